This design comes from an exercise in tuning for small area on the open sky130 flow, not from production work. RTL that was checked went through simulation tests only; none was proved equivalent to the original. The runs stand in the order in which they began. Some may have run side by side, so a run need not build on the results above it, and the first need not be the original design. Some runs may be left out. An edit can pass the tests and still lose a function that they never use. The RTL of runs 6, 7, 10 and 12 was laid out without a check of its function. No activity file was given, so power comes from the tool's default toggle rates.

`design/flow/constraint.sdc`:
```
create_clock -name core_clock -period 10.0 [get_ports {clk}]
set_input_delay 2.0000 -clock core_clock [delete_from_list [all_inputs] [get_ports {clk}]]
set_output_delay 2.0000 -clock core_clock [all_outputs]
set_load 0.01 [all_outputs]
```
`design/flow/config.mk`:
```
export PLATFORM = sky130hd
export DESIGN_NAME = ycc_to_rgb
export DESIGN_NICKNAME = ycc_to_rgb
export VERILOG_FILES = /design/flow/design.v
export SDC_FILE = /design/flow/constraint.sdc
export NUM_CORES = 4
export LEC_CHECK = 0
export CAP_MARGIN = 20
export CORE_MARGIN = 2
export CORE_UTILIZATION = 40
export SLEW_MARGIN = 20
```
`design/flow/run.sh`:
```
#!/bin/bash
# synth_recipe.tcl (not shown) runs the flow's synth.tcl, then flattens the netlist and writes it again
# the make line also repeats each setting of config.mk as NAME=value (left out here)
make -C /OpenROAD-flow-scripts/flow DESIGN_CONFIG=/design/flow/config.mk WORK_HOME=/design/flow/orfs CLKGATE_MAP_FILE= SYNTH_SCRIPT=/design/flow/synth_recipe.tcl finish
```
`design/flow/design.v`:
```
module ycc_to_rgb (
    input  wire        clk,
    input  wire        rst,           
    input  wire        in_valid,
    input  wire        in_mode,       
    input  wire [2:0]  in_cll,        
    input  wire [15:0] in_e0,         
    input  wire [15:0] in_e1,         
    input  wire [15:0] in_e2,         
    output reg         out_valid,
    output reg  [31:0] out_pixel      
);
    localparam signed [18:0] CR_R = 19'sd91915;
    localparam signed [18:0] CR_G = 19'sd46818;
    localparam signed [18:0] CB_G = 19'sd22526;
    localparam signed [18:0] CB_B = 19'sd115992;
    reg         v1;
    reg         mode1;
    reg  [2:0]  cll1;
    reg  [15:0] e0, e1, e2;
    always @(posedge clk) begin
        if (rst) begin
            v1 <= 1'b0;
        end else begin
            v1 <= in_valid;
        end
        mode1 <= in_mode;
        cll1  <= in_cll;
        e0    <= in_e0;
        e1    <= in_e1;
        e2    <= in_e2;
    end
    function [7:0] clip8_ycbcr;
        input signed [39:0] v;      
        reg   signed [39:0] s;
        begin
            s = v >>> 21;
            if (s < 0)
                clip8_ycbcr = 8'd0;
            else if (s > 255)
                clip8_ycbcr = 8'd255;
            else
                clip8_ycbcr = s[7:0];
        end
    endfunction
    function [7:0] clip8_ycocg;
        input signed [10:0] v;
        begin
            if (v < 0)
                clip8_ycocg = 8'd0;
            else if (v > 255)
                clip8_ycocg = 8'd255;
            else
                clip8_ycocg = v[7:0];
        end
    endfunction
    wire signed [15:0] y  = e0;
    wire signed [15:0] cb = e1;
    wire signed [15:0] cr = e2;
    wire signed [39:0] yv    = ($signed({{24{y[15]}}, y}) + 40'sd4096) <<< 16;
    wire signed [39:0] r_sum = yv + CR_R * cr;
    wire signed [39:0] g_sum = yv - CB_G * cb - CR_G * cr;
    wire signed [39:0] b_sum = yv + CB_B * cb;
    wire [7:0] r_ycbcr = clip8_ycbcr(r_sum);
    wire [7:0] g_ycbcr = clip8_ycbcr(g_sum);
    wire [7:0] b_ycbcr = clip8_ycbcr(b_sum);
    wire [2:0]         sh     = cll1 - 3'd1;
    wire [7:0]         co_sh  = e1[7:0] << sh;
    wire [7:0]         cg_sh  = e2[7:0] << sh;
    wire signed [10:0] yy     = {3'b000, e0[7:0]};
    wire signed [10:0] co     = {{3{co_sh[7]}}, co_sh};
    wire signed [10:0] cg     = {{3{cg_sh[7]}}, cg_sh};
    wire [7:0] r_ycocg = clip8_ycocg(yy + co - cg);
    wire [7:0] g_ycocg = clip8_ycocg(yy + cg);
    wire [7:0] b_ycocg = clip8_ycocg(yy - co - cg);
    always @(posedge clk) begin
        if (rst) begin
            out_valid <= 1'b0;
        end else begin
            out_valid <= v1;
        end
        if (mode1)
            out_pixel <= {8'hff, b_ycocg, g_ycocg, r_ycocg};
        else
            out_pixel <= {8'hff, b_ycbcr, g_ycbcr, r_ycbcr};
    end
endmodule
```
==> results.toml, run 1 <==
[run_status]
status = "timing/DRC/antenna clean"

[synth]
syn_area_sq_um = 24500
yosysMostFrequentCell = "inv_1"
yosysWarnings = 1
synth.top_cell.area_share_pct = 32.1
syn_inst = 2589
synth.area.top_cells = "fa_1, ha_1, inv_1"
synth-async-reset-ratio_pct = 0
synth_ff_type = "dfxtp_1"
synth_area_leader_cell = "fa_1"
synth_edf_count = 0
synth_seq_area_share_pct = 6.38
synth_common_cells = "inv_1, ha_1, fa_1"
ys_types = 81
syn_avg_cell_area_sq_um = 9.45
synth-seq-cells = 78

[drt]
dr_total_vias = 17700
wl_per_cell_um = 18.8
drc = 0
firstDrtPassIters = 5
finalWirelength_mm = 65.4
drt-initial-drc-count = 902
ant_nets = 0
vias_per_cell = 5.07

[clock_network]
cts_root_buf = "clkbuf_16"
cts.sinks = 78
hold_buffers = 0
numCtsBuffers = 9
cts_tree = "done"
clk_pin_slew_worst_paths_ns = 0.08
cts_resized = 0
htreeDepth = 3
cts_buffer_depth = 2
clock_latency_ns = 0.42
cts_setup_buffers = 0

[timing]
hold_slack_ns = 0.442
rsz0062_at_grt = "no"
fin_crit_ns = 9.34
setup_violations = 0
fin_setup_tns_ns = 0
slew_violations = 0
worst_slew_pin_slew_ns = 0.859
fmax_ghz = 0.107
slew_headroom_pct = 41.1
fin_crit_sh_pct = 93.4
report.final.hold_viol_count = 0
clock_skew_ns = 0.0310

[layout]
syn_to_final_growth_pct = 9.18
nets = 3676
multiInputGateArea_sq_um = 20500
fin_cells = 3485
ff_latch_area_sq_um = 1560
drive_gt1_share_pct = 3.48
fillers = 5825

[critical_path]
worstRegToRegCells = 34
critPathRequiredTime_ns = 10.31
worstReg2RegEnd = "out_pixel[10]$_DFF_P_"
crit_top_cell = "fa_1"
reg2reg_slack_ns = 0.66
reg2reg_from = "e1[6]$_DFF_P_"
arrival_ns = 9.65
cp-end-kind = "flip-flop"
cp_slowest_cell = "fa_1"
slowest_delay_ns = 0.56
crit_type = "flip-flop to flip-flop"
crit_fanout = 5
cp-start-kind = "flip-flop"

[global_route]
grt_max_degree = 33
grt_pass1_wl_mm = 106
antenna_found_initial = 0
grt_overflow_total = 0
grt_pass1_vias = 19500
grt_usage_pct = 21.8

[placed_design]
dp_cells = 3468
gp_congestion = 0.932
portBuffers = 79
hpwlAfterDp_mm = 57.7

[floorplanning]
initial_core_util_pct = 40.5
die_w_um = 251
die-height_um = 251
core-area_sq_um = 60500
rows = 90
dieArea_sq_um = 63200
ioPinCount = 88

[flow_run]
cap_violations = 0

[hold_path]
min-delay-start = "v1$_SDFF_PP0_"
min_path_type = "flip-flop to flip-flop"
worstHoldEndpoint = "out_valid$_SDFF_PP0_"
holdPathStages = 1
-- per-layer routing --
metal	track usage [%]	vias to the layer above	wire, um
met2	39.9	282	33400
met5	0	-	0
met4	5.05	0	1320
met3	1.77	58	1740
met1	28.0	8758	28900
li1	-	8573	-
-- cell type report --
class                   count  area share, %
flip-flops and latches     78           5.85
clock inverters             7          0.276
well taps                 782           3.66
multi-input cells        1861           76.6
clock buffers               9          0.843
inverters                 636           8.93
diodes                      1        0.00936
repair buffers            111           3.86
-- critical path, delay by kind of cell (launching register included) --
| kind | cells | cell delay, ns |
|---|---|---|
| buffers and inverters | 4 | 0.36 |
| DFF | 1 | 0.31 |
| AOI/OAI and AO/OA | 13 | 3.48 |
| xor gates and xnor gates | 2 | 0.36 |
| and+or+nand+nor | 6 | 0.75 |
| adders and majority gates | 9 | 3.95 |
-- through the flow --
stage / util, % / instance area, sq um / setup slack (ns)
global placement: 43.7 / 26400 / 0.652
finish: 44.2 / 26700 / 0.656
CTS: 44.2 / 26700 / 0.300
global route: 44.2 / 26700 / 0.0146
detailed placement: 43.7 / 26400 / 0.342
floorplan: - / 24500 / 1.35
-- cell usage in the layout, fill, tap and decap left out, drive strengths merged, types with 6 or more instances in the layout --
cell type,instances
a31oi,7
a21boi,7
nand4,13
and2,7
dfxtp,78
and3,17
nor2,97
or3,13
or2,17
a21o,47
nor2b,18
clkbuf,9
nand3,38
a22oi,6
xor2,51
o21ai,90
a211oi,11
a211o,7
o31ai,10
clkdlybuf4s50,79
ha,531
a21oi,110
o21bai,19
nor3,38
conb,8
nand2b,17
mux2i,7
xnor2,82
nand2,85
o21a,31
fa,393
buf,32
o211ai,11
inv,640
-- kinds of logic (layout without fill, tap and decap cells) --
group / count (synthesis) / after routing / share of synthesized area (%)
compound gates: 402 / 402 / 10.9
xor+xnor: 133 / 133 / 4.76
fa+ha+maj: 924 / 924 / 59.3
buf+inv: 657 / 763 / 10.2
flops: 78 / 78 / 6.38
mux: 15 / 15 / 0.838
other cells: 1 / 9 / 0.0153
simple gates: 379 / 379 / 7.63
-- flip-flops by register name, summed over array words and instances (netlist names) --
signal     cells
cll1           3
out_pixel     24
mode1          1
e1            16
e0            16
v1             1
out_valid      1
e2            16
-- worst max-delay path by stage --
stage | startpoint | endpoint | slack, ns | cells past startpoint
after floorplan | e1[15]$_DFF_P_ | out_pixel[10]$_DFF_P_ | 1.35 | 28
after global placement | e1[6]$_DFF_P_ | out_pixel[10]$_DFF_P_ | 0.65 | 34
after detailed placement | e1[5]$_DFF_P_ | out_pixel[10]$_DFF_P_ | 0.34 | 34
after CTS | e1[9]$_DFF_P_ | out_pixel[10]$_DFF_P_ | 0.30 | 34
after global routing | e1[9]$_DFF_P_ | out_pixel[10]$_DFF_P_ | 0.01 | 34
final | e1[6]$_DFF_P_ | out_pixel[10]$_DFF_P_ | 0.66 | 34
Power of run 1 is not shown: default switching activity piles up to over one toggle a cycle in this logic, so the estimate is an artifact.
==> run 2, diff against run 1 <==
==> design/flow/design.v (replaced) <==
module ycc_to_rgb (
    input  wire        clk,
    input  wire        rst,           
    input  wire        in_valid,
    input  wire        in_mode,       
    input  wire [2:0]  in_cll,        
    input  wire [15:0] in_e0,         
    input  wire [15:0] in_e1,         
    input  wire [15:0] in_e2,         
    output reg         out_valid,
    output wire [31:0] out_pixel      
);
  wire [15:0] y    = in_e0;
  wire [15:0] cb   = in_e1;
  wire [15:0] cr   = in_e2;
  wire [15:0] y_n  = ~in_e0;
  wire [15:0] cb_n = ~in_e1;
  wire [15:0] cr_n = ~in_e2;
  wire ri1 = ~cr_n[13];
  wire rs2, rc3;
  ha u_rs2 (cr_n[14], cr_n[12], rs2, rc3);
  wire rs4, rc5;
  fa u_rs4 (cr[15], cr_n[13], cr[11], rs4, rc5);
  wire rs6, rc7;
  fa u_rs6 (y[0], cr_n[14], cr[12], rs6, rc7);
  wire rs8, rc9;
  fa u_rs8 (y[1], cr[15], cr[13], rs8, rc9);
  wire rs10, rc11;
  fa u_rs10 (cr_n[9], cr[6], cr_n[4], rs10, rc11);
  wire rs12, rc13;
  fa u_rs12 (y[2], cr[14], cr_n[10], rs12, rc13);
  wire rs14, rc15;
  fa u_rs14 (cr[7], cr_n[5], cr_n[3], rs14, rc15);
  wire rs16, rc17;
  fa u_rs16 (y[3], cr_n[15], cr_n[11], rs16, rc17);
  wire rs18, rc19;
  ha u_rs18 (cr[8], cr_n[6], rs18, rc19);
  wire rs20, rc21;
  fa u_rs20 (y[4], cr_n[12], cr[9], rs20, rc21);
  wire ri22 = ~cr_n[7];
  wire rs23, rc24;
  fa u_rs23 (y[5], cr_n[13], cr[10], rs23, rc24);
  wire ri25 = ~cr_n[8];
  wire rs26, rc27;
  fa u_rs26 (y[6], cr_n[14], cr[11], rs26, rc27);
  wire ri28 = ~cr_n[9];
  wire rs29, rc30;
  fa u_rs29 (y[7], cr[15], cr[12], rs29, rc30);
  wire ri31 = ~y[8];
  wire ri32 = ~y[9];
  wire ri33 = ~cr_n[8];
  wire rs34, rc35;
  ha u_rs34 (cr_n[9], cr_n[7], rs34, rc35);
  wire rs36, rc37;
  ha u_rs36 (cr_n[10], cr_n[8], rs36, rc37);
  wire rs38, rc39;
  fa u_rs38 (cr_n[11], cr_n[9], cr[7], rs38, rc39);
  wire rs40, rc41;
  fa u_rs40 (cr_n[12], cr_n[10], cr[8], rs40, rc41);
  wire rs42, rc43;
  fa u_rs42 (cr_n[11], cr[9], cr_n[5], rs42, rc43);
  wire rs44, rc45;
  ha u_rs44 (cr[2], cr_n[0], rs44, rc45);
  wire rs46, rc47;
  fa u_rs46 (cr_n[13], cr[10], cr_n[6], rs46, rc47);
  wire rs48, rc49;
  fa u_rs48 (cr[3], cr_n[1], rs2, rs48, rc49);
  wire rs50, rc51;
  fa u_rs50 (cr_n[7], cr[4], cr_n[2], rs50, rc51);
  wire rs52, rc53;
  fa u_rs52 (cr_n[0], rc3, rs4, rs52, rc53);
  wire rs54, rc55;
  fa u_rs54 (cr_n[8], cr[5], cr_n[3], rs54, rc55);
  wire rs56, rc57;
  fa u_rs56 (cr_n[1], rc5, rs6, rs56, rc57);
  wire rs58, rc59;
  fa u_rs58 (cr_n[2], cr[0], rc7, rs58, rc59);
  wire rs60, rc61;
  fa u_rs60 (1'b1, rs8, rs10, rs60, rc61);
  wire rs62, rc63;
  fa u_rs62 (cr[1], rc9, rc11, rs62, rc63);
  wire rs64, rc65;
  fa u_rs64 (1'b1, rs12, rs14, rs64, rc65);
  wire rs66, rc67;
  fa u_rs66 (cr_n[4], cr[2], rs18, rs66, rc67);
  wire rs68, rc69;
  fa u_rs68 (rc13, rc15, rs16, rs68, rc69);
  wire rs70, rc71;
  fa u_rs70 (cr_n[5], cr[3], ri22, rs70, rc71);
  wire rs72, rc73;
  fa u_rs72 (rc19, rc17, rs20, rs72, rc73);
  wire rs74, rc75;
  fa u_rs74 (cr_n[7], cr_n[6], cr[4], rs74, rc75);
  wire rs76, rc77;
  fa u_rs76 (ri25, rc21, rs23, rs76, rc77);
  wire rs78, rc79;
  fa u_rs78 (cr_n[8], cr_n[7], cr[5], rs78, rc79);
  wire rs80, rc81;
  fa u_rs80 (ri28, rc24, rs26, rs80, rc81);
  wire rs82, rc83;
  fa u_rs82 (cr_n[9], cr_n[10], cr_n[8], rs82, rc83);
  wire rs84, rc85;
  fa u_rs84 (cr[6], rc27, rs29, rs84, rc85);
  wire rs86, rc87;
  fa u_rs86 (cr[13], cr_n[11], cr_n[9], rs86, rc87);
  wire rs88, rc89;
  fa u_rs88 (cr[7], ri31, rc30, rs88, rc89);
  wire rs90, rc91;
  fa u_rs90 (y[8], cr[14], cr_n[12], rs90, rc91);
  wire rs92, rc93;
  fa u_rs92 (cr_n[10], cr[8], ri32, rs92, rc93);
  wire rs94, rc95;
  fa u_rs94 (y[9], y[10], cr_n[15], rs94, rc95);
  wire rs96, rc97;
  fa u_rs96 (cr_n[13], cr_n[11], cr[9], rs96, rc97);
  wire rs98, rc99;
  fa u_rs98 (y[11], cr_n[14], cr_n[12], rs98, rc99);
  wire ri100 = ~cr[10];
  wire rs101, rc102;
  fa u_rs101 (y[12], cr[15], cr_n[13], rs101, rc102);
  wire ri103 = ~cr[11];
  wire rs104, rc105;
  fa u_rs104 (y[13], cr_n[14], cr[12], rs104, rc105);
  wire rs106, rc107;
  ha u_rs106 (cr_n[6], cr[4], rs106, rc107);
  wire rs108, rc109;
  fa u_rs108 (cr_n[8], cr[5], cr_n[1], rs108, rc109);
  wire rs110, rc111;
  fa u_rs110 (cr[6], cr_n[2], rc35, rs110, rc111);
  wire rs112, rc113;
  fa u_rs112 (cr_n[3], cr[0], rc37, rs112, rc113);
  wire rs114, rc115;
  fa u_rs114 (cr_n[4], cr[1], rc39, rs114, rc115);
  wire rs116, rc117;
  fa u_rs116 (ri1, rs44, rc41, rs116, rc117);
  wire rs118, rc119;
  fa u_rs118 (rc45, rc43, rs46, rs118, rc119);
  wire rs120, rc121;
  fa u_rs120 (rc47, rs50, rc49, rs120, rc121);
  wire rs122, rc123;
  fa u_rs122 (rc51, rs54, rc53, rs122, rc123);
  wire rs124, rc125;
  fa u_rs124 (rc55, rc57, rs58, rs124, rc125);
  wire rs126, rc127;
  fa u_rs126 (rc59, rc61, rs62, rs126, rc127);
  wire rs128, rc129;
  fa u_rs128 (rs66, rc63, rc65, rs128, rc129);
  wire rs130, rc131;
  fa u_rs130 (rs70, rc67, rc69, rs130, rc131);
  wire rs132, rc133;
  fa u_rs132 (rs74, rc71, rc73, rs132, rc133);
  wire rs134, rc135;
  fa u_rs134 (rc75, rs78, rc77, rs134, rc135);
  wire rs136, rc137;
  fa u_rs136 (rc79, rs82, rc81, rs136, rc137);
  wire rs138, rc139;
  fa u_rs138 (rc83, rs86, rc85, rs138, rc139);
  wire rs140, rc141;
  fa u_rs140 (rc87, rs90, rs92, rs140, rc141);
  wire rs142, rc143;
  fa u_rs142 (rc91, rs94, rs96, rs142, rc143);
  wire rs144, rc145;
  fa u_rs144 (ri100, rc95, rc97, rs144, rc145);
  wire rs146, rc147;
  fa u_rs146 (cr[10], ri103, rc99, rs146, rc147);
  wire rs148, rc149;
  fa u_rs148 (cr[11], rc102, rs104, rs148, rc149);
  wire rs150, rc151;
  fa u_rs150 (y[14], cr[15], cr[13], rs150, rc151);
  wire ri152 = ~cr_n[2];
  wire rs153, rc154;
  ha u_rs153 (cr_n[3], cr_n[1], rs153, rc154);
  wire rs155, rc156;
  fa u_rs155 (cr_n[4], cr_n[2], cr[0], rs155, rc156);
  wire rs157, rc158;
  fa u_rs157 (cr_n[5], cr_n[3], cr[1], rs157, rc158);
  wire rs159, rc160;
  fa u_rs159 (cr_n[6], cr_n[4], cr[2], rs159, rc160);
  wire rs161, rc162;
  fa u_rs161 (cr_n[7], cr_n[5], cr[3], rs161, rc162);
  wire rs163, rc164;
  fa u_rs163 (cr_n[0], ri33, rs106, rs163, rc164);
  wire rs165, rc166;
  fa u_rs165 (rc107, rs34, rs108, rs165, rc166);
  wire rs167, rc168;
  fa u_rs167 (rs36, rc109, rs110, rs167, rc168);
  wire rs169, rc170;
  fa u_rs169 (rs38, rc111, rs112, rs169, rc170);
  wire rs171, rc172;
  fa u_rs171 (rs40, rc113, rs114, rs171, rc172);
  wire rs173, rc174;
  fa u_rs173 (rs42, rc115, rs116, rs173, rc174);
  wire rs175, rc176;
  fa u_rs175 (rs48, rc117, rs118, rs175, rc176);
  wire rs177, rc178;
  fa u_rs177 (rc119, rs52, rs120, rs177, rc178);
  wire rs179, rc180;
  fa u_rs179 (rs56, rc121, rs122, rs179, rc180);
  wire rs181, rc182;
  fa u_rs181 (rs60, rc123, rs124, rs181, rc182);
  wire rs183, rc184;
  fa u_rs183 (rs64, rc125, rs126, rs183, rc184);
  wire rs185, rc186;
  fa u_rs185 (rs68, rc127, rs128, rs185, rc186);
  wire rs187, rc188;
  fa u_rs187 (rs72, rc129, rs130, rs187, rc188);
  wire rs189, rc190;
  fa u_rs189 (rs76, rc131, rs132, rs189, rc190);
  wire rs191, rc192;
  fa u_rs191 (rs80, rc133, rs134, rs191, rc192);
  wire rs193, rc194;
  fa u_rs193 (rs84, rc135, rs136, rs193, rc194);
  wire rs195, rc196;
  fa u_rs195 (rs88, rc137, rs138, rs195, rc196);
  wire rs197, rc198;
  fa u_rs197 (rc89, rs140, rc139, rs197, rc198);
  wire rs199, rc200;
  fa u_rs199 (rc93, rs142, rc141, rs199, rc200);
  wire rs201, rc202;
  fa u_rs201 (rs98, rc143, rs144, rs201, rc202);
  wire rs203, rc204;
  fa u_rs203 (rs101, rc145, rs146, rs203, rc204);
  wire rs205, rc206;
  fa u_rs205 (1'b1, rc147, rs148, rs205, rc206);
  wire rs207, rc208;
  fa u_rs207 (rc105, rs150, rc149, rs207, rc208);
  wire rs209, rc210;
  fa u_rs209 (y_n[15], cr[14], rc151, rs209, rc210);
  wire [29:0] r_cy;
  assign r_cy[0] = 1'b0;
  wire rs211, rc212;
  ha u_rs211 (rc188, rs189, rs211, rc212);
  wire rs213, rc214;
  ha u_rs213 (rc190, rs191, rs213, rc214);
  wire rs215, rc216;
  ha u_rs215 (rc192, rs193, rs215, rc216);
  wire rs217, rc218;
  ha u_rs217 (rc194, rs195, rs217, rc218);
  wire rs219, rc220;
  ha u_rs219 (rc196, rs197, rs219, rc220);
  wire rs221, rc222;
  ha u_rs221 (rc198, rs199, rs221, rc222);
  wire rs223, rc224;
  ha u_rs223 (rc200, rs201, rs223, rc224);
  wire rs225, rc226;
  ha u_rs225 (rc202, rs203, rs225, rc226);
  wire r_G0 = ((cr_n[2] & rs153) | ((cr_n[2] | rs153) & ((ri152 & cr_n[0]) | ((ri152 | cr_n[0]) & ((cr_n[1] & 1'b0) | ((cr_n[1] | 1'b0) & (1'b1 & cr_n[0])))))));
  wire r_P0 = (1'b1 | cr_n[0]) & (cr_n[1] | 1'b0) & (ri152 | cr_n[0]) & (cr_n[2] | rs153);
  assign r_cy[4] = r_G0 | (r_P0 & r_cy[0]);
  wire r_G4 = ((rc160 & rs161) | ((rc160 | rs161) & ((rc158 & rs159) | ((rc158 | rs159) & ((rc156 & rs157) | ((rc156 | rs157) & (rc154 & rs155)))))));
  wire r_P4 = (rc154 | rs155) & (rc156 | rs157) & (rc158 | rs159) & (rc160 | rs161);
  assign r_cy[8] = r_G4 | (r_P4 & r_cy[4]);
  wire r_G8 = ((rc168 & rs169) | ((rc168 | rs169) & ((rc166 & rs167) | ((rc166 | rs167) & ((rc164 & rs165) | ((rc164 | rs165) & (rc162 & rs163)))))));
  wire r_P8 = (rc162 | rs163) & (rc164 | rs165) & (rc166 | rs167) & (rc168 | rs169);
  assign r_cy[12] = r_G8 | (r_P8 & r_cy[8]);
  wire r_G12 = ((rc176 & rs177) | ((rc176 | rs177) & ((rc174 & rs175) | ((rc174 | rs175) & ((rc172 & rs173) | ((rc172 | rs173) & (rc170 & rs171)))))));
  wire r_P12 = (rc170 | rs171) & (rc172 | rs173) & (rc174 | rs175) & (rc176 | rs177);
  assign r_cy[16] = r_G12 | (r_P12 & r_cy[12]);
  wire r_G16 = ((rc184 & rs185) | ((rc184 | rs185) & ((rc182 & rs183) | ((rc182 | rs183) & ((rc180 & rs181) | ((rc180 | rs181) & (rc178 & rs179)))))));
  wire r_P16 = (rc178 | rs179) & (rc180 | rs181) & (rc182 | rs183) & (rc184 | rs185);
  assign r_cy[20] = r_G16 | (r_P16 & r_cy[16]);
  wire r_G20 = (rc186 & rs187);
  wire r_P20 = (rc186 | rs187);
  assign r_cy[21] = r_G20 | (r_P20 & r_cy[20]);
  assign r_cy[22] = rc212 | (rs211 & r_cy[21]);
  assign r_cy[23] = rc214 | (rs213 & r_cy[22]);
  assign r_cy[24] = rc216 | (rs215 & r_cy[23]);
  wire r_G21 = (rc218 | (rs217 & (rc216 | (rs215 & (rc214 | (rs213 & rc212))))));
  wire r_P21 = rs211 & rs213 & rs215 & rs217;
  assign r_cy[25] = r_G21 | (r_P21 & r_cy[21]);
  assign r_cy[26] = rc220 | (rs219 & r_cy[25]);
  assign r_cy[27] = rc222 | (rs221 & r_cy[26]);
  assign r_cy[28] = rc224 | (rs223 & r_cy[27]);
  wire r_G25 = (rc226 | (rs225 & (rc224 | (rs223 & (rc222 | (rs221 & rc220))))));
  wire r_P25 = rs219 & rs221 & rs223 & rs225;
  assign r_cy[29] = r_G25 | (r_P25 & r_cy[25]);
  wire rx227;
  xr u_rx227 (rs211, r_cy[21], rx227);
  wire rx228;
  xr u_rx228 (rs213, r_cy[22], rx228);
  wire rx229;
  xr u_rx229 (rs215, r_cy[23], rx229);
  wire rx230;
  xr u_rx230 (rs217, r_cy[24], rx230);
  wire rx231;
  xr u_rx231 (rs219, r_cy[25], rx231);
  wire rx232;
  xr u_rx232 (rs221, r_cy[26], rx232);
  wire rx233;
  xr u_rx233 (rs223, r_cy[27], rx233);
  wire rx234;
  xr u_rx234 (rs225, r_cy[28], rx234);
  wire [7:0] r_m = {rx234, rx233, rx232, rx231, rx230, rx229, rx228, rx227};
  wire rs235, rc236;
  ha u_rs235 (rc204, rs205, rs235, rc236);
  wire rs237, rc238;
  fa u_rs237 (rc206, rs207, rc236, rs237, rc238);
  wire rs239, rc240;
  fa u_rs239 (rc208, rs209, rc238, rs239, rc240);
  wire rs241, rc242;
  fa u_rs241 (rc210, cr_n[15], rc240, rs241, rc242);
  wire ri243 = ~rc242;
  wire [4:0] r_t = {ri243, rs241, rs239, rs237, rs235};
  wire r_in = r_cy[29] ? (&r_t) : ~(|r_t);
  wire [7:0] r0 = r_in ? r_m : {8{~r_t[4]}};
  wire gi244 = ~cb[14];
  wire gs245, gc246;
  fa u_gs245 (y[0], cb_n[15], cb[5], gs245, gc246);
  wire gs247, gc248;
  fa u_gs247 (cb[3], cb_n[1], cr[15], gs247, gc248);
  wire gs249, gc250;
  fa u_gs249 (y[1], cb[6], cb[4], gs249, gc250);
  wire gi251 = ~cb_n[2];
  wire gs252, gc253;
  fa u_gs252 (y[2], cb[7], cb[5], gs252, gc253);
  wire gi254 = ~cb_n[3];
  wire gs255, gc256;
  fa u_gs255 (y[3], cb[8], cb[6], gs255, gc256);
  wire gi257 = ~cb_n[4];
  wire gs258, gc259;
  fa u_gs258 (y[4], cb[9], cb[7], gs258, gc259);
  wire gi260 = ~y[5];
  wire gi261 = ~y[6];
  wire gs262, gc263;
  ha u_gs262 (cb[12], cb[2], gs262, gc263);
  wire gs264, gc265;
  fa u_gs264 (cb[13], cb[3], cb[1], gs264, gc265);
  wire gs266, gc267;
  ha u_gs266 (cr_n[13], cr[9], gs266, gc267);
  wire gs268, gc269;
  fa u_gs268 (cb[4], cb[2], cb_n[0], gs268, gc269);
  wire gs270, gc271;
  fa u_gs270 (cr_n[14], cr[10], cr[7], gs270, gc271);
  wire gs272, gc273;
  ha u_gs272 (cr[4], cr[1], gs272, gc273);
  wire gs274, gc275;
  fa u_gs274 (cb[14], cr[11], cr[8], gs274, gc275);
  wire gs276, gc277;
  fa u_gs276 (cr[5], cr[2], cr_n[0], gs276, gc277);
  wire gs278, gc279;
  fa u_gs278 (1'b1, gs245, gs247, gs278, gc279);
  wire gs280, gc281;
  fa u_gs280 (cr[12], cr[9], cr[6], gs280, gc281);
  wire gs282, gc283;
  fa u_gs282 (cr[3], cr_n[1], gi251, gs282, gc283);
  wire gs284, gc285;
  fa u_gs284 (gc246, gc248, gs249, gs284, gc285);
  wire gs286, gc287;
  fa u_gs286 (cb_n[2], cr[13], cr[10], gs286, gc287);
  wire gs288, gc289;
  fa u_gs288 (cr[7], cr[4], cr_n[2], gs288, gc289);
  wire gs290, gc291;
  fa u_gs290 (gi254, gc250, gs252, gs290, gc291);
  wire gs292, gc293;
  fa u_gs292 (cb_n[3], cr[14], cr[11], gs292, gc293);
  wire gs294, gc295;
  fa u_gs294 (cr[8], cr[5], cr_n[3], gs294, gc295);
  wire gs296, gc297;
  fa u_gs296 (gi257, gc253, gs255, gs296, gc297);
  wire gs298, gc299;
  fa u_gs298 (cb_n[4], cb_n[5], cr_n[15], gs298, gc299);
  wire gs300, gc301;
  fa u_gs300 (cr[12], cr[9], cr[6], gs300, gc301);
  wire gs302, gc303;
  fa u_gs302 (cr_n[4], gc256, gs258, gs302, gc303);
  wire gs304, gc305;
  fa u_gs304 (cb[10], cb[8], cb_n[6], gs304, gc305);
  wire gs306, gc307;
  fa u_gs306 (cr[13], cr[10], cr[7], gs306, gc307);
  wire gs308, gc309;
  fa u_gs308 (cr_n[5], gi260, gc259, gs308, gc309);
  wire gs310, gc311;
  fa u_gs310 (y[5], cb[11], cb[9], gs310, gc311);
  wire gs312, gc313;
  fa u_gs312 (cb_n[7], cr[14], cr[11], gs312, gc313);
  wire gs314, gc315;
  fa u_gs314 (cr[8], cr_n[6], gi261, gs314, gc315);
  wire gs316, gc317;
  fa u_gs316 (y[6], y[7], cb[12], gs316, gc317);
  wire gs318, gc319;
  fa u_gs318 (cb[10], cb_n[8], cr_n[15], gs318, gc319);
  wire gs320, gc321;
  fa u_gs320 (cr[12], cr[9], cr_n[7], gs320, gc321);
  wire gs322, gc323;
  fa u_gs322 (y[8], cb[13], cb[11], gs322, gc323);
  wire gs324, gc325;
  fa u_gs324 (cb_n[9], cr[13], cr[10], gs324, gc325);
  wire gi326 = ~cr_n[8];
  wire gs327, gc328;
  fa u_gs327 (y[9], cb[14], cb[12], gs327, gc328);
  wire gs329, gc330;
  fa u_gs329 (cb_n[10], cr[14], cr[11], gs329, gc330);
  wire gi331 = ~cr_n[9];
  wire gs332, gc333;
  fa u_gs332 (y[10], cb_n[15], cb[13], gs332, gc333);
  wire gs334, gc335;
  fa u_gs334 (cb_n[11], cr_n[15], cr[12], gs334, gc335);
  wire gi336 = ~cr_n[10];
  wire gs337, gc338;
  fa u_gs337 (y[11], cb[14], cb_n[12], gs337, gc338);
  wire gi339 = ~y[12];
  wire gs340, gc341;
  fa u_gs340 (cb[10], cb[0], cr_n[10], gs340, gc341);
  wire gs342, gc343;
  fa u_gs342 (cb[11], cb[1], cr_n[11], gs342, gc343);
  wire gs344, gc345;
  ha u_gs344 (cr[7], cr[4], gs344, gc345);
  wire gs346, gc347;
  fa u_gs346 (cb[0], cr_n[12], cr[8], gs346, gc347);
  wire gs348, gc349;
  fa u_gs348 (cr[5], cr[2], gs262, gs348, gc349);
  wire gs350, gc351;
  fa u_gs350 (cr[6], cr[3], cr[0], gs350, gc351);
  wire gs352, gc353;
  fa u_gs352 (gc263, gs266, gs264, gs352, gc353);
  wire gs354, gc355;
  fa u_gs354 (gi244, gc267, gs272, gs354, gc355);
  wire gs356, gc357;
  fa u_gs356 (gc265, gs268, gs270, gs356, gc357);
  wire gs358, gc359;
  fa u_gs358 (gc273, gc269, gc271, gs358, gc359);
  wire gs360, gc361;
  fa u_gs360 (gs274, gs276, gs278, gs360, gc361);
  wire gs362, gc363;
  fa u_gs362 (gc275, gc277, gs280, gs362, gc363);
  wire gs364, gc365;
  fa u_gs364 (gs282, gc279, gs284, gs364, gc365);
  wire gs366, gc367;
  fa u_gs366 (gc281, gs286, gs288, gs366, gc367);
  wire gs368, gc369;
  fa u_gs368 (gc283, gc285, gs290, gs368, gc369);
  wire gs370, gc371;
  fa u_gs370 (gc287, gc289, gs292, gs370, gc371);
  wire gs372, gc373;
  fa u_gs372 (gs294, gc291, gs296, gs372, gc373);
  wire gs374, gc375;
  fa u_gs374 (gc293, gc295, gs298, gs374, gc375);
  wire gs376, gc377;
  fa u_gs376 (gs300, gc297, gs302, gs376, gc377);
  wire gs378, gc379;
  fa u_gs378 (gc299, gc301, gs304, gs378, gc379);
  wire gs380, gc381;
  fa u_gs380 (gs306, gc303, gs308, gs380, gc381);
  wire gs382, gc383;
  fa u_gs382 (gc305, gc307, gs310, gs382, gc383);
  wire gs384, gc385;
  fa u_gs384 (gs312, gs314, gc309, gs384, gc385);
  wire gs386, gc387;
  fa u_gs386 (gc311, gc313, gs316, gs386, gc387);
  wire gs388, gc389;
  fa u_gs388 (gs318, gs320, gc315, gs388, gc389);
  wire gs390, gc391;
  fa u_gs390 (gi326, gc317, gc319, gs390, gc391);
  wire gs392, gc393;
  fa u_gs392 (gc321, gs322, gs324, gs392, gc393);
  wire gs394, gc395;
  fa u_gs394 (cr_n[8], gi331, gc323, gs394, gc395);
  wire gs396, gc397;
  fa u_gs396 (gc325, gs327, gs329, gs396, gc397);
  wire gs398, gc399;
  fa u_gs398 (cr_n[9], gi336, gc328, gs398, gc399);
  wire gs400, gc401;
  fa u_gs400 (gc330, gs332, gs334, gs400, gc401);
  wire gs402, gc403;
  fa u_gs402 (cr_n[10], cr[13], cr_n[11], gs402, gc403);
  wire gs404, gc405;
  fa u_gs404 (gc333, gc335, gs337, gs404, gc405);
  wire gs406, gc407;
  fa u_gs406 (cb_n[15], cb_n[13], cr[14], gs406, gc407);
  wire gs408, gc409;
  fa u_gs408 (cr_n[12], gi339, gc338, gs408, gc409);
  wire gs410, gc411;
  fa u_gs410 (y[12], y[13], cb_n[14], gs410, gc411);
  wire gs412, gc413;
  ha u_gs412 (cr_n[15], cr_n[13], gs412, gc413);
  wire gs414, gc415;
  ha u_gs414 (y[14], cb[15], gs414, gc415);
  wire gs416, gc417;
  ha u_gs416 (cb[7], cr_n[7], gs416, gc417);
  wire gs418, gc419;
  fa u_gs418 (cb[8], cr_n[8], cr[4], gs418, gc419);
  wire gs420, gc421;
  fa u_gs420 (cb[9], cr_n[9], cr[5], gs420, gc421);
  wire gs422, gc423;
  fa u_gs422 (cr[6], cr[3], cr[0], gs422, gc423);
  wire gs424, gc425;
  fa u_gs424 (cr[1], gs344, gc341, gs424, gc425);
  wire gs426, gc427;
  fa u_gs426 (gc345, gc343, gs346, gs426, gc427);
  wire gs428, gc429;
  fa u_gs428 (gc347, gs350, gc349, gs428, gc429);
  wire gs430, gc431;
  fa u_gs430 (gc351, gs354, gc353, gs430, gc431);
  wire gs432, gc433;
  fa u_gs432 (gc355, gc357, gs358, gs432, gc433);
  wire gs434, gc435;
  fa u_gs434 (gc359, gs362, gc361, gs434, gc435);
  wire gs436, gc437;
  fa u_gs436 (gc363, gs366, gc365, gs436, gc437);
  wire gs438, gc439;
  fa u_gs438 (gc367, gs370, gc369, gs438, gc439);
  wire gs440, gc441;
  fa u_gs440 (gc371, gs374, gc373, gs440, gc441);
  wire gs442, gc443;
  fa u_gs442 (gc375, gs378, gc377, gs442, gc443);
  wire gs444, gc445;
  fa u_gs444 (gc379, gs382, gs384, gs444, gc445);
  wire gs446, gc447;
  fa u_gs446 (gc383, gs386, gs388, gs446, gc447);
  wire gs448, gc449;
  fa u_gs448 (gc387, gs390, gc389, gs448, gc449);
  wire gs450, gc451;
  fa u_gs450 (gc391, gc393, gs394, gs450, gc451);
  wire gs452, gc453;
  fa u_gs452 (gc395, gc397, gs398, gs452, gc453);
  wire gs454, gc455;
  fa u_gs454 (gs402, gc399, gc401, gs454, gc455);
  wire gs456, gc457;
  fa u_gs456 (gc403, gs406, gc405, gs456, gc457);
  wire gs458, gc459;
  fa u_gs458 (gs412, gc407, gs410, gs458, gc459);
  wire gs460, gc461;
  fa u_gs460 (cr_n[14], gc413, gs414, gs460, gc461);
  wire gs462, gc463;
  fa u_gs462 (y_n[15], cr[15], gc415, gs462, gc463);
  wire gi464 = ~cb[0];
  wire gs465, gc466;
  ha u_gs465 (cb[1], cr_n[1], gs465, gc466);
  wire gs467, gc468;
  ha u_gs467 (cb[2], cr_n[2], gs467, gc468);
  wire gs469, gc470;
  ha u_gs469 (cb[3], cr_n[3], gs469, gc470);
  wire gs471, gc472;
  fa u_gs471 (cb[4], cr_n[4], cr[0], gs471, gc472);
  wire gs473, gc474;
  fa u_gs473 (cb[5], cr_n[5], cr[1], gs473, gc474);
  wire gs475, gc476;
  fa u_gs475 (cb[6], cr_n[6], cr[2], gs475, gc476);
  wire gs477, gc478;
  fa u_gs477 (cr[3], cr[0], gs416, gs477, gc478);
  wire gs479, gc480;
  fa u_gs479 (cr[1], gc417, gs418, gs479, gc480);
  wire gs481, gc482;
  fa u_gs481 (cr[2], gc419, gs420, gs481, gc482);
  wire gs483, gc484;
  fa u_gs483 (gc421, gs422, gs340, gs483, gc484);
  wire gs485, gc486;
  fa u_gs485 (gc423, gs342, gs424, gs485, gc486);
  wire gs487, gc488;
  fa u_gs487 (gs348, gc425, gs426, gs487, gc488);
  wire gs489, gc490;
  fa u_gs489 (gc427, gs352, gs428, gs489, gc490);
  wire gs491, gc492;
  fa u_gs491 (gs356, gc429, gs430, gs491, gc492);
  wire gs493, gc494;
  fa u_gs493 (gc431, gs432, gs360, gs493, gc494);
  wire gs495, gc496;
  fa u_gs495 (gc433, gs364, gs434, gs495, gc496);
  wire gs497, gc498;
  fa u_gs497 (gs368, gc435, gs436, gs497, gc498);
  wire gs499, gc500;
  fa u_gs499 (gs372, gc437, gs438, gs499, gc500);
  wire gs501, gc502;
  fa u_gs501 (gs376, gc439, gs440, gs501, gc502);
  wire gs503, gc504;
  fa u_gs503 (gs380, gc441, gs442, gs503, gc504);
  wire gs505, gc506;
  fa u_gs505 (gc381, gs444, gc443, gs505, gc506);
  wire gs507, gc508;
  fa u_gs507 (gc385, gs446, gc445, gs507, gc508);
  wire gs509, gc510;
  fa u_gs509 (gs392, gc447, gs448, gs509, gc510);
  wire gs511, gc512;
  fa u_gs511 (gs396, gc449, gs450, gs511, gc512);
  wire gs513, gc514;
  fa u_gs513 (gs400, gc451, gs452, gs513, gc514);
  wire gs515, gc516;
  fa u_gs515 (gs404, gc453, gs454, gs515, gc516);
  wire gs517, gc518;
  fa u_gs517 (gs408, gc455, gs456, gs517, gc518);
  wire gs519, gc520;
  fa u_gs519 (gc409, gs458, gc457, gs519, gc520);
  wire gs521, gc522;
  fa u_gs521 (gc411, gs460, gc459, gs521, gc522);
  wire gs523, gc524;
  fa u_gs523 (1'b1, gs462, gc461, gs523, gc524);
  wire [29:0] g_cy;
  assign g_cy[0] = 1'b0;
  wire gs525, gc526;
  ha u_gs525 (gc502, gs503, gs525, gc526);
  wire gs527, gc528;
  ha u_gs527 (gc504, gs505, gs527, gc528);
  wire gs529, gc530;
  ha u_gs529 (gc506, gs507, gs529, gc530);
  wire gs531, gc532;
  ha u_gs531 (gc508, gs509, gs531, gc532);
  wire gs533, gc534;
  ha u_gs533 (gc510, gs511, gs533, gc534);
  wire gs535, gc536;
  ha u_gs535 (gc512, gs513, gs535, gc536);
  wire gs537, gc538;
  ha u_gs537 (gc514, gs515, gs537, gc538);
  wire gs539, gc540;
  ha u_gs539 (gc516, gs517, gs539, gc540);
  wire g_G0 = ((gc466 & gs467) | ((gc466 | gs467) & ((cb[0] & gs465) | ((cb[0] | gs465) & ((gi464 & cr_n[0]) | ((gi464 | cr_n[0]) & (1'b0 & 1'b0)))))));
  wire g_P0 = (1'b0 | 1'b0) & (gi464 | cr_n[0]) & (cb[0] | gs465) & (gc466 | gs467);
  assign g_cy[4] = g_G0 | (g_P0 & g_cy[0]);
  wire g_G4 = ((gc474 & gs475) | ((gc474 | gs475) & ((gc472 & gs473) | ((gc472 | gs473) & ((gc470 & gs471) | ((gc470 | gs471) & (gc468 & gs469)))))));
  wire g_P4 = (gc468 | gs469) & (gc470 | gs471) & (gc472 | gs473) & (gc474 | gs475);
  assign g_cy[8] = g_G4 | (g_P4 & g_cy[4]);
  wire g_G8 = ((gc482 & gs483) | ((gc482 | gs483) & ((gc480 & gs481) | ((gc480 | gs481) & ((gc478 & gs479) | ((gc478 | gs479) & (gc476 & gs477)))))));
  wire g_P8 = (gc476 | gs477) & (gc478 | gs479) & (gc480 | gs481) & (gc482 | gs483);
  assign g_cy[12] = g_G8 | (g_P8 & g_cy[8]);
  wire g_G12 = ((gc490 & gs491) | ((gc490 | gs491) & ((gc488 & gs489) | ((gc488 | gs489) & ((gc486 & gs487) | ((gc486 | gs487) & (gc484 & gs485)))))));
  wire g_P12 = (gc484 | gs485) & (gc486 | gs487) & (gc488 | gs489) & (gc490 | gs491);
  assign g_cy[16] = g_G12 | (g_P12 & g_cy[12]);
  wire g_G16 = ((gc498 & gs499) | ((gc498 | gs499) & ((gc496 & gs497) | ((gc496 | gs497) & ((gc494 & gs495) | ((gc494 | gs495) & (gc492 & gs493)))))));
  wire g_P16 = (gc492 | gs493) & (gc494 | gs495) & (gc496 | gs497) & (gc498 | gs499);
  assign g_cy[20] = g_G16 | (g_P16 & g_cy[16]);
  wire g_G20 = (gc500 & gs501);
  wire g_P20 = (gc500 | gs501);
  assign g_cy[21] = g_G20 | (g_P20 & g_cy[20]);
  assign g_cy[22] = gc526 | (gs525 & g_cy[21]);
  assign g_cy[23] = gc528 | (gs527 & g_cy[22]);
  assign g_cy[24] = gc530 | (gs529 & g_cy[23]);
  wire g_G21 = (gc532 | (gs531 & (gc530 | (gs529 & (gc528 | (gs527 & gc526))))));
  wire g_P21 = gs525 & gs527 & gs529 & gs531;
  assign g_cy[25] = g_G21 | (g_P21 & g_cy[21]);
  assign g_cy[26] = gc534 | (gs533 & g_cy[25]);
  assign g_cy[27] = gc536 | (gs535 & g_cy[26]);
  assign g_cy[28] = gc538 | (gs537 & g_cy[27]);
  wire g_G25 = (gc540 | (gs539 & (gc538 | (gs537 & (gc536 | (gs535 & gc534))))));
  wire g_P25 = gs533 & gs535 & gs537 & gs539;
  assign g_cy[29] = g_G25 | (g_P25 & g_cy[25]);
  wire gx541;
  xr u_gx541 (gs525, g_cy[21], gx541);
  wire gx542;
  xr u_gx542 (gs527, g_cy[22], gx542);
  wire gx543;
  xr u_gx543 (gs529, g_cy[23], gx543);
  wire gx544;
  xr u_gx544 (gs531, g_cy[24], gx544);
  wire gx545;
  xr u_gx545 (gs533, g_cy[25], gx545);
  wire gx546;
  xr u_gx546 (gs535, g_cy[26], gx546);
  wire gx547;
  xr u_gx547 (gs537, g_cy[27], gx547);
  wire gx548;
  xr u_gx548 (gs539, g_cy[28], gx548);
  wire [7:0] g_m = {gx548, gx547, gx546, gx545, gx544, gx543, gx542, gx541};
  wire gs549, gc550;
  ha u_gs549 (gc518, gs519, gs549, gc550);
  wire gs551, gc552;
  fa u_gs551 (gc520, gs521, gc550, gs551, gc552);
  wire gs553, gc554;
  fa u_gs553 (gc522, gs523, gc552, gs553, gc554);
  wire gs555, gc556;
  fa u_gs555 (gc524, gc463, gc554, gs555, gc556);
  wire gi557 = ~gc556;
  wire [4:0] g_t = {gi557, gs555, gs553, gs551, gs549};
  wire g_in = g_cy[29] ? (&g_t) : ~(|g_t);
  wire [7:0] g0 = g_in ? g_m : {8{~g_t[4]}};
  wire bs558, bc559;
  ha u_bs558 (y[1], cb_n[14], bs558, bc559);
  wire bs560, bc561;
  fa u_bs560 (y[2], cb[15], cb[13], bs560, bc561);
  wire bi562 = ~cb[10];
  wire bs563, bc564;
  fa u_bs563 (y[3], cb[14], cb[11], bs563, bc564);
  wire bi565 = ~cb[9];
  wire bs566, bc567;
  fa u_bs566 (y[4], cb_n[15], cb[12], bs566, bc567);
  wire bi568 = ~y[5];
  wire bi569 = ~y[6];
  wire bs570, bc571;
  fa u_bs570 (cb_n[11], cb[9], cb[6], bs570, bc571);
  wire bs572, bc573;
  fa u_bs572 (cb_n[12], cb[10], cb[7], bs572, bc573);
  wire bs574, bc575;
  fa u_bs574 (y[0], cb_n[13], cb[11], bs574, bc575);
  wire bs576, bc577;
  ha u_bs576 (cb[8], cb[6], bs576, bc577);
  wire bs578, bc579;
  fa u_bs578 (cb[12], cb[9], cb[7], bs578, bc579);
  wire bs580, bc581;
  fa u_bs580 (cb_n[3], cb[0], bs558, bs580, bc581);
  wire bs582, bc583;
  fa u_bs582 (cb[8], cb_n[4], cb[1], bs582, bc583);
  wire bs584, bc585;
  fa u_bs584 (bi562, bc559, bs560, bs584, bc585);
  wire bs586, bc587;
  fa u_bs586 (cb[10], cb_n[5], cb[2], bs586, bc587);
  wire bs588, bc589;
  fa u_bs588 (bi565, bc561, bs563, bs588, bc589);
  wire bs590, bc591;
  fa u_bs590 (cb[9], cb[10], cb_n[6], bs590, bc591);
  wire bs592, bc593;
  fa u_bs592 (cb[3], bc564, bs566, bs592, bc593);
  wire bs594, bc595;
  fa u_bs594 (cb[13], cb[11], cb_n[7], bs594, bc595);
  wire bs596, bc597;
  fa u_bs596 (cb[4], bi568, bc567, bs596, bc597);
  wire bs598, bc599;
  fa u_bs598 (y[5], cb[14], cb[12], bs598, bc599);
  wire bs600, bc601;
  fa u_bs600 (cb_n[8], cb[5], bi569, bs600, bc601);
  wire bs602, bc603;
  fa u_bs602 (y[6], y[7], cb_n[15], bs602, bc603);
  wire bs604, bc605;
  fa u_bs604 (cb[13], cb_n[9], cb[6], bs604, bc605);
  wire bs606, bc607;
  fa u_bs606 (y[8], cb[14], cb_n[10], bs606, bc607);
  wire bi608 = ~cb[7];
  wire bs609, bc610;
  fa u_bs609 (y[9], cb_n[15], cb_n[11], bs609, bc610);
  wire bi611 = ~y[10];
  wire bi612 = ~y[11];
  wire bs613, bc614;
  ha u_bs613 (cb_n[7], cb[5], bs613, bc614);
  wire bs615, bc616;
  fa u_bs615 (cb_n[8], cb[6], cb[3], bs615, bc616);
  wire bs617, bc618;
  fa u_bs617 (cb_n[9], cb[7], cb[4], bs617, bc618);
  wire bs619, bc620;
  fa u_bs619 (cb_n[10], cb[8], cb[5], bs619, bc620);
  wire bs621, bc622;
  fa u_bs621 (cb[4], cb_n[0], bs570, bs621, bc622);
  wire bs623, bc624;
  fa u_bs623 (cb[5], cb_n[1], bc571, bs623, bc624);
  wire bs625, bc626;
  fa u_bs625 (cb_n[2], bs576, bc573, bs625, bc626);
  wire bs627, bc628;
  fa u_bs627 (bc577, bc575, bs578, bs627, bc628);
  wire bs629, bc630;
  fa u_bs629 (bc579, bs582, bc581, bs629, bc630);
  wire bs631, bc632;
  fa u_bs631 (bc583, bs586, bc585, bs631, bc632);
  wire bs633, bc634;
  fa u_bs633 (bc587, bs590, bc589, bs633, bc634);
  wire bs635, bc636;
  fa u_bs635 (bc591, bs594, bc593, bs635, bc636);
  wire bs637, bc638;
  fa u_bs637 (bc595, bs598, bs600, bs637, bc638);
  wire bs639, bc640;
  fa u_bs639 (bc599, bs602, bs604, bs639, bc640);
  wire bs641, bc642;
  fa u_bs641 (bi608, bc603, bc605, bs641, bc642);
  wire bs643, bc644;
  fa u_bs643 (cb[7], cb[8], bc607, bs643, bc644);
  wire bs645, bc646;
  fa u_bs645 (cb_n[12], cb[9], bi611, bs645, bc646);
  wire bs647, bc648;
  fa u_bs647 (y[10], cb_n[13], cb[10], bs647, bc648);
  wire bs649, bc650;
  fa u_bs649 (y[11], y[12], cb_n[14], bs649, bc650);
  wire bs651, bc652;
  fa u_bs651 (y[13], cb[15], cb[12], bs651, bc652);
  wire bi653 = ~y[14];
  wire bs654, bc655;
  ha u_bs654 (cb_n[5], cb[3], bs654, bc655);
  wire bs656, bc657;
  fa u_bs656 (cb_n[6], cb[4], cb[1], bs656, bc657);
  wire bs658, bc659;
  fa u_bs658 (cb[2], cb[0], bs613, bs658, bc659);
  wire bs660, bc661;
  fa u_bs660 (cb[1], bc614, bs615, bs660, bc661);
  wire bs662, bc663;
  fa u_bs662 (cb[2], bc616, bs617, bs662, bc663);
  wire bs664, bc665;
  fa u_bs664 (cb[3], bc618, bs619, bs664, bc665);
  wire bs666, bc667;
  fa u_bs666 (1'b1, bc620, bs621, bs666, bc667);
  wire bs668, bc669;
  fa u_bs668 (bs572, bc622, bs623, bs668, bc669);
  wire bs670, bc671;
  fa u_bs670 (bs574, bc624, bs625, bs670, bc671);
  wire bs672, bc673;
  fa u_bs672 (bs580, bc626, bs627, bs672, bc673);
  wire bs674, bc675;
  fa u_bs674 (bc628, bs584, bs629, bs674, bc675);
  wire bs676, bc677;
  fa u_bs676 (bs588, bc630, bs631, bs676, bc677);
  wire bs678, bc679;
  fa u_bs678 (bs592, bc632, bs633, bs678, bc679);
  wire bs680, bc681;
  fa u_bs680 (bs596, bc634, bs635, bs680, bc681);
  wire bs682, bc683;
  fa u_bs682 (bc597, bs637, bc636, bs682, bc683);
  wire bs684, bc685;
  fa u_bs684 (bc601, bs639, bc638, bs684, bc685);
  wire bs686, bc687;
  fa u_bs686 (bs606, bc640, bs641, bs686, bc687);
  wire bs688, bc689;
  fa u_bs688 (bs609, bc642, bs643, bs688, bc689);
  wire bs690, bc691;
  fa u_bs690 (bc610, bs645, bc644, bs690, bc691);
  wire bs692, bc693;
  fa u_bs692 (bi612, bs647, bc646, bs692, bc693);
  wire bs694, bc695;
  fa u_bs694 (cb[11], bc648, bs649, bs694, bc695);
  wire bs696, bc697;
  fa u_bs696 (1'b1, bc650, bs651, bs696, bc697);
  wire bs698, bc699;
  fa u_bs698 (cb[13], bi653, bc652, bs698, bc699);
  wire bs700, bc701;
  fa u_bs700 (y[14], y_n[15], cb[14], bs700, bc701);
  wire [29:0] b_cy;
  assign b_cy[0] = 1'b0;
  wire bs702, bc703;
  ha u_bs702 (bc679, bs680, bs702, bc703);
  wire bs704, bc705;
  ha u_bs704 (bc681, bs682, bs704, bc705);
  wire bs706, bc707;
  ha u_bs706 (bc683, bs684, bs706, bc707);
  wire bs708, bc709;
  ha u_bs708 (bc685, bs686, bs708, bc709);
  wire bs710, bc711;
  ha u_bs710 (bc687, bs688, bs710, bc711);
  wire bs712, bc713;
  ha u_bs712 (bc689, bs690, bs712, bc713);
  wire bs714, bc715;
  ha u_bs714 (bc691, bs692, bs714, bc715);
  wire bs716, bc717;
  ha u_bs716 (bc693, bs694, bs716, bc717);
  wire b_G0 = ((1'b1 & cb_n[0]) | ((1'b1 | cb_n[0]) & ((1'b0 & 1'b0) | ((1'b0 | 1'b0) & ((1'b0 & 1'b0) | ((1'b0 | 1'b0) & (1'b0 & 1'b0)))))));
  wire b_P0 = (1'b0 | 1'b0) & (1'b0 | 1'b0) & (1'b0 | 1'b0) & (1'b1 | cb_n[0]);
  assign b_cy[4] = b_G0 | (b_P0 & b_cy[0]);
  wire b_G4 = ((cb_n[4] & cb[2]) | ((cb_n[4] | cb[2]) & ((cb_n[3] & cb[1]) | ((cb_n[3] | cb[1]) & ((cb_n[2] & cb[0]) | ((cb_n[2] | cb[0]) & (cb_n[1] & 1'b0)))))));
  wire b_P4 = (cb_n[1] | 1'b0) & (cb_n[2] | cb[0]) & (cb_n[3] | cb[1]) & (cb_n[4] | cb[2]);
  assign b_cy[8] = b_G4 | (b_P4 & b_cy[4]);
  wire b_G8 = ((bc659 & bs660) | ((bc659 | bs660) & ((bc657 & bs658) | ((bc657 | bs658) & ((bc655 & bs656) | ((bc655 | bs656) & (bs654 & cb[0])))))));
  wire b_P8 = (bs654 | cb[0]) & (bc655 | bs656) & (bc657 | bs658) & (bc659 | bs660);
  assign b_cy[12] = b_G8 | (b_P8 & b_cy[8]);
  wire b_G12 = ((bc667 & bs668) | ((bc667 | bs668) & ((bc665 & bs666) | ((bc665 | bs666) & ((bc663 & bs664) | ((bc663 | bs664) & (bc661 & bs662)))))));
  wire b_P12 = (bc661 | bs662) & (bc663 | bs664) & (bc665 | bs666) & (bc667 | bs668);
  assign b_cy[16] = b_G12 | (b_P12 & b_cy[12]);
  wire b_G16 = ((bc675 & bs676) | ((bc675 | bs676) & ((bc673 & bs674) | ((bc673 | bs674) & ((bc671 & bs672) | ((bc671 | bs672) & (bc669 & bs670)))))));
  wire b_P16 = (bc669 | bs670) & (bc671 | bs672) & (bc673 | bs674) & (bc675 | bs676);
  assign b_cy[20] = b_G16 | (b_P16 & b_cy[16]);
  wire b_G20 = (bc677 & bs678);
  wire b_P20 = (bc677 | bs678);
  assign b_cy[21] = b_G20 | (b_P20 & b_cy[20]);
  assign b_cy[22] = bc703 | (bs702 & b_cy[21]);
  assign b_cy[23] = bc705 | (bs704 & b_cy[22]);
  assign b_cy[24] = bc707 | (bs706 & b_cy[23]);
  wire b_G21 = (bc709 | (bs708 & (bc707 | (bs706 & (bc705 | (bs704 & bc703))))));
  wire b_P21 = bs702 & bs704 & bs706 & bs708;
  assign b_cy[25] = b_G21 | (b_P21 & b_cy[21]);
  assign b_cy[26] = bc711 | (bs710 & b_cy[25]);
  assign b_cy[27] = bc713 | (bs712 & b_cy[26]);
  assign b_cy[28] = bc715 | (bs714 & b_cy[27]);
  wire b_G25 = (bc717 | (bs716 & (bc715 | (bs714 & (bc713 | (bs712 & bc711))))));
  wire b_P25 = bs710 & bs712 & bs714 & bs716;
  assign b_cy[29] = b_G25 | (b_P25 & b_cy[25]);
  wire bx718;
  xr u_bx718 (bs702, b_cy[21], bx718);
  wire bx719;
  xr u_bx719 (bs704, b_cy[22], bx719);
  wire bx720;
  xr u_bx720 (bs706, b_cy[23], bx720);
  wire bx721;
  xr u_bx721 (bs708, b_cy[24], bx721);
  wire bx722;
  xr u_bx722 (bs710, b_cy[25], bx722);
  wire bx723;
  xr u_bx723 (bs712, b_cy[26], bx723);
  wire bx724;
  xr u_bx724 (bs714, b_cy[27], bx724);
  wire bx725;
  xr u_bx725 (bs716, b_cy[28], bx725);
  wire [7:0] b_m = {bx725, bx724, bx723, bx722, bx721, bx720, bx719, bx718};
  wire bs726, bc727;
  ha u_bs726 (bc695, bs696, bs726, bc727);
  wire bs728, bc729;
  fa u_bs728 (bc697, bs698, bc727, bs728, bc729);
  wire bs730, bc731;
  fa u_bs730 (bc699, bs700, bc729, bs730, bc731);
  wire bs732, bc733;
  fa u_bs732 (bc701, cb_n[15], bc731, bs732, bc733);
  wire bi734 = ~bc733;
  wire [4:0] b_t = {bi734, bs732, bs730, bs728, bs726};
  wire b_in = b_cy[29] ? (&b_t) : ~(|b_t);
  wire [7:0] b0 = b_in ? b_m : {8{~b_t[4]}};
  wire [2:0] sh   = in_cll - 3'd1;
  wire [7:0] yy   = in_e0[7:0];
  wire [7:0] co   = in_e1[7:0] << sh;
  wire [7:0] cg   = in_e2[7:0] << sh;
  wire [7:0] yy_n = ~yy;
  wire [7:0] co_n = ~co;
  wire [7:0] cg_n = ~cg;
  wire r1i735 = ~yy[0];
  wire r1s736, r1c737;
  ha u_r1s736 (yy[1], co[1], r1s736, r1c737);
  wire r1s738, r1c739;
  ha u_r1s738 (yy[2], co[2], r1s738, r1c739);
  wire r1s740, r1c741;
  ha u_r1s740 (yy[3], co[3], r1s740, r1c741);
  wire r1s742, r1c743;
  ha u_r1s742 (yy[4], co[4], r1s742, r1c743);
  wire r1s744, r1c745;
  ha u_r1s744 (yy[5], co[5], r1s744, r1c745);
  wire r1s746, r1c747;
  ha u_r1s746 (yy[6], co[6], r1s746, r1c747);
  wire r1s748, r1c749;
  ha u_r1s748 (yy[7], co_n[7], r1s748, r1c749);
  wire r1s750, r1c751;
  ha u_r1s750 (co[0], cg_n[0], r1s750, r1c751);
  wire r1s752, r1c753;
  fa u_r1s752 (yy[0], cg_n[1], r1s736, r1s752, r1c753);
  wire r1s754, r1c755;
  fa u_r1s754 (cg_n[2], r1c737, r1s738, r1s754, r1c755);
  wire r1s756, r1c757;
  fa u_r1s756 (cg_n[3], r1c739, r1s740, r1s756, r1c757);
  wire r1s758, r1c759;
  fa u_r1s758 (cg_n[4], r1c741, r1s742, r1s758, r1c759);
  wire r1s760, r1c761;
  fa u_r1s760 (cg_n[5], r1c743, r1s744, r1s760, r1c761);
  wire r1s762, r1c763;
  fa u_r1s762 (cg_n[6], r1c745, r1s746, r1s762, r1c763);
  wire r1s764, r1c765;
  fa u_r1s764 (cg[7], r1c747, r1s748, r1s764, r1c765);
  wire r1i766 = ~r1c749;
  wire r1s767, r1c768;
  ha u_r1s767 (r1s750, r1i735, r1s767, r1c768);
  wire r1s769, r1c770;
  fa u_r1s769 (r1c751, r1s752, r1c768, r1s769, r1c770);
  wire r1s771, r1c772;
  fa u_r1s771 (r1c753, r1s754, r1c770, r1s771, r1c772);
  wire r1s773, r1c774;
  fa u_r1s773 (r1c755, r1s756, r1c772, r1s773, r1c774);
  wire r1s775, r1c776;
  fa u_r1s775 (r1c757, r1s758, r1c774, r1s775, r1c776);
  wire r1s777, r1c778;
  fa u_r1s777 (r1c759, r1s760, r1c776, r1s777, r1c778);
  wire r1s779, r1c780;
  fa u_r1s779 (r1c761, r1s762, r1c778, r1s779, r1c780);
  wire r1s781, r1c782;
  fa u_r1s781 (r1c763, r1s764, r1c780, r1s781, r1c782);
  wire r1s783, r1c784;
  fa u_r1s783 (r1c765, r1i766, r1c782, r1s783, r1c784);
  wire r1x785 = ~r1c749;
  wire r1x786;
  xr u_r1x786 (r1x785, r1c784, r1x786);
  wire [9:0] r1s = {r1x786, r1s783, r1s781, r1s779, r1s777, r1s775, r1s773, r1s771, r1s769, r1s767};
  wire [7:0] r1 = r1s[9] ? 8'd0 : r1s[8] ? 8'd255 : r1s[7:0];
  wire b1i787 = ~yy[1];
  wire b1s788, b1c789;
  ha u_b1s788 (yy[2], co_n[2], b1s788, b1c789);
  wire b1s790, b1c791;
  ha u_b1s790 (yy[3], co_n[3], b1s790, b1c791);
  wire b1s792, b1c793;
  ha u_b1s792 (yy[4], co_n[4], b1s792, b1c793);
  wire b1s794, b1c795;
  ha u_b1s794 (yy[5], co_n[5], b1s794, b1c795);
  wire b1s796, b1c797;
  ha u_b1s796 (yy[6], co_n[6], b1s796, b1c797);
  wire b1s798, b1c799;
  ha u_b1s798 (yy[7], co[7], b1s798, b1c799);
  wire b1s800, b1c801;
  ha u_b1s800 (yy[0], co_n[0], b1s800, b1c801);
  wire b1s802, b1c803;
  fa u_b1s802 (co_n[1], cg_n[1], b1i787, b1s802, b1c803);
  wire b1s804, b1c805;
  fa u_b1s804 (yy[1], cg_n[2], b1s788, b1s804, b1c805);
  wire b1s806, b1c807;
  fa u_b1s806 (cg_n[3], b1c789, b1s790, b1s806, b1c807);
  wire b1s808, b1c809;
  fa u_b1s808 (cg_n[4], b1c791, b1s792, b1s808, b1c809);
  wire b1s810, b1c811;
  fa u_b1s810 (cg_n[5], b1c793, b1s794, b1s810, b1c811);
  wire b1s812, b1c813;
  fa u_b1s812 (cg_n[6], b1c795, b1s796, b1s812, b1c813);
  wire b1s814, b1c815;
  fa u_b1s814 (cg[7], b1c797, b1s798, b1s814, b1c815);
  wire b1i816 = ~b1c799;
  wire b1s817, b1c818;
  ha u_b1s817 (b1s800, cg_n[0], b1s817, b1c818);
  wire b1s819, b1c820;
  fa u_b1s819 (b1c801, b1s802, b1c818, b1s819, b1c820);
  wire b1s821, b1c822;
  fa u_b1s821 (b1c803, b1s804, b1c820, b1s821, b1c822);
  wire b1s823, b1c824;
  fa u_b1s823 (b1c805, b1s806, b1c822, b1s823, b1c824);
  wire b1s825, b1c826;
  fa u_b1s825 (b1c807, b1s808, b1c824, b1s825, b1c826);
  wire b1s827, b1c828;
  fa u_b1s827 (b1c809, b1s810, b1c826, b1s827, b1c828);
  wire b1s829, b1c830;
  fa u_b1s829 (b1c811, b1s812, b1c828, b1s829, b1c830);
  wire b1s831, b1c832;
  fa u_b1s831 (b1c813, b1s814, b1c830, b1s831, b1c832);
  wire b1s833, b1c834;
  fa u_b1s833 (b1c815, b1i816, b1c832, b1s833, b1c834);
  wire b1x835 = ~b1c799;
  wire b1x836;
  xr u_b1x836 (b1x835, b1c834, b1x836);
  wire [9:0] b1s = {b1x836, b1s833, b1s831, b1s829, b1s827, b1s825, b1s823, b1s821, b1s819, b1s817};
  wire [7:0] b1 = b1s[9] ? 8'd0 : b1s[8] ? 8'd255 : b1s[7:0];
  wire g1s837, g1c838;
  ha u_g1s837 (yy[0], cg[0], g1s837, g1c838);
  wire g1s839, g1c840;
  fa u_g1s839 (yy[1], cg[1], g1c838, g1s839, g1c840);
  wire g1s841, g1c842;
  fa u_g1s841 (yy[2], cg[2], g1c840, g1s841, g1c842);
  wire g1s843, g1c844;
  fa u_g1s843 (yy[3], cg[3], g1c842, g1s843, g1c844);
  wire g1s845, g1c846;
  fa u_g1s845 (yy[4], cg[4], g1c844, g1s845, g1c846);
  wire g1s847, g1c848;
  fa u_g1s847 (yy[5], cg[5], g1c846, g1s847, g1c848);
  wire g1s849, g1c850;
  fa u_g1s849 (yy[6], cg[6], g1c848, g1s849, g1c850);
  wire g1s851, g1c852;
  fa u_g1s851 (yy[7], cg[7], g1c850, g1s851, g1c852);
  wire [8:0] g1s = {g1c852, g1s851, g1s849, g1s847, g1s845, g1s843, g1s841, g1s839, g1s837};
  wire [7:0] g1 = (g1s[8] == cg[7]) ? g1s[7:0] : {8{g1s[8]}};
  reg [23:0] pix;
  always @(posedge clk) begin
    if (rst) out_valid <= 1'b0;
    else     out_valid <= in_valid;
    pix <= in_mode ? {b1, g1, r1} : {b0, g0, r0};
  end
  assign out_pixel = {8'hff, pix};
endmodule
module fa (input wire a, input wire b, input wire c, output wire s, output wire co);
  assign s  = a ^ b ^ c;
  assign co = (a & b) | (a & c) | (b & c);
endmodule
module xr (input wire a, input wire b, output wire s);
  assign s = a ^ b;
endmodule
module ha (input wire a, input wire b, output wire s, output wire co);
  assign s  = a ^ b;
  assign co = a & b;
endmodule
--- a/design/flow/config.mk
+++ b/design/flow/config.mk
@@ -9,3 +9,5 @@
 export CORE_MARGIN = 2
 export CORE_UTILIZATION = 40
 export SLEW_MARGIN = 20
+export SYNTH_HIERARCHICAL = 1
+export SYNTH_MINIMUM_KEEP_SIZE = 0
==> run 2 against run 1 <==
Still clean; die area is 55% lower; design area is 54% lower; count of clock-buffer cells in the layout is 5 lower; first-iteration DRC count is 30% lower; global-route usage is 0.86 points higher; area after synthesis is 56% lower; hold slack better by 1.8 ns; fmax is 8.9% higher; final cell count is 62% lower; critical path depth is 15 lower.
==> results.toml, run 2 <==
[run_status]
status = "timing/DRC/antenna clean"

[layout]
largest_reg_flops = 24
fin_cells = 1317
reg.largest.list = "pix x24, out_valid x1"
layout_common_cells = "fa_1, inv_1, clkdlybuf4s50_1, ha_1, nor2_1"
syn_to_final_growth_pct = 12.9
layout_commonest_cell = "fa_1"
drive_gt1_share_pct = 5.23
fillers = 2484
nets = 1427
largest_register = "pix"
diodes = 0
stdcell_area_sq_um = 12200

[hold_path]
min-delay-start = "rst"
min_path_type = "input port to flip-flop"

[synth]
yosysMostFrequentCell = "fa_1"
synth_seq_area_share_pct = 4.64
synthXorXnorAreaFrac_pct = 2.27
synth_ff_type = "dfxtp_1"
synth-seq-cells = 25
ys_types = 67
yosysWarnings = 7
synthMuxAreaShare_pct = 1.39
syn_inst = 880
synth_comb_area_leader = "adder cells"
synth_common_cells = "fa_1, inv_1, ha_1"
synth.top_cell.area_share_pct = 60.8
synth.area.top_cells = "fa_1, ha_1, dfxtp_1"
syn_area_sq_um = 10800
synth-compound-area-share_pct = 12.4
synth-async-reset-ratio_pct = 0
synth_edf_count = 0
synth_area_leader_cell = "fa_1"
syn_avg_cell_area_sq_um = 12.3
synthAdderAreaFrac_pct = 69.7
yosys.area_share.simple_pct = 5.27

[critical_path]
arrival_ns = 8.72
critPathBufInv = 4
crit_top_cell = "fa_1"
crit_path_start = "in_cll[0]"
crit_path_end = "pix[7]$_DFF_P_"
cp_slowest_cell = "ha_1"
critPathRequiredTime_ns = 10.14
cp.depth = 19
path_cells = "clkdlybuf4s50_1 > buf_4 > inv_1 > ha_1 > nand3_1 > inv_1 > ha_1 > fa_1 > fa_1 > fa_1 > fa_1 > fa_1 > fa_1 > fa_1 > fa_1 > fa_1 > xor2_1 > nand2b_1 > o221ai_2"
cp-end-kind = "flip-flop"
slowest_delay_ns = 0.83
crit_fanout = 31
crit_type = "input port to flip-flop"
crit_family = "adder cells"
cp-start-kind = "input port"

[drt]
vias_per_cell = 5.60
firstDrtPassIters = 5
dr_total_vias = 7381
drt-initial-drc-count = 632
wl_per_cell_um = 22.9
ant_nets = 0
finalWirelength_mm = 30.2
drc = 0

[clock_network]
cts_root_buf = "clkbuf_16"
cts_tree = "done"
cts_resized = 0
cts_buffer_depth = 2
htreeDepth = 1
hold_buffers = 0
cts.sinks = 25
cts_setup_buffers = 0
clk_pin_slew_worst_paths_ns = 0.07
numCtsBuffers = 3

[timing]
fin_crit_ns = 8.58
slew_headroom_pct = 31.2
slew_violations = 0
fmax_ghz = 0.117
fin_crit_sh_pct = 85.8
report.final.hold_viol_count = 0
fin_setup_tns_ns = 0
setup_violations = 0
worst_slew_pin_slew_ns = 1.00
rsz0062_at_grt = "no"

[global_route]
grt_overflow_total = 0
grt_pass1_wl_mm = 47.8
grtUsageMet3_pct = 5.03
grtUsageMet1_pct = 30.5
busiest_layer = "met2"
grt_max_degree = 32
grt_pass1_vias = 8408
met2_usage_pct = 37.8
grt_usage_pct = 22.7
antenna_found_initial = 0

[floorplanning]
ioPinCount = 88
core-area_sq_um = 26700
initial_core_util_pct = 40.4
rows = 60
dieArea_sq_um = 28300
die_w_um = 168
die-height_um = 168

[power_and_ir_drop]
ir_drop_v = 0.000222
pwr-share-clk_pct = 3.4
pwr-share-comb_pct = 90.5
seq_power_share_pct = 6.0
power_switching_w = 0.00147
power_leakage_nw = 5.05
switching_share_pct = 51.8
p_per_area_nw_per_um2 = 233
p_int_w = 0.00137

[placed_design]
place_area_sq_um = 12100
gp_congestion = 0.922
dp_cells = 1313
hpwlAfterDp_mm = 25.0
portBuffers = 79

[flow_run]
cap_violations = 0
[run 2: cell types whose count changed in the layout (fill, tap and decap cells not counted), sizes merged, moves of 26 or more]
cell and change:
nor3 -26, nor2 -55, ha -464, a21oi -92
o21a -29, nand3 -34, inv -548, a21o -26
nand2 -58, o21ai -60, xnor2 -81, dfxtp -53
fa -65
[run 2: worst min-delay path by stage]
stage                                 to  slack [ns]  cells after the start
floorplan           out_valid$_SDFF_PP0_        2.07                      1
global placement    out_valid$_SDFF_PP0_        2.53                      2
detailed placement  out_valid$_SDFF_PP0_        2.55                      2
CTS                 out_valid$_SDFF_PP0_        2.26                      2
global route        out_valid$_SDFF_PP0_        2.29                      2
finish              out_valid$_SDFF_PP0_        2.26                      2
[run 2: per-layer routing]
layer / vias up / wire length, um
li1: 3171 / -
met1: 3913 / 12500
met2: 259 / 14700
met3: 38 / 2260
met4: 0 / 694
met5: - / 0
[run 2: kinds of logic (layout without fill, tap and decap cells)]
| group | after synthesis | in the layout |
|---|---|---|
| xor gates and xnor gates | 28 | 28 |
| muxes | 12 | 12 |
| buffers and inverters | 114 | 196 |
| and+or+nand+nor | 121 | 121 |
| DFF | 25 | 25 |
| other | 1 | 15 |
| AOI/OAI and AO/OA | 172 | 172 |
| adders and majority gates | 407 | 407 |
[run 2: power groups by stage]
stage                     registers [W]  logic, W  clock network, W
after floorplan                0.000195   0.00185                 0
after global placement         0.000175   0.00254                 0
after detailed placement       0.000173   0.00256                 0
after CTS                      0.000173   0.00258         0.0000984
after global routing           0.000176   0.00292          0.000101
final                          0.000172   0.00258         0.0000972
[run 2: final cells by class]
type / count / area, sq um / area share [%]
multi-input combinational: 755 / 9890 / 81.1
timing repair buffer: 100 / 948 / 7.78
sequential: 25 / 500 / 4.11
tap: 341 / 427 / 3.50
inverter: 92 / 345 / 2.83
clock buffer: 4 / 78.8 / 0.647
[run 2: Yosys stat by module, one instance, submodules excluded]
module / cells inside / flops+latches
ha: 1 / 0
fa: 1 / 0
xr: 1 / 0
ycc_to_rgb: 460 / 25
[run 2: per-stage QoR]
stage | utilization, % | total power, W | worst slack [ns] | hold slack, ns
final | 45.6 | 0.00285 | 1.42 | 2.26
after global routing | 45.6 | 0.00320 | 1.09 | 2.29
after CTS | 45.6 | 0.00285 | 1.43 | 2.26
after detailed placement | 45.3 | 0.00273 | 1.12 | 2.55
after global placement | 45.3 | 0.00271 | 1.20 | 2.53
after floorplan | - | 0.00204 | 1.94 | 2.07
==> run 3, diff against run 2 <==
==> design/flow/flow/run.sh (new file) <==
#!/bin/bash
# The standard layout, with the port buffers made from sky130_fd_sc_hd__buf_1 cells.
set -euo pipefail
bash standard.sh BUFFER_PORTS_ARGS="-buffer_cell sky130_fd_sc_hd__buf_1" finish > standard_flow.log 2>&1
==> design/flow/standard.sh (new file) <==
#!/bin/bash
# synth_recipe.tcl (not shown) runs the flow's synth.tcl, then flattens the netlist and writes it again
# the make line also repeats each setting of config.mk as NAME=value (left out here)
make -C /OpenROAD-flow-scripts/flow DESIGN_CONFIG=/design/flow/config.mk WORK_HOME=/design/flow/orfs CLKGATE_MAP_FILE= SYNTH_SCRIPT=/design/flow/synth_recipe.tcl "${@:-finish}"
removed: design/flow/run.sh
==> run 3 against run 2 <==
Hold slack got worse by 0.39 ns; largest cell class unchanged; first-iteration DRC count decreased by 5.4%; count of clock-buffer cells in the layout unchanged; design area decreased by 3.2%; die area unchanged.
==> results.toml, run 3 <==
[floorplanning]
die-height_um = 168
core-area_sq_um = 26700
die_w_um = 168
initial_core_util_pct = 40.4
ioPinCount = 88
dieArea_sq_um = 28300
rows = 60

[timing]
rsz0062_at_grt = "no"
hold_slack_ns = 1.87
report.final.hold_viol_count = 0
slew_headroom_pct = 29.3
setup_violations = 0
fmax_ghz = 0.121
fin_crit_ns = 8.24
fin_setup_tns_ns = 0
worst_slew_pin_slew_ns = 1.03
fin_crit_sh_pct = 82.4
slew_violations = 0

[drt]
drc = 0
firstDrtPassIters = 5
vias_per_cell = 5.54
drt-initial-drc-count = 598
finalWirelength_mm = 29.6
wl_per_cell_um = 22.2
dr_total_vias = 7375
ant_nets = 0

[synth]
synth_common_cells = "fa_1, inv_1, ha_1"
synth_area_leader_cell = "fa_1"
synth_ff_type = "dfxtp_1"
syn_avg_cell_area_sq_um = 12.3
syn_area_sq_um = 10800
yosysWarnings = 7
synthMuxAreaShare_pct = 1.39
yosys.area_share.simple_pct = 5.27
synth.area.top_cells = "fa_1, ha_1, dfxtp_1"
ys_types = 67
synth-compound-area-share_pct = 12.4
synth_seq_area_share_pct = 4.64
synth-async-reset-ratio_pct = 0
synth_edf_count = 0
syn_inst = 880
yosysMostFrequentCell = "fa_1"
synthAdderAreaFrac_pct = 69.7
synthXorXnorAreaFrac_pct = 2.27
synth.top_cell.area_share_pct = 60.8
synth_comb_area_leader = "adder cells"
synth-seq-cells = 25

[clock_network]
cts.sinks = 25
cts_setup_buffers = 0
cts_root_buf = "clkbuf_16"
numCtsBuffers = 3
cts_tree = "done"
cts_resized = 0
cts_buffer_depth = 2
htreeDepth = 1
clk_pin_slew_worst_paths_ns = 0.07
hold_buffers = 0

[critical_path]
arrival_ns = 8.43
slowest_delay_ns = 0.83
crit_top_cell = "fa_1"
path_cells = "buf_1 > buf_4 > inv_1 > ha_1 > nand3_1 > inv_1 > ha_1 > fa_1 > fa_1 > fa_1 > fa_1 > fa_1 > fa_1 > fa_1 > fa_1 > fa_1 > xor2_1 > nand2b_1 > o221ai_2"
crit_type = "input port to flip-flop"
critPathRequiredTime_ns = 10.20
cp_slowest_cell = "ha_1"
cp-end-kind = "flip-flop"
crit_fanout = 31
cp-start-kind = "input port"

[global_route]
grt_max_degree = 32
antenna_found_initial = 0
grt_pass1_wl_mm = 46.9
grt_pass1_vias = 8370
grt_overflow_total = 0
grt_usage_pct = 22.3

[hold_path]
min_path_type = "input port to flip-flop"

[layout]
reg.largest.list = "pix x24, out_valid x1"
layout_common_cells = "fa_1, inv_1, buf_1, ha_1, nor2_1"
nets = 1441
syn_to_final_growth_pct = 9.31
fin_util_pct = 44.1
largest_register = "pix"
drive_gt1_share_pct = 6.57
largest_reg_flops = 24
diodes = 0
layout_commonest_cell = "fa_1"

[flow_run]
cap_violations = 0

[placed_design]
gp_congestion = 0.893
portBuffers = 79
hpwlAfterDp_mm = 24.7

[power_and_ir_drop]
p_per_area_nw_per_um2 = 235
ir_drop_v = 0.000191
power_leakage_nw = 4.91

[run_status]
status = "timing/DRC/antenna clean"
## run 3: worst max-delay path: cells and delay by family
family	cells	cell delay [ns]
adders and majority gates	11	4.73
xor gates and xnor gates	1	0.16
and+or+nand+nor	2	0.64
AOI/OAI and AO/OA	1	0.28
buffers and inverters	4	0.63
## run 3: through the flow
step	power (W)	std cells	setup slack [ns]	instance area, sq um
after floorplan	0.00204	894	1.94	10800
after global placement	0.00264	1327	1.60	11700
after detailed placement	0.00266	1327	1.46	11700
after CTS	0.00279	1331	1.75	11800
after global routing	0.00311	1331	1.39	11800
final	0.00278	1331	1.76	11800
## run 3: area by class of cell
cell class	count	area (sq um)
Fill cell	2557	14900
Multi-Input combinational cell	755	9890
Timing Repair Buffer	114	559
Sequential cell	25	500
Tap cell	341	427
Inverter	92	345
Clock buffer	4	78.8
## run 3: power by group
part	internal, W	switching [W]	total (W)
logic	0.00109	0.00142	0.00251
registers	0.000155	0.0000155	0.000170
clock network	0.0000549	0.0000417	0.0000966
total	0.00130	0.00147	0.00278
## run 3: per-layer routing
layer  vias up  track usage (%)  part of all wire (%)
met4         0             5.51                   2.4
met3        39             3.90                   7.3
li1       3200                -                     -
met5         -                0                     0
met2       287             37.2                    49
met1      3849             30.4                    42
## run 3: worst paths after layout
check / from / to / slack [ns] / cells past startpoint
setup / recovery: in_cll[0] / pix[6]$_DFF_P_ / 1.76 / 19
hold / removal: rst / out_valid$_SDFF_PP0_ / 1.87 / 2
## run 3: cell families (layout without fill, tap and decap cells)
| group | after synthesis | count (layout) |
|---|---|---|
| adder cells (fa/ha/maj) | 407 | 407 |
| AO/OA/AOI/OAI | 172 | 172 |
| AND/OR/NAND/NOR | 121 | 121 |
| buffers and inverters | 114 | 210 |
| XOR/XNOR | 28 | 28 |
| flip-flops | 25 | 25 |
| multiplexers | 12 | 12 |
| other | 1 | 15 |
## run 3: modules after synthesis, one instance, submodules excluded
module	cell area, sq um	flip-flops and latches
ycc_to_rgb	3170	25
ha	12.5	0
xr	8.76	0
fa	20.0	0
==> run 4, diff against run 3 <==
==> design/flow/flow/run.sh (replaced) <==
#!/bin/bash
# The standard layout, with the port buffers made from sky130_fd_sc_hd__buf_2 cells.
set -euo pipefail
bash standard.sh BUFFER_PORTS_ARGS="-buffer_cell sky130_fd_sc_hd__buf_2" finish > standard_flow.log 2>&1
==> run 4 against run 3 <==
Synthesized cell count did not move; sequential power barely moved; clock power rose by 2.6%; hold slack got worse by 0.0022 ns; highest routed layer unchanged; first-iteration DRC count fell by 5.2%; critical path depth fell by 1; final cell count fell by 2.4%; die area did not move; wire length rose by 0.33%; sequential cell count did not move; count of clock-buffer cells in the layout fell by 1.
==> results.toml, run 4 <==
[clock_network]
numCtsBuffers = 3
clk_pin_slew_worst_paths_ns = 0.07
cts_buffer_depth = 2
cts_resized = 0
hold_buffers = 0
cts_tree = "done"
cts_root_buf = "clkbuf_16"
htreeDepth = 1
cts.sinks = 25
cts_setup_buffers = 0

[global_route]
grt_overflow_total = 0
grt_usage_pct = 22.6
grt_max_degree = 32
antenna_found_initial = 0
grt_pass1_wl_mm = 47.7
grt_pass1_vias = 8315

[layout]
largest_reg_flops = 24
diodes = 0
largest_register = "pix"
stdcell_area_sq_um = 11700
fin_cells = 1299
nets = 1409
layout_common_cells = "fa_1, inv_1, buf_2, ha_1, nor2_1"
reg.largest.list = "pix x24, out_valid x1"
drive_gt1_share_pct = 11.8
syn_to_final_growth_pct = 8.01
layout_commonest_cell = "fa_1"

[synth]
synth_edf_count = 0
synthMuxAreaShare_pct = 1.39
synth_common_cells = "fa_1, inv_1, ha_1"
synth-seq-cells = 25
synth.area.top_cells = "fa_1, ha_1, dfxtp_1"
syn_area_sq_um = 10800
syn_avg_cell_area_sq_um = 12.3
synthAdderAreaFrac_pct = 69.7
synth_seq_area_share_pct = 4.64
yosysWarnings = 7
yosys.area_share.simple_pct = 5.27
synth_comb_area_leader = "adder cells"
synth.top_cell.area_share_pct = 60.8
yosysMostFrequentCell = "fa_1"
synth-compound-area-share_pct = 12.4
synthXorXnorAreaFrac_pct = 2.27
ys_types = 67
synth_area_leader_cell = "fa_1"
synth_ff_type = "dfxtp_1"
syn_inst = 880
synth-async-reset-ratio_pct = 0

[placed_design]
dp_slack_ns = 1.38
gp_congestion = 0.927
dp_cells = 1295
portBuffers = 79
hpwlAfterDp_mm = 24.7
place_area_sq_um = 11600

[hold_path]
min-delay-start = "rst"
min_path_type = "input port to flip-flop"
worstHoldEndpoint = "out_valid$_SDFF_PP0_"
holdPathStages = 2

[critical_path]
critPathRequiredTime_ns = 10.20
cp-start-kind = "input port"
cp-end-kind = "flip-flop"
crit_type = "input port to flip-flop"
arrival_ns = 8.54
crit_fanout = 31

[floorplanning]
die_w_um = 168
dieArea_sq_um = 28300
initial_core_util_pct = 40.4
ioPinCount = 88
core-area_sq_um = 26700
die-height_um = 168
rows = 60

[timing]
report.final.hold_viol_count = 0
hold_slack_ns = 1.87
fin_crit_sh_pct = 83.4
fmax_ghz = 0.120
slew_violations = 0
fin_setup_tns_ns = 0
rsz0062_at_grt = "no"
slew_headroom_pct = 32.3
worst_slew_pin_slew_ns = 0.987
finalWorstSetupSlack_ns = 1.66
fin_crit_ns = 8.34
setup_violations = 0

[drt]
dr_total_vias = 7364
firstDrtPassIters = 5
ant_nets = 0
vias_per_cell = 5.67
drt-initial-drc-count = 567
wl_per_cell_um = 22.9
finalWirelength_mm = 29.7
drc = 0

[power_and_ir_drop]
power_switching_w = 0.00147
ir_drop_v = 0.000213
p_int_w = 0.00131
power_leakage_nw = 4.98
seq_power_share_pct = 6.1
p_per_area_nw_per_um2 = 238
pwr-share-clk_pct = 3.6
switching_share_pct = 52.9
pwr-share-comb_pct = 90.3

[run_status]
status = "timing/DRC/antenna clean"

[flow_run]
cap_violations = 0
## run 4: cell count changes in the layout (fill, tap and decap cells not counted)
cell      previous run  this run
clkbuf_1             1         0
buf_1               79         0
buf_4               35         3
buf_2                0        79
clkinv_2             0         1
## run 4: logic make-up after synthesis
group	Yosys count
other	1
muxes	12
buffers and inverters	114
xor gates and xnor gates	28
adders and majority gates	407
and+or+nand+nor	121
AOI/OAI and AO/OA	172
DFF	25
## run 4: worst max-delay path by stage
stage,startpoint,end,slack [ns]
2_1_floorplan,in_cll[0],pix[0]$_DFF_P_,1.94
3_3_place_gp,in_cll[0],pix[0]$_DFF_P_,1.47
3_5_place_dp,in_cll[0],pix[0]$_DFF_P_,1.38
4_1_cts,in_cll[0],pix[7]$_DFF_P_,1.69
5_1_grt,in_cll[0],pix[2]$_DFF_P_,1.26
6_report,in_cll[0],pix[7]$_DFF_P_,1.66
## run 4: routing by layer
layer	global-route usage, %	vias up	routed length [um]
li1	-	3143	-
met1	31.5	3926	12600
met2	38.1	271	14500
met3	3.62	24	2080
met4	3.37	0	474
met5	0	-	0
## run 4: modules after synthesis, one instance, submodules excluded
module,times used,cells inside,flops+latches,area [sq um]
fa,328,1,0,20.0
ha,66,1,0,12.5
ycc_to_rgb,1,460,25,3170
xr,26,1,0,8.76
## run 4: area by class of cell
class	instances	area, sq um
tap	341	427
fill	2571	15100
inverter	92	345
clock buffer	3	75.1
multi-input combinational	755	9890
sequential	25	500
timing repair buffer	82	418
clock inverter	1	5.00
## run 4: stage by stage
step / power (W) / util [%]
final: 0.00277 / 43.6
after global routing: 0.00312 / 43.6
after CTS: 0.00279 / 43.6
after detailed placement: 0.00266 / 43.3
after global placement: 0.00265 / 43.3
after floorplan: 0.00204 / -
## run 4: critical path, stage by stage
cell,delay (ns)
buf_2,0.45
inv_1,0.16
ha_1,0.84
nand3_1,0.28
inv_1,0.12
ha_1,0.24
fa_1,0.48
fa_1,0.42
fa_1,0.38
fa_1,0.38
fa_1,0.39
fa_1,0.39
fa_1,0.39
fa_1,0.40
fa_1,0.38
xor2_1,0.16
nand2b_1,0.37
o221ai_2,0.29
## run 4: power by group through the flow
stage | clock (W) | combinational (W) | sequential [W]
3_5_place_dp | 0 | 0.00249 | 0.000171
2_1_floorplan | 0 | 0.00185 | 0.000195
5_1_grt | 0.000103 | 0.00285 | 0.000174
4_1_cts | 0.000100 | 0.00251 | 0.000170
6_report | 0.0000991 | 0.00251 | 0.000169
3_3_place_gp | 0 | 0.00247 | 0.000173
==> run 5, diff against run 4 <==
==> design/flow/design.v (replaced) <==
module ycc_to_rgb (
    input  wire        clk,
    input  wire        rst,           
    input  wire        in_valid,
    input  wire        in_mode,       
    input  wire [2:0]  in_cll,        
    input  wire [15:0] in_e0,         
    input  wire [15:0] in_e1,         
    input  wire [15:0] in_e2,         
    output reg         out_valid,
    output wire [31:0] out_pixel      
);
  wire [15:0] y    = in_e0;
  wire [15:0] cb   = in_e1;
  wire [15:0] cr   = in_e2;
  wire [15:0] y_n  = ~in_e0;
  wire [15:0] cb_n = ~in_e1;
  wire [15:0] cr_n = ~in_e2;
  wire ri1 = ~cr_n[13];
  wire rs2, rc3;
  ha u_rs2 (cr_n[14], cr_n[12], rs2, rc3);
  wire rs4, rc5;
  fa u_rs4 (cr[15], cr_n[13], cr[11], rs4, rc5);
  wire rs6, rc7;
  fa u_rs6 (y[0], cr_n[14], cr[12], rs6, rc7);
  wire rs8, rc9;
  fa u_rs8 (y[1], cr[15], cr[13], rs8, rc9);
  wire rs10, rc11;
  fa u_rs10 (cr_n[9], cr[6], cr_n[4], rs10, rc11);
  wire rs12, rc13;
  fa u_rs12 (y[2], cr[14], cr_n[10], rs12, rc13);
  wire rs14, rc15;
  fa u_rs14 (cr[7], cr_n[5], cr_n[3], rs14, rc15);
  wire rs16, rc17;
  fa u_rs16 (y[3], cr_n[15], cr_n[11], rs16, rc17);
  wire rs18, rc19;
  ha u_rs18 (cr[8], cr_n[6], rs18, rc19);
  wire rs20, rc21;
  fa u_rs20 (y[4], cr_n[12], cr[9], rs20, rc21);
  wire ri22 = ~cr_n[7];
  wire rs23, rc24;
  fa u_rs23 (y[5], cr_n[13], cr[10], rs23, rc24);
  wire ri25 = ~cr_n[8];
  wire rs26, rc27;
  fa u_rs26 (y[6], cr_n[14], cr[11], rs26, rc27);
  wire ri28 = ~cr_n[9];
  wire rs29, rc30;
  fa u_rs29 (y[7], cr[15], cr[12], rs29, rc30);
  wire ri31 = ~y[8];
  wire ri32 = ~y[9];
  wire ri33 = ~cr_n[8];
  wire rs34, rc35;
  ha u_rs34 (cr_n[9], cr_n[7], rs34, rc35);
  wire rs36, rc37;
  ha u_rs36 (cr_n[10], cr_n[8], rs36, rc37);
  wire rs38, rc39;
  fa u_rs38 (cr_n[11], cr_n[9], cr[7], rs38, rc39);
  wire rs40, rc41;
  fa u_rs40 (cr_n[12], cr_n[10], cr[8], rs40, rc41);
  wire rs42, rc43;
  fa u_rs42 (cr_n[11], cr[9], cr_n[5], rs42, rc43);
  wire rs44, rc45;
  ha u_rs44 (cr[2], cr_n[0], rs44, rc45);
  wire rs46, rc47;
  fa u_rs46 (cr_n[13], cr[10], cr_n[6], rs46, rc47);
  wire rs48, rc49;
  fa u_rs48 (cr[3], cr_n[1], rs2, rs48, rc49);
  wire rs50, rc51;
  fa u_rs50 (cr_n[7], cr[4], cr_n[2], rs50, rc51);
  wire rs52, rc53;
  fa u_rs52 (cr_n[0], rc3, rs4, rs52, rc53);
  wire rs54, rc55;
  fa u_rs54 (cr_n[8], cr[5], cr_n[3], rs54, rc55);
  wire rs56, rc57;
  fa u_rs56 (cr_n[1], rc5, rs6, rs56, rc57);
  wire rs58, rc59;
  fa u_rs58 (cr_n[2], cr[0], rc7, rs58, rc59);
  wire rs60, rc61;
  fa u_rs60 (1'b1, rs8, rs10, rs60, rc61);
  wire rs62, rc63;
  fa u_rs62 (cr[1], rc9, rc11, rs62, rc63);
  wire rs64, rc65;
  fa u_rs64 (1'b1, rs12, rs14, rs64, rc65);
  wire rs66, rc67;
  fa u_rs66 (cr_n[4], cr[2], rs18, rs66, rc67);
  wire rs68, rc69;
  fa u_rs68 (rc13, rc15, rs16, rs68, rc69);
  wire rs70, rc71;
  fa u_rs70 (cr_n[5], cr[3], ri22, rs70, rc71);
  wire rs72, rc73;
  fa u_rs72 (rc19, rc17, rs20, rs72, rc73);
  wire rs74, rc75;
  fa u_rs74 (cr_n[7], cr_n[6], cr[4], rs74, rc75);
  wire rs76, rc77;
  fa u_rs76 (ri25, rc21, rs23, rs76, rc77);
  wire rs78, rc79;
  fa u_rs78 (cr_n[8], cr_n[7], cr[5], rs78, rc79);
  wire rs80, rc81;
  fa u_rs80 (ri28, rc24, rs26, rs80, rc81);
  wire rs82, rc83;
  fa u_rs82 (cr_n[9], cr_n[10], cr_n[8], rs82, rc83);
  wire rs84, rc85;
  fa u_rs84 (cr[6], rc27, rs29, rs84, rc85);
  wire rs86, rc87;
  fa u_rs86 (cr[13], cr_n[11], cr_n[9], rs86, rc87);
  wire rs88, rc89;
  fa u_rs88 (cr[7], ri31, rc30, rs88, rc89);
  wire rs90, rc91;
  fa u_rs90 (y[8], cr[14], cr_n[12], rs90, rc91);
  wire rs92, rc93;
  fa u_rs92 (cr_n[10], cr[8], ri32, rs92, rc93);
  wire rs94, rc95;
  fa u_rs94 (y[9], y[10], cr_n[15], rs94, rc95);
  wire rs96, rc97;
  fa u_rs96 (cr_n[13], cr_n[11], cr[9], rs96, rc97);
  wire rs98, rc99;
  fa u_rs98 (y[11], cr_n[14], cr_n[12], rs98, rc99);
  wire ri100 = ~cr[10];
  wire rs101, rc102;
  fa u_rs101 (y[12], cr[15], cr_n[13], rs101, rc102);
  wire ri103 = ~cr[11];
  wire rs104, rc105;
  fa u_rs104 (y[13], cr_n[14], cr[12], rs104, rc105);
  wire rs106, rc107;
  ha u_rs106 (cr_n[6], cr[4], rs106, rc107);
  wire rs108, rc109;
  fa u_rs108 (cr_n[8], cr[5], cr_n[1], rs108, rc109);
  wire rs110, rc111;
  fa u_rs110 (cr[6], cr_n[2], rc35, rs110, rc111);
  wire rs112, rc113;
  fa u_rs112 (cr_n[3], cr[0], rc37, rs112, rc113);
  wire rs114, rc115;
  fa u_rs114 (cr_n[4], cr[1], rc39, rs114, rc115);
  wire rs116, rc117;
  fa u_rs116 (ri1, rs44, rc41, rs116, rc117);
  wire rs118, rc119;
  fa u_rs118 (rc45, rc43, rs46, rs118, rc119);
  wire rs120, rc121;
  fa u_rs120 (rc47, rs50, rc49, rs120, rc121);
  wire rs122, rc123;
  fa u_rs122 (rc51, rs54, rc53, rs122, rc123);
  wire rs124, rc125;
  fa u_rs124 (rc55, rc57, rs58, rs124, rc125);
  wire rs126, rc127;
  fa u_rs126 (rc59, rc61, rs62, rs126, rc127);
  wire rs128, rc129;
  fa u_rs128 (rs66, rc63, rc65, rs128, rc129);
  wire rs130, rc131;
  fa u_rs130 (rs70, rc67, rc69, rs130, rc131);
  wire rs132, rc133;
  fa u_rs132 (rs74, rc71, rc73, rs132, rc133);
  wire rs134, rc135;
  fa u_rs134 (rc75, rs78, rc77, rs134, rc135);
  wire rs136, rc137;
  fa u_rs136 (rc79, rs82, rc81, rs136, rc137);
  wire rs138, rc139;
  fa u_rs138 (rc83, rs86, rc85, rs138, rc139);
  wire rs140, rc141;
  fa u_rs140 (rc87, rs90, rs92, rs140, rc141);
  wire rs142, rc143;
  fa u_rs142 (rc91, rs94, rs96, rs142, rc143);
  wire rs144, rc145;
  fa u_rs144 (ri100, rc95, rc97, rs144, rc145);
  wire rs146, rc147;
  fa u_rs146 (cr[10], ri103, rc99, rs146, rc147);
  wire rs148, rc149;
  fa u_rs148 (cr[11], rc102, rs104, rs148, rc149);
  wire rs150, rc151;
  fa u_rs150 (y[14], cr[15], cr[13], rs150, rc151);
  wire ri152 = ~cr_n[2];
  wire rs153, rc154;
  ha u_rs153 (cr_n[3], cr_n[1], rs153, rc154);
  wire rs155, rc156;
  fa u_rs155 (cr_n[4], cr_n[2], cr[0], rs155, rc156);
  wire rs157, rc158;
  fa u_rs157 (cr_n[5], cr_n[3], cr[1], rs157, rc158);
  wire rs159, rc160;
  fa u_rs159 (cr_n[6], cr_n[4], cr[2], rs159, rc160);
  wire rs161, rc162;
  fa u_rs161 (cr_n[7], cr_n[5], cr[3], rs161, rc162);
  wire rs163, rc164;
  fa u_rs163 (cr_n[0], ri33, rs106, rs163, rc164);
  wire rs165, rc166;
  fa u_rs165 (rc107, rs34, rs108, rs165, rc166);
  wire rs167, rc168;
  fa u_rs167 (rs36, rc109, rs110, rs167, rc168);
  wire rs169, rc170;
  fa u_rs169 (rs38, rc111, rs112, rs169, rc170);
  wire rs171, rc172;
  fa u_rs171 (rs40, rc113, rs114, rs171, rc172);
  wire rs173, rc174;
  fa u_rs173 (rs42, rc115, rs116, rs173, rc174);
  wire rs175, rc176;
  fa u_rs175 (rs48, rc117, rs118, rs175, rc176);
  wire rs177, rc178;
  fa u_rs177 (rc119, rs52, rs120, rs177, rc178);
  wire rs179, rc180;
  fa u_rs179 (rs56, rc121, rs122, rs179, rc180);
  wire rs181, rc182;
  fa u_rs181 (rs60, rc123, rs124, rs181, rc182);
  wire rs183, rc184;
  fa u_rs183 (rs64, rc125, rs126, rs183, rc184);
  wire rs185, rc186;
  fa u_rs185 (rs68, rc127, rs128, rs185, rc186);
  wire rs187, rc188;
  fa u_rs187 (rs72, rc129, rs130, rs187, rc188);
  wire rs189, rc190;
  fa u_rs189 (rs76, rc131, rs132, rs189, rc190);
  wire rs191, rc192;
  fa u_rs191 (rs80, rc133, rs134, rs191, rc192);
  wire rs193, rc194;
  fa u_rs193 (rs84, rc135, rs136, rs193, rc194);
  wire rs195, rc196;
  fa u_rs195 (rs88, rc137, rs138, rs195, rc196);
  wire rs197, rc198;
  fa u_rs197 (rc89, rs140, rc139, rs197, rc198);
  wire rs199, rc200;
  fa u_rs199 (rc93, rs142, rc141, rs199, rc200);
  wire rs201, rc202;
  fa u_rs201 (rs98, rc143, rs144, rs201, rc202);
  wire rs203, rc204;
  fa u_rs203 (rs101, rc145, rs146, rs203, rc204);
  wire rs205, rc206;
  fa u_rs205 (1'b1, rc147, rs148, rs205, rc206);
  wire rs207, rc208;
  fa u_rs207 (rc105, rs150, rc149, rs207, rc208);
  wire rs209, rc210;
  fa u_rs209 (y_n[15], cr[14], rc151, rs209, rc210);
  wire [29:0] r_cy;
  assign r_cy[0] = 1'b0;
  wire r_G0 = ((cr_n[2] & rs153) | ((cr_n[2] | rs153) & ((ri152 & cr_n[0]) | ((ri152 | cr_n[0]) & ((cr_n[1] & 1'b0) | ((cr_n[1] | 1'b0) & (1'b1 & cr_n[0])))))));
  wire r_P0 = (1'b1 | cr_n[0]) & (cr_n[1] | 1'b0) & (ri152 | cr_n[0]) & (cr_n[2] | rs153);
  assign r_cy[4] = r_G0 | (r_P0 & r_cy[0]);
  wire r_G4 = ((rc160 & rs161) | ((rc160 | rs161) & ((rc158 & rs159) | ((rc158 | rs159) & ((rc156 & rs157) | ((rc156 | rs157) & (rc154 & rs155)))))));
  wire r_P4 = (rc154 | rs155) & (rc156 | rs157) & (rc158 | rs159) & (rc160 | rs161);
  assign r_cy[8] = r_G4 | (r_P4 & r_cy[4]);
  wire r_G8 = ((rc168 & rs169) | ((rc168 | rs169) & ((rc166 & rs167) | ((rc166 | rs167) & ((rc164 & rs165) | ((rc164 | rs165) & (rc162 & rs163)))))));
  wire r_P8 = (rc162 | rs163) & (rc164 | rs165) & (rc166 | rs167) & (rc168 | rs169);
  assign r_cy[12] = r_G8 | (r_P8 & r_cy[8]);
  wire r_G12 = ((rc176 & rs177) | ((rc176 | rs177) & ((rc174 & rs175) | ((rc174 | rs175) & ((rc172 & rs173) | ((rc172 | rs173) & (rc170 & rs171)))))));
  wire r_P12 = (rc170 | rs171) & (rc172 | rs173) & (rc174 | rs175) & (rc176 | rs177);
  assign r_cy[16] = r_G12 | (r_P12 & r_cy[12]);
  wire r_G16 = ((rc184 & rs185) | ((rc184 | rs185) & ((rc182 & rs183) | ((rc182 | rs183) & ((rc180 & rs181) | ((rc180 | rs181) & (rc178 & rs179)))))));
  wire r_P16 = (rc178 | rs179) & (rc180 | rs181) & (rc182 | rs183) & (rc184 | rs185);
  assign r_cy[20] = r_G16 | (r_P16 & r_cy[16]);
  wire r_G20 = (rc186 & rs187);
  wire r_P20 = (rc186 | rs187);
  assign r_cy[21] = r_G20 | (r_P20 & r_cy[20]);
  wire rs211, rc212;
  fa u_rs211 (rc188, rs189, r_cy[21], rs211, rc212);
  wire rs213, rc214;
  fa u_rs213 (rc190, rs191, rc212, rs213, rc214);
  wire rs215, rc216;
  fa u_rs215 (rc192, rs193, rc214, rs215, rc216);
  wire rs217, rc218;
  fa u_rs217 (rc194, rs195, rc216, rs217, rc218);
  wire rs219, rc220;
  fa u_rs219 (rc196, rs197, rc218, rs219, rc220);
  wire rs221, rc222;
  fa u_rs221 (rc198, rs199, rc220, rs221, rc222);
  wire rs223, rc224;
  fa u_rs223 (rc200, rs201, rc222, rs223, rc224);
  wire rs225, rc226;
  fa u_rs225 (rc202, rs203, rc224, rs225, rc226);
  assign r_cy[29] = rc226;
  wire [7:0] r_m = {rs225, rs223, rs221, rs219, rs217, rs215, rs213, rs211};
  wire rs227, rc228;
  ha u_rs227 (rc204, rs205, rs227, rc228);
  wire rs229, rc230;
  fa u_rs229 (rc206, rs207, rc228, rs229, rc230);
  wire rs231, rc232;
  fa u_rs231 (rc208, rs209, rc230, rs231, rc232);
  wire rs233, rc234;
  fa u_rs233 (rc210, cr_n[15], rc232, rs233, rc234);
  wire ri235 = ~rc234;
  wire [4:0] r_t = {ri235, rs233, rs231, rs229, rs227};
  wire r_in = r_cy[29] ? (&r_t) : ~(|r_t);
  wire [7:0] r0 = r_in ? r_m : {8{~r_t[4]}};
  wire gi236 = ~cb[14];
  wire gs237, gc238;
  fa u_gs237 (y[0], cb_n[15], cb[5], gs237, gc238);
  wire gs239, gc240;
  fa u_gs239 (cb[3], cb_n[1], cr[15], gs239, gc240);
  wire gs241, gc242;
  fa u_gs241 (y[1], cb[6], cb[4], gs241, gc242);
  wire gi243 = ~cb_n[2];
  wire gs244, gc245;
  fa u_gs244 (y[2], cb[7], cb[5], gs244, gc245);
  wire gi246 = ~cb_n[3];
  wire gs247, gc248;
  fa u_gs247 (y[3], cb[8], cb[6], gs247, gc248);
  wire gi249 = ~cb_n[4];
  wire gs250, gc251;
  fa u_gs250 (y[4], cb[9], cb[7], gs250, gc251);
  wire gi252 = ~y[5];
  wire gi253 = ~y[6];
  wire gs254, gc255;
  ha u_gs254 (cb[12], cb[2], gs254, gc255);
  wire gs256, gc257;
  fa u_gs256 (cb[13], cb[3], cb[1], gs256, gc257);
  wire gs258, gc259;
  ha u_gs258 (cr_n[13], cr[9], gs258, gc259);
  wire gs260, gc261;
  fa u_gs260 (cb[4], cb[2], cb_n[0], gs260, gc261);
  wire gs262, gc263;
  fa u_gs262 (cr_n[14], cr[10], cr[7], gs262, gc263);
  wire gs264, gc265;
  ha u_gs264 (cr[4], cr[1], gs264, gc265);
  wire gs266, gc267;
  fa u_gs266 (cb[14], cr[11], cr[8], gs266, gc267);
  wire gs268, gc269;
  fa u_gs268 (cr[5], cr[2], cr_n[0], gs268, gc269);
  wire gs270, gc271;
  fa u_gs270 (1'b1, gs237, gs239, gs270, gc271);
  wire gs272, gc273;
  fa u_gs272 (cr[12], cr[9], cr[6], gs272, gc273);
  wire gs274, gc275;
  fa u_gs274 (cr[3], cr_n[1], gi243, gs274, gc275);
  wire gs276, gc277;
  fa u_gs276 (gc238, gc240, gs241, gs276, gc277);
  wire gs278, gc279;
  fa u_gs278 (cb_n[2], cr[13], cr[10], gs278, gc279);
  wire gs280, gc281;
  fa u_gs280 (cr[7], cr[4], cr_n[2], gs280, gc281);
  wire gs282, gc283;
  fa u_gs282 (gi246, gc242, gs244, gs282, gc283);
  wire gs284, gc285;
  fa u_gs284 (cb_n[3], cr[14], cr[11], gs284, gc285);
  wire gs286, gc287;
  fa u_gs286 (cr[8], cr[5], cr_n[3], gs286, gc287);
  wire gs288, gc289;
  fa u_gs288 (gi249, gc245, gs247, gs288, gc289);
  wire gs290, gc291;
  fa u_gs290 (cb_n[4], cb_n[5], cr_n[15], gs290, gc291);
  wire gs292, gc293;
  fa u_gs292 (cr[12], cr[9], cr[6], gs292, gc293);
  wire gs294, gc295;
  fa u_gs294 (cr_n[4], gc248, gs250, gs294, gc295);
  wire gs296, gc297;
  fa u_gs296 (cb[10], cb[8], cb_n[6], gs296, gc297);
  wire gs298, gc299;
  fa u_gs298 (cr[13], cr[10], cr[7], gs298, gc299);
  wire gs300, gc301;
  fa u_gs300 (cr_n[5], gi252, gc251, gs300, gc301);
  wire gs302, gc303;
  fa u_gs302 (y[5], cb[11], cb[9], gs302, gc303);
  wire gs304, gc305;
  fa u_gs304 (cb_n[7], cr[14], cr[11], gs304, gc305);
  wire gs306, gc307;
  fa u_gs306 (cr[8], cr_n[6], gi253, gs306, gc307);
  wire gs308, gc309;
  fa u_gs308 (y[6], y[7], cb[12], gs308, gc309);
  wire gs310, gc311;
  fa u_gs310 (cb[10], cb_n[8], cr_n[15], gs310, gc311);
  wire gs312, gc313;
  fa u_gs312 (cr[12], cr[9], cr_n[7], gs312, gc313);
  wire gs314, gc315;
  fa u_gs314 (y[8], cb[13], cb[11], gs314, gc315);
  wire gs316, gc317;
  fa u_gs316 (cb_n[9], cr[13], cr[10], gs316, gc317);
  wire gi318 = ~cr_n[8];
  wire gs319, gc320;
  fa u_gs319 (y[9], cb[14], cb[12], gs319, gc320);
  wire gs321, gc322;
  fa u_gs321 (cb_n[10], cr[14], cr[11], gs321, gc322);
  wire gi323 = ~cr_n[9];
  wire gs324, gc325;
  fa u_gs324 (y[10], cb_n[15], cb[13], gs324, gc325);
  wire gs326, gc327;
  fa u_gs326 (cb_n[11], cr_n[15], cr[12], gs326, gc327);
  wire gi328 = ~cr_n[10];
  wire gs329, gc330;
  fa u_gs329 (y[11], cb[14], cb_n[12], gs329, gc330);
  wire gi331 = ~y[12];
  wire gs332, gc333;
  fa u_gs332 (cb[10], cb[0], cr_n[10], gs332, gc333);
  wire gs334, gc335;
  fa u_gs334 (cb[11], cb[1], cr_n[11], gs334, gc335);
  wire gs336, gc337;
  ha u_gs336 (cr[7], cr[4], gs336, gc337);
  wire gs338, gc339;
  fa u_gs338 (cb[0], cr_n[12], cr[8], gs338, gc339);
  wire gs340, gc341;
  fa u_gs340 (cr[5], cr[2], gs254, gs340, gc341);
  wire gs342, gc343;
  fa u_gs342 (cr[6], cr[3], cr[0], gs342, gc343);
  wire gs344, gc345;
  fa u_gs344 (gc255, gs258, gs256, gs344, gc345);
  wire gs346, gc347;
  fa u_gs346 (gi236, gc259, gs264, gs346, gc347);
  wire gs348, gc349;
  fa u_gs348 (gc257, gs260, gs262, gs348, gc349);
  wire gs350, gc351;
  fa u_gs350 (gc265, gc261, gc263, gs350, gc351);
  wire gs352, gc353;
  fa u_gs352 (gs266, gs268, gs270, gs352, gc353);
  wire gs354, gc355;
  fa u_gs354 (gc267, gc269, gs272, gs354, gc355);
  wire gs356, gc357;
  fa u_gs356 (gs274, gc271, gs276, gs356, gc357);
  wire gs358, gc359;
  fa u_gs358 (gc273, gs278, gs280, gs358, gc359);
  wire gs360, gc361;
  fa u_gs360 (gc275, gc277, gs282, gs360, gc361);
  wire gs362, gc363;
  fa u_gs362 (gc279, gc281, gs284, gs362, gc363);
  wire gs364, gc365;
  fa u_gs364 (gs286, gc283, gs288, gs364, gc365);
  wire gs366, gc367;
  fa u_gs366 (gc285, gc287, gs290, gs366, gc367);
  wire gs368, gc369;
  fa u_gs368 (gs292, gc289, gs294, gs368, gc369);
  wire gs370, gc371;
  fa u_gs370 (gc291, gc293, gs296, gs370, gc371);
  wire gs372, gc373;
  fa u_gs372 (gs298, gc295, gs300, gs372, gc373);
  wire gs374, gc375;
  fa u_gs374 (gc297, gc299, gs302, gs374, gc375);
  wire gs376, gc377;
  fa u_gs376 (gs304, gs306, gc301, gs376, gc377);
  wire gs378, gc379;
  fa u_gs378 (gc303, gc305, gs308, gs378, gc379);
  wire gs380, gc381;
  fa u_gs380 (gs310, gs312, gc307, gs380, gc381);
  wire gs382, gc383;
  fa u_gs382 (gi318, gc309, gc311, gs382, gc383);
  wire gs384, gc385;
  fa u_gs384 (gc313, gs314, gs316, gs384, gc385);
  wire gs386, gc387;
  fa u_gs386 (cr_n[8], gi323, gc315, gs386, gc387);
  wire gs388, gc389;
  fa u_gs388 (gc317, gs319, gs321, gs388, gc389);
  wire gs390, gc391;
  fa u_gs390 (cr_n[9], gi328, gc320, gs390, gc391);
  wire gs392, gc393;
  fa u_gs392 (gc322, gs324, gs326, gs392, gc393);
  wire gs394, gc395;
  fa u_gs394 (cr_n[10], cr[13], cr_n[11], gs394, gc395);
  wire gs396, gc397;
  fa u_gs396 (gc325, gc327, gs329, gs396, gc397);
  wire gs398, gc399;
  fa u_gs398 (cb_n[15], cb_n[13], cr[14], gs398, gc399);
  wire gs400, gc401;
  fa u_gs400 (cr_n[12], gi331, gc330, gs400, gc401);
  wire gs402, gc403;
  fa u_gs402 (y[12], y[13], cb_n[14], gs402, gc403);
  wire gs404, gc405;
  ha u_gs404 (cr_n[15], cr_n[13], gs404, gc405);
  wire gs406, gc407;
  ha u_gs406 (y[14], cb[15], gs406, gc407);
  wire gs408, gc409;
  ha u_gs408 (cb[7], cr_n[7], gs408, gc409);
  wire gs410, gc411;
  fa u_gs410 (cb[8], cr_n[8], cr[4], gs410, gc411);
  wire gs412, gc413;
  fa u_gs412 (cb[9], cr_n[9], cr[5], gs412, gc413);
  wire gs414, gc415;
  fa u_gs414 (cr[6], cr[3], cr[0], gs414, gc415);
  wire gs416, gc417;
  fa u_gs416 (cr[1], gs336, gc333, gs416, gc417);
  wire gs418, gc419;
  fa u_gs418 (gc337, gc335, gs338, gs418, gc419);
  wire gs420, gc421;
  fa u_gs420 (gc339, gs342, gc341, gs420, gc421);
  wire gs422, gc423;
  fa u_gs422 (gc343, gs346, gc345, gs422, gc423);
  wire gs424, gc425;
  fa u_gs424 (gc347, gc349, gs350, gs424, gc425);
  wire gs426, gc427;
  fa u_gs426 (gc351, gs354, gc353, gs426, gc427);
  wire gs428, gc429;
  fa u_gs428 (gc355, gs358, gc357, gs428, gc429);
  wire gs430, gc431;
  fa u_gs430 (gc359, gs362, gc361, gs430, gc431);
  wire gs432, gc433;
  fa u_gs432 (gc363, gs366, gc365, gs432, gc433);
  wire gs434, gc435;
  fa u_gs434 (gc367, gs370, gc369, gs434, gc435);
  wire gs436, gc437;
  fa u_gs436 (gc371, gs374, gs376, gs436, gc437);
  wire gs438, gc439;
  fa u_gs438 (gc375, gs378, gs380, gs438, gc439);
  wire gs440, gc441;
  fa u_gs440 (gc379, gs382, gc381, gs440, gc441);
  wire gs442, gc443;
  fa u_gs442 (gc383, gc385, gs386, gs442, gc443);
  wire gs444, gc445;
  fa u_gs444 (gc387, gc389, gs390, gs444, gc445);
  wire gs446, gc447;
  fa u_gs446 (gs394, gc391, gc393, gs446, gc447);
  wire gs448, gc449;
  fa u_gs448 (gc395, gs398, gc397, gs448, gc449);
  wire gs450, gc451;
  fa u_gs450 (gs404, gc399, gs402, gs450, gc451);
  wire gs452, gc453;
  fa u_gs452 (cr_n[14], gc405, gs406, gs452, gc453);
  wire gs454, gc455;
  fa u_gs454 (y_n[15], cr[15], gc407, gs454, gc455);
  wire gi456 = ~cb[0];
  wire gs457, gc458;
  ha u_gs457 (cb[1], cr_n[1], gs457, gc458);
  wire gs459, gc460;
  ha u_gs459 (cb[2], cr_n[2], gs459, gc460);
  wire gs461, gc462;
  ha u_gs461 (cb[3], cr_n[3], gs461, gc462);
  wire gs463, gc464;
  fa u_gs463 (cb[4], cr_n[4], cr[0], gs463, gc464);
  wire gs465, gc466;
  fa u_gs465 (cb[5], cr_n[5], cr[1], gs465, gc466);
  wire gs467, gc468;
  fa u_gs467 (cb[6], cr_n[6], cr[2], gs467, gc468);
  wire gs469, gc470;
  fa u_gs469 (cr[3], cr[0], gs408, gs469, gc470);
  wire gs471, gc472;
  fa u_gs471 (cr[1], gc409, gs410, gs471, gc472);
  wire gs473, gc474;
  fa u_gs473 (cr[2], gc411, gs412, gs473, gc474);
  wire gs475, gc476;
  fa u_gs475 (gc413, gs414, gs332, gs475, gc476);
  wire gs477, gc478;
  fa u_gs477 (gc415, gs334, gs416, gs477, gc478);
  wire gs479, gc480;
  fa u_gs479 (gs340, gc417, gs418, gs479, gc480);
  wire gs481, gc482;
  fa u_gs481 (gc419, gs344, gs420, gs481, gc482);
  wire gs483, gc484;
  fa u_gs483 (gs348, gc421, gs422, gs483, gc484);
  wire gs485, gc486;
  fa u_gs485 (gc423, gs424, gs352, gs485, gc486);
  wire gs487, gc488;
  fa u_gs487 (gc425, gs356, gs426, gs487, gc488);
  wire gs489, gc490;
  fa u_gs489 (gs360, gc427, gs428, gs489, gc490);
  wire gs491, gc492;
  fa u_gs491 (gs364, gc429, gs430, gs491, gc492);
  wire gs493, gc494;
  fa u_gs493 (gs368, gc431, gs432, gs493, gc494);
  wire gs495, gc496;
  fa u_gs495 (gs372, gc433, gs434, gs495, gc496);
  wire gs497, gc498;
  fa u_gs497 (gc373, gs436, gc435, gs497, gc498);
  wire gs499, gc500;
  fa u_gs499 (gc377, gs438, gc437, gs499, gc500);
  wire gs501, gc502;
  fa u_gs501 (gs384, gc439, gs440, gs501, gc502);
  wire gs503, gc504;
  fa u_gs503 (gs388, gc441, gs442, gs503, gc504);
  wire gs505, gc506;
  fa u_gs505 (gs392, gc443, gs444, gs505, gc506);
  wire gs507, gc508;
  fa u_gs507 (gs396, gc445, gs446, gs507, gc508);
  wire gs509, gc510;
  fa u_gs509 (gs400, gc447, gs448, gs509, gc510);
  wire gs511, gc512;
  fa u_gs511 (gc401, gs450, gc449, gs511, gc512);
  wire gs513, gc514;
  fa u_gs513 (gc403, gs452, gc451, gs513, gc514);
  wire gs515, gc516;
  fa u_gs515 (1'b1, gs454, gc453, gs515, gc516);
  wire [29:0] g_cy;
  assign g_cy[0] = 1'b0;
  wire g_G0 = ((gc458 & gs459) | ((gc458 | gs459) & ((cb[0] & gs457) | ((cb[0] | gs457) & ((gi456 & cr_n[0]) | ((gi456 | cr_n[0]) & (1'b0 & 1'b0)))))));
  wire g_P0 = (1'b0 | 1'b0) & (gi456 | cr_n[0]) & (cb[0] | gs457) & (gc458 | gs459);
  assign g_cy[4] = g_G0 | (g_P0 & g_cy[0]);
  wire g_G4 = ((gc466 & gs467) | ((gc466 | gs467) & ((gc464 & gs465) | ((gc464 | gs465) & ((gc462 & gs463) | ((gc462 | gs463) & (gc460 & gs461)))))));
  wire g_P4 = (gc460 | gs461) & (gc462 | gs463) & (gc464 | gs465) & (gc466 | gs467);
  assign g_cy[8] = g_G4 | (g_P4 & g_cy[4]);
  wire g_G8 = ((gc474 & gs475) | ((gc474 | gs475) & ((gc472 & gs473) | ((gc472 | gs473) & ((gc470 & gs471) | ((gc470 | gs471) & (gc468 & gs469)))))));
  wire g_P8 = (gc468 | gs469) & (gc470 | gs471) & (gc472 | gs473) & (gc474 | gs475);
  assign g_cy[12] = g_G8 | (g_P8 & g_cy[8]);
  wire g_G12 = ((gc482 & gs483) | ((gc482 | gs483) & ((gc480 & gs481) | ((gc480 | gs481) & ((gc478 & gs479) | ((gc478 | gs479) & (gc476 & gs477)))))));
  wire g_P12 = (gc476 | gs477) & (gc478 | gs479) & (gc480 | gs481) & (gc482 | gs483);
  assign g_cy[16] = g_G12 | (g_P12 & g_cy[12]);
  wire g_G16 = ((gc490 & gs491) | ((gc490 | gs491) & ((gc488 & gs489) | ((gc488 | gs489) & ((gc486 & gs487) | ((gc486 | gs487) & (gc484 & gs485)))))));
  wire g_P16 = (gc484 | gs485) & (gc486 | gs487) & (gc488 | gs489) & (gc490 | gs491);
  assign g_cy[20] = g_G16 | (g_P16 & g_cy[16]);
  wire g_G20 = (gc492 & gs493);
  wire g_P20 = (gc492 | gs493);
  assign g_cy[21] = g_G20 | (g_P20 & g_cy[20]);
  wire gs517, gc518;
  fa u_gs517 (gc494, gs495, g_cy[21], gs517, gc518);
  wire gs519, gc520;
  fa u_gs519 (gc496, gs497, gc518, gs519, gc520);
  wire gs521, gc522;
  fa u_gs521 (gc498, gs499, gc520, gs521, gc522);
  wire gs523, gc524;
  fa u_gs523 (gc500, gs501, gc522, gs523, gc524);
  wire gs525, gc526;
  fa u_gs525 (gc502, gs503, gc524, gs525, gc526);
  wire gs527, gc528;
  fa u_gs527 (gc504, gs505, gc526, gs527, gc528);
  wire gs529, gc530;
  fa u_gs529 (gc506, gs507, gc528, gs529, gc530);
  wire gs531, gc532;
  fa u_gs531 (gc508, gs509, gc530, gs531, gc532);
  assign g_cy[29] = gc532;
  wire [7:0] g_m = {gs531, gs529, gs527, gs525, gs523, gs521, gs519, gs517};
  wire gs533, gc534;
  ha u_gs533 (gc510, gs511, gs533, gc534);
  wire gs535, gc536;
  fa u_gs535 (gc512, gs513, gc534, gs535, gc536);
  wire gs537, gc538;
  fa u_gs537 (gc514, gs515, gc536, gs537, gc538);
  wire gs539, gc540;
  fa u_gs539 (gc516, gc455, gc538, gs539, gc540);
  wire gi541 = ~gc540;
  wire [4:0] g_t = {gi541, gs539, gs537, gs535, gs533};
  wire g_in = g_cy[29] ? (&g_t) : ~(|g_t);
  wire [7:0] g0 = g_in ? g_m : {8{~g_t[4]}};
  wire bs542, bc543;
  ha u_bs542 (y[1], cb_n[14], bs542, bc543);
  wire bs544, bc545;
  fa u_bs544 (y[2], cb[15], cb[13], bs544, bc545);
  wire bi546 = ~cb[10];
  wire bs547, bc548;
  fa u_bs547 (y[3], cb[14], cb[11], bs547, bc548);
  wire bi549 = ~cb[9];
  wire bs550, bc551;
  fa u_bs550 (y[4], cb_n[15], cb[12], bs550, bc551);
  wire bi552 = ~y[5];
  wire bi553 = ~y[6];
  wire bs554, bc555;
  fa u_bs554 (cb_n[11], cb[9], cb[6], bs554, bc555);
  wire bs556, bc557;
  fa u_bs556 (cb_n[12], cb[10], cb[7], bs556, bc557);
  wire bs558, bc559;
  fa u_bs558 (y[0], cb_n[13], cb[11], bs558, bc559);
  wire bs560, bc561;
  ha u_bs560 (cb[8], cb[6], bs560, bc561);
  wire bs562, bc563;
  fa u_bs562 (cb[12], cb[9], cb[7], bs562, bc563);
  wire bs564, bc565;
  fa u_bs564 (cb_n[3], cb[0], bs542, bs564, bc565);
  wire bs566, bc567;
  fa u_bs566 (cb[8], cb_n[4], cb[1], bs566, bc567);
  wire bs568, bc569;
  fa u_bs568 (bi546, bc543, bs544, bs568, bc569);
  wire bs570, bc571;
  fa u_bs570 (cb[10], cb_n[5], cb[2], bs570, bc571);
  wire bs572, bc573;
  fa u_bs572 (bi549, bc545, bs547, bs572, bc573);
  wire bs574, bc575;
  fa u_bs574 (cb[9], cb[10], cb_n[6], bs574, bc575);
  wire bs576, bc577;
  fa u_bs576 (cb[3], bc548, bs550, bs576, bc577);
  wire bs578, bc579;
  fa u_bs578 (cb[13], cb[11], cb_n[7], bs578, bc579);
  wire bs580, bc581;
  fa u_bs580 (cb[4], bi552, bc551, bs580, bc581);
  wire bs582, bc583;
  fa u_bs582 (y[5], cb[14], cb[12], bs582, bc583);
  wire bs584, bc585;
  fa u_bs584 (cb_n[8], cb[5], bi553, bs584, bc585);
  wire bs586, bc587;
  fa u_bs586 (y[6], y[7], cb_n[15], bs586, bc587);
  wire bs588, bc589;
  fa u_bs588 (cb[13], cb_n[9], cb[6], bs588, bc589);
  wire bs590, bc591;
  fa u_bs590 (y[8], cb[14], cb_n[10], bs590, bc591);
  wire bi592 = ~cb[7];
  wire bs593, bc594;
  fa u_bs593 (y[9], cb_n[15], cb_n[11], bs593, bc594);
  wire bi595 = ~y[10];
  wire bi596 = ~y[11];
  wire bs597, bc598;
  ha u_bs597 (cb_n[7], cb[5], bs597, bc598);
  wire bs599, bc600;
  fa u_bs599 (cb_n[8], cb[6], cb[3], bs599, bc600);
  wire bs601, bc602;
  fa u_bs601 (cb_n[9], cb[7], cb[4], bs601, bc602);
  wire bs603, bc604;
  fa u_bs603 (cb_n[10], cb[8], cb[5], bs603, bc604);
  wire bs605, bc606;
  fa u_bs605 (cb[4], cb_n[0], bs554, bs605, bc606);
  wire bs607, bc608;
  fa u_bs607 (cb[5], cb_n[1], bc555, bs607, bc608);
  wire bs609, bc610;
  fa u_bs609 (cb_n[2], bs560, bc557, bs609, bc610);
  wire bs611, bc612;
  fa u_bs611 (bc561, bc559, bs562, bs611, bc612);
  wire bs613, bc614;
  fa u_bs613 (bc563, bs566, bc565, bs613, bc614);
  wire bs615, bc616;
  fa u_bs615 (bc567, bs570, bc569, bs615, bc616);
  wire bs617, bc618;
  fa u_bs617 (bc571, bs574, bc573, bs617, bc618);
  wire bs619, bc620;
  fa u_bs619 (bc575, bs578, bc577, bs619, bc620);
  wire bs621, bc622;
  fa u_bs621 (bc579, bs582, bs584, bs621, bc622);
  wire bs623, bc624;
  fa u_bs623 (bc583, bs586, bs588, bs623, bc624);
  wire bs625, bc626;
  fa u_bs625 (bi592, bc587, bc589, bs625, bc626);
  wire bs627, bc628;
  fa u_bs627 (cb[7], cb[8], bc591, bs627, bc628);
  wire bs629, bc630;
  fa u_bs629 (cb_n[12], cb[9], bi595, bs629, bc630);
  wire bs631, bc632;
  fa u_bs631 (y[10], cb_n[13], cb[10], bs631, bc632);
  wire bs633, bc634;
  fa u_bs633 (y[11], y[12], cb_n[14], bs633, bc634);
  wire bs635, bc636;
  fa u_bs635 (y[13], cb[15], cb[12], bs635, bc636);
  wire bi637 = ~y[14];
  wire bs638, bc639;
  ha u_bs638 (cb_n[5], cb[3], bs638, bc639);
  wire bs640, bc641;
  fa u_bs640 (cb_n[6], cb[4], cb[1], bs640, bc641);
  wire bs642, bc643;
  fa u_bs642 (cb[2], cb[0], bs597, bs642, bc643);
  wire bs644, bc645;
  fa u_bs644 (cb[1], bc598, bs599, bs644, bc645);
  wire bs646, bc647;
  fa u_bs646 (cb[2], bc600, bs601, bs646, bc647);
  wire bs648, bc649;
  fa u_bs648 (cb[3], bc602, bs603, bs648, bc649);
  wire bs650, bc651;
  fa u_bs650 (1'b1, bc604, bs605, bs650, bc651);
  wire bs652, bc653;
  fa u_bs652 (bs556, bc606, bs607, bs652, bc653);
  wire bs654, bc655;
  fa u_bs654 (bs558, bc608, bs609, bs654, bc655);
  wire bs656, bc657;
  fa u_bs656 (bs564, bc610, bs611, bs656, bc657);
  wire bs658, bc659;
  fa u_bs658 (bc612, bs568, bs613, bs658, bc659);
  wire bs660, bc661;
  fa u_bs660 (bs572, bc614, bs615, bs660, bc661);
  wire bs662, bc663;
  fa u_bs662 (bs576, bc616, bs617, bs662, bc663);
  wire bs664, bc665;
  fa u_bs664 (bs580, bc618, bs619, bs664, bc665);
  wire bs666, bc667;
  fa u_bs666 (bc581, bs621, bc620, bs666, bc667);
  wire bs668, bc669;
  fa u_bs668 (bc585, bs623, bc622, bs668, bc669);
  wire bs670, bc671;
  fa u_bs670 (bs590, bc624, bs625, bs670, bc671);
  wire bs672, bc673;
  fa u_bs672 (bs593, bc626, bs627, bs672, bc673);
  wire bs674, bc675;
  fa u_bs674 (bc594, bs629, bc628, bs674, bc675);
  wire bs676, bc677;
  fa u_bs676 (bi596, bs631, bc630, bs676, bc677);
  wire bs678, bc679;
  fa u_bs678 (cb[11], bc632, bs633, bs678, bc679);
  wire bs680, bc681;
  fa u_bs680 (1'b1, bc634, bs635, bs680, bc681);
  wire bs682, bc683;
  fa u_bs682 (cb[13], bi637, bc636, bs682, bc683);
  wire bs684, bc685;
  fa u_bs684 (y[14], y_n[15], cb[14], bs684, bc685);
  wire [29:0] b_cy;
  assign b_cy[0] = 1'b0;
  wire b_G0 = ((1'b1 & cb_n[0]) | ((1'b1 | cb_n[0]) & ((1'b0 & 1'b0) | ((1'b0 | 1'b0) & ((1'b0 & 1'b0) | ((1'b0 | 1'b0) & (1'b0 & 1'b0)))))));
  wire b_P0 = (1'b0 | 1'b0) & (1'b0 | 1'b0) & (1'b0 | 1'b0) & (1'b1 | cb_n[0]);
  assign b_cy[4] = b_G0 | (b_P0 & b_cy[0]);
  wire b_G4 = ((cb_n[4] & cb[2]) | ((cb_n[4] | cb[2]) & ((cb_n[3] & cb[1]) | ((cb_n[3] | cb[1]) & ((cb_n[2] & cb[0]) | ((cb_n[2] | cb[0]) & (cb_n[1] & 1'b0)))))));
  wire b_P4 = (cb_n[1] | 1'b0) & (cb_n[2] | cb[0]) & (cb_n[3] | cb[1]) & (cb_n[4] | cb[2]);
  assign b_cy[8] = b_G4 | (b_P4 & b_cy[4]);
  wire b_G8 = ((bc643 & bs644) | ((bc643 | bs644) & ((bc641 & bs642) | ((bc641 | bs642) & ((bc639 & bs640) | ((bc639 | bs640) & (bs638 & cb[0])))))));
  wire b_P8 = (bs638 | cb[0]) & (bc639 | bs640) & (bc641 | bs642) & (bc643 | bs644);
  assign b_cy[12] = b_G8 | (b_P8 & b_cy[8]);
  wire b_G12 = ((bc651 & bs652) | ((bc651 | bs652) & ((bc649 & bs650) | ((bc649 | bs650) & ((bc647 & bs648) | ((bc647 | bs648) & (bc645 & bs646)))))));
  wire b_P12 = (bc645 | bs646) & (bc647 | bs648) & (bc649 | bs650) & (bc651 | bs652);
  assign b_cy[16] = b_G12 | (b_P12 & b_cy[12]);
  wire b_G16 = ((bc659 & bs660) | ((bc659 | bs660) & ((bc657 & bs658) | ((bc657 | bs658) & ((bc655 & bs656) | ((bc655 | bs656) & (bc653 & bs654)))))));
  wire b_P16 = (bc653 | bs654) & (bc655 | bs656) & (bc657 | bs658) & (bc659 | bs660);
  assign b_cy[20] = b_G16 | (b_P16 & b_cy[16]);
  wire b_G20 = (bc661 & bs662);
  wire b_P20 = (bc661 | bs662);
  assign b_cy[21] = b_G20 | (b_P20 & b_cy[20]);
  wire bs686, bc687;
  fa u_bs686 (bc663, bs664, b_cy[21], bs686, bc687);
  wire bs688, bc689;
  fa u_bs688 (bc665, bs666, bc687, bs688, bc689);
  wire bs690, bc691;
  fa u_bs690 (bc667, bs668, bc689, bs690, bc691);
  wire bs692, bc693;
  fa u_bs692 (bc669, bs670, bc691, bs692, bc693);
  wire bs694, bc695;
  fa u_bs694 (bc671, bs672, bc693, bs694, bc695);
  wire bs696, bc697;
  fa u_bs696 (bc673, bs674, bc695, bs696, bc697);
  wire bs698, bc699;
  fa u_bs698 (bc675, bs676, bc697, bs698, bc699);
  wire bs700, bc701;
  fa u_bs700 (bc677, bs678, bc699, bs700, bc701);
  assign b_cy[29] = bc701;
  wire [7:0] b_m = {bs700, bs698, bs696, bs694, bs692, bs690, bs688, bs686};
  wire bs702, bc703;
  ha u_bs702 (bc679, bs680, bs702, bc703);
  wire bs704, bc705;
  fa u_bs704 (bc681, bs682, bc703, bs704, bc705);
  wire bs706, bc707;
  fa u_bs706 (bc683, bs684, bc705, bs706, bc707);
  wire bs708, bc709;
  fa u_bs708 (bc685, cb_n[15], bc707, bs708, bc709);
  wire bi710 = ~bc709;
  wire [4:0] b_t = {bi710, bs708, bs706, bs704, bs702};
  wire b_in = b_cy[29] ? (&b_t) : ~(|b_t);
  wire [7:0] b0 = b_in ? b_m : {8{~b_t[4]}};
  wire [7:0]  yy   = in_e0[7:0];
  wire [15:0] co_w = {8'd0, in_e1[7:0]} << in_cll;
  wire [15:0] cg_w = {8'd0, in_e2[7:0]} << in_cll;
  wire [7:0]  co   = co_w[8:1];
  wire [7:0]  cg   = cg_w[8:1];
  wire [7:0] yy_n = ~yy;
  wire [7:0] co_n = ~co;
  wire [7:0] cg_n = ~cg;
  wire r1i711 = ~yy[0];
  wire r1s712, r1c713;
  ha u_r1s712 (yy[1], co[1], r1s712, r1c713);
  wire r1s714, r1c715;
  ha u_r1s714 (yy[2], co[2], r1s714, r1c715);
  wire r1s716, r1c717;
  ha u_r1s716 (yy[3], co[3], r1s716, r1c717);
  wire r1s718, r1c719;
  ha u_r1s718 (yy[4], co[4], r1s718, r1c719);
  wire r1s720, r1c721;
  ha u_r1s720 (yy[5], co[5], r1s720, r1c721);
  wire r1s722, r1c723;
  ha u_r1s722 (yy[6], co[6], r1s722, r1c723);
  wire r1s724, r1c725;
  ha u_r1s724 (yy[7], co_n[7], r1s724, r1c725);
  wire r1s726, r1c727;
  ha u_r1s726 (co[0], cg_n[0], r1s726, r1c727);
  wire r1s728, r1c729;
  fa u_r1s728 (yy[0], cg_n[1], r1s712, r1s728, r1c729);
  wire r1s730, r1c731;
  fa u_r1s730 (cg_n[2], r1c713, r1s714, r1s730, r1c731);
  wire r1s732, r1c733;
  fa u_r1s732 (cg_n[3], r1c715, r1s716, r1s732, r1c733);
  wire r1s734, r1c735;
  fa u_r1s734 (cg_n[4], r1c717, r1s718, r1s734, r1c735);
  wire r1s736, r1c737;
  fa u_r1s736 (cg_n[5], r1c719, r1s720, r1s736, r1c737);
  wire r1s738, r1c739;
  fa u_r1s738 (cg_n[6], r1c721, r1s722, r1s738, r1c739);
  wire r1s740, r1c741;
  fa u_r1s740 (cg[7], r1c723, r1s724, r1s740, r1c741);
  wire r1i742 = ~r1c725;
  wire r1s743, r1c744;
  ha u_r1s743 (r1s726, r1i711, r1s743, r1c744);
  wire r1s745, r1c746;
  fa u_r1s745 (r1c727, r1s728, r1c744, r1s745, r1c746);
  wire r1s747, r1c748;
  fa u_r1s747 (r1c729, r1s730, r1c746, r1s747, r1c748);
  wire r1s749, r1c750;
  fa u_r1s749 (r1c731, r1s732, r1c748, r1s749, r1c750);
  wire r1s751, r1c752;
  fa u_r1s751 (r1c733, r1s734, r1c750, r1s751, r1c752);
  wire r1s753, r1c754;
  fa u_r1s753 (r1c735, r1s736, r1c752, r1s753, r1c754);
  wire r1s755, r1c756;
  fa u_r1s755 (r1c737, r1s738, r1c754, r1s755, r1c756);
  wire r1s757, r1c758;
  fa u_r1s757 (r1c739, r1s740, r1c756, r1s757, r1c758);
  wire r1s759, r1c760;
  fa u_r1s759 (r1c741, r1i742, r1c758, r1s759, r1c760);
  wire r1x761 = ~r1c725;
  wire r1x762;
  xr u_r1x762 (r1x761, r1c760, r1x762);
  wire [9:0] r1s = {r1x762, r1s759, r1s757, r1s755, r1s753, r1s751, r1s749, r1s747, r1s745, r1s743};
  wire [7:0] r1 = r1s[9] ? 8'd0 : r1s[8] ? 8'd255 : r1s[7:0];
  wire b1i763 = ~yy[1];
  wire b1s764, b1c765;
  ha u_b1s764 (yy[2], co_n[2], b1s764, b1c765);
  wire b1s766, b1c767;
  ha u_b1s766 (yy[3], co_n[3], b1s766, b1c767);
  wire b1s768, b1c769;
  ha u_b1s768 (yy[4], co_n[4], b1s768, b1c769);
  wire b1s770, b1c771;
  ha u_b1s770 (yy[5], co_n[5], b1s770, b1c771);
  wire b1s772, b1c773;
  ha u_b1s772 (yy[6], co_n[6], b1s772, b1c773);
  wire b1s774, b1c775;
  ha u_b1s774 (yy[7], co[7], b1s774, b1c775);
  wire b1s776, b1c777;
  ha u_b1s776 (yy[0], co_n[0], b1s776, b1c777);
  wire b1s778, b1c779;
  fa u_b1s778 (co_n[1], cg_n[1], b1i763, b1s778, b1c779);
  wire b1s780, b1c781;
  fa u_b1s780 (yy[1], cg_n[2], b1s764, b1s780, b1c781);
  wire b1s782, b1c783;
  fa u_b1s782 (cg_n[3], b1c765, b1s766, b1s782, b1c783);
  wire b1s784, b1c785;
  fa u_b1s784 (cg_n[4], b1c767, b1s768, b1s784, b1c785);
  wire b1s786, b1c787;
  fa u_b1s786 (cg_n[5], b1c769, b1s770, b1s786, b1c787);
  wire b1s788, b1c789;
  fa u_b1s788 (cg_n[6], b1c771, b1s772, b1s788, b1c789);
  wire b1s790, b1c791;
  fa u_b1s790 (cg[7], b1c773, b1s774, b1s790, b1c791);
  wire b1i792 = ~b1c775;
  wire b1s793, b1c794;
  ha u_b1s793 (b1s776, cg_n[0], b1s793, b1c794);
  wire b1s795, b1c796;
  fa u_b1s795 (b1c777, b1s778, b1c794, b1s795, b1c796);
  wire b1s797, b1c798;
  fa u_b1s797 (b1c779, b1s780, b1c796, b1s797, b1c798);
  wire b1s799, b1c800;
  fa u_b1s799 (b1c781, b1s782, b1c798, b1s799, b1c800);
  wire b1s801, b1c802;
  fa u_b1s801 (b1c783, b1s784, b1c800, b1s801, b1c802);
  wire b1s803, b1c804;
  fa u_b1s803 (b1c785, b1s786, b1c802, b1s803, b1c804);
  wire b1s805, b1c806;
  fa u_b1s805 (b1c787, b1s788, b1c804, b1s805, b1c806);
  wire b1s807, b1c808;
  fa u_b1s807 (b1c789, b1s790, b1c806, b1s807, b1c808);
  wire b1s809, b1c810;
  fa u_b1s809 (b1c791, b1i792, b1c808, b1s809, b1c810);
  wire b1x811 = ~b1c775;
  wire b1x812;
  xr u_b1x812 (b1x811, b1c810, b1x812);
  wire [9:0] b1s = {b1x812, b1s809, b1s807, b1s805, b1s803, b1s801, b1s799, b1s797, b1s795, b1s793};
  wire [7:0] b1 = b1s[9] ? 8'd0 : b1s[8] ? 8'd255 : b1s[7:0];
  wire g1s813, g1c814;
  ha u_g1s813 (yy[0], cg[0], g1s813, g1c814);
  wire g1s815, g1c816;
  fa u_g1s815 (yy[1], cg[1], g1c814, g1s815, g1c816);
  wire g1s817, g1c818;
  fa u_g1s817 (yy[2], cg[2], g1c816, g1s817, g1c818);
  wire g1s819, g1c820;
  fa u_g1s819 (yy[3], cg[3], g1c818, g1s819, g1c820);
  wire g1s821, g1c822;
  fa u_g1s821 (yy[4], cg[4], g1c820, g1s821, g1c822);
  wire g1s823, g1c824;
  fa u_g1s823 (yy[5], cg[5], g1c822, g1s823, g1c824);
  wire g1s825, g1c826;
  fa u_g1s825 (yy[6], cg[6], g1c824, g1s825, g1c826);
  wire g1s827, g1c828;
  fa u_g1s827 (yy[7], cg[7], g1c826, g1s827, g1c828);
  wire [8:0] g1s = {g1c828, g1s827, g1s825, g1s823, g1s821, g1s819, g1s817, g1s815, g1s813};
  wire [7:0] g1 = (g1s[8] == cg[7]) ? g1s[7:0] : {8{g1s[8]}};
  reg [23:0] pix;
  always @(posedge clk) begin
    if (rst) out_valid <= 1'b0;
    else     out_valid <= in_valid;
    pix <= in_mode ? {b1, g1, r1} : {b0, g0, r0};
  end
  assign out_pixel = {8'hff, pix};
endmodule
module fa (input wire a, input wire b, input wire c, output wire s, output wire co);
  assign s  = a ^ b ^ c;
  assign co = (a & b) | (a & c) | (b & c);
endmodule
module xr (input wire a, input wire b, output wire s);
  assign s = a ^ b;
endmodule
module ha (input wire a, input wire b, output wire s, output wire co);
  assign s  = a ^ b;
  assign co = a & b;
endmodule
==> run 5 against run 4 <==
Still clean; total power fell by 20%; sequential share of layout area grew 0.16 points; fmax down 11%; global-route usage grew 0.56 points; critical path depth rose by 7; clock power shrank 11%; non-clock buffer count grew 33; hold slack improved by 0.019 ns; utilization up 1.2 points; sequential power is about 10% lower; critical path type unchanged.
==> results.toml, run 5 <==
[synth]
yosysWarnings = 7
ys_types = 51
synth_seq_area_share_pct = 4.93
synth_edf_count = 0
yosysMostFrequentCell = "fa_1"
synth_area_leader_cell = "fa_1"
synth_ff_type = "dfxtp_1"
syn_inst = 789
synth.area.top_cells = "fa_1, ha_1, dfxtp_1"
synth-seq-cells = 25
synth_common_cells = "fa_1, inv_1, a21oi_1"
synth.top_cell.area_share_pct = 69.5
synth-async-reset-ratio_pct = 0
syn_avg_cell_area_sq_um = 12.9
syn_area_sq_um = 10100

[global_route]
antenna_found_initial = 0
grt_max_degree = 36
grt_usage_pct = 23.1
grt_overflow_total = 0
grt_pass1_wl_mm = 44.9
grt_pass1_vias = 7710

[layout]
layout_commonest_cell = "fa_1"
layout_common_cells = "fa_1, buf_2, inv_1, a21oi_1, ha_1"
syn_to_final_growth_pct = 10.7
drive_gt1_share_pct = 14.3
stdcell_area_sq_um = 11200
reg.largest.list = "pix x24, out_valid x1"
largest_register = "pix"
fillers = 2310
largest_reg_flops = 24
nets = 1349
diodes = 0

[drt]
dr_total_vias = 6649
wl_per_cell_um = 23.0
drc = 0
drt-initial-drc-count = 403
ant_nets = 0
firstDrtPassIters = 5
vias_per_cell = 5.41
finalWirelength_mm = 28.3

[clock_network]
cts_resized = 0
htreeDepth = 1
cts_setup_buffers = 0
cts.sinks = 25
cts_buffer_depth = 2
numCtsBuffers = 3
clk_pin_slew_worst_paths_ns = 0.06
hold_buffers = 0
cts_root_buf = "clkbuf_16"
cts_tree = "done"

[critical_path]
crit_path_end = "pix[12]$_DFF_P_"
crit_fanout = 9
critPathRequiredTime_ns = 10.20
cp_slowest_cell = "fa_1"
critPathBufInv = 1
crit_type = "input port to flip-flop"
crit_top_cell = "fa_1"
crit_path_start = "in_e1[5]"
crit_family = "adder cells"
cp.depth = 25
cp-end-kind = "flip-flop"
arrival_ns = 9.53
cp-start-kind = "input port"
slowest_delay_ns = 0.52

[power_and_ir_drop]
seq_power_share_pct = 6.9
ir_drop_v = 0.000140
switching_share_pct = 51.1
pwr-share-comb_pct = 89.1
pwr-share-clk_pct = 4.0
p_per_area_nw_per_um2 = 197
p_int_w = 0.00108
power_switching_w = 0.00113
power_leakage_nw = 4.66

[flow_run]
cap_violations = 0

[placed_design]
portBuffers = 79
hpwlAfterDp_mm = 24.8
place_area_sq_um = 11200
gp_congestion = 0.927

[timing]
worst_slew_pin_slew_ns = 0.778
setup_violations = 0
slew_headroom_pct = 47.8
fmax_ghz = 0.107
fin_crit_ns = 9.33
fin_crit_sh_pct = 93.3
hold_slack_ns = 1.89
report.final.hold_viol_count = 0
slew_violations = 0
rsz0062_at_grt = "no"
fin_setup_tns_ns = 0

[run_status]
status = "timing/DRC/antenna clean"

[floorplanning]
core-area_sq_um = 25000
die_w_um = 163
die-height_um = 163
initial_core_util_pct = 40.5
ioPinCount = 88
dieArea_sq_um = 26700
rows = 58

[hold_path]
min_path_type = "input port to flip-flop"
==> run 5: per-stage QoR <==
step	setup WS, ns	std cells	utilization [%]	power [W]
final	0.668	1229	44.9	0.00221
after global routing	0.273	1229	44.9	0.00244
after CTS	0.672	1229	44.9	0.00224
after detailed placement	0.422	1225	44.5	0.00214
after global placement	0.587	1225	44.5	0.00212
after floorplan	0.922	803	-	0.00142
==> run 5: worst min path at each step <==
stage	from	endpoint	cells after the start
3_5_place_dp	rst	out_valid$_SDFF_PP0_	2
3_3_place_gp	rst	out_valid$_SDFF_PP0_	2
4_1_cts	rst	out_valid$_SDFF_PP0_	2
5_1_grt	rst	out_valid$_SDFF_PP0_	2
6_report	rst	out_valid$_SDFF_PP0_	2
2_1_floorplan	rst	out_valid$_SDFF_PP0_	1
==> run 5: Yosys stat by module (local to each module, per instance) <==
module	cells	flip-flops and latches
fa	1	0
ycc_to_rgb	393	25
ha	1	0
xr	1	0
==> run 5: cell families (layout without fill, tap and decap cells) <==
family	count (synthesis)	after routing	share of synthesized area [%]
fa+ha+maj	398	398	75.1
compound gates	160	160	10.5
simple gates	108	108	4.77
buf+inv	85	181	3.52
flops	25	25	4.93
mux	10	10	0.987
xor+xnor	2	2	0.173
other cells	1	15	0.0370
==> run 5: power by group through the flow <==
stage,combinational (W),clock (W),sequential (W)
finish,0.00197,0.0000884,0.000152
global route,0.00219,0.0000951,0.000156
CTS,0.00200,0.0000902,0.000153
detailed placement,0.00198,0,0.000154
global placement,0.00196,0,0.000154
floorplan,0.00124,0,0.000177
==> run 5: per-layer routing <==
layer | vias to the layer above | routed length (um) | global-route usage [%] | share of wire [%]
met5 | - | 0 | 0 | 0
met4 | 0 | 783 | 5.39 | 2.8
met3 | 41 | 1670 | 3.94 | 5.9
met2 | 205 | 14000 | 38.3 | 49
met1 | 3576 | 11900 | 32.0 | 42
li1 | 2827 | - | - | -
==> run 5: area by class of cell <==
| class | instances | area [sq um] | area share (%) |
|---|---|---|---|
| clock buffers | 4 | 78.8 | 0.702 |
| flip-flops and latches | 25 | 500 | 4.46 |
| multi-input cells | 693 | 9340 | 83.2 |
| inverters | 62 | 233 | 2.07 |
| repair buffers | 115 | 666 | 5.93 |
| well taps | 330 | 413 | 3.68 |
==> run 6, diff against run 5 <==
==> design/flow/design.v (replaced) <==
module ycc_to_rgb (
    input  wire        clk,
    input  wire        rst,           
    input  wire        in_valid,
    input  wire        in_mode,       
    input  wire [2:0]  in_cll,        
    input  wire [15:0] in_e0,         
    input  wire [15:0] in_e1,         
    input  wire [15:0] in_e2,         
    output reg         out_valid,
    output wire [31:0] out_pixel      
);
  wire [15:0] y    = in_e0;
  wire [15:0] cb   = in_e1;
  wire [15:0] cr   = in_e2;
  wire [15:0] y_n  = ~in_e0;
  wire [15:0] cb_n = ~in_e1;
  wire [15:0] cr_n = ~in_e2;
  wire [7:0]  yy   = in_e0[7:0];
  wire [15:0] co_w = {8'd0, in_e1[7:0]} << in_cll;
  wire [15:0] cg_w = {8'd0, in_e2[7:0]} << in_cll;
  wire [7:0]  co   = co_w[8:1];
  wire [7:0]  cg   = cg_w[8:1];
  wire [7:0]  co_n = ~co;
  wire [7:0]  cg_n = ~cg;
  wire ri1 = ~cr_n[13];
  wire rs2, rc3;
  ha u_rs2 (cr_n[14], cr_n[12], rs2, rc3);
  wire rs4, rc5;
  fa u_rs4 (cr[15], cr_n[13], cr[11], rs4, rc5);
  wire rs6, rc7;
  fa u_rs6 (y[0], cr_n[14], cr[12], rs6, rc7);
  wire rs8, rc9;
  fa u_rs8 (y[1], cr[15], cr[13], rs8, rc9);
  wire rs10, rc11;
  fa u_rs10 (cr_n[9], cr[6], cr_n[4], rs10, rc11);
  wire rs12, rc13;
  fa u_rs12 (y[2], cr[14], cr_n[10], rs12, rc13);
  wire rs14, rc15;
  fa u_rs14 (cr[7], cr_n[5], cr_n[3], rs14, rc15);
  wire rs16, rc17;
  fa u_rs16 (y[3], cr_n[15], cr_n[11], rs16, rc17);
  wire rs18, rc19;
  ha u_rs18 (cr[8], cr_n[6], rs18, rc19);
  wire rs20, rc21;
  fa u_rs20 (y[4], cr_n[12], cr[9], rs20, rc21);
  wire ri22 = ~cr_n[7];
  wire rs23, rc24;
  fa u_rs23 (y[5], cr_n[13], cr[10], rs23, rc24);
  wire ri25 = ~cr_n[8];
  wire rs26, rc27;
  fa u_rs26 (y[6], cr_n[14], cr[11], rs26, rc27);
  wire ri28 = ~cr_n[9];
  wire rs29, rc30;
  fa u_rs29 (y[7], cr[15], cr[12], rs29, rc30);
  wire ri31 = ~y[8];
  wire ri32 = ~y[9];
  wire ri33 = ~cr_n[8];
  wire rs34, rc35;
  ha u_rs34 (cr_n[9], cr_n[7], rs34, rc35);
  wire rs36, rc37;
  ha u_rs36 (cr_n[10], cr_n[8], rs36, rc37);
  wire rs38, rc39;
  fa u_rs38 (cr_n[11], cr_n[9], cr[7], rs38, rc39);
  wire rs40, rc41;
  fa u_rs40 (cr_n[12], cr_n[10], cr[8], rs40, rc41);
  wire rs42, rc43;
  fa u_rs42 (cr_n[11], cr[9], cr_n[5], rs42, rc43);
  wire rs44, rc45;
  ha u_rs44 (cr[2], cr_n[0], rs44, rc45);
  wire rs46, rc47;
  fa u_rs46 (cr_n[13], cr[10], cr_n[6], rs46, rc47);
  wire rs48, rc49;
  fa u_rs48 (cr[3], cr_n[1], rs2, rs48, rc49);
  wire rs50, rc51;
  fa u_rs50 (cr_n[7], cr[4], cr_n[2], rs50, rc51);
  wire rs52, rc53;
  fa u_rs52 (cr_n[0], rc3, rs4, rs52, rc53);
  wire rs54, rc55;
  fa u_rs54 (cr_n[8], cr[5], cr_n[3], rs54, rc55);
  wire rs56, rc57;
  fa u_rs56 (cr_n[1], rc5, rs6, rs56, rc57);
  wire rs58, rc59;
  fa u_rs58 (cr_n[2], cr[0], rc7, rs58, rc59);
  wire rs60, rc61;
  fa u_rs60 (1'b1, rs8, rs10, rs60, rc61);
  wire rs62, rc63;
  fa u_rs62 (cr[1], rc9, rc11, rs62, rc63);
  wire rs64, rc65;
  fa u_rs64 (1'b1, rs12, rs14, rs64, rc65);
  wire rs66, rc67;
  fa u_rs66 (cr_n[4], cr[2], rs18, rs66, rc67);
  wire rs68, rc69;
  fa u_rs68 (rc13, rc15, rs16, rs68, rc69);
  wire rs70, rc71;
  fa u_rs70 (cr_n[5], cr[3], ri22, rs70, rc71);
  wire rs72, rc73;
  fa u_rs72 (rc19, rc17, rs20, rs72, rc73);
  wire rs74, rc75;
  fa u_rs74 (cr_n[7], cr_n[6], cr[4], rs74, rc75);
  wire rs76, rc77;
  fa u_rs76 (ri25, rc21, rs23, rs76, rc77);
  wire rs78, rc79;
  fa u_rs78 (cr_n[8], cr_n[7], cr[5], rs78, rc79);
  wire rs80, rc81;
  fa u_rs80 (ri28, rc24, rs26, rs80, rc81);
  wire rs82, rc83;
  fa u_rs82 (cr_n[9], cr_n[10], cr_n[8], rs82, rc83);
  wire rs84, rc85;
  fa u_rs84 (cr[6], rc27, rs29, rs84, rc85);
  wire rs86, rc87;
  fa u_rs86 (cr[13], cr_n[11], cr_n[9], rs86, rc87);
  wire rs88, rc89;
  fa u_rs88 (cr[7], ri31, rc30, rs88, rc89);
  wire rs90, rc91;
  fa u_rs90 (y[8], cr[14], cr_n[12], rs90, rc91);
  wire rs92, rc93;
  fa u_rs92 (cr_n[10], cr[8], ri32, rs92, rc93);
  wire rs94, rc95;
  fa u_rs94 (y[9], y[10], cr_n[15], rs94, rc95);
  wire rs96, rc97;
  fa u_rs96 (cr_n[13], cr_n[11], cr[9], rs96, rc97);
  wire rs98, rc99;
  fa u_rs98 (y[11], cr_n[14], cr_n[12], rs98, rc99);
  wire ri100 = ~cr[10];
  wire rs101, rc102;
  fa u_rs101 (y[12], cr[15], cr_n[13], rs101, rc102);
  wire ri103 = ~cr[11];
  wire rs104, rc105;
  fa u_rs104 (y[13], cr_n[14], cr[12], rs104, rc105);
  wire rs106, rc107;
  ha u_rs106 (cr_n[6], cr[4], rs106, rc107);
  wire rs108, rc109;
  fa u_rs108 (cr_n[8], cr[5], cr_n[1], rs108, rc109);
  wire rs110, rc111;
  fa u_rs110 (cr[6], cr_n[2], rc35, rs110, rc111);
  wire rs112, rc113;
  fa u_rs112 (cr_n[3], cr[0], rc37, rs112, rc113);
  wire rs114, rc115;
  fa u_rs114 (cr_n[4], cr[1], rc39, rs114, rc115);
  wire rs116, rc117;
  fa u_rs116 (ri1, rs44, rc41, rs116, rc117);
  wire rs118, rc119;
  fa u_rs118 (rc45, rc43, rs46, rs118, rc119);
  wire rs120, rc121;
  fa u_rs120 (rc47, rs50, rc49, rs120, rc121);
  wire rs122, rc123;
  fa u_rs122 (rc51, rs54, rc53, rs122, rc123);
  wire rs124, rc125;
  fa u_rs124 (rc55, rc57, rs58, rs124, rc125);
  wire rs126, rc127;
  fa u_rs126 (rc59, rc61, rs62, rs126, rc127);
  wire rs128, rc129;
  fa u_rs128 (rs66, rc63, rc65, rs128, rc129);
  wire rs130, rc131;
  fa u_rs130 (rs70, rc67, rc69, rs130, rc131);
  wire rs132, rc133;
  fa u_rs132 (rs74, rc71, rc73, rs132, rc133);
  wire rs134, rc135;
  fa u_rs134 (rc75, rs78, rc77, rs134, rc135);
  wire rs136, rc137;
  fa u_rs136 (rc79, rs82, rc81, rs136, rc137);
  wire rs138, rc139;
  fa u_rs138 (rc83, rs86, rc85, rs138, rc139);
  wire rs140, rc141;
  fa u_rs140 (rc87, rs90, rs92, rs140, rc141);
  wire rs142, rc143;
  fa u_rs142 (rc91, rs94, rs96, rs142, rc143);
  wire rs144, rc145;
  fa u_rs144 (ri100, rc95, rc97, rs144, rc145);
  wire rs146, rc147;
  fa u_rs146 (cr[10], ri103, rc99, rs146, rc147);
  wire rs148, rc149;
  fa u_rs148 (cr[11], rc102, rs104, rs148, rc149);
  wire rs150, rc151;
  fa u_rs150 (y[14], cr[15], cr[13], rs150, rc151);
  wire ri152 = ~cr_n[2];
  wire rs153, rc154;
  ha u_rs153 (cr_n[3], cr_n[1], rs153, rc154);
  wire rs155, rc156;
  fa u_rs155 (cr_n[4], cr_n[2], cr[0], rs155, rc156);
  wire rs157, rc158;
  fa u_rs157 (cr_n[5], cr_n[3], cr[1], rs157, rc158);
  wire rs159, rc160;
  fa u_rs159 (cr_n[6], cr_n[4], cr[2], rs159, rc160);
  wire rs161, rc162;
  fa u_rs161 (cr_n[7], cr_n[5], cr[3], rs161, rc162);
  wire rs163, rc164;
  fa u_rs163 (cr_n[0], ri33, rs106, rs163, rc164);
  wire rs165, rc166;
  fa u_rs165 (rc107, rs34, rs108, rs165, rc166);
  wire rs167, rc168;
  fa u_rs167 (rs36, rc109, rs110, rs167, rc168);
  wire rs169, rc170;
  fa u_rs169 (rs38, rc111, rs112, rs169, rc170);
  wire rs171, rc172;
  fa u_rs171 (rs40, rc113, rs114, rs171, rc172);
  wire rs173, rc174;
  fa u_rs173 (rs42, rc115, rs116, rs173, rc174);
  wire rs175, rc176;
  fa u_rs175 (rs48, rc117, rs118, rs175, rc176);
  wire rs177, rc178;
  fa u_rs177 (rc119, rs52, rs120, rs177, rc178);
  wire rs179, rc180;
  fa u_rs179 (rs56, rc121, rs122, rs179, rc180);
  wire rs181, rc182;
  fa u_rs181 (rs60, rc123, rs124, rs181, rc182);
  wire rs183, rc184;
  fa u_rs183 (rs64, rc125, rs126, rs183, rc184);
  wire rs185, rc186;
  fa u_rs185 (rs68, rc127, rs128, rs185, rc186);
  wire rs187, rc188;
  fa u_rs187 (rs72, rc129, rs130, rs187, rc188);
  wire rs189, rc190;
  fa u_rs189 (rs76, rc131, rs132, rs189, rc190);
  wire rs191, rc192;
  fa u_rs191 (rs80, rc133, rs134, rs191, rc192);
  wire rs193, rc194;
  fa u_rs193 (rs84, rc135, rs136, rs193, rc194);
  wire rs195, rc196;
  fa u_rs195 (rs88, rc137, rs138, rs195, rc196);
  wire rs197, rc198;
  fa u_rs197 (rc89, rs140, rc139, rs197, rc198);
  wire rs199, rc200;
  fa u_rs199 (rc93, rs142, rc141, rs199, rc200);
  wire rs201, rc202;
  fa u_rs201 (rs98, rc143, rs144, rs201, rc202);
  wire rs203, rc204;
  fa u_rs203 (rs101, rc145, rs146, rs203, rc204);
  wire rs205, rc206;
  fa u_rs205 (1'b1, rc147, rs148, rs205, rc206);
  wire rs207, rc208;
  fa u_rs207 (rc105, rs150, rc149, rs207, rc208);
  wire rs209, rc210;
  fa u_rs209 (y_n[15], cr[14], rc151, rs209, rc210);
  wire [21:0] r_cy;
  assign r_cy[0] = 1'b0;
  wire r_G0 = ((cr_n[2] & rs153) | ((cr_n[2] | rs153) & ((ri152 & cr_n[0]) | ((ri152 | cr_n[0]) & ((cr_n[1] & 1'b0) | ((cr_n[1] | 1'b0) & (1'b1 & cr_n[0])))))));
  wire r_P0 = (1'b1 | cr_n[0]) & (cr_n[1] | 1'b0) & (ri152 | cr_n[0]) & (cr_n[2] | rs153);
  assign r_cy[4] = r_G0 | (r_P0 & r_cy[0]);
  wire r_G4 = ((rc160 & rs161) | ((rc160 | rs161) & ((rc158 & rs159) | ((rc158 | rs159) & ((rc156 & rs157) | ((rc156 | rs157) & (rc154 & rs155)))))));
  wire r_P4 = (rc154 | rs155) & (rc156 | rs157) & (rc158 | rs159) & (rc160 | rs161);
  assign r_cy[8] = r_G4 | (r_P4 & r_cy[4]);
  wire r_G8 = ((rc168 & rs169) | ((rc168 | rs169) & ((rc166 & rs167) | ((rc166 | rs167) & ((rc164 & rs165) | ((rc164 | rs165) & (rc162 & rs163)))))));
  wire r_P8 = (rc162 | rs163) & (rc164 | rs165) & (rc166 | rs167) & (rc168 | rs169);
  assign r_cy[12] = r_G8 | (r_P8 & r_cy[8]);
  wire r_G12 = ((rc176 & rs177) | ((rc176 | rs177) & ((rc174 & rs175) | ((rc174 | rs175) & ((rc172 & rs173) | ((rc172 | rs173) & (rc170 & rs171)))))));
  wire r_P12 = (rc170 | rs171) & (rc172 | rs173) & (rc174 | rs175) & (rc176 | rs177);
  assign r_cy[16] = r_G12 | (r_P12 & r_cy[12]);
  wire r_G16 = ((rc184 & rs185) | ((rc184 | rs185) & ((rc182 & rs183) | ((rc182 | rs183) & ((rc180 & rs181) | ((rc180 | rs181) & (rc178 & rs179)))))));
  wire r_P16 = (rc178 | rs179) & (rc180 | rs181) & (rc182 | rs183) & (rc184 | rs185);
  assign r_cy[20] = r_G16 | (r_P16 & r_cy[16]);
  wire r_G20 = (rc186 & rs187);
  wire r_P20 = (rc186 | rs187);
  assign r_cy[21] = r_G20 | (r_P20 & r_cy[20]);
  wire r1s211, r1c212;
  fa u_r1s211 (yy[0], co[0], cg_n[0], r1s211, r1c212);
  wire r1s213, r1c214;
  fa u_r1s213 (yy[1], co[1], cg_n[1], r1s213, r1c214);
  wire r1s215, r1c216;
  fa u_r1s215 (yy[2], co[2], cg_n[2], r1s215, r1c216);
  wire r1s217, r1c218;
  fa u_r1s217 (yy[3], co[3], cg_n[3], r1s217, r1c218);
  wire r1s219, r1c220;
  fa u_r1s219 (yy[4], co[4], cg_n[4], r1s219, r1c220);
  wire r1s221, r1c222;
  fa u_r1s221 (yy[5], co[5], cg_n[5], r1s221, r1c222);
  wire r1s223, r1c224;
  fa u_r1s223 (yy[6], co[6], cg_n[6], r1s223, r1c224);
  wire r1s225, r1c226;
  fa u_r1s225 (yy[7], co[7], cg_n[7], r1s225, r1c226);
  wire rs227, rc228;
  fa u_rs227 (rc188, rs189, r_cy[21], rs227, rc228);
  wire rs229, rc230;
  fa u_rs229 (rc190, rs191, rc228, rs229, rc230);
  wire rs231, rc232;
  fa u_rs231 (rc192, rs193, rc230, rs231, rc232);
  wire rs233, rc234;
  fa u_rs233 (rc194, rs195, rc232, rs233, rc234);
  wire rs235, rc236;
  fa u_rs235 (rc196, rs197, rc234, rs235, rc236);
  wire rs237, rc238;
  fa u_rs237 (rc198, rs199, rc236, rs237, rc238);
  wire rs239, rc240;
  fa u_rs239 (rc200, rs201, rc238, rs239, rc240);
  wire rs241, rc242;
  fa u_rs241 (rc202, rs203, rc240, rs241, rc242);
  wire [7:0] r_m0 = {rs241, rs239, rs237, rs235, rs233, rs231, rs229, rs227};
  wire r1i243 = ~r1s211;
  wire r1s244, r1c245;
  fa u_r1s244 (r1s213, r1c212, r1s211, r1s244, r1c245);
  wire r1s246, r1c247;
  fa u_r1s246 (r1s215, r1c214, r1c245, r1s246, r1c247);
  wire r1s248, r1c249;
  fa u_r1s248 (r1s217, r1c216, r1c247, r1s248, r1c249);
  wire r1s250, r1c251;
  fa u_r1s250 (r1s219, r1c218, r1c249, r1s250, r1c251);
  wire r1s252, r1c253;
  fa u_r1s252 (r1s221, r1c220, r1c251, r1s252, r1c253);
  wire r1s254, r1c255;
  fa u_r1s254 (r1s223, r1c222, r1c253, r1s254, r1c255);
  wire r1s256, r1c257;
  fa u_r1s256 (r1s225, r1c224, r1c255, r1s256, r1c257);
  wire [7:0] r_m1 = {r1s256, r1s254, r1s252, r1s250, r1s248, r1s246, r1s244, r1i243};
  wire [7:0] r_m = in_mode ? r_m1 : r_m0;
  wire rs258, rc259;
  ha u_rs258 (rc204, rs205, rs258, rc259);
  wire rs260, rc261;
  fa u_rs260 (rc206, rs207, rc259, rs260, rc261);
  wire rs262, rc263;
  fa u_rs262 (rc208, rs209, rc261, rs262, rc263);
  wire rs264, rc265;
  fa u_rs264 (rc210, cr_n[15], rc263, rs264, rc265);
  wire ri266 = ~rc265;
  wire [4:0] r_t = {ri266, rs264, rs262, rs260, rs258};
  wire r_in0 = rc242 ? (&r_t) : ~(|r_t);
  wire [2:0] r_k = {r1c226, cg[7], co[7]};
  wire r_q0 = (r_k == 3'b000) | (r_k == 3'b101) | (r_k == 3'b011);
  wire r_q1 = (r_k == 3'b100) | (r_k == 3'b010) | (r_k == 3'b111);
  wire r_qn = (r_k == 3'b001);
  wire r_in1 = r1c257 ? r_q0 : r_q1;
  wire r_ng1 = r1c257 ? r_qn : (r_qn | r_q0);
  wire r_in = in_mode ? r_in1 : r_in0;
  wire r_hi = in_mode ? ~r_ng1 : ~r_t[4];
  wire [7:0] r_o = r_in ? r_m : {8{r_hi}};
  wire gi267 = ~cb[14];
  wire gs268, gc269;
  fa u_gs268 (y[0], cb_n[15], cb[5], gs268, gc269);
  wire gs270, gc271;
  fa u_gs270 (cb[3], cb_n[1], cr[15], gs270, gc271);
  wire gs272, gc273;
  fa u_gs272 (y[1], cb[6], cb[4], gs272, gc273);
  wire gi274 = ~cb_n[2];
  wire gs275, gc276;
  fa u_gs275 (y[2], cb[7], cb[5], gs275, gc276);
  wire gi277 = ~cb_n[3];
  wire gs278, gc279;
  fa u_gs278 (y[3], cb[8], cb[6], gs278, gc279);
  wire gi280 = ~cb_n[4];
  wire gs281, gc282;
  fa u_gs281 (y[4], cb[9], cb[7], gs281, gc282);
  wire gi283 = ~y[5];
  wire gi284 = ~y[6];
  wire gs285, gc286;
  ha u_gs285 (cb[12], cb[2], gs285, gc286);
  wire gs287, gc288;
  fa u_gs287 (cb[13], cb[3], cb[1], gs287, gc288);
  wire gs289, gc290;
  ha u_gs289 (cr_n[13], cr[9], gs289, gc290);
  wire gs291, gc292;
  fa u_gs291 (cb[4], cb[2], cb_n[0], gs291, gc292);
  wire gs293, gc294;
  fa u_gs293 (cr_n[14], cr[10], cr[7], gs293, gc294);
  wire gs295, gc296;
  ha u_gs295 (cr[4], cr[1], gs295, gc296);
  wire gs297, gc298;
  fa u_gs297 (cb[14], cr[11], cr[8], gs297, gc298);
  wire gs299, gc300;
  fa u_gs299 (cr[5], cr[2], cr_n[0], gs299, gc300);
  wire gs301, gc302;
  fa u_gs301 (1'b1, gs268, gs270, gs301, gc302);
  wire gs303, gc304;
  fa u_gs303 (cr[12], cr[9], cr[6], gs303, gc304);
  wire gs305, gc306;
  fa u_gs305 (cr[3], cr_n[1], gi274, gs305, gc306);
  wire gs307, gc308;
  fa u_gs307 (gc269, gc271, gs272, gs307, gc308);
  wire gs309, gc310;
  fa u_gs309 (cb_n[2], cr[13], cr[10], gs309, gc310);
  wire gs311, gc312;
  fa u_gs311 (cr[7], cr[4], cr_n[2], gs311, gc312);
  wire gs313, gc314;
  fa u_gs313 (gi277, gc273, gs275, gs313, gc314);
  wire gs315, gc316;
  fa u_gs315 (cb_n[3], cr[14], cr[11], gs315, gc316);
  wire gs317, gc318;
  fa u_gs317 (cr[8], cr[5], cr_n[3], gs317, gc318);
  wire gs319, gc320;
  fa u_gs319 (gi280, gc276, gs278, gs319, gc320);
  wire gs321, gc322;
  fa u_gs321 (cb_n[4], cb_n[5], cr_n[15], gs321, gc322);
  wire gs323, gc324;
  fa u_gs323 (cr[12], cr[9], cr[6], gs323, gc324);
  wire gs325, gc326;
  fa u_gs325 (cr_n[4], gc279, gs281, gs325, gc326);
  wire gs327, gc328;
  fa u_gs327 (cb[10], cb[8], cb_n[6], gs327, gc328);
  wire gs329, gc330;
  fa u_gs329 (cr[13], cr[10], cr[7], gs329, gc330);
  wire gs331, gc332;
  fa u_gs331 (cr_n[5], gi283, gc282, gs331, gc332);
  wire gs333, gc334;
  fa u_gs333 (y[5], cb[11], cb[9], gs333, gc334);
  wire gs335, gc336;
  fa u_gs335 (cb_n[7], cr[14], cr[11], gs335, gc336);
  wire gs337, gc338;
  fa u_gs337 (cr[8], cr_n[6], gi284, gs337, gc338);
  wire gs339, gc340;
  fa u_gs339 (y[6], y[7], cb[12], gs339, gc340);
  wire gs341, gc342;
  fa u_gs341 (cb[10], cb_n[8], cr_n[15], gs341, gc342);
  wire gs343, gc344;
  fa u_gs343 (cr[12], cr[9], cr_n[7], gs343, gc344);
  wire gs345, gc346;
  fa u_gs345 (y[8], cb[13], cb[11], gs345, gc346);
  wire gs347, gc348;
  fa u_gs347 (cb_n[9], cr[13], cr[10], gs347, gc348);
  wire gi349 = ~cr_n[8];
  wire gs350, gc351;
  fa u_gs350 (y[9], cb[14], cb[12], gs350, gc351);
  wire gs352, gc353;
  fa u_gs352 (cb_n[10], cr[14], cr[11], gs352, gc353);
  wire gi354 = ~cr_n[9];
  wire gs355, gc356;
  fa u_gs355 (y[10], cb_n[15], cb[13], gs355, gc356);
  wire gs357, gc358;
  fa u_gs357 (cb_n[11], cr_n[15], cr[12], gs357, gc358);
  wire gi359 = ~cr_n[10];
  wire gs360, gc361;
  fa u_gs360 (y[11], cb[14], cb_n[12], gs360, gc361);
  wire gi362 = ~y[12];
  wire gs363, gc364;
  fa u_gs363 (cb[10], cb[0], cr_n[10], gs363, gc364);
  wire gs365, gc366;
  fa u_gs365 (cb[11], cb[1], cr_n[11], gs365, gc366);
  wire gs367, gc368;
  ha u_gs367 (cr[7], cr[4], gs367, gc368);
  wire gs369, gc370;
  fa u_gs369 (cb[0], cr_n[12], cr[8], gs369, gc370);
  wire gs371, gc372;
  fa u_gs371 (cr[5], cr[2], gs285, gs371, gc372);
  wire gs373, gc374;
  fa u_gs373 (cr[6], cr[3], cr[0], gs373, gc374);
  wire gs375, gc376;
  fa u_gs375 (gc286, gs289, gs287, gs375, gc376);
  wire gs377, gc378;
  fa u_gs377 (gi267, gc290, gs295, gs377, gc378);
  wire gs379, gc380;
  fa u_gs379 (gc288, gs291, gs293, gs379, gc380);
  wire gs381, gc382;
  fa u_gs381 (gc296, gc292, gc294, gs381, gc382);
  wire gs383, gc384;
  fa u_gs383 (gs297, gs299, gs301, gs383, gc384);
  wire gs385, gc386;
  fa u_gs385 (gc298, gc300, gs303, gs385, gc386);
  wire gs387, gc388;
  fa u_gs387 (gs305, gc302, gs307, gs387, gc388);
  wire gs389, gc390;
  fa u_gs389 (gc304, gs309, gs311, gs389, gc390);
  wire gs391, gc392;
  fa u_gs391 (gc306, gc308, gs313, gs391, gc392);
  wire gs393, gc394;
  fa u_gs393 (gc310, gc312, gs315, gs393, gc394);
  wire gs395, gc396;
  fa u_gs395 (gs317, gc314, gs319, gs395, gc396);
  wire gs397, gc398;
  fa u_gs397 (gc316, gc318, gs321, gs397, gc398);
  wire gs399, gc400;
  fa u_gs399 (gs323, gc320, gs325, gs399, gc400);
  wire gs401, gc402;
  fa u_gs401 (gc322, gc324, gs327, gs401, gc402);
  wire gs403, gc404;
  fa u_gs403 (gs329, gc326, gs331, gs403, gc404);
  wire gs405, gc406;
  fa u_gs405 (gc328, gc330, gs333, gs405, gc406);
  wire gs407, gc408;
  fa u_gs407 (gs335, gs337, gc332, gs407, gc408);
  wire gs409, gc410;
  fa u_gs409 (gc334, gc336, gs339, gs409, gc410);
  wire gs411, gc412;
  fa u_gs411 (gs341, gs343, gc338, gs411, gc412);
  wire gs413, gc414;
  fa u_gs413 (gi349, gc340, gc342, gs413, gc414);
  wire gs415, gc416;
  fa u_gs415 (gc344, gs345, gs347, gs415, gc416);
  wire gs417, gc418;
  fa u_gs417 (cr_n[8], gi354, gc346, gs417, gc418);
  wire gs419, gc420;
  fa u_gs419 (gc348, gs350, gs352, gs419, gc420);
  wire gs421, gc422;
  fa u_gs421 (cr_n[9], gi359, gc351, gs421, gc422);
  wire gs423, gc424;
  fa u_gs423 (gc353, gs355, gs357, gs423, gc424);
  wire gs425, gc426;
  fa u_gs425 (cr_n[10], cr[13], cr_n[11], gs425, gc426);
  wire gs427, gc428;
  fa u_gs427 (gc356, gc358, gs360, gs427, gc428);
  wire gs429, gc430;
  fa u_gs429 (cb_n[15], cb_n[13], cr[14], gs429, gc430);
  wire gs431, gc432;
  fa u_gs431 (cr_n[12], gi362, gc361, gs431, gc432);
  wire gs433, gc434;
  fa u_gs433 (y[12], y[13], cb_n[14], gs433, gc434);
  wire gs435, gc436;
  ha u_gs435 (cr_n[15], cr_n[13], gs435, gc436);
  wire gs437, gc438;
  ha u_gs437 (y[14], cb[15], gs437, gc438);
  wire gs439, gc440;
  ha u_gs439 (cb[7], cr_n[7], gs439, gc440);
  wire gs441, gc442;
  fa u_gs441 (cb[8], cr_n[8], cr[4], gs441, gc442);
  wire gs443, gc444;
  fa u_gs443 (cb[9], cr_n[9], cr[5], gs443, gc444);
  wire gs445, gc446;
  fa u_gs445 (cr[6], cr[3], cr[0], gs445, gc446);
  wire gs447, gc448;
  fa u_gs447 (cr[1], gs367, gc364, gs447, gc448);
  wire gs449, gc450;
  fa u_gs449 (gc368, gc366, gs369, gs449, gc450);
  wire gs451, gc452;
  fa u_gs451 (gc370, gs373, gc372, gs451, gc452);
  wire gs453, gc454;
  fa u_gs453 (gc374, gs377, gc376, gs453, gc454);
  wire gs455, gc456;
  fa u_gs455 (gc378, gc380, gs381, gs455, gc456);
  wire gs457, gc458;
  fa u_gs457 (gc382, gs385, gc384, gs457, gc458);
  wire gs459, gc460;
  fa u_gs459 (gc386, gs389, gc388, gs459, gc460);
  wire gs461, gc462;
  fa u_gs461 (gc390, gs393, gc392, gs461, gc462);
  wire gs463, gc464;
  fa u_gs463 (gc394, gs397, gc396, gs463, gc464);
  wire gs465, gc466;
  fa u_gs465 (gc398, gs401, gc400, gs465, gc466);
  wire gs467, gc468;
  fa u_gs467 (gc402, gs405, gs407, gs467, gc468);
  wire gs469, gc470;
  fa u_gs469 (gc406, gs409, gs411, gs469, gc470);
  wire gs471, gc472;
  fa u_gs471 (gc410, gs413, gc412, gs471, gc472);
  wire gs473, gc474;
  fa u_gs473 (gc414, gc416, gs417, gs473, gc474);
  wire gs475, gc476;
  fa u_gs475 (gc418, gc420, gs421, gs475, gc476);
  wire gs477, gc478;
  fa u_gs477 (gs425, gc422, gc424, gs477, gc478);
  wire gs479, gc480;
  fa u_gs479 (gc426, gs429, gc428, gs479, gc480);
  wire gs481, gc482;
  fa u_gs481 (gs435, gc430, gs433, gs481, gc482);
  wire gs483, gc484;
  fa u_gs483 (cr_n[14], gc436, gs437, gs483, gc484);
  wire gs485, gc486;
  fa u_gs485 (y_n[15], cr[15], gc438, gs485, gc486);
  wire gi487 = ~cb[0];
  wire gs488, gc489;
  ha u_gs488 (cb[1], cr_n[1], gs488, gc489);
  wire gs490, gc491;
  ha u_gs490 (cb[2], cr_n[2], gs490, gc491);
  wire gs492, gc493;
  ha u_gs492 (cb[3], cr_n[3], gs492, gc493);
  wire gs494, gc495;
  fa u_gs494 (cb[4], cr_n[4], cr[0], gs494, gc495);
  wire gs496, gc497;
  fa u_gs496 (cb[5], cr_n[5], cr[1], gs496, gc497);
  wire gs498, gc499;
  fa u_gs498 (cb[6], cr_n[6], cr[2], gs498, gc499);
  wire gs500, gc501;
  fa u_gs500 (cr[3], cr[0], gs439, gs500, gc501);
  wire gs502, gc503;
  fa u_gs502 (cr[1], gc440, gs441, gs502, gc503);
  wire gs504, gc505;
  fa u_gs504 (cr[2], gc442, gs443, gs504, gc505);
  wire gs506, gc507;
  fa u_gs506 (gc444, gs445, gs363, gs506, gc507);
  wire gs508, gc509;
  fa u_gs508 (gc446, gs365, gs447, gs508, gc509);
  wire gs510, gc511;
  fa u_gs510 (gs371, gc448, gs449, gs510, gc511);
  wire gs512, gc513;
  fa u_gs512 (gc450, gs375, gs451, gs512, gc513);
  wire gs514, gc515;
  fa u_gs514 (gs379, gc452, gs453, gs514, gc515);
  wire gs516, gc517;
  fa u_gs516 (gc454, gs455, gs383, gs516, gc517);
  wire gs518, gc519;
  fa u_gs518 (gc456, gs387, gs457, gs518, gc519);
  wire gs520, gc521;
  fa u_gs520 (gs391, gc458, gs459, gs520, gc521);
  wire gs522, gc523;
  fa u_gs522 (gs395, gc460, gs461, gs522, gc523);
  wire gs524, gc525;
  fa u_gs524 (gs399, gc462, gs463, gs524, gc525);
  wire gs526, gc527;
  fa u_gs526 (gs403, gc464, gs465, gs526, gc527);
  wire gs528, gc529;
  fa u_gs528 (gc404, gs467, gc466, gs528, gc529);
  wire gs530, gc531;
  fa u_gs530 (gc408, gs469, gc468, gs530, gc531);
  wire gs532, gc533;
  fa u_gs532 (gs415, gc470, gs471, gs532, gc533);
  wire gs534, gc535;
  fa u_gs534 (gs419, gc472, gs473, gs534, gc535);
  wire gs536, gc537;
  fa u_gs536 (gs423, gc474, gs475, gs536, gc537);
  wire gs538, gc539;
  fa u_gs538 (gs427, gc476, gs477, gs538, gc539);
  wire gs540, gc541;
  fa u_gs540 (gs431, gc478, gs479, gs540, gc541);
  wire gs542, gc543;
  fa u_gs542 (gc432, gs481, gc480, gs542, gc543);
  wire gs544, gc545;
  fa u_gs544 (gc434, gs483, gc482, gs544, gc545);
  wire gs546, gc547;
  fa u_gs546 (1'b1, gs485, gc484, gs546, gc547);
  wire [21:0] g_cy;
  assign g_cy[0] = 1'b0;
  wire g_G0 = ((gc489 & gs490) | ((gc489 | gs490) & ((cb[0] & gs488) | ((cb[0] | gs488) & ((gi487 & cr_n[0]) | ((gi487 | cr_n[0]) & (1'b0 & 1'b0)))))));
  wire g_P0 = (1'b0 | 1'b0) & (gi487 | cr_n[0]) & (cb[0] | gs488) & (gc489 | gs490);
  assign g_cy[4] = g_G0 | (g_P0 & g_cy[0]);
  wire g_G4 = ((gc497 & gs498) | ((gc497 | gs498) & ((gc495 & gs496) | ((gc495 | gs496) & ((gc493 & gs494) | ((gc493 | gs494) & (gc491 & gs492)))))));
  wire g_P4 = (gc491 | gs492) & (gc493 | gs494) & (gc495 | gs496) & (gc497 | gs498);
  assign g_cy[8] = g_G4 | (g_P4 & g_cy[4]);
  wire g_G8 = ((gc505 & gs506) | ((gc505 | gs506) & ((gc503 & gs504) | ((gc503 | gs504) & ((gc501 & gs502) | ((gc501 | gs502) & (gc499 & gs500)))))));
  wire g_P8 = (gc499 | gs500) & (gc501 | gs502) & (gc503 | gs504) & (gc505 | gs506);
  assign g_cy[12] = g_G8 | (g_P8 & g_cy[8]);
  wire g_G12 = ((gc513 & gs514) | ((gc513 | gs514) & ((gc511 & gs512) | ((gc511 | gs512) & ((gc509 & gs510) | ((gc509 | gs510) & (gc507 & gs508)))))));
  wire g_P12 = (gc507 | gs508) & (gc509 | gs510) & (gc511 | gs512) & (gc513 | gs514);
  assign g_cy[16] = g_G12 | (g_P12 & g_cy[12]);
  wire g_G16 = ((gc521 & gs522) | ((gc521 | gs522) & ((gc519 & gs520) | ((gc519 | gs520) & ((gc517 & gs518) | ((gc517 | gs518) & (gc515 & gs516)))))));
  wire g_P16 = (gc515 | gs516) & (gc517 | gs518) & (gc519 | gs520) & (gc521 | gs522);
  assign g_cy[20] = g_G16 | (g_P16 & g_cy[16]);
  wire g_G20 = (gc523 & gs524);
  wire g_P20 = (gc523 | gs524);
  assign g_cy[21] = g_G20 | (g_P20 & g_cy[20]);
  wire gs548, gc549;
  fa u_gs548 (gc525, gs526, g_cy[21], gs548, gc549);
  wire gs550, gc551;
  fa u_gs550 (gc527, gs528, gc549, gs550, gc551);
  wire gs552, gc553;
  fa u_gs552 (gc529, gs530, gc551, gs552, gc553);
  wire gs554, gc555;
  fa u_gs554 (gc531, gs532, gc553, gs554, gc555);
  wire gs556, gc557;
  fa u_gs556 (gc533, gs534, gc555, gs556, gc557);
  wire gs558, gc559;
  fa u_gs558 (gc535, gs536, gc557, gs558, gc559);
  wire gs560, gc561;
  fa u_gs560 (gc537, gs538, gc559, gs560, gc561);
  wire gs562, gc563;
  fa u_gs562 (gc539, gs540, gc561, gs562, gc563);
  wire [7:0] g_m0 = {gs562, gs560, gs558, gs556, gs554, gs552, gs550, gs548};
  wire g1s564, g1c565;
  ha u_g1s564 (yy[0], cg[0], g1s564, g1c565);
  wire g1s566, g1c567;
  fa u_g1s566 (yy[1], cg[1], g1c565, g1s566, g1c567);
  wire g1s568, g1c569;
  fa u_g1s568 (yy[2], cg[2], g1c567, g1s568, g1c569);
  wire g1s570, g1c571;
  fa u_g1s570 (yy[3], cg[3], g1c569, g1s570, g1c571);
  wire g1s572, g1c573;
  fa u_g1s572 (yy[4], cg[4], g1c571, g1s572, g1c573);
  wire g1s574, g1c575;
  fa u_g1s574 (yy[5], cg[5], g1c573, g1s574, g1c575);
  wire g1s576, g1c577;
  fa u_g1s576 (yy[6], cg[6], g1c575, g1s576, g1c577);
  wire g1s578, g1c579;
  fa u_g1s578 (yy[7], cg[7], g1c577, g1s578, g1c579);
  wire [7:0] g_m1 = {g1s578, g1s576, g1s574, g1s572, g1s570, g1s568, g1s566, g1s564};
  wire [7:0] g_m = in_mode ? g_m1 : g_m0;
  wire gs580, gc581;
  ha u_gs580 (gc541, gs542, gs580, gc581);
  wire gs582, gc583;
  fa u_gs582 (gc543, gs544, gc581, gs582, gc583);
  wire gs584, gc585;
  fa u_gs584 (gc545, gs546, gc583, gs584, gc585);
  wire gs586, gc587;
  fa u_gs586 (gc547, gc486, gc585, gs586, gc587);
  wire gi588 = ~gc587;
  wire [4:0] g_t = {gi588, gs586, gs584, gs582, gs580};
  wire g_in0 = gc563 ? (&g_t) : ~(|g_t);
  wire g_in1 = g1c579 == cg[7];
  wire g_ng1 = ~g1c579 & cg[7];
  wire g_in = in_mode ? g_in1 : g_in0;
  wire g_hi = in_mode ? ~g_ng1 : ~g_t[4];
  wire [7:0] g_o = g_in ? g_m : {8{g_hi}};
  wire bs589, bc590;
  ha u_bs589 (y[1], cb_n[14], bs589, bc590);
  wire bs591, bc592;
  fa u_bs591 (y[2], cb[15], cb[13], bs591, bc592);
  wire bi593 = ~cb[10];
  wire bs594, bc595;
  fa u_bs594 (y[3], cb[14], cb[11], bs594, bc595);
  wire bi596 = ~cb[9];
  wire bs597, bc598;
  fa u_bs597 (y[4], cb_n[15], cb[12], bs597, bc598);
  wire bi599 = ~y[5];
  wire bi600 = ~y[6];
  wire bs601, bc602;
  fa u_bs601 (cb_n[11], cb[9], cb[6], bs601, bc602);
  wire bs603, bc604;
  fa u_bs603 (cb_n[12], cb[10], cb[7], bs603, bc604);
  wire bs605, bc606;
  fa u_bs605 (y[0], cb_n[13], cb[11], bs605, bc606);
  wire bs607, bc608;
  ha u_bs607 (cb[8], cb[6], bs607, bc608);
  wire bs609, bc610;
  fa u_bs609 (cb[12], cb[9], cb[7], bs609, bc610);
  wire bs611, bc612;
  fa u_bs611 (cb_n[3], cb[0], bs589, bs611, bc612);
  wire bs613, bc614;
  fa u_bs613 (cb[8], cb_n[4], cb[1], bs613, bc614);
  wire bs615, bc616;
  fa u_bs615 (bi593, bc590, bs591, bs615, bc616);
  wire bs617, bc618;
  fa u_bs617 (cb[10], cb_n[5], cb[2], bs617, bc618);
  wire bs619, bc620;
  fa u_bs619 (bi596, bc592, bs594, bs619, bc620);
  wire bs621, bc622;
  fa u_bs621 (cb[9], cb[10], cb_n[6], bs621, bc622);
  wire bs623, bc624;
  fa u_bs623 (cb[3], bc595, bs597, bs623, bc624);
  wire bs625, bc626;
  fa u_bs625 (cb[13], cb[11], cb_n[7], bs625, bc626);
  wire bs627, bc628;
  fa u_bs627 (cb[4], bi599, bc598, bs627, bc628);
  wire bs629, bc630;
  fa u_bs629 (y[5], cb[14], cb[12], bs629, bc630);
  wire bs631, bc632;
  fa u_bs631 (cb_n[8], cb[5], bi600, bs631, bc632);
  wire bs633, bc634;
  fa u_bs633 (y[6], y[7], cb_n[15], bs633, bc634);
  wire bs635, bc636;
  fa u_bs635 (cb[13], cb_n[9], cb[6], bs635, bc636);
  wire bs637, bc638;
  fa u_bs637 (y[8], cb[14], cb_n[10], bs637, bc638);
  wire bi639 = ~cb[7];
  wire bs640, bc641;
  fa u_bs640 (y[9], cb_n[15], cb_n[11], bs640, bc641);
  wire bi642 = ~y[10];
  wire bi643 = ~y[11];
  wire bs644, bc645;
  ha u_bs644 (cb_n[7], cb[5], bs644, bc645);
  wire bs646, bc647;
  fa u_bs646 (cb_n[8], cb[6], cb[3], bs646, bc647);
  wire bs648, bc649;
  fa u_bs648 (cb_n[9], cb[7], cb[4], bs648, bc649);
  wire bs650, bc651;
  fa u_bs650 (cb_n[10], cb[8], cb[5], bs650, bc651);
  wire bs652, bc653;
  fa u_bs652 (cb[4], cb_n[0], bs601, bs652, bc653);
  wire bs654, bc655;
  fa u_bs654 (cb[5], cb_n[1], bc602, bs654, bc655);
  wire bs656, bc657;
  fa u_bs656 (cb_n[2], bs607, bc604, bs656, bc657);
  wire bs658, bc659;
  fa u_bs658 (bc608, bc606, bs609, bs658, bc659);
  wire bs660, bc661;
  fa u_bs660 (bc610, bs613, bc612, bs660, bc661);
  wire bs662, bc663;
  fa u_bs662 (bc614, bs617, bc616, bs662, bc663);
  wire bs664, bc665;
  fa u_bs664 (bc618, bs621, bc620, bs664, bc665);
  wire bs666, bc667;
  fa u_bs666 (bc622, bs625, bc624, bs666, bc667);
  wire bs668, bc669;
  fa u_bs668 (bc626, bs629, bs631, bs668, bc669);
  wire bs670, bc671;
  fa u_bs670 (bc630, bs633, bs635, bs670, bc671);
  wire bs672, bc673;
  fa u_bs672 (bi639, bc634, bc636, bs672, bc673);
  wire bs674, bc675;
  fa u_bs674 (cb[7], cb[8], bc638, bs674, bc675);
  wire bs676, bc677;
  fa u_bs676 (cb_n[12], cb[9], bi642, bs676, bc677);
  wire bs678, bc679;
  fa u_bs678 (y[10], cb_n[13], cb[10], bs678, bc679);
  wire bs680, bc681;
  fa u_bs680 (y[11], y[12], cb_n[14], bs680, bc681);
  wire bs682, bc683;
  fa u_bs682 (y[13], cb[15], cb[12], bs682, bc683);
  wire bi684 = ~y[14];
  wire bs685, bc686;
  ha u_bs685 (cb_n[5], cb[3], bs685, bc686);
  wire bs687, bc688;
  fa u_bs687 (cb_n[6], cb[4], cb[1], bs687, bc688);
  wire bs689, bc690;
  fa u_bs689 (cb[2], cb[0], bs644, bs689, bc690);
  wire bs691, bc692;
  fa u_bs691 (cb[1], bc645, bs646, bs691, bc692);
  wire bs693, bc694;
  fa u_bs693 (cb[2], bc647, bs648, bs693, bc694);
  wire bs695, bc696;
  fa u_bs695 (cb[3], bc649, bs650, bs695, bc696);
  wire bs697, bc698;
  fa u_bs697 (1'b1, bc651, bs652, bs697, bc698);
  wire bs699, bc700;
  fa u_bs699 (bs603, bc653, bs654, bs699, bc700);
  wire bs701, bc702;
  fa u_bs701 (bs605, bc655, bs656, bs701, bc702);
  wire bs703, bc704;
  fa u_bs703 (bs611, bc657, bs658, bs703, bc704);
  wire bs705, bc706;
  fa u_bs705 (bc659, bs615, bs660, bs705, bc706);
  wire bs707, bc708;
  fa u_bs707 (bs619, bc661, bs662, bs707, bc708);
  wire bs709, bc710;
  fa u_bs709 (bs623, bc663, bs664, bs709, bc710);
  wire bs711, bc712;
  fa u_bs711 (bs627, bc665, bs666, bs711, bc712);
  wire bs713, bc714;
  fa u_bs713 (bc628, bs668, bc667, bs713, bc714);
  wire bs715, bc716;
  fa u_bs715 (bc632, bs670, bc669, bs715, bc716);
  wire bs717, bc718;
  fa u_bs717 (bs637, bc671, bs672, bs717, bc718);
  wire bs719, bc720;
  fa u_bs719 (bs640, bc673, bs674, bs719, bc720);
  wire bs721, bc722;
  fa u_bs721 (bc641, bs676, bc675, bs721, bc722);
  wire bs723, bc724;
  fa u_bs723 (bi643, bs678, bc677, bs723, bc724);
  wire bs725, bc726;
  fa u_bs725 (cb[11], bc679, bs680, bs725, bc726);
  wire bs727, bc728;
  fa u_bs727 (1'b1, bc681, bs682, bs727, bc728);
  wire bs729, bc730;
  fa u_bs729 (cb[13], bi684, bc683, bs729, bc730);
  wire bs731, bc732;
  fa u_bs731 (y[14], y_n[15], cb[14], bs731, bc732);
  wire [21:0] b_cy;
  assign b_cy[0] = 1'b0;
  wire b_G0 = ((1'b1 & cb_n[0]) | ((1'b1 | cb_n[0]) & ((1'b0 & 1'b0) | ((1'b0 | 1'b0) & ((1'b0 & 1'b0) | ((1'b0 | 1'b0) & (1'b0 & 1'b0)))))));
  wire b_P0 = (1'b0 | 1'b0) & (1'b0 | 1'b0) & (1'b0 | 1'b0) & (1'b1 | cb_n[0]);
  assign b_cy[4] = b_G0 | (b_P0 & b_cy[0]);
  wire b_G4 = ((cb_n[4] & cb[2]) | ((cb_n[4] | cb[2]) & ((cb_n[3] & cb[1]) | ((cb_n[3] | cb[1]) & ((cb_n[2] & cb[0]) | ((cb_n[2] | cb[0]) & (cb_n[1] & 1'b0)))))));
  wire b_P4 = (cb_n[1] | 1'b0) & (cb_n[2] | cb[0]) & (cb_n[3] | cb[1]) & (cb_n[4] | cb[2]);
  assign b_cy[8] = b_G4 | (b_P4 & b_cy[4]);
  wire b_G8 = ((bc690 & bs691) | ((bc690 | bs691) & ((bc688 & bs689) | ((bc688 | bs689) & ((bc686 & bs687) | ((bc686 | bs687) & (bs685 & cb[0])))))));
  wire b_P8 = (bs685 | cb[0]) & (bc686 | bs687) & (bc688 | bs689) & (bc690 | bs691);
  assign b_cy[12] = b_G8 | (b_P8 & b_cy[8]);
  wire b_G12 = ((bc698 & bs699) | ((bc698 | bs699) & ((bc696 & bs697) | ((bc696 | bs697) & ((bc694 & bs695) | ((bc694 | bs695) & (bc692 & bs693)))))));
  wire b_P12 = (bc692 | bs693) & (bc694 | bs695) & (bc696 | bs697) & (bc698 | bs699);
  assign b_cy[16] = b_G12 | (b_P12 & b_cy[12]);
  wire b_G16 = ((bc706 & bs707) | ((bc706 | bs707) & ((bc704 & bs705) | ((bc704 | bs705) & ((bc702 & bs703) | ((bc702 | bs703) & (bc700 & bs701)))))));
  wire b_P16 = (bc700 | bs701) & (bc702 | bs703) & (bc704 | bs705) & (bc706 | bs707);
  assign b_cy[20] = b_G16 | (b_P16 & b_cy[16]);
  wire b_G20 = (bc708 & bs709);
  wire b_P20 = (bc708 | bs709);
  assign b_cy[21] = b_G20 | (b_P20 & b_cy[20]);
  wire b1s733, b1c734;
  fa u_b1s733 (yy[0], co_n[0], cg_n[0], b1s733, b1c734);
  wire b1s735, b1c736;
  fa u_b1s735 (yy[1], co_n[1], cg_n[1], b1s735, b1c736);
  wire b1s737, b1c738;
  fa u_b1s737 (yy[2], co_n[2], cg_n[2], b1s737, b1c738);
  wire b1s739, b1c740;
  fa u_b1s739 (yy[3], co_n[3], cg_n[3], b1s739, b1c740);
  wire b1s741, b1c742;
  fa u_b1s741 (yy[4], co_n[4], cg_n[4], b1s741, b1c742);
  wire b1s743, b1c744;
  fa u_b1s743 (yy[5], co_n[5], cg_n[5], b1s743, b1c744);
  wire b1s745, b1c746;
  fa u_b1s745 (yy[6], co_n[6], cg_n[6], b1s745, b1c746);
  wire b1s747, b1c748;
  fa u_b1s747 (yy[7], co_n[7], cg_n[7], b1s747, b1c748);
  wire bs749, bc750;
  fa u_bs749 (bc710, bs711, b_cy[21], bs749, bc750);
  wire bs751, bc752;
  fa u_bs751 (bc712, bs713, bc750, bs751, bc752);
  wire bs753, bc754;
  fa u_bs753 (bc714, bs715, bc752, bs753, bc754);
  wire bs755, bc756;
  fa u_bs755 (bc716, bs717, bc754, bs755, bc756);
  wire bs757, bc758;
  fa u_bs757 (bc718, bs719, bc756, bs757, bc758);
  wire bs759, bc760;
  fa u_bs759 (bc720, bs721, bc758, bs759, bc760);
  wire bs761, bc762;
  fa u_bs761 (bc722, bs723, bc760, bs761, bc762);
  wire bs763, bc764;
  fa u_bs763 (bc724, bs725, bc762, bs763, bc764);
  wire [7:0] b_m0 = {bs763, bs761, bs759, bs757, bs755, bs753, bs751, bs749};
  wire b1s765, b1c766;
  fa u_b1s765 (b1s735, b1c734, 1'b1, b1s765, b1c766);
  wire b1s767, b1c768;
  fa u_b1s767 (b1s737, b1c736, b1c766, b1s767, b1c768);
  wire b1s769, b1c770;
  fa u_b1s769 (b1s739, b1c738, b1c768, b1s769, b1c770);
  wire b1s771, b1c772;
  fa u_b1s771 (b1s741, b1c740, b1c770, b1s771, b1c772);
  wire b1s773, b1c774;
  fa u_b1s773 (b1s743, b1c742, b1c772, b1s773, b1c774);
  wire b1s775, b1c776;
  fa u_b1s775 (b1s745, b1c744, b1c774, b1s775, b1c776);
  wire b1s777, b1c778;
  fa u_b1s777 (b1s747, b1c746, b1c776, b1s777, b1c778);
  wire [7:0] b_m1 = {b1s777, b1s775, b1s773, b1s771, b1s769, b1s767, b1s765, b1s733};
  wire [7:0] b_m = in_mode ? b_m1 : b_m0;
  wire bs779, bc780;
  ha u_bs779 (bc726, bs727, bs779, bc780);
  wire bs781, bc782;
  fa u_bs781 (bc728, bs729, bc780, bs781, bc782);
  wire bs783, bc784;
  fa u_bs783 (bc730, bs731, bc782, bs783, bc784);
  wire bs785, bc786;
  fa u_bs785 (bc732, cb_n[15], bc784, bs785, bc786);
  wire bi787 = ~bc786;
  wire [4:0] b_t = {bi787, bs785, bs783, bs781, bs779};
  wire b_in0 = bc764 ? (&b_t) : ~(|b_t);
  wire [2:0] b_k = {b1c748, cg[7], co[7]};
  wire b_q0 = (b_k == 3'b000);
  wire b_q1 = (b_k == 3'b100) | (b_k == 3'b010) | (b_k == 3'b001);
  wire b_q2 = (b_k == 3'b110) | (b_k == 3'b101) | (b_k == 3'b011);
  wire b_in1 = b1c778 ? b_q1 : b_q2;
  wire b_ng1 = b1c778 ? b_q0 : (b_q0 | b_q1);
  wire b_in = in_mode ? b_in1 : b_in0;
  wire b_hi = in_mode ? ~b_ng1 : ~b_t[4];
  wire [7:0] b_o = b_in ? b_m : {8{b_hi}};
  reg [23:0] pix;
  always @(posedge clk) begin
    if (rst) out_valid <= 1'b0;
    else     out_valid <= in_valid;
    pix <= {b_o, g_o, r_o};
  end
  assign out_pixel = {8'hff, pix};
endmodule
module fa (input wire a, input wire b, input wire c, output wire s, output wire co);
  assign s  = a ^ b ^ c;
  assign co = (a & b) | (a & c) | (b & c);
endmodule
module xr (input wire a, input wire b, output wire s);
  assign s = a ^ b;
endmodule
module ha (input wire a, input wire b, output wire s, output wire co);
  assign s  = a ^ b;
  assign co = a & b;
endmodule
==> run 6 against run 5 <==
Still clean on timing, DRC and antenna; worst setup slack got worse by 0.49 ns; via count grew 2.4%; global-route usage up 0.45 points; non-clock buffer count rose by 36; clock power is 6.8% higher; die area is 0.18% lower; highest routed layer unchanged.
==> results.toml, run 6 <==
[run_status]
status = "timing/DRC/antenna clean"

[timing]
slew_violations = 0
fin_crit_ns = 9.82
setup_violations = 0
fmax_ghz = 0.102
fin_setup_tns_ns = 0
slew_headroom_pct = 55.1
report.final.hold_viol_count = 0
worst_slew_pin_slew_ns = 0.672
fin_crit_sh_pct = 98.2

[hold_path]
min_path_type = "input port to flip-flop"
worstHoldEndpoint = "out_valid$_SDFF_PP0_"
holdPathStages = 2
min-delay-start = "rst"

[power_and_ir_drop]
pwr-share-comb_pct = 88.6
seq_power_share_pct = 7.2
p_total_w = 0.00229
p_per_area_nw_per_um2 = 198
ir_drop_v = 0.000164
power_leakage_nw = 4.75
switching_share_pct = 50.4
power_switching_w = 0.00115
p_int_w = 0.00113
pwr-share-clk_pct = 4.1

[floorplanning]
die-height_um = 163
rows = 58
die_w_um = 163
ioPinCount = 88
initial_core_util_pct = 40.4
dieArea_sq_um = 26600
core-area_sq_um = 25000

[layout]
fin_util_pct = 46.2
nets = 1344
fin_cells = 1240
layout_common_cells = "fa_1, buf_2, buf_4, inv_1, a21oi_1"
fillers = 2285
drive_gt1_share_pct = 19.7
layout_commonest_cell = "fa_1"
reg.largest.list = "pix x24, out_valid x1"
syn_to_final_growth_pct = 14.1
largest_reg_flops = 24
largest_register = "pix"
diodes = 0

[global_route]
grt_usage_pct = 23.6
grtUsageMet3_pct = 4.75
grtUsageMet1_pct = 32.1
grt_pass1_vias = 7753
grt_overflow_total = 0
grt_pass1_wl_mm = 45.5
grt_max_degree = 43
busiest_layer = "met2"
antenna_found_initial = 0
met2_usage_pct = 39.0

[synth]
yosysWarnings = 7
synth_seq_area_share_pct = 4.94
synth_area_leader_cell = "fa_1"
ys_types = 57
syn_inst = 762
syn_area_sq_um = 10100
synth_ff_type = "dfxtp_1"
synth-seq-cells = 25
yosysMostFrequentCell = "fa_1"
synth_edf_count = 0
synth.top_cell.area_share_pct = 69.6
synth_common_cells = "fa_1, inv_1, a21oi_1"
synth-async-reset-ratio_pct = 0
synth.area.top_cells = "fa_1, dfxtp_1, ha_1"
syn_avg_cell_area_sq_um = 13.3

[critical_path]
cp_slowest_cell = "fa_1"
crit_fanout = 6
critPathRequiredTime_ns = 10.12
arrival_ns = 9.94
crit_type = "input port to flip-flop"
cp-start-kind = "input port"
crit_path_start = "in_e1[15]"
slowest_delay_ns = 0.51
cp-end-kind = "flip-flop"
crit_top_cell = "fa_1"

[drt]
firstDrtPassIters = 5
dr_total_vias = 6806
finalWirelength_mm = 29.2
wl_per_cell_um = 23.6
drc = 0
vias_per_cell = 5.49
ant_nets = 0
drt-initial-drc-count = 498

[clock_network]
htreeDepth = 1
cts_root_buf = "clkbuf_16"
clk_pin_slew_worst_paths_ns = 0.07
cts.sinks = 25
hold_buffers = 0
cts_tree = "done"
numCtsBuffers = 3
cts_buffer_depth = 2

[placed_design]
dp_cells = 1234
hpwlAfterDp_mm = 25.8
portBuffers = 79
gp_congestion = 0.882

[flow_run]
cap_violations = 0
[run 6: final cells by class]
class | count | area, sq um | area share, %
Clock buffer | 3 | 75.1 | 0.650
Clock inverter | 1 | 7.51 | 0.0650
Inverter | 62 | 233 | 2.01
Multi-Input combinational cell | 668 | 9360 | 80.9
Sequential cell | 25 | 500 | 4.33
Tap cell | 330 | 413 | 3.57
Timing Repair Buffer | 151 | 973 | 8.42
[run 6: repair_timing]
action | CTS | global route
setup buffers | 0 | 2
setup endpoints to repair | 2 | 8
pin swaps | 0 | 1
resized for setup | 1 | 7
[run 6: critical path, delay by kind of cell]
family | cells | cell delay (ns)
adder cells (fa/ha/maj) | 15 | 6.15
AO/OA/AOI/OAI | 7 | 1.07
buffers and inverters | 5 | 0.72
[run 6: cells by family after synthesis]
logic type,after synthesis,share of synthesized area [%]
compound gates,144,9.66
buf+inv,84,3.50
flops,25,4.94
mux,32,3.45
other cells,1,0.0370
fa+ha+maj,387,73.7
simple gates,89,4.72
[run 6: worst max-delay path by stage]
stage | endpoint | slack [ns] | depth (start not counted)
floorplan | pix[10]$_DFF_P_ | 0.05 | 26
global placement | pix[8]$_DFF_P_ | -0.16 | 28
detailed placement | pix[10]$_DFF_P_ | -0.33 | 28
CTS | pix[10]$_DFF_P_ | 0.05 | 26
global route | pix[10]$_DFF_P_ | -0.04 | 28
finish | pix[9]$_DFF_P_ | 0.18 | 27
[run 6: modules after synthesis (local to each module, per instance)]
| module | flip-flops and latches | cell area (sq um) |
|---|---|---|
| ha | 0 | 12.5 |
| fa | 0 | 20.0 |
| ycc_to_rgb | 25 | 2770 |
[run 6: power groups by stage]
stage	logic (W)	clock network, W	registers [W]
after global routing	0.00224	0.0000990	0.000171
after CTS	0.00203	0.0000949	0.000167
after global placement	0.00199	0	0.000169
after detailed placement	0.00202	0	0.000169
after floorplan	0.00125	0	0.000195
final	0.00203	0.0000944	0.000165
[run 6: metal layers]
| metal | part of all wire, % | vias up |
|---|---|---|
| li1 | - | 2845 |
| met2 | 49 | 262 |
| met4 | 2.9 | 0 |
| met5 | 0 | - |
| met3 | 7.1 | 32 |
| met1 | 41 | 3667 |
[run 6: per-stage QoR]
| stage | setup slack (ns) | area [sq um] | hold WS (ns) |
|---|---|---|---|
| 6_report | 0.182 | 11600 | 1.88 |
| 5_1_grt | -0.0443 | 11600 | 1.88 |
| 4_1_cts | 0.0529 | 11500 | 1.88 |
| 3_5_place_dp | -0.327 | 11400 | 2.16 |
| 3_3_place_gp | -0.156 | 11400 | 2.15 |
| 2_1_floorplan | 0.0541 | 10200 | 2.07 |
==> run 7, diff against run 6 <==
==> design/flow/design.v (replaced) <==
module ycc_to_rgb (
    input  wire        clk,
    input  wire        rst,           
    input  wire        in_valid,
    input  wire        in_mode,       
    input  wire [2:0]  in_cll,        
    input  wire [15:0] in_e0,         
    input  wire [15:0] in_e1,         
    input  wire [15:0] in_e2,         
    output reg         out_valid,
    output wire [31:0] out_pixel      
);
  wire [15:0] y    = in_e0;
  wire [15:0] cb   = in_e1;
  wire [15:0] cr   = in_e2;
  wire [15:0] y_n  = ~in_e0;
  wire [15:0] cb_n = ~in_e1;
  wire [15:0] cr_n = ~in_e2;
  wire [7:0]  yy   = in_e0[7:0];
  wire [15:0] co_w = {8'd0, in_e1[7:0]} << in_cll;
  wire [15:0] cg_w = {8'd0, in_e2[7:0]} << in_cll;
  wire [7:0]  co   = co_w[8:1];
  wire [7:0]  cg   = cg_w[8:1];
  wire [7:0]  co_n = ~co;
  wire [7:0]  cg_n = ~cg;
  wire ri1 = ~cr_n[13];
  wire rs2, rc3;
  ha u_rs2 (cr_n[14], cr_n[12], rs2, rc3);
  wire rs4, rc5;
  fa u_rs4 (cr[15], cr_n[13], cr[11], rs4, rc5);
  wire rs6, rc7;
  fa u_rs6 (y[0], cr_n[14], cr[12], rs6, rc7);
  wire rs8, rc9;
  fa u_rs8 (y[1], cr[15], cr[13], rs8, rc9);
  wire rs10, rc11;
  fa u_rs10 (cr_n[9], cr[6], cr_n[4], rs10, rc11);
  wire rs12, rc13;
  fa u_rs12 (y[2], cr[14], cr_n[10], rs12, rc13);
  wire rs14, rc15;
  fa u_rs14 (cr[7], cr_n[5], cr_n[3], rs14, rc15);
  wire rs16, rc17;
  fa u_rs16 (y[3], cr_n[15], cr_n[11], rs16, rc17);
  wire rs18, rc19;
  ha u_rs18 (cr[8], cr_n[6], rs18, rc19);
  wire rs20, rc21;
  fa u_rs20 (y[4], cr_n[12], cr[9], rs20, rc21);
  wire ri22 = ~cr_n[7];
  wire rs23, rc24;
  fa u_rs23 (y[5], cr_n[13], cr[10], rs23, rc24);
  wire ri25 = ~cr_n[8];
  wire rs26, rc27;
  fa u_rs26 (y[6], cr_n[14], cr[11], rs26, rc27);
  wire ri28 = ~cr_n[9];
  wire rs29, rc30;
  fa u_rs29 (y[7], cr[15], cr[12], rs29, rc30);
  wire ri31 = ~y[8];
  wire ri32 = ~y[9];
  wire ri33 = ~cr_n[8];
  wire rs34, rc35;
  ha u_rs34 (cr_n[9], cr_n[7], rs34, rc35);
  wire rs36, rc37;
  ha u_rs36 (cr_n[10], cr_n[8], rs36, rc37);
  wire rs38, rc39;
  fa u_rs38 (cr_n[11], cr_n[9], cr[7], rs38, rc39);
  wire rs40, rc41;
  fa u_rs40 (cr_n[12], cr_n[10], cr[8], rs40, rc41);
  wire rs42, rc43;
  fa u_rs42 (cr_n[11], cr[9], cr_n[5], rs42, rc43);
  wire rs44, rc45;
  ha u_rs44 (cr[2], cr_n[0], rs44, rc45);
  wire rs46, rc47;
  fa u_rs46 (cr_n[13], cr[10], cr_n[6], rs46, rc47);
  wire rs48, rc49;
  fa u_rs48 (cr[3], cr_n[1], rs2, rs48, rc49);
  wire rs50, rc51;
  fa u_rs50 (cr_n[7], cr[4], cr_n[2], rs50, rc51);
  wire rs52, rc53;
  fa u_rs52 (cr_n[0], rc3, rs4, rs52, rc53);
  wire rs54, rc55;
  fa u_rs54 (cr_n[8], cr[5], cr_n[3], rs54, rc55);
  wire rs56, rc57;
  fa u_rs56 (cr_n[1], rc5, rs6, rs56, rc57);
  wire rs58, rc59;
  fa u_rs58 (cr_n[2], cr[0], rc7, rs58, rc59);
  wire rs60, rc61;
  fa u_rs60 (1'b1, rs8, rs10, rs60, rc61);
  wire rs62, rc63;
  fa u_rs62 (cr[1], rc9, rc11, rs62, rc63);
  wire rs64, rc65;
  fa u_rs64 (1'b1, rs12, rs14, rs64, rc65);
  wire rs66, rc67;
  fa u_rs66 (cr_n[4], cr[2], rs18, rs66, rc67);
  wire rs68, rc69;
  fa u_rs68 (rc13, rc15, rs16, rs68, rc69);
  wire rs70, rc71;
  fa u_rs70 (cr_n[5], cr[3], ri22, rs70, rc71);
  wire rs72, rc73;
  fa u_rs72 (rc19, rc17, rs20, rs72, rc73);
  wire rs74, rc75;
  fa u_rs74 (cr_n[7], cr_n[6], cr[4], rs74, rc75);
  wire rs76, rc77;
  fa u_rs76 (ri25, rc21, rs23, rs76, rc77);
  wire rs78, rc79;
  fa u_rs78 (cr_n[8], cr_n[7], cr[5], rs78, rc79);
  wire rs80, rc81;
  fa u_rs80 (ri28, rc24, rs26, rs80, rc81);
  wire rs82, rc83;
  fa u_rs82 (cr_n[9], cr_n[10], cr_n[8], rs82, rc83);
  wire rs84, rc85;
  fa u_rs84 (cr[6], rc27, rs29, rs84, rc85);
  wire rs86, rc87;
  fa u_rs86 (cr[13], cr_n[11], cr_n[9], rs86, rc87);
  wire rs88, rc89;
  fa u_rs88 (cr[7], ri31, rc30, rs88, rc89);
  wire rs90, rc91;
  fa u_rs90 (y[8], cr[14], cr_n[12], rs90, rc91);
  wire rs92, rc93;
  fa u_rs92 (cr_n[10], cr[8], ri32, rs92, rc93);
  wire rs94, rc95;
  fa u_rs94 (y[9], y[10], cr_n[15], rs94, rc95);
  wire rs96, rc97;
  fa u_rs96 (cr_n[13], cr_n[11], cr[9], rs96, rc97);
  wire rs98, rc99;
  fa u_rs98 (y[11], cr_n[14], cr_n[12], rs98, rc99);
  wire ri100 = ~cr[10];
  wire rs101, rc102;
  fa u_rs101 (y[12], cr[15], cr_n[13], rs101, rc102);
  wire ri103 = ~cr[11];
  wire rs104, rc105;
  fa u_rs104 (y[13], cr_n[14], cr[12], rs104, rc105);
  wire rs106, rc107;
  ha u_rs106 (cr_n[6], cr[4], rs106, rc107);
  wire rs108, rc109;
  fa u_rs108 (cr_n[8], cr[5], cr_n[1], rs108, rc109);
  wire rs110, rc111;
  fa u_rs110 (cr[6], cr_n[2], rc35, rs110, rc111);
  wire rs112, rc113;
  fa u_rs112 (cr_n[3], cr[0], rc37, rs112, rc113);
  wire rs114, rc115;
  fa u_rs114 (cr_n[4], cr[1], rc39, rs114, rc115);
  wire rs116, rc117;
  fa u_rs116 (ri1, rs44, rc41, rs116, rc117);
  wire rs118, rc119;
  fa u_rs118 (rc45, rc43, rs46, rs118, rc119);
  wire rs120, rc121;
  fa u_rs120 (rc47, rs50, rc49, rs120, rc121);
  wire rs122, rc123;
  fa u_rs122 (rc51, rs54, rc53, rs122, rc123);
  wire rs124, rc125;
  fa u_rs124 (rc55, rc57, rs58, rs124, rc125);
  wire rs126, rc127;
  fa u_rs126 (rc59, rc61, rs62, rs126, rc127);
  wire rs128, rc129;
  fa u_rs128 (rs66, rc63, rc65, rs128, rc129);
  wire rs130, rc131;
  fa u_rs130 (rs70, rc67, rc69, rs130, rc131);
  wire rs132, rc133;
  fa u_rs132 (rs74, rc71, rc73, rs132, rc133);
  wire rs134, rc135;
  fa u_rs134 (rc75, rs78, rc77, rs134, rc135);
  wire rs136, rc137;
  fa u_rs136 (rc79, rs82, rc81, rs136, rc137);
  wire rs138, rc139;
  fa u_rs138 (rc83, rs86, rc85, rs138, rc139);
  wire rs140, rc141;
  fa u_rs140 (rc87, rs90, rs92, rs140, rc141);
  wire rs142, rc143;
  fa u_rs142 (rc91, rs94, rs96, rs142, rc143);
  wire rs144, rc145;
  fa u_rs144 (ri100, rc95, rc97, rs144, rc145);
  wire rs146, rc147;
  fa u_rs146 (cr[10], ri103, rc99, rs146, rc147);
  wire rs148, rc149;
  fa u_rs148 (cr[11], rc102, rs104, rs148, rc149);
  wire rs150, rc151;
  fa u_rs150 (y[14], cr[15], cr[13], rs150, rc151);
  wire ri152 = ~cr_n[2];
  wire rs153, rc154;
  ha u_rs153 (cr_n[3], cr_n[1], rs153, rc154);
  wire rs155, rc156;
  fa u_rs155 (cr_n[4], cr_n[2], cr[0], rs155, rc156);
  wire rs157, rc158;
  fa u_rs157 (cr_n[5], cr_n[3], cr[1], rs157, rc158);
  wire rs159, rc160;
  fa u_rs159 (cr_n[6], cr_n[4], cr[2], rs159, rc160);
  wire rs161, rc162;
  fa u_rs161 (cr_n[7], cr_n[5], cr[3], rs161, rc162);
  wire rs163, rc164;
  fa u_rs163 (cr_n[0], ri33, rs106, rs163, rc164);
  wire rs165, rc166;
  fa u_rs165 (rc107, rs34, rs108, rs165, rc166);
  wire rs167, rc168;
  fa u_rs167 (rs36, rc109, rs110, rs167, rc168);
  wire rs169, rc170;
  fa u_rs169 (rs38, rc111, rs112, rs169, rc170);
  wire rs171, rc172;
  fa u_rs171 (rs40, rc113, rs114, rs171, rc172);
  wire rs173, rc174;
  fa u_rs173 (rs42, rc115, rs116, rs173, rc174);
  wire rs175, rc176;
  fa u_rs175 (rs48, rc117, rs118, rs175, rc176);
  wire rs177, rc178;
  fa u_rs177 (rc119, rs52, rs120, rs177, rc178);
  wire rs179, rc180;
  fa u_rs179 (rs56, rc121, rs122, rs179, rc180);
  wire rs181, rc182;
  fa u_rs181 (rs60, rc123, rs124, rs181, rc182);
  wire rs183, rc184;
  fa u_rs183 (rs64, rc125, rs126, rs183, rc184);
  wire rs185, rc186;
  fa u_rs185 (rs68, rc127, rs128, rs185, rc186);
  wire rs187, rc188;
  fa u_rs187 (rs72, rc129, rs130, rs187, rc188);
  wire rs189, rc190;
  fa u_rs189 (rs76, rc131, rs132, rs189, rc190);
  wire rs191, rc192;
  fa u_rs191 (rs80, rc133, rs134, rs191, rc192);
  wire rs193, rc194;
  fa u_rs193 (rs84, rc135, rs136, rs193, rc194);
  wire rs195, rc196;
  fa u_rs195 (rs88, rc137, rs138, rs195, rc196);
  wire rs197, rc198;
  fa u_rs197 (rc89, rs140, rc139, rs197, rc198);
  wire rs199, rc200;
  fa u_rs199 (rc93, rs142, rc141, rs199, rc200);
  wire rs201, rc202;
  fa u_rs201 (rs98, rc143, rs144, rs201, rc202);
  wire rs203, rc204;
  fa u_rs203 (rs101, rc145, rs146, rs203, rc204);
  wire rs205, rc206;
  fa u_rs205 (1'b1, rc147, rs148, rs205, rc206);
  wire rs207, rc208;
  fa u_rs207 (rc105, rs150, rc149, rs207, rc208);
  wire rs209, rc210;
  fa u_rs209 (y_n[15], cr[14], rc151, rs209, rc210);
  wire [21:0] r_cy;
  assign r_cy[0] = 1'b0;
  wire r_G0 = ((cr_n[2] & rs153) | ((cr_n[2] | rs153) & ((ri152 & cr_n[0]) | ((ri152 | cr_n[0]) & ((cr_n[1] & 1'b0) | ((cr_n[1] | 1'b0) & (1'b1 & cr_n[0])))))));
  wire r_P0 = (1'b1 | cr_n[0]) & (cr_n[1] | 1'b0) & (ri152 | cr_n[0]) & (cr_n[2] | rs153);
  assign r_cy[4] = r_G0 | (r_P0 & r_cy[0]);
  wire r_G4 = ((rc160 & rs161) | ((rc160 | rs161) & ((rc158 & rs159) | ((rc158 | rs159) & ((rc156 & rs157) | ((rc156 | rs157) & (rc154 & rs155)))))));
  wire r_P4 = (rc154 | rs155) & (rc156 | rs157) & (rc158 | rs159) & (rc160 | rs161);
  assign r_cy[8] = r_G4 | (r_P4 & r_cy[4]);
  wire r_G8 = ((rc168 & rs169) | ((rc168 | rs169) & ((rc166 & rs167) | ((rc166 | rs167) & ((rc164 & rs165) | ((rc164 | rs165) & (rc162 & rs163)))))));
  wire r_P8 = (rc162 | rs163) & (rc164 | rs165) & (rc166 | rs167) & (rc168 | rs169);
  assign r_cy[12] = r_G8 | (r_P8 & r_cy[8]);
  wire r_G12 = ((rc176 & rs177) | ((rc176 | rs177) & ((rc174 & rs175) | ((rc174 | rs175) & ((rc172 & rs173) | ((rc172 | rs173) & (rc170 & rs171)))))));
  wire r_P12 = (rc170 | rs171) & (rc172 | rs173) & (rc174 | rs175) & (rc176 | rs177);
  assign r_cy[16] = r_G12 | (r_P12 & r_cy[12]);
  wire r_G16 = ((rc184 & rs185) | ((rc184 | rs185) & ((rc182 & rs183) | ((rc182 | rs183) & ((rc180 & rs181) | ((rc180 | rs181) & (rc178 & rs179)))))));
  wire r_P16 = (rc178 | rs179) & (rc180 | rs181) & (rc182 | rs183) & (rc184 | rs185);
  assign r_cy[20] = r_G16 | (r_P16 & r_cy[16]);
  wire r_G20 = (rc186 & rs187);
  wire r_P20 = (rc186 | rs187);
  assign r_cy[21] = r_G20 | (r_P20 & r_cy[20]);
  wire r1s211, r1c212;
  fa u_r1s211 (yy[0], co[0], cg_n[0], r1s211, r1c212);
  wire r1s213, r1c214;
  fa u_r1s213 (yy[1], co[1], cg_n[1], r1s213, r1c214);
  wire r1s215, r1c216;
  fa u_r1s215 (yy[2], co[2], cg_n[2], r1s215, r1c216);
  wire r1s217, r1c218;
  fa u_r1s217 (yy[3], co[3], cg_n[3], r1s217, r1c218);
  wire r1s219, r1c220;
  fa u_r1s219 (yy[4], co[4], cg_n[4], r1s219, r1c220);
  wire r1s221, r1c222;
  fa u_r1s221 (yy[5], co[5], cg_n[5], r1s221, r1c222);
  wire r1s223, r1c224;
  fa u_r1s223 (yy[6], co[6], cg_n[6], r1s223, r1c224);
  wire r1s225, r1c226;
  fa u_r1s225 (yy[7], co[7], cg_n[7], r1s225, r1c226);
  wire r_ci = r_cy[21] | in_mode;
  wire r_a0 = in_mode ? r1s211 : rc188;
  wire r_b0 = rs189 & ~in_mode;
  wire rs227, rc228;
  fa u_rs227 (r_a0, r_b0, r_ci, rs227, rc228);
  wire r_a1 = in_mode ? r1s213 : rc190;
  wire r_b1 = in_mode ? r1c212 : rs191;
  wire rs229, rc230;
  fa u_rs229 (r_a1, r_b1, rc228, rs229, rc230);
  wire r_a2 = in_mode ? r1s215 : rc192;
  wire r_b2 = in_mode ? r1c214 : rs193;
  wire rs231, rc232;
  fa u_rs231 (r_a2, r_b2, rc230, rs231, rc232);
  wire r_a3 = in_mode ? r1s217 : rc194;
  wire r_b3 = in_mode ? r1c216 : rs195;
  wire rs233, rc234;
  fa u_rs233 (r_a3, r_b3, rc232, rs233, rc234);
  wire r_a4 = in_mode ? r1s219 : rc196;
  wire r_b4 = in_mode ? r1c218 : rs197;
  wire rs235, rc236;
  fa u_rs235 (r_a4, r_b4, rc234, rs235, rc236);
  wire r_a5 = in_mode ? r1s221 : rc198;
  wire r_b5 = in_mode ? r1c220 : rs199;
  wire rs237, rc238;
  fa u_rs237 (r_a5, r_b5, rc236, rs237, rc238);
  wire r_a6 = in_mode ? r1s223 : rc200;
  wire r_b6 = in_mode ? r1c222 : rs201;
  wire rs239, rc240;
  fa u_rs239 (r_a6, r_b6, rc238, rs239, rc240);
  wire r_a7 = in_mode ? r1s225 : rc202;
  wire r_b7 = in_mode ? r1c224 : rs203;
  wire rs241, rc242;
  fa u_rs241 (r_a7, r_b7, rc240, rs241, rc242);
  wire [7:0] r_m = {rs241, rs239, rs237, rs235, rs233, rs231, rs229, rs227};
  wire rs243, rc244;
  ha u_rs243 (rc204, rs205, rs243, rc244);
  wire rs245, rc246;
  fa u_rs245 (rc206, rs207, rc244, rs245, rc246);
  wire rs247, rc248;
  fa u_rs247 (rc208, rs209, rc246, rs247, rc248);
  wire rs249, rc250;
  fa u_rs249 (rc210, cr_n[15], rc248, rs249, rc250);
  wire ri251 = ~rc250;
  wire [4:0] r_t = {ri251, rs249, rs247, rs245, rs243};
  wire r_in0 = rc242 ? (&r_t) : ~(|r_t);
  wire [2:0] r_k = {r1c226, cg[7], co[7]};
  wire r_q0 = (r_k == 3'b000) | (r_k == 3'b101) | (r_k == 3'b011);
  wire r_q1 = (r_k == 3'b100) | (r_k == 3'b010) | (r_k == 3'b111);
  wire r_qn = (r_k == 3'b001);
  wire r_in1 = rc242 ? r_q0 : r_q1;
  wire r_ng1 = rc242 ? r_qn : (r_qn | r_q0);
  wire r_in = in_mode ? r_in1 : r_in0;
  wire r_hi = in_mode ? ~r_ng1 : ~r_t[4];
  wire [7:0] r_o = r_in ? r_m : {8{r_hi}};
  wire gi252 = ~cb[14];
  wire gs253, gc254;
  fa u_gs253 (y[0], cb_n[15], cb[5], gs253, gc254);
  wire gs255, gc256;
  fa u_gs255 (cb[3], cb_n[1], cr[15], gs255, gc256);
  wire gs257, gc258;
  fa u_gs257 (y[1], cb[6], cb[4], gs257, gc258);
  wire gi259 = ~cb_n[2];
  wire gs260, gc261;
  fa u_gs260 (y[2], cb[7], cb[5], gs260, gc261);
  wire gi262 = ~cb_n[3];
  wire gs263, gc264;
  fa u_gs263 (y[3], cb[8], cb[6], gs263, gc264);
  wire gi265 = ~cb_n[4];
  wire gs266, gc267;
  fa u_gs266 (y[4], cb[9], cb[7], gs266, gc267);
  wire gi268 = ~y[5];
  wire gi269 = ~y[6];
  wire gs270, gc271;
  ha u_gs270 (cb[12], cb[2], gs270, gc271);
  wire gs272, gc273;
  fa u_gs272 (cb[13], cb[3], cb[1], gs272, gc273);
  wire gs274, gc275;
  ha u_gs274 (cr_n[13], cr[9], gs274, gc275);
  wire gs276, gc277;
  fa u_gs276 (cb[4], cb[2], cb_n[0], gs276, gc277);
  wire gs278, gc279;
  fa u_gs278 (cr_n[14], cr[10], cr[7], gs278, gc279);
  wire gs280, gc281;
  ha u_gs280 (cr[4], cr[1], gs280, gc281);
  wire gs282, gc283;
  fa u_gs282 (cb[14], cr[11], cr[8], gs282, gc283);
  wire gs284, gc285;
  fa u_gs284 (cr[5], cr[2], cr_n[0], gs284, gc285);
  wire gs286, gc287;
  fa u_gs286 (1'b1, gs253, gs255, gs286, gc287);
  wire gs288, gc289;
  fa u_gs288 (cr[12], cr[9], cr[6], gs288, gc289);
  wire gs290, gc291;
  fa u_gs290 (cr[3], cr_n[1], gi259, gs290, gc291);
  wire gs292, gc293;
  fa u_gs292 (gc254, gc256, gs257, gs292, gc293);
  wire gs294, gc295;
  fa u_gs294 (cb_n[2], cr[13], cr[10], gs294, gc295);
  wire gs296, gc297;
  fa u_gs296 (cr[7], cr[4], cr_n[2], gs296, gc297);
  wire gs298, gc299;
  fa u_gs298 (gi262, gc258, gs260, gs298, gc299);
  wire gs300, gc301;
  fa u_gs300 (cb_n[3], cr[14], cr[11], gs300, gc301);
  wire gs302, gc303;
  fa u_gs302 (cr[8], cr[5], cr_n[3], gs302, gc303);
  wire gs304, gc305;
  fa u_gs304 (gi265, gc261, gs263, gs304, gc305);
  wire gs306, gc307;
  fa u_gs306 (cb_n[4], cb_n[5], cr_n[15], gs306, gc307);
  wire gs308, gc309;
  fa u_gs308 (cr[12], cr[9], cr[6], gs308, gc309);
  wire gs310, gc311;
  fa u_gs310 (cr_n[4], gc264, gs266, gs310, gc311);
  wire gs312, gc313;
  fa u_gs312 (cb[10], cb[8], cb_n[6], gs312, gc313);
  wire gs314, gc315;
  fa u_gs314 (cr[13], cr[10], cr[7], gs314, gc315);
  wire gs316, gc317;
  fa u_gs316 (cr_n[5], gi268, gc267, gs316, gc317);
  wire gs318, gc319;
  fa u_gs318 (y[5], cb[11], cb[9], gs318, gc319);
  wire gs320, gc321;
  fa u_gs320 (cb_n[7], cr[14], cr[11], gs320, gc321);
  wire gs322, gc323;
  fa u_gs322 (cr[8], cr_n[6], gi269, gs322, gc323);
  wire gs324, gc325;
  fa u_gs324 (y[6], y[7], cb[12], gs324, gc325);
  wire gs326, gc327;
  fa u_gs326 (cb[10], cb_n[8], cr_n[15], gs326, gc327);
  wire gs328, gc329;
  fa u_gs328 (cr[12], cr[9], cr_n[7], gs328, gc329);
  wire gs330, gc331;
  fa u_gs330 (y[8], cb[13], cb[11], gs330, gc331);
  wire gs332, gc333;
  fa u_gs332 (cb_n[9], cr[13], cr[10], gs332, gc333);
  wire gi334 = ~cr_n[8];
  wire gs335, gc336;
  fa u_gs335 (y[9], cb[14], cb[12], gs335, gc336);
  wire gs337, gc338;
  fa u_gs337 (cb_n[10], cr[14], cr[11], gs337, gc338);
  wire gi339 = ~cr_n[9];
  wire gs340, gc341;
  fa u_gs340 (y[10], cb_n[15], cb[13], gs340, gc341);
  wire gs342, gc343;
  fa u_gs342 (cb_n[11], cr_n[15], cr[12], gs342, gc343);
  wire gi344 = ~cr_n[10];
  wire gs345, gc346;
  fa u_gs345 (y[11], cb[14], cb_n[12], gs345, gc346);
  wire gi347 = ~y[12];
  wire gs348, gc349;
  fa u_gs348 (cb[10], cb[0], cr_n[10], gs348, gc349);
  wire gs350, gc351;
  fa u_gs350 (cb[11], cb[1], cr_n[11], gs350, gc351);
  wire gs352, gc353;
  ha u_gs352 (cr[7], cr[4], gs352, gc353);
  wire gs354, gc355;
  fa u_gs354 (cb[0], cr_n[12], cr[8], gs354, gc355);
  wire gs356, gc357;
  fa u_gs356 (cr[5], cr[2], gs270, gs356, gc357);
  wire gs358, gc359;
  fa u_gs358 (cr[6], cr[3], cr[0], gs358, gc359);
  wire gs360, gc361;
  fa u_gs360 (gc271, gs274, gs272, gs360, gc361);
  wire gs362, gc363;
  fa u_gs362 (gi252, gc275, gs280, gs362, gc363);
  wire gs364, gc365;
  fa u_gs364 (gc273, gs276, gs278, gs364, gc365);
  wire gs366, gc367;
  fa u_gs366 (gc281, gc277, gc279, gs366, gc367);
  wire gs368, gc369;
  fa u_gs368 (gs282, gs284, gs286, gs368, gc369);
  wire gs370, gc371;
  fa u_gs370 (gc283, gc285, gs288, gs370, gc371);
  wire gs372, gc373;
  fa u_gs372 (gs290, gc287, gs292, gs372, gc373);
  wire gs374, gc375;
  fa u_gs374 (gc289, gs294, gs296, gs374, gc375);
  wire gs376, gc377;
  fa u_gs376 (gc291, gc293, gs298, gs376, gc377);
  wire gs378, gc379;
  fa u_gs378 (gc295, gc297, gs300, gs378, gc379);
  wire gs380, gc381;
  fa u_gs380 (gs302, gc299, gs304, gs380, gc381);
  wire gs382, gc383;
  fa u_gs382 (gc301, gc303, gs306, gs382, gc383);
  wire gs384, gc385;
  fa u_gs384 (gs308, gc305, gs310, gs384, gc385);
  wire gs386, gc387;
  fa u_gs386 (gc307, gc309, gs312, gs386, gc387);
  wire gs388, gc389;
  fa u_gs388 (gs314, gc311, gs316, gs388, gc389);
  wire gs390, gc391;
  fa u_gs390 (gc313, gc315, gs318, gs390, gc391);
  wire gs392, gc393;
  fa u_gs392 (gs320, gs322, gc317, gs392, gc393);
  wire gs394, gc395;
  fa u_gs394 (gc319, gc321, gs324, gs394, gc395);
  wire gs396, gc397;
  fa u_gs396 (gs326, gs328, gc323, gs396, gc397);
  wire gs398, gc399;
  fa u_gs398 (gi334, gc325, gc327, gs398, gc399);
  wire gs400, gc401;
  fa u_gs400 (gc329, gs330, gs332, gs400, gc401);
  wire gs402, gc403;
  fa u_gs402 (cr_n[8], gi339, gc331, gs402, gc403);
  wire gs404, gc405;
  fa u_gs404 (gc333, gs335, gs337, gs404, gc405);
  wire gs406, gc407;
  fa u_gs406 (cr_n[9], gi344, gc336, gs406, gc407);
  wire gs408, gc409;
  fa u_gs408 (gc338, gs340, gs342, gs408, gc409);
  wire gs410, gc411;
  fa u_gs410 (cr_n[10], cr[13], cr_n[11], gs410, gc411);
  wire gs412, gc413;
  fa u_gs412 (gc341, gc343, gs345, gs412, gc413);
  wire gs414, gc415;
  fa u_gs414 (cb_n[15], cb_n[13], cr[14], gs414, gc415);
  wire gs416, gc417;
  fa u_gs416 (cr_n[12], gi347, gc346, gs416, gc417);
  wire gs418, gc419;
  fa u_gs418 (y[12], y[13], cb_n[14], gs418, gc419);
  wire gs420, gc421;
  ha u_gs420 (cr_n[15], cr_n[13], gs420, gc421);
  wire gs422, gc423;
  ha u_gs422 (y[14], cb[15], gs422, gc423);
  wire gs424, gc425;
  ha u_gs424 (cb[7], cr_n[7], gs424, gc425);
  wire gs426, gc427;
  fa u_gs426 (cb[8], cr_n[8], cr[4], gs426, gc427);
  wire gs428, gc429;
  fa u_gs428 (cb[9], cr_n[9], cr[5], gs428, gc429);
  wire gs430, gc431;
  fa u_gs430 (cr[6], cr[3], cr[0], gs430, gc431);
  wire gs432, gc433;
  fa u_gs432 (cr[1], gs352, gc349, gs432, gc433);
  wire gs434, gc435;
  fa u_gs434 (gc353, gc351, gs354, gs434, gc435);
  wire gs436, gc437;
  fa u_gs436 (gc355, gs358, gc357, gs436, gc437);
  wire gs438, gc439;
  fa u_gs438 (gc359, gs362, gc361, gs438, gc439);
  wire gs440, gc441;
  fa u_gs440 (gc363, gc365, gs366, gs440, gc441);
  wire gs442, gc443;
  fa u_gs442 (gc367, gs370, gc369, gs442, gc443);
  wire gs444, gc445;
  fa u_gs444 (gc371, gs374, gc373, gs444, gc445);
  wire gs446, gc447;
  fa u_gs446 (gc375, gs378, gc377, gs446, gc447);
  wire gs448, gc449;
  fa u_gs448 (gc379, gs382, gc381, gs448, gc449);
  wire gs450, gc451;
  fa u_gs450 (gc383, gs386, gc385, gs450, gc451);
  wire gs452, gc453;
  fa u_gs452 (gc387, gs390, gs392, gs452, gc453);
  wire gs454, gc455;
  fa u_gs454 (gc391, gs394, gs396, gs454, gc455);
  wire gs456, gc457;
  fa u_gs456 (gc395, gs398, gc397, gs456, gc457);
  wire gs458, gc459;
  fa u_gs458 (gc399, gc401, gs402, gs458, gc459);
  wire gs460, gc461;
  fa u_gs460 (gc403, gc405, gs406, gs460, gc461);
  wire gs462, gc463;
  fa u_gs462 (gs410, gc407, gc409, gs462, gc463);
  wire gs464, gc465;
  fa u_gs464 (gc411, gs414, gc413, gs464, gc465);
  wire gs466, gc467;
  fa u_gs466 (gs420, gc415, gs418, gs466, gc467);
  wire gs468, gc469;
  fa u_gs468 (cr_n[14], gc421, gs422, gs468, gc469);
  wire gs470, gc471;
  fa u_gs470 (y_n[15], cr[15], gc423, gs470, gc471);
  wire gi472 = ~cb[0];
  wire gs473, gc474;
  ha u_gs473 (cb[1], cr_n[1], gs473, gc474);
  wire gs475, gc476;
  ha u_gs475 (cb[2], cr_n[2], gs475, gc476);
  wire gs477, gc478;
  ha u_gs477 (cb[3], cr_n[3], gs477, gc478);
  wire gs479, gc480;
  fa u_gs479 (cb[4], cr_n[4], cr[0], gs479, gc480);
  wire gs481, gc482;
  fa u_gs481 (cb[5], cr_n[5], cr[1], gs481, gc482);
  wire gs483, gc484;
  fa u_gs483 (cb[6], cr_n[6], cr[2], gs483, gc484);
  wire gs485, gc486;
  fa u_gs485 (cr[3], cr[0], gs424, gs485, gc486);
  wire gs487, gc488;
  fa u_gs487 (cr[1], gc425, gs426, gs487, gc488);
  wire gs489, gc490;
  fa u_gs489 (cr[2], gc427, gs428, gs489, gc490);
  wire gs491, gc492;
  fa u_gs491 (gc429, gs430, gs348, gs491, gc492);
  wire gs493, gc494;
  fa u_gs493 (gc431, gs350, gs432, gs493, gc494);
  wire gs495, gc496;
  fa u_gs495 (gs356, gc433, gs434, gs495, gc496);
  wire gs497, gc498;
  fa u_gs497 (gc435, gs360, gs436, gs497, gc498);
  wire gs499, gc500;
  fa u_gs499 (gs364, gc437, gs438, gs499, gc500);
  wire gs501, gc502;
  fa u_gs501 (gc439, gs440, gs368, gs501, gc502);
  wire gs503, gc504;
  fa u_gs503 (gc441, gs372, gs442, gs503, gc504);
  wire gs505, gc506;
  fa u_gs505 (gs376, gc443, gs444, gs505, gc506);
  wire gs507, gc508;
  fa u_gs507 (gs380, gc445, gs446, gs507, gc508);
  wire gs509, gc510;
  fa u_gs509 (gs384, gc447, gs448, gs509, gc510);
  wire gs511, gc512;
  fa u_gs511 (gs388, gc449, gs450, gs511, gc512);
  wire gs513, gc514;
  fa u_gs513 (gc389, gs452, gc451, gs513, gc514);
  wire gs515, gc516;
  fa u_gs515 (gc393, gs454, gc453, gs515, gc516);
  wire gs517, gc518;
  fa u_gs517 (gs400, gc455, gs456, gs517, gc518);
  wire gs519, gc520;
  fa u_gs519 (gs404, gc457, gs458, gs519, gc520);
  wire gs521, gc522;
  fa u_gs521 (gs408, gc459, gs460, gs521, gc522);
  wire gs523, gc524;
  fa u_gs523 (gs412, gc461, gs462, gs523, gc524);
  wire gs525, gc526;
  fa u_gs525 (gs416, gc463, gs464, gs525, gc526);
  wire gs527, gc528;
  fa u_gs527 (gc417, gs466, gc465, gs527, gc528);
  wire gs529, gc530;
  fa u_gs529 (gc419, gs468, gc467, gs529, gc530);
  wire gs531, gc532;
  fa u_gs531 (1'b1, gs470, gc469, gs531, gc532);
  wire [21:0] g_cy;
  assign g_cy[0] = 1'b0;
  wire g_G0 = ((gc474 & gs475) | ((gc474 | gs475) & ((cb[0] & gs473) | ((cb[0] | gs473) & ((gi472 & cr_n[0]) | ((gi472 | cr_n[0]) & (1'b0 & 1'b0)))))));
  wire g_P0 = (1'b0 | 1'b0) & (gi472 | cr_n[0]) & (cb[0] | gs473) & (gc474 | gs475);
  assign g_cy[4] = g_G0 | (g_P0 & g_cy[0]);
  wire g_G4 = ((gc482 & gs483) | ((gc482 | gs483) & ((gc480 & gs481) | ((gc480 | gs481) & ((gc478 & gs479) | ((gc478 | gs479) & (gc476 & gs477)))))));
  wire g_P4 = (gc476 | gs477) & (gc478 | gs479) & (gc480 | gs481) & (gc482 | gs483);
  assign g_cy[8] = g_G4 | (g_P4 & g_cy[4]);
  wire g_G8 = ((gc490 & gs491) | ((gc490 | gs491) & ((gc488 & gs489) | ((gc488 | gs489) & ((gc486 & gs487) | ((gc486 | gs487) & (gc484 & gs485)))))));
  wire g_P8 = (gc484 | gs485) & (gc486 | gs487) & (gc488 | gs489) & (gc490 | gs491);
  assign g_cy[12] = g_G8 | (g_P8 & g_cy[8]);
  wire g_G12 = ((gc498 & gs499) | ((gc498 | gs499) & ((gc496 & gs497) | ((gc496 | gs497) & ((gc494 & gs495) | ((gc494 | gs495) & (gc492 & gs493)))))));
  wire g_P12 = (gc492 | gs493) & (gc494 | gs495) & (gc496 | gs497) & (gc498 | gs499);
  assign g_cy[16] = g_G12 | (g_P12 & g_cy[12]);
  wire g_G16 = ((gc506 & gs507) | ((gc506 | gs507) & ((gc504 & gs505) | ((gc504 | gs505) & ((gc502 & gs503) | ((gc502 | gs503) & (gc500 & gs501)))))));
  wire g_P16 = (gc500 | gs501) & (gc502 | gs503) & (gc504 | gs505) & (gc506 | gs507);
  assign g_cy[20] = g_G16 | (g_P16 & g_cy[16]);
  wire g_G20 = (gc508 & gs509);
  wire g_P20 = (gc508 | gs509);
  assign g_cy[21] = g_G20 | (g_P20 & g_cy[20]);
  wire g_ci = g_cy[21] & ~in_mode;
  wire g_a0 = in_mode ? yy[0] : gc510;
  wire g_b0 = in_mode ? cg[0] : gs511;
  wire gs533, gc534;
  fa u_gs533 (g_a0, g_b0, g_ci, gs533, gc534);
  wire g_a1 = in_mode ? yy[1] : gc512;
  wire g_b1 = in_mode ? cg[1] : gs513;
  wire gs535, gc536;
  fa u_gs535 (g_a1, g_b1, gc534, gs535, gc536);
  wire g_a2 = in_mode ? yy[2] : gc514;
  wire g_b2 = in_mode ? cg[2] : gs515;
  wire gs537, gc538;
  fa u_gs537 (g_a2, g_b2, gc536, gs537, gc538);
  wire g_a3 = in_mode ? yy[3] : gc516;
  wire g_b3 = in_mode ? cg[3] : gs517;
  wire gs539, gc540;
  fa u_gs539 (g_a3, g_b3, gc538, gs539, gc540);
  wire g_a4 = in_mode ? yy[4] : gc518;
  wire g_b4 = in_mode ? cg[4] : gs519;
  wire gs541, gc542;
  fa u_gs541 (g_a4, g_b4, gc540, gs541, gc542);
  wire g_a5 = in_mode ? yy[5] : gc520;
  wire g_b5 = in_mode ? cg[5] : gs521;
  wire gs543, gc544;
  fa u_gs543 (g_a5, g_b5, gc542, gs543, gc544);
  wire g_a6 = in_mode ? yy[6] : gc522;
  wire g_b6 = in_mode ? cg[6] : gs523;
  wire gs545, gc546;
  fa u_gs545 (g_a6, g_b6, gc544, gs545, gc546);
  wire g_a7 = in_mode ? yy[7] : gc524;
  wire g_b7 = in_mode ? cg[7] : gs525;
  wire gs547, gc548;
  fa u_gs547 (g_a7, g_b7, gc546, gs547, gc548);
  wire [7:0] g_m = {gs547, gs545, gs543, gs541, gs539, gs537, gs535, gs533};
  wire gs549, gc550;
  ha u_gs549 (gc526, gs527, gs549, gc550);
  wire gs551, gc552;
  fa u_gs551 (gc528, gs529, gc550, gs551, gc552);
  wire gs553, gc554;
  fa u_gs553 (gc530, gs531, gc552, gs553, gc554);
  wire gs555, gc556;
  fa u_gs555 (gc532, gc471, gc554, gs555, gc556);
  wire gi557 = ~gc556;
  wire [4:0] g_t = {gi557, gs555, gs553, gs551, gs549};
  wire g_in0 = gc548 ? (&g_t) : ~(|g_t);
  wire g_in1 = gc548 == cg[7];
  wire g_ng1 = ~gc548 & cg[7];
  wire g_in = in_mode ? g_in1 : g_in0;
  wire g_hi = in_mode ? ~g_ng1 : ~g_t[4];
  wire [7:0] g_o = g_in ? g_m : {8{g_hi}};
  wire bs558, bc559;
  ha u_bs558 (y[1], cb_n[14], bs558, bc559);
  wire bs560, bc561;
  fa u_bs560 (y[2], cb[15], cb[13], bs560, bc561);
  wire bi562 = ~cb[10];
  wire bs563, bc564;
  fa u_bs563 (y[3], cb[14], cb[11], bs563, bc564);
  wire bi565 = ~cb[9];
  wire bs566, bc567;
  fa u_bs566 (y[4], cb_n[15], cb[12], bs566, bc567);
  wire bi568 = ~y[5];
  wire bi569 = ~y[6];
  wire bs570, bc571;
  fa u_bs570 (cb_n[11], cb[9], cb[6], bs570, bc571);
  wire bs572, bc573;
  fa u_bs572 (cb_n[12], cb[10], cb[7], bs572, bc573);
  wire bs574, bc575;
  fa u_bs574 (y[0], cb_n[13], cb[11], bs574, bc575);
  wire bs576, bc577;
  ha u_bs576 (cb[8], cb[6], bs576, bc577);
  wire bs578, bc579;
  fa u_bs578 (cb[12], cb[9], cb[7], bs578, bc579);
  wire bs580, bc581;
  fa u_bs580 (cb_n[3], cb[0], bs558, bs580, bc581);
  wire bs582, bc583;
  fa u_bs582 (cb[8], cb_n[4], cb[1], bs582, bc583);
  wire bs584, bc585;
  fa u_bs584 (bi562, bc559, bs560, bs584, bc585);
  wire bs586, bc587;
  fa u_bs586 (cb[10], cb_n[5], cb[2], bs586, bc587);
  wire bs588, bc589;
  fa u_bs588 (bi565, bc561, bs563, bs588, bc589);
  wire bs590, bc591;
  fa u_bs590 (cb[9], cb[10], cb_n[6], bs590, bc591);
  wire bs592, bc593;
  fa u_bs592 (cb[3], bc564, bs566, bs592, bc593);
  wire bs594, bc595;
  fa u_bs594 (cb[13], cb[11], cb_n[7], bs594, bc595);
  wire bs596, bc597;
  fa u_bs596 (cb[4], bi568, bc567, bs596, bc597);
  wire bs598, bc599;
  fa u_bs598 (y[5], cb[14], cb[12], bs598, bc599);
  wire bs600, bc601;
  fa u_bs600 (cb_n[8], cb[5], bi569, bs600, bc601);
  wire bs602, bc603;
  fa u_bs602 (y[6], y[7], cb_n[15], bs602, bc603);
  wire bs604, bc605;
  fa u_bs604 (cb[13], cb_n[9], cb[6], bs604, bc605);
  wire bs606, bc607;
  fa u_bs606 (y[8], cb[14], cb_n[10], bs606, bc607);
  wire bi608 = ~cb[7];
  wire bs609, bc610;
  fa u_bs609 (y[9], cb_n[15], cb_n[11], bs609, bc610);
  wire bi611 = ~y[10];
  wire bi612 = ~y[11];
  wire bs613, bc614;
  ha u_bs613 (cb_n[7], cb[5], bs613, bc614);
  wire bs615, bc616;
  fa u_bs615 (cb_n[8], cb[6], cb[3], bs615, bc616);
  wire bs617, bc618;
  fa u_bs617 (cb_n[9], cb[7], cb[4], bs617, bc618);
  wire bs619, bc620;
  fa u_bs619 (cb_n[10], cb[8], cb[5], bs619, bc620);
  wire bs621, bc622;
  fa u_bs621 (cb[4], cb_n[0], bs570, bs621, bc622);
  wire bs623, bc624;
  fa u_bs623 (cb[5], cb_n[1], bc571, bs623, bc624);
  wire bs625, bc626;
  fa u_bs625 (cb_n[2], bs576, bc573, bs625, bc626);
  wire bs627, bc628;
  fa u_bs627 (bc577, bc575, bs578, bs627, bc628);
  wire bs629, bc630;
  fa u_bs629 (bc579, bs582, bc581, bs629, bc630);
  wire bs631, bc632;
  fa u_bs631 (bc583, bs586, bc585, bs631, bc632);
  wire bs633, bc634;
  fa u_bs633 (bc587, bs590, bc589, bs633, bc634);
  wire bs635, bc636;
  fa u_bs635 (bc591, bs594, bc593, bs635, bc636);
  wire bs637, bc638;
  fa u_bs637 (bc595, bs598, bs600, bs637, bc638);
  wire bs639, bc640;
  fa u_bs639 (bc599, bs602, bs604, bs639, bc640);
  wire bs641, bc642;
  fa u_bs641 (bi608, bc603, bc605, bs641, bc642);
  wire bs643, bc644;
  fa u_bs643 (cb[7], cb[8], bc607, bs643, bc644);
  wire bs645, bc646;
  fa u_bs645 (cb_n[12], cb[9], bi611, bs645, bc646);
  wire bs647, bc648;
  fa u_bs647 (y[10], cb_n[13], cb[10], bs647, bc648);
  wire bs649, bc650;
  fa u_bs649 (y[11], y[12], cb_n[14], bs649, bc650);
  wire bs651, bc652;
  fa u_bs651 (y[13], cb[15], cb[12], bs651, bc652);
  wire bi653 = ~y[14];
  wire bs654, bc655;
  ha u_bs654 (cb_n[5], cb[3], bs654, bc655);
  wire bs656, bc657;
  fa u_bs656 (cb_n[6], cb[4], cb[1], bs656, bc657);
  wire bs658, bc659;
  fa u_bs658 (cb[2], cb[0], bs613, bs658, bc659);
  wire bs660, bc661;
  fa u_bs660 (cb[1], bc614, bs615, bs660, bc661);
  wire bs662, bc663;
  fa u_bs662 (cb[2], bc616, bs617, bs662, bc663);
  wire bs664, bc665;
  fa u_bs664 (cb[3], bc618, bs619, bs664, bc665);
  wire bs666, bc667;
  fa u_bs666 (1'b1, bc620, bs621, bs666, bc667);
  wire bs668, bc669;
  fa u_bs668 (bs572, bc622, bs623, bs668, bc669);
  wire bs670, bc671;
  fa u_bs670 (bs574, bc624, bs625, bs670, bc671);
  wire bs672, bc673;
  fa u_bs672 (bs580, bc626, bs627, bs672, bc673);
  wire bs674, bc675;
  fa u_bs674 (bc628, bs584, bs629, bs674, bc675);
  wire bs676, bc677;
  fa u_bs676 (bs588, bc630, bs631, bs676, bc677);
  wire bs678, bc679;
  fa u_bs678 (bs592, bc632, bs633, bs678, bc679);
  wire bs680, bc681;
  fa u_bs680 (bs596, bc634, bs635, bs680, bc681);
  wire bs682, bc683;
  fa u_bs682 (bc597, bs637, bc636, bs682, bc683);
  wire bs684, bc685;
  fa u_bs684 (bc601, bs639, bc638, bs684, bc685);
  wire bs686, bc687;
  fa u_bs686 (bs606, bc640, bs641, bs686, bc687);
  wire bs688, bc689;
  fa u_bs688 (bs609, bc642, bs643, bs688, bc689);
  wire bs690, bc691;
  fa u_bs690 (bc610, bs645, bc644, bs690, bc691);
  wire bs692, bc693;
  fa u_bs692 (bi612, bs647, bc646, bs692, bc693);
  wire bs694, bc695;
  fa u_bs694 (cb[11], bc648, bs649, bs694, bc695);
  wire bs696, bc697;
  fa u_bs696 (1'b1, bc650, bs651, bs696, bc697);
  wire bs698, bc699;
  fa u_bs698 (cb[13], bi653, bc652, bs698, bc699);
  wire bs700, bc701;
  fa u_bs700 (y[14], y_n[15], cb[14], bs700, bc701);
  wire [21:0] b_cy;
  assign b_cy[0] = 1'b0;
  wire b_G0 = ((1'b1 & cb_n[0]) | ((1'b1 | cb_n[0]) & ((1'b0 & 1'b0) | ((1'b0 | 1'b0) & ((1'b0 & 1'b0) | ((1'b0 | 1'b0) & (1'b0 & 1'b0)))))));
  wire b_P0 = (1'b0 | 1'b0) & (1'b0 | 1'b0) & (1'b0 | 1'b0) & (1'b1 | cb_n[0]);
  assign b_cy[4] = b_G0 | (b_P0 & b_cy[0]);
  wire b_G4 = ((cb_n[4] & cb[2]) | ((cb_n[4] | cb[2]) & ((cb_n[3] & cb[1]) | ((cb_n[3] | cb[1]) & ((cb_n[2] & cb[0]) | ((cb_n[2] | cb[0]) & (cb_n[1] & 1'b0)))))));
  wire b_P4 = (cb_n[1] | 1'b0) & (cb_n[2] | cb[0]) & (cb_n[3] | cb[1]) & (cb_n[4] | cb[2]);
  assign b_cy[8] = b_G4 | (b_P4 & b_cy[4]);
  wire b_G8 = ((bc659 & bs660) | ((bc659 | bs660) & ((bc657 & bs658) | ((bc657 | bs658) & ((bc655 & bs656) | ((bc655 | bs656) & (bs654 & cb[0])))))));
  wire b_P8 = (bs654 | cb[0]) & (bc655 | bs656) & (bc657 | bs658) & (bc659 | bs660);
  assign b_cy[12] = b_G8 | (b_P8 & b_cy[8]);
  wire b_G12 = ((bc667 & bs668) | ((bc667 | bs668) & ((bc665 & bs666) | ((bc665 | bs666) & ((bc663 & bs664) | ((bc663 | bs664) & (bc661 & bs662)))))));
  wire b_P12 = (bc661 | bs662) & (bc663 | bs664) & (bc665 | bs666) & (bc667 | bs668);
  assign b_cy[16] = b_G12 | (b_P12 & b_cy[12]);
  wire b_G16 = ((bc675 & bs676) | ((bc675 | bs676) & ((bc673 & bs674) | ((bc673 | bs674) & ((bc671 & bs672) | ((bc671 | bs672) & (bc669 & bs670)))))));
  wire b_P16 = (bc669 | bs670) & (bc671 | bs672) & (bc673 | bs674) & (bc675 | bs676);
  assign b_cy[20] = b_G16 | (b_P16 & b_cy[16]);
  wire b_G20 = (bc677 & bs678);
  wire b_P20 = (bc677 | bs678);
  assign b_cy[21] = b_G20 | (b_P20 & b_cy[20]);
  wire b1s702, b1c703;
  fa u_b1s702 (yy[0], co_n[0], cg_n[0], b1s702, b1c703);
  wire b1s704, b1c705;
  fa u_b1s704 (yy[1], co_n[1], cg_n[1], b1s704, b1c705);
  wire b1s706, b1c707;
  fa u_b1s706 (yy[2], co_n[2], cg_n[2], b1s706, b1c707);
  wire b1s708, b1c709;
  fa u_b1s708 (yy[3], co_n[3], cg_n[3], b1s708, b1c709);
  wire b1s710, b1c711;
  fa u_b1s710 (yy[4], co_n[4], cg_n[4], b1s710, b1c711);
  wire b1s712, b1c713;
  fa u_b1s712 (yy[5], co_n[5], cg_n[5], b1s712, b1c713);
  wire b1s714, b1c715;
  fa u_b1s714 (yy[6], co_n[6], cg_n[6], b1s714, b1c715);
  wire b1s716, b1c717;
  fa u_b1s716 (yy[7], co_n[7], cg_n[7], b1s716, b1c717);
  wire b_ci = b_cy[21] | in_mode;
  wire b_a0 = in_mode ? b1s702 : bc679;
  wire b_b0 = bs680 | in_mode;
  wire bs718, bc719;
  fa u_bs718 (b_a0, b_b0, b_ci, bs718, bc719);
  wire b_a1 = in_mode ? b1s704 : bc681;
  wire b_b1 = in_mode ? b1c703 : bs682;
  wire bs720, bc721;
  fa u_bs720 (b_a1, b_b1, bc719, bs720, bc721);
  wire b_a2 = in_mode ? b1s706 : bc683;
  wire b_b2 = in_mode ? b1c705 : bs684;
  wire bs722, bc723;
  fa u_bs722 (b_a2, b_b2, bc721, bs722, bc723);
  wire b_a3 = in_mode ? b1s708 : bc685;
  wire b_b3 = in_mode ? b1c707 : bs686;
  wire bs724, bc725;
  fa u_bs724 (b_a3, b_b3, bc723, bs724, bc725);
  wire b_a4 = in_mode ? b1s710 : bc687;
  wire b_b4 = in_mode ? b1c709 : bs688;
  wire bs726, bc727;
  fa u_bs726 (b_a4, b_b4, bc725, bs726, bc727);
  wire b_a5 = in_mode ? b1s712 : bc689;
  wire b_b5 = in_mode ? b1c711 : bs690;
  wire bs728, bc729;
  fa u_bs728 (b_a5, b_b5, bc727, bs728, bc729);
  wire b_a6 = in_mode ? b1s714 : bc691;
  wire b_b6 = in_mode ? b1c713 : bs692;
  wire bs730, bc731;
  fa u_bs730 (b_a6, b_b6, bc729, bs730, bc731);
  wire b_a7 = in_mode ? b1s716 : bc693;
  wire b_b7 = in_mode ? b1c715 : bs694;
  wire bs732, bc733;
  fa u_bs732 (b_a7, b_b7, bc731, bs732, bc733);
  wire [7:0] b_m = {bs732, bs730, bs728, bs726, bs724, bs722, bs720, bs718};
  wire bs734, bc735;
  ha u_bs734 (bc695, bs696, bs734, bc735);
  wire bs736, bc737;
  fa u_bs736 (bc697, bs698, bc735, bs736, bc737);
  wire bs738, bc739;
  fa u_bs738 (bc699, bs700, bc737, bs738, bc739);
  wire bs740, bc741;
  fa u_bs740 (bc701, cb_n[15], bc739, bs740, bc741);
  wire bi742 = ~bc741;
  wire [4:0] b_t = {bi742, bs740, bs738, bs736, bs734};
  wire b_in0 = bc733 ? (&b_t) : ~(|b_t);
  wire [2:0] b_k = {b1c717, cg[7], co[7]};
  wire b_q0 = (b_k == 3'b000);
  wire b_q1 = (b_k == 3'b100) | (b_k == 3'b010) | (b_k == 3'b001);
  wire b_q2 = (b_k == 3'b110) | (b_k == 3'b101) | (b_k == 3'b011);
  wire b_in1 = bc733 ? b_q1 : b_q2;
  wire b_ng1 = bc733 ? b_q0 : (b_q0 | b_q1);
  wire b_in = in_mode ? b_in1 : b_in0;
  wire b_hi = in_mode ? ~b_ng1 : ~b_t[4];
  wire [7:0] b_o = b_in ? b_m : {8{b_hi}};
  reg [23:0] pix;
  always @(posedge clk) begin
    if (rst) out_valid <= 1'b0;
    else     out_valid <= in_valid;
    pix <= {b_o, g_o, r_o};
  end
  assign out_pixel = {8'hff, pix};
endmodule
module fa (input wire a, input wire b, input wire c, output wire s, output wire co);
  assign s  = a ^ b ^ c;
  assign co = (a & b) | (a & c) | (b & c);
endmodule
module xr (input wire a, input wire b, output wire s);
  assign s = a ^ b;
endmodule
module ha (input wire a, input wire b, output wire s, output wire co);
  assign s  = a ^ b;
  assign co = a & b;
endmodule
==> run 7 against run 6 <==
First-iteration DRC count rose by 8.0%; area after synthesis decreased by 1.1%; clock power is 7% higher; global-route usage is 1.2 points higher; largest cell class unchanged; largest power group unchanged; synthesized cell count up 3.0%; critical path type unchanged; critical endpoint is now pix[18]$_DFF_P_; worst setup slack improved by 0.21 ns.
==> results.toml, run 7 <==
[run_status]
status = "timing/DRC/antenna clean"

[drt]
drt-met1-wl_mm = 12.1
top_layer_used = "met4"
drt-initial-drc-count = 538
wl_met2_mm = 14.9
firstDrtPassIters = 5
finalWirelength_mm = 30.4
wl_per_cell_um = 24.5
ant_nets = 0
wl_met3_mm = 2.43
vias_per_cell = 5.54
drc = 0
dr_total_vias = 6894

[synth]
yosysWarnings = 7
synth-seq-cells = 25
syn_inst = 785
synth_edf_count = 0
yosysMostFrequentCell = "fa_1"
synth.top_cell.area_share_pct = 66.1
ys_types = 55
synth_area_leader_cell = "fa_1"
synth_ff_type = "dfxtp_1"
syn_avg_cell_area_sq_um = 12.8
syn_area_sq_um = 10000
synth-async-reset-ratio_pct = 0
synth_seq_area_share_pct = 5.00
synth.area.top_cells = "fa_1, dfxtp_1, mux2_2"
synth_common_cells = "fa_1, inv_1, mux2_2"

[global_route]
grt_pass1_wl_mm = 46.9
antenna_found_initial = 0
grt_max_degree = 34
grt_overflow_total = 0
grt_pass1_vias = 7727
grt_usage_pct = 24.8

[clock_network]
cts_tree = "done"
cts.sinks = 25
numCtsBuffers = 3
cts_buffer_depth = 2
hold_buffers = 0
htreeDepth = 1
clk_pin_slew_worst_paths_ns = 0.08
cts_root_buf = "clkbuf_16"

[flow_run]
cap_violations = 0

[timing]
slew_violations = 0
fin_setup_tns_ns = 0
rsz0062_at_grt = "no"
slew_headroom_pct = 50.0
report.final.hold_viol_count = 0
worst_slew_pin_slew_ns = 0.750
fin_crit_sh_pct = 96.1
fmax_ghz = 0.104
setup_violations = 0
fin_crit_ns = 9.61

[layout]
nets = 1332
drive_gt1_share_pct = 22.0
syn_to_final_growth_pct = 12.9
multiInputGateArea_sq_um = 9180
largest_register = "pix"
ff_latch_area_sq_um = 500
fillers = 2289
reg.largest.list = "pix x24, out_valid x1"
layout_commonest_cell = "fa_1"
diodes = 0
layout_common_cells = "fa_1, buf_2, inv_1, buf_4, mux2_2"
largest_reg_flops = 24

[floorplanning]
dieArea_sq_um = 26300
die_w_um = 162
die-height_um = 162
initial_core_util_pct = 41.0
rows = 57
ioPinCount = 88
core-area_sq_um = 24500

[placed_design]
portBuffers = 79
hpwlAfterDp_mm = 26.2
gp_congestion = 0.917

[critical_path]
critPathRequiredTime_ns = 10.20
slowest_delay_ns = 0.68
crit_family = "adder cells"
cp-start-kind = "input port"
cp-end-kind = "flip-flop"
cp_slowest_cell = "or4b_2"
arrival_ns = 9.80
crit_top_cell = "fa_1"
critPathBufInv = 2
crit_type = "input port to flip-flop"
crit_fanout = 8

[power_and_ir_drop]
p_per_area_nw_per_um2 = 168
p_total_w = 0.00190
ir_drop_v = 0.000111
power_leakage_nw = 4.66

[hold_path]
holdPathStages = 2
min-delay-start = "rst"
worstHoldEndpoint = "out_valid$_SDFF_PP0_"
min_path_type = "input port to flip-flop"
-- run 7: cell count changes in the layout (fill, tap and decap cells not counted), moves of 4 or more --
| cell | previous run | this run |
|---|---|---|
| mux2_2 | 2 | 40 |
| fa_1 | 351 | 330 |
| nand2_1 | 16 | 36 |
| nor2_1 | 21 | 39 |
| mux2i_1 | 27 | 15 |
| a21oi_1 | 47 | 37 |
| a211oi_1 | 10 | 1 |
| inv_1 | 60 | 69 |
| buf_4 | 69 | 61 |
| o21ai_0 | 26 | 20 |
| mux4_2 | 0 | 4 |
-- run 7: metal layers --
metal	track usage, %	up-vias
li1	-	2860
met1	33.2	3666
met3	5.23	61
met5	0	-
met2	40.5	307
met4	8.13	0
-- run 7: final cells by class --
type                    count  area share (%)
clock buffers               3           0.664
clock inverters             1          0.0664
inverters                  71            2.41
multi-input cells         679            81.1
flip-flops and latches     25            4.42
well taps                 324            3.58
repair buffers            141            7.72
-- run 7: power by group --
part / switching [W] / internal (W) / leakage (nW)
sequential: 0.0000196 / 0.000155 / 0.211
combinational: 0.000881 / 0.000741 / 4.41
clock: 0.0000466 / 0.0000548 / 0.0371
total: 0.000947 / 0.000951 / 4.66
-- run 7: kinds of logic after synthesis --
| group | Yosys count | share of synthesized area [%] |
|---|---|---|
| compound gates | 121 | 8.03 |
| xor+xnor | 2 | 0.175 |
| fa+ha+maj | 367 | 70.4 |
| buf+inv | 95 | 3.96 |
| flops | 25 | 5.00 |
| mux | 60 | 7.04 |
| other cells | 1 | 0.0374 |
| simple gates | 114 | 5.40 |
-- run 7: worst max path at each step --
stage / startpoint / to / slack [ns] / cells past startpoint
2_1_floorplan: in_e2[4] / pix[0]$_DFF_P_ / 0.55 / 25
3_3_place_gp: in_e1[10] / pix[18]$_DFF_P_ / 0.16 / 24
3_5_place_dp: in_e1[10] / pix[18]$_DFF_P_ / 0.06 / 24
4_1_cts: in_e2[13] / pix[6]$_DFF_P_ / 0.35 / 26
5_1_grt: in_e2[12] / pix[15]$_DFF_P_ / 0.02 / 27
6_report: in_e1[12] / pix[18]$_DFF_P_ / 0.39 / 25
-- run 7: repair_timing --
| action | in CTS | in global routing |
|---|---|---|
| setup buffers | 0 | 1 |
| endpoints found under the setup margin | 0 | 9 |
| gates resized for setup | 0 | 2 |
-- run 7: stage by stage --
| stage | std cells | utilization [%] | worst slack, ns | cell area (sq um) | hold WS, ns |
|---|---|---|---|---|---|
| CTS | 1243 | 46.1 | 0.348 | 11300 | 1.86 |
| global route | 1244 | 46.2 | 0.0237 | 11300 | 1.88 |
| detailed placement | 1239 | 45.8 | 0.0597 | 11200 | 2.16 |
| finish | 1244 | 46.2 | 0.394 | 11300 | 1.86 |
| floorplan | 799 | - | 0.555 | 10100 | 2.07 |
| global placement | 1239 | 45.8 | 0.162 | 11200 | 2.15 |
-- run 7: per-module statistics from Yosys, one instance, submodules excluded --
module	copies in the design	cell area [sq um]
ha	24	12.5
ycc_to_rgb	1	3090
fa	331	20.0
==> run 8, diff against run 7 <==
==> design/flow/design.v: back to that of run 5 <==
--- a/design/flow/config.mk
+++ b/design/flow/config.mk
@@ -7,7 +7,8 @@
 export LEC_CHECK = 0
 export CAP_MARGIN = 20
 export CORE_MARGIN = 2
-export CORE_UTILIZATION = 40
+export CORE_UTILIZATION = 65
+export PLACE_DENSITY = 0.75
 export SLEW_MARGIN = 20
 export SYNTH_HIERARCHICAL = 1
 export SYNTH_MINIMUM_KEEP_SIZE = 0
==> run 8 against run 7 <==
Still clean; utilization rose by 26 points; count of clock-buffer cells in the layout did not move; combinational power rose by 19%; sequential share of layout area rose by 0.13 points; sequential power fell by 13%; clock power fell by 6%; critical path depth fell by 1; area after synthesis rose by 1.3%; critical path type unchanged; critical endpoint is now pix[9]$_DFF_P_; highest routed layer unchanged.
==> results.toml, run 8 <==
[run_status]
status = "timing/DRC/antenna clean"

[synth]
synth-async-reset-ratio_pct = 0
yosysWarnings = 7
synth_seq_area_share_pct = 4.93
yosysMostFrequentCell = "fa_1"
synth_area_leader_cell = "fa_1"
syn_area_sq_um = 10100
synth-seq-cells = 25
synth_edf_count = 0
synth_common_cells = "fa_1, inv_1, a21oi_1"
syn_avg_cell_area_sq_um = 12.9
syn_inst = 789
synth.area.top_cells = "fa_1, ha_1, dfxtp_1"
ys_types = 51
synth.top_cell.area_share_pct = 69.5
synth_ff_type = "dfxtp_1"

[timing]
slew_headroom_pct = 56.6
report.final.hold_viol_count = 0
worst_slew_pin_slew_ns = 0.651
hold_slack_ns = 1.88
setup_violations = 0
rsz0062_at_grt = "no"
finalWorstSetupSlack_ns = 0.515
fin_setup_tns_ns = 0
slew_violations = 0
fmax_ghz = 0.105
fin_crit_ns = 9.49
fin_crit_sh_pct = 94.9

[drt]
dr_total_vias = 7138
firstDrtPassIters = 5
finalWirelength_mm = 29.8
drt-initial-drc-count = 694
ant_nets = 0
vias_per_cell = 6.63
drc = 0
wl_per_cell_um = 27.6

[layout]
layout_common_cells = "fa_1, buf_2, inv_1, a21oi_1, ha_1"
fillers = 1045
diodes = 0
drive_gt1_share_pct = 13.5
nets = 1339
largest_reg_flops = 24
syn_to_final_growth_pct = 8.26
reg.largest.list = "pix x24, out_valid x1"
largest_register = "pix"
layout_commonest_cell = "fa_1"

[placed_design]
portBuffers = 79
dp_slack_ns = 0.325
gp_congestion = 1.01
hpwlAfterDp_mm = 25.3

[floorplanning]
core-area_sq_um = 15200
die_w_um = 129
dieArea_sq_um = 16600
die-height_um = 129
rows = 45
ioPinCount = 88
initial_core_util_pct = 66.7

[clock_network]
cts_resized = 0
cts_buffer_depth = 2
hold_buffers = 0
htreeDepth = 1
cts_tree = "done"
cts.sinks = 25
cts_root_buf = "clkbuf_16"
numCtsBuffers = 3
cts_setup_buffers = 0
clk_pin_slew_worst_paths_ns = 0.07

[hold_path]
min_path_type = "input port to flip-flop"

[critical_path]
cp-start-kind = "input port"
crit_fanout = 8
arrival_ns = 9.65
critPathRequiredTime_ns = 10.17
cp-end-kind = "flip-flop"
crit_type = "input port to flip-flop"

[flow_run]
cap_violations = 0

[global_route]
grt_pass1_vias = 8199
grt_usage_pct = 39.7
grt_max_degree = 36
grt_pass1_wl_mm = 47.0
grt_overflow_total = 0
antenna_found_initial = 0

[power_and_ir_drop]
power_leakage_nw = 4.61
ir_drop_v = 0.000158
p_per_area_nw_per_um2 = 198
==> run 8: per-stage QoR <==
stage / util [%] / instance area, sq um / cells / total power, W
after floorplan: - / 10200 / 803 / 0.00142
after global placement: 71.7 / 10900 / 1073 / 0.00197
after detailed placement: 71.7 / 10900 / 1073 / 0.00206
after CTS: 72.2 / 11000 / 1077 / 0.00217
after global routing: 72.2 / 11000 / 1077 / 0.00240
final: 72.2 / 11000 / 1077 / 0.00218
==> run 8: worst paths after layout <==
check / from / end / slack (ns) / cells past startpoint
worst max-delay path: in_e2[15] / pix[9]$_DFF_P_ / 0.51 / 24
worst min-delay path: rst / out_valid$_SDFF_PP0_ / 1.88 / 2
==> run 8: metal layers <==
metal | track usage, % | share of wire (%) | routed length (um)
met4 | 14.2 | 4.5 | 1350
met2 | 63.1 | 48 | 14300
met3 | 10.3 | 9.8 | 2910
met1 | 54.2 | 38 | 11200
met5 | 0 | 0 | 0
==> run 8: logic make-up (layout without fill, tap and decap cells) <==
family | Yosys count | after routing | share of synthesized area (%)
xor gates and xnor gates | 2 | 2 | 0.173
DFF | 25 | 25 | 4.93
muxes | 10 | 10 | 0.987
adders and majority gates | 398 | 398 | 75.1
other | 1 | 15 | 0.0370
and+or+nand+nor | 108 | 108 | 4.77
AOI/OAI and AO/OA | 160 | 160 | 10.5
buffers and inverters | 85 | 171 | 3.52
==> run 8: final cells by class <==
type | instances | area, sq um | area share, %
multi-input combinational | 693 | 9340 | 85.0
timing repair buffer | 105 | 591 | 5.38
sequential | 25 | 500 | 4.56
tap | 188 | 235 | 2.14
inverter | 62 | 233 | 2.12
clock buffer | 3 | 75.1 | 0.684
clock inverter | 1 | 8.76 | 0.0797
==> run 8: where the power goes <==
part           switching [W]  leakage [nW]  internal (W)  total [W]
registers          0.0000101         0.211      0.000142   0.000152
clock network      0.0000393        0.0415     0.0000554  0.0000947
logic                0.00105          4.36      0.000876    0.00193
total                0.00110          4.61       0.00107    0.00218
==> run 8: critical path: stages <==
cell	delay, ns
buf_2	0.34
fa_1	0.52
fa_1	0.47
fa_1	0.39
fa_1	0.52
fa_1	0.45
o22a_1	0.19
o21ai_0	0.13
a21oi_1	0.07
o31ai_1	0.27
a21oi_1	0.14
fa_1	0.40
fa_1	0.39
fa_1	0.40
fa_1	0.39
fa_1	0.40
fa_1	0.39
fa_1	0.39
fa_1	0.39
nor2_1	0.10
nand2_1	0.07
a21oi_1	0.55
nand2_1	0.15
o211a_1	0.15
==> run 8: per-module statistics from Yosys, one instance, submodules excluded <==
module / flops+latches / area [sq um] / times used
ycc_to_rgb: 25 / 2550 / 1
fa: 0 / 20.0 / 352
ha: 0 / 12.5 / 42
xr: 0 / 8.76 / 2
==> run 9, diff against run 8 <==
--- a/design/flow/config.mk
+++ b/design/flow/config.mk
@@ -7,8 +7,8 @@
 export LEC_CHECK = 0
 export CAP_MARGIN = 20
 export CORE_MARGIN = 2
-export CORE_UTILIZATION = 65
-export PLACE_DENSITY = 0.75
+export CORE_UTILIZATION = 80
+export PLACE_DENSITY = 0.9
 export SLEW_MARGIN = 20
 export SYNTH_HIERARCHICAL = 1
 export SYNTH_MINIMUM_KEEP_SIZE = 0
==> run 9 against run 8 <==
Still clean on timing, DRC and antenna; clock power is 0.7% lower; total power is 3.1% higher; final cell count is 2.0% lower; global-route usage is 12 points higher; critical path type unchanged; critical endpoint is now pix[7]$_DFF_P_; highest routed layer is now met5.
==> results.toml, run 9 <==
[timing]
setup_violations = 0
fin_setup_tns_ns = 0
fin_crit_sh_pct = 95.1
finalWorstSetupSlack_ns = 0.492
slew_violations = 0
slew_headroom_pct = 49.8
hold_slack_ns = 1.89
rsz0062_at_grt = "no"
report.final.hold_viol_count = 0
worst_slew_pin_slew_ns = 0.753
fin_crit_ns = 9.51
fmax_ghz = 0.105

[drt]
finalWirelength_mm = 32.2
firstDrtPassIters = 6
dr_total_vias = 7781
drt-initial-drc-count = 1031
vias_per_cell = 7.38
drc = 0
wl_per_cell_um = 30.5
ant_nets = 0

[critical_path]
crit_fanout = 8
slowest_delay_ns = 0.58
arrival_ns = 9.62
critPathRequiredTime_ns = 10.12
cp-end-kind = "flip-flop"
cp_slowest_cell = "fa_1"
crit_top_cell = "fa_1"
cp-start-kind = "input port"
crit_type = "input port to flip-flop"
path_cells = "buf_2 > inv_1 > fa_1 > fa_1 > fa_1 > fa_1 > o21ai_0 > o21ai_0 > nor3_1 > a21oi_1 > fa_1 > fa_1 > fa_1 > fa_1 > fa_1 > fa_1 > fa_1 > fa_1 > nand3b_1 > and2_1 > a211oi_1 > a21oi_1"
crit_path_start = "in_e2[10]"

[clock_network]
clk_pin_slew_worst_paths_ns = 0.06
cts_buffer_depth = 2
cts_root_buf = "clkbuf_16"
cts_tree = "done"
cts_resized = 0
hold_buffers = 0
cts_setup_buffers = 0
htreeDepth = 1
cts.sinks = 25
numCtsBuffers = 3

[synth]
syn_inst = 789
synth_area_leader_cell = "fa_1"
synth.top_cell.area_share_pct = 69.5
synth.area.top_cells = "fa_1, ha_1, dfxtp_1"
synth_common_cells = "fa_1, inv_1, a21oi_1"
synth-seq-cells = 25
synth-async-reset-ratio_pct = 0
synth_ff_type = "dfxtp_1"
yosysMostFrequentCell = "fa_1"
yosysWarnings = 7
synth_edf_count = 0
syn_area_sq_um = 10100
syn_avg_cell_area_sq_um = 12.9
ys_types = 51
synth_seq_area_share_pct = 4.93

[layout]
diodes = 0
fin_cells = 1055
nets = 1333
layout_commonest_cell = "fa_1"
reg.largest.list = "pix x24, out_valid x1"
drive_gt1_share_pct = 12.9
largest_register = "pix"
fin_util_pct = 87.2
fillers = 602
largest_reg_flops = 24
syn_to_final_growth_pct = 7.62
layout_common_cells = "fa_1, buf_2, inv_1, a21oi_1, ha_1"

[global_route]
grt_pass1_vias = 8896
grt_overflow_total = 0
grt_pass1_wl_mm = 49.2
grt_max_degree = 36
grt_usage_pct = 52.0
antenna_found_initial = 0

[power_and_ir_drop]
pwr-share-clk_pct = 4.2
seq_power_share_pct = 6.9
power_switching_w = 0.00116
p_int_w = 0.00108
p_per_area_nw_per_um2 = 206
switching_share_pct = 51.8
ir_drop_v = 0.000202
pwr-share-comb_pct = 89.0
power_leakage_nw = 4.59

[placed_design]
portBuffers = 79
gp_congestion = 0.963
hpwlAfterDp_mm = 26.3
dp_cells = 1051
dp_slack_ns = 0.311

[floorplanning]
die_w_um = 117
core-area_sq_um = 12500
ioPinCount = 88
dieArea_sq_um = 13600
initial_core_util_pct = 81.0
rows = 41
die-height_um = 117

[flow_run]
cap_violations = 0

[hold_path]
min_path_type = "input port to flip-flop"
min-delay-start = "rst"

[run_status]
status = "timing/DRC/antenna clean"
==> run 9: cell types whose count changed in the layout (fill, tap and decap cells not counted) <==
cell / change
buf_4: -6
==> run 9: power groups by stage <==
stage	logic (W)	registers (W)	clock network, W
after floorplan	0.00124	0.000177	0
after global placement	0.00179	0.000153	0
after detailed placement	0.00192	0.000155	0
after CTS	0.00194	0.000154	0.0000936
after global routing	0.00218	0.000157	0.0000986
final	0.00200	0.000154	0.0000940
==> run 9: path summary, 6_finish.rpt <==
check | end | slack, ns | depth (start not counted)
setup / recovery | pix[7]$_DFF_P_ | 0.49 | 22
hold / removal | out_valid$_SDFF_PP0_ | 1.89 | 2
==> run 9: final cells by class <==
type | instances | area [sq um] | area share, %
Multi-Input combinational cell | 693 | 9340 | 85.5
Sequential cell | 25 | 500 | 4.58
Tap cell | 172 | 215 | 1.97
Clock buffer | 3 | 75.1 | 0.688
Inverter | 62 | 233 | 2.13
Timing Repair Buffer | 99 | 546 | 5.00
Clock inverter | 1 | 8.76 | 0.0802
==> run 9: metal layers <==
layer / share of wire [%] / vias to the layer above / global-route usage [%]
met1: 30 / 3827 / 61.6
met3: 15 / 290 / 24.3
met2: 46 / 864 / 78.4
li1: - / 2798 / -
met4: 8.4 / 2 / 31.1
met5: 0.093 / - / 2.22
==> run 9: kinds of logic after synthesis <==
group / count (synthesis) / share of synthesized area (%)
other: 1 / 0.0370
XOR/XNOR: 2 / 0.173
flip-flops: 25 / 4.93
AND/OR/NAND/NOR: 108 / 4.77
buffers and inverters: 85 / 3.52
adder cells (fa/ha/maj): 398 / 75.1
multiplexers: 10 / 0.987
AO/OA/AOI/OAI: 160 / 10.5
==> run 9: metrics by stage <==
| step | total power [W] | cell area [sq um] |
|---|---|---|
| global route | 0.00243 | 10900 |
| global placement | 0.00195 | 10800 |
| CTS | 0.00219 | 10900 |
| floorplan | 0.00142 | 10200 |
| detailed placement | 0.00208 | 10800 |
| finish | 0.00224 | 10900 |
==> run 9: modules after synthesis, one instance, submodules excluded <==
module	cell area, sq um	flip-flops and latches	times used	cells
ycc_to_rgb	2550	25	1	393
ha	12.5	0	42	1
xr	8.76	0	2	1
fa	20.0	0	352	1
==> run 9: worst max-delay path, delay by kind of cell <==
| kind | cells | cell delay, ns |
|---|---|---|
| compound gates | 5 | 1.06 |
| fa+ha+maj | 12 | 5.16 |
| buf+inv | 2 | 0.66 |
| simple gates | 3 | 0.74 |
## Run 10: large edit since run 9, in outline
design/flow/design.v: 956 -> 938 lines; modules unchanged: 3
  ycc_to_rgb: edited, 945 -> 924 lines, shown in part
  maj: new, 3 lines
==> module ycc_to_rgb, changes in run 10, first 46 of 1299 lines <==
@@ -16,6 +16,13 @@
   wire [15:0] y_n  = ~in_e0;
   wire [15:0] cb_n = ~in_e1;
   wire [15:0] cr_n = ~in_e2;
+  wire [7:0]  yy   = in_e0[7:0];
+  wire [15:0] co_w = {8'd0, in_e1[7:0]} << in_cll;
+  wire [15:0] cg_w = {8'd0, in_e2[7:0]} << in_cll;
+  wire [7:0]  co   = co_w[8:1];
+  wire [7:0]  cg   = cg_w[8:1];
+  wire [7:0]  co_n = ~co;
+  wire [7:0]  cg_n = ~cg;
   wire ri1 = ~cr_n[13];
   wire rs2, rc3;
   ha u_rs2 (cr_n[14], cr_n[12], rs2, rc3);
@@ -226,7 +233,7 @@
   fa u_rs207 (rc105, rs150, rc149, rs207, rc208);
   wire rs209, rc210;
   fa u_rs209 (y_n[15], cr[14], rc151, rs209, rc210);
-  wire [29:0] r_cy;
+  wire [21:0] r_cy;
   assign r_cy[0] = 1'b0;
   wire r_G0 = ((cr_n[2] & rs153) | ((cr_n[2] | rs153) & ((ri152 & cr_n[0]) | ((ri152 | cr_n[0]) & ((cr_n[1] & 1'b0) | ((cr_n[1] | 1'b0) & (1'b1 & cr_n[0])))))));
   wire r_P0 = (1'b1 | cr_n[0]) & (cr_n[1] | 1'b0) & (ri152 | cr_n[0]) & (cr_n[2] | rs153);
@@ -246,512 +253,577 @@
   wire r_G20 = (rc186 & rs187);
   wire r_P20 = (rc186 | rs187);
   assign r_cy[21] = r_G20 | (r_P20 & r_cy[20]);
-  wire rs211, rc212;
-  fa u_rs211 (rc188, rs189, r_cy[21], rs211, rc212);
-  wire rs213, rc214;
-  fa u_rs213 (rc190, rs191, rc212, rs213, rc214);
-  wire rs215, rc216;
-  fa u_rs215 (rc192, rs193, rc214, rs215, rc216);
-  wire rs217, rc218;
-  fa u_rs217 (rc194, rs195, rc216, rs217, rc218);
-  wire rs219, rc220;
-  fa u_rs219 (rc196, rs197, rc218, rs219, rc220);
-  wire rs221, rc222;
-  fa u_rs221 (rc198, rs199, rc220, rs221, rc222);
-  wire rs223, rc224;
-  fa u_rs223 (rc200, rs201, rc222, rs223, rc224);
-  wire rs225, rc226;
-  fa u_rs225 (rc202, rs203, rc224, rs225, rc226);
-  assign r_cy[29] = rc226;
-  wire [7:0] r_m = {rs225, rs223, rs221, rs219, rs217, rs215, rs213, rs211};
+  wire r1s211, r1c212;
==> module maj as of run 10 <==
module maj (input wire a, input wire b, input wire c, output wire co);
  assign co = (a & b) | (a & c) | (b & c);
endmodule
==> design/flow/flow/run.sh (replaced) <==
#!/bin/bash
# The standard layout with two changes:
#  - the synthesis is the standard flow's (synth_recipe.tcl), except that its final ABC
#    mapping uses flow/abc_map.script (area-oriented mapping) instead of ORFS's
#    speed script;
#  - the port buffers are sky130_fd_sc_hd__buf_2 cells.
set -euo pipefail
here=$(pwd)
{
  echo "# synth_recipe.tcl, with the final ABC mapping done by $here/flow/abc_map.script"
  echo "proc abc {args} {"
  echo "  set i [lsearch -exact \$args -script]"
  echo "  if {\$i >= 0} { lset args [expr {\$i + 1}] $here/flow/abc_map.script }"
  echo "  yosys abc {*}\$args"
  echo "}"
  cat "$here/synth_recipe.tcl"
} > "$here/synth_area.tcl"
bash standard.sh SYNTH_SCRIPT="$here/synth_area.tcl" \
  BUFFER_PORTS_ARGS="-buffer_cell sky130_fd_sc_hd__buf_2" finish > standard_flow.log 2>&1
==> design/flow/flow/abc_map.script (new file) <==
strash
dch
amap
topo
stime -c
--- a/design/flow/config.mk
+++ b/design/flow/config.mk
@@ -7,8 +7,8 @@
 export LEC_CHECK = 0
 export CAP_MARGIN = 20
 export CORE_MARGIN = 2
-export CORE_UTILIZATION = 80
-export PLACE_DENSITY = 0.9
+export CORE_UTILIZATION = 65
+export PLACE_DENSITY = 0.75
 export SLEW_MARGIN = 20
 export SYNTH_HIERARCHICAL = 1
 export SYNTH_MINIMUM_KEEP_SIZE = 0
==> run 10 against run 9 <==
Area after synthesis is 2.1% lower; worst setup slack improved by 1.4 ns; sequential cell count unchanged; highest routed layer is now met4; die area is 20% higher; fmax grew 18%; critical path type unchanged; clock power grew 4.4%; critical endpoint unchanged.
==> results.toml, run 10 <==
[run_status]
status = "timing/DRC/antenna clean"

[synth]
yosysWarnings = 7
synth.area.top_cells = "fa_1, dfxtp_1, o22ai_1"
synth.top_cell.area_share_pct = 71.0
syn_area_sq_um = 9930
synth_edf_count = 0
synth-seq-cells = 25
syn_avg_cell_area_sq_um = 12.5
synth_area_leader_cell = "fa_1"
synth_ff_type = "dfxtp_1"
synth_seq_area_share_pct = 5.04
ys_types = 38
synth-async-reset-ratio_pct = 0
yosysMostFrequentCell = "fa_1"
syn_inst = 792
synth_common_cells = "fa_1, clkinv_1, nor2_1, o22ai_1, o21ai_0"

[drt]
finalWirelength_mm = 28.3
drt-initial-drc-count = 618
wl_per_cell_um = 26.4
ant_nets = 0
vias_per_cell = 6.74
firstDrtPassIters = 6
drc = 0
dr_total_vias = 7221

[global_route]
antenna_found_initial = 0
grt_pass1_vias = 8082
grt_max_degree = 32
grt_usage_pct = 37.9
grt_pass1_wl_mm = 44.6
grt_overflow_total = 0

[critical_path]
critPathRequiredTime_ns = 10.13
crit_path_start = "in_e2[14]"
cp-end-kind = "flip-flop"
crit_fanout = 8
arrival_ns = 8.19
crit_type = "input port to flip-flop"
cp-start-kind = "input port"

[layout]
largest_register = "pix"
layout_commonest_cell = "fa_1"
drive_gt1_share_pct = 9.63
largest_reg_flops = 24
layout_common_cells = "fa_1, buf_2, clkinv_1, o22ai_1, nor2_1"
diodes = 0
fillers = 1084
nets = 1317
syn_to_final_growth_pct = 7.31
reg.largest.list = "pix x24, out_valid x1"

[floorplanning]
initial_core_util_pct = 65.8
die-height_um = 128
dieArea_sq_um = 16300
core-area_sq_um = 15100
ioPinCount = 88
rows = 45
die_w_um = 128

[power_and_ir_drop]
p_total_w = 0.00228
p_per_area_nw_per_um2 = 214
power_leakage_nw = 4.03
ir_drop_v = 0.000144

[flow_run]
cap_violations = 0

[timing]
worst_slew_pin_slew_ns = 0.920
fin_setup_tns_ns = 0
fmax_ghz = 0.124
setup_violations = 0
fin_crit_sh_pct = 80.6
fin_crit_ns = 8.06
rsz0062_at_grt = "no"
report.final.hold_viol_count = 0
slew_headroom_pct = 38.3
slew_violations = 0

[hold_path]
holdPathStages = 2
worstHoldEndpoint = "out_valid$_SDFF_PP0_"
min-delay-start = "rst"
min_path_type = "input port to flip-flop"

[clock_network]
cts_tree = "done"
htreeDepth = 1
hold_buffers = 0
cts_root_buf = "clkbuf_16"
numCtsBuffers = 3
cts_setup_buffers = 0
cts_resized = 0
cts_buffer_depth = 2
clk_pin_slew_worst_paths_ns = 0.07
cts.sinks = 25

[placed_design]
gp_congestion = 1.00
portBuffers = 79
hpwlAfterDp_mm = 23.4
## run 10: final cells by class
class / count / area, sq um / share of cell area (%)
clock inverters: 1 / 8.76 / 0.0822
well taps: 188 / 235 / 2.21
multi-input cells: 697 / 9140 / 85.8
inverters: 77 / 289 / 2.71
flip-flops and latches: 25 / 500 / 4.70
clock buffers: 3 / 75.1 / 0.705
repair buffers: 80 / 403 / 3.78
## run 10: logic make-up (layout without fill, tap and decap cells)
logic type | Yosys count | count (layout) | synth area share (%)
AOI/OAI and AO/OA | 183 | 183 | 11.8
adders and majority gates | 378 | 378 | 74.3
DFF | 25 | 25 | 5.04
buffers and inverters | 85 | 161 | 3.52
and+or+nand+nor | 120 | 120 | 5.34
other | 1 | 16 | 0.0378
## run 10: metal layers
metal	track usage [%]	vias up	wire (um)
li1	-	2865	-
met1	49.7	3838	10100
met2	64.4	430	14200
met3	6.91	88	2580
met4	13.8	0	1350
met5	0	-	0
## run 10: per-stage QoR
step,utilization [%],instances,hold WS (ns),setup slack (ns),cell area [sq um]
floorplan,-,807,2.07,2.56,9980
global placement,70.0,1067,2.16,1.66,10600
detailed placement,70.0,1067,2.16,1.61,10600
CTS,70.6,1071,1.88,1.86,10600
global route,70.6,1071,1.90,1.56,10700
finish,70.6,1071,1.88,1.94,10700
## run 10: worst max-delay path by stage
stage | end | slack, ns
after floorplan | pix[15]$_DFF_P_ | 2.56
after global placement | pix[13]$_DFF_P_ | 1.66
after detailed placement | pix[13]$_DFF_P_ | 1.61
after CTS | pix[13]$_DFF_P_ | 1.86
after global routing | pix[13]$_DFF_P_ | 1.56
final | pix[7]$_DFF_P_ | 1.94
## run 10: report_power, final
| part | switching [W] | internal, W | leakage [nW] |
|---|---|---|---|
| combinational | 0.00112 | 0.000884 | 3.77 |
| sequential | 0.0000231 | 0.000155 | 0.211 |
| clock | 0.0000426 | 0.0000555 | 0.0415 |
## run 10: Yosys stat by module (local to each module, per instance)
module,cells,area [sq um],copies in the design
ha,1,12.5,25
fa,1,20.0,352
ycc_to_rgb,415,2570,1
## run 10: critical path, cell delays in order
cell and delay [ns]:
buf_2 0.34, clkinv_1 0.63, fa_1 0.65, fa_1 0.41, fa_1 0.58, fa_1 0.45, o22ai_1 0.24, nor2_1 0.08
a221oi_1 0.20, o21ai_0 0.13, o21ai_0 0.14, a211oi_1 0.13, o22ai_1 0.25, clkinv_1 0.14, fa_1 0.39, fa_1 0.39
fa_1 0.40, fa_1 0.44, o22ai_1 0.12, o21ai_0 0.10
## Run 11: large edit since run 10, in outline
design/flow/design.v: 938 -> 938 lines; modules unchanged: 4
  ycc_to_rgb: edited, 924 -> 924 lines, shown in part
==> module ycc_to_rgb, changes in run 11, first 35 of 1203 lines <==
@@ -269,560 +269,559 @@
   fa u_r1s223 (yy[6], co[6], cg_n[6], r1s223, r1c224);
   wire r1s225, r1c226;
   fa u_r1s225 (yy[7], co[7], cg_n[7], r1s225, r1c226);
+  wire r_ci = r_cy[21] | in_mode;
+  wire r_a0 = in_mode ? r1s211 : rc188;
+  wire r_a1 = in_mode ? r1s213 : rc190;
+  wire r_a2 = in_mode ? r1s215 : rc192;
+  wire r_a3 = in_mode ? r1s217 : rc194;
+  wire r_a4 = in_mode ? r1s219 : rc196;
+  wire r_a5 = in_mode ? r1s221 : rc198;
+  wire r_a6 = in_mode ? r1s223 : rc200;
+  wire r_a7 = in_mode ? r1s225 : rc202;
+  wire r_b0 = rs189 & ~in_mode;
+  wire r_b1 = in_mode ? r1c212 : rs191;
+  wire r_b2 = in_mode ? r1c214 : rs193;
+  wire r_b3 = in_mode ? r1c216 : rs195;
+  wire r_b4 = in_mode ? r1c218 : rs197;
+  wire r_b5 = in_mode ? r1c220 : rs199;
+  wire r_b6 = in_mode ? r1c222 : rs201;
+  wire r_b7 = in_mode ? r1c224 : rs203;
   wire rs227, rc228;
-  fa u_rs227 (rc188, rs189, r_cy[21], rs227, rc228);
+  fa u_rs227 (r_a0, r_b0, r_ci, rs227, rc228);
   wire rs229, rc230;
-  fa u_rs229 (rc190, rs191, rc228, rs229, rc230);
+  fa u_rs229 (r_a1, r_b1, rc228, rs229, rc230);
   wire rs231, rc232;
-  fa u_rs231 (rc192, rs193, rc230, rs231, rc232);
+  fa u_rs231 (r_a2, r_b2, rc230, rs231, rc232);
   wire rs233, rc234;
-  fa u_rs233 (rc194, rs195, rc232, rs233, rc234);
-  wire r_zk0 = ((rc194 & rs195) | ((rc194 | rs195) & ((rc192 & rs193) | ((rc192 | rs193) & ((rc190 & rs191) | ((rc190 | rs191) & (rc188 & rs189))))))) | ((rc188 | rs189) & (rc190 | rs191) & (rc192 | rs193) & (rc194 | rs195) & r_cy[21]);
+  fa u_rs233 (r_a3, r_b3, rc232, rs233, rc234);
+  wire r_sk0 = ((r_a3 & r_b3) | ((r_a3 | r_b3) & ((r_a2 & r_b2) | ((r_a2 | r_b2) & ((r_a1 & r_b1) | ((r_a1 | r_b1) & (r_a0 & r_b0))))))) | ((r_a0 | r_b0) & (r_a1 | r_b1) & (r_a2 | r_b2) & (r_a3 | r_b3) & r_ci);
==> run 11 against run 10 <==
Via count is 3.0% higher; combinational power is 16% lower; hold slack worse by 0.0019 ns; non-clock buffer count is 2 higher; largest cell class unchanged; worst setup slack worse by 0.16 ns; first-iteration DRC count is 5.2% lower; still clean; count of clock-buffer cells in the layout stayed put; highest routed layer unchanged; critical endpoint is now pix[11]$_DFF_P_; critical path depth stayed put.
==> results.toml, run 11 <==
[placed_design]
gp_congestion = 1.02
dp_slack_ns = 1.58
portBuffers = 79
place_area_sq_um = 10500
hpwlAfterDp_mm = 23.8

[synth]
yosysMostFrequentCell = "fa_1"
synth_ff_type = "dfxtp_1"
synth-async-reset-ratio_pct = 0
synth_area_leader_cell = "fa_1"
synth-seq-cells = 25
syn_avg_cell_area_sq_um = 11.7
syn_inst = 846
yosysWarnings = 7
synth_edf_count = 0
synth_seq_area_share_pct = 5.05
synth_common_cells = "fa_1, clkinv_1, nor2_1"
syn_area_sq_um = 9900
ys_types = 41
synth.area.top_cells = "fa_1, dfxtp_1, clkinv_1"
synth.top_cell.area_share_pct = 66.9

[critical_path]
path_cells = "buf_2 > clkinv_1 > fa_1 > fa_1 > fa_1 > fa_1 > fa_1 > o22ai_1 > nor2_1 > a221oi_1 > nor2_1 > o22ai_1 > a21boi_0 > nor2_1 > a31o_1 > a221oi_1 > ha_1 > a21oi_1 > o221ai_1 > o21ai_0"
crit_family = "compound AO/OA/AOI/OAI gates"
crit_top_cell = "fa_1"
slowest_delay_ns = 0.60
cp-end-kind = "flip-flop"
cp_slowest_cell = "fa_1"
crit_fanout = 9
critPathRequiredTime_ns = 10.19
critPathBufInv = 2
cp-start-kind = "input port"
crit_type = "input port to flip-flop"
arrival_ns = 8.41

[clock_network]
hold_buffers = 0
numCtsBuffers = 3
htreeDepth = 1
cts_buffer_depth = 2
cts_setup_buffers = 0
cts_resized = 0
cts_root_buf = "clkbuf_16"
cts.sinks = 25
cts_tree = "done"
clk_pin_slew_worst_paths_ns = 0.06

[global_route]
grtUsageMet1_pct = 55.0
met2_usage_pct = 59.5
busiest_layer = "met2"
grt_pass1_wl_mm = 46.0
antenna_found_initial = 0
grt_pass1_vias = 8123
grtUsageMet3_pct = 11.1
grt_usage_pct = 38.9
grt_overflow_total = 0
grt_max_degree = 49

[layout]
layout_common_cells = "fa_1, clkinv_1, buf_2, nor2_1, o22ai_1"
largest_register = "pix"
diodes = 0
ff_latch_area_sq_um = 500
drive_gt1_share_pct = 9.17
fillers = 1091
layout_commonest_cell = "fa_1"
nets = 1350
largest_reg_flops = 24
stdcell_area_sq_um = 10600
multiInputGateArea_sq_um = 8970
reg.largest.list = "pix x24, out_valid x1"
syn_to_final_growth_pct = 7.35

[floorplanning]
die-height_um = 127
ioPinCount = 88
initial_core_util_pct = 65.9
core-area_sq_um = 15000
rows = 45
dieArea_sq_um = 16200
die_w_um = 127

[timing]
report.final.hold_viol_count = 0
fmax_ghz = 0.122
rsz0062_at_grt = "no"
fin_setup_tns_ns = 0
fin_crit_sh_pct = 82.2
slew_violations = 0
slew_headroom_pct = 40.4
worst_slew_pin_slew_ns = 0.891
setup_violations = 0
fin_crit_ns = 8.22
finalWorstSetupSlack_ns = 1.78

[drt]
ant_nets = 0
dr_total_vias = 7435
drt-initial-drc-count = 586
finalWirelength_mm = 29.2
vias_per_cell = 6.60
wl_per_cell_um = 26.0
firstDrtPassIters = 6
drc = 0

[power_and_ir_drop]
ir_drop_v = 0.000108
power_leakage_nw = 4.03
p_per_area_nw_per_um2 = 183

[hold_path]
min_path_type = "input port to flip-flop"

[flow_run]
cap_violations = 0

[run_status]
status = "timing/DRC/antenna clean"
==> run 11: cell count changes after synthesis, moves of 4 or more <==
cell,change
clkinv_1,+36
fa_1,-21
a22o_1,+18
a31oi_1,+10
nor2_1,+7
nand2_1,+6
and2_0,-5
o32ai_1,-5
nor2b_1,+4
nor3_1,+4
o21bai_1,+4
o22ai_1,-4
or2_0,+4
==> run 11: kinds of logic after synthesis <==
kind of cell,after synthesis,synth area share (%)
DFF,25,5.05
and+or+nand+nor,137,6.05
other,1,0.0379
buffers and inverters,121,4.89
adders and majority gates,356,70.1
AOI/OAI and AO/OA,206,13.9
==> run 11: through the flow <==
step | power, W | utilization [%] | instances | hold WS, ns
2_1_floorplan | 0.00136 | - | 860 | 2.07
3_3_place_gp | 0.00176 | 70.2 | 1122 | 2.16
3_5_place_dp | 0.00182 | 70.2 | 1122 | 2.16
4_1_cts | 0.00193 | 70.7 | 1126 | 1.88
5_1_grt | 0.00218 | 70.7 | 1126 | 1.89
6_report | 0.00194 | 70.7 | 1126 | 1.88
==> run 11: cell type report <==
cell class | count | share of cell area (%)
Multi-Input combinational cell | 714 | 84.4
Inverter | 113 | 3.99
Timing Repair Buffer | 82 | 3.93
Clock inverter | 1 | 0.0706
Tap cell | 188 | 2.21
Sequential cell | 25 | 4.71
Clock buffer | 3 | 0.706
==> run 11: per-module statistics from Yosys, one instance, submodules excluded <==
module      cells inside  times used  flip-flops and latches  cell area (sq um)
ycc_to_rgb           491           1                      25               2980
fa                     1         331                       0               20.0
ha                     1          24                       0               12.5
==> run 11: metal layers <==
layer / vias up / wire [um]
li1: 3019 / -
met1: 3891 / 11200
met2: 447 / 13700
met3: 78 / 3290
met4: 0 / 1070
met5: - / 0
==> run 11: worst paths after layout <==
check | depth (start not counted) | start | end | slack (ns)
setup / recovery | 20 | in_e1[15] | pix[11]$_DFF_P_ | 1.78
hold / removal | 2 | rst | out_valid$_SDFF_PP0_ | 1.88
==> run 11: power by group <==
part	internal [W]	total (W)	leakage, nW	switching (W)
Combinational	0.000722	0.00168	3.79	0.000959
Clock	0.0000545	0.0000957	0.0371	0.0000412
Sequential	0.000154	0.000166	0.211	0.0000116
==> run 12, diff against run 11 <==
==> design/flow/design.v (replaced) <==
module ycc_to_rgb (
    input  wire        clk,
    input  wire        rst,           
    input  wire        in_valid,
    input  wire        in_mode,       
    input  wire [2:0]  in_cll,        
    input  wire [15:0] in_e0,         
    input  wire [15:0] in_e1,         
    input  wire [15:0] in_e2,         
    output reg         out_valid,
    output wire [31:0] out_pixel      
);
  wire [15:0] y    = in_e0;
  wire [15:0] cb   = in_e1;
  wire [15:0] cr   = in_e2;
  wire [15:0] y_n  = ~in_e0;
  wire [15:0] cb_n = ~in_e1;
  wire [15:0] cr_n = ~in_e2;
  wire [7:0]  yy   = in_e0[7:0];
  wire [15:0] co_w = {8'd0, in_e1[7:0]} << in_cll;
  wire [15:0] cg_w = {8'd0, in_e2[7:0]} << in_cll;
  wire [7:0]  co   = co_w[8:1];
  wire [7:0]  cg   = cg_w[8:1];
  wire [7:0]  co_n = ~co;
  wire [7:0]  cg_n = ~cg;
  wire ri1 = ~cr_n[13];
  wire rs2, rc3;
  ha u_rs2 (cr_n[14], cr_n[12], rs2, rc3);
  wire rs4, rc5;
  fa u_rs4 (cr[15], cr_n[13], cr[11], rs4, rc5);
  wire rs6, rc7;
  fa u_rs6 (y[0], cr_n[14], cr[12], rs6, rc7);
  wire rs8, rc9;
  fa u_rs8 (y[1], cr[15], cr[13], rs8, rc9);
  wire rs10, rc11;
  fa u_rs10 (cr_n[9], cr[6], cr_n[4], rs10, rc11);
  wire rs12, rc13;
  fa u_rs12 (y[2], cr[14], cr_n[10], rs12, rc13);
  wire rs14, rc15;
  fa u_rs14 (cr[7], cr_n[5], cr_n[3], rs14, rc15);
  wire rs16, rc17;
  fa u_rs16 (y[3], cr_n[15], cr_n[11], rs16, rc17);
  wire rs18, rc19;
  ha u_rs18 (cr[8], cr_n[6], rs18, rc19);
  wire rs20, rc21;
  fa u_rs20 (y[4], cr_n[12], cr[9], rs20, rc21);
  wire ri22 = ~cr_n[7];
  wire rs23, rc24;
  fa u_rs23 (y[5], cr_n[13], cr[10], rs23, rc24);
  wire ri25 = ~cr_n[8];
  wire rs26, rc27;
  fa u_rs26 (y[6], cr_n[14], cr[11], rs26, rc27);
  wire ri28 = ~cr_n[9];
  wire rs29, rc30;
  fa u_rs29 (y[7], cr[15], cr[12], rs29, rc30);
  wire ri31 = ~y[8];
  wire ri32 = ~y[9];
  wire ri33 = ~cr_n[8];
  wire rs34, rc35;
  ha u_rs34 (cr_n[9], cr_n[7], rs34, rc35);
  wire rs36, rc37;
  ha u_rs36 (cr_n[10], cr_n[8], rs36, rc37);
  wire rs38, rc39;
  fa u_rs38 (cr_n[11], cr_n[9], cr[7], rs38, rc39);
  wire rs40, rc41;
  fa u_rs40 (cr_n[12], cr_n[10], cr[8], rs40, rc41);
  wire rs42, rc43;
  fa u_rs42 (cr_n[11], cr[9], cr_n[5], rs42, rc43);
  wire rs44, rc45;
  ha u_rs44 (cr[2], cr_n[0], rs44, rc45);
  wire rs46, rc47;
  fa u_rs46 (cr_n[13], cr[10], cr_n[6], rs46, rc47);
  wire rs48, rc49;
  fa u_rs48 (cr[3], cr_n[1], rs2, rs48, rc49);
  wire rs50, rc51;
  fa u_rs50 (cr_n[7], cr[4], cr_n[2], rs50, rc51);
  wire rs52, rc53;
  fa u_rs52 (cr_n[0], rc3, rs4, rs52, rc53);
  wire rs54, rc55;
  fa u_rs54 (cr_n[8], cr[5], cr_n[3], rs54, rc55);
  wire rs56, rc57;
  fa u_rs56 (cr_n[1], rc5, rs6, rs56, rc57);
  wire rs58, rc59;
  fa u_rs58 (cr_n[2], cr[0], rc7, rs58, rc59);
  wire rs60, rc61;
  fa u_rs60 (1'b1, rs8, rs10, rs60, rc61);
  wire rs62, rc63;
  fa u_rs62 (cr[1], rc9, rc11, rs62, rc63);
  wire rs64, rc65;
  fa u_rs64 (1'b1, rs12, rs14, rs64, rc65);
  wire rs66, rc67;
  fa u_rs66 (cr_n[4], cr[2], rs18, rs66, rc67);
  wire rs68, rc69;
  fa u_rs68 (rc13, rc15, rs16, rs68, rc69);
  wire rs70, rc71;
  fa u_rs70 (cr_n[5], cr[3], ri22, rs70, rc71);
  wire rs72, rc73;
  fa u_rs72 (rc19, rc17, rs20, rs72, rc73);
  wire rs74, rc75;
  fa u_rs74 (cr_n[7], cr_n[6], cr[4], rs74, rc75);
  wire rs76, rc77;
  fa u_rs76 (ri25, rc21, rs23, rs76, rc77);
  wire rs78, rc79;
  fa u_rs78 (cr_n[8], cr_n[7], cr[5], rs78, rc79);
  wire rs80, rc81;
  fa u_rs80 (ri28, rc24, rs26, rs80, rc81);
  wire rs82, rc83;
  fa u_rs82 (cr_n[9], cr_n[10], cr_n[8], rs82, rc83);
  wire rs84, rc85;
  fa u_rs84 (cr[6], rc27, rs29, rs84, rc85);
  wire rs86, rc87;
  fa u_rs86 (cr[13], cr_n[11], cr_n[9], rs86, rc87);
  wire rs88, rc89;
  fa u_rs88 (cr[7], ri31, rc30, rs88, rc89);
  wire rs90, rc91;
  fa u_rs90 (y[8], cr[14], cr_n[12], rs90, rc91);
  wire rs92, rc93;
  fa u_rs92 (cr_n[10], cr[8], ri32, rs92, rc93);
  wire rs94, rc95;
  fa u_rs94 (y[9], y[10], cr_n[15], rs94, rc95);
  wire rs96, rc97;
  fa u_rs96 (cr_n[13], cr_n[11], cr[9], rs96, rc97);
  wire rs98, rc99;
  fa u_rs98 (y[11], cr_n[14], cr_n[12], rs98, rc99);
  wire ri100 = ~cr[10];
  wire rs101, rc102;
  fa u_rs101 (y[12], cr[15], cr_n[13], rs101, rc102);
  wire ri103 = ~cr[11];
  wire rs104, rc105;
  fa u_rs104 (y[13], cr_n[14], cr[12], rs104, rc105);
  wire rs106, rc107;
  ha u_rs106 (cr_n[6], cr[4], rs106, rc107);
  wire rs108, rc109;
  fa u_rs108 (cr_n[8], cr[5], cr_n[1], rs108, rc109);
  wire rs110, rc111;
  fa u_rs110 (cr[6], cr_n[2], rc35, rs110, rc111);
  wire rs112, rc113;
  fa u_rs112 (cr_n[3], cr[0], rc37, rs112, rc113);
  wire rs114, rc115;
  fa u_rs114 (cr_n[4], cr[1], rc39, rs114, rc115);
  wire rs116, rc117;
  fa u_rs116 (ri1, rs44, rc41, rs116, rc117);
  wire rs118, rc119;
  fa u_rs118 (rc45, rc43, rs46, rs118, rc119);
  wire rs120, rc121;
  fa u_rs120 (rc47, rs50, rc49, rs120, rc121);
  wire rs122, rc123;
  fa u_rs122 (rc51, rs54, rc53, rs122, rc123);
  wire rs124, rc125;
  fa u_rs124 (rc55, rc57, rs58, rs124, rc125);
  wire rs126, rc127;
  fa u_rs126 (rc59, rc61, rs62, rs126, rc127);
  wire rs128, rc129;
  fa u_rs128 (rs66, rc63, rc65, rs128, rc129);
  wire rs130, rc131;
  fa u_rs130 (rs70, rc67, rc69, rs130, rc131);
  wire rs132, rc133;
  fa u_rs132 (rs74, rc71, rc73, rs132, rc133);
  wire rs134, rc135;
  fa u_rs134 (rc75, rs78, rc77, rs134, rc135);
  wire rs136, rc137;
  fa u_rs136 (rc79, rs82, rc81, rs136, rc137);
  wire rs138, rc139;
  fa u_rs138 (rc83, rs86, rc85, rs138, rc139);
  wire rs140, rc141;
  fa u_rs140 (rc87, rs90, rs92, rs140, rc141);
  wire rs142, rc143;
  fa u_rs142 (rc91, rs94, rs96, rs142, rc143);
  wire rs144, rc145;
  fa u_rs144 (ri100, rc95, rc97, rs144, rc145);
  wire rs146, rc147;
  fa u_rs146 (cr[10], ri103, rc99, rs146, rc147);
  wire rs148, rc149;
  fa u_rs148 (cr[11], rc102, rs104, rs148, rc149);
  wire rs150, rc151;
  fa u_rs150 (y[14], cr[15], cr[13], rs150, rc151);
  wire ri152 = ~cr_n[2];
  wire rs153, rc154;
  ha u_rs153 (cr_n[3], cr_n[1], rs153, rc154);
  wire rs155, rc156;
  fa u_rs155 (cr_n[4], cr_n[2], cr[0], rs155, rc156);
  wire rs157, rc158;
  fa u_rs157 (cr_n[5], cr_n[3], cr[1], rs157, rc158);
  wire rs159, rc160;
  fa u_rs159 (cr_n[6], cr_n[4], cr[2], rs159, rc160);
  wire rs161, rc162;
  fa u_rs161 (cr_n[7], cr_n[5], cr[3], rs161, rc162);
  wire rs163, rc164;
  fa u_rs163 (cr_n[0], ri33, rs106, rs163, rc164);
  wire rs165, rc166;
  fa u_rs165 (rc107, rs34, rs108, rs165, rc166);
  wire rs167, rc168;
  fa u_rs167 (rs36, rc109, rs110, rs167, rc168);
  wire rs169, rc170;
  fa u_rs169 (rs38, rc111, rs112, rs169, rc170);
  wire rs171, rc172;
  fa u_rs171 (rs40, rc113, rs114, rs171, rc172);
  wire rs173, rc174;
  fa u_rs173 (rs42, rc115, rs116, rs173, rc174);
  wire rs175, rc176;
  fa u_rs175 (rs48, rc117, rs118, rs175, rc176);
  wire rs177, rc178;
  fa u_rs177 (rc119, rs52, rs120, rs177, rc178);
  wire rs179, rc180;
  fa u_rs179 (rs56, rc121, rs122, rs179, rc180);
  wire rs181, rc182;
  fa u_rs181 (rs60, rc123, rs124, rs181, rc182);
  wire rs183, rc184;
  fa u_rs183 (rs64, rc125, rs126, rs183, rc184);
  wire rs185, rc186;
  fa u_rs185 (rs68, rc127, rs128, rs185, rc186);
  wire rs187, rc188;
  fa u_rs187 (rs72, rc129, rs130, rs187, rc188);
  wire rs189, rc190;
  fa u_rs189 (rs76, rc131, rs132, rs189, rc190);
  wire rs191, rc192;
  fa u_rs191 (rs80, rc133, rs134, rs191, rc192);
  wire rs193, rc194;
  fa u_rs193 (rs84, rc135, rs136, rs193, rc194);
  wire rs195, rc196;
  fa u_rs195 (rs88, rc137, rs138, rs195, rc196);
  wire rs197, rc198;
  fa u_rs197 (rc89, rs140, rc139, rs197, rc198);
  wire rs199, rc200;
  fa u_rs199 (rc93, rs142, rc141, rs199, rc200);
  wire rs201, rc202;
  fa u_rs201 (rs98, rc143, rs144, rs201, rc202);
  wire rs203, rc204;
  fa u_rs203 (rs101, rc145, rs146, rs203, rc204);
  wire rs205, rc206;
  fa u_rs205 (1'b1, rc147, rs148, rs205, rc206);
  wire rs207, rc208;
  fa u_rs207 (rc105, rs150, rc149, rs207, rc208);
  wire rs209, rc210;
  fa u_rs209 (y_n[15], cr[14], rc151, rs209, rc210);
  wire [21:0] r_cy;
  assign r_cy[0] = 1'b0;
  wire r_G0 = ((cr_n[2] & rs153) | ((cr_n[2] | rs153) & ((ri152 & cr_n[0]) | ((ri152 | cr_n[0]) & ((cr_n[1] & 1'b0) | ((cr_n[1] | 1'b0) & (1'b1 & cr_n[0])))))));
  wire r_P0 = (1'b1 | cr_n[0]) & (cr_n[1] | 1'b0) & (ri152 | cr_n[0]) & (cr_n[2] | rs153);
  assign r_cy[4] = r_G0 | (r_P0 & r_cy[0]);
  wire r_G4 = ((rc160 & rs161) | ((rc160 | rs161) & ((rc158 & rs159) | ((rc158 | rs159) & ((rc156 & rs157) | ((rc156 | rs157) & (rc154 & rs155)))))));
  wire r_P4 = (rc154 | rs155) & (rc156 | rs157) & (rc158 | rs159) & (rc160 | rs161);
  assign r_cy[8] = r_G4 | (r_P4 & r_cy[4]);
  wire r_G8 = ((rc168 & rs169) | ((rc168 | rs169) & ((rc166 & rs167) | ((rc166 | rs167) & ((rc164 & rs165) | ((rc164 | rs165) & (rc162 & rs163)))))));
  wire r_P8 = (rc162 | rs163) & (rc164 | rs165) & (rc166 | rs167) & (rc168 | rs169);
  assign r_cy[12] = r_G8 | (r_P8 & r_cy[8]);
  wire r_G12 = ((rc176 & rs177) | ((rc176 | rs177) & ((rc174 & rs175) | ((rc174 | rs175) & ((rc172 & rs173) | ((rc172 | rs173) & (rc170 & rs171)))))));
  wire r_P12 = (rc170 | rs171) & (rc172 | rs173) & (rc174 | rs175) & (rc176 | rs177);
  assign r_cy[16] = r_G12 | (r_P12 & r_cy[12]);
  wire r_G16 = ((rc184 & rs185) | ((rc184 | rs185) & ((rc182 & rs183) | ((rc182 | rs183) & ((rc180 & rs181) | ((rc180 | rs181) & (rc178 & rs179)))))));
  wire r_P16 = (rc178 | rs179) & (rc180 | rs181) & (rc182 | rs183) & (rc184 | rs185);
  assign r_cy[20] = r_G16 | (r_P16 & r_cy[16]);
  wire r_G20 = (rc186 & rs187);
  wire r_P20 = (rc186 | rs187);
  assign r_cy[21] = r_G20 | (r_P20 & r_cy[20]);
  wire r1s211, r1c212;
  fa u_r1s211 (yy[0], co[0], cg_n[0], r1s211, r1c212);
  wire r1s213, r1c214;
  fa u_r1s213 (yy[1], co[1], cg_n[1], r1s213, r1c214);
  wire r1s215, r1c216;
  fa u_r1s215 (yy[2], co[2], cg_n[2], r1s215, r1c216);
  wire r1s217, r1c218;
  fa u_r1s217 (yy[3], co[3], cg_n[3], r1s217, r1c218);
  wire r1s219, r1c220;
  fa u_r1s219 (yy[4], co[4], cg_n[4], r1s219, r1c220);
  wire r1s221, r1c222;
  fa u_r1s221 (yy[5], co[5], cg_n[5], r1s221, r1c222);
  wire r1s223, r1c224;
  fa u_r1s223 (yy[6], co[6], cg_n[6], r1s223, r1c224);
  wire r1s225, r1c226;
  fa u_r1s225 (yy[7], co[7], cg_n[7], r1s225, r1c226);
  wire rs227, rc228;
  fa u_rs227 (rc188, rs189, r_cy[21], rs227, rc228);
  wire rs229, rc230;
  fa u_rs229 (rc190, rs191, rc228, rs229, rc230);
  wire rs231, rc232;
  fa u_rs231 (rc192, rs193, rc230, rs231, rc232);
  wire rs233, rc234;
  fa u_rs233 (rc194, rs195, rc232, rs233, rc234);
  wire r_zk0 = ((rc194 & rs195) | ((rc194 | rs195) & ((rc192 & rs193) | ((rc192 | rs193) & ((rc190 & rs191) | ((rc190 | rs191) & (rc188 & rs189))))))) | ((rc188 | rs189) & (rc190 | rs191) & (rc192 | rs193) & (rc194 | rs195) & r_cy[21]);
  wire rs235, rc236;
  fa u_rs235 (rc196, rs197, r_zk0, rs235, rc236);
  wire rs237, rc238;
  fa u_rs237 (rc198, rs199, rc236, rs237, rc238);
  wire rs239, rc240;
  fa u_rs239 (rc200, rs201, rc238, rs239, rc240);
  wire rs241, rc242;
  fa u_rs241 (rc202, rs203, rc240, rs241, rc242);
  wire [7:0] r_m0 = {rs241, rs239, rs237, rs235, rs233, rs231, rs229, rs227};
  wire r1i243 = ~r1s211;
  wire r1s244, r1c245;
  fa u_r1s244 (r1s213, r1c212, r1s211, r1s244, r1c245);
  wire r1s246, r1c247;
  fa u_r1s246 (r1s215, r1c214, r1c245, r1s246, r1c247);
  wire r1s248, r1c249;
  fa u_r1s248 (r1s217, r1c216, r1c247, r1s248, r1c249);
  wire r1s250, r1c251;
  fa u_r1s250 (r1s219, r1c218, r1c249, r1s250, r1c251);
  wire r1s252, r1c253;
  fa u_r1s252 (r1s221, r1c220, r1c251, r1s252, r1c253);
  wire r1s254, r1c255;
  fa u_r1s254 (r1s223, r1c222, r1c253, r1s254, r1c255);
  wire r1s256, r1c257;
  fa u_r1s256 (r1s225, r1c224, r1c255, r1s256, r1c257);
  wire [7:0] r_m1 = {r1s256, r1s254, r1s252, r1s250, r1s248, r1s246, r1s244, r1i243};
  wire [7:0] r_m = in_mode ? r_m1 : r_m0;
  wire rs258, rc259;
  ha u_rs258 (rc204, rs205, rs258, rc259);
  wire rs260, rc261;
  fa u_rs260 (rc206, rs207, rc259, rs260, rc261);
  wire rs262, rc263;
  fa u_rs262 (rc208, rs209, rc261, rs262, rc263);
  wire rs264, rc265;
  fa u_rs264 (rc210, cr_n[15], rc263, rs264, rc265);
  wire ri266 = ~rc265;
  wire [4:0] r_t = {ri266, rs264, rs262, rs260, rs258};
  wire r_in0 = rc242 ? (&r_t) : ~(|r_t);
  wire [2:0] r_k = {r1c226, cg[7], co[7]};
  wire r_q0 = (r_k == 3'b000) | (r_k == 3'b101) | (r_k == 3'b011);
  wire r_q1 = (r_k == 3'b100) | (r_k == 3'b010) | (r_k == 3'b111);
  wire r_qn = (r_k == 3'b001);
  wire r_in1 = r1c257 ? r_q0 : r_q1;
  wire r_ng1 = r1c257 ? r_qn : (r_qn | r_q0);
  wire r_in = in_mode ? r_in1 : r_in0;
  wire r_hi = in_mode ? ~r_ng1 : ~r_t[4];
  wire [7:0] r_o = r_in ? r_m : {8{r_hi}};
  wire gi267 = ~cb[14];
  wire gs268, gc269;
  fa u_gs268 (y[0], cb_n[15], cb[5], gs268, gc269);
  wire gs270, gc271;
  fa u_gs270 (cb[3], cb_n[1], cr[15], gs270, gc271);
  wire gs272, gc273;
  fa u_gs272 (y[1], cb[6], cb[4], gs272, gc273);
  wire gi274 = ~cb_n[2];
  wire gs275, gc276;
  fa u_gs275 (y[2], cb[7], cb[5], gs275, gc276);
  wire gi277 = ~cb_n[3];
  wire gs278, gc279;
  fa u_gs278 (y[3], cb[8], cb[6], gs278, gc279);
  wire gi280 = ~cb_n[4];
  wire gs281, gc282;
  fa u_gs281 (y[4], cb[9], cb[7], gs281, gc282);
  wire gi283 = ~y[5];
  wire gi284 = ~y[6];
  wire gs285, gc286;
  ha u_gs285 (cb[12], cb[2], gs285, gc286);
  wire gs287, gc288;
  fa u_gs287 (cb[13], cb[3], cb[1], gs287, gc288);
  wire gs289, gc290;
  ha u_gs289 (cr_n[13], cr[9], gs289, gc290);
  wire gs291, gc292;
  fa u_gs291 (cb[4], cb[2], cb_n[0], gs291, gc292);
  wire gs293, gc294;
  fa u_gs293 (cr_n[14], cr[10], cr[7], gs293, gc294);
  wire gs295, gc296;
  ha u_gs295 (cr[4], cr[1], gs295, gc296);
  wire gs297, gc298;
  fa u_gs297 (cb[14], cr[11], cr[8], gs297, gc298);
  wire gs299, gc300;
  fa u_gs299 (cr[5], cr[2], cr_n[0], gs299, gc300);
  wire gs301, gc302;
  fa u_gs301 (1'b1, gs268, gs270, gs301, gc302);
  wire gs303, gc304;
  fa u_gs303 (cr[12], cr[9], cr[6], gs303, gc304);
  wire gs305, gc306;
  fa u_gs305 (cr[3], cr_n[1], gi274, gs305, gc306);
  wire gs307, gc308;
  fa u_gs307 (gc269, gc271, gs272, gs307, gc308);
  wire gs309, gc310;
  fa u_gs309 (cb_n[2], cr[13], cr[10], gs309, gc310);
  wire gs311, gc312;
  fa u_gs311 (cr[7], cr[4], cr_n[2], gs311, gc312);
  wire gs313, gc314;
  fa u_gs313 (gi277, gc273, gs275, gs313, gc314);
  wire gs315, gc316;
  fa u_gs315 (cb_n[3], cr[14], cr[11], gs315, gc316);
  wire gs317, gc318;
  fa u_gs317 (cr[8], cr[5], cr_n[3], gs317, gc318);
  wire gs319, gc320;
  fa u_gs319 (gi280, gc276, gs278, gs319, gc320);
  wire gs321, gc322;
  fa u_gs321 (cb_n[4], cb_n[5], cr_n[15], gs321, gc322);
  wire gs323, gc324;
  fa u_gs323 (cr[12], cr[9], cr[6], gs323, gc324);
  wire gs325, gc326;
  fa u_gs325 (cr_n[4], gc279, gs281, gs325, gc326);
  wire gs327, gc328;
  fa u_gs327 (cb[10], cb[8], cb_n[6], gs327, gc328);
  wire gs329, gc330;
  fa u_gs329 (cr[13], cr[10], cr[7], gs329, gc330);
  wire gs331, gc332;
  fa u_gs331 (cr_n[5], gi283, gc282, gs331, gc332);
  wire gs333, gc334;
  fa u_gs333 (y[5], cb[11], cb[9], gs333, gc334);
  wire gs335, gc336;
  fa u_gs335 (cb_n[7], cr[14], cr[11], gs335, gc336);
  wire gs337, gc338;
  fa u_gs337 (cr[8], cr_n[6], gi284, gs337, gc338);
  wire gs339, gc340;
  fa u_gs339 (y[6], y[7], cb[12], gs339, gc340);
  wire gs341, gc342;
  fa u_gs341 (cb[10], cb_n[8], cr_n[15], gs341, gc342);
  wire gs343, gc344;
  fa u_gs343 (cr[12], cr[9], cr_n[7], gs343, gc344);
  wire gs345, gc346;
  fa u_gs345 (y[8], cb[13], cb[11], gs345, gc346);
  wire gs347, gc348;
  fa u_gs347 (cb_n[9], cr[13], cr[10], gs347, gc348);
  wire gi349 = ~cr_n[8];
  wire gs350, gc351;
  fa u_gs350 (y[9], cb[14], cb[12], gs350, gc351);
  wire gs352, gc353;
  fa u_gs352 (cb_n[10], cr[14], cr[11], gs352, gc353);
  wire gi354 = ~cr_n[9];
  wire gs355, gc356;
  fa u_gs355 (y[10], cb_n[15], cb[13], gs355, gc356);
  wire gs357, gc358;
  fa u_gs357 (cb_n[11], cr_n[15], cr[12], gs357, gc358);
  wire gi359 = ~cr_n[10];
  wire gs360, gc361;
  fa u_gs360 (y[11], cb[14], cb_n[12], gs360, gc361);
  wire gi362 = ~y[12];
  wire gs363, gc364;
  fa u_gs363 (cb[10], cb[0], cr_n[10], gs363, gc364);
  wire gs365, gc366;
  fa u_gs365 (cb[11], cb[1], cr_n[11], gs365, gc366);
  wire gs367, gc368;
  ha u_gs367 (cr[7], cr[4], gs367, gc368);
  wire gs369, gc370;
  fa u_gs369 (cb[0], cr_n[12], cr[8], gs369, gc370);
  wire gs371, gc372;
  fa u_gs371 (cr[5], cr[2], gs285, gs371, gc372);
  wire gs373, gc374;
  fa u_gs373 (cr[6], cr[3], cr[0], gs373, gc374);
  wire gs375, gc376;
  fa u_gs375 (gc286, gs289, gs287, gs375, gc376);
  wire gs377, gc378;
  fa u_gs377 (gi267, gc290, gs295, gs377, gc378);
  wire gs379, gc380;
  fa u_gs379 (gc288, gs291, gs293, gs379, gc380);
  wire gs381, gc382;
  fa u_gs381 (gc296, gc292, gc294, gs381, gc382);
  wire gs383, gc384;
  fa u_gs383 (gs297, gs299, gs301, gs383, gc384);
  wire gs385, gc386;
  fa u_gs385 (gc298, gc300, gs303, gs385, gc386);
  wire gs387, gc388;
  fa u_gs387 (gs305, gc302, gs307, gs387, gc388);
  wire gs389, gc390;
  fa u_gs389 (gc304, gs309, gs311, gs389, gc390);
  wire gs391, gc392;
  fa u_gs391 (gc306, gc308, gs313, gs391, gc392);
  wire gs393, gc394;
  fa u_gs393 (gc310, gc312, gs315, gs393, gc394);
  wire gs395, gc396;
  fa u_gs395 (gs317, gc314, gs319, gs395, gc396);
  wire gs397, gc398;
  fa u_gs397 (gc316, gc318, gs321, gs397, gc398);
  wire gs399, gc400;
  fa u_gs399 (gs323, gc320, gs325, gs399, gc400);
  wire gs401, gc402;
  fa u_gs401 (gc322, gc324, gs327, gs401, gc402);
  wire gs403, gc404;
  fa u_gs403 (gs329, gc326, gs331, gs403, gc404);
  wire gs405, gc406;
  fa u_gs405 (gc328, gc330, gs333, gs405, gc406);
  wire gs407, gc408;
  fa u_gs407 (gs335, gs337, gc332, gs407, gc408);
  wire gs409, gc410;
  fa u_gs409 (gc334, gc336, gs339, gs409, gc410);
  wire gs411, gc412;
  fa u_gs411 (gs341, gs343, gc338, gs411, gc412);
  wire gs413, gc414;
  fa u_gs413 (gi349, gc340, gc342, gs413, gc414);
  wire gs415, gc416;
  fa u_gs415 (gc344, gs345, gs347, gs415, gc416);
  wire gs417, gc418;
  fa u_gs417 (cr_n[8], gi354, gc346, gs417, gc418);
  wire gs419, gc420;
  fa u_gs419 (gc348, gs350, gs352, gs419, gc420);
  wire gs421, gc422;
  fa u_gs421 (cr_n[9], gi359, gc351, gs421, gc422);
  wire gs423, gc424;
  fa u_gs423 (gc353, gs355, gs357, gs423, gc424);
  wire gs425, gc426;
  fa u_gs425 (cr_n[10], cr[13], cr_n[11], gs425, gc426);
  wire gs427, gc428;
  fa u_gs427 (gc356, gc358, gs360, gs427, gc428);
  wire gs429, gc430;
  fa u_gs429 (cb_n[15], cb_n[13], cr[14], gs429, gc430);
  wire gs431, gc432;
  fa u_gs431 (cr_n[12], gi362, gc361, gs431, gc432);
  wire gs433, gc434;
  fa u_gs433 (y[12], y[13], cb_n[14], gs433, gc434);
  wire gs435, gc436;
  ha u_gs435 (cr_n[15], cr_n[13], gs435, gc436);
  wire gs437, gc438;
  ha u_gs437 (y[14], cb[15], gs437, gc438);
  wire gs439, gc440;
  ha u_gs439 (cb[7], cr_n[7], gs439, gc440);
  wire gs441, gc442;
  fa u_gs441 (cb[8], cr_n[8], cr[4], gs441, gc442);
  wire gs443, gc444;
  fa u_gs443 (cb[9], cr_n[9], cr[5], gs443, gc444);
  wire gs445, gc446;
  fa u_gs445 (cr[6], cr[3], cr[0], gs445, gc446);
  wire gs447, gc448;
  fa u_gs447 (cr[1], gs367, gc364, gs447, gc448);
  wire gs449, gc450;
  fa u_gs449 (gc368, gc366, gs369, gs449, gc450);
  wire gs451, gc452;
  fa u_gs451 (gc370, gs373, gc372, gs451, gc452);
  wire gs453, gc454;
  fa u_gs453 (gc374, gs377, gc376, gs453, gc454);
  wire gs455, gc456;
  fa u_gs455 (gc378, gc380, gs381, gs455, gc456);
  wire gs457, gc458;
  fa u_gs457 (gc382, gs385, gc384, gs457, gc458);
  wire gs459, gc460;
  fa u_gs459 (gc386, gs389, gc388, gs459, gc460);
  wire gs461, gc462;
  fa u_gs461 (gc390, gs393, gc392, gs461, gc462);
  wire gs463, gc464;
  fa u_gs463 (gc394, gs397, gc396, gs463, gc464);
  wire gs465, gc466;
  fa u_gs465 (gc398, gs401, gc400, gs465, gc466);
  wire gs467, gc468;
  fa u_gs467 (gc402, gs405, gs407, gs467, gc468);
  wire gs469, gc470;
  fa u_gs469 (gc406, gs409, gs411, gs469, gc470);
  wire gs471, gc472;
  fa u_gs471 (gc410, gs413, gc412, gs471, gc472);
  wire gs473, gc474;
  fa u_gs473 (gc414, gc416, gs417, gs473, gc474);
  wire gs475, gc476;
  fa u_gs475 (gc418, gc420, gs421, gs475, gc476);
  wire gs477, gc478;
  fa u_gs477 (gs425, gc422, gc424, gs477, gc478);
  wire gs479, gc480;
  fa u_gs479 (gc426, gs429, gc428, gs479, gc480);
  wire gs481, gc482;
  fa u_gs481 (gs435, gc430, gs433, gs481, gc482);
  wire gs483, gc484;
  fa u_gs483 (cr_n[14], gc436, gs437, gs483, gc484);
  wire gs485, gc486;
  fa u_gs485 (y_n[15], cr[15], gc438, gs485, gc486);
  wire gi487 = ~cb[0];
  wire gs488, gc489;
  ha u_gs488 (cb[1], cr_n[1], gs488, gc489);
  wire gs490, gc491;
  ha u_gs490 (cb[2], cr_n[2], gs490, gc491);
  wire gs492, gc493;
  ha u_gs492 (cb[3], cr_n[3], gs492, gc493);
  wire gs494, gc495;
  fa u_gs494 (cb[4], cr_n[4], cr[0], gs494, gc495);
  wire gs496, gc497;
  fa u_gs496 (cb[5], cr_n[5], cr[1], gs496, gc497);
  wire gs498, gc499;
  fa u_gs498 (cb[6], cr_n[6], cr[2], gs498, gc499);
  wire gs500, gc501;
  fa u_gs500 (cr[3], cr[0], gs439, gs500, gc501);
  wire gs502, gc503;
  fa u_gs502 (cr[1], gc440, gs441, gs502, gc503);
  wire gs504, gc505;
  fa u_gs504 (cr[2], gc442, gs443, gs504, gc505);
  wire gs506, gc507;
  fa u_gs506 (gc444, gs445, gs363, gs506, gc507);
  wire gs508, gc509;
  fa u_gs508 (gc446, gs365, gs447, gs508, gc509);
  wire gs510, gc511;
  fa u_gs510 (gs371, gc448, gs449, gs510, gc511);
  wire gs512, gc513;
  fa u_gs512 (gc450, gs375, gs451, gs512, gc513);
  wire gs514, gc515;
  fa u_gs514 (gs379, gc452, gs453, gs514, gc515);
  wire gs516, gc517;
  fa u_gs516 (gc454, gs455, gs383, gs516, gc517);
  wire gs518, gc519;
  fa u_gs518 (gc456, gs387, gs457, gs518, gc519);
  wire gs520, gc521;
  fa u_gs520 (gs391, gc458, gs459, gs520, gc521);
  wire gs522, gc523;
  fa u_gs522 (gs395, gc460, gs461, gs522, gc523);
  wire gs524, gc525;
  fa u_gs524 (gs399, gc462, gs463, gs524, gc525);
  wire gs526, gc527;
  fa u_gs526 (gs403, gc464, gs465, gs526, gc527);
  wire gs528, gc529;
  fa u_gs528 (gc404, gs467, gc466, gs528, gc529);
  wire gs530, gc531;
  fa u_gs530 (gc408, gs469, gc468, gs530, gc531);
  wire gs532, gc533;
  fa u_gs532 (gs415, gc470, gs471, gs532, gc533);
  wire gs534, gc535;
  fa u_gs534 (gs419, gc472, gs473, gs534, gc535);
  wire gs536, gc537;
  fa u_gs536 (gs423, gc474, gs475, gs536, gc537);
  wire gs538, gc539;
  fa u_gs538 (gs427, gc476, gs477, gs538, gc539);
  wire gs540, gc541;
  fa u_gs540 (gs431, gc478, gs479, gs540, gc541);
  wire gs542, gc543;
  fa u_gs542 (gc432, gs481, gc480, gs542, gc543);
  wire gs544, gc545;
  fa u_gs544 (gc434, gs483, gc482, gs544, gc545);
  wire gs546, gc547;
  fa u_gs546 (1'b1, gs485, gc484, gs546, gc547);
  wire [21:0] g_cy;
  assign g_cy[0] = 1'b0;
  wire g_G0 = ((gc489 & gs490) | ((gc489 | gs490) & ((cb[0] & gs488) | ((cb[0] | gs488) & ((gi487 & cr_n[0]) | ((gi487 | cr_n[0]) & (1'b0 & 1'b0)))))));
  wire g_P0 = (1'b0 | 1'b0) & (gi487 | cr_n[0]) & (cb[0] | gs488) & (gc489 | gs490);
  assign g_cy[4] = g_G0 | (g_P0 & g_cy[0]);
  wire g_G4 = ((gc497 & gs498) | ((gc497 | gs498) & ((gc495 & gs496) | ((gc495 | gs496) & ((gc493 & gs494) | ((gc493 | gs494) & (gc491 & gs492)))))));
  wire g_P4 = (gc491 | gs492) & (gc493 | gs494) & (gc495 | gs496) & (gc497 | gs498);
  assign g_cy[8] = g_G4 | (g_P4 & g_cy[4]);
  wire g_G8 = ((gc505 & gs506) | ((gc505 | gs506) & ((gc503 & gs504) | ((gc503 | gs504) & ((gc501 & gs502) | ((gc501 | gs502) & (gc499 & gs500)))))));
  wire g_P8 = (gc499 | gs500) & (gc501 | gs502) & (gc503 | gs504) & (gc505 | gs506);
  assign g_cy[12] = g_G8 | (g_P8 & g_cy[8]);
  wire g_G12 = ((gc513 & gs514) | ((gc513 | gs514) & ((gc511 & gs512) | ((gc511 | gs512) & ((gc509 & gs510) | ((gc509 | gs510) & (gc507 & gs508)))))));
  wire g_P12 = (gc507 | gs508) & (gc509 | gs510) & (gc511 | gs512) & (gc513 | gs514);
  assign g_cy[16] = g_G12 | (g_P12 & g_cy[12]);
  wire g_G16 = ((gc521 & gs522) | ((gc521 | gs522) & ((gc519 & gs520) | ((gc519 | gs520) & ((gc517 & gs518) | ((gc517 | gs518) & (gc515 & gs516)))))));
  wire g_P16 = (gc515 | gs516) & (gc517 | gs518) & (gc519 | gs520) & (gc521 | gs522);
  assign g_cy[20] = g_G16 | (g_P16 & g_cy[16]);
  wire g_G20 = (gc523 & gs524);
  wire g_P20 = (gc523 | gs524);
  assign g_cy[21] = g_G20 | (g_P20 & g_cy[20]);
  wire gs548, gc549;
  fa u_gs548 (gc525, gs526, g_cy[21], gs548, gc549);
  wire gs550, gc551;
  fa u_gs550 (gc527, gs528, gc549, gs550, gc551);
  wire gs552, gc553;
  fa u_gs552 (gc529, gs530, gc551, gs552, gc553);
  wire gs554, gc555;
  fa u_gs554 (gc531, gs532, gc553, gs554, gc555);
  wire g_zk0 = ((gc531 & gs532) | ((gc531 | gs532) & ((gc529 & gs530) | ((gc529 | gs530) & ((gc527 & gs528) | ((gc527 | gs528) & (gc525 & gs526))))))) | ((gc525 | gs526) & (gc527 | gs528) & (gc529 | gs530) & (gc531 | gs532) & g_cy[21]);
  wire gs556, gc557;
  fa u_gs556 (gc533, gs534, g_zk0, gs556, gc557);
  wire gs558, gc559;
  fa u_gs558 (gc535, gs536, gc557, gs558, gc559);
  wire gs560, gc561;
  fa u_gs560 (gc537, gs538, gc559, gs560, gc561);
  wire gs562, gc563;
  fa u_gs562 (gc539, gs540, gc561, gs562, gc563);
  wire [7:0] g_m0 = {gs562, gs560, gs558, gs556, gs554, gs552, gs550, gs548};
  wire g1s564, g1c565;
  ha u_g1s564 (yy[0], cg[0], g1s564, g1c565);
  wire g1s566, g1c567;
  fa u_g1s566 (yy[1], cg[1], g1c565, g1s566, g1c567);
  wire g1s568, g1c569;
  fa u_g1s568 (yy[2], cg[2], g1c567, g1s568, g1c569);
  wire g1s570, g1c571;
  fa u_g1s570 (yy[3], cg[3], g1c569, g1s570, g1c571);
  wire g1s572, g1c573;
  fa u_g1s572 (yy[4], cg[4], g1c571, g1s572, g1c573);
  wire g1s574, g1c575;
  fa u_g1s574 (yy[5], cg[5], g1c573, g1s574, g1c575);
  wire g1s576, g1c577;
  fa u_g1s576 (yy[6], cg[6], g1c575, g1s576, g1c577);
  wire g1s578, g1c579;
  fa u_g1s578 (yy[7], cg[7], g1c577, g1s578, g1c579);
  wire [7:0] g_m1 = {g1s578, g1s576, g1s574, g1s572, g1s570, g1s568, g1s566, g1s564};
  wire [7:0] g_m = in_mode ? g_m1 : g_m0;
  wire gs580, gc581;
  ha u_gs580 (gc541, gs542, gs580, gc581);
  wire gs582, gc583;
  fa u_gs582 (gc543, gs544, gc581, gs582, gc583);
  wire gs584, gc585;
  fa u_gs584 (gc545, gs546, gc583, gs584, gc585);
  wire gs586, gc587;
  fa u_gs586 (gc547, gc486, gc585, gs586, gc587);
  wire gi588 = ~gc587;
  wire [4:0] g_t = {gi588, gs586, gs584, gs582, gs580};
  wire g_in0 = gc563 ? (&g_t) : ~(|g_t);
  wire g_in1 = g1c579 == cg[7];
  wire g_ng1 = ~g1c579 & cg[7];
  wire g_in = in_mode ? g_in1 : g_in0;
  wire g_hi = in_mode ? ~g_ng1 : ~g_t[4];
  wire [7:0] g_o = g_in ? g_m : {8{g_hi}};
  wire bs589, bc590;
  ha u_bs589 (y[1], cb_n[14], bs589, bc590);
  wire bs591, bc592;
  fa u_bs591 (y[2], cb[15], cb[13], bs591, bc592);
  wire bi593 = ~cb[10];
  wire bs594, bc595;
  fa u_bs594 (y[3], cb[14], cb[11], bs594, bc595);
  wire bi596 = ~cb[9];
  wire bs597, bc598;
  fa u_bs597 (y[4], cb_n[15], cb[12], bs597, bc598);
  wire bi599 = ~y[5];
  wire bi600 = ~y[6];
  wire bs601, bc602;
  fa u_bs601 (cb_n[11], cb[9], cb[6], bs601, bc602);
  wire bs603, bc604;
  fa u_bs603 (cb_n[12], cb[10], cb[7], bs603, bc604);
  wire bs605, bc606;
  fa u_bs605 (y[0], cb_n[13], cb[11], bs605, bc606);
  wire bs607, bc608;
  ha u_bs607 (cb[8], cb[6], bs607, bc608);
  wire bs609, bc610;
  fa u_bs609 (cb[12], cb[9], cb[7], bs609, bc610);
  wire bs611, bc612;
  fa u_bs611 (cb_n[3], cb[0], bs589, bs611, bc612);
  wire bs613, bc614;
  fa u_bs613 (cb[8], cb_n[4], cb[1], bs613, bc614);
  wire bs615, bc616;
  fa u_bs615 (bi593, bc590, bs591, bs615, bc616);
  wire bs617, bc618;
  fa u_bs617 (cb[10], cb_n[5], cb[2], bs617, bc618);
  wire bs619, bc620;
  fa u_bs619 (bi596, bc592, bs594, bs619, bc620);
  wire bs621, bc622;
  fa u_bs621 (cb[9], cb[10], cb_n[6], bs621, bc622);
  wire bs623, bc624;
  fa u_bs623 (cb[3], bc595, bs597, bs623, bc624);
  wire bs625, bc626;
  fa u_bs625 (cb[13], cb[11], cb_n[7], bs625, bc626);
  wire bs627, bc628;
  fa u_bs627 (cb[4], bi599, bc598, bs627, bc628);
  wire bs629, bc630;
  fa u_bs629 (y[5], cb[14], cb[12], bs629, bc630);
  wire bs631, bc632;
  fa u_bs631 (cb_n[8], cb[5], bi600, bs631, bc632);
  wire bs633, bc634;
  fa u_bs633 (y[6], y[7], cb_n[15], bs633, bc634);
  wire bs635, bc636;
  fa u_bs635 (cb[13], cb_n[9], cb[6], bs635, bc636);
  wire bs637, bc638;
  fa u_bs637 (y[8], cb[14], cb_n[10], bs637, bc638);
  wire bi639 = ~cb[7];
  wire bs640, bc641;
  fa u_bs640 (y[9], cb_n[15], cb_n[11], bs640, bc641);
  wire bi642 = ~y[10];
  wire bi643 = ~y[11];
  wire bs644, bc645;
  ha u_bs644 (cb_n[7], cb[5], bs644, bc645);
  wire bs646, bc647;
  fa u_bs646 (cb_n[8], cb[6], cb[3], bs646, bc647);
  wire bs648, bc649;
  fa u_bs648 (cb_n[9], cb[7], cb[4], bs648, bc649);
  wire bs650, bc651;
  fa u_bs650 (cb_n[10], cb[8], cb[5], bs650, bc651);
  wire bs652, bc653;
  fa u_bs652 (cb[4], cb_n[0], bs601, bs652, bc653);
  wire bs654, bc655;
  fa u_bs654 (cb[5], cb_n[1], bc602, bs654, bc655);
  wire bs656, bc657;
  fa u_bs656 (cb_n[2], bs607, bc604, bs656, bc657);
  wire bs658, bc659;
  fa u_bs658 (bc608, bc606, bs609, bs658, bc659);
  wire bs660, bc661;
  fa u_bs660 (bc610, bs613, bc612, bs660, bc661);
  wire bs662, bc663;
  fa u_bs662 (bc614, bs617, bc616, bs662, bc663);
  wire bs664, bc665;
  fa u_bs664 (bc618, bs621, bc620, bs664, bc665);
  wire bs666, bc667;
  fa u_bs666 (bc622, bs625, bc624, bs666, bc667);
  wire bs668, bc669;
  fa u_bs668 (bc626, bs629, bs631, bs668, bc669);
  wire bs670, bc671;
  fa u_bs670 (bc630, bs633, bs635, bs670, bc671);
  wire bs672, bc673;
  fa u_bs672 (bi639, bc634, bc636, bs672, bc673);
  wire bs674, bc675;
  fa u_bs674 (cb[7], cb[8], bc638, bs674, bc675);
  wire bs676, bc677;
  fa u_bs676 (cb_n[12], cb[9], bi642, bs676, bc677);
  wire bs678, bc679;
  fa u_bs678 (y[10], cb_n[13], cb[10], bs678, bc679);
  wire bs680, bc681;
  fa u_bs680 (y[11], y[12], cb_n[14], bs680, bc681);
  wire bs682, bc683;
  fa u_bs682 (y[13], cb[15], cb[12], bs682, bc683);
  wire bi684 = ~y[14];
  wire bs685, bc686;
  ha u_bs685 (cb_n[5], cb[3], bs685, bc686);
  wire bs687, bc688;
  fa u_bs687 (cb_n[6], cb[4], cb[1], bs687, bc688);
  wire bs689, bc690;
  fa u_bs689 (cb[2], cb[0], bs644, bs689, bc690);
  wire bs691, bc692;
  fa u_bs691 (cb[1], bc645, bs646, bs691, bc692);
  wire bs693, bc694;
  fa u_bs693 (cb[2], bc647, bs648, bs693, bc694);
  wire bs695, bc696;
  fa u_bs695 (cb[3], bc649, bs650, bs695, bc696);
  wire bs697, bc698;
  fa u_bs697 (1'b1, bc651, bs652, bs697, bc698);
  wire bs699, bc700;
  fa u_bs699 (bs603, bc653, bs654, bs699, bc700);
  wire bs701, bc702;
  fa u_bs701 (bs605, bc655, bs656, bs701, bc702);
  wire bs703, bc704;
  fa u_bs703 (bs611, bc657, bs658, bs703, bc704);
  wire bs705, bc706;
  fa u_bs705 (bc659, bs615, bs660, bs705, bc706);
  wire bs707, bc708;
  fa u_bs707 (bs619, bc661, bs662, bs707, bc708);
  wire bs709, bc710;
  fa u_bs709 (bs623, bc663, bs664, bs709, bc710);
  wire bs711, bc712;
  fa u_bs711 (bs627, bc665, bs666, bs711, bc712);
  wire bs713, bc714;
  fa u_bs713 (bc628, bs668, bc667, bs713, bc714);
  wire bs715, bc716;
  fa u_bs715 (bc632, bs670, bc669, bs715, bc716);
  wire bs717, bc718;
  fa u_bs717 (bs637, bc671, bs672, bs717, bc718);
  wire bs719, bc720;
  fa u_bs719 (bs640, bc673, bs674, bs719, bc720);
  wire bs721, bc722;
  fa u_bs721 (bc641, bs676, bc675, bs721, bc722);
  wire bs723, bc724;
  fa u_bs723 (bi643, bs678, bc677, bs723, bc724);
  wire bs725, bc726;
  fa u_bs725 (cb[11], bc679, bs680, bs725, bc726);
  wire bs727, bc728;
  fa u_bs727 (1'b1, bc681, bs682, bs727, bc728);
  wire bs729, bc730;
  fa u_bs729 (cb[13], bi684, bc683, bs729, bc730);
  wire bs731, bc732;
  fa u_bs731 (y[14], y_n[15], cb[14], bs731, bc732);
  wire [21:0] b_cy;
  assign b_cy[0] = 1'b0;
  wire b_G0 = ((1'b1 & cb_n[0]) | ((1'b1 | cb_n[0]) & ((1'b0 & 1'b0) | ((1'b0 | 1'b0) & ((1'b0 & 1'b0) | ((1'b0 | 1'b0) & (1'b0 & 1'b0)))))));
  wire b_P0 = (1'b0 | 1'b0) & (1'b0 | 1'b0) & (1'b0 | 1'b0) & (1'b1 | cb_n[0]);
  assign b_cy[4] = b_G0 | (b_P0 & b_cy[0]);
  wire b_G4 = ((cb_n[4] & cb[2]) | ((cb_n[4] | cb[2]) & ((cb_n[3] & cb[1]) | ((cb_n[3] | cb[1]) & ((cb_n[2] & cb[0]) | ((cb_n[2] | cb[0]) & (cb_n[1] & 1'b0)))))));
  wire b_P4 = (cb_n[1] | 1'b0) & (cb_n[2] | cb[0]) & (cb_n[3] | cb[1]) & (cb_n[4] | cb[2]);
  assign b_cy[8] = b_G4 | (b_P4 & b_cy[4]);
  wire b_G8 = ((bc690 & bs691) | ((bc690 | bs691) & ((bc688 & bs689) | ((bc688 | bs689) & ((bc686 & bs687) | ((bc686 | bs687) & (bs685 & cb[0])))))));
  wire b_P8 = (bs685 | cb[0]) & (bc686 | bs687) & (bc688 | bs689) & (bc690 | bs691);
  assign b_cy[12] = b_G8 | (b_P8 & b_cy[8]);
  wire b_G12 = ((bc698 & bs699) | ((bc698 | bs699) & ((bc696 & bs697) | ((bc696 | bs697) & ((bc694 & bs695) | ((bc694 | bs695) & (bc692 & bs693)))))));
  wire b_P12 = (bc692 | bs693) & (bc694 | bs695) & (bc696 | bs697) & (bc698 | bs699);
  assign b_cy[16] = b_G12 | (b_P12 & b_cy[12]);
  wire b_G16 = ((bc706 & bs707) | ((bc706 | bs707) & ((bc704 & bs705) | ((bc704 | bs705) & ((bc702 & bs703) | ((bc702 | bs703) & (bc700 & bs701)))))));
  wire b_P16 = (bc700 | bs701) & (bc702 | bs703) & (bc704 | bs705) & (bc706 | bs707);
  assign b_cy[20] = b_G16 | (b_P16 & b_cy[16]);
  wire b_G20 = (bc708 & bs709);
  wire b_P20 = (bc708 | bs709);
  assign b_cy[21] = b_G20 | (b_P20 & b_cy[20]);
  wire b1s733, b1c734;
  fa u_b1s733 (yy[0], co_n[0], cg_n[0], b1s733, b1c734);
  wire b1s735, b1c736;
  fa u_b1s735 (yy[1], co_n[1], cg_n[1], b1s735, b1c736);
  wire b1s737, b1c738;
  fa u_b1s737 (yy[2], co_n[2], cg_n[2], b1s737, b1c738);
  wire b1s739, b1c740;
  fa u_b1s739 (yy[3], co_n[3], cg_n[3], b1s739, b1c740);
  wire b1s741, b1c742;
  fa u_b1s741 (yy[4], co_n[4], cg_n[4], b1s741, b1c742);
  wire b1s743, b1c744;
  fa u_b1s743 (yy[5], co_n[5], cg_n[5], b1s743, b1c744);
  wire b1s745, b1c746;
  fa u_b1s745 (yy[6], co_n[6], cg_n[6], b1s745, b1c746);
  wire b1s747, b1c748;
  fa u_b1s747 (yy[7], co_n[7], cg_n[7], b1s747, b1c748);
  wire bs749, bc750;
  fa u_bs749 (bc710, bs711, b_cy[21], bs749, bc750);
  wire bs751, bc752;
  fa u_bs751 (bc712, bs713, bc750, bs751, bc752);
  wire bs753, bc754;
  fa u_bs753 (bc714, bs715, bc752, bs753, bc754);
  wire bs755, bc756;
  fa u_bs755 (bc716, bs717, bc754, bs755, bc756);
  wire b_zk0 = ((bc716 & bs717) | ((bc716 | bs717) & ((bc714 & bs715) | ((bc714 | bs715) & ((bc712 & bs713) | ((bc712 | bs713) & (bc710 & bs711))))))) | ((bc710 | bs711) & (bc712 | bs713) & (bc714 | bs715) & (bc716 | bs717) & b_cy[21]);
  wire bs757, bc758;
  fa u_bs757 (bc718, bs719, b_zk0, bs757, bc758);
  wire bs759, bc760;
  fa u_bs759 (bc720, bs721, bc758, bs759, bc760);
  wire bs761, bc762;
  fa u_bs761 (bc722, bs723, bc760, bs761, bc762);
  wire bs763, bc764;
  fa u_bs763 (bc724, bs725, bc762, bs763, bc764);
  wire [7:0] b_m0 = {bs763, bs761, bs759, bs757, bs755, bs753, bs751, bs749};
  wire b1s765, b1c766;
  fa u_b1s765 (b1s735, b1c734, 1'b1, b1s765, b1c766);
  wire b1s767, b1c768;
  fa u_b1s767 (b1s737, b1c736, b1c766, b1s767, b1c768);
  wire b1s769, b1c770;
  fa u_b1s769 (b1s739, b1c738, b1c768, b1s769, b1c770);
  wire b1s771, b1c772;
  fa u_b1s771 (b1s741, b1c740, b1c770, b1s771, b1c772);
  wire b1s773, b1c774;
  fa u_b1s773 (b1s743, b1c742, b1c772, b1s773, b1c774);
  wire b1s775, b1c776;
  fa u_b1s775 (b1s745, b1c744, b1c774, b1s775, b1c776);
  wire b1s777, b1c778;
  fa u_b1s777 (b1s747, b1c746, b1c776, b1s777, b1c778);
  wire [7:0] b_m1 = {b1s777, b1s775, b1s773, b1s771, b1s769, b1s767, b1s765, b1s733};
  wire [7:0] b_m = in_mode ? b_m1 : b_m0;
  wire bs779, bc780;
  ha u_bs779 (bc726, bs727, bs779, bc780);
  wire bs781, bc782;
  fa u_bs781 (bc728, bs729, bc780, bs781, bc782);
  wire bs783, bc784;
  fa u_bs783 (bc730, bs731, bc782, bs783, bc784);
  wire bs785, bc786;
  fa u_bs785 (bc732, cb_n[15], bc784, bs785, bc786);
  wire bi787 = ~bc786;
  wire [4:0] b_t = {bi787, bs785, bs783, bs781, bs779};
  wire b_in0 = bc764 ? (&b_t) : ~(|b_t);
  wire [2:0] b_k = {b1c748, cg[7], co[7]};
  wire b_q0 = (b_k == 3'b000);
  wire b_q1 = (b_k == 3'b100) | (b_k == 3'b010) | (b_k == 3'b001);
  wire b_q2 = (b_k == 3'b110) | (b_k == 3'b101) | (b_k == 3'b011);
  wire b_in1 = b1c778 ? b_q1 : b_q2;
  wire b_ng1 = b1c778 ? b_q0 : (b_q0 | b_q1);
  wire b_in = in_mode ? b_in1 : b_in0;
  wire b_hi = in_mode ? ~b_ng1 : ~b_t[4];
  wire [7:0] b_o = b_in ? b_m : {8{b_hi}};
  reg [23:0] pix;
  always @(posedge clk) begin
    if (rst) out_valid <= 1'b0;
    else     out_valid <= in_valid;
    pix <= {b_o, g_o, r_o};
  end
  assign out_pixel = {8'hff, pix};
endmodule
module fa (input wire a, input wire b, input wire c, output wire s, output wire co);
  assign s  = a ^ b ^ c;
  assign co = (a & b) | (a & c) | (b & c);
endmodule
module xr (input wire a, input wire b, output wire s);
  assign s = a ^ b;
endmodule
module maj (input wire a, input wire b, input wire c, output wire co);
  assign co = (a & b) | (a & c) | (b & c);
endmodule
module ha (input wire a, input wire b, output wire s, output wire co);
  assign s  = a ^ b;
  assign co = a & b;
endmodule
==> run 12 against run 11 <==
Die area is 0.85% lower; still clean; synthesized cell count fell by 9.1%; design area fell by 0.54%; final cell count decreased by 6.7%.
==> results.toml, run 12 <==
[layout]
largest_register = "pix"
layout_commonest_cell = "fa_1"
largest_reg_flops = 24
diodes = 0
fin_util_pct = 72.2
nets = 1300
drive_gt1_share_pct = 10.4
layout_common_cells = "fa_1, buf_2, clkinv_1, nor2_1, o22ai_1"
fillers = 1026
reg.largest.list = "pix x24, out_valid x1"
syn_to_final_growth_pct = 7.71

[synth]
synth_common_cells = "fa_1, clkinv_1, nor2_1"
syn_inst = 769
synth-seq-cells = 25
syn_avg_cell_area_sq_um = 12.8
synth_area_leader_cell = "fa_1"
synthMuxAreaShare_pct = 0
synth.top_cell.area_share_pct = 71.8
synth_edf_count = 0
synth_ff_type = "dfxtp_1"
synth-compound-area-share_pct = 10.9
yosysWarnings = 7
syn_area_sq_um = 9820
synth-async-reset-ratio_pct = 0
synth_seq_area_share_pct = 5.10
ys_types = 37
yosysMostFrequentCell = "fa_1"
synthXorXnorAreaFrac_pct = 0
synth_comb_area_leader = "adder cells"
synthAdderAreaFrac_pct = 75.1
synth.area.top_cells = "fa_1, dfxtp_1, o22ai_1"
yosys.area_share.simple_pct = 5.75

[critical_path]
arrival_ns = 9.14
cp-start-kind = "input port"
critPathRequiredTime_ns = 10.18
cp-end-kind = "flip-flop"
crit_fanout = 9
crit_type = "input port to flip-flop"

[global_route]
grt_overflow_total = 0
grt_usage_pct = 38.2
grt_max_degree = 34
antenna_found_initial = 0
grt_pass1_wl_mm = 44.7
grt_pass1_vias = 8114

[timing]
setup_violations = 0
worst_slew_pin_slew_ns = 0.899
fin_setup_tns_ns = 0
fmax_ghz = 0.112
slew_violations = 0
hold_slack_ns = 1.89
fin_crit_sh_pct = 89.6
slew_headroom_pct = 39.9
rsz0062_at_grt = "no"
fin_crit_ns = 8.96
report.final.hold_viol_count = 0

[drt]
drc = 0
finalWirelength_mm = 27.6
drt-initial-drc-count = 561
dr_total_vias = 7083
top_layer_used = "met4"
ant_nets = 0
wl_met2_mm = 13.9
firstDrtPassIters = 5
wl_met3_mm = 2.14
drt-met1-wl_mm = 9.98
wl_per_cell_um = 26.3
vias_per_cell = 6.75

[clock_network]
hold_buffers = 0
cts_resized = 0
cts_tree = "done"
cts_setup_buffers = 0
cts_root_buf = "clkbuf_16"
htreeDepth = 1
cts.sinks = 25
numCtsBuffers = 3
clk_pin_slew_worst_paths_ns = 0.07
cts_buffer_depth = 2

[floorplanning]
rows = 44
dieArea_sq_um = 16100
die_w_um = 127
die-height_um = 127
initial_core_util_pct = 67.0
core-area_sq_um = 14600
ioPinCount = 88

[power_and_ir_drop]
ir_drop_v = 0.000145
p_total_w = 0.00226
switching_share_pct = 51.8
power_leakage_nw = 4.02
seq_power_share_pct = 7.4
power_switching_w = 0.00117
pwr-share-comb_pct = 88.5
p_int_w = 0.00109
pwr-share-clk_pct = 4.0
p_per_area_nw_per_um2 = 214

[flow_run]
cap_violations = 0

[run_status]
status = "timing/DRC/antenna clean"

[hold_path]
min_path_type = "input port to flip-flop"
holdPathStages = 2

[placed_design]
portBuffers = 79
hpwlAfterDp_mm = 23.2
gp_congestion = 1.00
-- run 12: final timing paths --
path                  startpoint              endpoint  slack, ns
worst max-delay path   in_e1[15]       pix[12]$_DFF_P_       1.04
worst min-delay path         rst  out_valid$_SDFF_PP0_       1.89
-- run 12: routing by layer --
metal / global-route usage, % / vias to the layer above
met3: 5.10 / 83
met5: 0 / -
met1: 51.9 / 3815
met2: 63.2 / 401
met4: 16.8 / 0
li1: - / 2784
-- run 12: layout make-up --
type | instances | area [sq um] | share of cell area (%)
Multi-Input combinational cell | 686 | 9070 | 85.8
Clock buffer | 3 | 75.1 | 0.710
Clock inverter | 1 | 7.51 | 0.0710
Sequential cell | 25 | 500 | 4.73
Tap cell | 184 | 230 | 2.18
Inverter | 65 | 244 | 2.31
Timing Repair Buffer | 86 | 448 | 4.24
-- run 12: critical path: stages --
cell and delay [ns]:
buf_2 0.15, clkinv_1 0.40, fa_1 0.69, fa_1 0.43, fa_1 0.39, fa_1 0.52, fa_1 0.45, a22oi_1 0.19
nor2_1 0.06, a221oi_1 0.19, o21ai_0 0.12, o21ai_0 0.09, nand2_1 0.13, a31o_1 0.25, fa_1 0.38, fa_1 0.39
fa_1 0.39, fa_1 0.40, nand2_1 0.08, nor2_1 0.04, o32ai_1 0.68, o21ai_0 0.50, o21ai_0 0.21
-- run 12: per-module statistics from Yosys, one instance, submodules excluded --
| module | copies in the design | flip-flops and latches | cells | area, sq um |
|---|---|---|---|---|
| fa | 352 | 0 | 1 | 20.0 |
| ha | 25 | 0 | 1 | 12.5 |
| ycc_to_rgb | 1 | 25 | 392 | 2460 |
-- run 12: cells by family after synthesis --
| group | after synthesis |
|---|---|
| simple gates | 127 |
| buf+inv | 73 |
| flops | 25 |
| fa+ha+maj | 378 |
| compound gates | 165 |
| other cells | 1 |
-- run 12: power by group through the flow --
stage	combinational [W]	clock [W]	sequential (W)
final	0.00200	0.0000909	0.000168
after global routing	0.00224	0.0000953	0.000172
after CTS	0.00197	0.0000923	0.000168
after detailed placement	0.00195	0	0.000168
after global placement	0.00188	0	0.000167
after floorplan	0.00132	0	0.000196
-- run 12: metrics by stage --
step | instances | worst slack (ns) | instance area, sq um
after global placement | 1046 | 1.25 | 10500
after CTS | 1050 | 1.11 | 10600
after global routing | 1050 | 0.377 | 10600
after floorplan | 784 | 1.86 | 9870
final | 1050 | 1.04 | 10600
after detailed placement | 1046 | 0.831 | 10500
==> run 13, diff against run 12 <==
==> design/flow/design.v (replaced) <==
module ycc_to_rgb (
    input  wire        clk,
    input  wire        rst,           
    input  wire        in_valid,
    input  wire        in_mode,       
    input  wire [2:0]  in_cll,        
    input  wire [15:0] in_e0,         
    input  wire [15:0] in_e1,         
    input  wire [15:0] in_e2,         
    output reg         out_valid,
    output wire [31:0] out_pixel      
);
  wire [15:0] y    = in_e0;
  wire [15:0] cb   = in_e1;
  wire [15:0] cr   = in_e2;
  wire [15:0] y_n  = ~in_e0;
  wire [15:0] cb_n = ~in_e1;
  wire [15:0] cr_n = ~in_e2;
  wire [7:0]  yy   = in_e0[7:0];
  wire [15:0] co_w = {8'd0, in_e1[7:0]} << in_cll;
  wire [15:0] cg_w = {8'd0, in_e2[7:0]} << in_cll;
  wire [7:0]  co   = co_w[8:1];
  wire [7:0]  cg   = cg_w[8:1];
  wire [7:0]  co_n = ~co;
  wire [7:0]  cg_n = ~cg;
  wire ri1 = ~cr_n[13];
  wire rs2, rc3;
  ha u_rs2 (cr_n[14], cr_n[12], rs2, rc3);
  wire rs4, rc5;
  fa u_rs4 (cr[15], cr_n[13], cr[11], rs4, rc5);
  wire rs6, rc7;
  fa u_rs6 (y[0], cr_n[14], cr[12], rs6, rc7);
  wire rs8, rc9;
  fa u_rs8 (y[1], cr[15], cr[13], rs8, rc9);
  wire rs10, rc11;
  fa u_rs10 (cr_n[9], cr[6], cr_n[4], rs10, rc11);
  wire rs12, rc13;
  fa u_rs12 (y[2], cr[14], cr_n[10], rs12, rc13);
  wire rs14, rc15;
  fa u_rs14 (cr[7], cr_n[5], cr_n[3], rs14, rc15);
  wire rs16, rc17;
  fa u_rs16 (y[3], cr_n[15], cr_n[11], rs16, rc17);
  wire rs18, rc19;
  ha u_rs18 (cr[8], cr_n[6], rs18, rc19);
  wire rs20, rc21;
  fa u_rs20 (y[4], cr_n[12], cr[9], rs20, rc21);
  wire ri22 = ~cr_n[7];
  wire rs23, rc24;
  fa u_rs23 (y[5], cr_n[13], cr[10], rs23, rc24);
  wire ri25 = ~cr_n[8];
  wire rs26, rc27;
  fa u_rs26 (y[6], cr_n[14], cr[11], rs26, rc27);
  wire ri28 = ~cr_n[9];
  wire rs29, rc30;
  fa u_rs29 (y[7], cr[15], cr[12], rs29, rc30);
  wire ri31 = ~y[8];
  wire ri32 = ~y[9];
  wire ri33 = ~cr_n[8];
  wire rs34, rc35;
  ha u_rs34 (cr_n[9], cr_n[7], rs34, rc35);
  wire rs36, rc37;
  ha u_rs36 (cr_n[10], cr_n[8], rs36, rc37);
  wire rs38, rc39;
  fa u_rs38 (cr_n[11], cr_n[9], cr[7], rs38, rc39);
  wire rs40, rc41;
  fa u_rs40 (cr_n[12], cr_n[10], cr[8], rs40, rc41);
  wire rs42, rc43;
  fa u_rs42 (cr_n[11], cr[9], cr_n[5], rs42, rc43);
  wire rs44, rc45;
  ha u_rs44 (cr[2], cr_n[0], rs44, rc45);
  wire rs46, rc47;
  fa u_rs46 (cr_n[13], cr[10], cr_n[6], rs46, rc47);
  wire rs48, rc49;
  fa u_rs48 (cr[3], cr_n[1], rs2, rs48, rc49);
  wire rs50, rc51;
  fa u_rs50 (cr_n[7], cr[4], cr_n[2], rs50, rc51);
  wire rs52, rc53;
  fa u_rs52 (cr_n[0], rc3, rs4, rs52, rc53);
  wire rs54, rc55;
  fa u_rs54 (cr_n[8], cr[5], cr_n[3], rs54, rc55);
  wire rs56, rc57;
  fa u_rs56 (cr_n[1], rc5, rs6, rs56, rc57);
  wire rs58, rc59;
  fa u_rs58 (cr_n[2], cr[0], rc7, rs58, rc59);
  wire rs60, rc61;
  fa u_rs60 (1'b1, rs8, rs10, rs60, rc61);
  wire rs62, rc63;
  fa u_rs62 (cr[1], rc9, rc11, rs62, rc63);
  wire rs64, rc65;
  fa u_rs64 (1'b1, rs12, rs14, rs64, rc65);
  wire rs66, rc67;
  fa u_rs66 (cr_n[4], cr[2], rs18, rs66, rc67);
  wire rs68, rc69;
  fa u_rs68 (rc13, rc15, rs16, rs68, rc69);
  wire rs70, rc71;
  fa u_rs70 (cr_n[5], cr[3], ri22, rs70, rc71);
  wire rs72, rc73;
  fa u_rs72 (rc19, rc17, rs20, rs72, rc73);
  wire rs74, rc75;
  fa u_rs74 (cr_n[7], cr_n[6], cr[4], rs74, rc75);
  wire rs76, rc77;
  fa u_rs76 (ri25, rc21, rs23, rs76, rc77);
  wire rs78, rc79;
  fa u_rs78 (cr_n[8], cr_n[7], cr[5], rs78, rc79);
  wire rs80, rc81;
  fa u_rs80 (ri28, rc24, rs26, rs80, rc81);
  wire rs82, rc83;
  fa u_rs82 (cr_n[9], cr_n[10], cr_n[8], rs82, rc83);
  wire rs84, rc85;
  fa u_rs84 (cr[6], rc27, rs29, rs84, rc85);
  wire rs86, rc87;
  fa u_rs86 (cr[13], cr_n[11], cr_n[9], rs86, rc87);
  wire rs88, rc89;
  fa u_rs88 (cr[7], ri31, rc30, rs88, rc89);
  wire rs90, rc91;
  fa u_rs90 (y[8], cr[14], cr_n[12], rs90, rc91);
  wire rs92, rc93;
  fa u_rs92 (cr_n[10], cr[8], ri32, rs92, rc93);
  wire rs94, rc95;
  fa u_rs94 (y[9], y[10], cr_n[15], rs94, rc95);
  wire rs96, rc97;
  fa u_rs96 (cr_n[13], cr_n[11], cr[9], rs96, rc97);
  wire rs98, rc99;
  fa u_rs98 (y[11], cr_n[14], cr_n[12], rs98, rc99);
  wire ri100 = ~cr[10];
  wire rs101, rc102;
  fa u_rs101 (y[12], cr[15], cr_n[13], rs101, rc102);
  wire ri103 = ~cr[11];
  wire rs104, rc105;
  fa u_rs104 (y[13], cr_n[14], cr[12], rs104, rc105);
  wire rs106, rc107;
  ha u_rs106 (cr_n[6], cr[4], rs106, rc107);
  wire rs108, rc109;
  fa u_rs108 (cr_n[8], cr[5], cr_n[1], rs108, rc109);
  wire rs110, rc111;
  fa u_rs110 (cr[6], cr_n[2], rc35, rs110, rc111);
  wire rs112, rc113;
  fa u_rs112 (cr_n[3], cr[0], rc37, rs112, rc113);
  wire rs114, rc115;
  fa u_rs114 (cr_n[4], cr[1], rc39, rs114, rc115);
  wire rs116, rc117;
  fa u_rs116 (ri1, rs44, rc41, rs116, rc117);
  wire rs118, rc119;
  fa u_rs118 (rc45, rc43, rs46, rs118, rc119);
  wire rs120, rc121;
  fa u_rs120 (rc47, rs50, rc49, rs120, rc121);
  wire rs122, rc123;
  fa u_rs122 (rc51, rs54, rc53, rs122, rc123);
  wire rs124, rc125;
  fa u_rs124 (rc55, rc57, rs58, rs124, rc125);
  wire rs126, rc127;
  fa u_rs126 (rc59, rc61, rs62, rs126, rc127);
  wire rs128, rc129;
  fa u_rs128 (rs66, rc63, rc65, rs128, rc129);
  wire rs130, rc131;
  fa u_rs130 (rs70, rc67, rc69, rs130, rc131);
  wire rs132, rc133;
  fa u_rs132 (rs74, rc71, rc73, rs132, rc133);
  wire rs134, rc135;
  fa u_rs134 (rc75, rs78, rc77, rs134, rc135);
  wire rs136, rc137;
  fa u_rs136 (rc79, rs82, rc81, rs136, rc137);
  wire rs138, rc139;
  fa u_rs138 (rc83, rs86, rc85, rs138, rc139);
  wire rs140, rc141;
  fa u_rs140 (rc87, rs90, rs92, rs140, rc141);
  wire rs142, rc143;
  fa u_rs142 (rc91, rs94, rs96, rs142, rc143);
  wire rs144, rc145;
  fa u_rs144 (ri100, rc95, rc97, rs144, rc145);
  wire rs146, rc147;
  fa u_rs146 (cr[10], ri103, rc99, rs146, rc147);
  wire rs148, rc149;
  fa u_rs148 (cr[11], rc102, rs104, rs148, rc149);
  wire rs150, rc151;
  fa u_rs150 (y[14], cr[15], cr[13], rs150, rc151);
  wire ri152 = ~cr_n[2];
  wire rs153, rc154;
  ha u_rs153 (cr_n[3], cr_n[1], rs153, rc154);
  wire rs155, rc156;
  fa u_rs155 (cr_n[4], cr_n[2], cr[0], rs155, rc156);
  wire rs157, rc158;
  fa u_rs157 (cr_n[5], cr_n[3], cr[1], rs157, rc158);
  wire rs159, rc160;
  fa u_rs159 (cr_n[6], cr_n[4], cr[2], rs159, rc160);
  wire rs161, rc162;
  fa u_rs161 (cr_n[7], cr_n[5], cr[3], rs161, rc162);
  wire rs163, rc164;
  fa u_rs163 (cr_n[0], ri33, rs106, rs163, rc164);
  wire rs165, rc166;
  fa u_rs165 (rc107, rs34, rs108, rs165, rc166);
  wire rs167, rc168;
  fa u_rs167 (rs36, rc109, rs110, rs167, rc168);
  wire rs169, rc170;
  fa u_rs169 (rs38, rc111, rs112, rs169, rc170);
  wire rs171, rc172;
  fa u_rs171 (rs40, rc113, rs114, rs171, rc172);
  wire rs173, rc174;
  fa u_rs173 (rs42, rc115, rs116, rs173, rc174);
  wire rs175, rc176;
  fa u_rs175 (rs48, rc117, rs118, rs175, rc176);
  wire rs177, rc178;
  fa u_rs177 (rc119, rs52, rs120, rs177, rc178);
  wire rs179, rc180;
  fa u_rs179 (rs56, rc121, rs122, rs179, rc180);
  wire rs181, rc182;
  fa u_rs181 (rs60, rc123, rs124, rs181, rc182);
  wire rs183, rc184;
  fa u_rs183 (rs64, rc125, rs126, rs183, rc184);
  wire rs185, rc186;
  fa u_rs185 (rs68, rc127, rs128, rs185, rc186);
  wire rs187, rc188;
  fa u_rs187 (rs72, rc129, rs130, rs187, rc188);
  wire rs189, rc190;
  fa u_rs189 (rs76, rc131, rs132, rs189, rc190);
  wire rs191, rc192;
  fa u_rs191 (rs80, rc133, rs134, rs191, rc192);
  wire rs193, rc194;
  fa u_rs193 (rs84, rc135, rs136, rs193, rc194);
  wire rs195, rc196;
  fa u_rs195 (rs88, rc137, rs138, rs195, rc196);
  wire rs197, rc198;
  fa u_rs197 (rc89, rs140, rc139, rs197, rc198);
  wire rs199, rc200;
  fa u_rs199 (rc93, rs142, rc141, rs199, rc200);
  wire rs201, rc202;
  fa u_rs201 (rs98, rc143, rs144, rs201, rc202);
  wire rs203, rc204;
  fa u_rs203 (rs101, rc145, rs146, rs203, rc204);
  wire rs205, rc206;
  fa u_rs205 (1'b1, rc147, rs148, rs205, rc206);
  wire rs207, rc208;
  fa u_rs207 (rc105, rs150, rc149, rs207, rc208);
  wire rs209, rc210;
  fa u_rs209 (y_n[15], cr[14], rc151, rs209, rc210);
  wire [21:0] r_cy;
  assign r_cy[0] = 1'b0;
  wire r_G0 = ((cr_n[2] & rs153) | ((cr_n[2] | rs153) & ((ri152 & cr_n[0]) | ((ri152 | cr_n[0]) & ((cr_n[1] & 1'b0) | ((cr_n[1] | 1'b0) & (1'b1 & cr_n[0])))))));
  wire r_P0 = (1'b1 | cr_n[0]) & (cr_n[1] | 1'b0) & (ri152 | cr_n[0]) & (cr_n[2] | rs153);
  assign r_cy[4] = r_G0 | (r_P0 & r_cy[0]);
  wire r_G4 = ((rc160 & rs161) | ((rc160 | rs161) & ((rc158 & rs159) | ((rc158 | rs159) & ((rc156 & rs157) | ((rc156 | rs157) & (rc154 & rs155)))))));
  wire r_P4 = (rc154 | rs155) & (rc156 | rs157) & (rc158 | rs159) & (rc160 | rs161);
  assign r_cy[8] = r_G4 | (r_P4 & r_cy[4]);
  wire r_G8 = ((rc168 & rs169) | ((rc168 | rs169) & ((rc166 & rs167) | ((rc166 | rs167) & ((rc164 & rs165) | ((rc164 | rs165) & (rc162 & rs163)))))));
  wire r_P8 = (rc162 | rs163) & (rc164 | rs165) & (rc166 | rs167) & (rc168 | rs169);
  assign r_cy[12] = r_G8 | (r_P8 & r_cy[8]);
  wire r_G12 = ((rc176 & rs177) | ((rc176 | rs177) & ((rc174 & rs175) | ((rc174 | rs175) & ((rc172 & rs173) | ((rc172 | rs173) & (rc170 & rs171)))))));
  wire r_P12 = (rc170 | rs171) & (rc172 | rs173) & (rc174 | rs175) & (rc176 | rs177);
  assign r_cy[16] = r_G12 | (r_P12 & r_cy[12]);
  wire r_G16 = ((rc184 & rs185) | ((rc184 | rs185) & ((rc182 & rs183) | ((rc182 | rs183) & ((rc180 & rs181) | ((rc180 | rs181) & (rc178 & rs179)))))));
  wire r_P16 = (rc178 | rs179) & (rc180 | rs181) & (rc182 | rs183) & (rc184 | rs185);
  assign r_cy[20] = r_G16 | (r_P16 & r_cy[16]);
  wire r_G20 = (rc186 & rs187);
  wire r_P20 = (rc186 | rs187);
  assign r_cy[21] = r_G20 | (r_P20 & r_cy[20]);
  wire r1s211, r1c212;
  fa u_r1s211 (yy[0], co[0], cg_n[0], r1s211, r1c212);
  wire r1s213, r1c214;
  fa u_r1s213 (yy[1], co[1], cg_n[1], r1s213, r1c214);
  wire r1s215, r1c216;
  fa u_r1s215 (yy[2], co[2], cg_n[2], r1s215, r1c216);
  wire r1s217, r1c218;
  fa u_r1s217 (yy[3], co[3], cg_n[3], r1s217, r1c218);
  wire r1s219, r1c220;
  fa u_r1s219 (yy[4], co[4], cg_n[4], r1s219, r1c220);
  wire r1s221, r1c222;
  fa u_r1s221 (yy[5], co[5], cg_n[5], r1s221, r1c222);
  wire r1s223, r1c224;
  fa u_r1s223 (yy[6], co[6], cg_n[6], r1s223, r1c224);
  wire r1s225, r1c226;
  fa u_r1s225 (yy[7], co[7], cg_n[7], r1s225, r1c226);
  wire r_ci = r_cy[21] | in_mode;
  wire r_a0 = in_mode ? r1s211 : rc188;
  wire r_a1 = in_mode ? r1s213 : rc190;
  wire r_a2 = in_mode ? r1s215 : rc192;
  wire r_a3 = in_mode ? r1s217 : rc194;
  wire r_a4 = in_mode ? r1s219 : rc196;
  wire r_a5 = in_mode ? r1s221 : rc198;
  wire r_a6 = in_mode ? r1s223 : rc200;
  wire r_a7 = in_mode ? r1s225 : rc202;
  wire r_b0 = rs189 & ~in_mode;
  wire r_b1 = in_mode ? r1c212 : rs191;
  wire r_b2 = in_mode ? r1c214 : rs193;
  wire r_b3 = in_mode ? r1c216 : rs195;
  wire r_b4 = in_mode ? r1c218 : rs197;
  wire r_b5 = in_mode ? r1c220 : rs199;
  wire r_b6 = in_mode ? r1c222 : rs201;
  wire r_b7 = in_mode ? r1c224 : rs203;
  wire rs227, rc228;
  fa u_rs227 (r_a0, r_b0, r_ci, rs227, rc228);
  wire rs229, rc230;
  fa u_rs229 (r_a1, r_b1, rc228, rs229, rc230);
  wire rs231, rc232;
  fa u_rs231 (r_a2, r_b2, rc230, rs231, rc232);
  wire rs233, rc234;
  fa u_rs233 (r_a3, r_b3, rc232, rs233, rc234);
  wire r_sk0 = ((r_a3 & r_b3) | ((r_a3 | r_b3) & ((r_a2 & r_b2) | ((r_a2 | r_b2) & ((r_a1 & r_b1) | ((r_a1 | r_b1) & (r_a0 & r_b0))))))) | ((r_a0 | r_b0) & (r_a1 | r_b1) & (r_a2 | r_b2) & (r_a3 | r_b3) & r_ci);
  wire rs235, rc236;
  fa u_rs235 (r_a4, r_b4, r_sk0, rs235, rc236);
  wire rs237, rc238;
  fa u_rs237 (r_a5, r_b5, rc236, rs237, rc238);
  wire rs239, rc240;
  fa u_rs239 (r_a6, r_b6, rc238, rs239, rc240);
  wire rs241, rc242;
  fa u_rs241 (r_a7, r_b7, rc240, rs241, rc242);
  wire [7:0] r_m = {rs241, rs239, rs237, rs235, rs233, rs231, rs229, rs227};
  wire rs243, rc244;
  ha u_rs243 (rc204, rs205, rs243, rc244);
  wire rs245, rc246;
  fa u_rs245 (rc206, rs207, rc244, rs245, rc246);
  wire rs247, rc248;
  fa u_rs247 (rc208, rs209, rc246, rs247, rc248);
  wire rs249, rc250;
  fa u_rs249 (rc210, cr_n[15], rc248, rs249, rc250);
  wire ri251 = ~rc250;
  wire [4:0] r_t = {ri251, rs249, rs247, rs245, rs243};
  wire r_in0 = rc242 ? (&r_t) : ~(|r_t);
  wire [2:0] r_k = {r1c226, cg[7], co[7]};
  wire r_q0 = (r_k == 3'b000) | (r_k == 3'b101) | (r_k == 3'b011);
  wire r_q1 = (r_k == 3'b100) | (r_k == 3'b010) | (r_k == 3'b111);
  wire r_qn = (r_k == 3'b001);
  wire r_in1 = rc242 ? r_q0 : r_q1;
  wire r_ng1 = rc242 ? r_qn : (r_qn | r_q0);
  wire r_in = in_mode ? r_in1 : r_in0;
  wire r_hi = in_mode ? ~r_ng1 : ~r_t[4];
  wire [7:0] r_o = r_in ? r_m : {8{r_hi}};
  wire gi252 = ~cb[14];
  wire gs253, gc254;
  fa u_gs253 (y[0], cb_n[15], cb[5], gs253, gc254);
  wire gs255, gc256;
  fa u_gs255 (cb[3], cb_n[1], cr[15], gs255, gc256);
  wire gs257, gc258;
  fa u_gs257 (y[1], cb[6], cb[4], gs257, gc258);
  wire gi259 = ~cb_n[2];
  wire gs260, gc261;
  fa u_gs260 (y[2], cb[7], cb[5], gs260, gc261);
  wire gi262 = ~cb_n[3];
  wire gs263, gc264;
  fa u_gs263 (y[3], cb[8], cb[6], gs263, gc264);
  wire gi265 = ~cb_n[4];
  wire gs266, gc267;
  fa u_gs266 (y[4], cb[9], cb[7], gs266, gc267);
  wire gi268 = ~y[5];
  wire gi269 = ~y[6];
  wire gs270, gc271;
  ha u_gs270 (cb[12], cb[2], gs270, gc271);
  wire gs272, gc273;
  fa u_gs272 (cb[13], cb[3], cb[1], gs272, gc273);
  wire gs274, gc275;
  ha u_gs274 (cr_n[13], cr[9], gs274, gc275);
  wire gs276, gc277;
  fa u_gs276 (cb[4], cb[2], cb_n[0], gs276, gc277);
  wire gs278, gc279;
  fa u_gs278 (cr_n[14], cr[10], cr[7], gs278, gc279);
  wire gs280, gc281;
  ha u_gs280 (cr[4], cr[1], gs280, gc281);
  wire gs282, gc283;
  fa u_gs282 (cb[14], cr[11], cr[8], gs282, gc283);
  wire gs284, gc285;
  fa u_gs284 (cr[5], cr[2], cr_n[0], gs284, gc285);
  wire gs286, gc287;
  fa u_gs286 (1'b1, gs253, gs255, gs286, gc287);
  wire gs288, gc289;
  fa u_gs288 (cr[12], cr[9], cr[6], gs288, gc289);
  wire gs290, gc291;
  fa u_gs290 (cr[3], cr_n[1], gi259, gs290, gc291);
  wire gs292, gc293;
  fa u_gs292 (gc254, gc256, gs257, gs292, gc293);
  wire gs294, gc295;
  fa u_gs294 (cb_n[2], cr[13], cr[10], gs294, gc295);
  wire gs296, gc297;
  fa u_gs296 (cr[7], cr[4], cr_n[2], gs296, gc297);
  wire gs298, gc299;
  fa u_gs298 (gi262, gc258, gs260, gs298, gc299);
  wire gs300, gc301;
  fa u_gs300 (cb_n[3], cr[14], cr[11], gs300, gc301);
  wire gs302, gc303;
  fa u_gs302 (cr[8], cr[5], cr_n[3], gs302, gc303);
  wire gs304, gc305;
  fa u_gs304 (gi265, gc261, gs263, gs304, gc305);
  wire gs306, gc307;
  fa u_gs306 (cb_n[4], cb_n[5], cr_n[15], gs306, gc307);
  wire gs308, gc309;
  fa u_gs308 (cr[12], cr[9], cr[6], gs308, gc309);
  wire gs310, gc311;
  fa u_gs310 (cr_n[4], gc264, gs266, gs310, gc311);
  wire gs312, gc313;
  fa u_gs312 (cb[10], cb[8], cb_n[6], gs312, gc313);
  wire gs314, gc315;
  fa u_gs314 (cr[13], cr[10], cr[7], gs314, gc315);
  wire gs316, gc317;
  fa u_gs316 (cr_n[5], gi268, gc267, gs316, gc317);
  wire gs318, gc319;
  fa u_gs318 (y[5], cb[11], cb[9], gs318, gc319);
  wire gs320, gc321;
  fa u_gs320 (cb_n[7], cr[14], cr[11], gs320, gc321);
  wire gs322, gc323;
  fa u_gs322 (cr[8], cr_n[6], gi269, gs322, gc323);
  wire gs324, gc325;
  fa u_gs324 (y[6], y[7], cb[12], gs324, gc325);
  wire gs326, gc327;
  fa u_gs326 (cb[10], cb_n[8], cr_n[15], gs326, gc327);
  wire gs328, gc329;
  fa u_gs328 (cr[12], cr[9], cr_n[7], gs328, gc329);
  wire gs330, gc331;
  fa u_gs330 (y[8], cb[13], cb[11], gs330, gc331);
  wire gs332, gc333;
  fa u_gs332 (cb_n[9], cr[13], cr[10], gs332, gc333);
  wire gi334 = ~cr_n[8];
  wire gs335, gc336;
  fa u_gs335 (y[9], cb[14], cb[12], gs335, gc336);
  wire gs337, gc338;
  fa u_gs337 (cb_n[10], cr[14], cr[11], gs337, gc338);
  wire gi339 = ~cr_n[9];
  wire gs340, gc341;
  fa u_gs340 (y[10], cb_n[15], cb[13], gs340, gc341);
  wire gs342, gc343;
  fa u_gs342 (cb_n[11], cr_n[15], cr[12], gs342, gc343);
  wire gi344 = ~cr_n[10];
  wire gs345, gc346;
  fa u_gs345 (y[11], cb[14], cb_n[12], gs345, gc346);
  wire gi347 = ~y[12];
  wire gs348, gc349;
  fa u_gs348 (cb[10], cb[0], cr_n[10], gs348, gc349);
  wire gs350, gc351;
  fa u_gs350 (cb[11], cb[1], cr_n[11], gs350, gc351);
  wire gs352, gc353;
  ha u_gs352 (cr[7], cr[4], gs352, gc353);
  wire gs354, gc355;
  fa u_gs354 (cb[0], cr_n[12], cr[8], gs354, gc355);
  wire gs356, gc357;
  fa u_gs356 (cr[5], cr[2], gs270, gs356, gc357);
  wire gs358, gc359;
  fa u_gs358 (cr[6], cr[3], cr[0], gs358, gc359);
  wire gs360, gc361;
  fa u_gs360 (gc271, gs274, gs272, gs360, gc361);
  wire gs362, gc363;
  fa u_gs362 (gi252, gc275, gs280, gs362, gc363);
  wire gs364, gc365;
  fa u_gs364 (gc273, gs276, gs278, gs364, gc365);
  wire gs366, gc367;
  fa u_gs366 (gc281, gc277, gc279, gs366, gc367);
  wire gs368, gc369;
  fa u_gs368 (gs282, gs284, gs286, gs368, gc369);
  wire gs370, gc371;
  fa u_gs370 (gc283, gc285, gs288, gs370, gc371);
  wire gs372, gc373;
  fa u_gs372 (gs290, gc287, gs292, gs372, gc373);
  wire gs374, gc375;
  fa u_gs374 (gc289, gs294, gs296, gs374, gc375);
  wire gs376, gc377;
  fa u_gs376 (gc291, gc293, gs298, gs376, gc377);
  wire gs378, gc379;
  fa u_gs378 (gc295, gc297, gs300, gs378, gc379);
  wire gs380, gc381;
  fa u_gs380 (gs302, gc299, gs304, gs380, gc381);
  wire gs382, gc383;
  fa u_gs382 (gc301, gc303, gs306, gs382, gc383);
  wire gs384, gc385;
  fa u_gs384 (gs308, gc305, gs310, gs384, gc385);
  wire gs386, gc387;
  fa u_gs386 (gc307, gc309, gs312, gs386, gc387);
  wire gs388, gc389;
  fa u_gs388 (gs314, gc311, gs316, gs388, gc389);
  wire gs390, gc391;
  fa u_gs390 (gc313, gc315, gs318, gs390, gc391);
  wire gs392, gc393;
  fa u_gs392 (gs320, gs322, gc317, gs392, gc393);
  wire gs394, gc395;
  fa u_gs394 (gc319, gc321, gs324, gs394, gc395);
  wire gs396, gc397;
  fa u_gs396 (gs326, gs328, gc323, gs396, gc397);
  wire gs398, gc399;
  fa u_gs398 (gi334, gc325, gc327, gs398, gc399);
  wire gs400, gc401;
  fa u_gs400 (gc329, gs330, gs332, gs400, gc401);
  wire gs402, gc403;
  fa u_gs402 (cr_n[8], gi339, gc331, gs402, gc403);
  wire gs404, gc405;
  fa u_gs404 (gc333, gs335, gs337, gs404, gc405);
  wire gs406, gc407;
  fa u_gs406 (cr_n[9], gi344, gc336, gs406, gc407);
  wire gs408, gc409;
  fa u_gs408 (gc338, gs340, gs342, gs408, gc409);
  wire gs410, gc411;
  fa u_gs410 (cr_n[10], cr[13], cr_n[11], gs410, gc411);
  wire gs412, gc413;
  fa u_gs412 (gc341, gc343, gs345, gs412, gc413);
  wire gs414, gc415;
  fa u_gs414 (cb_n[15], cb_n[13], cr[14], gs414, gc415);
  wire gs416, gc417;
  fa u_gs416 (cr_n[12], gi347, gc346, gs416, gc417);
  wire gs418, gc419;
  fa u_gs418 (y[12], y[13], cb_n[14], gs418, gc419);
  wire gs420, gc421;
  ha u_gs420 (cr_n[15], cr_n[13], gs420, gc421);
  wire gs422, gc423;
  ha u_gs422 (y[14], cb[15], gs422, gc423);
  wire gs424, gc425;
  ha u_gs424 (cb[7], cr_n[7], gs424, gc425);
  wire gs426, gc427;
  fa u_gs426 (cb[8], cr_n[8], cr[4], gs426, gc427);
  wire gs428, gc429;
  fa u_gs428 (cb[9], cr_n[9], cr[5], gs428, gc429);
  wire gs430, gc431;
  fa u_gs430 (cr[6], cr[3], cr[0], gs430, gc431);
  wire gs432, gc433;
  fa u_gs432 (cr[1], gs352, gc349, gs432, gc433);
  wire gs434, gc435;
  fa u_gs434 (gc353, gc351, gs354, gs434, gc435);
  wire gs436, gc437;
  fa u_gs436 (gc355, gs358, gc357, gs436, gc437);
  wire gs438, gc439;
  fa u_gs438 (gc359, gs362, gc361, gs438, gc439);
  wire gs440, gc441;
  fa u_gs440 (gc363, gc365, gs366, gs440, gc441);
  wire gs442, gc443;
  fa u_gs442 (gc367, gs370, gc369, gs442, gc443);
  wire gs444, gc445;
  fa u_gs444 (gc371, gs374, gc373, gs444, gc445);
  wire gs446, gc447;
  fa u_gs446 (gc375, gs378, gc377, gs446, gc447);
  wire gs448, gc449;
  fa u_gs448 (gc379, gs382, gc381, gs448, gc449);
  wire gs450, gc451;
  fa u_gs450 (gc383, gs386, gc385, gs450, gc451);
  wire gs452, gc453;
  fa u_gs452 (gc387, gs390, gs392, gs452, gc453);
  wire gs454, gc455;
  fa u_gs454 (gc391, gs394, gs396, gs454, gc455);
  wire gs456, gc457;
  fa u_gs456 (gc395, gs398, gc397, gs456, gc457);
  wire gs458, gc459;
  fa u_gs458 (gc399, gc401, gs402, gs458, gc459);
  wire gs460, gc461;
  fa u_gs460 (gc403, gc405, gs406, gs460, gc461);
  wire gs462, gc463;
  fa u_gs462 (gs410, gc407, gc409, gs462, gc463);
  wire gs464, gc465;
  fa u_gs464 (gc411, gs414, gc413, gs464, gc465);
  wire gs466, gc467;
  fa u_gs466 (gs420, gc415, gs418, gs466, gc467);
  wire gs468, gc469;
  fa u_gs468 (cr_n[14], gc421, gs422, gs468, gc469);
  wire gs470, gc471;
  fa u_gs470 (y_n[15], cr[15], gc423, gs470, gc471);
  wire gi472 = ~cb[0];
  wire gs473, gc474;
  ha u_gs473 (cb[1], cr_n[1], gs473, gc474);
  wire gs475, gc476;
  ha u_gs475 (cb[2], cr_n[2], gs475, gc476);
  wire gs477, gc478;
  ha u_gs477 (cb[3], cr_n[3], gs477, gc478);
  wire gs479, gc480;
  fa u_gs479 (cb[4], cr_n[4], cr[0], gs479, gc480);
  wire gs481, gc482;
  fa u_gs481 (cb[5], cr_n[5], cr[1], gs481, gc482);
  wire gs483, gc484;
  fa u_gs483 (cb[6], cr_n[6], cr[2], gs483, gc484);
  wire gs485, gc486;
  fa u_gs485 (cr[3], cr[0], gs424, gs485, gc486);
  wire gs487, gc488;
  fa u_gs487 (cr[1], gc425, gs426, gs487, gc488);
  wire gs489, gc490;
  fa u_gs489 (cr[2], gc427, gs428, gs489, gc490);
  wire gs491, gc492;
  fa u_gs491 (gc429, gs430, gs348, gs491, gc492);
  wire gs493, gc494;
  fa u_gs493 (gc431, gs350, gs432, gs493, gc494);
  wire gs495, gc496;
  fa u_gs495 (gs356, gc433, gs434, gs495, gc496);
  wire gs497, gc498;
  fa u_gs497 (gc435, gs360, gs436, gs497, gc498);
  wire gs499, gc500;
  fa u_gs499 (gs364, gc437, gs438, gs499, gc500);
  wire gs501, gc502;
  fa u_gs501 (gc439, gs440, gs368, gs501, gc502);
  wire gs503, gc504;
  fa u_gs503 (gc441, gs372, gs442, gs503, gc504);
  wire gs505, gc506;
  fa u_gs505 (gs376, gc443, gs444, gs505, gc506);
  wire gs507, gc508;
  fa u_gs507 (gs380, gc445, gs446, gs507, gc508);
  wire gs509, gc510;
  fa u_gs509 (gs384, gc447, gs448, gs509, gc510);
  wire gs511, gc512;
  fa u_gs511 (gs388, gc449, gs450, gs511, gc512);
  wire gs513, gc514;
  fa u_gs513 (gc389, gs452, gc451, gs513, gc514);
  wire gs515, gc516;
  fa u_gs515 (gc393, gs454, gc453, gs515, gc516);
  wire gs517, gc518;
  fa u_gs517 (gs400, gc455, gs456, gs517, gc518);
  wire gs519, gc520;
  fa u_gs519 (gs404, gc457, gs458, gs519, gc520);
  wire gs521, gc522;
  fa u_gs521 (gs408, gc459, gs460, gs521, gc522);
  wire gs523, gc524;
  fa u_gs523 (gs412, gc461, gs462, gs523, gc524);
  wire gs525, gc526;
  fa u_gs525 (gs416, gc463, gs464, gs525, gc526);
  wire gs527, gc528;
  fa u_gs527 (gc417, gs466, gc465, gs527, gc528);
  wire gs529, gc530;
  fa u_gs529 (gc419, gs468, gc467, gs529, gc530);
  wire gs531, gc532;
  fa u_gs531 (1'b1, gs470, gc469, gs531, gc532);
  wire [21:0] g_cy;
  assign g_cy[0] = 1'b0;
  wire g_G0 = ((gc474 & gs475) | ((gc474 | gs475) & ((cb[0] & gs473) | ((cb[0] | gs473) & ((gi472 & cr_n[0]) | ((gi472 | cr_n[0]) & (1'b0 & 1'b0)))))));
  wire g_P0 = (1'b0 | 1'b0) & (gi472 | cr_n[0]) & (cb[0] | gs473) & (gc474 | gs475);
  assign g_cy[4] = g_G0 | (g_P0 & g_cy[0]);
  wire g_G4 = ((gc482 & gs483) | ((gc482 | gs483) & ((gc480 & gs481) | ((gc480 | gs481) & ((gc478 & gs479) | ((gc478 | gs479) & (gc476 & gs477)))))));
  wire g_P4 = (gc476 | gs477) & (gc478 | gs479) & (gc480 | gs481) & (gc482 | gs483);
  assign g_cy[8] = g_G4 | (g_P4 & g_cy[4]);
  wire g_G8 = ((gc490 & gs491) | ((gc490 | gs491) & ((gc488 & gs489) | ((gc488 | gs489) & ((gc486 & gs487) | ((gc486 | gs487) & (gc484 & gs485)))))));
  wire g_P8 = (gc484 | gs485) & (gc486 | gs487) & (gc488 | gs489) & (gc490 | gs491);
  assign g_cy[12] = g_G8 | (g_P8 & g_cy[8]);
  wire g_G12 = ((gc498 & gs499) | ((gc498 | gs499) & ((gc496 & gs497) | ((gc496 | gs497) & ((gc494 & gs495) | ((gc494 | gs495) & (gc492 & gs493)))))));
  wire g_P12 = (gc492 | gs493) & (gc494 | gs495) & (gc496 | gs497) & (gc498 | gs499);
  assign g_cy[16] = g_G12 | (g_P12 & g_cy[12]);
  wire g_G16 = ((gc506 & gs507) | ((gc506 | gs507) & ((gc504 & gs505) | ((gc504 | gs505) & ((gc502 & gs503) | ((gc502 | gs503) & (gc500 & gs501)))))));
  wire g_P16 = (gc500 | gs501) & (gc502 | gs503) & (gc504 | gs505) & (gc506 | gs507);
  assign g_cy[20] = g_G16 | (g_P16 & g_cy[16]);
  wire g_G20 = (gc508 & gs509);
  wire g_P20 = (gc508 | gs509);
  assign g_cy[21] = g_G20 | (g_P20 & g_cy[20]);
  wire g_ci = g_cy[21] & ~in_mode;
  wire g_a0 = in_mode ? yy[0] : gc510;
  wire g_a1 = in_mode ? yy[1] : gc512;
  wire g_a2 = in_mode ? yy[2] : gc514;
  wire g_a3 = in_mode ? yy[3] : gc516;
  wire g_a4 = in_mode ? yy[4] : gc518;
  wire g_a5 = in_mode ? yy[5] : gc520;
  wire g_a6 = in_mode ? yy[6] : gc522;
  wire g_a7 = in_mode ? yy[7] : gc524;
  wire g_b0 = in_mode ? cg[0] : gs511;
  wire g_b1 = in_mode ? cg[1] : gs513;
  wire g_b2 = in_mode ? cg[2] : gs515;
  wire g_b3 = in_mode ? cg[3] : gs517;
  wire g_b4 = in_mode ? cg[4] : gs519;
  wire g_b5 = in_mode ? cg[5] : gs521;
  wire g_b6 = in_mode ? cg[6] : gs523;
  wire g_b7 = in_mode ? cg[7] : gs525;
  wire gs533, gc534;
  fa u_gs533 (g_a0, g_b0, g_ci, gs533, gc534);
  wire gs535, gc536;
  fa u_gs535 (g_a1, g_b1, gc534, gs535, gc536);
  wire gs537, gc538;
  fa u_gs537 (g_a2, g_b2, gc536, gs537, gc538);
  wire gs539, gc540;
  fa u_gs539 (g_a3, g_b3, gc538, gs539, gc540);
  wire g_sk0 = ((g_a3 & g_b3) | ((g_a3 | g_b3) & ((g_a2 & g_b2) | ((g_a2 | g_b2) & ((g_a1 & g_b1) | ((g_a1 | g_b1) & (g_a0 & g_b0))))))) | ((g_a0 | g_b0) & (g_a1 | g_b1) & (g_a2 | g_b2) & (g_a3 | g_b3) & g_ci);
  wire gs541, gc542;
  fa u_gs541 (g_a4, g_b4, g_sk0, gs541, gc542);
  wire gs543, gc544;
  fa u_gs543 (g_a5, g_b5, gc542, gs543, gc544);
  wire gs545, gc546;
  fa u_gs545 (g_a6, g_b6, gc544, gs545, gc546);
  wire gs547, gc548;
  fa u_gs547 (g_a7, g_b7, gc546, gs547, gc548);
  wire [7:0] g_m = {gs547, gs545, gs543, gs541, gs539, gs537, gs535, gs533};
  wire gs549, gc550;
  ha u_gs549 (gc526, gs527, gs549, gc550);
  wire gs551, gc552;
  fa u_gs551 (gc528, gs529, gc550, gs551, gc552);
  wire gs553, gc554;
  fa u_gs553 (gc530, gs531, gc552, gs553, gc554);
  wire gs555, gc556;
  fa u_gs555 (gc532, gc471, gc554, gs555, gc556);
  wire gi557 = ~gc556;
  wire [4:0] g_t = {gi557, gs555, gs553, gs551, gs549};
  wire g_in0 = gc548 ? (&g_t) : ~(|g_t);
  wire g_in1 = gc548 == cg[7];
  wire g_ng1 = ~gc548 & cg[7];
  wire g_in = in_mode ? g_in1 : g_in0;
  wire g_hi = in_mode ? ~g_ng1 : ~g_t[4];
  wire [7:0] g_o = g_in ? g_m : {8{g_hi}};
  wire bs558, bc559;
  ha u_bs558 (y[1], cb_n[14], bs558, bc559);
  wire bs560, bc561;
  fa u_bs560 (y[2], cb[15], cb[13], bs560, bc561);
  wire bi562 = ~cb[10];
  wire bs563, bc564;
  fa u_bs563 (y[3], cb[14], cb[11], bs563, bc564);
  wire bi565 = ~cb[9];
  wire bs566, bc567;
  fa u_bs566 (y[4], cb_n[15], cb[12], bs566, bc567);
  wire bi568 = ~y[5];
  wire bi569 = ~y[6];
  wire bs570, bc571;
  fa u_bs570 (cb_n[11], cb[9], cb[6], bs570, bc571);
  wire bs572, bc573;
  fa u_bs572 (cb_n[12], cb[10], cb[7], bs572, bc573);
  wire bs574, bc575;
  fa u_bs574 (y[0], cb_n[13], cb[11], bs574, bc575);
  wire bs576, bc577;
  ha u_bs576 (cb[8], cb[6], bs576, bc577);
  wire bs578, bc579;
  fa u_bs578 (cb[12], cb[9], cb[7], bs578, bc579);
  wire bs580, bc581;
  fa u_bs580 (cb_n[3], cb[0], bs558, bs580, bc581);
  wire bs582, bc583;
  fa u_bs582 (cb[8], cb_n[4], cb[1], bs582, bc583);
  wire bs584, bc585;
  fa u_bs584 (bi562, bc559, bs560, bs584, bc585);
  wire bs586, bc587;
  fa u_bs586 (cb[10], cb_n[5], cb[2], bs586, bc587);
  wire bs588, bc589;
  fa u_bs588 (bi565, bc561, bs563, bs588, bc589);
  wire bs590, bc591;
  fa u_bs590 (cb[9], cb[10], cb_n[6], bs590, bc591);
  wire bs592, bc593;
  fa u_bs592 (cb[3], bc564, bs566, bs592, bc593);
  wire bs594, bc595;
  fa u_bs594 (cb[13], cb[11], cb_n[7], bs594, bc595);
  wire bs596, bc597;
  fa u_bs596 (cb[4], bi568, bc567, bs596, bc597);
  wire bs598, bc599;
  fa u_bs598 (y[5], cb[14], cb[12], bs598, bc599);
  wire bs600, bc601;
  fa u_bs600 (cb_n[8], cb[5], bi569, bs600, bc601);
  wire bs602, bc603;
  fa u_bs602 (y[6], y[7], cb_n[15], bs602, bc603);
  wire bs604, bc605;
  fa u_bs604 (cb[13], cb_n[9], cb[6], bs604, bc605);
  wire bs606, bc607;
  fa u_bs606 (y[8], cb[14], cb_n[10], bs606, bc607);
  wire bi608 = ~cb[7];
  wire bs609, bc610;
  fa u_bs609 (y[9], cb_n[15], cb_n[11], bs609, bc610);
  wire bi611 = ~y[10];
  wire bi612 = ~y[11];
  wire bs613, bc614;
  ha u_bs613 (cb_n[7], cb[5], bs613, bc614);
  wire bs615, bc616;
  fa u_bs615 (cb_n[8], cb[6], cb[3], bs615, bc616);
  wire bs617, bc618;
  fa u_bs617 (cb_n[9], cb[7], cb[4], bs617, bc618);
  wire bs619, bc620;
  fa u_bs619 (cb_n[10], cb[8], cb[5], bs619, bc620);
  wire bs621, bc622;
  fa u_bs621 (cb[4], cb_n[0], bs570, bs621, bc622);
  wire bs623, bc624;
  fa u_bs623 (cb[5], cb_n[1], bc571, bs623, bc624);
  wire bs625, bc626;
  fa u_bs625 (cb_n[2], bs576, bc573, bs625, bc626);
  wire bs627, bc628;
  fa u_bs627 (bc577, bc575, bs578, bs627, bc628);
  wire bs629, bc630;
  fa u_bs629 (bc579, bs582, bc581, bs629, bc630);
  wire bs631, bc632;
  fa u_bs631 (bc583, bs586, bc585, bs631, bc632);
  wire bs633, bc634;
  fa u_bs633 (bc587, bs590, bc589, bs633, bc634);
  wire bs635, bc636;
  fa u_bs635 (bc591, bs594, bc593, bs635, bc636);
  wire bs637, bc638;
  fa u_bs637 (bc595, bs598, bs600, bs637, bc638);
  wire bs639, bc640;
  fa u_bs639 (bc599, bs602, bs604, bs639, bc640);
  wire bs641, bc642;
  fa u_bs641 (bi608, bc603, bc605, bs641, bc642);
  wire bs643, bc644;
  fa u_bs643 (cb[7], cb[8], bc607, bs643, bc644);
  wire bs645, bc646;
  fa u_bs645 (cb_n[12], cb[9], bi611, bs645, bc646);
  wire bs647, bc648;
  fa u_bs647 (y[10], cb_n[13], cb[10], bs647, bc648);
  wire bs649, bc650;
  fa u_bs649 (y[11], y[12], cb_n[14], bs649, bc650);
  wire bs651, bc652;
  fa u_bs651 (y[13], cb[15], cb[12], bs651, bc652);
  wire bi653 = ~y[14];
  wire bs654, bc655;
  ha u_bs654 (cb_n[5], cb[3], bs654, bc655);
  wire bs656, bc657;
  fa u_bs656 (cb_n[6], cb[4], cb[1], bs656, bc657);
  wire bs658, bc659;
  fa u_bs658 (cb[2], cb[0], bs613, bs658, bc659);
  wire bs660, bc661;
  fa u_bs660 (cb[1], bc614, bs615, bs660, bc661);
  wire bs662, bc663;
  fa u_bs662 (cb[2], bc616, bs617, bs662, bc663);
  wire bs664, bc665;
  fa u_bs664 (cb[3], bc618, bs619, bs664, bc665);
  wire bs666, bc667;
  fa u_bs666 (1'b1, bc620, bs621, bs666, bc667);
  wire bs668, bc669;
  fa u_bs668 (bs572, bc622, bs623, bs668, bc669);
  wire bs670, bc671;
  fa u_bs670 (bs574, bc624, bs625, bs670, bc671);
  wire bs672, bc673;
  fa u_bs672 (bs580, bc626, bs627, bs672, bc673);
  wire bs674, bc675;
  fa u_bs674 (bc628, bs584, bs629, bs674, bc675);
  wire bs676, bc677;
  fa u_bs676 (bs588, bc630, bs631, bs676, bc677);
  wire bs678, bc679;
  fa u_bs678 (bs592, bc632, bs633, bs678, bc679);
  wire bs680, bc681;
  fa u_bs680 (bs596, bc634, bs635, bs680, bc681);
  wire bs682, bc683;
  fa u_bs682 (bc597, bs637, bc636, bs682, bc683);
  wire bs684, bc685;
  fa u_bs684 (bc601, bs639, bc638, bs684, bc685);
  wire bs686, bc687;
  fa u_bs686 (bs606, bc640, bs641, bs686, bc687);
  wire bs688, bc689;
  fa u_bs688 (bs609, bc642, bs643, bs688, bc689);
  wire bs690, bc691;
  fa u_bs690 (bc610, bs645, bc644, bs690, bc691);
  wire bs692, bc693;
  fa u_bs692 (bi612, bs647, bc646, bs692, bc693);
  wire bs694, bc695;
  fa u_bs694 (cb[11], bc648, bs649, bs694, bc695);
  wire bs696, bc697;
  fa u_bs696 (1'b1, bc650, bs651, bs696, bc697);
  wire bs698, bc699;
  fa u_bs698 (cb[13], bi653, bc652, bs698, bc699);
  wire bs700, bc701;
  fa u_bs700 (y[14], y_n[15], cb[14], bs700, bc701);
  wire [21:0] b_cy;
  assign b_cy[0] = 1'b0;
  wire b_G0 = ((1'b1 & cb_n[0]) | ((1'b1 | cb_n[0]) & ((1'b0 & 1'b0) | ((1'b0 | 1'b0) & ((1'b0 & 1'b0) | ((1'b0 | 1'b0) & (1'b0 & 1'b0)))))));
  wire b_P0 = (1'b0 | 1'b0) & (1'b0 | 1'b0) & (1'b0 | 1'b0) & (1'b1 | cb_n[0]);
  assign b_cy[4] = b_G0 | (b_P0 & b_cy[0]);
  wire b_G4 = ((cb_n[4] & cb[2]) | ((cb_n[4] | cb[2]) & ((cb_n[3] & cb[1]) | ((cb_n[3] | cb[1]) & ((cb_n[2] & cb[0]) | ((cb_n[2] | cb[0]) & (cb_n[1] & 1'b0)))))));
  wire b_P4 = (cb_n[1] | 1'b0) & (cb_n[2] | cb[0]) & (cb_n[3] | cb[1]) & (cb_n[4] | cb[2]);
  assign b_cy[8] = b_G4 | (b_P4 & b_cy[4]);
  wire b_G8 = ((bc659 & bs660) | ((bc659 | bs660) & ((bc657 & bs658) | ((bc657 | bs658) & ((bc655 & bs656) | ((bc655 | bs656) & (bs654 & cb[0])))))));
  wire b_P8 = (bs654 | cb[0]) & (bc655 | bs656) & (bc657 | bs658) & (bc659 | bs660);
  assign b_cy[12] = b_G8 | (b_P8 & b_cy[8]);
  wire b_G12 = ((bc667 & bs668) | ((bc667 | bs668) & ((bc665 & bs666) | ((bc665 | bs666) & ((bc663 & bs664) | ((bc663 | bs664) & (bc661 & bs662)))))));
  wire b_P12 = (bc661 | bs662) & (bc663 | bs664) & (bc665 | bs666) & (bc667 | bs668);
  assign b_cy[16] = b_G12 | (b_P12 & b_cy[12]);
  wire b_G16 = ((bc675 & bs676) | ((bc675 | bs676) & ((bc673 & bs674) | ((bc673 | bs674) & ((bc671 & bs672) | ((bc671 | bs672) & (bc669 & bs670)))))));
  wire b_P16 = (bc669 | bs670) & (bc671 | bs672) & (bc673 | bs674) & (bc675 | bs676);
  assign b_cy[20] = b_G16 | (b_P16 & b_cy[16]);
  wire b_G20 = (bc677 & bs678);
  wire b_P20 = (bc677 | bs678);
  assign b_cy[21] = b_G20 | (b_P20 & b_cy[20]);
  wire b1s702, b1c703;
  fa u_b1s702 (yy[0], co_n[0], cg_n[0], b1s702, b1c703);
  wire b1s704, b1c705;
  fa u_b1s704 (yy[1], co_n[1], cg_n[1], b1s704, b1c705);
  wire b1s706, b1c707;
  fa u_b1s706 (yy[2], co_n[2], cg_n[2], b1s706, b1c707);
  wire b1s708, b1c709;
  fa u_b1s708 (yy[3], co_n[3], cg_n[3], b1s708, b1c709);
  wire b1s710, b1c711;
  fa u_b1s710 (yy[4], co_n[4], cg_n[4], b1s710, b1c711);
  wire b1s712, b1c713;
  fa u_b1s712 (yy[5], co_n[5], cg_n[5], b1s712, b1c713);
  wire b1s714, b1c715;
  fa u_b1s714 (yy[6], co_n[6], cg_n[6], b1s714, b1c715);
  wire b1s716, b1c717;
  fa u_b1s716 (yy[7], co_n[7], cg_n[7], b1s716, b1c717);
  wire b_ci = b_cy[21] | in_mode;
  wire b_a0 = in_mode ? b1s702 : bc679;
  wire b_a1 = in_mode ? b1s704 : bc681;
  wire b_a2 = in_mode ? b1s706 : bc683;
  wire b_a3 = in_mode ? b1s708 : bc685;
  wire b_a4 = in_mode ? b1s710 : bc687;
  wire b_a5 = in_mode ? b1s712 : bc689;
  wire b_a6 = in_mode ? b1s714 : bc691;
  wire b_a7 = in_mode ? b1s716 : bc693;
  wire b_b0 = bs680 | in_mode;
  wire b_b1 = in_mode ? b1c703 : bs682;
  wire b_b2 = in_mode ? b1c705 : bs684;
  wire b_b3 = in_mode ? b1c707 : bs686;
  wire b_b4 = in_mode ? b1c709 : bs688;
  wire b_b5 = in_mode ? b1c711 : bs690;
  wire b_b6 = in_mode ? b1c713 : bs692;
  wire b_b7 = in_mode ? b1c715 : bs694;
  wire bs718, bc719;
  fa u_bs718 (b_a0, b_b0, b_ci, bs718, bc719);
  wire bs720, bc721;
  fa u_bs720 (b_a1, b_b1, bc719, bs720, bc721);
  wire bs722, bc723;
  fa u_bs722 (b_a2, b_b2, bc721, bs722, bc723);
  wire bs724, bc725;
  fa u_bs724 (b_a3, b_b3, bc723, bs724, bc725);
  wire b_sk0 = ((b_a3 & b_b3) | ((b_a3 | b_b3) & ((b_a2 & b_b2) | ((b_a2 | b_b2) & ((b_a1 & b_b1) | ((b_a1 | b_b1) & (b_a0 & b_b0))))))) | ((b_a0 | b_b0) & (b_a1 | b_b1) & (b_a2 | b_b2) & (b_a3 | b_b3) & b_ci);
  wire bs726, bc727;
  fa u_bs726 (b_a4, b_b4, b_sk0, bs726, bc727);
  wire bs728, bc729;
  fa u_bs728 (b_a5, b_b5, bc727, bs728, bc729);
  wire bs730, bc731;
  fa u_bs730 (b_a6, b_b6, bc729, bs730, bc731);
  wire bs732, bc733;
  fa u_bs732 (b_a7, b_b7, bc731, bs732, bc733);
  wire [7:0] b_m = {bs732, bs730, bs728, bs726, bs724, bs722, bs720, bs718};
  wire bs734, bc735;
  ha u_bs734 (bc695, bs696, bs734, bc735);
  wire bs736, bc737;
  fa u_bs736 (bc697, bs698, bc735, bs736, bc737);
  wire bs738, bc739;
  fa u_bs738 (bc699, bs700, bc737, bs738, bc739);
  wire bs740, bc741;
  fa u_bs740 (bc701, cb_n[15], bc739, bs740, bc741);
  wire bi742 = ~bc741;
  wire [4:0] b_t = {bi742, bs740, bs738, bs736, bs734};
  wire b_in0 = bc733 ? (&b_t) : ~(|b_t);
  wire [2:0] b_k = {b1c717, cg[7], co[7]};
  wire b_q0 = (b_k == 3'b000);
  wire b_q1 = (b_k == 3'b100) | (b_k == 3'b010) | (b_k == 3'b001);
  wire b_q2 = (b_k == 3'b110) | (b_k == 3'b101) | (b_k == 3'b011);
  wire b_in1 = bc733 ? b_q1 : b_q2;
  wire b_ng1 = bc733 ? b_q0 : (b_q0 | b_q1);
  wire b_in = in_mode ? b_in1 : b_in0;
  wire b_hi = in_mode ? ~b_ng1 : ~b_t[4];
  wire [7:0] b_o = b_in ? b_m : {8{b_hi}};
  reg [23:0] pix;
  always @(posedge clk) begin
    if (rst) out_valid <= 1'b0;
    else     out_valid <= in_valid;
    pix <= {b_o, g_o, r_o};
  end
  assign out_pixel = {8'hff, pix};
endmodule
module fa (input wire a, input wire b, input wire c, output wire s, output wire co);
  assign s  = a ^ b ^ c;
  assign co = (a & b) | (a & c) | (b & c);
endmodule
module xr (input wire a, input wire b, output wire s);
  assign s = a ^ b;
endmodule
module maj (input wire a, input wire b, input wire c, output wire co);
  assign co = (a & b) | (a & c) | (b & c);
endmodule
module ha (input wire a, input wire b, output wire s, output wire co);
  assign s  = a ^ b;
  assign co = a & b;
endmodule
==> run 13 against run 12 <==
Still clean on timing, DRC and antenna; fmax fell by 5.9%; synthesized cell count up 5.3%; non-clock buffer count is 1 higher; via count grew 3.7%; clock power down 1%; global-route usage grew 2.4 points; final cell count up 3.9%; sequential cell count is the same; sequential share of layout area about the same; design area decreased by 0.58%; critical endpoint is now pix[10]$_DFF_P_; highest routed layer unchanged.
==> results.toml, run 13 <==
[run_status]
status = "timing/DRC/antenna clean"

[timing]
fin_crit_ns = 9.52
fmax_ghz = 0.105
worst_slew_pin_slew_ns = 0.895
hold_slack_ns = 1.88
setup_violations = 0
fin_crit_sh_pct = 95.2
rsz0062_at_grt = "no"
slew_violations = 0
slew_headroom_pct = 40.1
fin_setup_tns_ns = 0
report.final.hold_viol_count = 0

[global_route]
antenna_found_initial = 0
grt_max_degree = 47
grt_pass1_vias = 8364
grt_usage_pct = 40.5
grt_pass1_wl_mm = 47.2
grt_overflow_total = 0

[synth]
synthAdderAreaFrac_pct = 71.2
synth.area.top_cells = "fa_1, dfxtp_1, clkinv_1"
synth_common_cells = "fa_1, clkinv_1, nor2_1"
syn_area_sq_um = 9750
synth_area_leader_cell = "fa_1"
synth.top_cell.area_share_pct = 68.0
synth_edf_count = 0
yosysMostFrequentCell = "fa_1"
synth-seq-cells = 25
syn_avg_cell_area_sq_um = 12.0
yosys.area_share.simple_pct = 5.92
synth-async-reset-ratio_pct = 0
synthXorXnorAreaFrac_pct = 0
synth_comb_area_leader = "adder cells"
synth-compound-area-share_pct = 13.2
yosysWarnings = 7
synth_seq_area_share_pct = 5.13
synth_ff_type = "dfxtp_1"
syn_inst = 810
synthMuxAreaShare_pct = 0
ys_types = 39

[floorplanning]
initial_core_util_pct = 66.8
die_w_um = 126
ioPinCount = 88
rows = 44
die-height_um = 126
core-area_sq_um = 14600
dieArea_sq_um = 16000

[critical_path]
arrival_ns = 9.69
cp_slowest_cell = "o32ai_1"
slowest_delay_ns = 0.72
crit_fanout = 9
crit_family = "adder cells"
cp-end-kind = "flip-flop"
critPathRequiredTime_ns = 10.17
critPathBufInv = 3
cp-start-kind = "input port"
cp.depth = 25
crit_type = "input port to flip-flop"
crit_top_cell = "fa_1"

[clock_network]
clk_pin_slew_worst_paths_ns = 0.06
htreeDepth = 1
cts_buffer_depth = 2
hold_buffers = 0
numCtsBuffers = 3
cts.sinks = 25
cts_setup_buffers = 0
cts_root_buf = "clkbuf_16"
cts_tree = "done"

[layout]
largest_register = "pix"
reg.largest.list = "pix x24, out_valid x1"
layout_commonest_cell = "fa_1"
fillers = 1034
ff_latch_area_sq_um = 500
drive_gt1_share_pct = 10.1
syn_to_final_growth_pct = 7.84
diodes = 0
layout_common_cells = "fa_1, clkinv_1, buf_2, nor2_1, o22ai_1"
multiInputGateArea_sq_um = 8860
largest_reg_flops = 24
fin_util_pct = 72.0
nets = 1319

[placed_design]
hpwlAfterDp_mm = 25.2
portBuffers = 79
gp_congestion = 1.08

[power_and_ir_drop]
power_leakage_nw = 4.04
power_switching_w = 0.00102
ir_drop_v = 0.000107
pwr-share-comb_pct = 86.8
p_per_area_nw_per_um2 = 186
switching_share_pct = 51.9
seq_power_share_pct = 8.6
pwr-share-clk_pct = 4.6
p_int_w = 0.000941

[drt]
drc = 0
top_layer_used = "met4"
wl_per_cell_um = 27.5
ant_nets = 0
drt-met1-wl_mm = 10.7
firstDrtPassIters = 5
drt-initial-drc-count = 663
dr_total_vias = 7342
wl_met2_mm = 14.1
vias_per_cell = 6.73
finalWirelength_mm = 30.0
wl_met3_mm = 3.60

[hold_path]
holdPathStages = 2
min_path_type = "input port to flip-flop"

[flow_run]
cap_violations = 0
-- run 13: changes by cell type after synthesis, moves of 4 or more --
cell	change
clkinv_1	+36
a22o_1	+29
fa_1	-21
o22ai_1	-10
nor2_1	+6
nand3_1	+4
or4_1	-4
-- run 13: per-stage QoR --
stage | cells | total power [W] | instance area, sq um | setup slack [ns]
2_1_floorplan | 824 | 0.00131 | 9800 | 1.49
3_3_place_gp | 1087 | 0.00176 | 10400 | 0.532
3_5_place_dp | 1087 | 0.00184 | 10400 | 0.271
4_1_cts | 1091 | 0.00194 | 10500 | 0.536
5_1_grt | 1091 | 0.00216 | 10500 | 0.0563
6_report | 1091 | 0.00196 | 10500 | 0.478
-- run 13: timing repair --
item	4_1_cts	5_1_grt
endpoints found under the hold margin	0	0
gates resized for setup	0	2
setup endpoints to repair	0	1
-- run 13: path summary, 6_finish.rpt --
kind                  startpoint                    to  slack, ns
worst min-delay path         rst  out_valid$_SDFF_PP0_       1.88
worst max-delay path    in_e1[1]       pix[10]$_DFF_P_       0.48
-- run 13: cell families (layout without fill, tap and decap cells) --
kind of cell | Yosys count | count (layout)
compound gates | 187 | 187
fa+ha+maj | 356 | 356
buf+inv | 109 | 192
flops | 25 | 25
other cells | 1 | 15
simple gates | 132 | 132
-- run 13: routing by layer --
layer / track usage (%) / up-vias
li1: - / 2917
met1: 53.8 / 3810
met2: 62.3 / 509
met3: 14.1 / 106
met4: 16.4 / 0
met5: 0 / -
-- run 13: final cells by class --
cell class | count | share of cell area [%]
clock buffers | 4 | 0.750
inverters | 101 | 3.68
multi-input cells | 690 | 84.3
flip-flops and latches | 25 | 4.76
well taps | 184 | 2.19
repair buffers | 87 | 4.33
-- run 13: power groups by stage --
stage / Clock (W) / Sequential (W) / Combinational [W]
after CTS: 0.0000905 / 0.000169 / 0.00168
after global routing: 0.0000948 / 0.000173 / 0.00189
after global placement: 0 / 0.000169 / 0.00160
after detailed placement: 0 / 0.000170 / 0.00167
final: 0.0000898 / 0.000169 / 0.00170
after floorplan: 0 / 0.000195 / 0.00112
-- run 13: per-module statistics from Yosys (local to each module, per instance) --
module      cells  area, sq um
ha              1         12.5
fa              1         20.0
ycc_to_rgb    455         2820
==> run 14, diff against run 13 <==
--- a/design/flow/config.mk
+++ b/design/flow/config.mk
@@ -8,6 +8,7 @@
 export CAP_MARGIN = 20
 export CORE_MARGIN = 2
 export CORE_UTILIZATION = 65
+export CTS_BUF_LIST = sky130_fd_sc_hd__clkbuf_8
 export PLACE_DENSITY = 0.75
 export SLEW_MARGIN = 20
 export SYNTH_HIERARCHICAL = 1
==> run 14 against run 13 <==
Critical path type unchanged; global-route usage hardly changed; largest cell class unchanged; largest power group unchanged; sequential share of layout area about the same; total power down 1.3%; clock power is 32% lower; utilization shrank 0.23 points; via count shrank 0.90%; synthesized cell count stayed put; design area shrank 0.32%; fmax about the same.
==> results.toml, run 14 <==
[flow_run]
cap_violations = 0

[synth]
synth_area_leader_cell = "fa_1"
synth_common_cells = "fa_1, clkinv_1, nor2_1"
synth-seq-cells = 25
syn_inst = 810
yosysMostFrequentCell = "fa_1"
synth_ff_type = "dfxtp_1"
syn_avg_cell_area_sq_um = 12.0
syn_area_sq_um = 9750
synth.top_cell.area_share_pct = 68.0
synth_seq_area_share_pct = 5.13
synth.area.top_cells = "fa_1, dfxtp_1, clkinv_1"
ys_types = 39
synth_edf_count = 0
yosysWarnings = 7
synth-async-reset-ratio_pct = 0

[clock_network]
cts_root_buf = "clkbuf_8"
cts_tree = "done"
numCtsBuffers = 3
htreeDepth = 1
cts.sinks = 25
clk_pin_slew_worst_paths_ns = 0.08
cts_buffer_depth = 2

[critical_path]
crit_type = "input port to flip-flop"
cp_slowest_cell = "o32ai_1"
critPathBufInv = 3
crit_fanout = 9
cp-end-kind = "flip-flop"
critPathRequiredTime_ns = 10.18
crit_path_start = "in_e1[1]"
slowest_delay_ns = 0.73
arrival_ns = 9.70
cp-start-kind = "input port"
crit_family = "adder cells"
crit_top_cell = "fa_1"

[layout]
layout_commonest_cell = "fa_1"
diodes = 0
reg.largest.list = "pix x24, out_valid x1"
drive_gt1_share_pct = 10.1
nets = 1319
syn_to_final_growth_pct = 7.50
fin_cells = 1091
stdcell_area_sq_um = 10500
largest_reg_flops = 24
largest_register = "pix"
layout_common_cells = "fa_1, clkinv_1, buf_2, nor2_1, o22ai_1"

[power_and_ir_drop]
p_int_w = 0.000915
pwr-share-comb_pct = 88.1
seq_power_share_pct = 8.8
power_leakage_nw = 4.03
switching_share_pct = 52.6
p_per_area_nw_per_um2 = 184
pwr-share-clk_pct = 3.2
ir_drop_v = 0.000102
power_switching_w = 0.00102

[drt]
wl_per_cell_um = 27.5
wl_met2_mm = 14.1
dr_total_vias = 7276
firstDrtPassIters = 5
top_layer_used = "met4"
vias_per_cell = 6.67
drt-initial-drc-count = 633
wl_met3_mm = 3.70
finalWirelength_mm = 30.0
ant_nets = 0
drc = 0
drt-met1-wl_mm = 10.8

[hold_path]
min-delay-start = "rst"
worstHoldEndpoint = "out_valid$_SDFF_PP0_"
min_path_type = "input port to flip-flop"
holdPathStages = 2

[timing]
fmax_ghz = 0.105
slew_violations = 0
report.final.hold_viol_count = 0
slew_headroom_pct = 38.9
fin_setup_tns_ns = 0
fin_crit_sh_pct = 95.2
finalWorstSetupSlack_ns = 0.475
worst_slew_pin_slew_ns = 0.914
setup_violations = 0
rsz0062_at_grt = "no"
hold_slack_ns = 1.86
fin_crit_ns = 9.52

[floorplanning]
core-area_sq_um = 14600
ioPinCount = 88
die-height_um = 126
rows = 44
initial_core_util_pct = 66.8
die_w_um = 126
dieArea_sq_um = 16000

[global_route]
grt_pass1_vias = 8363
grt_usage_pct = 40.5
grt_max_degree = 47
grt_pass1_wl_mm = 47.2
grt_overflow_total = 0
antenna_found_initial = 0

[placed_design]
dp_cells = 1087
dp_slack_ns = 0.271
hpwlAfterDp_mm = 25.2
portBuffers = 79
place_area_sq_um = 10400
gp_congestion = 1.08

[run_status]
status = "timing/DRC/antenna clean"
-- run 14: layout make-up --
cell class,instances,area (sq um)
fillers,1042,4110
inverters,101,387
repair buffers,87,455
clock inverters,1,3.75
flip-flops and latches,25,500
well taps,184,230
clock buffers,3,41.3
multi-input cells,690,8860
-- run 14: through the flow --
stage	total power (W)	utilization [%]
floorplan	0.00131	-
global placement	0.00176	71.5
detailed placement	0.00184	71.5
CTS	0.00191	71.8
global route	0.00213	71.8
finish	0.00193	71.8
-- run 14: power by group through the flow --
stage               Sequential, W  Combinational [W]  Clock (W)
floorplan                0.000195            0.00112          0
global placement         0.000169            0.00160          0
detailed placement       0.000170            0.00167          0
CTS                      0.000169            0.00168  0.0000617
global route             0.000174            0.00189  0.0000654
finish                   0.000169            0.00170  0.0000614
-- run 14: metal layers --
metal / vias to the layer above / global-route usage, %
li1: 2913 / -
met1: 3765 / 53.8
met2: 498 / 62.1
met3: 100 / 14.3
met4: 0 / 16.3
met5: - / 0
-- run 14: worst max-delay path by stage --
stage / slack (ns) / end / depth (start not counted)
2_1_floorplan: 1.49 / pix[10]$_DFF_P_ / 24
5_1_grt: 0.06 / pix[15]$_DFF_P_ / 25
6_report: 0.48 / pix[10]$_DFF_P_ / 25
3_3_place_gp: 0.53 / pix[4]$_DFF_P_ / 24
4_1_cts: 0.57 / pix[7]$_DFF_P_ / 24
3_5_place_dp: 0.27 / pix[7]$_DFF_P_ / 24
-- run 14: kinds of logic (layout without fill, tap and decap cells) --
group                      count (synthesis)  in the layout  synth area share, %
AOI/OAI and AO/OA                        187            187                 13.2
DFF                                       25             25                 5.13
and+or+nand+nor                          132            132                 5.92
other                                      1             15               0.0385
adders and majority gates                356            356                 71.2
buffers and inverters                    109            192                 4.51
-- run 14: timing repair --
item,in CTS,in global routing
hold buffers,0,0
setup endpoints to repair,0,1
setup buffers,0,0
gates resized for setup,0,2
-- run 14: Yosys stat by module, one instance, submodules excluded --
module | cells inside | cell area, sq um | times used
ycc_to_rgb | 455 | 2820 | 1
fa | 1 | 20.0 | 331
ha | 1 | 12.5 | 24
==> run 15, diff against run 14 <==
--- a/design/flow/flow/run.sh
+++ b/design/flow/flow/run.sh
@@ -3,7 +3,9 @@
 #  - the synthesis is the standard flow's (synth_recipe.tcl), except that its final ABC
 #    mapping uses flow/abc_map.script (area-oriented mapping) instead of ORFS's
 #    speed script;
-#  - the port buffers are sky130_fd_sc_hd__buf_2 cells.
+#  - the input port buffers are sky130_fd_sc_hd__buf_2 cells, the output port
+#    buffers sky130_fd_sc_hd__buf_1 cells (flow/outbuf.tcl, before the resizing
+#    step after global placement).
 set -euo pipefail
 here=$(pwd)
 {
@@ -16,4 +18,5 @@
   cat "$here/synth_recipe.tcl"
 } > "$here/synth_area.tcl"
 bash standard.sh SYNTH_SCRIPT="$here/synth_area.tcl" \
-  BUFFER_PORTS_ARGS="-buffer_cell sky130_fd_sc_hd__buf_2" finish > standard_flow.log 2>&1
+  BUFFER_PORTS_ARGS="-inputs -buffer_cell sky130_fd_sc_hd__buf_2" \
+  PRE_RESIZE_TCL="$here/flow/outbuf.tcl" finish > standard_flow.log 2>&1
==> design/flow/flow/outbuf.tcl (new file) <==
# Output port buffers, made from sky130_fd_sc_hd__buf_1 cells (the outputs only
# drive the fixed 0.01 pF load); the input port buffers were made at global
# placement.
buffer_ports -outputs -buffer_cell sky130_fd_sc_hd__buf_1
==> run 15 against run 14 <==
Still clean on timing, DRC and antenna; first-iteration DRC count up 37%; clock power rose by 3.7%; synthesized cell count unchanged; hold slack worse by 0.0043 ns; sequential cell count unchanged; combinational power is essentially flat; sequential power is 4% higher; sequential share of layout area hardly changed; critical path depth unchanged; design area fell by 0.14%; highest routed layer unchanged.
==> results.toml, run 15 <==
[timing]
fmax_ghz = 0.108
rsz0062_at_grt = "no"
slew_headroom_pct = 31.2
slew_violations = 0
finalWorstSetupSlack_ns = 0.743
fin_crit_ns = 9.26
fin_setup_tns_ns = 0
fin_crit_sh_pct = 92.6
hold_slack_ns = 1.86
worst_slew_pin_slew_ns = 1.03
report.final.hold_viol_count = 0
setup_violations = 0

[floorplanning]
initial_core_util_pct = 66.8
rows = 44
die_w_um = 126
dieArea_sq_um = 16000
die-height_um = 126
ioPinCount = 88
core-area_sq_um = 14600

[power_and_ir_drop]
p_per_area_nw_per_um2 = 184
power_leakage_nw = 3.97
ir_drop_v = 0.0000939

[layout]
syn_to_final_growth_pct = 7.34
stdcell_area_sq_um = 10500
layout_common_cells = "fa_1, clkinv_1, nor2_1, buf_2, o22ai_1"
drive_gt1_share_pct = 7.59
fillers = 1080
largest_register = "pix"
layout_commonest_cell = "fa_1"
largest_reg_flops = 24
diodes = 0
reg.largest.list = "pix x24, out_valid x1"
nets = 1321

[critical_path]
slowest_delay_ns = 0.69
crit_fanout = 9
cp-start-kind = "input port"
cp.depth = 25
crit_type = "input port to flip-flop"
cp-end-kind = "flip-flop"
cp_slowest_cell = "o32ai_1"
crit_top_cell = "fa_1"
arrival_ns = 9.46
critPathBufInv = 3
critPathRequiredTime_ns = 10.20
crit_family = "adder cells"

[synth]
synth.area.top_cells = "fa_1, dfxtp_1, clkinv_1"
ys_types = 39
synth.top_cell.area_share_pct = 68.0
synth_common_cells = "fa_1, clkinv_1, nor2_1"
syn_inst = 810
syn_avg_cell_area_sq_um = 12.0
synth_ff_type = "dfxtp_1"
yosysWarnings = 7
synth_seq_area_share_pct = 5.13
syn_area_sq_um = 9750
synth-async-reset-ratio_pct = 0
synth_edf_count = 0
synth-seq-cells = 25
synth_area_leader_cell = "fa_1"
yosysMostFrequentCell = "fa_1"

[global_route]
grt_pass1_wl_mm = 47.8
busiest_layer = "met2"
grt_overflow_total = 0
grt_pass1_vias = 8430
antenna_found_initial = 0
grtUsageMet1_pct = 54.2
met2_usage_pct = 66.1
grtUsageMet3_pct = 13.4
grt_max_degree = 47
grt_usage_pct = 41.3

[clock_network]
cts_root_buf = "clkbuf_8"
htreeDepth = 1
clk_pin_slew_worst_paths_ns = 0.10
cts.sinks = 25
cts_setup_buffers = 0
numCtsBuffers = 3
cts_buffer_depth = 2
cts_tree = "done"

[run_status]
status = "timing/DRC/antenna clean"

[placed_design]
hpwlAfterDp_mm = 25.3
gp_congestion = 1.08
place_area_sq_um = 10400
portBuffers = 54
dp_slack_ns = 0.232

[drt]
wl_per_cell_um = 27.8
dr_total_vias = 7341
drt-initial-drc-count = 866
finalWirelength_mm = 30.4
ant_nets = 0
drc = 0
vias_per_cell = 6.72
firstDrtPassIters = 7

[flow_run]
cap_violations = 0

[hold_path]
holdPathStages = 2
min_path_type = "input port to flip-flop"
-- run 15: layer usage --
layer  vias up  wire length [um]
li1       2929                 -
met1      3763             10600
met4         0              1440
met5         -                 0
met3       121              3790
met2       528             14500
-- run 15: area by class of cell --
class | count | area (sq um) | area share (%)
multi-input cells | 690 | 8870 | 84.8
inverters | 101 | 379 | 3.62
clock buffers | 3 | 41.3 | 0.395
clock inverters | 1 | 5.00 | 0.0478
repair buffers | 89 | 439 | 4.20
flip-flops and latches | 25 | 500 | 4.78
well taps | 184 | 230 | 2.20
-- run 15: cell families after synthesis --
family                   after synthesis  synth area share (%)
buffers and inverters                109                  4.51
other                                  1                0.0385
adder cells (fa/ha/maj)              356                  71.2
AO/OA/AOI/OAI                        187                  13.2
AND/OR/NAND/NOR                      132                  5.92
flip-flops                            25                  5.13
-- run 15: what timing repair did --
action / in CTS / in global routing
endpoints found under the setup margin: 0 / 8
hold buffers: 0 / 0
gates resized for setup: 0 / 1
-- run 15: path summary, 6_finish.rpt --
kind / from / to / slack, ns
setup / recovery: in_e1[1] / pix[11]$_DFF_P_ / 0.74
hold / removal: rst / out_valid$_SDFF_PP0_ / 1.86
-- run 15: stage by stage --
stage          total power [W]  utilization, %  std cells
6_report               0.00192            71.7       1093
5_1_grt                0.00213            71.7       1093
4_1_cts                0.00190            71.7       1093
3_5_place_dp           0.00182            71.3       1089
3_3_place_gp           0.00172            70.7       1064
2_1_floorplan          0.00131               -        824
-- run 15: per-module statistics from Yosys (local to each module, per instance) --
module,cells inside,area [sq um],flops+latches
ycc_to_rgb,455,2820,25
fa,1,20.0,0
ha,1,12.5,0
-- run 15: power breakdown --
part / switching, W / internal (W) / total (W) / leakage, nW
Sequential: 0.0000220 / 0.000154 / 0.000176 / 0.211
Combinational: 0.000964 / 0.000719 / 0.00168 / 3.73
Clock: 0.0000357 / 0.0000280 / 0.0000637 / 0.0255
Total: 0.00102 / 0.000901 / 0.00192 / 3.97
==> run 16, diff against run 15 <==
--- a/design/flow/flow/run.sh
+++ b/design/flow/flow/run.sh
@@ -3,7 +3,7 @@
 #  - the synthesis is the standard flow's (synth_recipe.tcl), except that its final ABC
 #    mapping uses flow/abc_map.script (area-oriented mapping) instead of ORFS's
 #    speed script;
-#  - the input port buffers are sky130_fd_sc_hd__buf_2 cells, the output port
+#  - the input port buffers are sky130_fd_sc_hd__buf_1 cells, and so are the output port
 #    buffers sky130_fd_sc_hd__buf_1 cells (flow/outbuf.tcl, before the resizing
 #    step after global placement).
 set -euo pipefail
@@ -18,5 +18,5 @@
   cat "$here/synth_recipe.tcl"
 } > "$here/synth_area.tcl"
 bash standard.sh SYNTH_SCRIPT="$here/synth_area.tcl" \
-  BUFFER_PORTS_ARGS="-inputs -buffer_cell sky130_fd_sc_hd__buf_2" \
+  BUFFER_PORTS_ARGS="-inputs -buffer_cell sky130_fd_sc_hd__buf_1" \
   PRE_RESIZE_TCL="$here/flow/outbuf.tcl" finish > standard_flow.log 2>&1
==> run 16 against run 15 <==
Area after synthesis unchanged; critical endpoint is now pix[10]$_DFF_P_; clock power rose by 3.5%; highest routed layer unchanged; die area stayed put.
==> results.toml, run 16 <==
[run_status]
status = "timing/DRC/antenna clean"

[timing]
hold_slack_ns = 1.85
setup_violations = 0
slew_violations = 0
fin_crit_sh_pct = 95.1
fin_setup_tns_ns = 0
finalWorstSetupSlack_ns = 0.489
report.final.hold_viol_count = 0
worst_slew_pin_slew_ns = 0.996
fin_crit_ns = 9.51
rsz0062_at_grt = "no"
slew_headroom_pct = 33.6
fmax_ghz = 0.105

[clock_network]
hold_buffers = 0
cts.sinks = 25
cts_resized = 0
numCtsBuffers = 3
cts_buffer_depth = 2
cts_root_buf = "clkbuf_8"
htreeDepth = 1
cts_setup_buffers = 0
clk_pin_slew_worst_paths_ns = 0.10
cts_tree = "done"

[drt]
firstDrtPassIters = 6
drc = 0
finalWirelength_mm = 30.2
wl_per_cell_um = 26.8
vias_per_cell = 6.59
dr_total_vias = 7427
drt-initial-drc-count = 828
ant_nets = 0

[floorplanning]
ioPinCount = 88
dieArea_sq_um = 16000
die-height_um = 126
die_w_um = 126
rows = 44
initial_core_util_pct = 66.8
core-area_sq_um = 14600

[layout]
stdcell_area_sq_um = 10600
nets = 1354
reg.largest.list = "pix x24, out_valid x1"
largest_register = "pix"
drive_gt1_share_pct = 5.20
layout_common_cells = "fa_1, clkinv_1, buf_1, nor2_1"
syn_to_final_growth_pct = 9.26
fin_util_pct = 73.0
largest_reg_flops = 24
layout_commonest_cell = "fa_1"

[critical_path]
crit_type = "input port to flip-flop"
cp-start-kind = "input port"
critPathRequiredTime_ns = 10.20
arrival_ns = 9.71
cp-end-kind = "flip-flop"
crit_fanout = 9

[global_route]
grt_overflow_total = 0
grt_usage_pct = 40.5
grt_max_degree = 61
grt_pass1_vias = 8336
grt_pass1_wl_mm = 46.8
antenna_found_initial = 0

[power_and_ir_drop]
power_leakage_nw = 3.97
ir_drop_v = 0.000120
p_per_area_nw_per_um2 = 181

[synth]
ys_types = 39
synth_ff_type = "dfxtp_1"
syn_area_sq_um = 9750
synth_seq_area_share_pct = 5.13
yosysMostFrequentCell = "fa_1"
synth.area.top_cells = "fa_1, dfxtp_1, clkinv_1"
synth_edf_count = 0
yosysWarnings = 7
synth-async-reset-ratio_pct = 0
synth_common_cells = "fa_1, clkinv_1, nor2_1"
synth_area_leader_cell = "fa_1"
syn_inst = 810
synth-seq-cells = 25
synth.top_cell.area_share_pct = 68.0
syn_avg_cell_area_sq_um = 12.0

[placed_design]
hpwlAfterDp_mm = 25.3
portBuffers = 54
place_area_sq_um = 10600
dp_slack_ns = 0.259
gp_congestion = 1.02

[hold_path]
min_path_type = "input port to flip-flop"

[flow_run]
cap_violations = 0
[run 16: cell type report]
| type | count | area (sq um) |
|---|---|---|
| Multi-Input combinational cell | 690 | 8870 |
| Fill cell | 1041 | 3940 |
| Timing Repair Buffer | 122 | 621 |
| Sequential cell | 25 | 500 |
| Inverter | 101 | 379 |
| Tap cell | 184 | 230 |
| Clock buffer | 3 | 41.3 |
| Clock inverter | 1 | 7.51 |
| Antenna cell | 1 | 2.50 |
[run 16: final timing paths]
check | startpoint | to | slack (ns) | cells after the start
setup / recovery | in_e2[15] | pix[10]$_DFF_P_ | 0.49 | 24
hold / removal | rst | out_valid$_SDFF_PP0_ | 1.85 | 2
[run 16: worst max-delay path: stages]
cell      delay, ns
buf_1          0.63
fa_1           0.56
fa_1           0.47
fa_1           0.39
fa_1           0.51
fa_1           0.44
o22ai_1        0.21
nor2_1         0.08
a221oi_1       0.23
nor2_1         0.07
nor2_1         0.09
o21bai_1       0.10
a21boi_0       0.32
nor2_1         0.12
a221o_1        0.36
fa_1           0.38
fa_1           0.39
fa_1           0.39
fa_1           0.41
clkinv_1       0.08
nor3_1         0.05
o32ai_1        0.72
o21ai_0        0.47
o21ai_0        0.23
[run 16: modules after synthesis, one instance, submodules excluded]
module,cells,times used,area [sq um]
ha,1,24,12.5
fa,1,331,20.0
ycc_to_rgb,455,1,2820
[run 16: metrics by stage]
| stage | std cells | power, W |
|---|---|---|
| floorplan | 824 | 0.00131 |
| global placement | 1097 | 0.00173 |
| detailed placement | 1122 | 0.00183 |
| finish | 1127 | 0.00193 |
| global route | 1126 | 0.00213 |
| CTS | 1126 | 0.00191 |
[run 16: where the power goes]
part	internal (W)	total, W	switching (W)
Clock	0.0000284	0.0000659	0.0000375
Sequential	0.000154	0.000173	0.0000191
Combinational	0.000725	0.00169	0.000963
Total	0.000907	0.00193	0.00102
[run 16: logic make-up after synthesis]
| family | count (synthesis) | synth area share (%) |
|---|---|---|
| AO/OA/AOI/OAI | 187 | 13.2 |
| adder cells (fa/ha/maj) | 356 | 71.2 |
| buffers and inverters | 109 | 4.51 |
| flip-flops | 25 | 5.13 |
| other | 1 | 0.0385 |
| AND/OR/NAND/NOR | 132 | 5.92 |
[run 16: routing by layer]
metal	part of all wire, %	routed length (um)	GRT usage (%)	vias to the layer above
met3	11	3410	11.6	110
met2	48	14500	63.8	484
met4	5.3	1580	16.4	0
met5	0	0	0	-
met1	35	10700	54.1	3839
li1	-	-	-	2994
## Run 17: large edit since run 16, in outline
design/flow/design.v: 935 -> 927 lines; modules unchanged: 3
  ycc_to_rgb: edited, 921 -> 916 lines, shown in part
  removed: maj
==> module ycc_to_rgb, changes in run 17, first 42 of 1155 lines <==
@@ -211,28 +211,53 @@
   fa u_rs185 (rs68, rc127, rs128, rs185, rc186);
   wire rs187, rc188;
   fa u_rs187 (rs72, rc129, rs130, rs187, rc188);
+  wire r_l21_0 = in_mode ? yy[0] : rs76;
+  wire r_l21_1 = in_mode ? co[0] : rc131;
+  wire r_l21_2 = in_mode ? cg_n[0] : rs132;
   wire rs189, rc190;
-  fa u_rs189 (rs76, rc131, rs132, rs189, rc190);
+  fa u_rs189 (r_l21_0, r_l21_1, r_l21_2, rs189, rc190);
+  wire r_l22_0 = in_mode ? yy[1] : rs80;
+  wire r_l22_1 = in_mode ? co[1] : rc133;
+  wire r_l22_2 = in_mode ? cg_n[1] : rs134;
   wire rs191, rc192;
-  fa u_rs191 (rs80, rc133, rs134, rs191, rc192);
+  fa u_rs191 (r_l22_0, r_l22_1, r_l22_2, rs191, rc192);
+  wire r_l23_0 = in_mode ? yy[2] : rs84;
+  wire r_l23_1 = in_mode ? co[2] : rc135;
+  wire r_l23_2 = in_mode ? cg_n[2] : rs136;
   wire rs193, rc194;
-  fa u_rs193 (rs84, rc135, rs136, rs193, rc194);
+  fa u_rs193 (r_l23_0, r_l23_1, r_l23_2, rs193, rc194);
+  wire r_l24_0 = in_mode ? yy[3] : rs88;
+  wire r_l24_1 = in_mode ? co[3] : rc137;
+  wire r_l24_2 = in_mode ? cg_n[3] : rs138;
   wire rs195, rc196;
-  fa u_rs195 (rs88, rc137, rs138, rs195, rc196);
+  fa u_rs195 (r_l24_0, r_l24_1, r_l24_2, rs195, rc196);
+  wire r_l25_0 = in_mode ? yy[4] : rc89;
+  wire r_l25_1 = in_mode ? co[4] : rs140;
+  wire r_l25_2 = in_mode ? cg_n[4] : rc139;
   wire rs197, rc198;
-  fa u_rs197 (rc89, rs140, rc139, rs197, rc198);
+  fa u_rs197 (r_l25_0, r_l25_1, r_l25_2, rs197, rc198);
+  wire r_l26_0 = in_mode ? yy[5] : rc93;
+  wire r_l26_1 = in_mode ? co[5] : rs142;
+  wire r_l26_2 = in_mode ? cg_n[5] : rc141;
   wire rs199, rc200;
-  fa u_rs199 (rc93, rs142, rc141, rs199, rc200);
+  fa u_rs199 (r_l26_0, r_l26_1, r_l26_2, rs199, rc200);
+  wire r_l27_0 = in_mode ? yy[6] : rs98;
+  wire r_l27_1 = in_mode ? co[6] : rc143;
--- a/design/flow/flow/run.sh
+++ b/design/flow/flow/run.sh
@@ -3,7 +3,7 @@
 #  - the synthesis is the standard flow's (synth_recipe.tcl), except that its final ABC
 #    mapping uses flow/abc_map.script (area-oriented mapping) instead of ORFS's
 #    speed script;
-#  - the input port buffers are sky130_fd_sc_hd__buf_1 cells, and so are the output port
+#  - the input port buffers are sky130_fd_sc_hd__buf_2 cells, the output port
 #    buffers sky130_fd_sc_hd__buf_1 cells (flow/outbuf.tcl, before the resizing
 #    step after global placement).
 set -euo pipefail
@@ -18,5 +18,5 @@
   cat "$here/synth_recipe.tcl"
 } > "$here/synth_area.tcl"
 bash standard.sh SYNTH_SCRIPT="$here/synth_area.tcl" \
-  BUFFER_PORTS_ARGS="-inputs -buffer_cell sky130_fd_sc_hd__buf_1" \
+  BUFFER_PORTS_ARGS="-inputs -buffer_cell sky130_fd_sc_hd__buf_2" \
   PRE_RESIZE_TCL="$here/flow/outbuf.tcl" finish > standard_flow.log 2>&1
==> run 17 against run 16 <==
Largest power group unchanged; sequential power about the same; design area down 2.8%; die area down 1.4%; wire length up 0.28%.
==> results.toml, run 17 <==
[run_status]
status = "timing/DRC/antenna clean"

[timing]
report.final.hold_viol_count = 0
fin_setup_tns_ns = 0
setup_violations = 0
hold_slack_ns = 1.86
slew_headroom_pct = 48.5
worst_slew_pin_slew_ns = 0.773
finalWorstSetupSlack_ns = 0.748
fmax_ghz = 0.108
rsz0062_at_grt = "no"
fin_crit_ns = 9.25
slew_violations = 0
fin_crit_sh_pct = 92.5

[critical_path]
cp_slowest_cell = "fa_1"
cp-start-kind = "input port"
crit_type = "input port to flip-flop"
slowest_delay_ns = 0.58
critPathBufInv = 2
crit_top_cell = "fa_1"
crit_path_start = "in_e1[1]"
crit_fanout = 9
arrival_ns = 9.45
critPathRequiredTime_ns = 10.20
cp-end-kind = "flip-flop"
crit_family = "adder cells"

[floorplanning]
rows = 44
die-height_um = 126
initial_core_util_pct = 66.4
die_w_um = 126
core-area_sq_um = 14500
dieArea_sq_um = 15800
ioPinCount = 88

[placed_design]
portBuffers = 54
gp_congestion = 1.06
dp_slack_ns = 0.336
dp_cells = 1133
hpwlAfterDp_mm = 25.2

[layout]
nets = 1349
drive_gt1_share_pct = 7.56
fin_cells = 1138
fillers = 1050
layout_common_cells = "fa_1, clkinv_1, o21ai_0, nor2_1, buf_2"
largest_register = "pix"
reg.largest.list = "pix x24, out_valid x1"
multiInputGateArea_sq_um = 8640
ff_latch_area_sq_um = 500
syn_to_final_growth_pct = 7.73
largest_reg_flops = 24
layout_commonest_cell = "fa_1"

[synth]
ys_types = 40
synth.area.top_cells = "fa_1, dfxtp_1, clkinv_1"
synth-async-reset-ratio_pct = 0
syn_area_sq_um = 9610
synth_seq_area_share_pct = 5.21
yosysMostFrequentCell = "fa_1"
synth-seq-cells = 25
syn_avg_cell_area_sq_um = 11.3
synth.top_cell.area_share_pct = 65.6
syn_inst = 851
synth_common_cells = "fa_1, clkinv_1, o21ai_0"
synth_edf_count = 0
synth_area_leader_cell = "fa_1"
yosysWarnings = 7
synth_ff_type = "dfxtp_1"

[power_and_ir_drop]
ir_drop_v = 0.000164
p_total_w = 0.00187
p_per_area_nw_per_um2 = 180
power_leakage_nw = 3.92

[clock_network]
numCtsBuffers = 3
cts_tree = "done"
clk_pin_slew_worst_paths_ns = 0.09
htreeDepth = 1
cts.sinks = 25
cts_root_buf = "clkbuf_8"
cts_buffer_depth = 2
hold_buffers = 0

[drt]
finalWirelength_mm = 30.2
wl_per_cell_um = 26.6
vias_per_cell = 6.64
firstDrtPassIters = 6
drc = 0
ant_nets = 0
drt-initial-drc-count = 782
dr_total_vias = 7552

[hold_path]
min-delay-start = "rst"
min_path_type = "input port to flip-flop"

[global_route]
grt_max_degree = 73
antenna_found_initial = 1
grt_usage_pct = 41.3
grt_overflow_total = 0
grt_pass1_vias = 8498
grt_pass1_wl_mm = 48.3

[flow_run]
cap_violations = 0
[run 17: cells by family (layout without fill, tap and decap cells)]
kind of cell	Yosys count	after routing	share of synthesized area, %
adder cells (fa/ha/maj)	340	340	68.9
AO/OA/AOI/OAI	210	210	13.7
AND/OR/NAND/NOR	142	142	6.65
buffers and inverters	133	221	5.51
flip-flops	25	25	5.21
other	1	16	0.0390
[run 17: through the flow]
| stage | cell area (sq um) | util (%) |
|---|---|---|
| detailed placement | 10300 | 71.1 |
| CTS | 10300 | 71.4 |
| global route | 10400 | 71.5 |
| global placement | 10200 | 70.5 |
| floorplan | 9660 | - |
| finish | 10400 | 71.5 |
[run 17: worst paths after layout]
| kind | depth (start not counted) | to |
|---|---|---|
| worst max-delay path | 25 | pix[11]$_DFF_P_ |
| worst min-delay path | 2 | out_valid$_SDFF_PP0_ |
[run 17: power by group]
group | total [W] | internal [W] | switching (W)
sequential | 0.000171 | 0.000154 | 0.0000172
combinational | 0.00163 | 0.000690 | 0.000945
clock | 0.0000626 | 0.0000283 | 0.0000342
[run 17: metal layers]
layer	up-vias	wire, um	GRT usage (%)
met5	-	0	0
met4	0	1440	15.4
met3	113	3350	10.1
met2	510	14200	65.2
met1	3922	11300	56.9
li1	3007	-	-
[run 17: per-module statistics from Yosys, one instance, submodules excluded]
module | times used | cells inside | area [sq um]
ha | 24 | 1 | 12.5
fa | 315 | 1 | 20.0
ycc_to_rgb | 1 | 512 | 3000
[run 17: area by class of cell]
cell class / count / share of cell area (%)
antenna: 1 / 0.0242
sequential: 25 / 4.83
clock inverter: 1 / 0.0725
clock buffer: 3 / 0.399
inverter: 125 / 4.53
multi-input combinational: 707 / 83.5
timing repair buffer: 92 / 4.46
tap: 184 / 2.22
[run 17: repair_timing]
| action | CTS | global route |
|---|---|---|
| resized for setup | 0 | 1 |
| setup buffers | 0 | 0 |
| setup endpoints to repair | 0 | 8 |
==> run 18, diff against run 17 <==
==> design/flow/flow/abc_map.script (replaced) <==
strash
dch
amap -F 4 -A 8
topo
stime -c
--- a/design/flow/config.mk
+++ b/design/flow/config.mk
@@ -7,9 +7,9 @@
 export LEC_CHECK = 0
 export CAP_MARGIN = 20
 export CORE_MARGIN = 2
-export CORE_UTILIZATION = 65
+export CORE_UTILIZATION = 75
 export CTS_BUF_LIST = sky130_fd_sc_hd__clkbuf_8
-export PLACE_DENSITY = 0.75
+export PLACE_DENSITY = 0.85
 export SLEW_MARGIN = 20
 export SYNTH_HIERARCHICAL = 1
 export SYNTH_MINIMUM_KEEP_SIZE = 0
==> run 18 against run 17 <==
Sequential share of layout area rose by 0.069 points; synthesized cell count fell by 2.8%; non-clock buffer count fell by 10; still clean on timing, DRC and antenna; first-iteration DRC count rose by 32%; combinational power rose by 2%; utilization rose by 10 points; worst setup slack improved by 0.30 ns.
==> results.toml, run 18 <==
[run_status]
status = "timing/DRC/antenna clean"

[clock_network]
cts_root_buf = "clkbuf_8"
cts_setup_buffers = 0
hold_buffers = 0
cts_buffer_depth = 2
clk_pin_slew_worst_paths_ns = 0.09
numCtsBuffers = 3
cts_resized = 0
htreeDepth = 1
cts_tree = "done"
cts.sinks = 25

[timing]
fin_setup_tns_ns = 0
setup_violations = 0
slew_headroom_pct = 44.2
hold_slack_ns = 1.88
worst_slew_pin_slew_ns = 0.828
fin_crit_ns = 8.95
report.final.hold_viol_count = 0
slew_violations = 0
rsz0062_at_grt = "no"
fin_crit_sh_pct = 89.5
fmax_ghz = 0.112

[floorplanning]
rows = 41
ioPinCount = 88
dieArea_sq_um = 13700
die-height_um = 117
die_w_um = 117
initial_core_util_pct = 76.4
core-area_sq_um = 12500

[synth]
ys_types = 39
synth-seq-cells = 25
syn_avg_cell_area_sq_um = 11.6
synth.top_cell.area_share_pct = 65.9
synth.area.top_cells = "fa_1, dfxtp_1, clkinv_1"
syn_inst = 827
synth-async-reset-ratio_pct = 0
synth_edf_count = 0
synth_seq_area_share_pct = 5.23
yosysWarnings = 7
synth_common_cells = "fa_1, clkinv_1, o21ai_0"
synth_area_leader_cell = "fa_1"
synth_ff_type = "dfxtp_1"
syn_area_sq_um = 9560
yosysMostFrequentCell = "fa_1"

[flow_run]
cap_violations = 0

[global_route]
grt_usage_pct = 47.3
grt_pass1_wl_mm = 45.5
antenna_found_initial = 2
grt_overflow_total = 0
grt_max_degree = 66
grt_pass1_vias = 8235

[critical_path]
crit_path_start = "in_e2[14]"
crit_path_end = "pix[5]$_DFF_P_"
cp-end-kind = "flip-flop"
critPathRequiredTime_ns = 10.12
arrival_ns = 9.07
cp-start-kind = "input port"
crit_fanout = 9
crit_type = "input port to flip-flop"

[placed_design]
portBuffers = 54
place_area_sq_um = 10200
hpwlAfterDp_mm = 24.8
gp_congestion = 1.03

[drt]
dr_total_vias = 7518
drc = 0
wl_per_cell_um = 27.3
drt-initial-drc-count = 1035
finalWirelength_mm = 29.8
vias_per_cell = 6.88
firstDrtPassIters = 7
ant_nets = 0

[power_and_ir_drop]
power_switching_w = 0.00102
pwr-share-comb_pct = 87.7
switching_share_pct = 53.6
pwr-share-clk_pct = 3.4
p_int_w = 0.000886
seq_power_share_pct = 9.0
p_per_area_nw_per_um2 = 187
power_leakage_nw = 3.82
ir_drop_v = 0.000148

[layout]
fillers = 774
nets = 1315
stdcell_area_sq_um = 10200
largest_register = "pix"
fin_util_pct = 81.6
reg.largest.list = "pix x24, out_valid x1"
drive_gt1_share_pct = 6.64
layout_common_cells = "fa_1, clkinv_1, o21ai_0, buf_2, nor2_1"
syn_to_final_growth_pct = 6.75
layout_commonest_cell = "fa_1"
largest_reg_flops = 24

[hold_path]
min-delay-start = "rst"
min_path_type = "input port to flip-flop"
## run 18: cell types whose count changed after synthesis, sizes merged, moves of 7 or more
cell / delta
a22o: +7
and2: -8
nand2: -10
nor2: -21
o21ai: +10
o22a: +8
o22ai: -9
## run 18: logic make-up after synthesis
group | after synthesis | synth area share (%)
AND/OR/NAND/NOR | 98 | 4.58
AO/OA/AOI/OAI | 226 | 15.2
adder cells (fa/ha/maj) | 340 | 69.2
other | 1 | 0.0392
buffers and inverters | 137 | 5.69
flip-flops | 25 | 5.23
## run 18: per-module statistics from Yosys, one instance, submodules excluded
module / cells / cell area [sq um] / copies in the design
fa: 1 / 20.0 / 315
ha: 1 / 12.5 / 24
ycc_to_rgb: 488 / 2960 / 1
## run 18: power by group through the flow
stage,clock network (W),logic [W],registers [W]
6_report,0.0000640,0.00167,0.000172
3_3_place_gp,0,0.00144,0.000208
4_1_cts,0.0000634,0.00162,0.000172
3_5_place_dp,0,0.00161,0.000174
5_1_grt,0.0000669,0.00184,0.000177
2_1_floorplan,0,0.00108,0.000196
## run 18: metrics by stage
step	instances	total power [W]	worst slack [ns]
CTS	1091	0.00186	1.16
detailed placement	1087	0.00179	0.859
global placement	1062	0.00165	1.20
finish	1092	0.00191	1.05
global route	1091	0.00208	0.734
floorplan	841	0.00128	1.94
## run 18: metal layers
layer  up-vias  part of all wire [%]  GRT usage, %
met5         -                 0.037             0
met4         2                   5.5          22.4
met3       162                    13          16.3
met2       624                    47          72.8
met1      3789                    34          61.7
li1       2941                     -             -
## run 18: final cells by class
cell class / instances / area [sq um] / share of cell area [%]
clock inverter: 1 / 7.51 / 0.0735
antenna: 1 / 2.50 / 0.0245
multi-input combinational: 679 / 8570 / 84.0
inverter: 129 / 484 / 4.74
sequential: 25 / 500 / 4.90
clock buffer: 3 / 41.3 / 0.404
tap: 172 / 215 / 2.11
timing repair buffer: 82 / 387 / 3.79
## run 18: worst max-delay path, stage by stage
cell and delay (ns):
buf_2 0.31, clkinv_1 0.60, fa_1 0.65, fa_1 0.40, fa_1 0.58, fa_1 0.44
o22a_1 0.26, a222oi_1 0.26, o21a_1 0.17, nor2_1 0.04, a21oi_1 0.20, nand2_1 0.14
a221o_1 0.36, fa_1 0.42, fa_1 0.40, fa_1 0.39, fa_1 0.43, clkinv_1 0.08
a21oi_1 0.05, o32a_1 0.41, o21ai_0 0.25, o21ai_0 0.21
## run 18: worst min-delay path by stage
stage / slack (ns) / end / cells after the start
2_1_floorplan: 2.07 / out_valid$_SDFF_PP0_ / 1
3_3_place_gp: 2.15 / out_valid$_SDFF_PP0_ / 2
3_5_place_dp: 2.17 / out_valid$_SDFF_PP0_ / 2
4_1_cts: 1.87 / out_valid$_SDFF_PP0_ / 2
5_1_grt: 1.87 / out_valid$_SDFF_PP0_ / 2
6_report: 1.88 / out_valid$_SDFF_PP0_ / 2
==> run 19, diff against run 18 <==
--- a/design/flow/config.mk
+++ b/design/flow/config.mk
@@ -7,9 +7,9 @@
 export LEC_CHECK = 0
 export CAP_MARGIN = 20
 export CORE_MARGIN = 2
-export CORE_UTILIZATION = 75
+export CORE_UTILIZATION = 65
 export CTS_BUF_LIST = sky130_fd_sc_hd__clkbuf_8
-export PLACE_DENSITY = 0.85
+export PLACE_DENSITY = 0.75
 export SLEW_MARGIN = 20
 export SYNTH_HIERARCHICAL = 1
 export SYNTH_MINIMUM_KEEP_SIZE = 0
==> run 19 against run 18 <==
Non-clock buffer count stayed put; critical path type unchanged; via count decreased by 2.3%; largest power group unchanged; wire length fell by 0.82%; still clean.
==> results.toml, run 19 <==
[floorplanning]
rows = 44
die_w_um = 125
ioPinCount = 88
core-area_sq_um = 14500
die-height_um = 125
dieArea_sq_um = 15700
initial_core_util_pct = 66.0

[critical_path]
arrival_ns = 9.06
crit_family = "adder cells"
path_cells = "buf_2 > clkinv_1 > fa_1 > fa_1 > fa_1 > fa_1 > o22a_1 > a222oi_1 > o21a_1 > nor2_1 > a21oi_1 > nand2_1 > a221o_1 > fa_1 > fa_1 > fa_1 > fa_1 > clkinv_1 > a21oi_1 > o32a_1 > o21ai_0 > o21ai_0"
cp-start-kind = "input port"
cp_slowest_cell = "fa_1"
cp-end-kind = "flip-flop"
crit_fanout = 10
critPathBufInv = 3
crit_type = "input port to flip-flop"
critPathRequiredTime_ns = 10.11
slowest_delay_ns = 0.66
crit_top_cell = "fa_1"

[layout]
fillers = 1066
reg.largest.list = "pix x24, out_valid x1"
fin_util_pct = 70.6
largest_register = "pix"
layout_common_cells = "fa_1, clkinv_1, o21ai_0, buf_2, nor2_1"
nets = 1315
diodes = 0
stdcell_area_sq_um = 10200
largest_reg_flops = 24
layout_commonest_cell = "fa_1"
drive_gt1_share_pct = 6.64
syn_to_final_growth_pct = 6.88

[timing]
finalWorstSetupSlack_ns = 1.05
worst_slew_pin_slew_ns = 0.915
rsz0062_at_grt = "no"
setup_violations = 0
fmax_ghz = 0.112
slew_headroom_pct = 38.4
fin_crit_sh_pct = 89.5
fin_setup_tns_ns = 0
slew_violations = 0
report.final.hold_viol_count = 0
fin_crit_ns = 8.95

[power_and_ir_drop]
p_int_w = 0.000873
power_switching_w = 0.000985
ir_drop_v = 0.000190
pwr-share-clk_pct = 3.2
switching_share_pct = 53.0
p_total_w = 0.00186
power_leakage_nw = 3.82
pwr-share-comb_pct = 87.6
seq_power_share_pct = 9.2
p_per_area_nw_per_um2 = 182

[drt]
finalWirelength_mm = 29.5
drc = 0
firstDrtPassIters = 6
wl_per_cell_um = 26.8
ant_nets = 0
vias_per_cell = 6.66
dr_total_vias = 7342
drt-initial-drc-count = 777

[synth]
yosysWarnings = 7
synth_edf_count = 0
syn_avg_cell_area_sq_um = 11.6
synth.area.top_cells = "fa_1, dfxtp_1, clkinv_1"
synth_common_cells = "fa_1, clkinv_1, o21ai_0"
synth-async-reset-ratio_pct = 0
yosysMostFrequentCell = "fa_1"
syn_inst = 827
synth_seq_area_share_pct = 5.23
synth_ff_type = "dfxtp_1"
ys_types = 39
synth.top_cell.area_share_pct = 65.9
synth-seq-cells = 25
synth_area_leader_cell = "fa_1"
syn_area_sq_um = 9560

[clock_network]
cts.sinks = 25
cts_resized = 0
htreeDepth = 1
cts_root_buf = "clkbuf_8"
cts_buffer_depth = 2
cts_tree = "done"
hold_buffers = 0
cts_setup_buffers = 0
clk_pin_slew_worst_paths_ns = 0.08
numCtsBuffers = 3

[flow_run]
cap_violations = 0

[global_route]
grt_pass1_vias = 8149
grt_usage_pct = 40.3
grt_overflow_total = 0
antenna_found_initial = 0
grt_pass1_wl_mm = 46.5
grt_max_degree = 73

[run_status]
status = "timing/DRC/antenna clean"

[placed_design]
dp_slack_ns = 0.895
portBuffers = 54
place_area_sq_um = 10200
gp_congestion = 0.974
hpwlAfterDp_mm = 24.6

[hold_path]
worstHoldEndpoint = "out_valid$_SDFF_PP0_"
min-delay-start = "rst"
min_path_type = "input port to flip-flop"
holdPathStages = 2
==> run 19: power by group through the flow <==
stage	Combinational (W)	Sequential, W	Clock (W)
floorplan	0.00108	0.000196	0
global placement	0.00146	0.000208	0
detailed placement	0.00160	0.000173	0
CTS	0.00161	0.000171	0.0000593
global route	0.00183	0.000174	0.0000639
finish	0.00163	0.000170	0.0000592
==> run 19: logic make-up (layout without fill, tap and decap cells) <==
logic type	count (synthesis)	after routing	share of synthesized area (%)
AO/OA/AOI/OAI	226	226	15.2
adder cells (fa/ha/maj)	340	340	69.2
buffers and inverters	137	215	5.69
flip-flops	25	25	5.23
other	1	15	0.0392
AND/OR/NAND/NOR	98	98	4.58
==> run 19: how the worst max path moves through the flow <==
stage	from	end	slack (ns)	cells after the start
finish	in_e2[9]	pix[3]$_DFF_P_	1.05	22
global route	in_e2[9]	pix[6]$_DFF_P_	0.70	22
CTS	in_e2[9]	pix[3]$_DFF_P_	1.15	22
detailed placement	in_e2[9]	pix[3]$_DFF_P_	0.89	22
global placement	in_e2[14]	pix[5]$_DFF_P_	1.11	22
floorplan	in_e1[15]	pix[10]$_DFF_P_	1.94	23
==> run 19: per-module statistics from Yosys (local to each module, per instance) <==
module,flops+latches,times used,cell area [sq um]
fa,0,315,20.0
ha,0,24,12.5
ycc_to_rgb,25,1,2960
==> run 19: through the flow <==
step	std cells	hold WS [ns]
2_1_floorplan	841	2.07
3_3_place_gp	1074	2.16
3_5_place_dp	1099	2.16
4_1_cts	1103	1.88
5_1_grt	1103	1.88
6_report	1103	1.88
==> run 19: cell type report <==
| class | count | area [sq um] | share of cell area, % |
|---|---|---|---|
| Multi-Input combinational cell | 679 | 8570 | 83.9 |
| Sequential cell | 25 | 500 | 4.90 |
| Inverter | 129 | 484 | 4.74 |
| Timing Repair Buffer | 82 | 387 | 3.78 |
| Tap cell | 184 | 230 | 2.25 |
| Clock buffer | 3 | 41.3 | 0.404 |
| Clock inverter | 1 | 7.51 | 0.0734 |
==> run 19: routing by layer <==
metal | wire length (um) | vias to the layer above | GRT usage [%] | share of wire [%]
met4 | 1190 | 0 | 13.5 | 4.0
li1 | - | 2949 | - | -
met1 | 10900 | 3799 | 54.6 | 37
met2 | 13800 | 510 | 63.1 | 47
met3 | 3670 | 84 | 13.1 | 12
met5 | 0 | - | 0 | 0

-- afterwards: timing with drivers on the ports --
How much do the figures lean on ideal ports? The routed layouts below were timed once more, with nothing changed but the port constraints.
Step 1, drivers: a clkbuf_16 drives clk and a buf_2 each remaining input, both assumed.
Step 2 adds t to the input delays and takes it off the output delays; t is the mean of the earliest and latest rising clock arrival at the registers after step 1. Input paths then give back, and output paths get back, about the clock's delay inside the block.
a / b / c = ideal / step 1 / step 2; a / b = the first two.
run | shift t [ns] | slack for setup (ns) | hold slack, ns | worst setup path at the end | slew at the worst register clock pin (ns)
run 1 | 0.462 | 0.656 / 0.656 / 0.656 | 0.442 / 0.442 / 0.442 | register to register | 0.11 / 0.11
run 2 | 0.310 | 1.423 / 1.418 / 1.108 | 2.262 / 2.240 / 2.551 | input to register | 0.07 / 0.07
run 3 | 0.307 | 1.763 / 1.778 / 1.470 | 1.869 / 1.854 / 2.162 | input to register | 0.07 / 0.07
run 4 | 0.313 | 1.657 / 1.647 / 1.334 | 1.867 / 1.851 / 2.164 | input to register | 0.07 / 0.07
run 5 | 0.289 | 0.668 / 0.669 / 0.380 | 1.887 / 1.875 / 2.165 | input to register | 0.06 / 0.06
run 6 | 0.297 | 0.182 / 0.195 / -0.103 | 1.879 / 1.867 / 2.164 | input to register | 0.07 / 0.07
run 7 | 0.317 | 0.394 / 0.406 / 0.089 | 1.862 / 1.845 / 2.161 | input to register | 0.08 / 0.08
run 8 | 0.302 | 0.515 / 0.526 / 0.224 | 1.881 / 1.871 / 2.174 | input to register | 0.07 / 0.07
run 9 | 0.298 | 0.492 / 0.497 / 0.199 | 1.887 / 1.893 / 2.191 | input to register | 0.07 / 0.07
run 10 | 0.299 | 1.938 / 1.948 / 1.649 | 1.882 / 1.878 / 2.177 | input to register | 0.08 / 0.08
run 11 | 0.305 | 1.779 / 1.787 / 1.481 | 1.880 / 1.870 / 2.175 | input to register | 0.07 / 0.07
run 12 | 0.289 | 1.039 / 1.050 / 0.761 | 1.890 / 1.880 / 2.169 | input to register | 0.07 / 0.07
run 13 | 0.291 | 0.478 / 0.486 / 0.195 | 1.882 / 1.878 / 2.169 | input to register | 0.06 / 0.06
run 14 | 0.304 | 0.475 / 0.479 / 0.175 | 1.865 / 1.864 / 2.168 | input to register | 0.09 / 0.09
run 15 | 0.304 | 0.743 / 0.747 / 0.443 | 1.860 / 1.856 / 2.160 | input to register | 0.10 / 0.10
run 16 | 0.311 | 0.489 / 0.487 / 0.176 | 1.850 / 1.849 / 2.160 | input to register | 0.10 / 0.10
run 17 | 0.299 | 0.748 / 0.752 / 0.453 | 1.863 / 1.859 / 2.159 | input to register | 0.09 / 0.09
run 18 | 0.301 | 1.053 / 1.056 / 0.754 | 1.878 / 1.880 / 2.182 | input to register | 0.10 / 0.10
run 19 | 0.286 | 1.048 / 1.052 / 0.766 | 1.881 / 1.880 / 2.166 | input to register | 0.09 / 0.09
Met with ideal ports but missed after step 2: setup timing in run 6. The setup slack of run 4, which loses most, moves by -0.010 ns with the drivers and by -0.323 ns with both steps.
